Background: an optimization exercise with open tools, aiming at a short achievable clock period, few clock cycles and low power. Do not read the settings as production practice.
Where RTL was checked, it was by simulation tests only, not by an equivalence proof against the original.
The runs stand in the order in which they began. Some may have run side by side, so a run need not build on the results above it, and the first need not be the original design.
The series may have gaps, and a smaller design here may also do less where the tests do not look.
Function not checked in runs 5 to 7, 9, 10, 12, 14, 16 to 19 and 27 to 29: the RTL went through the layout flow alone.
Power is estimated from default activity; no workload was simulated.

[flow/design.v]
module e20_core (
    input  wire        clk,
    input  wire        rst,          
    output reg         mem_req,
    output reg         mem_we,
    output reg  [12:0] mem_addr,
    output reg  [15:0] mem_wdata,
    input  wire        mem_gnt,
    input  wire        mem_rvalid,
    input  wire [15:0] mem_rdata,
    output wire        halted
);
    localparam [2:0] S_FETCH = 3'd0,   
                     S_FWAIT = 3'd1,   
                     S_EXEC  = 3'd2,   
                     S_MEM   = 3'd3,   
                     S_LWAIT = 3'd4,   
                     S_HALT  = 3'd5;
    localparam [2:0] OP_RRR  = 3'b000, OP_ADDI = 3'b001, OP_J   = 3'b010,
                     OP_JAL  = 3'b011, OP_LW   = 3'b100, OP_SW  = 3'b101,
                     OP_JEQ  = 3'b110, OP_SLTI = 3'b111;
    localparam [3:0] F_ADD = 4'b0000, F_SUB = 4'b0001, F_OR = 4'b0010,
                     F_AND = 4'b0011, F_SLT = 4'b0100, F_JR = 4'b1000;
    reg [2:0]  state;
    reg [12:0] pc;
    reg [15:0] ir;
    reg [15:0] regs [1:7];
    assign halted = (state == S_HALT);
    wire [2:0]  op     = ir[15:13];
    wire [2:0]  ra     = ir[12:10];
    wire [2:0]  rb     = ir[9:7];
    wire [2:0]  rd_rrr = ir[6:4];
    wire [3:0]  func   = ir[3:0];
    wire [6:0]  imm7   = ir[6:0];
    wire [12:0] imm13  = ir[12:0];
    wire [15:0] simm   = {{9{imm7[6]}}, imm7};
    wire [15:0] va = (ra == 3'd0) ? 16'd0 : regs[ra];
    wire [15:0] vb = (rb == 3'd0) ? 16'd0 : regs[rb];
    wire [12:0] npc = pc + 13'd1;
    wire [15:0] ea  = va + simm;    
    reg [15:0] result;
    reg [2:0]  dst;
    reg        wen;
    reg [12:0] next_pc;
    reg        do_halt;
    always @(*) begin
        result  = 16'd0;
        dst     = 3'd0;
        wen     = 1'b0;
        next_pc = npc;
        do_halt = 1'b0;
        case (op)
            OP_RRR: begin
                dst = rd_rrr;
                case (func)
                    F_ADD: begin result = va + vb; wen = 1'b1; end
                    F_SUB: begin result = va - vb; wen = 1'b1; end
                    F_OR:  begin result = va | vb; wen = 1'b1; end
                    F_AND: begin result = va & vb; wen = 1'b1; end
                    F_SLT: begin result = {15'd0, va < vb}; wen = 1'b1; end
                    F_JR:  next_pc = va[12:0];
                    default: ;   
                endcase
            end
            OP_ADDI: begin
                dst = rb; result = va + simm; wen = 1'b1;
            end
            OP_SLTI: begin
                dst = rb; result = {15'd0, va < simm}; wen = 1'b1;
            end
            OP_J: begin
                if (imm13 == pc) do_halt = 1'b1;
                else             next_pc = imm13;
            end
            OP_JAL: begin
                dst = 3'd7; result = {3'd0, npc}; wen = 1'b1; next_pc = imm13;
            end
            OP_JEQ: begin
                if (va == vb) next_pc = npc + simm[12:0];
            end
            default: ;   
        endcase
    end
    always @(*) begin
        mem_req   = 1'b0;
        mem_we    = 1'b0;
        mem_addr  = pc;
        mem_wdata = vb;
        if (state == S_FETCH) begin
            mem_req  = 1'b1;
        end else if (state == S_MEM) begin
            mem_req  = 1'b1;
            mem_we   = (op == OP_SW);
            mem_addr = ea[12:0];
        end
    end
    integer i;
    always @(posedge clk) begin
        if (rst) begin
            state <= S_FETCH;
            pc    <= 13'd0;
            ir    <= 16'd0;
            for (i = 1; i < 8; i = i + 1)
                regs[i] <= 16'd0;
        end else begin
            case (state)
                S_FETCH:
                    if (mem_gnt) state <= S_FWAIT;
                S_FWAIT:
                    if (mem_rvalid) begin
                        ir    <= mem_rdata;
                        state <= S_EXEC;
                    end
                S_EXEC: begin
                    if (op == OP_LW || op == OP_SW) begin
                        state <= S_MEM;
                    end else if (do_halt) begin
                        state <= S_HALT;
                    end else begin
                        if (wen && dst != 3'd0)
                            regs[dst] <= result;
                        pc    <= next_pc;
                        state <= S_FETCH;
                    end
                end
                S_MEM:
                    if (mem_gnt) begin
                        if (op == OP_SW) begin
                            pc    <= npc;
                            state <= S_FETCH;
                        end else begin
                            state <= S_LWAIT;
                        end
                    end
                S_LWAIT:
                    if (mem_rvalid) begin
                        if (rb != 3'd0)
                            regs[rb] <= mem_rdata;
                        pc    <= npc;
                        state <= S_FETCH;
                    end
                S_HALT: ;
                default: state <= S_FETCH;
            endcase
        end
    end
endmodule
[flow/config.mk]
export PLATFORM = sky130hd
export DESIGN_NAME = e20_core
export DESIGN_NICKNAME = e20_core
export VERILOG_FILES = /design/flow/design.v
export SDC_FILE = /design/flow/constraint.sdc
export NUM_CORES = 4
export LEC_CHECK = 0
export CAP_MARGIN = 20
export CORE_MARGIN = 2
export CORE_UTILIZATION = 40
export PLACE_DENSITY = 0.6
export SLEW_MARGIN = 20
[flow/constraint.sdc]
create_clock -name core_clock -period 8.0 [get_ports {clk}]
set_input_delay 1.6000 -clock core_clock [delete_from_list [all_inputs] [get_ports {clk}]]
set_output_delay 1.6000 -clock core_clock [all_outputs]
set_load 0.01 [all_outputs]
[flow/run.sh]
#!/bin/bash
# synth_recipe.tcl (not shown) runs the flow's synth.tcl, then flattens the netlist and writes it again
# the make line also repeats each setting of config.mk as NAME=value (left out here)
make -C /OpenROAD-flow-scripts/flow DESIGN_CONFIG=/design/flow/config.mk WORK_HOME=/design/flow/orfs CLKGATE_MAP_FILE= SYNTH_SCRIPT=/design/flow/synth_recipe.tcl finish
==> results of run 1 <==
routing by layer:
layer	GRT usage, %	up-vias
met2	43.9	503
met3	4.55	75
met4	10.6	0
li1	-	5435
met5	0	-
met1	35.3	5963
sequential cells by signal, indices dropped and copies added (netlist names), named ones only:
register	count
regs	128
pc	13
ir	16
state	3
worst max path at each step:
stage	cells past startpoint	start	to	slack, ns
2_1_floorplan	16	flop	mem_addr[12]	2.30
3_3_place_gp	16	flop	mem_addr[12]	1.32
3_5_place_dp	16	flop	mem_addr[12]	1.30
4_1_cts	16	flop	mem_addr[12]	0.78
5_1_grt	16	flop	mem_addr[12]	0.37
6_report	16	flop	mem_addr[12]	0.76
cells in the final DEF (no fill, tap or decap), types with 17 or more instances in the layout:
cell type        netlist  layout
a21oi_1              133     133
edfxtp_1             128     128
nand2b_1              40      40
a21o_1                25      25
inv_1                 84      84
mux2i_1               35      35
clkbuf_16              0      17
nor2_1               157     157
xor2_1                17      17
nor3_1                44      42
clkdlybuf4s50_1        0      51
ha_1                  90      90
xnor2_1               44      44
mux4_2                54      54
o21ai_0               67      67
buf_4                  2      29
a22oi_1               17      17
nand2_1              130     130
nand3_1               27      27
dfxtp_1               38      36
layout make-up:
cell class	count	area share (%)
flip-flops and latches	166	30.3
well taps	448	3.69
clock inverters	14	1.37
multi-input cells	1142	54.8
clock buffers	18	2.82
repair buffers	81	4.82
inverters	88	2.18
worst max-delay path, cell delays in order (launching register included):
cell             delay (ns)
dfxtp_2                0.58
mux4_2                 0.55
mux2i_1                0.23
or2_2                  0.22
inv_1                  0.10
ha_1                   0.22
fa_1                   0.42
nor2b_1                0.16
o311ai_0               0.60
a211oi_1               0.20
a211o_1                0.34
o21ai_1                0.35
nand3_1                0.15
a21oi_1                0.22
nor3_1                 0.11
a21oi_1                0.17
clkdlybuf4s50_1        0.56
metrics by stage:
step	utilization (%)	hold slack (ns)	setup WS, ns
after floorplan	-	0.490	2.30
after global placement	43.5	0.528	1.32
after detailed placement	43.5	0.526	1.30
after CTS	45.4	0.538	0.776
after global routing	45.4	0.573	0.369
final	45.4	0.545	0.763
report_power, final:
group	internal (mW)	total [mW]	switching (mW)
clock	0.533	0.934	0.401
sequential	0.985	1.05	0.0667
combinational	0.440	1.19	0.749
kinds of logic after synthesis:
| family | Yosys count | share of synthesized area (%) |
|---|---|---|
| flip-flops | 166 | 34.0 |
| AND/OR/NAND/NOR | 489 | 17.1 |
| XOR/XNOR | 61 | 3.94 |
| adder cells (fa/ha/maj) | 97 | 9.12 |
| other | 1 | 0.0277 |
| multiplexers | 93 | 11.9 |
| buffers and inverters | 174 | 5.22 |
| AO/OA/AOI/OAI | 386 | 18.7 |
==> run summary, run 1 <==
----------------------------------------------------
[STA]
  Post-layout min period ... 7.24 ns
  Worst Max-Slew Pin Slew ... 1.15 ns
  Largest clock skew in the final design ... 0.0130 ns
  Final-report setup violation count ... 0
  Final period utilization ... 90.5%
  Aggregate negative setup slack ... 0 ns
  Setup repair after global routing missed its margin ... no
  Slew Limit Fails ... 0
  Normalized max-slew margin ... 23.2%
  FMAX ... 0.138 GHz
  Number of hold violations in the final report ... 0

[Detailed routing]
  Total length of routed met2 wires ... 22.3 mm
  Average wire per standard cell ... 24.2 um
  Detailed-routed wire length on met3 ... 3.26 mm
  Routed met1 length ... 20.2 mm
  DRC violation total after the first TritonRoute iteration ... 1111
  Post-detailed-route count of antenna-violating nets ... 0
  Vias after detailed routing ... 12000
  DRC Markers ... 0
  Highest routed metal layer ... met4
  Sum of routed wire length over all layers ... 47.4 mm
  Detailed-routing iteration count for the pre-antenna-repair pass ... 6
  Via density per instance ... 6.12

[Clock tree]
  Number of clock sinks ... 166
  Clock latency at the later pin of the worst-skew pair ... 0.46 ns
  H-tree level count ... 4
  Hold-fix buffers at CTS ... 0
  Setup repair bufs after CTS ... 0
  Total CTS buffers ... 17
  Clk buf depth ... 2
  CTS Root Buffer Type ... clkbuf_16
  Clock Pin Slew Worst Setup and Hold Paths ... 0.08 ns
  Post-CTS sizing ... 0
  CTS tree ... done

[Placement]
  Area after detailed placement ... 14600 um2
  Detailed placement HPWL ... 34.6 mm
  Placed cell count ... 1924
  Placer Congestion ... 0.968
  Number of buffer cells added on primary ports ... 51

[Power]
  Ratio of total power to cell area ... 209 nW/um2
  Peak supply drop ... 0.148 mV
  Static Leakage ... 5.57 nW
  Pwr Total ... 3.17 mW

[Synthesis]
  Ys flop type ... edfxtp_1
  Number of flops mapped to enable cells by yosys ... 128
  Most instantiated library cell after synthesis ... nor2_1
  Top cell type's share of synthesized area ... 28.3%
  Count of synthesis-stage warnings from yosys ... 1
  Commonest cells in the netlist ... 157 x nor2_1, 133 x a21oi_1, 130 x nand2_1
  Cells taking the most area after synthesis ... edfxtp_1 28%, mux4_2 9.0%, ha_1 8.3%
  Mapped cell area ... 13600 um2
  Average cell area after synthesis ... 9.24 um2
  Flop and latch count out of synthesis ... 166
  Library cells used by synthesis ... 92
  Syn Inst Count ... 1467
  Fraction of synthesis flops using an asynchronous set or reset pin ... 0%
  Seq/Total Area, Yosys ... 34.0%
  Synth area leader ... edfxtp_1

[Worst setup path]
  Worst endpoint required time ... 6.40 ns
  Type of the worst setup path ... flop to output pin
  Critical Path Fanout Max ... 11
  Crit start category ... flop
  Endpoint kind of the worst setup timing path ... output pin
  Register-to-register path setup slack ... 2.30 ns
  Reg2reg path depth ... 15
  WP data arrival ... 5.64 ns
  Destination of the worst register-to-register timing path ... regs[4][4]

[GRT]
  Largest net degree at the start of global routing ... 41
  Number of antenna violations at the first check in global routing ... 1
  GRT Resource Usage Total ... 26.8%
  Vias in the first global route ... 11500
  Wire length of the first global-routing pass ... 71.0 mm
  Remaining global-route overflow ... 0

[Hold path]
  Class of the tightest hold or removal check ... flop to flop
  Hold-critical path depth ... 2
  Endpoint with the worst hold slack ... pc[11]
  Worst hold path startpoint ... pc[11]

[Floorplan]
  Total die area ... 35400 um2
  Y dimension of the die ... 188 um
  Starting Density ... 40.5%
  Horizontal die dimension ... 188 um
  # rows ... 67
  Core area ... 33400 um2
  Boundary pin count ... 52

[Outcome]
  Outcome ... finished clean

[Finish]
  Design area ... 15200 um2
  Fraction of layout cells with a size suffix above 1 ... 10.5%
  Count of inserted antenna diode cells ... 0
  Multi-input gate area ... 8330 um2
  Total number of nets in the final design ... 1610
  Total of fill cells in the finished design ... 3214
  FF/Latch Area ... 4610 um2
  Area growth from synthesis to layout ... 12.1%
  Layout Cells excl Fill ... 1957

[Run]
  Total of max-cap violations ... 0

----------------------------------------------------
Testbench counts, summed over its fixed seeds: cycles 688,915.
==> run 2: changes to the inputs <==
--- a/flow/config.mk
+++ b/flow/config.mk
@@ -7,2 +7,3 @@
 export LEC_CHECK = 0
+export ABC_CLOCK_PERIOD_IN_PS = 4000
 export CAP_MARGIN = 20
@@ -11,2 +12,3 @@
 export PLACE_DENSITY = 0.6
+export SETUP_SLACK_MARGIN = 3.0
 export SLEW_MARGIN = 20
==> run 2 against run 1 <==
- register-to-register slack improved by 0.83 ns
- critical endpoint unchanged
- highest routed layer unchanged
- clock power fell by 5.0%
- global-route usage rose by 1.1 points
- via count grew 2.5%
- core utilization increased by 2.2 points
- power grew 2.2%
- sequential share of layout area is 1.3 points lower
==> run summary, run 2 <==
----------------------------------------------------
[Clock tree]
  Clock latency at the later pin of the worst-skew pair ... 0.46 ns (about the same)
  Clk buf depth ... 2 (unchanged)
  CTS Root Buffer Type ... clkbuf_16
  Number of clock sinks ... 166 (unchanged)
  CTS tree ... done
  Clock Pin Slew Worst Setup and Hold Paths ... 0.09 ns (about the same)
  H-tree level count ... 4 (unchanged)
  Total CTS buffers ... 17 (unchanged)
  Hold-fix buffers at CTS ... 0 (unchanged)

[STA]
  Final-report setup violation count ... 0 (unchanged)
  Worst Max-Slew Pin Slew ... 1.09 ns (-0.0644 ns)
  Aggregate negative setup slack ... 0 ns (unchanged)
  FMAX ... 0.171 GHz (+24%)
  Largest clock skew in the final design ... 0.0191 ns (+0.00604 ns)
  Number of hold violations in the final report ... 0 (unchanged)
  Post-layout min period ... 5.84 ns (-1.39 ns)
  Final period utilization ... 73.0% (-17 points)
  Setup repair after global routing missed its margin ... yes
  Slew Limit Fails ... 0 (unchanged)
  Normalized max-slew margin ... 27.3% (+4.0 points)

[Finish]
  Count of inserted antenna diode cells ... 0 (unchanged)
  Most common library cell in the layout ignoring fill and taps ... nor2_1
  Layout Cells excl Fill ... 1991 (+1.7%)
  Total of fill cells in the finished design ... 3115 (-3.1%)
  Total number of nets in the final design ... 1644 (+2.1%)
  Fraction of layout cells with a size suffix above 1 ... 16.7% (+6.2 points)
  Largest register by flop count ... regs
  Top library cells by usage in the layout, fill and taps aside ... 152 x nor2_1, 130 x nand2_1, 129 x a21oi_1, 128 x edfxtp_1, 83 x ha_1
  Leading registers by flop count ... regs x128, ir x16, pc x13
  FF/Latch Area ... 4620 um2 (+0.22%)
  Area growth from synthesis to layout ... 17.5%
  Multi-input gate area ... 8760 um2 (+5.2%)
  Design area ... 15900 um2 (+4.8%)
  Max FFs per register ... 128 (unchanged)

[Placement]
  Placed cell count ... 1925 (+0.052%)
  Placer Congestion ... 0.945 (-2.4%)
  Area after detailed placement ... 14600 um2 (+0.63%)
  Number of buffer cells added on primary ports ... 51 (unchanged)
  Detailed placement HPWL ... 35.4 mm (+2.3%)

[Worst setup path]
  Register-to-register path setup slack ... 3.13 ns (+0.83 ns)
  Reg2reg path depth ... 17 (+2)
  Crit start category ... flop
  Endpoint kind of the worst setup timing path ... output pin
  Highest-delay cell along the critical path ... mux4_2
  Family with the most delay on the worst path ... compound AO/OA/AOI/OAI gates
  WP data arrival ... 4.24 ns (-1.40 ns)
  CP cell instances ... mux4_2 > mux2i_2 > or2_4 > inv_4 > ha_4 > fa_2 > nor2b_4 > o311ai_4 > a211oi_2 > a211o_1 > o21ai_4 > o41a_1 > and3_4 > nor3_4 > a21oi_2 > buf_2
  Type of the worst setup path ... flop to output pin
  Worst endpoint required time ... 6.40 ns (about the same)
  Destination of the worst register-to-register timing path ... regs[0][8]
  Critical Path Fanout Max ... 6 (-5)
  Maximum cell stage delay along the critical path ... 0.52 ns (-0.08 ns)
  Worst path buffer plus inverter count ... 2 (unchanged)

[Hold path]
  Class of the tightest hold or removal check ... flop to flop
  Hold-critical path depth ... 2 (unchanged)
  Endpoint with the worst hold slack ... pc[11]
  Worst hold path startpoint ... pc[11]

[Outcome]
  Outcome ... finished clean

[Synthesis]
  XOR/XNOR Fraction of Synth Area ... 3.94% (unchanged)
  Library cells used by synthesis ... 92 (unchanged)
  Area fraction in compound gates after synthesis ... 18.7% (unchanged)
  Top cell type's share of synthesized area ... 28.3% (unchanged)
  Fraction of synthesis flops using an asynchronous set or reset pin ... 0% (unchanged)
  Flop and latch count out of synthesis ... 166 (unchanged)
  Syn Inst Count ... 1467 (unchanged)
  Proportion of synthesized area in mux cells ... 11.9% (unchanged)
  Commonest cells in the netlist ... 157 x nor2_1, 133 x a21oi_1, 130 x nand2_1
  Seq/Total Area, Yosys ... 34.0% (unchanged)
  Mapped cell area ... 13600 um2 (unchanged)
  Cells taking the most area after synthesis ... edfxtp_1 28%, mux4_2 9.0%, ha_1 8.3%
  Ys flop type ... edfxtp_1
  Number of flops mapped to enable cells by yosys ... 128 (unchanged)
  Synth area leader ... edfxtp_1
  Largest family of logic cells by synthesized area ... compound AO/OA/AOI/OAI gates
  Average cell area after synthesis ... 9.24 um2 (unchanged)
  Adder and majority cell fraction of the synthesized area ... 9.12% (unchanged)
  Count of synthesis-stage warnings from yosys ... 1 (unchanged)
  Most instantiated library cell after synthesis ... nor2_1
  Post-synthesis simple-gate area fraction ... 17.1% (unchanged)

[Power]
  Static Leakage ... 5.93 nW (+6.4%)
  Ratio of total power to cell area ... 204 nW/um2 (-2.5%)
  Pwr Total ... 3.25 mW (+2.2%)
  Peak supply drop ... 0.180 mV (+22%)

[GRT]
  Remaining global-route overflow ... 0 (unchanged)
  Wire length of the first global-routing pass ... 74.0 mm (+4.2%)
  Largest net degree at the start of global routing ... 40 (-2.4%)
  GRT Resource Usage Total ... 27.9% (+1.1 points)
  Number of antenna violations at the first check in global routing ... 0 (-1)
  Vias in the first global route ... 11900 (+3.7%)

[Run]
  Total of max-cap violations ... 0 (unchanged)

[Floorplan]
  Starting Density ... 40.5% (unchanged)
  Y dimension of the die ... 188 um (unchanged)
  Total die area ... 35400 um2 (unchanged)
  Horizontal die dimension ... 188 um (unchanged)
  Core area ... 33400 um2 (unchanged)
  # rows ... 67 (unchanged)
  Boundary pin count ... 52 (unchanged)

[Detailed routing]
  Vias after detailed routing ... 12300 (+2.5%)
  Sum of routed wire length over all layers ... 49.0 mm (+3.5%)
  Detailed-routing iteration count for the pre-antenna-repair pass ... 5 (-1)
  Post-detailed-route count of antenna-violating nets ... 0 (unchanged)
  Via density per instance ... 6.17 (+0.79%)
  Average wire per standard cell ... 24.6 um (+1.8%)
  DRC violation total after the first TritonRoute iteration ... 1408 (+27%)
  DRC Markers ... 0 (unchanged)

----------------------------------------------------
[run 2: cell counts after synthesis]
Identical to the previous run, type by type.
[run 2: power breakdown]
group / total (mW) / internal [mW] / switching [mW]
clock network: 0.887 / 0.475 / 0.412
logic: 1.30 / 0.500 / 0.804
registers: 1.05 / 0.985 / 0.0689
total: 3.25 / 1.96 / 1.28
[run 2: cell type report]
type | instances | area share (%)
Inverter | 88 | 2.10
Multi-Input combinational cell | 1142 | 55.0
Sequential cell | 166 | 29.0
Tap cell | 448 | 3.52
Timing Repair Buffer | 115 | 6.58
Clock inverter | 15 | 1.19
Clock buffer | 17 | 2.67
[run 2: metal layers]
metal / track usage, % / vias to the layer above / share of wire, %
li1: - / 5517 / -
met1: 37.4 / 6048 / 42
met2: 44.0 / 602 / 45
met3: 3.91 / 113 / 7.6
met4: 14.1 / 0 / 4.8
met5: 0 / - / 0
[run 2: worst min-delay path, delay by kind of cell (launching register included)]
kind | cells | cell delay [ns]
flops | 1 | 0.37
compound gates | 1 | 0.05
simple gates | 1 | 0.08
[run 2: how the worst max path moves through the flow]
| stage | endpoint | cells after the start | slack, ns |
|---|---|---|---|
| 2_1_floorplan | mem_addr[12] | 17 | 2.78 |
| 3_3_place_gp | mem_addr[12] | 15 | 1.59 |
| 3_5_place_dp | mem_addr[12] | 15 | 1.51 |
| 4_1_cts | mem_addr[12] | 16 | 2.23 |
| 5_1_grt | mem_addr[12] | 16 | 2.06 |
| 6_report | mem_addr[12] | 16 | 2.16 |
[run 2: repair_timing]
item	4_1_cts	5_1_grt
gates cloned	1	0
pin swaps	27	8
setup endpoints to repair	195	157
setup buffers	28	5
resized for setup	88	15
[run 2: stage by stage]
step / hold WS (ns) / setup WS [ns] / utilization [%]
floorplan: 0.490 / 2.78 / -
global placement: 0.532 / 1.59 / 43.7
detailed placement: 0.539 / 1.51 / 43.8
CTS: 0.549 / 2.23 / 47.3
global route: 0.584 / 2.06 / 47.6
finish: 0.546 / 2.16 / 47.6
[run 2: kinds of logic after synthesis]
logic type               count (synthesis)
other                                    1
buffers and inverters                  174
adder cells (fa/ha/maj)                 97
XOR/XNOR                                61
multiplexers                            93
flip-flops                             166
AO/OA/AOI/OAI                          386
AND/OR/NAND/NOR                        489
==> run 3: changes to the inputs <==
==> flow/design.v (replaced) <==
module e20_core (
    input  wire        clk,
    input  wire        rst,          
    output reg         mem_req,
    output reg         mem_we,
    output reg  [12:0] mem_addr,
    output reg  [15:0] mem_wdata,
    input  wire        mem_gnt,
    input  wire        mem_rvalid,
    input  wire [15:0] mem_rdata,
    output reg         halted
);
    localparam [2:0] OP_RRR  = 3'b000, OP_ADDI = 3'b001, OP_J   = 3'b010,
                     OP_JAL  = 3'b011, OP_LW   = 3'b100, OP_SW  = 3'b101,
                     OP_JEQ  = 3'b110, OP_SLTI = 3'b111;
    localparam [3:0] F_ADD = 4'b0000, F_SUB = 4'b0001, F_OR = 4'b0010,
                     F_AND = 4'b0011, F_SLT = 4'b0100, F_JR = 4'b1000;
    reg [15:0] regs [1:7];
    reg [12:0] pc;         
    reg [12:0] fa;         
    reg        req_data;   
    reg [15:0] ibuf;       
    reg        ibuf_v;
    reg [2:0]  q_v, q_ld, q_dr;
    reg        ld_pend;    
    reg [2:0]  ld_d;       
    wire acc       = mem_req & mem_gnt;
    wire acc_read  = acc & ~mem_we;
    wire acc_fetch = acc & ~req_data;
    wire data_wait = mem_req & req_data & ~mem_gnt;    
    wire resp_ld   = mem_rvalid & q_ld[0];
    wire resp_ins  = mem_rvalid & ~q_ld[0] & ~q_dr[0];    
    wire        ivalid = (ibuf_v | resp_ins) & ~halted;
    wire [15:0] ir     = ibuf_v ? ibuf : mem_rdata;
    wire [2:0]  op     = ir[15:13];
    wire [2:0]  ra     = ir[12:10];
    wire [2:0]  rb     = ir[9:7];
    wire [2:0]  rd_rrr = ir[6:4];
    wire [3:0]  func   = ir[3:0];
    wire [6:0]  imm7   = ir[6:0];
    wire [12:0] imm13  = ir[12:0];
    wire [15:0] simm   = {{9{imm7[6]}}, imm7};
    wire [15:0] va = (ra == 3'd0) ? 16'd0 : regs[ra];
    wire [15:0] vb = (rb == 3'd0) ? 16'd0 : regs[rb];
    wire [12:0] npc = pc + 13'd1;
    wire [12:0] ea  = va[12:0] + simm[12:0];
    wire is_rrr  = (op == OP_RRR);
    wire is_lw   = (op == OP_LW);
    wire is_sw   = (op == OP_SW);
    wire is_j    = (op == OP_J);
    wire is_jal  = (op == OP_JAL);
    wire is_jeq  = (op == OP_JEQ);
    wire is_jr   = is_rrr & (func == F_JR);
    wire is_halt = is_j & (imm13 == pc);
    reg        wr;
    reg [2:0]  dst;
    reg [15:0] res;
    always @(*) begin
        wr  = 1'b0;
        dst = rb;
        res = va + simm;
        case (op)
            OP_RRR: begin
                dst = rd_rrr;
                wr  = (func[3:1] == 3'b000) | (func[3:1] == 3'b001) | (func == F_SLT);
                case (func)
                    F_ADD:   res = va + vb;
                    F_SUB:   res = va - vb;
                    F_OR:    res = va | vb;
                    F_AND:   res = va & vb;
                    default: res = {15'd0, va < vb};
                endcase
            end
            OP_ADDI: wr = 1'b1;
            OP_SLTI: begin wr = 1'b1; res = {15'd0, va < simm}; end
            OP_JAL:  begin wr = 1'b1; dst = 3'd7; res = {3'd0, npc}; end
            default: ;
        endcase
    end
    wire wr_nz = wr & (dst != 3'd0);
    wire rd_a = ~(is_j | is_jal);
    wire rd_b = is_rrr | is_sw | is_jeq;
    wire ld_hit = ld_pend & ((rd_a & ra == ld_d) | (rd_b & rb == ld_d) |
                             (wr_nz & dst == ld_d));
    wire stall = ld_hit
               | (resp_ld & wr_nz)                          
               | ((is_lw | is_sw) & data_wait)
               | (is_lw & ld_pend & ~resp_ld)
               | (is_halt & data_wait);
    wire exec = ivalid & ~stall;
    wire        eq      = (va == vb);
    wire [12:0] br_tgt  = npc + simm[12:0];
    wire        tk_jeq  = is_jeq & eq & (imm7 != 7'd0);
    wire        tk_j    = (is_j | is_jal) & (imm13 != npc) & ~is_halt;
    wire        tk_jr   = is_jr & (va[12:0] != npc);
    reg  [12:0] tgt;
    always @(*) begin
        if (is_jeq)     tgt = br_tgt;
        else if (is_jr) tgt = va[12:0];
        else            tgt = imm13;
    end
    wire taken = exec & (tk_jeq | tk_j | tk_jr);
    wire overflow = ibuf_v & resp_ins & stall & ~halted;
    wire smc = exec & is_sw & ((ea == npc) | (ea == npc + 13'd1) | (ea == npc + 13'd2));
    wire redirect = taken | overflow | smc;
    wire [12:0] fa_n = redirect ? (taken ? tgt : npc)
                                : (acc_fetch ? fa + 13'd1 : fa);
    wire mem_go  = exec & (is_sw | (is_lw & rb != 3'd0));
    wire halt_go = exec & is_halt;
    wire       pop  = mem_rvalid;
    wire [2:0] s_v  = pop ? {1'b0, q_v[2:1]}  : q_v;
    wire [2:0] s_ld = pop ? {1'b0, q_ld[2:1]} : q_ld;
    wire [2:0] s_dr = (pop ? {1'b0, q_dr[2:1]} : q_dr) | ({3{redirect}} & ~s_ld);
    wire [2:0] slot = ~s_v & {s_v[1:0], 1'b1};        
    wire [2:0] push = {3{acc_read}} & slot;
    wire       can_fetch = ~s_v[1] & ~(s_v[0] & acc_read);
    integer i;
    always @(posedge clk) begin
        if (rst) begin
            mem_req   <= 1'b1;
            mem_we    <= 1'b0;
            mem_addr  <= 13'd0;
            mem_wdata <= 16'd0;
            req_data  <= 1'b0;
            halted    <= 1'b0;
            pc        <= 13'd0;
            fa        <= 13'd0;
            ibuf      <= 16'd0;
            ibuf_v    <= 1'b0;
            q_v <= 3'd0; q_ld <= 3'd0; q_dr <= 3'd0;
            ld_pend   <= 1'b0;
            ld_d      <= 3'd0;
            for (i = 1; i < 8; i = i + 1)
                regs[i] <= 16'd0;
        end else begin
            if (resp_ld & ld_pend) begin
                if (ld_d != 3'd0) regs[ld_d] <= mem_rdata;
            end else if (exec & wr_nz) begin
                regs[dst] <= res;
            end
            if (resp_ld) ld_pend <= 1'b0;
            if (exec & is_lw & rb != 3'd0) begin
                ld_pend <= 1'b1;
                ld_d    <= rb;
            end
            if (exec) pc <= taken ? tgt : npc;
            if (halt_go) halted <= 1'b1;
            if (ibuf_v) begin
                if (exec) begin
                    ibuf_v <= resp_ins & ~redirect;
                    ibuf   <= mem_rdata;
                end
            end else if (resp_ins & ~exec) begin
                ibuf_v <= 1'b1;
                ibuf   <= mem_rdata;
            end
            q_v  <= s_v | push;
            q_ld <= (s_ld & ~push) | (push & {3{req_data}});
            q_dr <= (s_dr & ~push) | (push & {3{redirect & ~req_data}});
            fa <= fa_n;
            if (mem_go) begin
                mem_req   <= 1'b1;
                mem_we    <= is_sw;
                mem_addr  <= ea;
                mem_wdata <= vb;
                req_data  <= 1'b1;
            end else if (data_wait) begin
            end else if (halt_go | halted) begin
                mem_req   <= 1'b0;
                req_data  <= 1'b0;
            end else begin
                mem_req   <= can_fetch;
                mem_we    <= 1'b0;
                mem_addr  <= fa_n;
                req_data  <= 1'b0;
            end
        end
    end
endmodule
--- a/flow/config.mk
+++ b/flow/config.mk
@@ -7,3 +7,3 @@
 export LEC_CHECK = 0
-export ABC_CLOCK_PERIOD_IN_PS = 4000
+export ABC_CLOCK_PERIOD_IN_PS = 2500
 export CAP_MARGIN = 20
@@ -12,3 +12,3 @@
 export PLACE_DENSITY = 0.6
-export SETUP_SLACK_MARGIN = 3.0
+export SETUP_SLACK_MARGIN = 4.5
 export SLEW_MARGIN = 20
==> run 3 against run 2 <==
- sequential power up 21%
- worst setup slack worse by 0.092 ns
- count of clock-buffer cells in the layout up 15
- largest power group unchanged
- flip-flop and latch count up 50
- fmax down 1.6%
==> run summary, run 3 <==
----------------------------------------------------
[Outcome]
  Outcome ... finished clean

[Power]
  Combinational power share ... 42.4% (+2.2 points)
  Net switching share of the total power ... 36.6% (-3.0 points)
  Pwr Total ... 4.26 mW (+31%)
  Ratio of total power to cell area ... 165 nW/um2 (-19%)
  Static Leakage ... 9.99 nW (+69%)
  Peak supply drop ... 0.153 mV (-15%)
  P_sw ... 1.56 mW (+21%)
  Fraction of power consumed by the clock network ... 27.8% (+0.5 points)
  Sequential power share ... 29.8% (-2.7 points)
  Internal power summed over all cells ... 2.70 mW (+38%)

[Synthesis]
  Cells taking the most area after synthesis ... edfxtp_1 22%, dfxtp_1 11%, ha_1 7.4%
  Seq/Total Area, Yosys ... 33.0% (-0.97 points)
  Number of flops mapped to enable cells by yosys ... 127 (-0.78%)
  Count of synthesis-stage warnings from yosys ... 1 (unchanged)
  Area fraction in compound gates after synthesis ... 18.8% (about the same)
  Fraction of synthesis flops using an asynchronous set or reset pin ... 0% (unchanged)
  Average cell area after synthesis ... 8.90 um2 (-3.8%)
  Syn Inst Count ... 1907 (+30%)
  Most instantiated library cell after synthesis ... nor2_1
  Proportion of synthesized area in mux cells ... 11.6% (-0.28 points)
  Adder and majority cell fraction of the synthesized area ... 7.61% (-1.5 points)
  Synth area leader ... edfxtp_1
  Library cells used by synthesis ... 86 (-6.5%)
  XOR/XNOR Fraction of Synth Area ... 6.77% (+2.8 points)
  Ys flop type ... edfxtp_1
  Mapped cell area ... 17000 um2 (+25%)
  Top cell type's share of synthesized area ... 22.5% (-5.9 points)
  Largest family of logic cells by synthesized area ... compound AO/OA/AOI/OAI gates
  Commonest cells in the netlist ... 276 x nor2_1, 132 x nand2_1, 127 x edfxtp_1
  Post-synthesis simple-gate area fraction ... 17.2% (+0.067 points)
  Flop and latch count out of synthesis ... 216 (+30%)

[Finish]
  Most common library cell in the layout ignoring fill and taps ... buf_4
  Design area ... 25800 um2 (+62%)
  Total of fill cells in the finished design ... 3317 (+6.5%)
  Leading registers by flop count ... regs x127, ibuf x16, mem_wdata x16
  Total number of nets in the final design ... 2425 (+48%)
  Max FFs per register ... 127 (-0.78%)
  Count of inserted antenna diode cells ... 0 (unchanged)
  Top library cells by usage in the layout, fill and taps aside ... 255 x buf_4, 231 x nor2_1, 127 x edfxtp_1, 114 x nand2_1, 88 x dfxtp_1
  Area growth from synthesis to layout ... 52.1%
  Largest register by flop count ... regs
  Fraction of layout cells with a size suffix above 1 ... 39.7% (+23 points)
  Layout Cells excl Fill ... 2861 (+44%)

[Worst setup path]
  WP data arrival ... 6.35 ns (+2.11 ns)
  Most frequent cell on the critical path ... buf_12
  Beginning of the critical path ... mem_rdata[10]
  Origin of the critical flop-to-flop path ... ibuf_v
  Reg2reg path depth ... 22 (+5)
  Worst path buffer plus inverter count ... 6 (+4)
  Type of the worst setup path ... primary input to flop
  Crit path capture ... mem_addr[12]
  Highest-delay cell along the critical path ... a2111oi_4
  Endpoint kind of the worst setup timing path ... flop
  Stages on the worst setup path ... 22 (+6)
  Worst endpoint required time ... 8.41 ns (+2.01 ns)
  Family with the most delay on the worst path ... compound AO/OA/AOI/OAI gates
  Critical Path Fanout Max ... 5 (-1)
  Destination of the worst register-to-register timing path ... mem_addr[12]
  Maximum cell stage delay along the critical path ... 0.47 ns (-0.05 ns)
  Crit start category ... primary input
  Register-to-register path setup slack ... 2.23 ns (-0.90 ns)
  CP cell instances ... buf_12 > mux2_8 > buf_12 > mux4_2 > a22oi_2 > buf_6 > inv_6 > ha_4 > nor2_4 > a211o_1 > a211o_1 > a2111o_1 > o311ai_4 > xnor2_2 > xor2_1 > or3_4 > a2111oi_4 > o31a_1 > buf_4 > buf_12 > mux2i_4 > o41ai_2

[STA]
  Worst Max-Slew Pin Slew ... 1.24 ns (+0.152 ns)
  Setup repair after global routing missed its margin ... yes
  Number of hold violations in the final report ... 0 (unchanged)
  Post-layout min period ... 5.94 ns (+0.0922 ns)
  Final-report setup violation count ... 0 (unchanged)
  Slew Limit Fails ... 0 (unchanged)
  Aggregate negative setup slack ... 0 ns (unchanged)
  Normalized max-slew margin ... 17.1% (-10 points)
  FMAX ... 0.168 GHz (-1.6%)
  Largest clock skew in the final design ... 0.0359 ns (+0.0168 ns)
  Final period utilization ... 74.2% (+1.2 points)

[Floorplan]
  Starting Density ... 40.5% (-0.095 points)
  Horizontal die dimension ... 210 um (+12%)
  # rows ... 75 (+12%)
  Total die area ... 44100 um2 (+25%)
  Boundary pin count ... 52 (unchanged)
  Core area ... 41900 um2 (+25%)
  Y dimension of the die ... 210 um (+12%)

[Clock tree]
  Total CTS buffers ... 26 (+9)
  Number of clock sinks ... 216 (+30%)
  Clk buf depth ... 3 (+1)
  CTS tree ... done
  Clock Pin Slew Worst Setup and Hold Paths ... 0.06 ns (-0.03 ns)
  H-tree level count ... 1 (-3)
  Clock latency at the later pin of the worst-skew pair ... 0.58 ns (+0.12 ns)
  Hold-fix buffers at CTS ... 0 (unchanged)
  CTS Root Buffer Type ... clkbuf_16

[Run]
  Total of max-cap violations ... 0 (unchanged)

[Detailed routing]
  DRC Markers ... 0 (unchanged)
  Sum of routed wire length over all layers ... 77.8 mm (+59%)
  Vias after detailed routing ... 18000 (+47%)
  Detailed-routing iteration count for the pre-antenna-repair pass ... 6 (+1)
  Post-detailed-route count of antenna-violating nets ... 0 (unchanged)
  DRC violation total after the first TritonRoute iteration ... 2347 (+67%)
  Average wire per standard cell ... 27.2 um (+10%)
  Via density per instance ... 6.30 (+2.2%)

[Placement]
  Placer Congestion ... 0.988 (+4.6%)
  Number of buffer cells added on primary ports ... 51 (unchanged)
  Detailed placement HPWL ... 49.4 mm (+40%)
  Area after detailed placement ... 19700 um2 (+34%)
  Placed cell count ... 2526 (+31%)

[GRT]
  Number of antenna violations at the first check in global routing ... 2 (+2)
  GRT Resource Usage Total ... 33.9% (+6.0 points)
  Wire length of the first global-routing pass ... 111 mm (+50%)
  Largest net degree at the start of global routing ... 48 (+20%)
  Remaining global-route overflow ... 0 (unchanged)
  Vias in the first global route ... 17400 (+46%)

[Hold path]
  Class of the tightest hold or removal check ... flop to flop

----------------------------------------------------
[run 3: cell types whose count changed after synthesis, moves of 26 or more]
| cell | change |
|---|---|
| clkbuf_1 | +27 |
| mux2i_1 | +41 |
| dfxtp_1 | +51 |
| nor2_1 | +119 |
| a211oi_1 | +26 |
| xnor2_1 | +43 |
| nand2b_1 | -30 |
[run 3: worst min-delay path by stage]
| stage | start | endpoint | slack [ns] | depth (start not counted) |
|---|---|---|---|---|
| 2_1_floorplan | ibuf[4] | ibuf[4] | 0.46 | 2 |
| 6_report | mem_wdata[0] | mem_wdata[0] | 0.49 | 2 |
| 3_5_place_dp | mem_addr[2] | mem_addr[2] | 0.48 | 2 |
| 3_3_place_gp | mem_addr[8] | mem_addr[8] | 0.47 | 2 |
| 4_1_cts | mem_wdata[4] | mem_wdata[4] | 0.50 | 2 |
| 5_1_grt | mem_addr[4] | mem_addr[4] | 0.53 | 2 |
[run 3: layout make-up]
type	instances	area (um2)	share of cell area (%)
clock buffers	32	713	2.76
multi-input cells	1502	13600	52.8
clock inverters	15	131	0.509
well taps	539	674	2.61
flip-flops and latches	216	5600	21.7
inverters	112	454	1.76
repair buffers	445	4620	17.9
[run 3: routing by layer]
metal	share of wire (%)	track usage, %	routed length (um)
met1	38	43.5	29400
met2	45	53.4	35100
met3	10	7.20	7990
met4	6.8	18.4	5320
met5	0	0	0
[run 3: worst min-delay path, cell delays in order (launching register included)]
cell and delay, ns:
dfxtp_1 0.31, nor2_1 0.09, a211oi_1 0.05
[run 3: through the flow]
stage               util (%)  setup slack [ns]  hold slack [ns]
global placement        46.9             0.284            0.474
detailed placement      46.9             0.260            0.481
floorplan                  -              1.62            0.463
finish                  61.5              2.06            0.490
CTS                     57.9              2.00            0.495
global route            61.5              1.94            0.527
[run 3: power groups by stage]
stage / clock network [mW] / logic (mW) / registers, mW
2_1_floorplan: 0 / 0.850 / 1.28
5_1_grt: 1.23 / 1.89 / 1.27
6_report: 1.18 / 1.81 / 1.27
3_5_place_dp: 0 / 1.25 / 1.29
3_3_place_gp: 0 / 1.25 / 1.29
4_1_cts: 1.19 / 1.60 / 1.27
[run 3: kinds of logic after synthesis]
| group | after synthesis |
|---|---|
| buf+inv | 217 |
| compound gates | 474 |
| flops | 216 |
| mux | 138 |
| xor+xnor | 124 |
| simple gates | 635 |
| other cells | 1 |
| fa+ha+maj | 102 |
[run 3: timing repair]
action / CTS / global route
gates resized for setup: 420 / 187
endpoints found under the setup margin: 322 / 322
cloned: 22 / 3
pin swaps: 116 / 79
setup buffers: 189 / 74
Testbench counts for the RTL of run 3, summed over its fixed seeds: cycles 279,331.
==> run 4: changes to the inputs <==
--- a/flow/config.mk
+++ b/flow/config.mk
@@ -7,3 +7,3 @@
 export LEC_CHECK = 0
-export ABC_CLOCK_PERIOD_IN_PS = 2500
+export ABC_CLOCK_PERIOD_IN_PS = 3000
 export CAP_MARGIN = 20
@@ -12,3 +12,3 @@
 export PLACE_DENSITY = 0.6
-export SETUP_SLACK_MARGIN = 4.5
+export SETUP_SLACK_MARGIN = 3.0
 export SLEW_MARGIN = 20
==> run 4 against run 3 <==
- synthesized cell count did not move
- fmax down 1.9%
- sequential share of layout area grew 2.0 points
- critical path type unchanged
- largest power group unchanged
- highest routed layer unchanged
==> run summary, run 4 <==
----------------------------------------------------
[Outcome]
  Outcome ... finished clean

[Finish]
  Fraction of layout cells with a size suffix above 1 ... 33.9% (-5.8 points)
  Max FFs per register ... 127 (unchanged)
  Layout Cells excl Fill ... 2737 (-4.3%)
  Total number of nets in the final design ... 2301 (-5.1%)
  Top library cells by usage in the layout, fill and taps aside ... 226 x nor2_1, 205 x buf_4, 127 x edfxtp_1, 124 x nand2_1, 88 x dfxtp_1
  Leading registers by flop count ... regs x127, ibuf x16, mem_wdata x16
  Largest register by flop count ... regs
  Count of inserted antenna diode cells ... 0 (unchanged)
  Area growth from synthesis to layout ... 39.1%
  Total of fill cells in the finished design ... 3611 (+8.9%)
  Design area ... 23600 um2 (-8.6%)
  Most common library cell in the layout ignoring fill and taps ... nor2_1

[GRT]
  Remaining global-route overflow ... 0 (unchanged)
  GRT Resource Usage Total ... 31.3% (-2.6 points)
  Number of antenna violations at the first check in global routing ... 0 (-2)
  Wire length of the first global-routing pass ... 104 mm (-6.4%)
  Vias in the first global route ... 16400 (-5.5%)
  Largest net degree at the start of global routing ... 66 (+38%)

[Placement]
  Placed cell count ... 2540 (+0.55%)
  Worst-case setup slack after placement ... 0.360 ns (+0.101 ns)
  Number of buffer cells added on primary ports ... 51 (unchanged)
  Placer Congestion ... 0.975 (-1.4%)
  Area after detailed placement ... 19400 um2 (-1.4%)
  Detailed placement HPWL ... 48.0 mm (-2.9%)

[STA]
  Final-report setup violation count ... 0 (unchanged)
  Slew Limit Fails ... 0 (unchanged)
  Normalized max-slew margin ... 28.6% (+12 points)
  Aggregate negative setup slack ... 0 ns (unchanged)
  Setup repair after global routing missed its margin ... yes
  Least setup slack across all paths after layout ... 1.95 ns (-0.113 ns)
  FMAX ... 0.165 GHz (-1.9%)
  Post-layout min period ... 6.05 ns (+0.113 ns)
  Final period utilization ... 75.6% (+1.4 points)
  Worst Max-Slew Pin Slew ... 1.07 ns (-0.172 ns)
  Number of hold violations in the final report ... 0 (unchanged)
  Largest clock skew in the final design ... 0.0491 ns (+0.0132 ns)

[Worst setup path]
  Maximum cell stage delay along the critical path ... 0.45 ns (-0.02 ns)
  Register-to-register path setup slack ... 2.37 ns (+0.14 ns)
  Origin of the critical flop-to-flop path ... ibuf[10]
  Reg2reg path depth ... 20 (-9.1%)
  Destination of the worst register-to-register timing path ... mem_addr[12]
  Family with the most delay on the worst path ... compound AO/OA/AOI/OAI gates
  Endpoint kind of the worst setup timing path ... flop
  Worst endpoint required time ... 8.40 ns (about the same)
  Type of the worst setup path ... primary input to flop
  WP data arrival ... 6.44 ns (+0.09 ns)
  Critical Path Fanout Max ... 7 (+2)
  CP cell instances ... buf_12 > mux2_8 > buf_6 > mux4_2 > a22oi_2 > inv_2 > ha_4 > nor2_4 > a211o_1 > a211o_1 > a2111o_1 > o311ai_4 > xnor2_2 > xor2_1 > or3_4 > a2111oi_4 > o31a_1 > buf_4 > buf_12 > mux2i_4 > o41ai_2
  Crit start category ... primary input
  Worst path buffer plus inverter count ... 5 (-1)
  Highest-delay cell along the critical path ... a2111oi_4
  Stages on the worst setup path ... 21 (-4.5%)

[Power]
  Fraction of power consumed by the clock network ... 28.7% (+0.9 points)
  Net switching share of the total power ... 36.4% (-0.15 points)
  P_sw ... 1.49 mW (-4.5%)
  Peak supply drop ... 0.163 mV (+7.1%)
  Internal power summed over all cells ... 2.60 mW (-3.9%)
  Ratio of total power to cell area ... 173 nW/um2 (+4.9%)
  Static Leakage ... 9.03 nW (-9.7%)
  Sequential power share ... 31.0% (+1.2 points)
  Combinational power share ... 40.3% (-2.1 points)

[Synthesis]
  Synth area leader ... edfxtp_1
  Fraction of synthesis flops using an asynchronous set or reset pin ... 0% (unchanged)
  Commonest cells in the netlist ... 276 x nor2_1, 132 x nand2_1, 127 x edfxtp_1
  Count of synthesis-stage warnings from yosys ... 1 (unchanged)
  Library cells used by synthesis ... 86 (unchanged)
  Average cell area after synthesis ... 8.90 um2 (unchanged)
  Mapped cell area ... 17000 um2 (unchanged)
  Cells taking the most area after synthesis ... edfxtp_1 22%, dfxtp_1 11%, ha_1 7.4%
  Syn Inst Count ... 1907 (unchanged)
  Flop and latch count out of synthesis ... 216 (unchanged)
  Seq/Total Area, Yosys ... 33.0% (unchanged)
  Top cell type's share of synthesized area ... 22.5% (unchanged)
  Number of flops mapped to enable cells by yosys ... 127 (unchanged)
  Most instantiated library cell after synthesis ... nor2_1
  Ys flop type ... edfxtp_1

[Floorplan]
  Y dimension of the die ... 210 um (unchanged)
  # rows ... 75 (unchanged)
  Core area ... 41900 um2 (unchanged)
  Total die area ... 44100 um2 (unchanged)
  Boundary pin count ... 52 (unchanged)
  Starting Density ... 40.5% (unchanged)
  Horizontal die dimension ... 210 um (unchanged)

[Detailed routing]
  DRC violation total after the first TritonRoute iteration ... 1813 (-23%)
  Average wire per standard cell ... 25.9 um (-4.8%)
  Vias after detailed routing ... 17100 (-5.4%)
  DRC Markers ... 0 (unchanged)
  Sum of routed wire length over all layers ... 70.9 mm (-8.9%)
  Via density per instance ... 6.23 (-1.1%)
  Detailed-routing iteration count for the pre-antenna-repair pass ... 5 (-1)
  Post-detailed-route count of antenna-violating nets ... 0 (unchanged)

[Clock tree]
  CTS tree ... done
  Clock Pin Slew Worst Setup and Hold Paths ... 0.06 ns (about the same)
  Hold-fix buffers at CTS ... 0 (unchanged)
  Total CTS buffers ... 26 (unchanged)
  Clk buf depth ... 3 (unchanged)
  CTS Root Buffer Type ... clkbuf_16
  Number of clock sinks ... 216 (unchanged)
  Clock latency at the later pin of the worst-skew pair ... 0.59 ns (about the same)
  H-tree level count ... 1 (unchanged)

[Hold path]
  Worst hold path startpoint ... mem_wdata[10]
  Hold-critical path depth ... 2 (unchanged)
  Endpoint with the worst hold slack ... mem_wdata[10]
  Class of the tightest hold or removal check ... flop to flop

[Run]
  Total of max-cap violations ... 0 (unchanged)

----------------------------------------------------
==> run 4: changes by cell type in the layout (fill, tap and decap cells not counted), sizes merged, moves of 3 or more <==
cell / before / now
dlymetal6s2s: 1 / 4
buf: 397 / 284
clkdlybuf4s15: 4 / 1
clkinvlp: 4 / 1
clkdlybuf4s50: 33 / 38
bufbuf: 3 / 0
inv: 107 / 110
nand2: 139 / 133
==> run 4: metrics by stage <==
step / power (mW) / utilization, % / hold slack [ns]
6_report: 4.09 / 56.2 / 0.498
5_1_grt: 4.23 / 56.2 / 0.517
4_1_cts: 3.93 / 53.5 / 0.505
3_5_place_dp: 2.52 / 46.2 / 0.487
3_3_place_gp: 2.52 / 46.2 / 0.469
2_1_floorplan: 2.10 / - / 0.463
==> run 4: power by group through the flow <==
stage	registers [mW]	logic [mW]	clock network, mW
2_1_floorplan	1.28	0.820	0
6_report	1.27	1.65	1.17
4_1_cts	1.27	1.48	1.19
3_5_place_dp	1.29	1.23	0
5_1_grt	1.27	1.73	1.23
3_3_place_gp	1.29	1.23	0
==> run 4: cell type report <==
class	instances	area [um2]	area share [%]
Clock buffer	33	711	3.01
Clock inverter	14	118	0.498
Inverter	112	448	1.90
Multi-Input combinational cell	1494	13000	54.9
Sequential cell	216	5600	23.7
Tap cell	539	674	2.86
Timing Repair Buffer	329	3090	13.1
==> run 4: worst max path at each step <==
| stage | slack, ns | startpoint | to |
|---|---|---|---|
| 2_1_floorplan | 1.62 | mem_rdata[10] | mem_addr[3] |
| 3_3_place_gp | 0.40 | mem_rdata[10] | mem_addr[12] |
| 3_5_place_dp | 0.36 | mem_rdata[10] | mem_addr[12] |
| 4_1_cts | 2.12 | mem_rdata[10] | mem_addr[12] |
| 5_1_grt | 1.87 | mem_rdata[10] | mem_addr[3] |
| 6_report | 1.95 | mem_rdata[10] | mem_addr[12] |
==> run 4: metal layers <==
layer | GRT usage [%] | wire, um | up-vias
li1 | - | - | 7574
met1 | 41.9 | 28200 | 8310
met2 | 49.4 | 31900 | 942
met3 | 5.96 | 7210 | 234
met4 | 13.8 | 3610 | 0
met5 | 0 | 0 | -
==> run 4: what timing repair did <==
item / in CTS / in global routing
pin swaps: 98 / 95
gates resized for setup: 303 / 190
setup buffers: 107 / 33
endpoints found under the setup margin: 303 / 291
cloned: 10 / 0
==> run 4: worst reg2reg max path, delay by kind of cell (launching register included) <==
family,cells,cell delay [ns]
buffers and inverters,4,0.55
and+or+nand+nor,2,0.39
AOI/OAI and AO/OA,8,2.16
muxes,3,1.08
adders and majority gates,1,0.35
xor gates and xnor gates,2,0.26
DFF,1,0.70
==> run 4: cells by family (layout without fill, tap and decap cells) <==
group / count (synthesis) / count (layout) / share of synthesized area, %
AND/OR/NAND/NOR: 635 / 636 / 17.2
adder cells (fa/ha/maj): 102 / 102 / 7.61
AO/OA/AOI/OAI: 474 / 474 / 18.8
buffers and inverters: 217 / 488 / 5.08
other: 1 / 15 / 0.0221
XOR/XNOR: 124 / 124 / 6.77
flip-flops: 216 / 216 / 33.0
multiplexers: 138 / 143 / 11.6
==> run 5: changes to the inputs <==
--- a/flow/design.v
+++ b/flow/design.v
@@ -17,2 +17,25 @@
                      F_AND = 4'b0011, F_SLT = 4'b0100, F_JR = 4'b1000;
+    function [16:0] kadd;
+        input [15:0] a, b;
+        input        cin;
+        reg   [15:0] g, p, gg, pp, gn, pn;
+        integer      k, d;
+        begin
+            g  = a & b;
+            p  = a ^ b;
+            gg = {g[15:1], g[0] | (p[0] & cin)};
+            pp = p;
+            for (d = 1; d < 16; d = d * 2) begin
+                gn = gg;
+                pn = pp;
+                for (k = d; k < 16; k = k + 1) begin
+                    gn[k] = gg[k] | (pp[k] & gg[k-d]);
+                    pn[k] = pp[k] & pp[k-d];
+                end
+                gg = gn;
+                pp = pn;
+            end
+            kadd = {gg[15], p ^ {gg[14:0], cin}};
+        end
+    endfunction
     reg [15:0] regs [1:7];
@@ -24,2 +47,3 @@
     reg [2:0]  q_v, q_ld, q_dr;
+    reg        smc_q;      
     reg        ld_pend;    
@@ -32,3 +56,3 @@
     wire resp_ins  = mem_rvalid & ~q_ld[0] & ~q_dr[0];    
-    wire        ivalid = (ibuf_v | resp_ins) & ~halted;
+    wire        ivalid = (ibuf_v | resp_ins) & ~halted & ~smc_q;
     wire [15:0] ir     = ibuf_v ? ibuf : mem_rdata;
@@ -44,4 +68,4 @@
     wire [15:0] vb = (rb == 3'd0) ? 16'd0 : regs[rb];
-    wire [12:0] npc = pc + 13'd1;
-    wire [12:0] ea  = va[12:0] + simm[12:0];
+    wire [16:0] npc_s = kadd({3'd0, pc}, 16'd1, 1'b0);
+    wire [12:0] npc   = npc_s[12:0];
     wire is_rrr  = (op == OP_RRR);
@@ -54,2 +78,8 @@
     wire is_halt = is_j & (imm13 == pc);
+    wire        sub   = is_rrr ? (func == F_SUB | func == F_SLT) : (op == OP_SLTI);
+    wire [15:0] bop   = (is_rrr ? vb : simm) ^ {16{sub}};
+    wire [16:0] sum_s = kadd(va, bop, sub);
+    wire [15:0] sum   = sum_s[15:0];
+    wire        lt    = ~sum_s[16];
+    wire [12:0] ea    = sum[12:0];
     reg        wr;
@@ -60,3 +90,3 @@
         dst = rb;
-        res = va + simm;
+        res = sum;
         case (op)
@@ -66,7 +96,6 @@
                 case (func)
-                    F_ADD:   res = va + vb;
-                    F_SUB:   res = va - vb;
                     F_OR:    res = va | vb;
                     F_AND:   res = va & vb;
-                    default: res = {15'd0, va < vb};
+                    F_SLT:   res = {15'd0, lt};
+                    default: res = sum;
                 endcase
@@ -74,3 +103,3 @@
             OP_ADDI: wr = 1'b1;
-            OP_SLTI: begin wr = 1'b1; res = {15'd0, va < simm}; end
+            OP_SLTI: begin wr = 1'b1; res = {15'd0, lt}; end
             OP_JAL:  begin wr = 1'b1; dst = 3'd7; res = {3'd0, npc}; end
@@ -91,6 +120,7 @@
     wire        eq      = (va == vb);
-    wire [12:0] br_tgt  = npc + simm[12:0];
+    wire [16:0] br_s    = kadd({3'd0, npc}, simm, 1'b0);
+    wire [12:0] br_tgt  = br_s[12:0];
     wire        tk_jeq  = is_jeq & eq & (imm7 != 7'd0);
     wire        tk_j    = (is_j | is_jal) & (imm13 != npc) & ~is_halt;
-    wire        tk_jr   = is_jr & (va[12:0] != npc);
+    wire        tk_jr   = is_jr;
     reg  [12:0] tgt;
@@ -102,7 +132,8 @@
     wire taken = exec & (tk_jeq | tk_j | tk_jr);
-    wire overflow = ibuf_v & resp_ins & stall & ~halted;
-    wire smc = exec & is_sw & ((ea == npc) | (ea == npc + 13'd1) | (ea == npc + 13'd2));
-    wire redirect = taken | overflow | smc;
-    wire [12:0] fa_n = redirect ? (taken ? tgt : npc)
-                                : (acc_fetch ? fa + 13'd1 : fa);
+    wire overflow = ibuf_v & resp_ins & stall & ~halted & ~smc_q;
+    wire smc      = exec & is_sw & ((ea == npc) | (ea == npc + 13'd1) | (ea == npc + 13'd2));
+    wire refetch  = overflow | smc_q;
+    wire redirect = taken | refetch;
+    wire [16:0] fa1  = kadd({3'd0, fa}, 16'd1, 1'b0);
+    wire [12:0] fa_n = taken ? tgt : refetch ? pc : acc_fetch ? fa1[12:0] : fa;
     wire mem_go  = exec & (is_sw | (is_lw & rb != 3'd0));
@@ -132,2 +163,3 @@
             ld_d      <= 3'd0;
+            smc_q     <= 1'b0;
             for (i = 1; i < 8; i = i + 1)
@@ -147,3 +179,6 @@
             if (halt_go) halted <= 1'b1;
-            if (ibuf_v) begin
+            smc_q <= smc;
+            if (refetch) begin
+                ibuf_v <= 1'b0;
+            end else if (ibuf_v) begin
                 if (exec) begin
--- a/flow/config.mk
+++ b/flow/config.mk
@@ -7,3 +7,2 @@
 export LEC_CHECK = 0
-export ABC_CLOCK_PERIOD_IN_PS = 3000
 export CAP_MARGIN = 20
@@ -12,3 +11,2 @@
 export PLACE_DENSITY = 0.6
-export SETUP_SLACK_MARGIN = 3.0
 export SLEW_MARGIN = 20
==> run 5 against run 4 <==
- worst setup slack worse by 0.92 ns
- register-to-register slack worse by 0.95 ns
- clock power is 3% higher
- count of clock-buffer cells in the layout shrank 2
- via count is 14% lower
- final cell count decreased by 11%
- synthesized cell count is 3.2% lower
- global-route usage shrank 3.4 points
- hold slack worse by 0.010 ns
- critical path type unchanged
==> run summary, run 5 <==
----------------------------------------------------
[Outcome]
  Outcome ... finished clean

[Worst setup path]
  Register-to-register path setup slack ... 1.42 ns (-0.95 ns)
  Highest-delay cell along the critical path ... mux2_2
  Crit start category ... primary input
  Maximum cell stage delay along the critical path ... 0.59 ns (+0.14 ns)
  WP data arrival ... 7.49 ns (+1.05 ns)
  Family with the most delay on the worst path ... compound AO/OA/AOI/OAI gates
  Worst endpoint required time ... 8.51 ns (+0.11 ns)
  CP cell instances ... clkdlybuf4s50_1 > mux2_2 > nor2_4 > a221oi_1 > or2_1 > a21oi_1 > a21oi_1 > fa_1 > nor2b_1 > o211ai_1 > a211o_1 > a31oi_1 > a311oi_1 > buf_4 > xnor2_1 > xnor2_1 > nor4b_1 > nand4_1 > o41ai_1 > a221o_1
  Reg2reg path depth ... 20 (unchanged)
  Critical Path Fanout Max ... 21 (+14)
  Origin of the critical flop-to-flop path ... ibuf_v
  Type of the worst setup path ... primary input to flop
  Destination of the worst register-to-register timing path ... smc_q
  Endpoint kind of the worst setup timing path ... flop
  Worst path buffer plus inverter count ... 2 (-3)
  Stages on the worst setup path ... 20 (-4.8%)

[GRT]
  Number of antenna violations at the first check in global routing ... 0 (unchanged)
  Remaining global-route overflow ... 0 (unchanged)
  Vias in the first global route ... 14100 (-14%)
  Largest net degree at the start of global routing ... 67 (+1.5%)
  Wire length of the first global-routing pass ... 86.6 mm (-17%)
  GRT Resource Usage Total ... 27.9% (-3.4 points)

[STA]
  Setup repair after global routing missed its margin ... no
  Post-layout min period ... 6.97 ns (+0.922 ns)
  Worst Max-Slew Pin Slew ... 1.03 ns (-0.0361 ns)
  Largest clock skew in the final design ... 0.0272 ns (-0.0220 ns)
  Final-report setup violation count ... 0 (unchanged)
  Final period utilization ... 87.1% (+12 points)
  Slew Limit Fails ... 0 (unchanged)
  Normalized max-slew margin ... 30.8% (+2.2 points)
  Number of hold violations in the final report ... 0 (unchanged)
  Least setup slack across all paths after layout ... 1.03 ns (-0.922 ns)
  Aggregate negative setup slack ... 0 ns (unchanged)
  FMAX ... 0.143 GHz (-13%)

[Power]
  Fraction of power consumed by the clock network ... 26.0% (-2.7 points)
  Peak supply drop ... 0.165 mV (+1.1%)
  P_sw ... 1.89 mW (+27%)
  Combinational power share ... 45.9% (+5.6 points)
  Ratio of total power to cell area ... 263 nW/um2 (+52%)
  Internal power summed over all cells ... 2.75 mW (+5.8%)
  Net switching share of the total power ... 40.8% (+4.4 points)
  Static Leakage ... 6.92 nW (-23%)
  Sequential power share ... 28.1% (-2.9 points)

[Detailed routing]
  Detailed-routing iteration count for the pre-antenna-repair pass ... 6 (+1)
  DRC violation total after the first TritonRoute iteration ... 1588 (-12%)
  Sum of routed wire length over all layers ... 57.2 mm (-19%)
  Average wire per standard cell ... 23.5 um (-9.2%)
  Via density per instance ... 6.03 (-3.3%)
  Post-detailed-route count of antenna-violating nets ... 0 (unchanged)
  DRC Markers ... 0 (unchanged)
  Vias after detailed routing ... 14700 (-14%)

[Floorplan]
  Total die area ... 40300 um2 (-8.5%)
  Starting Density ... 40.3% (-0.16 points)
  Horizontal die dimension ... 201 um (-4.3%)
  # rows ... 72 (-4.0%)
  Y dimension of the die ... 201 um (-4.3%)
  Boundary pin count ... 52 (unchanged)
  Core area ... 38500 um2 (-8.3%)

[Synthesis]
  Cells taking the most area after synthesis ... edfxtp_1 23%, dfxtp_1 12%, nor2_1 7.2%
  Flop and latch count out of synthesis ... 208 (-3.7%)
  Synth area leader ... edfxtp_1
  Seq/Total Area, Yosys ... 34.5% (+1.5 points)
  Library cells used by synthesis ... 106 (+23%)
  Fraction of synthesis flops using an asynchronous set or reset pin ... 0% (unchanged)
  Average cell area after synthesis ... 8.40 um2 (-5.6%)
  Commonest cells in the netlist ... 298 x nor2_1, 234 x nand2_1, 153 x a21oi_1
  Most instantiated library cell after synthesis ... nor2_1
  Mapped cell area ... 15500 um2 (-8.7%)
  Ys flop type ... edfxtp_1
  Top cell type's share of synthesized area ... 22.9% (+0.39 points)
  Syn Inst Count ... 1846 (-3.2%)
  Number of flops mapped to enable cells by yosys ... 118 (-7.1%)
  Count of synthesis-stage warnings from yosys ... 1 (unchanged)

[Finish]
  Largest register by flop count ... regs
  Area growth from synthesis to layout ... 13.9%
  Top library cells by usage in the layout, fill and taps aside ... 298 x nor2_1, 234 x nand2_1, 153 x a21oi_1, 118 x edfxtp_1, 89 x dfxtp_1
  Max FFs per register ... 118 (-7.1%)
  Leading registers by flop count ... regs x118, ibuf x16, mem_wdata x16
  Total number of nets in the final design ... 1978 (-14%)
  Fraction of layout cells with a size suffix above 1 ... 10.1% (-24 points)
  Core utilization of the finished layout ... 45.9% (-10 points)
  Count of inserted antenna diode cells ... 0 (unchanged)
  Most common library cell in the layout ignoring fill and taps ... nor2_1

[Hold path]
  Endpoint with the worst hold slack ... mem_wdata[0]
  Class of the tightest hold or removal check ... flop to flop
  Hold-critical path depth ... 2 (unchanged)
  Worst hold path startpoint ... mem_wdata[0]

[Placement]
  Placer Congestion ... 0.966 (-0.90%)
  Worst-case setup slack after placement ... 0.563 ns (+0.202 ns)
  Detailed placement HPWL ... 41.6 mm (-13%)
  Number of buffer cells added on primary ports ... 51 (unchanged)

[Clock tree]
  Post-CTS sizing ... 0 (-100%)
  Clock Pin Slew Worst Setup and Hold Paths ... 0.06 ns (about the same)
  Clk buf depth ... 3 (unchanged)
  Number of clock sinks ... 208 (-3.7%)
  Total CTS buffers ... 25 (-3.8%)
  CTS tree ... done
  CTS Root Buffer Type ... clkbuf_16
  H-tree level count ... 1 (unchanged)
  Clock latency at the later pin of the worst-skew pair ... 0.57 ns (-0.02 ns)
  Setup repair bufs after CTS ... 0 (-100%)
  Hold-fix buffers at CTS ... 0 (unchanged)

[Run]
  Total of max-cap violations ... 0 (unchanged)

----------------------------------------------------
[run 5: worst reg2reg max path, delay by kind of cell, from the launching register on]
| family | cells | cell delay (ns) |
|---|---|---|
| buf+inv | 2 | 0.64 |
| mux | 1 | 0.66 |
| compound gates | 9 | 2.00 |
| flops | 1 | 0.70 |
| fa+ha+maj | 1 | 0.48 |
| xor+xnor | 2 | 0.58 |
| simple gates | 5 | 1.50 |
[run 5: layer usage]
layer  share of wire (%)  vias up  GRT usage (%)
met3                 8.0      129           3.94
li1                    -     6710              -
met4                 4.2        0           11.9
met1                  42     7104           37.3
met5                   0        -              0
met2                  46      708           45.1
[run 5: final cells by class]
type / instances / area (um2)
clock buffers: 31 / 709
clock inverters: 15 / 163
fillers: 3714 / 20800
inverters: 67 / 251
multi-input cells: 1466 / 9440
flip-flops and latches: 208 / 5350
well taps: 518 / 648
repair buffers: 125 / 1090
[run 5: logic make-up (layout without fill, tap and decap cells)]
logic type / Yosys count / after routing / synth area share (%)
and+or+nand+nor: 763 / 763 / 22.3
AOI/OAI and AO/OA: 422 / 422 / 18.6
DFF: 208 / 208 / 34.5
buffers and inverters: 177 / 238 / 5.03
xor gates and xnor gates: 114 / 114 / 6.99
muxes: 95 / 95 / 7.18
adders and majority gates: 66 / 66 / 5.41
other: 1 / 6 / 0.0242
[run 5: metrics by stage]
| step | hold WS (ns) | power, mW | area [um2] | std cells |
|---|---|---|---|---|
| final | 0.488 | 4.64 | 17600 | 2430 |
| after CTS | 0.495 | 4.61 | 17600 | 2430 |
| after global placement | 0.477 | 3.38 | 16800 | 2384 |
| after floorplan | 0.454 | 2.68 | 15500 | 1851 |
| after global routing | 0.527 | 4.85 | 17600 | 2430 |
| after detailed placement | 0.482 | 3.39 | 16800 | 2384 |
[run 5: worst max path at each step]
stage / startpoint / end
3_5_place_dp: mem_rdata[7] / smc_q
6_report: mem_rdata[7] / smc_q
5_1_grt: mem_rdata[8] / smc_q
2_1_floorplan: mem_rdata[15] / smc_q
3_3_place_gp: mem_rdata[8] / regs[1][10]
4_1_cts: mem_rdata[7] / smc_q
[run 5: power by group through the flow]
stage	logic (mW)	registers [mW]	clock network, mW
after CTS	2.08	1.30	1.22
after global placement	2.06	1.32	0
final	2.13	1.30	1.21
after floorplan	1.39	1.29	0
after global routing	2.27	1.31	1.27
after detailed placement	2.07	1.32	0
==> run 6: changes to the inputs <==
--- a/flow/config.mk
+++ b/flow/config.mk
@@ -7,2 +7,3 @@
 export LEC_CHECK = 0
+export ABC_CLOCK_PERIOD_IN_PS = 3000
 export CAP_MARGIN = 20
@@ -11,2 +12,3 @@
 export PLACE_DENSITY = 0.6
+export SETUP_SLACK_MARGIN = 3.0
 export SLEW_MARGIN = 20
==> run 6 against run 5 <==
- still clean on timing, DRC and antenna
- fmax grew 27%
- clock power shrank 7%
- worst setup slack gained 1.5 ns
- global-route usage grew 2.4 points
- via count grew 8.1%
- clock skew shrank 0.011 ns
- register-to-register slack gained 1.4 ns
- die area is the same
- critical path depth grew 1
==> run summary, run 6 <==
----------------------------------------------------
[Outcome]
  Outcome ... finished clean

[Worst setup path]
  Origin of the critical flop-to-flop path ... ibuf_v
  Worst path buffer plus inverter count ... 4 (+2)
  Reg2reg path depth ... 21 (+5.0%)
  Crit start category ... primary input
  Endpoint kind of the worst setup timing path ... flop
  Most frequent cell on the critical path ... buf_4
  Maximum cell stage delay along the critical path ... 0.41 ns (-0.18 ns)
  Critical Path Fanout Max ... 7 (-67%)
  Family with the most delay on the worst path ... simple AND/OR/NAND/NOR gates
  Worst endpoint required time ... 8.51 ns (about the same)
  Register-to-register path setup slack ... 2.78 ns (+1.36 ns)
  Type of the worst setup path ... primary input to flop
  CP cell instances ... buf_4 > mux2_4 > nor2_4 > buf_4 > a221oi_4 > or2_4 > a21oi_4 > a21oi_1 > fa_2 > nor2b_2 > o211ai_1 > buf_4 > a211o_1 > buf_4 > a311oi_4 > xnor2_2 > nor4b_4 > nand4_1 > or4_1 > o41ai_1 > a221o_1
  WP data arrival ... 6.02 ns (-1.47 ns)
  Highest-delay cell along the critical path ... fa_2
  Destination of the worst register-to-register timing path ... smc_q

[Clock tree]
  Number of clock sinks ... 208 (unchanged)
  Clock Pin Slew Worst Setup and Hold Paths ... 0.07 ns (about the same)
  CTS Root Buffer Type ... clkbuf_16
  Total CTS buffers ... 25 (unchanged)
  Hold-fix buffers at CTS ... 0 (unchanged)
  CTS tree ... done
  H-tree level count ... 1 (unchanged)
  Clock latency at the later pin of the worst-skew pair ... 0.57 ns (about the same)
  Clk buf depth ... 3 (unchanged)

[STA]
  Final period utilization ... 68.8% (-18 points)
  Final-report setup violation count ... 0 (unchanged)
  Aggregate negative setup slack ... 0 ns (unchanged)
  Worst Max-Slew Pin Slew ... 1.02 ns (-0.00689 ns)
  Slew Limit Fails ... 0 (unchanged)
  FMAX ... 0.182 GHz (+27%)
  Post-layout min period ... 5.51 ns (-1.46 ns)
  Number of hold violations in the final report ... 0 (unchanged)
  Normalized max-slew margin ... 31.5% (+0.76 points)
  Largest clock skew in the final design ... 0.0164 ns (-0.0108 ns)
  Setup repair after global routing missed its margin ... yes
  WHS ... 0.495 ns (+0.00714 ns)

[Floorplan]
  # rows ... 72 (unchanged)
  Starting Density ... 40.3% (unchanged)
  Horizontal die dimension ... 201 um (unchanged)
  Total die area ... 40300 um2 (unchanged)
  Y dimension of the die ... 201 um (unchanged)
  Core area ... 38500 um2 (unchanged)
  Boundary pin count ... 52 (unchanged)

[Placement]
  Number of buffer cells added on primary ports ... 51 (unchanged)
  Detailed placement HPWL ... 42.2 mm (+1.4%)
  Placer Congestion ... 0.934 (-3.2%)

[Synthesis]
  Average cell area after synthesis ... 8.40 um2 (unchanged)
  Fraction of synthesis flops using an asynchronous set or reset pin ... 0% (unchanged)
  Synth area leader ... edfxtp_1
  Seq/Total Area, Yosys ... 34.5% (unchanged)
  Top cell type's share of synthesized area ... 22.9% (unchanged)
  Most instantiated library cell after synthesis ... nor2_1
  Cells taking the most area after synthesis ... edfxtp_1 23%, dfxtp_1 12%, nor2_1 7.2%
  Flop and latch count out of synthesis ... 208 (unchanged)
  Number of flops mapped to enable cells by yosys ... 118 (unchanged)
  Mapped cell area ... 15500 um2 (unchanged)
  Ys flop type ... edfxtp_1
  Count of synthesis-stage warnings from yosys ... 1 (unchanged)
  Syn Inst Count ... 1846 (unchanged)
  Commonest cells in the netlist ... 298 x nor2_1, 234 x nand2_1, 153 x a21oi_1
  Library cells used by synthesis ... 106 (unchanged)

[Power]
  Static Leakage ... 8.25 nW (+19%)
  Ratio of total power to cell area ... 260 nW/um2 (-1.2%)
  Peak supply drop ... 0.175 mV (+6.0%)

[Finish]
  Leading registers by flop count ... regs x118, ibuf x16, mem_wdata x16
  Max FFs per register ... 118 (unchanged)
  Largest register by flop count ... regs
  Count of inserted antenna diode cells ... 0 (unchanged)
  Total number of nets in the final design ... 2134 (+7.9%)
  Fraction of layout cells with a size suffix above 1 ... 26.9% (+17 points)
  Area growth from synthesis to layout ... 35.7%
  Most common library cell in the layout ignoring fill and taps ... nor2_1
  Top library cells by usage in the layout, fill and taps aside ... 274 x nor2_1, 221 x nand2_1, 157 x buf_4, 126 x a21oi_1, 118 x edfxtp_1

[GRT]
  Largest net degree at the start of global routing ... 64 (-4.5%)
  Remaining global-route overflow ... 0 (unchanged)
  Wire length of the first global-routing pass ... 93.1 mm (+7.5%)
  GRT Resource Usage Total ... 30.3% (+2.4 points)
  Number of antenna violations at the first check in global routing ... 0 (unchanged)
  Vias in the first global route ... 14900 (+6.0%)

[Detailed routing]
  Via density per instance ... 6.12 (+1.5%)
  Average wire per standard cell ... 25.0 um (+6.1%)
  Sum of routed wire length over all layers ... 64.6 mm (+13%)
  Detailed-routing iteration count for the pre-antenna-repair pass ... 6 (unchanged)
  Vias after detailed routing ... 15800 (+8.1%)
  Post-detailed-route count of antenna-violating nets ... 0 (unchanged)
  DRC Markers ... 0 (unchanged)
  DRC violation total after the first TritonRoute iteration ... 1988 (+25%)

[Hold path]
  Endpoint with the worst hold slack ... ibuf[4]
  Hold-critical path depth ... 2 (unchanged)
  Worst hold path startpoint ... ibuf[4]
  Class of the tightest hold or removal check ... flop to flop

[Run]
  Total of max-cap violations ... 0 (unchanged)

----------------------------------------------------
==> run 6: changes by cell type in the layout (fill, tap and decap cells not counted), moves of 14 or more <==
| cell | before | now |
|---|---|---|
| a21oi_1 | 153 | 126 |
| a21oi_2 | 2 | 20 |
| buf_6 | 0 | 34 |
| nor2_4 | 2 | 19 |
| nor2_1 | 298 | 274 |
| clkdlybuf4s50_1 | 50 | 36 |
| buf_4 | 73 | 157 |
| buf_12 | 2 | 26 |
==> run 6: what timing repair did <==
| item | CTS | global route |
|---|---|---|
| setup endpoints to repair | 294 | 217 |
| gates resized for setup | 250 | 165 |
| setup buffers | 89 | 68 |
| gates cloned | 13 | 2 |
| pin swaps | 66 | 83 |
==> run 6: worst max path at each step <==
| stage | start | endpoint | cells after the start |
|---|---|---|---|
| 2_1_floorplan | mem_rdata[11] | smc_q | 22 |
| 3_3_place_gp | mem_rdata[11] | smc_q | 20 |
| 3_5_place_dp | mem_rdata[8] | smc_q | 20 |
| 4_1_cts | mem_rdata[8] | smc_q | 24 |
| 5_1_grt | mem_rdata[8] | smc_q | 21 |
| 6_report | mem_rdata[7] | smc_q | 21 |
==> run 6: cell families after synthesis <==
family,share of synthesized area (%)
XOR/XNOR,6.99
multiplexers,7.18
AO/OA/AOI/OAI,18.6
other,0.0242
buffers and inverters,5.03
AND/OR/NAND/NOR,22.3
adder cells (fa/ha/maj),5.41
flip-flops,34.5
==> run 6: where the power goes <==
part           internal [mW]  switching, mW  total (mW)
Sequential              1.22         0.0923        1.31
Combinational           1.34           1.70        3.04
Clock                  0.627          0.489        1.12
==> run 6: through the flow <==
stage | util [%] | instances | worst slack, ns | power [mW] | instance area [um2]
after floorplan | - | 1851 | 2.38 | 2.76 | 15800
after global placement | 43.6 | 2368 | 0.663 | 3.40 | 16800
after detailed placement | 43.6 | 2368 | 0.612 | 3.40 | 16800
after CTS | 51.0 | 2516 | 2.66 | 5.00 | 19600
after global routing | 54.7 | 2586 | 2.39 | 5.66 | 21000
final | 54.7 | 2586 | 2.49 | 5.46 | 21000
==> run 6: final cells by class <==
cell class	count	area [um2]
clock buffers	35	677
repair buffers	277	2890
multi-input cells	1470	11100
flip-flops and latches	208	5350
clock inverters	11	100
inverters	67	254
well taps	518	648
fillers	3391	17400
==> run 6: worst min-delay path, cell delays in order (launching register included) <==
cell and delay [ns]:
dfxtp_1 0.32, mux2i_1 0.06, nor2_1 0.07
==> run 6: metal layers <==
metal  GRT usage, %  vias to the layer above  wire (um)
met1           38.4                     7583      24700
li1               -                     7029          -
met4           17.8                        0       4150
met2           47.6                      964      28900
met3           6.70                      256       6810
met5              0                        -          0
==> run 7: changes to the inputs <==
--- a/flow/design.v
+++ b/flow/design.v
@@ -17,25 +17,2 @@
                      F_AND = 4'b0011, F_SLT = 4'b0100, F_JR = 4'b1000;
-    function [16:0] kadd;
-        input [15:0] a, b;
-        input        cin;
-        reg   [15:0] g, p, gg, pp, gn, pn;
-        integer      k, d;
-        begin
-            g  = a & b;
-            p  = a ^ b;
-            gg = {g[15:1], g[0] | (p[0] & cin)};
-            pp = p;
-            for (d = 1; d < 16; d = d * 2) begin
-                gn = gg;
-                pn = pp;
-                for (k = d; k < 16; k = k + 1) begin
-                    gn[k] = gg[k] | (pp[k] & gg[k-d]);
-                    pn[k] = pp[k] & pp[k-d];
-                end
-                gg = gn;
-                pp = pn;
-            end
-            kadd = {gg[15], p ^ {gg[14:0], cin}};
-        end
-    endfunction
     reg [15:0] regs [1:7];
@@ -68,4 +45,3 @@
     wire [15:0] vb = (rb == 3'd0) ? 16'd0 : regs[rb];
-    wire [16:0] npc_s = kadd({3'd0, pc}, 16'd1, 1'b0);
-    wire [12:0] npc   = npc_s[12:0];
+    wire [12:0] npc   = pc + 13'd1;
     wire is_rrr  = (op == OP_RRR);
@@ -80,3 +56,3 @@
     wire [15:0] bop   = (is_rrr ? vb : simm) ^ {16{sub}};
-    wire [16:0] sum_s = kadd(va, bop, sub);
+    wire [16:0] sum_s = {1'b0, va} + {1'b0, bop} + {16'd0, sub};
     wire [15:0] sum   = sum_s[15:0];
@@ -120,4 +96,3 @@
     wire        eq      = (va == vb);
-    wire [16:0] br_s    = kadd({3'd0, npc}, simm, 1'b0);
-    wire [12:0] br_tgt  = br_s[12:0];
+    wire [12:0] br_tgt  = npc + simm[12:0];
     wire        tk_jeq  = is_jeq & eq & (imm7 != 7'd0);
@@ -136,4 +111,4 @@
     wire redirect = taken | refetch;
-    wire [16:0] fa1  = kadd({3'd0, fa}, 16'd1, 1'b0);
-    wire [12:0] fa_n = taken ? tgt : refetch ? pc : acc_fetch ? fa1[12:0] : fa;
+    wire [12:0] fa1  = fa + 13'd1;
+    wire [12:0] fa_n = taken ? tgt : refetch ? pc : acc_fetch ? fa1 : fa;
     wire mem_go  = exec & (is_sw | (is_lw & rb != 3'd0));
==> run 7 against run 6 <==
- via count shrank 3.2%
- combinational power fell by 6%
- clock skew grew 0.0067 ns
- critical path type unchanged
- critical endpoint unchanged
- largest power group unchanged
==> run summary, run 7 <==
----------------------------------------------------
[Detailed routing]
  Detailed-routing iteration count for the pre-antenna-repair pass ... 7 (+1)
  Vias after detailed routing ... 15300 (-3.2%)
  Post-detailed-route count of antenna-violating nets ... 0 (unchanged)
  DRC Markers ... 0 (unchanged)
  Average wire per standard cell ... 25.5 um (+2.0%)
  Sum of routed wire length over all layers ... 63.8 mm (-1.2%)
  DRC violation total after the first TritonRoute iteration ... 1728 (-13%)
  Via density per instance ... 6.12 (about the same)

[Worst setup path]
  CP cell instances ... buf_12 > mux2i_4 > buf_12 > mux4_2 > a22oi_2 > a21oi_2 > xnor2_2 > inv_1 > fa_2 > nor2b_4 > o31ai_4 > a21oi_2 > o21bai_2 > a311oi_4 > or2_4 > nor2_1 > o311a_1 > o221ai_2 > o21ai_1 > a21oi_1 > o32ai_1
  Crit start category ... primary input
  Worst endpoint required time ... 8.43 ns (-0.08 ns)
  Endpoint kind of the worst setup timing path ... flop
  Type of the worst setup path ... primary input to flop
  Critical Path Fanout Max ... 7 (unchanged)
  WP data arrival ... 5.81 ns (-0.21 ns)
  Highest-delay cell along the critical path ... mux4_2
  Family with the most delay on the worst path ... compound AO/OA/AOI/OAI gates
  Maximum cell stage delay along the critical path ... 0.52 ns (+0.11 ns)
  Worst path buffer plus inverter count ... 3 (-1)

[Placement]
  Placer Congestion ... 0.983 (+5.2%)
  Number of buffer cells added on primary ports ... 51 (unchanged)
  Detailed placement HPWL ... 44.8 mm (+6.1%)
  Area after detailed placement ... 17200 um2 (+2.7%)

[STA]
  FMAX ... 0.186 GHz (+2.5%)
  Largest clock skew in the final design ... 0.0231 ns (+0.00671 ns)
  Final period utilization ... 67.2% (-1.7 points)
  Normalized max-slew margin ... 29.3% (-2.2 points)
  Number of hold violations in the final report ... 0 (unchanged)
  Aggregate negative setup slack ... 0 ns (unchanged)
  Post-layout min period ... 5.37 ns (-0.133 ns)
  Final-report setup violation count ... 0 (unchanged)
  WHS ... 0.502 ns (+0.00627 ns)
  Worst Max-Slew Pin Slew ... 1.05 ns (+0.0279 ns)
  Setup repair after global routing missed its margin ... yes
  Slew Limit Fails ... 0 (unchanged)

[Synthesis]
  Most instantiated library cell after synthesis ... nor2_1
  Average cell area after synthesis ... 8.81 um2 (+4.9%)
  Syn Inst Count ... 1771 (-4.1%)
  Count of synthesis-stage warnings from yosys ... 1 (unchanged)
  Seq/Total Area, Yosys ... 35.6% (+1.1 points)
  Synth area leader ... edfxtp_1
  Commonest cells in the netlist ... 305 x nor2_1, 162 x nand2_1, 138 x a21oi_1
  Number of flops mapped to enable cells by yosys ... 125 (+5.9%)
  Cells taking the most area after synthesis ... edfxtp_1 24%, dfxtp_1 12%, nor2_1 7.3%
  Fraction of synthesis flops using an asynchronous set or reset pin ... 0% (unchanged)
  Mapped cell area ... 15600 um2 (+0.63%)
  Flop and latch count out of synthesis ... 215 (+3.4%)
  Library cells used by synthesis ... 101 (-4.7%)
  Ys flop type ... edfxtp_1
  Top cell type's share of synthesized area ... 24.1% (+1.2 points)

[Floorplan]
  Boundary pin count ... 52 (unchanged)
  # rows ... 72 (unchanged)
  Core area ... 38600 um2 (+0.23%)
  Starting Density ... 40.4% (+0.16 points)
  Y dimension of the die ... 201 um (+0.31%)
  Total die area ... 40600 um2 (+0.62%)
  Horizontal die dimension ... 201 um (+0.31%)

[Run]
  Total of max-cap violations ... 0 (unchanged)

[Finish]
  Top library cells by usage in the layout, fill and taps aside ... 280 x nor2_1, 155 x buf_4, 153 x nand2_1, 125 x edfxtp_1, 117 x a21oi_1
  Leading registers by flop count ... regs x125, ibuf x16, mem_wdata x16
  Most common library cell in the layout ignoring fill and taps ... nor2_1
  Fraction of layout cells with a size suffix above 1 ... 28.0% (+1.1 points)
  Total of fill cells in the finished design ... 3560 (+5.0%)
  Total number of nets in the final design ... 2052 (-3.8%)
  Largest register by flop count ... regs
  Max FFs per register ... 125 (+5.9%)
  Core utilization of the finished layout ... 53.6% (-1.0 points)
  Area growth from synthesis to layout ... 32.6%
  Design area ... 20700 um2 (-1.7%)
  Count of inserted antenna diode cells ... 0 (unchanged)

[Clock tree]
  Clock latency at the later pin of the worst-skew pair ... 0.58 ns (about the same)
  Total CTS buffers ... 24 (-4.0%)
  CTS tree ... done
  Clk buf depth ... 3 (unchanged)
  Hold-fix buffers at CTS ... 0 (unchanged)
  Number of clock sinks ... 215 (+3.4%)
  CTS Root Buffer Type ... clkbuf_16
  Clock Pin Slew Worst Setup and Hold Paths ... 0.06 ns (about the same)
  H-tree level count ... 1 (unchanged)

[GRT]
  Largest net degree at the start of global routing ... 60 (-6.3%)
  Remaining global-route overflow ... 0 (unchanged)
  Number of antenna violations at the first check in global routing ... 0 (unchanged)
  Wire length of the first global-routing pass ... 93.0 mm (about the same)
  Vias in the first global route ... 14600 (-2.1%)
  GRT Resource Usage Total ... 30.4% (+0.12 points)

[Power]
  Static Leakage ... 7.96 nW (-3.4%)
  Ratio of total power to cell area ... 260 nW/um2 (-0.10%)
  Peak supply drop ... 0.174 mV (-0.50%)

[Hold path]
  Class of the tightest hold or removal check ... flop to flop

[Outcome]
  Outcome ... finished clean

----------------------------------------------------
## run 7: changes by cell type in the layout (fill, tap and decap cells not counted), moves of 13 or more
cell      before  now
a211oi_1      19   35
a22oi_1        7   20
a22oi_2        0   15
and3_1        24    6
mux2i_1       55   33
mux4_2         6   36
nand2_1      221  153
nor3_1        18   32
o211ai_1       9   23
o21ai_0       47   34
## run 7: repair_timing
item | in CTS | in global routing
setup endpoints to repair | 315 | 266
gates resized for setup | 210 | 131
setup buffers | 91 | 39
pin swaps | 85 | 88
cloned | 5 | 2
## run 7: per-stage QoR
step	cells	power, mW	setup WS [ns]
after detailed placement	2323	3.46	0.826
after global routing	2504	5.57	2.47
after global placement	2323	3.46	0.866
after floorplan	1783	2.79	2.19
after CTS	2463	5.02	2.71
final	2504	5.37	2.63
## run 7: worst reg2reg max path: stages, from the launching register on
cell and delay [ns]:
dfxtp_4 0.51, buf_6 0.37, mux2i_4 0.32, buf_12 0.15, buf_12 0.15, buf_4 0.12, mux4_2 0.49, a22oi_2 0.27
inv_1 0.10, ha_1 0.37, nand2_1 0.19, o22ai_1 0.18, o31a_1 0.33, o21a_1 0.24, nor2_4 0.22, xor2_4 0.26
o311a_1 0.24, o221ai_2 0.12, a2111oi_2 0.24, a32oi_1 0.10, o32ai_1 0.13
## run 7: logic make-up (layout without fill, tap and decap cells)
kind of cell    after synthesis  in the layout  share of synthesized area, %
mux                          99            100                          9.78
flops                       215            215                          35.6
compound gates              424            424                          18.5
fa+ha+maj                    66             66                          5.36
xor+xnor                    110            110                          6.49
simple gates                675            675                          19.4
other cells                   1             13                        0.0240
buf+inv                     181            383                          4.83
## run 7: where the power goes
| part | total (mW) | internal (mW) | switching, mW |
|---|---|---|---|
| registers | 1.36 | 1.26 | 0.0945 |
| clock network | 1.16 | 0.672 | 0.489 |
| logic | 2.85 | 1.24 | 1.61 |
| total | 5.37 | 3.18 | 2.19 |
## run 7: final cells by class
class | count | area (um2) | area share (%)
inverters | 73 | 292 | 1.41
clock inverters | 11 | 153 | 0.738
flip-flops and latches | 215 | 5560 | 26.9
clock buffers | 33 | 654 | 3.16
repair buffers | 266 | 2640 | 12.7
well taps | 518 | 648 | 3.13
multi-input cells | 1388 | 10700 | 51.9
## run 7: final timing paths
kind                       from       endpoint  slack (ns)  depth (start not counted)
hold reg to reg   mem_wdata[12]  mem_wdata[12]        0.50                          2
setup reg to reg         ibuf_v          smc_q        2.79                         20
setup / recovery   mem_rdata[7]          smc_q        2.63                         21
hold / removal    mem_wdata[12]  mem_wdata[12]        0.50                          2
## run 7: routing by layer
layer  share of wire [%]  GRT usage (%)  wire length (um)  up-vias
met5                   0              0                 0        -
met4                 7.7           20.2              4910        0
met3                 7.7           4.34              4910      239
met2                  46           49.5             29500      848
met1                  38           37.7             24500     7412
li1                    -              -                 -     6824
==> run 8: changes to the inputs <==
==> flow/design.v: back to that of run 3 <==
--- a/flow/config.mk
+++ b/flow/config.mk
@@ -11,2 +11,5 @@
 export CORE_UTILIZATION = 40
+export CTS_BUF_LIST = sky130_fd_sc_hd__clkbuf_16
+export CTS_CLUSTER_DIAMETER = 100
+export CTS_CLUSTER_SIZE = 20
 export PLACE_DENSITY = 0.6
==> run 8 against run 7 <==
- count of clock-buffer cells in the layout down 16
- core utilization up 0.77 points
- area after synthesis up 8.8%
- synthesized cell count up 7.7%
- non-clock buffer count up 54
- register-to-register slack worse by 0.31 ns
- hold slack worse by 0.0024 ns
- sequential power down 7%
- cell area up 10%
- critical path type unchanged
- critical endpoint is now mem_addr[12]
- largest cell class unchanged
- highest routed layer unchanged
==> run summary, run 8 <==
----------------------------------------------------
[Finish]
  Fraction of layout cells with a size suffix above 1 ... 30.9% (+2.9 points)
  Total number of nets in the final design ... 2283 (+11%)
  Layout Cells excl Fill ... 2711 (+8.3%)
  Top library cells by usage in the layout, fill and taps aside ... 254 x nor2_1, 214 x buf_4, 127 x edfxtp_1, 124 x nand2_1, 96 x inv_1
  Largest register by flop count ... regs
  Core utilization of the finished layout ... 54.4% (+0.77 points)
  Total of fill cells in the finished design ... 3694 (+3.8%)
  Leading registers by flop count ... regs x127, ibuf x16, mem_wdata x16
  Most common library cell in the layout ignoring fill and taps ... nor2_1
  Area growth from synthesis to layout ... 34.5%
  Max FFs per register ... 127 (+1.6%)

[STA]
  Setup repair after global routing missed its margin ... yes
  Post-layout min period ... 5.95 ns (+0.579 ns)
  Normalized max-slew margin ... 39.1% (+9.7 points)
  Slew Limit Fails ... 0 (unchanged)
  FMAX ... 0.168 GHz (-9.7%)
  Final period utilization ... 74.4% (+7.2 points)
  Final-report setup violation count ... 0 (unchanged)
  Least setup slack across all paths after layout ... 2.05 ns (-0.579 ns)
  Number of hold violations in the final report ... 0 (unchanged)
  Aggregate negative setup slack ... 0 ns (unchanged)
  Worst Max-Slew Pin Slew ... 0.908 ns (-0.145 ns)
  Largest clock skew in the final design ... 0.0340 ns (+0.0109 ns)

[Synthesis]
  Seq/Total Area, Yosys ... 33.0% (-2.6 points)
  Top cell type's share of synthesized area ... 22.5% (-1.6 points)
  Commonest cells in the netlist ... 276 x nor2_1, 132 x nand2_1, 127 x edfxtp_1
  Most instantiated library cell after synthesis ... nor2_1
  Ys flop type ... edfxtp_1
  Cells taking the most area after synthesis ... edfxtp_1 22%, dfxtp_1 11%, ha_1 7.4%
  Count of synthesis-stage warnings from yosys ... 1 (unchanged)
  Flop and latch count out of synthesis ... 216 (+0.47%)
  Library cells used by synthesis ... 86 (-15%)
  Mapped cell area ... 17000 um2 (+8.8%)
  Fraction of synthesis flops using an asynchronous set or reset pin ... 0% (unchanged)
  Number of flops mapped to enable cells by yosys ... 127 (+1.6%)
  Average cell area after synthesis ... 8.90 um2 (+1.0%)
  Synth area leader ... edfxtp_1
  Syn Inst Count ... 1907 (+7.7%)

[Outcome]
  Outcome ... finished clean

[Worst setup path]
  Worst endpoint required time ... 8.39 ns (-0.04 ns)
  Family with the most delay on the worst path ... multiplexers
  CP cell instances ... buf_12 > mux2_8 > mux2_4 > mux4_2 > ha_4 > inv_2 > ha_4 > nor3b_2 > or4_4 > and3_1 > o21ai_1 > and3_4 > xnor2_1 > nor3_2 > o2111ai_2 > a2111oi_4 > o31a_1 > buf_4 > buf_12 > mux2i_4 > o41ai_2
  Critical Path Fanout Max ... 8 (+1)
  Beginning of the critical path ... mem_rdata[10]
  Endpoint kind of the worst setup timing path ... flop
  Maximum cell stage delay along the critical path ... 0.57 ns (+0.05 ns)
  Type of the worst setup path ... primary input to flop
  Crit start category ... primary input
  Worst path buffer plus inverter count ... 4 (+1)
  WP data arrival ... 6.35 ns (+0.54 ns)
  Highest-delay cell along the critical path ... mux4_2
  Origin of the critical flop-to-flop path ... ibuf[10]

[Clock tree]
  Clk buf depth ... 3 (unchanged)
  CTS Root Buffer Type ... clkbuf_16
  Number of clock sinks ... 216 (+0.47%)
  CTS tree ... done
  Clock Pin Slew Worst Setup and Hold Paths ... 0.09 ns (+0.03 ns)
  Total CTS buffers ... 17 (-29%)
  H-tree level count ... 1 (unchanged)
  Clock latency at the later pin of the worst-skew pair ... 0.54 ns (-0.04 ns)

[Floorplan]
  Core area ... 41900 um2 (+8.8%)
  # rows ... 75 (+4.2%)
  Boundary pin count ... 52 (unchanged)
  Horizontal die dimension ... 210 um (+4.2%)
  Y dimension of the die ... 210 um (+4.2%)
  Starting Density ... 40.5% (about the same)
  Total die area ... 44100 um2 (+8.6%)

[Power]
  P_sw ... 1.42 mW (-35%)
  Fraction of power consumed by the clock network ... 24.1% (+2.5 points)
  Internal power summed over all cells ... 2.36 mW (-26%)
  Sequential power share ... 33.5% (+8.2 points)
  Combinational power share ... 42.4% (-11 points)
  Ratio of total power to cell area ... 166 nW/um2 (-36%)
  Peak supply drop ... 0.159 mV (-8.6%)
  Static Leakage ... 8.78 nW (+10%)
  Net switching share of the total power ... 37.6% (-3.2 points)

[Placement]
  Detailed placement HPWL ... 48.0 mm (+7.2%)
  Worst-case setup slack after placement ... 0.360 ns (-0.466 ns)
  Placed cell count ... 2540 (+9.3%)
  Number of buffer cells added on primary ports ... 51 (unchanged)
  Placer Congestion ... 0.975 (-0.82%)

[Detailed routing]
  Detailed-routing iteration count for the pre-antenna-repair pass ... 6 (-1)
  Post-detailed-route count of antenna-violating nets ... 0 (unchanged)
  DRC violation total after the first TritonRoute iteration ... 1809 (+4.7%)
  Via density per instance ... 6.26 (+2.2%)
  DRC Markers ... 0 (unchanged)
  Vias after detailed routing ... 17000 (+11%)
  Average wire per standard cell ... 25.7 um (+0.83%)
  Sum of routed wire length over all layers ... 69.6 mm (+9.2%)

[GRT]
  GRT Resource Usage Total ... 30.9% (+0.49 points)
  Vias in the first global route ... 16200 (+11%)
  Number of antenna violations at the first check in global routing ... 0 (unchanged)
  Largest net degree at the start of global routing ... 66 (+10%)
  Wire length of the first global-routing pass ... 102 mm (+10%)
  Remaining global-route overflow ... 0 (unchanged)

[Run]
  Total of max-cap violations ... 0 (unchanged)

[Hold path]
  Worst hold path startpoint ... mem_wdata[10]
  Class of the tightest hold or removal check ... flop to flop

----------------------------------------------------
-- run 8: routing by layer --
layer | vias up | global-route usage [%] | routed length [um] | share of wire (%)
met1 | 8291 | 41.3 | 27800 | 40
met5 | - | 0 | 0 | 0
met3 | 203 | 5.38 | 6770 | 9.7
met4 | 0 | 13.6 | 3400 | 4.9
li1 | 7543 | - | - | -
met2 | 922 | 49.4 | 31700 | 46
-- run 8: final timing paths --
kind | end | slack, ns | cells after the start
worst min register to register | mem_wdata[10] | 0.50 | 2
worst max register to register | mem_addr[12] | 2.48 | 20
worst min-delay path | mem_wdata[10] | 0.50 | 2
worst max-delay path | mem_addr[12] | 2.05 | 21
-- run 8: layout make-up --
class | count | area (um2) | share of cell area (%)
antenna | 1 | 2.50 | 0.0110
sequential | 216 | 5600 | 24.5
timing repair buffer | 320 | 2890 | 12.7
clock buffer | 17 | 425 | 1.86
tap | 539 | 674 | 2.96
clock inverter | 12 | 130 | 0.570
multi-input combinational | 1494 | 12700 | 55.5
inverter | 112 | 425 | 1.86
-- run 8: power groups by stage --
stage               Sequential (mW)  Clock [mW]  Combinational [mW]
floorplan                      1.28           0               0.820
CTS                            1.26       0.922                1.47
global route                   1.27       0.960                1.69
global placement               1.29           0                1.23
finish                         1.27       0.909                1.60
detailed placement             1.29           0                1.23
-- run 8: kinds of logic after synthesis --
kind of cell,share of synthesized area (%)
AO/OA/AOI/OAI,18.8
XOR/XNOR,6.77
adder cells (fa/ha/maj),7.61
buffers and inverters,5.08
flip-flops,33.0
multiplexers,11.6
other,0.0221
AND/OR/NAND/NOR,17.2
-- run 8: worst register-to-register path: cells and delay by family, from the launching register on --
| family | cells | cell delay [ns] |
|---|---|---|
| flip-flops | 1 | 0.70 |
| buffers and inverters | 3 | 0.30 |
| AND/OR/NAND/NOR | 5 | 1.21 |
| adder cells (fa/ha/maj) | 2 | 0.50 |
| XOR/XNOR | 1 | 0.09 |
| AO/OA/AOI/OAI | 5 | 1.05 |
| multiplexers | 4 | 1.53 |
-- run 8: metrics by stage --
stage / power [mW] / hold slack, ns / area, um2
after floorplan: 2.10 / 0.463 / 17700
after global placement: 2.52 / 0.469 / 19400
after detailed placement: 2.52 / 0.487 / 19400
after CTS: 3.65 / 0.506 / 22000
after global routing: 3.92 / 0.518 / 22800
final: 3.78 / 0.499 / 22800
-- run 8: timing repair --
item	CTS	global route
setup buffers	102	29
endpoints found under the setup margin	308	291
cloned	10	0
hold buffers	0	0
resized for setup	271	118
pin swaps	93	74
hold endpoints to repair	0	0
Testbench counts for the RTL of run 8, summed over its fixed seeds: cycles 279,331.
==> run 9: changes to the inputs <==
--- a/flow/design.v
+++ b/flow/design.v
@@ -24,2 +24,3 @@
     reg [2:0]  q_v, q_ld, q_dr;
+    reg        st_q;       
     reg        ld_pend;    
@@ -32,4 +33,6 @@
     wire resp_ins  = mem_rvalid & ~q_ld[0] & ~q_dr[0];    
-    wire        ivalid = (ibuf_v | resp_ins) & ~halted;
-    wire [15:0] ir     = ibuf_v ? ibuf : mem_rdata;
+    wire [12:0] npc = pc + 13'd1;
+    wire smc = st_q & ((mem_addr == pc) | (mem_addr == npc) | (mem_addr == pc + 13'd2));
+    wire        ivalid = ibuf_v & ~halted & ~smc;
+    wire [15:0] ir     = ibuf;
     wire [2:0]  op     = ir[15:13];
@@ -44,3 +47,2 @@
     wire [15:0] vb = (rb == 3'd0) ? 16'd0 : regs[rb];
-    wire [12:0] npc = pc + 13'd1;
     wire [12:0] ea  = va[12:0] + simm[12:0];
@@ -102,7 +104,6 @@
     wire taken = exec & (tk_jeq | tk_j | tk_jr);
-    wire overflow = ibuf_v & resp_ins & stall & ~halted;
-    wire smc = exec & is_sw & ((ea == npc) | (ea == npc + 13'd1) | (ea == npc + 13'd2));
+    wire overflow = ibuf_v & resp_ins & ~exec & ~halted & ~smc;
     wire redirect = taken | overflow | smc;
-    wire [12:0] fa_n = redirect ? (taken ? tgt : npc)
-                                : (acc_fetch ? fa + 13'd1 : fa);
+    wire [12:0] fa_n = taken ? tgt : smc ? pc : overflow ? npc
+                     : acc_fetch ? fa + 13'd1 : fa;
     wire mem_go  = exec & (is_sw | (is_lw & rb != 3'd0));
@@ -132,2 +133,3 @@
             ld_d      <= 3'd0;
+            st_q      <= 1'b0;
             for (i = 1; i < 8; i = i + 1)
@@ -147,9 +149,7 @@
             if (halt_go) halted <= 1'b1;
-            if (ibuf_v) begin
-                if (exec) begin
-                    ibuf_v <= resp_ins & ~redirect;
-                    ibuf   <= mem_rdata;
-                end
-            end else if (resp_ins & ~exec) begin
-                ibuf_v <= 1'b1;
+            st_q <= exec & is_sw;
+            if (smc) begin
+                ibuf_v <= 1'b0;
+            end else if (exec | ~ibuf_v) begin
+                ibuf_v <= resp_ins & ~taken;
                 ibuf   <= mem_rdata;
==> run 9 against run 8 <==
- synthesized cell count grew 0.21%
- global-route usage is 2.2 points lower
- non-clock buffer count is 204 lower
- fmax increased by 21%
- hold slack worse by 0.046 ns
- die area rose by 2.6%
- flip-flop and latch count increased by 8
- highest routed layer unchanged
==> run summary, run 9 <==
----------------------------------------------------
[Worst setup path]
  Critical Path Fanout Max ... 14 (+6)
  Worst endpoint required time ... 8.43 ns (+0.04 ns)
  Crit start category ... flop
  Type of the worst setup path ... flop to flop
  WP data arrival ... 5.36 ns (-0.99 ns)
  Reg2reg path depth ... 16 (-20%)
  Endpoint kind of the worst setup timing path ... flop

[Placement]
  Detailed placement HPWL ... 49.0 mm (+2.1%)
  Number of buffer cells added on primary ports ... 51 (unchanged)
  Placer Congestion ... 1.01 (+3.7%)
  Worst-case setup slack after placement ... 1.70 ns (+1.34 ns)
  Placed cell count ... 2470 (-2.8%)

[GRT]
  Largest net degree at the start of global routing ... 77 (+17%)
  Vias in the first global route ... 14600 (-9.8%)
  Remaining global-route overflow ... 0 (unchanged)
  Wire length of the first global-routing pass ... 95.5 mm (-6.8%)
  GRT Resource Usage Total ... 28.7% (-2.2 points)
  Number of antenna violations at the first check in global routing ... 0 (unchanged)

[Finish]
  Total number of nets in the final design ... 2066 (-9.5%)
  Area growth from synthesis to layout ... 13.4%
  Largest register by flop count ... regs
  Max FFs per register ... 128 (+0.79%)
  Core utilization of the finished layout ... 45.8% (-8.5 points)
  Top library cells by usage in the layout, fill and taps aside ... 247 x nor2_1, 156 x nand2_1, 128 x edfxtp_1, 115 x a21oi_1, 109 x inv_1
  Layout Cells excl Fill ... 2537 (-6.4%)
  Fraction of layout cells with a size suffix above 1 ... 14.3% (-17 points)
  Most common library cell in the layout ignoring fill and taps ... nor2_1
  Count of inserted antenna diode cells ... 0 (-1)
  Leading registers by flop count ... regs x128, ibuf x16, mem_wdata x16

[Detailed routing]
  Sum of routed wire length over all layers ... 65.4 mm (-6.0%)
  Detailed-routing iteration count for the pre-antenna-repair pass ... 6 (unchanged)
  DRC Markers ... 0 (unchanged)
  Via density per instance ... 6.21 (-0.75%)
  DRC violation total after the first TritonRoute iteration ... 1974 (+9.1%)
  Post-detailed-route count of antenna-violating nets ... 0 (unchanged)
  Average wire per standard cell ... 25.8 um (+0.41%)
  Vias after detailed routing ... 15800 (-7.1%)

[Clock tree]
  Clock Pin Slew Worst Setup and Hold Paths ... 0.09 ns (about the same)
  H-tree level count ... 1 (unchanged)
  Clk buf depth ... 3 (unchanged)
  Clock latency at the later pin of the worst-skew pair ... 0.53 ns (about the same)
  CTS tree ... done
  Number of clock sinks ... 224 (+3.7%)
  Hold-fix buffers at CTS ... 0 (unchanged)
  CTS Root Buffer Type ... clkbuf_16
  Total CTS buffers ... 17 (unchanged)

[Hold path]
  Class of the tightest hold or removal check ... flop to flop
  Hold-critical path depth ... 2 (unchanged)

[Power]
  P_sw ... 1.67 mW (+17%)
  Sequential power share ... 34.8% (+1.3 points)
  Fraction of power consumed by the clock network ... 22.4% (-1.7 points)
  Peak supply drop ... 0.205 mV (+29%)
  Net switching share of the total power ... 40.9% (+3.3 points)
  Ratio of total power to cell area ... 206 nW/um2 (+24%)
  Internal power summed over all cells ... 2.41 mW (+2.0%)
  Static Leakage ... 7.60 nW (-13%)
  Combinational power share ... 42.8% (+0.4 points)
  Pwr Total ... 4.07 mW (+7.7%)

[STA]
  Setup repair after global routing missed its margin ... yes
  Normalized max-slew margin ... 26.8% (-12 points)
  Final period utilization ... 61.6% (-13 points)
  Aggregate negative setup slack ... 0 ns (unchanged)
  Number of hold violations in the final report ... 0 (unchanged)
  Final-report setup violation count ... 0 (unchanged)
  Least setup slack across all paths after layout ... 3.07 ns (+1.03 ns)
  Largest clock skew in the final design ... 0.0189 ns (-0.0151 ns)
  FMAX ... 0.203 GHz (+21%)
  Post-layout min period ... 4.93 ns (-1.03 ns)
  Worst Max-Slew Pin Slew ... 1.10 ns (+0.190 ns)
  Slew Limit Fails ... 0 (unchanged)

[Synthesis]
  Mapped cell area ... 17400 um2 (+2.7%)
  Average cell area after synthesis ... 9.12 um2 (+2.5%)
  Count of synthesis-stage warnings from yosys ... 1 (unchanged)
  Most instantiated library cell after synthesis ... nor2_1
  Synth area leader ... edfxtp_1
  Cells taking the most area after synthesis ... edfxtp_1 22%, dfxtp_1 11%, mux4_2 8.3%
  Ys flop type ... edfxtp_1
  Top cell type's share of synthesized area ... 22.1% (-0.41 points)
  Library cells used by synthesis ... 101 (+17%)
  Number of flops mapped to enable cells by yosys ... 128 (+0.79%)
  Syn Inst Count ... 1911 (+0.21%)
  Flop and latch count out of synthesis ... 224 (+3.7%)
  Seq/Total Area, Yosys ... 33.1% (+0.12 points)
  Commonest cells in the netlist ... 257 x nor2_1, 165 x nand2_1, 128 x edfxtp_1
  Fraction of synthesis flops using an asynchronous set or reset pin ... 0% (unchanged)

[Floorplan]
  # rows ... 76 (+1.3%)
  Boundary pin count ... 52 (unchanged)
  Total die area ... 45200 um2 (+2.6%)
  Horizontal die dimension ... 213 um (+1.3%)
  Core area ... 43100 um2 (+2.7%)
  Starting Density ... 40.4% (about the same)
  Y dimension of the die ... 213 um (+1.3%)

[Run]
  Total of max-cap violations ... 0 (unchanged)

[Outcome]
  Outcome ... finished clean

----------------------------------------------------
[run 9: cell types whose count changed after synthesis, moves of 8 or more]
cell,before,now
clkbuf_1,83,62
a22oi_1,26,18
a31oi_1,26,9
mux4_2,45,64
mux2i_1,76,67
nand2b_1,10,18
buf_2,7,39
nand3_1,36,28
nor2_1,276,257
a211oi_1,37,24
o21ai_0,79,90
and3_1,19,9
nand2_1,132,165
[run 9: path summary, 6_finish.rpt]
path                     start           end  slack (ns)
setup / recovery         pc[0]   mem_addr[0]        3.07
hold / removal    mem_wdata[0]  mem_wdata[0]        0.45
setup reg to reg         pc[0]   mem_addr[0]        3.07
hold reg to reg   mem_wdata[0]  mem_wdata[0]        0.45
[run 9: layer usage]
metal | global-route usage, % | share of wire [%]
met3 | 3.62 | 9.2
met1 | 38.9 | 40
met5 | 0 | 0
met4 | 13.4 | 5.6
met2 | 45.7 | 45
[run 9: critical path, cell delays in order, from the launching register on]
cell and delay [ns]:
dfxtp_2 0.56, ha_2 0.33, nand3_4 0.23, nor2_4 0.23, xnor2_1 0.36, inv_1 0.10
ha_1 0.39, nor4_2 0.40, nand2_1 0.08, or4_1 0.49, o41ai_2 0.28, o211ai_2 0.25
buf_12 0.22, and3_4 0.21, buf_4 0.16, o31a_1 0.31, a22o_1 0.21
[run 9: kinds of logic (layout without fill, tap and decap cells)]
logic type / Yosys count / after routing / synth area share, %
adders and majority gates: 104 / 104 / 7.64
other: 1 / 16 / 0.0215
DFF: 224 / 224 / 33.1
AOI/OAI and AO/OA: 446 / 446 / 17.2
and+or+nand+nor: 646 / 646 / 17.4
muxes: 148 / 148 / 13.3
xor gates and xnor gates: 115 / 115 / 5.86
buffers and inverters: 227 / 253 / 5.45
[run 9: final cells by class]
cell class              instances  area, um2
clock inverters                11       97.6
well taps                     585        732
flip-flops and latches        224       5790
fillers                      4184      23300
clock buffers                  18        450
repair buffers                116       1150
multi-input cells            1475      11100
inverters                     108        405
[run 9: timing repair]
item	in CTS	in global routing
setup buffers	18	19
hold endpoints to repair	0	0
gates resized for setup	53	45
cloned	0	1
pin swaps	3	7
endpoints found under the setup margin	295	186
[run 9: power by group through the flow]
| stage | Combinational [mW] | Sequential (mW) | Clock (mW) |
|---|---|---|---|
| final | 1.74 | 1.42 | 0.912 |
| after global routing | 1.85 | 1.42 | 0.967 |
| after CTS | 1.62 | 1.41 | 0.930 |
| after detailed placement | 1.55 | 1.45 | 0 |
| after global placement | 1.54 | 1.45 | 0 |
| after floorplan | 1.10 | 1.37 | 0 |
[run 9: stage by stage]
stage / instance area (um2) / hold slack [ns]
2_1_floorplan: 17500 / 0.481
6_report: 19800 / 0.453
3_5_place_dp: 18400 / 0.451
5_1_grt: 19800 / 0.481
4_1_cts: 19300 / 0.461
3_3_place_gp: 18400 / 0.442
==> run 10: changes to the inputs <==
--- a/flow/design.v
+++ b/flow/design.v
@@ -23,2 +23,3 @@
     reg        ibuf_v;
+    reg        ibuf_p;     
     reg [2:0]  q_v, q_ld, q_dr;
@@ -95,14 +96,20 @@
     wire        tk_jeq  = is_jeq & eq & (imm7 != 7'd0);
-    wire        tk_j    = (is_j | is_jal) & (imm13 != npc) & ~is_halt;
-    wire        tk_jr   = is_jr & (va[12:0] != npc);
-    reg  [12:0] tgt;
-    always @(*) begin
-        if (is_jeq)     tgt = br_tgt;
-        else if (is_jr) tgt = va[12:0];
-        else            tgt = imm13;
-    end
-    wire taken = exec & (tk_jeq | tk_j | tk_jr);
+    wire        tk_jr   = is_jr & ~ibuf_p & (va[12:0] != npc);
+    wire [12:0] tgt     = is_jeq ? br_tgt : va[12:0];
+    wire taken = exec & (tk_jeq | tk_jr);
+    wire [12:0] seq_pc  = (is_j | is_jal) ? imm13 : (is_jr & ibuf_p) ? va[12:0] : npc;
+    wire [12:0] next_pc = taken ? tgt : seq_pc;
     wire overflow = ibuf_v & resp_ins & ~exec & ~halted & ~smc;
-    wire redirect = taken | overflow | smc;
-    wire [12:0] fa_n = taken ? tgt : smc ? pc : overflow ? npc
+    wire ld_ibuf  = resp_ins & (exec | ~ibuf_v) & ~taken & ~smc;
+    wire early    = ld_ibuf & (mem_rdata[15:14] == 2'b01);
+    wire [2:0]  n_ra  = mem_rdata[12:10];
+    wire [15:0] n_va  = (n_ra == 3'd0) ? 16'd0 : regs[n_ra];
+    wire n_hit = (ld_pend & ld_d == n_ra) |
+                 (exec & ((wr_nz & dst == n_ra) | (is_lw & rb == n_ra)));
+    wire early_jr = ld_ibuf & (mem_rdata[15:13] == OP_RRR) &
+                    (mem_rdata[3:0] == F_JR) & ~n_hit;
+    wire redirect = taken | overflow | smc | early | early_jr;
+    wire [12:0] fa_n = taken ? tgt : smc ? pc : overflow ? seq_pc
+                     : early ? mem_rdata[12:0]
+                     : early_jr ? n_va[12:0]
                      : acc_fetch ? fa + 13'd1 : fa;
@@ -130,2 +137,3 @@
             ibuf_v    <= 1'b0;
+            ibuf_p    <= 1'b0;
             q_v <= 3'd0; q_ld <= 3'd0; q_dr <= 3'd0;
@@ -147,3 +155,3 @@
             end
-            if (exec) pc <= taken ? tgt : npc;
+            if (exec & ~is_halt) pc <= next_pc;
             if (halt_go) halted <= 1'b1;
@@ -153,3 +161,4 @@
             end else if (exec | ~ibuf_v) begin
-                ibuf_v <= resp_ins & ~taken;
+                ibuf_v <= ld_ibuf;
+                ibuf_p <= early_jr;
                 ibuf   <= mem_rdata;
--- a/flow/config.mk
+++ b/flow/config.mk
@@ -7,3 +7,3 @@
 export LEC_CHECK = 0
-export ABC_CLOCK_PERIOD_IN_PS = 3000
+export ABC_CLOCK_PERIOD_IN_PS = 2500
 export CAP_MARGIN = 20
@@ -15,3 +15,3 @@
 export PLACE_DENSITY = 0.6
-export SETUP_SLACK_MARGIN = 3.0
+export SETUP_SLACK_MARGIN = 4.0
 export SLEW_MARGIN = 20
==> run 10 against run 9 <==
- still clean on timing, DRC and antenna
- power is 8.5% higher
- synthesized cell count increased by 7.7%
- wire length up 13%
- register-to-register slack improved by 0.46 ns
- largest power group unchanged
- highest routed layer unchanged
==> run summary, run 10 <==
----------------------------------------------------
[Outcome]
  Outcome ... finished clean

[Finish]
  Largest register by flop count ... regs
  Most common library cell in the layout ignoring fill and taps ... nor2_1
  Layout Cells excl Fill ... 2849 (+12%)
  Total number of nets in the final design ... 2363 (+14%)
  Max FFs per register ... 128 (unchanged)
  Area growth from synthesis to layout ... 31.0%
  Fraction of layout cells with a size suffix above 1 ... 31.7% (+17 points)
  Leading registers by flop count ... regs x128, ibuf x16, mem_wdata x16
  Design area ... 24100 um2 (+22%)
  Total of fill cells in the finished design ... 3928 (-6.1%)
  Core utilization of the finished layout ... 53.0% (+7.2 points)
  Multi-input gate area ... 13700 um2 (+24%)
  Top library cells by usage in the layout, fill and taps aside ... 248 x nor2_1, 154 x buf_4, 151 x nand2_1, 128 x edfxtp_1, 114 x a21oi_1
  FF/Latch Area ... 5850 um2 (+1.1%)

[Worst setup path]
  Type of the worst setup path ... flop to flop
  Critical Path Fanout Max ... 8 (-6)
  Destination of the worst register-to-register timing path ... regs[2][7]
  Reg2reg path depth ... 22 (+6)
  Worst endpoint required time ... 8.28 ns (-0.15 ns)
  WP data arrival ... 4.74 ns (-0.62 ns)
  Register-to-register path setup slack ... 3.54 ns (+0.46 ns)
  Crit start category ... flop
  Endpoint kind of the worst setup timing path ... flop

[Clock tree]
  Clock Pin Slew Worst Setup and Hold Paths ... 0.09 ns (about the same)
  Clock latency at the later pin of the worst-skew pair ... 0.55 ns (+0.02 ns)
  Clk buf depth ... 3 (unchanged)
  H-tree level count ... 1 (unchanged)
  CTS tree ... done
  Hold-fix buffers at CTS ... 0 (unchanged)
  Total CTS buffers ... 17 (unchanged)
  Number of clock sinks ... 225 (+0.45%)
  CTS Root Buffer Type ... clkbuf_16

[Detailed routing]
  DRC violation total after the first TritonRoute iteration ... 2088 (+5.8%)
  Post-detailed-route count of antenna-violating nets ... 0 (unchanged)
  Average wire per standard cell ... 26.1 um (+1.0%)
  Via density per instance ... 6.32 (+1.9%)
  Detailed-routing iteration count for the pre-antenna-repair pass ... 7 (+1)
  DRC Markers ... 0 (unchanged)
  Vias after detailed routing ... 18000 (+14%)
  Sum of routed wire length over all layers ... 74.2 mm (+13%)

[Synthesis]
  Flop and latch count out of synthesis ... 225 (+0.45%)
  Number of flops mapped to enable cells by yosys ... 128 (unchanged)
  Ys flop type ... edfxtp_1
  Count of synthesis-stage warnings from yosys ... 1 (unchanged)
  Synth area leader ... edfxtp_1
  Cells taking the most area after synthesis ... edfxtp_1 21%, dfxtp_1 11%, mux4_2 8.5%
  Top cell type's share of synthesized area ... 20.9% (-1.1 points)
  Commonest cells in the netlist ... 303 x nor2_1, 164 x nand2_1, 133 x a21oi_1
  Mapped cell area ... 18400 um2 (+5.4%)
  Library cells used by synthesis ... 102 (+0.99%)
  Fraction of synthesis flops using an asynchronous set or reset pin ... 0% (unchanged)
  Most instantiated library cell after synthesis ... nor2_1
  Seq/Total Area, Yosys ... 31.5% (-1.6 points)
  Average cell area after synthesis ... 8.92 um2 (-2.1%)
  Syn Inst Count ... 2059 (+7.7%)

[Floorplan]
  # rows ... 78 (+2.6%)
  Core area ... 45400 um2 (+5.4%)
  Total die area ... 47600 um2 (+5.3%)
  Boundary pin count ... 52 (unchanged)
  Y dimension of the die ... 218 um (+2.6%)
  Horizontal die dimension ... 218 um (+2.6%)
  Starting Density ... 40.5% (about the same)

[Placement]
  Number of buffer cells added on primary ports ... 51 (unchanged)
  Detailed placement HPWL ... 51.8 mm (+5.8%)
  Placer Congestion ... 1.00 (-0.66%)
  Worst-case setup slack after placement ... 2.01 ns (+0.311 ns)
  Placed cell count ... 2621 (+6.1%)
  Area after detailed placement ... 19500 um2 (+5.9%)

[GRT]
  Largest net degree at the start of global routing ... 82 (+6.5%)
  Vias in the first global route ... 17100 (+17%)
  GRT Resource Usage Total ... 30.4% (+1.7 points)
  Number of antenna violations at the first check in global routing ... 0 (unchanged)
  Remaining global-route overflow ... 0 (unchanged)
  Wire length of the first global-routing pass ... 109 mm (+14%)

[STA]
  Largest clock skew in the final design ... 0.0425 ns (+0.0237 ns)
  Final-report setup violation count ... 0 (unchanged)
  WHS ... 0.464 ns (+0.0103 ns)
  Final period utilization ... 55.8% (-5.8 points)
  Worst Max-Slew Pin Slew ... 0.981 ns (-0.117 ns)
  Least setup slack across all paths after layout ... 3.54 ns (+0.463 ns)
  Post-layout min period ... 4.46 ns (-0.463 ns)
  Setup repair after global routing missed its margin ... yes
  Number of hold violations in the final report ... 0 (unchanged)
  FMAX ... 0.224 GHz (+10%)
  Aggregate negative setup slack ... 0 ns (unchanged)
  Normalized max-slew margin ... 34.6% (+7.8 points)
  Slew Limit Fails ... 0 (unchanged)

[Hold path]
  Class of the tightest hold or removal check ... flop to flop
  Hold-critical path depth ... 2 (unchanged)
  Worst hold path startpoint ... mem_wdata[5]
  Endpoint with the worst hold slack ... mem_wdata[5]

[Power]
  Peak supply drop ... 0.106 mV (-48%)
  Static Leakage ... 8.96 nW (+18%)
  Ratio of total power to cell area ... 184 nW/um2 (-11%)
  Pwr Total ... 4.42 mW (+8.5%)

[Run]
  Total of max-cap violations ... 0 (unchanged)

----------------------------------------------------
==> run 10: cell count changes in the layout (fill, tap and decap cells not counted), moves of 18 or more <==
cell     previous run  this run
buf_4              51       154
buf_6               3        41
inv_1             109        72
ha_4                0        26
mux2i_1            60        34
nor2_4              4        30
ha_1               96        71
o21ai_0            90        65
inv_2               3        26
buf_12              8        27
nor2_2              7        26
dfxtp_1            86        68
==> run 10: power by group <==
| part | switching [mW] | internal, mW | leakage [nW] |
|---|---|---|---|
| Combinational | 1.19 | 0.910 | 6.55 |
| Clock | 0.470 | 0.421 | 0.284 |
| Sequential | 0.126 | 1.30 | 2.12 |
| Total | 1.79 | 2.63 | 8.96 |
==> run 10: metal layers <==
layer | vias up | global-route usage, % | wire length (um)
met3 | 247 | 4.68 | 7170
met1 | 8739 | 40.9 | 29500
met4 | 0 | 16.1 | 4670
met5 | - | 0 | 0
met2 | 1082 | 47.1 | 32900
li1 | 7949 | - | -
==> run 10: kinds of logic after synthesis <==
family / after synthesis / share of synthesized area, %
flops: 225 / 31.5
other cells: 1 / 0.0204
xor+xnor: 124 / 6.08
fa+ha+maj: 104 / 7.25
buf+inv: 235 / 5.33
simple gates: 733 / 18.7
compound gates: 498 / 18.8
mux: 139 / 12.4
==> run 10: cell type report <==
class | count | area share [%]
clock inverter | 11 | 0.432
multi-input combinational | 1616 | 57.1
sequential | 225 | 24.3
inverter | 98 | 1.60
tap | 600 | 3.12
timing repair buffer | 281 | 11.7
clock buffer | 17 | 1.77
antenna | 1 | 0.0104
==> run 10: how the worst max path moves through the flow <==
stage | slack (ns) | start | depth (start not counted) | end
global route | 3.49 | flop | 19 | regs[3][6]
detailed placement | 2.01 | mem_rvalid | 10 | regs[6][14]
finish | 3.54 | flop | 22 | regs[2][7]
global placement | 2.17 | mem_rvalid | 10 | regs[6][13]
floorplan | 3.97 | mem_rvalid | 11 | regs[7][0]
CTS | 3.69 | flop | 19 | regs[3][6]
==> run 10: worst max-delay path, stage by stage (launching register included) <==
cell	delay, ns
dfxtp_4	0.39
buf_8	0.15
buf_12	0.14
buf_4	0.13
mux4_2	0.33
mux2i_2	0.07
nor2_2	0.24
inv_2	0.09
buf_4	0.14
ha_2	0.18
o21bai_4	0.18
a2111o_1	0.46
buf_6	0.14
buf_6	0.10
buf_6	0.10
nand3_2	0.07
nand2_2	0.07
xnor2_2	0.13
o211ai_1	0.35
o221ai_2	0.24
mux2i_4	0.22
buf_12	0.19
nor2_1	0.06
==> run 10: what timing repair did <==
item	CTS	global route
resized for setup	391	143
cloned	5	1
pin swaps	161	80
setup buffers	173	20
setup endpoints to repair	324	264
==> run 11: changes to the inputs <==
--- a/flow/design.v
+++ b/flow/design.v
@@ -6,3 +6,3 @@
     output reg  [12:0] mem_addr,
-    output reg  [15:0] mem_wdata,
+    output wire [15:0] mem_wdata,
     input  wire        mem_gnt,
@@ -23,5 +23,5 @@
     reg        ibuf_v;
-    reg        ibuf_p;     
     reg [2:0]  q_v, q_ld, q_dr;
     reg        st_q;       
+    reg [2:0]  st_s;       
     reg        ld_pend;    
@@ -36,4 +36,5 @@
     wire smc = st_q & ((mem_addr == pc) | (mem_addr == npc) | (mem_addr == pc + 13'd2));
-    wire        ivalid = ibuf_v & ~halted & ~smc;
-    wire [15:0] ir     = ibuf;
+    assign mem_wdata = (st_s == 3'd0) ? 16'd0 : regs[st_s];
+    wire        ivalid = (ibuf_v | resp_ins) & ~halted & ~smc;
+    wire [15:0] ir     = ibuf_v ? ibuf : mem_rdata;
     wire [2:0]  op     = ir[15:13];
@@ -89,3 +90,3 @@
                | (resp_ld & wr_nz)                          
-               | ((is_lw | is_sw) & data_wait)
+               | data_wait
                | (is_lw & ld_pend & ~resp_ld)
@@ -96,20 +97,14 @@
     wire        tk_jeq  = is_jeq & eq & (imm7 != 7'd0);
-    wire        tk_jr   = is_jr & ~ibuf_p & (va[12:0] != npc);
-    wire [12:0] tgt     = is_jeq ? br_tgt : va[12:0];
-    wire taken = exec & (tk_jeq | tk_jr);
-    wire [12:0] seq_pc  = (is_j | is_jal) ? imm13 : (is_jr & ibuf_p) ? va[12:0] : npc;
-    wire [12:0] next_pc = taken ? tgt : seq_pc;
-    wire overflow = ibuf_v & resp_ins & ~exec & ~halted & ~smc;
-    wire ld_ibuf  = resp_ins & (exec | ~ibuf_v) & ~taken & ~smc;
-    wire early    = ld_ibuf & (mem_rdata[15:14] == 2'b01);
-    wire [2:0]  n_ra  = mem_rdata[12:10];
-    wire [15:0] n_va  = (n_ra == 3'd0) ? 16'd0 : regs[n_ra];
-    wire n_hit = (ld_pend & ld_d == n_ra) |
-                 (exec & ((wr_nz & dst == n_ra) | (is_lw & rb == n_ra)));
-    wire early_jr = ld_ibuf & (mem_rdata[15:13] == OP_RRR) &
-                    (mem_rdata[3:0] == F_JR) & ~n_hit;
-    wire redirect = taken | overflow | smc | early | early_jr;
-    wire [12:0] fa_n = taken ? tgt : smc ? pc : overflow ? seq_pc
-                     : early ? mem_rdata[12:0]
-                     : early_jr ? n_va[12:0]
+    wire        tk_j    = (is_j | is_jal) & (imm13 != npc) & ~is_halt;
+    wire        tk_jr   = is_jr & (va[12:0] != npc);
+    reg  [12:0] tgt;
+    always @(*) begin
+        if (is_jeq)     tgt = br_tgt;
+        else if (is_jr) tgt = va[12:0];
+        else            tgt = imm13;
+    end
+    wire taken = exec & (tk_jeq | tk_j | tk_jr);
+    wire overflow = ibuf_v & resp_ins & stall & ~halted & ~smc;
+    wire redirect = taken | overflow | smc;
+    wire [12:0] fa_n = taken ? tgt : smc ? pc : overflow ? npc
                      : acc_fetch ? fa + 13'd1 : fa;
@@ -130,3 +125,2 @@
             mem_addr  <= 13'd0;
-            mem_wdata <= 16'd0;
             req_data  <= 1'b0;
@@ -137,3 +131,2 @@
             ibuf_v    <= 1'b0;
-            ibuf_p    <= 1'b0;
             q_v <= 3'd0; q_ld <= 3'd0; q_dr <= 3'd0;
@@ -142,2 +135,3 @@
             st_q      <= 1'b0;
+            st_s      <= 3'd0;
             for (i = 1; i < 8; i = i + 1)
@@ -155,3 +149,3 @@
             end
-            if (exec & ~is_halt) pc <= next_pc;
+            if (exec) pc <= taken ? tgt : npc;
             if (halt_go) halted <= 1'b1;
@@ -160,5 +154,9 @@
                 ibuf_v <= 1'b0;
-            end else if (exec | ~ibuf_v) begin
-                ibuf_v <= ld_ibuf;
-                ibuf_p <= early_jr;
+            end else if (ibuf_v) begin
+                if (exec) begin
+                    ibuf_v <= resp_ins & ~taken;
+                    ibuf   <= mem_rdata;
+                end
+            end else if (resp_ins & ~exec) begin
+                ibuf_v <= 1'b1;
                 ibuf   <= mem_rdata;
@@ -173,3 +171,3 @@
                 mem_addr  <= ea;
-                mem_wdata <= vb;
+                st_s      <= rb;
                 req_data  <= 1'b1;
--- a/flow/config.mk
+++ b/flow/config.mk
@@ -7,3 +7,3 @@
 export LEC_CHECK = 0
-export ABC_CLOCK_PERIOD_IN_PS = 2500
+export ABC_CLOCK_PERIOD_IN_PS = 3000
 export CAP_MARGIN = 20
@@ -15,3 +15,3 @@
 export PLACE_DENSITY = 0.6
-export SETUP_SLACK_MARGIN = 4.0
+export SETUP_SLACK_MARGIN = 3.0
 export SLEW_MARGIN = 20
==> run 11 against run 10 <==
- highest routed layer unchanged
- clock power shrank 12%
- critical path depth down 3
- count of clock-buffer cells in the layout is 2 lower
- sequential power is 11% lower
- critical path type is now primary input to flop
- final cell count rose by 0.91%
- largest power group unchanged
- area after synthesis fell by 1.2%
- cell area fell by 4.6%
==> run summary, run 11 <==
----------------------------------------------------
[Floorplan]
  Boundary pin count ... 52 (unchanged)
  Core area ... 45100 um2 (-0.65%)
  Horizontal die dimension ... 217 um (-0.58%)
  # rows ... 78 (unchanged)
  Total die area ... 47100 um2 (-1.2%)
  Y dimension of the die ... 217 um (-0.58%)
  Starting Density ... 40.3% (-0.22 points)

[Synthesis]
  Cells taking the most area after synthesis ... edfxtp_1 21%, dfxtp_1 8.8%, nor2_1 7.9%
  Ys flop type ... edfxtp_1
  Number of flops mapped to enable cells by yosys ... 128 (unchanged)
  Seq/Total Area, Yosys ... 30.0% (-1.5 points)
  Most instantiated library cell after synthesis ... nor2_1
  Average cell area after synthesis ... 8.60 um2 (-3.6%)
  Top cell type's share of synthesized area ... 21.2% (+0.25 points)
  Mapped cell area ... 18100 um2 (-1.2%)
  Count of synthesis-stage warnings from yosys ... 1 (unchanged)
  Commonest cells in the netlist ... 384 x nor2_1, 144 x nand2_1, 128 x edfxtp_1
  Library cells used by synthesis ... 93 (-8.8%)
  Syn Inst Count ... 2110 (+2.5%)
  Flop and latch count out of synthesis ... 208 (-7.6%)
  Fraction of synthesis flops using an asynchronous set or reset pin ... 0% (unchanged)
  Synth area leader ... edfxtp_1

[Detailed routing]
  Post-detailed-route count of antenna-violating nets ... 0 (unchanged)
  Sum of routed wire length over all layers ... 75.5 mm (+1.8%)
  DRC Markers ... 0 (unchanged)
  Via density per instance ... 6.39 (+1.1%)
  Highest routed metal layer ... met4
  Average wire per standard cell ... 26.3 um (+0.85%)
  Detailed-routed wire length on met3 ... 7.90 mm (+10%)
  DRC violation total after the first TritonRoute iteration ... 2088 (unchanged)
  Vias after detailed routing ... 18400 (+2.0%)
  Total length of routed met2 wires ... 33.8 mm (+2.7%)
  Routed met1 length ... 29.5 mm (about the same)
  Detailed-routing iteration count for the pre-antenna-repair pass ... 9 (+2)

[Power]
  Ratio of total power to cell area ... 155 nW/um2 (-16%)
  Pwr Total ... 3.56 mW (-19%)
  Peak supply drop ... 0.186 mV (+76%)
  Static Leakage ... 8.82 nW (-1.5%)

[STA]
  Slew Limit Fails ... 0 (unchanged)
  WHS ... 0.511 ns (+0.0468 ns)
  Aggregate negative setup slack ... 0 ns (unchanged)
  Worst Max-Slew Pin Slew ... 1.17 ns (+0.193 ns)
  Final-report setup violation count ... 0 (unchanged)
  Setup repair after global routing missed its margin ... yes
  Number of hold violations in the final report ... 0 (unchanged)
  FMAX ... 0.186 GHz (-17%)
  Final period utilization ... 67.1% (+11 points)
  Normalized max-slew margin ... 21.6% (-13 points)
  Largest clock skew in the final design ... 0.0318 ns (-0.0107 ns)
  Post-layout min period ... 5.37 ns (+0.906 ns)

[Worst setup path]
  Most frequent cell on the critical path ... buf_4
  Family with the most delay on the worst path ... compound AO/OA/AOI/OAI gates
  Critical Path Fanout Max ... 9 (+1)
  Register-to-register path setup slack ... 2.82 ns (-0.72 ns)
  Endpoint kind of the worst setup timing path ... flop
  Worst path buffer plus inverter count ... 4 (-5)
  Type of the worst setup path ... primary input to flop
  WP data arrival ... 5.64 ns (+0.90 ns)
  Highest-delay cell along the critical path ... a222oi_1
  CP cell instances ... buf_8 > mux2_4 > buf_4 > nor2_1 > o221ai_1 > a32oi_2 > buf_4 > buf_4 > ha_2 > and3_1 > a221o_1 > o221ai_2 > a21oi_2 > nor2_2 > xnor2_1 > a222oi_1 > o221ai_2 > mux2i_4 > nor2_1
  Crit start category ... primary input
  Maximum cell stage delay along the critical path ... 0.44 ns (-0.02 ns)
  Worst endpoint required time ... 8.27 ns (about the same)

[GRT]
  Largest net degree at the start of global routing ... 66 (-20%)
  Wire length of the first global-routing pass ... 110 mm (+1.2%)
  Number of antenna violations at the first check in global routing ... 0 (unchanged)
  GRT Resource Usage Total ... 30.9% (+0.52 points)
  Remaining global-route overflow ... 0 (unchanged)
  Vias in the first global route ... 17400 (+1.7%)

[Finish]
  Area growth from synthesis to layout ... 26.4%
  Count of inserted antenna diode cells ... 0 (-1)
  Multi-input gate area ... 13500 um2 (-2.0%)
  Total number of nets in the final design ... 2384 (+0.89%)
  Max FFs per register ... 128 (unchanged)
  Largest register by flop count ... regs
  Leading registers by flop count ... regs x128, ibuf x16
  Core utilization of the finished layout ... 50.9% (-2.1 points)
  Top library cells by usage in the layout, fill and taps aside ... 376 x nor2_1, 156 x buf_4, 130 x nand2_1, 128 x edfxtp_1, 110 x a21oi_1
  Total of fill cells in the finished design ... 4208 (+7.1%)
  Most common library cell in the layout ignoring fill and taps ... nor2_1
  Layout Cells excl Fill ... 2875 (+0.91%)
  Fraction of layout cells with a size suffix above 1 ... 24.4% (-7.3 points)
  FF/Latch Area ... 5460 um2 (-6.7%)

[Clock tree]
  Hold-fix buffers at CTS ... 0 (unchanged)
  Clock Pin Slew Worst Setup and Hold Paths ... 0.08 ns (about the same)
  Number of clock sinks ... 208 (-7.6%)
  Clock latency at the later pin of the worst-skew pair ... 0.53 ns (-0.02 ns)
  CTS tree ... done
  CTS Root Buffer Type ... clkbuf_16
  Total CTS buffers ... 15 (-2)
  Clk buf depth ... 3 (unchanged)
  H-tree level count ... 1 (unchanged)

[Hold path]
  Class of the tightest hold or removal check ... flop to flop

[Placement]
  Placer Congestion ... 0.982 (-2.2%)
  Placed cell count ... 2692 (+2.7%)
  Number of buffer cells added on primary ports ... 51 (unchanged)
  Detailed placement HPWL ... 50.2 mm (-3.0%)

[Outcome]
  Outcome ... finished clean

[Run]
  Total of max-cap violations ... 0 (unchanged)

----------------------------------------------------
[run 11: worst reg2reg max path, delay by kind of cell (launching register included)]
family / cells / cell delay (ns)
xor+xnor: 1 / 0.08
mux: 1 / 0.34
flops: 1 / 0.76
buf+inv: 1 / 0.18
fa+ha+maj: 1 / 0.40
compound gates: 9 / 2.39
simple gates: 3 / 0.76
[run 11: repair_timing]
| action | CTS | global route |
|---|---|---|
| gates cloned | 10 | 2 |
| setup buffers | 98 | 48 |
| resized for setup | 232 | 107 |
| setup endpoints to repair | 310 | 289 |
| pin swaps | 73 | 68 |
[run 11: final timing paths]
check,endpoint,start,cells after the start
max,regs[4][12],mem_rdata[10],19
min reg2reg,ld_pend,ld_pend,2
min,ld_pend,ld_pend,2
max reg2reg,regs[4][12],ibuf[11],16
[run 11: per-stage QoR]
step | cell area (um2) | setup WS (ns)
2_1_floorplan | 18600 | 2.55
3_3_place_gp | 19600 | 0.713
3_5_place_dp | 19600 | 0.724
5_1_grt | 22900 | 2.47
4_1_cts | 22000 | 2.68
6_report | 22900 | 2.63
[run 11: final cells by class]
class,count,area share [%]
clock buffer,15,1.64
clock inverter,10,0.311
inverter,89,1.50
multi-input combinational,1697,58.7
sequential,208,23.8
tap,600,3.27
timing repair buffer,256,10.8
[run 11: kinds of logic after synthesis]
family / share of synthesized area, %
AND/OR/NAND/NOR: 18.5
AO/OA/AOI/OAI: 20.4
buffers and inverters: 5.46
flip-flops: 30.0
multiplexers: 13.6
XOR/XNOR: 5.26
adder cells (fa/ha/maj): 6.85
other: 0.0207
[run 11: metal layers]
layer / vias to the layer above / track usage, %
met5: - / 0
met4: 0 / 14.4
met3: 276 / 5.81
li1: 8033 / -
met1: 8891 / 40.3
met2: 1175 / 49.6
[run 11: power breakdown]
| part | internal (mW) | total (mW) | switching, mW | leakage [nW] |
|---|---|---|---|---|
| logic | 0.634 | 1.51 | 0.874 | 6.62 |
| registers | 1.19 | 1.27 | 0.0726 | 1.96 |
| clock network | 0.354 | 0.784 | 0.429 | 0.240 |
| total | 2.18 | 3.56 | 1.38 | 8.82 |
Testbench counts for the RTL of run 11, summed over its fixed seeds: cycles 279,331.
==> run 12: changes to the inputs <==
--- a/flow/design.v
+++ b/flow/design.v
@@ -23,2 +23,3 @@
     reg        ibuf_v;
+    reg        ibuf_p;     
     reg [2:0]  q_v, q_ld, q_dr;
@@ -37,4 +38,4 @@
     assign mem_wdata = (st_s == 3'd0) ? 16'd0 : regs[st_s];
-    wire        ivalid = (ibuf_v | resp_ins) & ~halted & ~smc;
-    wire [15:0] ir     = ibuf_v ? ibuf : mem_rdata;
+    wire        ivalid = ibuf_v & ~halted & ~smc;
+    wire [15:0] ir     = ibuf;
     wire [2:0]  op     = ir[15:13];
@@ -90,3 +91,4 @@
                | (resp_ld & wr_nz)                          
-               | data_wait
+               | ((is_lw | is_sw) & data_wait)
+               | (wr_nz & mem_req & mem_we & (dst == st_s))    
                | (is_lw & ld_pend & ~resp_ld)
@@ -97,14 +99,20 @@
     wire        tk_jeq  = is_jeq & eq & (imm7 != 7'd0);
-    wire        tk_j    = (is_j | is_jal) & (imm13 != npc) & ~is_halt;
-    wire        tk_jr   = is_jr & (va[12:0] != npc);
-    reg  [12:0] tgt;
-    always @(*) begin
-        if (is_jeq)     tgt = br_tgt;
-        else if (is_jr) tgt = va[12:0];
-        else            tgt = imm13;
-    end
-    wire taken = exec & (tk_jeq | tk_j | tk_jr);
-    wire overflow = ibuf_v & resp_ins & stall & ~halted & ~smc;
-    wire redirect = taken | overflow | smc;
-    wire [12:0] fa_n = taken ? tgt : smc ? pc : overflow ? npc
+    wire        tk_jr   = is_jr & ~ibuf_p & (va[12:0] != npc);
+    wire [12:0] tgt     = is_jeq ? br_tgt : va[12:0];
+    wire taken = exec & (tk_jeq | tk_jr);
+    wire [12:0] seq_pc  = (is_j | is_jal) ? imm13 : (is_jr & ibuf_p) ? va[12:0] : npc;
+    wire [12:0] next_pc = taken ? tgt : seq_pc;
+    wire overflow = ibuf_v & resp_ins & ~exec & ~halted & ~smc;
+    wire ld_ibuf  = resp_ins & (exec | ~ibuf_v) & ~taken & ~smc;
+    wire early    = ld_ibuf & (mem_rdata[15:14] == 2'b01);
+    wire [2:0]  n_ra  = mem_rdata[12:10];
+    wire [15:0] n_va  = (n_ra == 3'd0) ? 16'd0 : regs[n_ra];
+    wire n_hit = (ld_pend & ld_d == n_ra) |
+                 (exec & ((wr_nz & dst == n_ra) | (is_lw & rb == n_ra)));
+    wire early_jr = ld_ibuf & (mem_rdata[15:13] == OP_RRR) &
+                    (mem_rdata[3:0] == F_JR) & ~n_hit;
+    wire redirect = taken | overflow | smc | early | early_jr;
+    wire [12:0] fa_n = taken ? tgt : smc ? pc : overflow ? seq_pc
+                     : early ? mem_rdata[12:0]
+                     : early_jr ? n_va[12:0]
                      : acc_fetch ? fa + 13'd1 : fa;
@@ -119,2 +127,6 @@
     wire       can_fetch = ~s_v[1] & ~(s_v[0] & acc_read);
+    wire [15:0] rf_wd = resp_ld ? mem_rdata : res;
+    wire [2:0]  rf_wa = resp_ld ? ld_d : dst;
+    wire        rf_wr = resp_ld | (exec & wr_nz);
+    wire [7:0]  rf_we = {8{rf_wr}} & (8'd1 << rf_wa);
     integer i;
@@ -131,2 +143,3 @@
             ibuf_v    <= 1'b0;
+            ibuf_p    <= 1'b0;
             q_v <= 3'd0; q_ld <= 3'd0; q_dr <= 3'd0;
@@ -139,7 +152,4 @@
         end else begin
-            if (resp_ld & ld_pend) begin
-                if (ld_d != 3'd0) regs[ld_d] <= mem_rdata;
-            end else if (exec & wr_nz) begin
-                regs[dst] <= res;
-            end
+            for (i = 1; i < 8; i = i + 1)
+                if (rf_we[i]) regs[i] <= rf_wd;
             if (resp_ld) ld_pend <= 1'b0;
@@ -149,3 +159,3 @@
             end
-            if (exec) pc <= taken ? tgt : npc;
+            if (exec & ~is_halt) pc <= next_pc;
             if (halt_go) halted <= 1'b1;
@@ -154,9 +164,5 @@
                 ibuf_v <= 1'b0;
-            end else if (ibuf_v) begin
-                if (exec) begin
-                    ibuf_v <= resp_ins & ~taken;
-                    ibuf   <= mem_rdata;
-                end
-            end else if (resp_ins & ~exec) begin
-                ibuf_v <= 1'b1;
+            end else if (exec | ~ibuf_v) begin
+                ibuf_v <= ld_ibuf;
+                ibuf_p <= early_jr;
                 ibuf   <= mem_rdata;
--- a/flow/config.mk
+++ b/flow/config.mk
@@ -7,3 +7,3 @@
 export LEC_CHECK = 0
-export ABC_CLOCK_PERIOD_IN_PS = 3000
+export ABC_CLOCK_PERIOD_IN_PS = 2500
 export CAP_MARGIN = 20
@@ -15,3 +15,3 @@
 export PLACE_DENSITY = 0.6
-export SETUP_SLACK_MARGIN = 3.0
+export SETUP_SLACK_MARGIN = 4.0
 export SLEW_MARGIN = 20
==> run 12 against run 11 <==
- still clean
- cell area increased by 4.2%
- core utilization is 3.4 points higher
- flip-flop and latch count down 18
- critical path type is now flop to flop
- critical endpoint is now mem_addr[7]
- largest power group unchanged
==> run summary, run 12 <==
----------------------------------------------------
[Worst setup path]
  Type of the worst setup path ... flop to flop
  Endpoint kind of the worst setup timing path ... flop
  Crit start category ... flop
  Maximum cell stage delay along the critical path ... 0.54 ns (+0.10 ns)
  WP data arrival ... 5.02 ns (-0.62 ns)
  Worst endpoint required time ... 8.35 ns (+0.08 ns)
  Family with the most delay on the worst path ... simple AND/OR/NAND/NOR gates
  Highest-delay cell along the critical path ... or4_4
  Worst path buffer plus inverter count ... 2 (-2)
  CP cell instances ... buf_12 > buf_6 > o22ai_2 > a211o_1 > a221o_1 > a21oi_4 > ha_4 > nor3_4 > nand4_1 > nor3_4 > or4_4 > or4_4 > and3_4 > or3_4 > or3_4 > a31oi_4 > o221a_1 > nor2_1
  Critical Path Fanout Max ... 7 (-2)

[Detailed routing]
  Highest routed metal layer ... met5
  DRC violation total after the first TritonRoute iteration ... 2634 (+26%)
  Detailed-routing iteration count for the pre-antenna-repair pass ... 8 (-1)
  Average wire per standard cell ... 27.7 um (+5.4%)
  Via density per instance ... 6.62 (+3.6%)
  Routed met1 length ... 32.2 mm (+9.4%)
  DRC Markers ... 0 (unchanged)
  Detailed-routed wire length on met3 ... 9.61 mm (+22%)
  Sum of routed wire length over all layers ... 86.3 mm (+14%)
  Total length of routed met2 wires ... 37.0 mm (+9.4%)
  Vias after detailed routing ... 20700 (+12%)
  Post-detailed-route count of antenna-violating nets ... 0 (unchanged)

[Clock tree]
  Clock Pin Slew Worst Setup and Hold Paths ... 0.08 ns (about the same)
  Number of clock sinks ... 190 (-8.7%)
  CTS Root Buffer Type ... clkbuf_16
  H-tree level count ... 4 (+3)
  Clock latency at the later pin of the worst-skew pair ... 0.48 ns (-0.05 ns)
  Hold-fix buffers at CTS ... 0 (unchanged)
  Clk buf depth ... 2 (-1)
  Total CTS buffers ... 17 (+2)
  CTS tree ... done

[GRT]
  Largest net degree at the start of global routing ... 82 (+24%)
  Vias in the first global route ... 19600 (+13%)
  GRT Resource Usage Total ... 35.8% (+4.9 points)
  Wire length of the first global-routing pass ... 126 mm (+14%)
  Remaining global-route overflow ... 0 (unchanged)
  Number of antenna violations at the first check in global routing ... 2 (+2)

[STA]
  Final-report setup violation count ... 0 (unchanged)
  Normalized max-slew margin ... 22.4% (+0.86 points)
  Final period utilization ... 58.4% (-8.7 points)
  Largest clock skew in the final design ... 0.0120 ns (-0.0199 ns)
  Number of hold violations in the final report ... 0 (unchanged)
  Worst Max-Slew Pin Slew ... 1.16 ns (-0.0146 ns)
  FMAX ... 0.214 GHz (+15%)
  Slew Limit Fails ... 0 (unchanged)
  Aggregate negative setup slack ... 0 ns (unchanged)
  Post-layout min period ... 4.68 ns (-0.695 ns)
  Setup repair after global routing missed its margin ... yes

[Synthesis]
  Area fraction in compound gates after synthesis ... 24.9% (+4.5 points)
  Seq/Total Area, Yosys ... 21.4% (-8.6 points)
  Synth area leader ... dfxtp_1
  Largest family of logic cells by synthesized area ... compound AO/OA/AOI/OAI gates
  Number of flops mapped to enable cells by yosys ... 0 (-100%)
  Average cell area after synthesis ... 7.55 um2 (-12%)
  Count of synthesis-stage warnings from yosys ... 18 (+17)
  Most instantiated library cell after synthesis ... nor2_1
  XOR/XNOR Fraction of Synth Area ... 5.86% (+0.60 points)
  Cells taking the most area after synthesis ... dfxtp_1 21%, mux2i_1 8.4%, ha_1 7.0%
  Library cells used by synthesis ... 91 (-2.2%)
  Adder and majority cell fraction of the synthesized area ... 7.49% (+0.64 points)
  Commonest cells in the netlist ... 311 x nor2_1, 204 x a21oi_1, 190 x dfxtp_1
  Flop and latch count out of synthesis ... 190 (-8.7%)
  Proportion of synthesized area in mux cells ... 14.7% (+1.2 points)
  Mapped cell area ... 17800 um2 (-2.1%)
  Top cell type's share of synthesized area ... 21.4% (+0.22 points)
  Post-synthesis simple-gate area fraction ... 19.4% (+0.90 points)
  Ys flop type ... dfxtp_1
  Fraction of synthesis flops using an asynchronous set or reset pin ... 0% (unchanged)
  Syn Inst Count ... 2354 (+12%)

[Placement]
  Number of buffer cells added on primary ports ... 51 (unchanged)
  Detailed placement HPWL ... 57.8 mm (+15%)
  Area after detailed placement ... 18900 um2 (-3.4%)
  Placer Congestion ... 0.996 (+1.4%)

[Outcome]
  Outcome ... finished clean

[Power]
  Static Leakage ... 9.72 nW (+10%)
  Peak supply drop ... 0.164 mV (-12%)
  Ratio of total power to cell area ... 157 nW/um2 (+1.4%)

[Finish]
  Fraction of layout cells with a size suffix above 1 ... 28.3% (+3.9 points)
  Area growth from synthesis to layout ... 34.5%
  Top library cells by usage in the layout, fill and taps aside ... 284 x nor2_1, 179 x buf_4, 172 x dfxtp_1, 158 x nand2_1, 147 x a21oi_1
  Largest register by flop count ... regs
  Count of inserted antenna diode cells ... 0 (unchanged)
  Total number of nets in the final design ... 2637 (+11%)
  Leading registers by flop count ... regs x112, ibuf x16
  Max FFs per register ... 112 (-13%)
  Design area ... 23900 um2 (+4.2%)
  Most common library cell in the layout ignoring fill and taps ... nor2_1

[Floorplan]
  Core area ... 44000 um2 (-2.4%)
  Total die area ... 46100 um2 (-2.0%)
  Horizontal die dimension ... 215 um (-1.0%)
  Boundary pin count ... 52 (unchanged)
  # rows ... 77 (-1.3%)
  Starting Density ... 40.4% (+0.11 points)
  Y dimension of the die ... 215 um (-1.0%)

[Hold path]
  Class of the tightest hold or removal check ... flop to flop

[Run]
  Total of max-cap violations ... 0 (unchanged)

----------------------------------------------------
[run 12: cell count changes after synthesis, sizes merged, moves of 29 or more]
cell | before | now
edfxtp | 128 | 0
dfxtp | 80 | 190
a21oi | 130 | 204
nor2 | 385 | 312
mux2i | 93 | 150
nand3 | 33 | 72
a221oi | 12 | 47
mux4 | 54 | 20
mux2 | 26 | 59
clkbuf | 87 | 119
inv | 86 | 115
[run 12: worst paths after layout]
path / from / to / slack [ns] / depth (start not counted)
setup / recovery: ibuf[12] / mem_addr[7] / 3.32 / 18
hold / removal: ibuf_p / ibuf_p / 0.49 / 2
setup reg to reg: ibuf[12] / mem_addr[7] / 3.32 / 18
hold reg to reg: ibuf_p / ibuf_p / 0.49 / 2
[run 12: timing repair]
| action | in CTS | in global routing |
|---|---|---|
| endpoints found under the setup margin | 200 | 167 |
| cloned | 14 | 3 |
| resized for setup | 412 | 128 |
| pin swaps | 87 | 71 |
| setup buffers | 153 | 37 |
[run 12: cell families after synthesis]
kind of cell | count (synthesis)
flip-flops | 190
adder cells (fa/ha/maj) | 104
AO/OA/AOI/OAI | 679
buffers and inverters | 285
multiplexers | 229
AND/OR/NAND/NOR | 748
XOR/XNOR | 119
[run 12: cell type report]
type	count	area, um2
clock buffers	17	425
well taps	592	741
repair buffers	307	3190
flip-flops and latches	190	3840
inverters	116	452
multi-input cells	1881	15100
fillers	3961	20100
clock inverters	15	129
[run 12: power breakdown]
part	switching, mW	total (mW)	leakage (nW)	internal [mW]
clock network	0.459	0.867	0.269	0.409
registers	0.0940	1.08	1.55	0.990
logic	1.08	1.81	7.90	0.732
[run 12: stage by stage]
| stage | hold slack (ns) | std cells | setup slack [ns] | power, mW | util, % |
|---|---|---|---|---|---|
| after CTS | 0.485 | 3078 | 3.47 | 3.60 | 52.2 |
| after floorplan | 0.446 | 2354 | 3.29 | 1.94 | - |
| after detailed placement | 0.474 | 2879 | 1.72 | 2.36 | 42.9 |
| final | 0.489 | 3118 | 3.32 | 3.76 | 54.3 |
| after global placement | 0.472 | 2879 | 1.78 | 2.35 | 42.9 |
| after global routing | 0.542 | 3118 | 3.29 | 3.88 | 54.3 |
[run 12: worst register-to-register path: stages (launching register included)]
cell and delay, ns:
dfxtp_4 0.46, buf_12 0.17, buf_6 0.10, o22ai_2 0.05
a211o_1 0.31, a221o_1 0.31, a21oi_4 0.27, ha_4 0.20
nor3_4 0.04, nand4_1 0.17, nor3_4 0.09, or4_4 0.43
or4_4 0.54, and3_4 0.18, or3_4 0.37, or3_4 0.38
a31oi_4 0.21, o221a_1 0.22, nor2_1 0.04
[run 12: metal layers]
metal / up-vias / track usage [%]
met5: - / 0
met4: 4 / 25.5
met3: 438 / 9.74
met2: 1433 / 54.7
met1: 9896 / 43.5
li1: 8879 / -
==> run 13: changes to the inputs <==
--- a/flow/design.v
+++ b/flow/design.v
@@ -23,3 +23,2 @@
     reg        ibuf_v;
-    reg        ibuf_p;     
     reg [2:0]  q_v, q_ld, q_dr;
@@ -38,4 +37,4 @@
     assign mem_wdata = (st_s == 3'd0) ? 16'd0 : regs[st_s];
-    wire        ivalid = ibuf_v & ~halted & ~smc;
-    wire [15:0] ir     = ibuf;
+    wire        ivalid = (ibuf_v | resp_ins) & ~halted & ~smc;
+    wire [15:0] ir     = ibuf_v ? ibuf : mem_rdata;
     wire [2:0]  op     = ir[15:13];
@@ -91,4 +90,3 @@
                | (resp_ld & wr_nz)                          
-               | ((is_lw | is_sw) & data_wait)
-               | (wr_nz & mem_req & mem_we & (dst == st_s))    
+               | data_wait
                | (is_lw & ld_pend & ~resp_ld)
@@ -99,20 +97,14 @@
     wire        tk_jeq  = is_jeq & eq & (imm7 != 7'd0);
-    wire        tk_jr   = is_jr & ~ibuf_p & (va[12:0] != npc);
-    wire [12:0] tgt     = is_jeq ? br_tgt : va[12:0];
-    wire taken = exec & (tk_jeq | tk_jr);
-    wire [12:0] seq_pc  = (is_j | is_jal) ? imm13 : (is_jr & ibuf_p) ? va[12:0] : npc;
-    wire [12:0] next_pc = taken ? tgt : seq_pc;
-    wire overflow = ibuf_v & resp_ins & ~exec & ~halted & ~smc;
-    wire ld_ibuf  = resp_ins & (exec | ~ibuf_v) & ~taken & ~smc;
-    wire early    = ld_ibuf & (mem_rdata[15:14] == 2'b01);
-    wire [2:0]  n_ra  = mem_rdata[12:10];
-    wire [15:0] n_va  = (n_ra == 3'd0) ? 16'd0 : regs[n_ra];
-    wire n_hit = (ld_pend & ld_d == n_ra) |
-                 (exec & ((wr_nz & dst == n_ra) | (is_lw & rb == n_ra)));
-    wire early_jr = ld_ibuf & (mem_rdata[15:13] == OP_RRR) &
-                    (mem_rdata[3:0] == F_JR) & ~n_hit;
-    wire redirect = taken | overflow | smc | early | early_jr;
-    wire [12:0] fa_n = taken ? tgt : smc ? pc : overflow ? seq_pc
-                     : early ? mem_rdata[12:0]
-                     : early_jr ? n_va[12:0]
+    wire        tk_j    = (is_j | is_jal) & (imm13 != npc) & ~is_halt;
+    wire        tk_jr   = is_jr & (va[12:0] != npc);
+    reg  [12:0] tgt;
+    always @(*) begin
+        if (is_jeq)     tgt = br_tgt;
+        else if (is_jr) tgt = va[12:0];
+        else            tgt = imm13;
+    end
+    wire taken = exec & (tk_jeq | tk_j | tk_jr);
+    wire overflow = ibuf_v & resp_ins & stall & ~halted & ~smc;
+    wire redirect = taken | overflow | smc;
+    wire [12:0] fa_n = taken ? tgt : smc ? pc : overflow ? npc
                      : acc_fetch ? fa + 13'd1 : fa;
@@ -143,3 +135,2 @@
             ibuf_v    <= 1'b0;
-            ibuf_p    <= 1'b0;
             q_v <= 3'd0; q_ld <= 3'd0; q_dr <= 3'd0;
@@ -159,3 +150,3 @@
             end
-            if (exec & ~is_halt) pc <= next_pc;
+            if (exec) pc <= taken ? tgt : npc;
             if (halt_go) halted <= 1'b1;
@@ -164,5 +155,9 @@
                 ibuf_v <= 1'b0;
-            end else if (exec | ~ibuf_v) begin
-                ibuf_v <= ld_ibuf;
-                ibuf_p <= early_jr;
+            end else if (ibuf_v) begin
+                if (exec) begin
+                    ibuf_v <= resp_ins & ~taken;
+                    ibuf   <= mem_rdata;
+                end
+            end else if (resp_ins & ~exec) begin
+                ibuf_v <= 1'b1;
                 ibuf   <= mem_rdata;
--- a/flow/config.mk
+++ b/flow/config.mk
@@ -7,3 +7,3 @@
 export LEC_CHECK = 0
-export ABC_CLOCK_PERIOD_IN_PS = 2500
+export ABC_CLOCK_PERIOD_IN_PS = 3000
 export CAP_MARGIN = 20
@@ -15,3 +15,3 @@
 export PLACE_DENSITY = 0.6
-export SETUP_SLACK_MARGIN = 4.0
+export SETUP_SLACK_MARGIN = 3.0
 export SLEW_MARGIN = 20
==> run 13 against run 12 <==
- cell area shrank 9.3%
- fmax shrank 11%
- area after synthesis shrank 2.7%
- sequential power is essentially flat
- first-iteration DRC count shrank 8.8%
- clock skew grew 0.0022 ns
- critical path type is now primary input to flop
- power shrank 19%
- largest cell class unchanged
- via count shrank 8.1%
- synthesized cell count shrank 3.4%
- die area shrank 2.7%
==> run summary, run 13 <==
----------------------------------------------------
[Outcome]
  Outcome ... finished clean

[Worst setup path]
  Highest-delay cell along the critical path ... o41ai_2
  WP data arrival ... 5.68 ns (+0.66 ns)
  Maximum cell stage delay along the critical path ... 0.40 ns (-0.14 ns)
  Type of the worst setup path ... primary input to flop
  Critical Path Fanout Max ... 7 (unchanged)
  Endpoint kind of the worst setup timing path ... flop
  CP cell instances ... buf_12 > mux2i_4 > buf_6 > mux2_4 > a22oi_2 > nor2_2 > a211oi_4 > buf_12 > buf_8 > ha_4 > a21oi_4 > o211ai_1 > o41ai_2 > o31a_1 > o21a_1 > a221o_1 > a22oi_2 > o221ai_2 > o21ai_4 > a211oi_2
  Worst endpoint required time ... 8.42 ns (+0.07 ns)
  Crit start category ... primary input
  Worst path buffer plus inverter count ... 4 (+2)
  Family with the most delay on the worst path ... compound AO/OA/AOI/OAI gates

[Detailed routing]
  Post-detailed-route count of antenna-violating nets ... 0 (unchanged)
  DRC violation total after the first TritonRoute iteration ... 2402 (-8.8%)
  DRC Markers ... 0 (unchanged)
  Average wire per standard cell ... 25.4 um (-8.4%)
  Vias after detailed routing ... 19000 (-8.1%)
  Sum of routed wire length over all layers ... 75.3 mm (-13%)
  Detailed-routing iteration count for the pre-antenna-repair pass ... 7 (-1)
  Via density per instance ... 6.40 (-3.4%)

[Synthesis]
  Cells taking the most area after synthesis ... dfxtp_1 22%, ha_1 6.8%, nand2_1 6.7%
  Count of synthesis-stage warnings from yosys ... 18 (unchanged)
  Average cell area after synthesis ... 7.61 um2 (+0.76%)
  Synth area leader ... dfxtp_1
  Most instantiated library cell after synthesis ... nand2_1
  Ys flop type ... dfxtp_1
  Flop and latch count out of synthesis ... 189 (-0.53%)
  Number of flops mapped to enable cells by yosys ... 0 (unchanged)
  Syn Inst Count ... 2273 (-3.4%)
  Top cell type's share of synthesized area ... 21.9% (+0.48 points)
  Library cells used by synthesis ... 105 (+15%)
  Seq/Total Area, Yosys ... 21.9% (+0.48 points)
  Mapped cell area ... 17300 um2 (-2.7%)
  Fraction of synthesis flops using an asynchronous set or reset pin ... 0% (unchanged)
  Commonest cells in the netlist ... 310 x nand2_1, 191 x nor2_1, 189 x dfxtp_1

[Clock tree]
  Clock Pin Slew Worst Setup and Hold Paths ... 0.07 ns (about the same)
  CTS Root Buffer Type ... clkbuf_16
  CTS tree ... done
  Total CTS buffers ... 17 (unchanged)
  Number of clock sinks ... 189 (-0.53%)
  Clock latency at the later pin of the worst-skew pair ... 0.51 ns (+0.03 ns)
  Clk buf depth ... 2 (unchanged)
  H-tree level count ... 4 (unchanged)

[STA]
  Final period utilization ... 65.7% (+7.2 points)
  Number of hold violations in the final report ... 0 (unchanged)
  Largest clock skew in the final design ... 0.0142 ns (+0.00219 ns)
  Slew Limit Fails ... 0 (unchanged)
  FMAX ... 0.190 GHz (-11%)
  Worst Max-Slew Pin Slew ... 1.16 ns (-0.000266 ns)
  Aggregate negative setup slack ... 0 ns (unchanged)
  Least setup slack across all paths after layout ... 2.75 ns (-0.578 ns)
  Setup repair after global routing missed its margin ... yes
  Final-report setup violation count ... 0 (unchanged)
  Post-layout min period ... 5.25 ns (+0.578 ns)
  Normalized max-slew margin ... 22.7% (+0.30 points)

[GRT]
  GRT Resource Usage Total ... 33.0% (-2.8 points)
  Vias in the first global route ... 17900 (-8.5%)
  Number of antenna violations at the first check in global routing ... 1 (-1)
  Wire length of the first global-routing pass ... 111 mm (-12%)
  Largest net degree at the start of global routing ... 85 (+3.7%)
  Remaining global-route overflow ... 0 (unchanged)

[Finish]
  Largest register by flop count ... regs
  Area growth from synthesis to layout ... 25.5%
  Leading registers by flop count ... regs x112, ibuf x16
  Fraction of layout cells with a size suffix above 1 ... 21.9% (-6.4 points)
  Design area ... 21700 um2 (-9.3%)
  Most common library cell in the layout ignoring fill and taps ... nand2_1
  Layout Cells excl Fill ... 2967 (-4.8%)
  Total number of nets in the final design ... 2487 (-5.7%)
  Top library cells by usage in the layout, fill and taps aside ... 304 x nand2_1, 186 x dfxtp_1, 178 x nor2_1, 153 x a21oi_1, 137 x buf_4
  Max FFs per register ... 112 (unchanged)
  Count of inserted antenna diode cells ... 0 (unchanged)

[Floorplan]
  Total die area ... 44900 um2 (-2.7%)
  Boundary pin count ... 52 (unchanged)
  Starting Density ... 40.3% (-0.048 points)
  Core area ... 42900 um2 (-2.6%)
  Y dimension of the die ... 212 um (-1.3%)
  Horizontal die dimension ... 212 um (-1.3%)
  # rows ... 76 (-1.3%)

[Run]
  Total of max-cap violations ... 0 (unchanged)

[Power]
  Ratio of total power to cell area ... 140 nW/um2 (-11%)
  Peak supply drop ... 0.199 mV (+21%)
  Pwr Total ... 3.03 mW (-19%)
  Static Leakage ... 8.28 nW (-15%)

[Placement]
  Placed cell count ... 2793 (-3.0%)
  Area after detailed placement ... 18300 um2 (-3.3%)
  Detailed placement HPWL ... 51.7 mm (-11%)
  Placer Congestion ... 0.969 (-2.8%)
  Number of buffer cells added on primary ports ... 51 (unchanged)
  Worst-case setup slack after placement ... 0.834 ns (-0.886 ns)

[Hold path]
  Class of the tightest hold or removal check ... flop to flop

----------------------------------------------------
-- run 13: repair_timing --
action | CTS | global route
setup buffers | 85 | 48
cloned | 8 | 1
setup endpoints to repair | 181 | 169
gates resized for setup | 220 | 134
hold buffers | 0 | 0
pin swaps | 68 | 49
-- run 13: layout make-up --
| cell class | count | area [um2] |
|---|---|---|
| clock buffer | 17 | 425 |
| clock inverter | 15 | 159 |
| fill | 4080 | 21200 |
| inverter | 99 | 383 |
| multi-input combinational | 1838 | 14000 |
| sequential | 189 | 3790 |
| tap | 585 | 732 |
| timing repair buffer | 224 | 2180 |
-- run 13: worst paths after layout --
kind	startpoint	to	slack [ns]	depth (start not counted)
hold / removal	regs[3][10]	regs[3][10]	0.50	2
setup reg to reg	ibuf_v	regs[6][13]	2.83	20
hold reg to reg	regs[3][10]	regs[3][10]	0.50	2
setup / recovery	mem_rdata[11]	regs[6][13]	2.75	20
-- run 13: metal layers --
layer,track usage (%),share of wire [%],wire length (um),vias up
met5,0,0.017,13,-
met4,19.8,6.2,4700,2
met3,8.14,10,7830,283
met2,50.2,44,32900,1100
met1,42.1,40,29800,9131
li1,-,-,-,8460
-- run 13: worst reg2reg max path, delay by kind of cell, from the launching register on --
| family | cells | cell delay, ns |
|---|---|---|
| adders and majority gates | 1 | 0.21 |
| and+or+nand+nor | 1 | 0.07 |
| DFF | 1 | 0.62 |
| muxes | 2 | 0.76 |
| buffers and inverters | 4 | 0.81 |
| AOI/OAI and AO/OA | 12 | 2.61 |
-- run 13: kinds of logic (layout without fill, tap and decap cells) --
group                    count (synthesis)  count (layout)  synth area share, %
buffers and inverters                  252             355                 6.45
flip-flops                             189             189                 21.9
adder cells (fa/ha/maj)                 98              98                 7.26
XOR/XNOR                               113             113                 5.81
multiplexers                           168             174                 11.3
AO/OA/AOI/OAI                          648             648                 25.7
AND/OR/NAND/NOR                        805             805                 21.6
-- run 13: report_power, final --
| group | switching (mW) | total [mW] | internal, mW | leakage, nW |
|---|---|---|---|---|
| logic | 0.648 | 1.09 | 0.440 | 6.45 |
| clock network | 0.454 | 0.893 | 0.440 | 0.292 |
| registers | 0.0763 | 1.05 | 0.975 | 1.53 |
| total | 1.18 | 3.03 | 1.86 | 8.28 |
-- run 13: stage by stage --
stage                     util, %  hold WS [ns]
after floorplan                 -         0.456
after global placement       42.6         0.471
after detailed placement     42.6         0.484
after CTS                    48.2         0.494
after global routing         50.6         0.512
final                        50.6         0.495
Testbench counts for the RTL of run 13, summed over its fixed seeds: cycles 279,331.
==> run 14: changes to the inputs <==
--- a/flow/design.v
+++ b/flow/design.v
@@ -19,6 +19,3 @@
     reg [12:0] pc;         
-    reg [12:0] fa;         
     reg        req_data;   
-    reg [15:0] ibuf;       
-    reg        ibuf_v;
     reg [2:0]  q_v, q_ld, q_dr;
@@ -37,4 +34,4 @@
     assign mem_wdata = (st_s == 3'd0) ? 16'd0 : regs[st_s];
-    wire        ivalid = (ibuf_v | resp_ins) & ~halted & ~smc;
-    wire [15:0] ir     = ibuf_v ? ibuf : mem_rdata;
+    wire        ivalid = resp_ins & ~halted & ~smc;
+    wire [15:0] ir     = mem_rdata;
     wire [2:0]  op     = ir[15:13];
@@ -106,6 +103,9 @@
     wire taken = exec & (tk_jeq | tk_j | tk_jr);
-    wire overflow = ibuf_v & resp_ins & stall & ~halted & ~smc;
-    wire redirect = taken | overflow | smc;
-    wire [12:0] fa_n = taken ? tgt : smc ? pc : overflow ? npc
-                     : acc_fetch ? fa + 13'd1 : fa;
+    wire refetch  = (resp_ins & stall & ~halted) | smc;
+    wire redirect = taken | refetch;
+    wire [1:0]  n_live = {1'b0, q_v[0] & ~q_ld[0] & ~q_dr[0]}
+                       + {1'b0, q_v[1] & ~q_ld[1] & ~q_dr[1]}
+                       + {1'b0, q_v[2] & ~q_ld[2] & ~q_dr[2]}
+                       + {1'b0, acc_fetch};
+    wire [12:0] fa_n = taken ? tgt : refetch ? pc : pc + {11'd0, n_live};
     wire mem_go  = exec & (is_sw | (is_lw & rb != 3'd0));
@@ -132,5 +132,2 @@
             pc        <= 13'd0;
-            fa        <= 13'd0;
-            ibuf      <= 16'd0;
-            ibuf_v    <= 1'b0;
             q_v <= 3'd0; q_ld <= 3'd0; q_dr <= 3'd0;
@@ -153,13 +150,2 @@
             st_q <= exec & is_sw;
-            if (smc) begin
-                ibuf_v <= 1'b0;
-            end else if (ibuf_v) begin
-                if (exec) begin
-                    ibuf_v <= resp_ins & ~taken;
-                    ibuf   <= mem_rdata;
-                end
-            end else if (resp_ins & ~exec) begin
-                ibuf_v <= 1'b1;
-                ibuf   <= mem_rdata;
-            end
             q_v  <= s_v | push;
@@ -167,3 +153,2 @@
             q_dr <= (s_dr & ~push) | (push & {3{redirect & ~req_data}});
-            fa <= fa_n;
             if (mem_go) begin
--- a/flow/config.mk
+++ b/flow/config.mk
@@ -7,3 +7,3 @@
 export LEC_CHECK = 0
-export ABC_CLOCK_PERIOD_IN_PS = 3000
+export ABC_CLOCK_PERIOD_IN_PS = 2500
 export CAP_MARGIN = 20
@@ -15,3 +15,3 @@
 export PLACE_DENSITY = 0.6
-export SETUP_SLACK_MARGIN = 3.0
+export SETUP_SLACK_MARGIN = 3.5
 export SLEW_MARGIN = 20
==> run 14 against run 13 <==
- clock power up 0.9%
- wire length decreased by 13%
- worst setup slack better by 0.27 ns
- sequential power down 18%
- via count shrank 10%
- hold slack got worse by 0.0027 ns
- area after synthesis is 6.1% lower
- sequential share of layout area fell by 2.1 points
- fmax increased by 5.5%
- core utilization up 1.5 points
- critical path type unchanged
==> run summary, run 14 <==
----------------------------------------------------
[Outcome]
  Outcome ... finished clean

[Finish]
  Top library cells by usage in the layout, fill and taps aside ... 174 x nor2_1, 156 x dfxtp_1, 149 x mux2i_1, 139 x nand2_1, 119 x buf_4
  Area growth from synthesis to layout ... 28.0%
  Most common library cell in the layout ignoring fill and taps ... nor2_1
  Design area ... 20800 um2 (-4.2%)
  Fraction of layout cells with a size suffix above 1 ... 25.4% (+3.5 points)
  Largest register by flop count ... regs
  Max FFs per register ... 112 (unchanged)
  Total of fill cells in the finished design ... 3700 (-9.3%)
  Layout Cells excl Fill ... 2647 (-11%)
  Total number of nets in the final design ... 2237 (-10%)
  Count of inserted antenna diode cells ... 0 (unchanged)
  Leading registers by flop count ... regs x112, mem_addr x13, pc x13

[GRT]
  GRT Resource Usage Total ... 30.9% (-2.1 points)
  Remaining global-route overflow ... 0 (unchanged)
  Vias in the first global route ... 16400 (-8.9%)
  Largest net degree at the start of global routing ... 86 (+1.2%)
  Number of antenna violations at the first check in global routing ... 2 (+1)
  Wire length of the first global-routing pass ... 99.4 mm (-10%)

[Worst setup path]
  Crit start category ... primary input
  Highest-delay cell along the critical path ... or4_4
  Endpoint kind of the worst setup timing path ... flop
  Register-to-register path setup slack ... 3.52 ns (+0.69 ns)
  Family with the most delay on the worst path ... compound AO/OA/AOI/OAI gates
  Destination of the worst register-to-register timing path ... pc[4]
  CP cell instances ... buf_16 > buf_16 > buf_12 > mux2_4 > a221o_1 > and2_4 > inv_1 > ha_4 > inv_1 > or4_4 > o211ai_1 > a31o_2 > buf_4 > mux2i_1 > xnor2_1 > a221o_1 > o211ai_1 > buf_4 > o21ai_1
  Type of the worst setup path ... primary input to flop
  Maximum cell stage delay along the critical path ... 0.55 ns (+0.15 ns)
  Origin of the critical flop-to-flop path ... pc[1]
  WP data arrival ... 5.32 ns (-0.36 ns)
  Worst endpoint required time ... 8.34 ns (-0.08 ns)
  Critical Path Fanout Max ... 9 (+2)
  Reg2reg path depth ... 13 (-35%)
  Worst path buffer plus inverter count ... 7 (+3)

[Synthesis]
  XOR/XNOR Fraction of Synth Area ... 6.16% (+0.35 points)
  Top cell type's share of synthesized area ... 19.6% (-2.3 points)
  Most instantiated library cell after synthesis ... nor2_1
  Ys flop type ... dfxtp_1
  Library cells used by synthesis ... 106 (+0.95%)
  Fraction of synthesis flops using an asynchronous set or reset pin ... 0% (unchanged)
  Proportion of synthesized area in mux cells ... 16.4% (+5.1 points)
  Seq/Total Area, Yosys ... 19.6% (-2.3 points)
  Largest family of logic cells by synthesized area ... compound AO/OA/AOI/OAI gates
  Area fraction in compound gates after synthesis ... 22.4% (-3.3 points)
  Synth area leader ... dfxtp_1
  Post-synthesis simple-gate area fraction ... 19.9% (-1.8 points)
  Cells taking the most area after synthesis ... dfxtp_1 20%, mux2i_1 9.6%, ha_1 7.9%
  Syn Inst Count ... 2011 (-12%)
  Mapped cell area ... 16200 um2 (-6.1%)
  Average cell area after synthesis ... 8.07 um2 (+6.1%)
  Count of synthesis-stage warnings from yosys ... 18 (unchanged)
  Adder and majority cell fraction of the synthesized area ... 8.66% (+1.4 points)
  Commonest cells in the netlist ... 186 x nor2_1, 159 x dfxtp_1, 155 x mux2i_1
  Number of flops mapped to enable cells by yosys ... 0 (unchanged)
  Flop and latch count out of synthesis ... 159 (-16%)

[Clock tree]
  CTS Root Buffer Type ... clkbuf_16
  Number of clock sinks ... 159 (-16%)
  Clock latency at the later pin of the worst-skew pair ... 0.48 ns (-0.03 ns)
  Clk buf depth ... 2 (unchanged)
  Clock Pin Slew Worst Setup and Hold Paths ... 0.07 ns (about the same)
  Hold-fix buffers at CTS ... 0 (unchanged)
  CTS tree ... done
  Total CTS buffers ... 17 (unchanged)
  H-tree level count ... 4 (unchanged)

[STA]
  Normalized max-slew margin ... 30.3% (+7.5 points)
  Least setup slack across all paths after layout ... 3.02 ns (+0.274 ns)
  Slew Limit Fails ... 0 (unchanged)
  Worst Max-Slew Pin Slew ... 1.04 ns (-0.118 ns)
  Largest clock skew in the final design ... 0.0166 ns (+0.00244 ns)
  Final-report setup violation count ... 0 (unchanged)
  Setup repair after global routing missed its margin ... yes
  Final period utilization ... 62.2% (-3.4 points)
  Post-layout min period ... 4.98 ns (-0.274 ns)
  FMAX ... 0.201 GHz (+5.5%)
  Aggregate negative setup slack ... 0 ns (unchanged)
  Number of hold violations in the final report ... 0 (unchanged)

[Detailed routing]
  Average wire per standard cell ... 24.9 um (-1.9%)
  DRC Markers ... 0 (unchanged)
  DRC violation total after the first TritonRoute iteration ... 1938 (-19%)
  Via density per instance ... 6.44 (+0.64%)
  Sum of routed wire length over all layers ... 65.8 mm (-13%)
  Post-detailed-route count of antenna-violating nets ... 0 (unchanged)
  Detailed-routing iteration count for the pre-antenna-repair pass ... 7 (unchanged)
  Vias after detailed routing ... 17000 (-10%)

[Placement]
  Placer Congestion ... 1.00 (+3.4%)
  Area after detailed placement ... 17300 um2 (-5.5%)
  Worst-case setup slack after placement ... 1.12 ns (+0.290 ns)
  Number of buffer cells added on primary ports ... 51 (unchanged)
  Detailed placement HPWL ... 45.3 mm (-12%)
  Placed cell count ... 2485 (-11%)

[Hold path]
  Class of the tightest hold or removal check ... flop to flop
  Worst hold path startpoint ... regs[3][15]
  Endpoint with the worst hold slack ... regs[3][15]
  Hold-critical path depth ... 2 (unchanged)

[Floorplan]
  Total die area ... 42200 um2 (-6.0%)
  Horizontal die dimension ... 205 um (-3.0%)
  Boundary pin count ... 52 (unchanged)
  # rows ... 73 (-3.9%)
  Core area ... 39900 um2 (-6.9%)
  Starting Density ... 40.7% (+0.36 points)
  Y dimension of the die ... 205 um (-3.0%)

[Power]
  Ratio of total power to cell area ... 134 nW/um2 (-3.8%)
  Peak supply drop ... 0.165 mV (-17%)
  Static Leakage ... 7.83 nW (-5.4%)

[Run]
  Total of max-cap violations ... 0 (unchanged)

----------------------------------------------------
==> run 14: tightest hold or removal path, stage by stage (launching register included) <==
cell and delay [ns]:
dfxtp_1 0.34, nand2_1 0.06, mux2i_1 0.05
==> run 14: cell families (layout without fill, tap and decap cells) <==
group,after synthesis,count (layout)
simple gates,636,639
compound gates,519,520
mux,227,227
xor+xnor,110,110
flops,159,159
fa+ha+maj,109,109
buf+inv,251,358
==> run 14: layout make-up <==
cell class | instances | area [um2] | area share, %
flip-flops and latches | 159 | 3190 | 15.3
repair buffers | 223 | 2410 | 11.6
clock buffers | 17 | 425 | 2.05
inverters | 103 | 407 | 1.96
multi-input cells | 1605 | 13500 | 65.0
clock inverters | 15 | 190 | 0.915
well taps | 525 | 657 | 3.16
==> run 14: routing by layer <==
| metal | wire, um | up-vias | global-route usage [%] |
|---|---|---|---|
| li1 | - | 7567 | - |
| met1 | 27300 | 8337 | 39.7 |
| met2 | 29700 | 915 | 49.8 |
| met3 | 5400 | 217 | 5.16 |
| met4 | 3420 | 2 | 15.8 |
| met5 | 12 | - | 0 |
==> run 14: how the worst max path moves through the flow <==
| stage | startpoint | end | cells past startpoint |
|---|---|---|---|
| after floorplan | mem_rdata[11] | pc[4] | 19 |
| after global placement | mem_rdata[12] | mem_addr[8] | 15 |
| after detailed placement | mem_rdata[12] | regs[1][14] | 16 |
| after CTS | mem_rdata[8] | regs[5][14] | 22 |
| after global routing | mem_rdata[8] | regs[7][14] | 22 |
| final | mem_rdata[11] | regs[5][12] | 19 |
==> run 14: repair_timing <==
action                     in CTS  in global routing
resized for setup             259                 83
cloned                          9                  0
setup buffers                 109                 12
setup endpoints to repair     168                155
pin swaps                      84                 50
==> run 14: power by group <==
part,switching (mW),total (mW),internal (mW)
combinational,0.593,1.03,0.437
sequential,0.0460,0.863,0.817
clock,0.381,0.901,0.520
==> run 14: through the flow <==
stage / total power, mW / util, % / hold slack, ns
6_report: 2.79 / 52.1 / 0.493
3_3_place_gp: 1.66 / 43.3 / 0.474
3_5_place_dp: 1.66 / 43.3 / 0.481
4_1_cts: 2.73 / 50.9 / 0.491
5_1_grt: 2.89 / 52.1 / 0.516
2_1_floorplan: 1.43 / - / 0.452
==> run 15: changes to the inputs <==
--- a/flow/design.v
+++ b/flow/design.v
@@ -19,2 +19,3 @@
     reg [12:0] pc;         
+    reg [12:0] fa;         
     reg        req_data;   
@@ -105,7 +106,4 @@
     wire redirect = taken | refetch;
-    wire [1:0]  n_live = {1'b0, q_v[0] & ~q_ld[0] & ~q_dr[0]}
-                       + {1'b0, q_v[1] & ~q_ld[1] & ~q_dr[1]}
-                       + {1'b0, q_v[2] & ~q_ld[2] & ~q_dr[2]}
-                       + {1'b0, acc_fetch};
-    wire [12:0] fa_n = taken ? tgt : refetch ? pc : pc + {11'd0, n_live};
+    wire [12:0] fa_n = taken ? tgt : refetch ? pc
+                     : acc_fetch ? fa + 13'd1 : fa;
     wire mem_go  = exec & (is_sw | (is_lw & rb != 3'd0));
@@ -132,2 +130,3 @@
             pc        <= 13'd0;
+            fa        <= 13'd0;
             q_v <= 3'd0; q_ld <= 3'd0; q_dr <= 3'd0;
@@ -153,2 +152,3 @@
             q_dr <= (s_dr & ~push) | (push & {3{redirect & ~req_data}});
+            fa <= fa_n;
             if (mem_go) begin
--- a/flow/config.mk
+++ b/flow/config.mk
@@ -7,3 +7,3 @@
 export LEC_CHECK = 0
-export ABC_CLOCK_PERIOD_IN_PS = 2500
+export ABC_CLOCK_PERIOD_IN_PS = 3000
 export CAP_MARGIN = 20
@@ -15,3 +15,3 @@
 export PLACE_DENSITY = 0.6
-export SETUP_SLACK_MARGIN = 3.5
+export SETUP_SLACK_MARGIN = 3.0
 export SLEW_MARGIN = 20
==> run 15 against run 14 <==
- still clean on timing, DRC and antenna
- sequential share of layout area increased by 2.0 points
- area after synthesis rose by 0.86%
- power shrank 0.76%
- clock skew is 0.0018 ns lower
- synthesized cell count grew 5.9%
- hold slack got worse by 0.0030 ns
- cell area shrank 4.2%
- critical endpoint is now mem_addr[11]
==> run summary, run 15 <==
----------------------------------------------------
[Floorplan]
  # rows ... 74 (+1.4%)
  Horizontal die dimension ... 206 um (+0.42%)
  Core area ... 40600 um2 (+1.8%)
  Boundary pin count ... 52 (unchanged)
  Starting Density ... 40.3% (-0.39 points)
  Y dimension of the die ... 206 um (+0.42%)
  Total die area ... 42600 um2 (+0.84%)

[Worst setup path]
  Maximum cell stage delay along the critical path ... 0.50 ns (-0.05 ns)
  Worst path buffer plus inverter count ... 6 (-1)
  Endpoint kind of the worst setup timing path ... flop
  Most frequent cell on the critical path ... buf_4
  Type of the worst setup path ... primary input to flop
  WP data arrival ... 5.31 ns (about the same)
  Crit start category ... primary input
  Highest-delay cell along the critical path ... or4_1
  Worst endpoint required time ... 8.37 ns (+0.03 ns)
  CP cell instances ... buf_12 > buf_4 > buf_8 > nor2_4 > a21oi_1 > o21ai_1 > buf_4 > ha_2 > nor2_1 > nand3_1 > nor4_4 > nand4b_1 > nand3_2 > buf_6 > o21ai_4 > buf_4 > or4_1 > o311ai_1
  Critical Path Fanout Max ... 26 (+17)
  Family with the most delay on the worst path ... simple AND/OR/NAND/NOR gates

[Synthesis]
  Top cell type's share of synthesized area ... 21.0% (+1.4 points)
  Ys flop type ... dfxtp_1
  Most instantiated library cell after synthesis ... nand2_1
  Fraction of synthesis flops using an asynchronous set or reset pin ... 0% (unchanged)
  Number of flops mapped to enable cells by yosys ... 0 (unchanged)
  Syn Inst Count ... 2130 (+5.9%)
  Flop and latch count out of synthesis ... 172 (+8.2%)
  Library cells used by synthesis ... 89 (-16%)
  Synth area leader ... dfxtp_1
  Count of synthesis-stage warnings from yosys ... 18 (unchanged)
  Cells taking the most area after synthesis ... dfxtp_1 21%, ha_1 7.6%, mux2i_1 6.6%
  Seq/Total Area, Yosys ... 21.0% (+1.4 points)
  Mapped cell area ... 16400 um2 (+0.86%)
  Average cell area after synthesis ... 7.69 um2 (-4.8%)
  Commonest cells in the netlist ... 208 x nand2_1, 194 x nor2_1, 172 x dfxtp_1

[Detailed routing]
  Average wire per standard cell ... 25.0 um (+0.40%)
  DRC violation total after the first TritonRoute iteration ... 1924 (-0.72%)
  Detailed-routing iteration count for the pre-antenna-repair pass ... 6 (-1)
  Vias after detailed routing ... 17500 (+2.5%)
  Post-detailed-route count of antenna-violating nets ... 0 (unchanged)
  Sum of routed wire length over all layers ... 68.0 mm (+3.3%)
  DRC Markers ... 0 (unchanged)
  Via density per instance ... 6.41 (-0.38%)

[Clock tree]
  Clk buf depth ... 2 (unchanged)
  Clock latency at the later pin of the worst-skew pair ... 0.47 ns (about the same)
  H-tree level count ... 4 (unchanged)
  Number of clock sinks ... 172 (+8.2%)
  Total CTS buffers ... 17 (unchanged)
  CTS Root Buffer Type ... clkbuf_16
  Clock Pin Slew Worst Setup and Hold Paths ... 0.07 ns (about the same)
  CTS tree ... done

[GRT]
  Vias in the first global route ... 16100 (-1.3%)
  Fraction of met1 tracks used by global routing ... 42.4% (+2.7 points)
  GRT Resource Usage Total ... 31.3% (+0.35 points)
  Met3 track utilization from global routing ... 5.06% (-0.10 points)
  Busiest grt layer ... met2
  Global routing met2 resource utilization ... 48.0% (-1.8 points)
  Number of antenna violations at the first check in global routing ... 0 (-2)
  Remaining global-route overflow ... 0 (unchanged)
  Wire length of the first global-routing pass ... 101 mm (+1.1%)
  Largest net degree at the start of global routing ... 73 (-15%)

[STA]
  Normalized max-slew margin ... 29.8% (-0.46 points)
  Aggregate negative setup slack ... 0 ns (unchanged)
  WHS ... 0.490 ns (-0.00302 ns)
  Worst Max-Slew Pin Slew ... 1.05 ns (+0.0104 ns)
  Least setup slack across all paths after layout ... 3.06 ns (+0.0349 ns)
  FMAX ... 0.202 GHz (+0.71%)
  Final period utilization ... 61.8% (-0.44 points)
  Slew Limit Fails ... 0 (unchanged)
  Final-report setup violation count ... 0 (unchanged)
  Number of hold violations in the final report ... 0 (unchanged)
  Post-layout min period ... 4.94 ns (-0.0349 ns)
  Largest clock skew in the final design ... 0.0148 ns (-0.00182 ns)
  Setup repair after global routing missed its margin ... no

[Finish]
  Design area ... 19900 um2 (-4.2%)
  Area growth from synthesis to layout ... 21.5%
  Total of fill cells in the finished design ... 3961 (+7.1%)
  Largest register by flop count ... regs
  Top library cells by usage in the layout, fill and taps aside ... 206 x nand2_1, 186 x nor2_1, 165 x dfxtp_1, 156 x a21oi_1, 105 x mux2i_1
  Total number of nets in the final design ... 2303 (+3.0%)
  Count of inserted antenna diode cells ... 0 (unchanged)
  Max FFs per register ... 112 (unchanged)
  Most common library cell in the layout ignoring fill and taps ... nand2_1
  Fraction of layout cells with a size suffix above 1 ... 19.6% (-5.8 points)

[Placement]
  Worst-case setup slack after placement ... 1.10 ns (-0.0217 ns)
  Placer Congestion ... 0.986 (-1.5%)
  Number of buffer cells added on primary ports ... 51 (unchanged)
  Area after detailed placement ... 17300 um2 (+0.10%)
  Detailed placement HPWL ... 47.1 mm (+3.8%)

[Power]
  Ratio of total power to cell area ... 139 nW/um2 (+3.6%)
  Peak supply drop ... 0.156 mV (-5.6%)
  Static Leakage ... 7.47 nW (-4.6%)

[Hold path]
  Class of the tightest hold or removal check ... flop to flop

[Outcome]
  Outcome ... finished clean

[Run]
  Total of max-cap violations ... 0 (unchanged)

----------------------------------------------------
==> run 15: cell types whose count changed after synthesis, moves of 16 or more <==
cell      previous run  this run
nand2_1            147       208
mux2i_1            155       108
a21oi_1            128       170
nand3_1             43        62
a211oi_1            21        37
==> run 15: path summary, 6_finish.rpt <==
check	end	cells past startpoint	from	slack, ns
min reg2reg	regs[7][12]	2	regs[7][12]	0.49
min	regs[7][12]	2	regs[7][12]	0.49
max reg2reg	mem_addr[2]	17	pc[1]	3.28
max	mem_addr[11]	18	mem_rdata[8]	3.06
==> run 15: report_power, final <==
part	total, mW	leakage, nW	switching (mW)	internal [mW]
sequential	0.951	1.40	0.0619	0.889
clock	0.818	0.270	0.366	0.452
combinational	1.00	5.81	0.606	0.398
==> run 15: cells by family (layout without fill, tap and decap cells) <==
family | count (synthesis) | count (layout) | synth area share (%)
AOI/OAI and AO/OA | 610 | 611 | 25.2
xor gates and xnor gates | 105 | 105 | 5.62
adders and majority gates | 104 | 104 | 8.13
buffers and inverters | 258 | 318 | 6.61
DFF | 172 | 172 | 21.0
muxes | 182 | 182 | 13.1
and+or+nand+nor | 699 | 699 | 20.3
==> run 15: final cells by class <==
class,instances,area [um2],share of cell area [%]
multi-input combinational,1701,12900,65.0
sequential,172,3450,17.4
timing repair buffer,185,1890,9.51
tap,532,666,3.34
clock buffer,17,425,2.14
inverter,102,398,2.00
clock inverter,14,133,0.666
==> run 15: worst register-to-register path, delay by kind of cell (launching register included) <==
family | cells | cell delay [ns]
simple gates | 5 | 1.67
fa+ha+maj | 2 | 0.67
buf+inv | 4 | 0.59
compound gates | 4 | 0.59
flops | 1 | 0.54
xor+xnor | 1 | 0.31
mux | 1 | 0.22
==> run 15: repair_timing <==
action,in CTS,in global routing
setup buffers,46,36
gates cloned,5,2
pin swaps,20,50
setup endpoints to repair,160,166
resized for setup,169,118
hold buffers,0,0
==> run 15: per-stage QoR <==
| stage | utilization [%] | cells | power [mW] |
|---|---|---|---|
| after floorplan | - | 2130 | 1.51 |
| after global placement | 42.6 | 2603 | 1.77 |
| after detailed placement | 42.6 | 2603 | 1.78 |
| after CTS | 46.9 | 2685 | 2.68 |
| after global routing | 49.0 | 2723 | 2.88 |
| final | 49.0 | 2723 | 2.77 |
==> run 15: metal layers <==
metal	vias up	part of all wire, %
li1	7874	-
met2	957	44
met4	0	4.4
met1	8436	42
met5	-	0
met3	194	9.4
Testbench counts for the RTL of run 15, summed over its fixed seeds: cycles 284,735.
==> run 16: changes to the inputs <==
--- a/flow/design.v
+++ b/flow/design.v
@@ -19,3 +19,2 @@
     reg [12:0] pc;         
-    reg [12:0] fa;         
     reg        req_data;   
@@ -106,4 +105,7 @@
     wire redirect = taken | refetch;
-    wire [12:0] fa_n = taken ? tgt : refetch ? pc
-                     : acc_fetch ? fa + 13'd1 : fa;
+    wire [1:0]  n_live = {1'b0, q_v[0] & ~q_ld[0] & ~q_dr[0]}
+                       + {1'b0, q_v[1] & ~q_ld[1] & ~q_dr[1]}
+                       + {1'b0, q_v[2] & ~q_ld[2] & ~q_dr[2]}
+                       + {1'b0, acc_fetch};
+    wire [12:0] fa_n = taken ? tgt : refetch ? pc : pc + {11'd0, n_live};
     wire mem_go  = exec & (is_sw | (is_lw & rb != 3'd0));
@@ -130,3 +132,2 @@
             pc        <= 13'd0;
-            fa        <= 13'd0;
             q_v <= 3'd0; q_ld <= 3'd0; q_dr <= 3'd0;
@@ -152,3 +153,2 @@
             q_dr <= (s_dr & ~push) | (push & {3{redirect & ~req_data}});
-            fa <= fa_n;
             if (mem_go) begin
==> run 16 against run 15 <==
- worst setup slack got worse by 0.072 ns
- wire length shrank 4.3%
- count of clock-buffer cells in the layout is the same
- hold slack improved by 0.00079 ns
- cell area is 0.11% higher
- global-route usage down 0.94 points
- non-clock buffer count grew 5
- critical path type unchanged
- sequential share of layout area is 1.4 points lower
- clock power is 4.4% higher
- power down 3.0%
==> run summary, run 16 <==
----------------------------------------------------
[Outcome]
  Outcome ... finished clean

[Synthesis]
  Count of synthesis-stage warnings from yosys ... 18 (unchanged)
  Mapped cell area ... 16200 um2 (-0.86%)
  Syn Inst Count ... 2011 (-5.6%)
  Average cell area after synthesis ... 8.07 um2 (+5.0%)
  Synth area leader ... dfxtp_1
  Seq/Total Area, Yosys ... 19.6% (-1.4 points)
  Flop and latch count out of synthesis ... 159 (-7.6%)
  Top cell type's share of synthesized area ... 19.6% (-1.4 points)
  Ys flop type ... dfxtp_1
  Commonest cells in the netlist ... 186 x nor2_1, 159 x dfxtp_1, 155 x mux2i_1
  Number of flops mapped to enable cells by yosys ... 0 (unchanged)
  Fraction of synthesis flops using an asynchronous set or reset pin ... 0% (unchanged)
  Cells taking the most area after synthesis ... dfxtp_1 20%, mux2i_1 9.6%, ha_1 7.9%
  Most instantiated library cell after synthesis ... nor2_1
  Library cells used by synthesis ... 106 (+19%)

[GRT]
  GRT Resource Usage Total ... 30.3% (-0.94 points)
  Number of antenna violations at the first check in global routing ... 1 (+1)
  Wire length of the first global-routing pass ... 97.1 mm (-3.4%)
  Vias in the first global route ... 15400 (-4.4%)
  Remaining global-route overflow ... 0 (unchanged)
  Largest net degree at the start of global routing ... 107 (+47%)

[Worst setup path]
  Most frequent cell on the critical path ... buf_4
  WP data arrival ... 5.37 ns (+0.06 ns)
  Worst endpoint required time ... 8.36 ns (about the same)
  Type of the worst setup path ... primary input to flop
  Beginning of the critical path ... mem_rdata[7]
  Endpoint kind of the worst setup timing path ... flop
  Highest-delay cell along the critical path ... nor3_1
  Crit start category ... primary input
  Maximum cell stage delay along the critical path ... 0.59 ns (+0.09 ns)
  Origin of the critical flop-to-flop path ... pc[1]
  Worst path buffer plus inverter count ... 5 (-1)
  Family with the most delay on the worst path ... compound AO/OA/AOI/OAI gates
  Critical Path Fanout Max ... 27 (+3.8%)
  CP cell instances ... buf_6 > inv_4 > nor3_1 > a221oi_2 > buf_4 > ha_4 > o21bai_1 > a2111oi_4 > o21ai_2 > a221oi_4 > buf_4 > o21ai_1 > a32oi_1 > a21oi_1 > o211ai_1 > buf_4 > mux2i_1

[STA]
  Final-report setup violation count ... 0 (unchanged)
  FMAX ... 0.199 GHz (-1.4%)
  Normalized max-slew margin ... 24.3% (-5.5 points)
  Number of hold violations in the final report ... 0 (unchanged)
  Aggregate negative setup slack ... 0 ns (unchanged)
  Largest clock skew in the final design ... 0.0146 ns (-0.000183 ns)
  Worst Max-Slew Pin Slew ... 1.13 ns (+0.0797 ns)
  Least setup slack across all paths after layout ... 2.98 ns (-0.0722 ns)
  Post-layout min period ... 5.02 ns (+0.0723 ns)
  Final period utilization ... 62.7% (+0.90 points)
  Slew Limit Fails ... 0 (unchanged)
  Setup repair after global routing missed its margin ... yes

[Power]
  Peak supply drop ... 0.199 mV (+28%)
  Ratio of total power to cell area ... 135 nW/um2 (-3.1%)
  Static Leakage ... 7.45 nW (-0.26%)

[Finish]
  Top library cells by usage in the layout, fill and taps aside ... 175 x nor2_1, 156 x dfxtp_1, 149 x mux2i_1, 146 x nand2_1, 121 x a21oi_1
  Layout Cells excl Fill ... 2610 (-4.1%)
  Total of fill cells in the finished design ... 3709 (-6.4%)
  Count of inserted antenna diode cells ... 0 (unchanged)
  Leading registers by flop count ... regs x112, mem_addr x13, pc x13
  Total number of nets in the final design ... 2200 (-4.5%)
  Largest register by flop count ... regs
  Area growth from synthesis to layout ... 22.7%
  Most common library cell in the layout ignoring fill and taps ... nor2_1
  FF/Latch Area ... 3190 um2 (-7.8%)
  Fraction of layout cells with a size suffix above 1 ... 21.4% (+1.8 points)
  Multi-input gate area ... 13000 um2 (+0.83%)
  Max FFs per register ... 112 (unchanged)

[Placement]
  Placed cell count ... 2483 (-4.6%)
  Placer Congestion ... 0.970 (-1.7%)
  Number of buffer cells added on primary ports ... 51 (unchanged)
  Worst-case setup slack after placement ... 1.01 ns (-0.0943 ns)
  Detailed placement HPWL ... 45.7 mm (-2.8%)

[Detailed routing]
  DRC violation total after the first TritonRoute iteration ... 1661 (-14%)
  Via density per instance ... 6.35 (-0.96%)
  DRC Markers ... 0 (unchanged)
  Vias after detailed routing ... 16600 (-5.1%)
  Post-detailed-route count of antenna-violating nets ... 0 (unchanged)
  Sum of routed wire length over all layers ... 65.1 mm (-4.3%)
  Average wire per standard cell ... 24.9 um (-0.18%)
  Detailed-routing iteration count for the pre-antenna-repair pass ... 5 (-1)

[Clock tree]
  CTS tree ... done
  Clk buf depth ... 2 (unchanged)
  Clock Pin Slew Worst Setup and Hold Paths ... 0.07 ns (about the same)
  Hold-fix buffers at CTS ... 0 (unchanged)
  H-tree level count ... 4 (unchanged)
  Clock latency at the later pin of the worst-skew pair ... 0.47 ns (about the same)
  Total CTS buffers ... 17 (unchanged)
  CTS Root Buffer Type ... clkbuf_16
  Number of clock sinks ... 159 (-7.6%)

[Floorplan]
  Horizontal die dimension ... 205 um (-0.42%)
  Total die area ... 42200 um2 (-0.84%)
  Core area ... 39900 um2 (-1.8%)
  Starting Density ... 40.7% (+0.39 points)
  Boundary pin count ... 52 (unchanged)
  # rows ... 73 (-1.4%)
  Y dimension of the die ... 205 um (-0.42%)

[Run]
  Total of max-cap violations ... 0 (unchanged)

[Hold path]
  Worst hold path startpoint ... regs[6][10]
  Class of the tightest hold or removal check ... flop to flop

----------------------------------------------------
## run 16: changes by cell type after synthesis, moves of 16 or more
cell	before	now
nand2_1	208	147
mux2i_1	108	155
a21oi_1	170	128
nand3_1	62	43
a211oi_1	37	21
## run 16: worst reg2reg max path: stages, from the launching register on
cell and delay, ns:
dfxtp_2 0.53, ha_2 0.43, nand2_1 0.33, xnor2_2 0.49, ha_1 0.37, or4_1 0.55
nor4_2 0.40, nand4_2 0.19, o41ai_4 0.52, and2_4 0.42, buf_4 0.16, nand3_1 0.12
a31oi_1 0.19
## run 16: cells by family after synthesis
family	after synthesis	share of synthesized area, %
buffers and inverters	251	6.94
and+or+nand+nor	636	19.9
muxes	227	16.4
AOI/OAI and AO/OA	519	22.4
adders and majority gates	109	8.66
DFF	159	19.6
xor gates and xnor gates	110	6.16
## run 16: final cells by class
type / count / share of cell area (%)
Clock inverter: 15 / 0.854
Timing Repair Buffer: 190 / 10.3
Clock buffer: 17 / 2.13
Tap cell: 525 / 3.30
Inverter: 103 / 1.99
Multi-Input combinational cell: 1601 / 65.5
Sequential cell: 159 / 16.0
## run 16: path summary, 6_finish.rpt
check                              endpoint  slack, ns  cells after the start
worst max-delay path            regs[3][11]       2.98                     17
worst min-delay path            regs[6][10]       0.49                      2
worst max register to register        pc[0]       3.24                     12
worst min register to register  regs[6][10]       0.49                      2
## run 16: timing repair
item / 4_1_cts / 5_1_grt
pin swaps: 27 / 44
endpoints found under the hold margin: 0 / 0
gates cloned: 5 / 1
gates resized for setup: 139 / 94
endpoints found under the setup margin: 149 / 120
setup buffers: 42 / 47
## run 16: stage by stage
| stage | power, mW | cell area (um2) | hold WS (ns) | utilization (%) |
|---|---|---|---|---|
| after floorplan | 1.42 | 16500 | 0.452 | - |
| after global placement | 1.66 | 17200 | 0.474 | 43.0 |
| after detailed placement | 1.66 | 17200 | 0.483 | 43.1 |
| after CTS | 2.61 | 19100 | 0.493 | 47.8 |
| after global routing | 2.78 | 19900 | 0.514 | 49.9 |
| final | 2.69 | 19900 | 0.490 | 49.9 |
## run 16: power breakdown
| group | switching (mW) | total (mW) | internal, mW |
|---|---|---|---|
| clock | 0.367 | 0.854 | 0.488 |
| combinational | 0.578 | 0.973 | 0.395 |
| sequential | 0.0457 | 0.862 | 0.817 |
## run 16: routing by layer
| layer | global-route usage, % | vias to the layer above | part of all wire, % |
|---|---|---|---|
| li1 | - | 7498 | - |
| met1 | 40.3 | 8016 | 42 |
| met2 | 47.5 | 884 | 45 |
| met3 | 6.07 | 176 | 9.0 |
| met4 | 13.2 | 2 | 4.3 |
| met5 | 0 | - | 0.015 |
==> run 17: changes to the inputs <==
--- a/flow/config.mk
+++ b/flow/config.mk
@@ -12,4 +12,4 @@
 export CTS_BUF_LIST = sky130_fd_sc_hd__clkbuf_16
-export CTS_CLUSTER_DIAMETER = 100
-export CTS_CLUSTER_SIZE = 20
+export CTS_CLUSTER_DIAMETER = 70
+export CTS_CLUSTER_SIZE = 28
 export PLACE_DENSITY = 0.6
==> run 17 against run 16 <==
- area after synthesis unchanged
- flip-flop and latch count unchanged
- hold slack unchanged
- count of clock-buffer cells in the layout unchanged
- critical path type unchanged
- largest cell class unchanged
- largest power group unchanged
==> run summary, run 17 <==
----------------------------------------------------
[Outcome]
  Outcome ... finished clean

[Synthesis]
  Count of synthesis-stage warnings from yosys ... 18 (unchanged)
  Cells taking the most area after synthesis ... dfxtp_1 20%, mux2i_1 9.6%, ha_1 7.9%
  Synth area leader ... dfxtp_1
  Commonest cells in the netlist ... 186 x nor2_1, 159 x dfxtp_1, 155 x mux2i_1
  Library cells used by synthesis ... 106 (unchanged)
  Top cell type's share of synthesized area ... 19.6% (unchanged)
  Most instantiated library cell after synthesis ... nor2_1
  Number of flops mapped to enable cells by yosys ... 0 (unchanged)
  Syn Inst Count ... 2011 (unchanged)
  Ys flop type ... dfxtp_1
  Fraction of synthesis flops using an asynchronous set or reset pin ... 0% (unchanged)
  Seq/Total Area, Yosys ... 19.6% (unchanged)
  Flop and latch count out of synthesis ... 159 (unchanged)
  Mapped cell area ... 16200 um2 (unchanged)
  Average cell area after synthesis ... 8.07 um2 (unchanged)

[Finish]
  Largest register by flop count ... regs
  Leading registers by flop count ... regs x112, mem_addr x13, pc x13
  Fraction of layout cells with a size suffix above 1 ... 21.4% (unchanged)
  Count of inserted antenna diode cells ... 0 (unchanged)
  Total number of nets in the final design ... 2200 (unchanged)
  Most common library cell in the layout ignoring fill and taps ... nor2_1
  Core utilization of the finished layout ... 49.9% (unchanged)
  Area growth from synthesis to layout ... 22.7% (unchanged)
  Top library cells by usage in the layout, fill and taps aside ... 175 x nor2_1, 156 x dfxtp_1, 149 x mux2i_1, 146 x nand2_1, 121 x a21oi_1
  Max FFs per register ... 112 (unchanged)

[STA]
  Aggregate negative setup slack ... 0 ns (unchanged)
  FMAX ... 0.199 GHz (unchanged)
  Normalized max-slew margin ... 24.3% (unchanged)
  Final period utilization ... 62.7% (unchanged)
  Largest clock skew in the final design ... 0.0146 ns (unchanged)
  Slew Limit Fails ... 0 (unchanged)
  Number of hold violations in the final report ... 0 (unchanged)
  Final-report setup violation count ... 0 (unchanged)
  Post-layout min period ... 5.02 ns (unchanged)
  Setup repair after global routing missed its margin ... yes
  Worst Max-Slew Pin Slew ... 1.13 ns (unchanged)

[Detailed routing]
  Via density per instance ... 6.35 (unchanged)
  Detailed-routing iteration count for the pre-antenna-repair pass ... 5 (unchanged)
  Vias after detailed routing ... 16600 (unchanged)
  DRC violation total after the first TritonRoute iteration ... 1661 (unchanged)
  Post-detailed-route count of antenna-violating nets ... 0 (unchanged)
  Sum of routed wire length over all layers ... 65.1 mm (unchanged)
  Average wire per standard cell ... 24.9 um (unchanged)
  DRC Markers ... 0 (unchanged)

[GRT]
  Number of antenna violations at the first check in global routing ... 1 (unchanged)
  Vias in the first global route ... 15400 (unchanged)
  Largest net degree at the start of global routing ... 107 (unchanged)
  Wire length of the first global-routing pass ... 97.1 mm (unchanged)
  Remaining global-route overflow ... 0 (unchanged)
  GRT Resource Usage Total ... 30.3% (unchanged)

[Clock tree]
  Clock latency at the later pin of the worst-skew pair ... 0.47 ns (about the same)
  H-tree level count ... 4 (unchanged)
  CTS tree ... done
  Total CTS buffers ... 17 (unchanged)
  Number of clock sinks ... 159 (unchanged)
  Hold-fix buffers at CTS ... 0 (unchanged)
  CTS Root Buffer Type ... clkbuf_16
  Clk buf depth ... 2 (unchanged)
  Clock Pin Slew Worst Setup and Hold Paths ... 0.07 ns (about the same)

[Power]
  Ratio of total power to cell area ... 135 nW/um2 (unchanged)
  Static Leakage ... 7.45 nW (unchanged)
  Peak supply drop ... 0.199 mV (unchanged)
  Pwr Total ... 2.69 mW (unchanged)

[Worst setup path]
  Critical Path Fanout Max ... 27 (unchanged)
  Crit start category ... primary input
  Type of the worst setup path ... primary input to flop
  Worst endpoint required time ... 8.36 ns (about the same)
  WP data arrival ... 5.37 ns (about the same)
  Endpoint kind of the worst setup timing path ... flop

[Floorplan]
  # rows ... 73 (unchanged)
  Core area ... 39900 um2 (unchanged)
  Total die area ... 42200 um2 (unchanged)
  Starting Density ... 40.7% (unchanged)
  Boundary pin count ... 52 (unchanged)
  Horizontal die dimension ... 205 um (unchanged)
  Y dimension of the die ... 205 um (unchanged)

[Placement]
  Number of buffer cells added on primary ports ... 51 (unchanged)
  Detailed placement HPWL ... 45.7 mm (unchanged)
  Placer Congestion ... 0.970 (unchanged)

[Run]
  Total of max-cap violations ... 0 (unchanged)

[Hold path]
  Class of the tightest hold or removal check ... flop to flop

----------------------------------------------------
-- run 17: worst max-delay path, cell delays in order --
cell       delay (ns)
buf_6            0.17
inv_4            0.18
nor3_1           0.59
a221oi_2         0.18
buf_4            0.20
ha_4             0.28
o21bai_1         0.19
a2111oi_4        0.40
o21ai_2          0.11
a221oi_4         0.38
buf_4            0.18
o21ai_1          0.05
a32oi_1          0.21
a21oi_1          0.11
o211ai_1         0.22
buf_4            0.22
mux2i_1          0.09
-- run 17: kinds of logic after synthesis --
logic type / count (synthesis) / share of synthesized area (%)
mux: 227 / 16.4
flops: 159 / 19.6
fa+ha+maj: 109 / 8.66
simple gates: 636 / 19.9
xor+xnor: 110 / 6.16
buf+inv: 251 / 6.94
compound gates: 519 / 22.4
-- run 17: final timing paths --
kind | slack, ns | to | from | depth (start not counted)
setup / recovery | 2.98 | regs[3][11] | mem_rdata[7] | 17
setup reg to reg | 3.24 | pc[0] | pc[1] | 12
hold reg to reg | 0.49 | regs[6][10] | regs[6][10] | 2
hold / removal | 0.49 | regs[6][10] | regs[6][10] | 2
-- run 17: what timing repair did --
item | in CTS | in global routing
setup endpoints to repair | 149 | 120
setup buffers | 42 | 47
pin swaps | 27 | 44
resized for setup | 139 | 94
gates cloned | 5 | 1
-- run 17: area by class of cell --
cell class / instances / area [um2]
Clock buffer: 17 / 425
Clock inverter: 15 / 170
Fill cell: 3709 / 20000
Inverter: 103 / 397
Multi-Input combinational cell: 1601 / 13000
Sequential cell: 159 / 3190
Tap cell: 525 / 657
Timing Repair Buffer: 190 / 2050
-- run 17: metal layers --
| metal | global-route usage (%) | vias to the layer above | wire length [um] |
|---|---|---|---|
| li1 | - | 7498 | - |
| met1 | 40.3 | 8016 | 27200 |
| met2 | 47.5 | 884 | 29200 |
| met3 | 6.07 | 176 | 5880 |
| met4 | 13.2 | 2 | 2770 |
| met5 | 0 | - | 10 |
-- run 17: through the flow --
step	hold WS (ns)	setup WS (ns)	std cells	cell area (um2)
5_1_grt	0.514	2.88	2610	19900
3_3_place_gp	0.474	1.08	2478	17200
3_5_place_dp	0.483	1.01	2483	17200
6_report	0.490	2.98	2610	19900
4_1_cts	0.493	2.98	2562	19100
2_1_floorplan	0.452	2.68	2011	16500
-- run 17: report_power, final --
group / internal, mW / leakage [nW] / switching, mW
Sequential: 0.817 / 1.29 / 0.0457
Combinational: 0.395 / 5.88 / 0.578
Clock: 0.488 / 0.287 / 0.367
Total: 1.70 / 7.45 / 0.991
==> run 18: changes to the inputs <==
--- a/flow/config.mk
+++ b/flow/config.mk
@@ -10,7 +10,7 @@
 export CORE_MARGIN = 2
-export CORE_UTILIZATION = 40
+export CORE_UTILIZATION = 55
 export CTS_BUF_LIST = sky130_fd_sc_hd__clkbuf_16
-export CTS_CLUSTER_DIAMETER = 70
-export CTS_CLUSTER_SIZE = 28
-export PLACE_DENSITY = 0.6
+export CTS_CLUSTER_DIAMETER = 100
+export CTS_CLUSTER_SIZE = 20
+export PLACE_DENSITY = 0.75
 export SETUP_SLACK_MARGIN = 3.0
==> run 18 against run 17 <==
- sequential power up 0.5%
- cell area down 0.64%
- die area shrank 27%
- via count is 4.8% higher
- hold slack better by 0.0040 ns
- critical endpoint is now regs[1][14]
- highest routed layer is now met4
==> run summary, run 18 <==
----------------------------------------------------
[Outcome]
  Outcome ... finished clean

[Finish]
  Design area ... 19800 um2 (-0.64%)
  Core utilization of the finished layout ... 68.6% (+19 points)
  Fraction of layout cells with a size suffix above 1 ... 21.5% (about the same)
  Multi-input gate area ... 13200 um2 (+0.96%)
  Most common library cell in the layout ignoring fill and taps ... nor2_1
  FF/Latch Area ... 3190 um2 (about the same)
  Layout Cells excl Fill ... 2464 (-5.6%)
  Area growth from synthesis to layout ... 21.9%
  Total number of nets in the final design ... 2195 (-0.23%)
  Max FFs per register ... 112 (unchanged)
  Leading registers by flop count ... regs x112, mem_addr x13, pc x13
  Total of fill cells in the finished design ... 2243 (-40%)
  Top library cells by usage in the layout, fill and taps aside ... 176 x nor2_1, 157 x dfxtp_1, 149 x mux2i_1, 147 x nand2_1, 120 x a21oi_1
  Largest register by flop count ... regs

[Placement]
  Placer Congestion ... 1.01 (+3.8%)
  Detailed placement HPWL ... 42.5 mm (-7.2%)
  Number of buffer cells added on primary ports ... 51 (unchanged)
  Area after detailed placement ... 16900 um2 (-1.7%)
  Placed cell count ... 2333 (-6.0%)

[Clock tree]
  CTS Root Buffer Type ... clkbuf_16
  Hold-fix buffers at CTS ... 0 (unchanged)
  H-tree level count ... 4 (unchanged)
  Clock Pin Slew Worst Setup and Hold Paths ... 0.07 ns (about the same)
  Clk buf depth ... 2 (unchanged)
  Number of clock sinks ... 159 (unchanged)
  Total CTS buffers ... 17 (unchanged)
  Clock latency at the later pin of the worst-skew pair ... 0.47 ns (about the same)
  CTS tree ... done

[Synthesis]
  Proportion of synthesized area in mux cells ... 16.4% (unchanged)
  Top cell type's share of synthesized area ... 19.6% (unchanged)
  XOR/XNOR Fraction of Synth Area ... 6.16% (unchanged)
  Library cells used by synthesis ... 106 (unchanged)
  Largest family of logic cells by synthesized area ... compound AO/OA/AOI/OAI gates
  Mapped cell area ... 16200 um2 (unchanged)
  Area fraction in compound gates after synthesis ... 22.4% (unchanged)
  Most instantiated library cell after synthesis ... nor2_1
  Seq/Total Area, Yosys ... 19.6% (unchanged)
  Ys flop type ... dfxtp_1
  Cells taking the most area after synthesis ... dfxtp_1 20%, mux2i_1 9.6%, ha_1 7.9%
  Post-synthesis simple-gate area fraction ... 19.9% (unchanged)
  Count of synthesis-stage warnings from yosys ... 18 (unchanged)
  Commonest cells in the netlist ... 186 x nor2_1, 159 x dfxtp_1, 155 x mux2i_1
  Number of flops mapped to enable cells by yosys ... 0 (unchanged)
  Average cell area after synthesis ... 8.07 um2 (unchanged)
  Fraction of synthesis flops using an asynchronous set or reset pin ... 0% (unchanged)
  Syn Inst Count ... 2011 (unchanged)
  Synth area leader ... dfxtp_1
  Flop and latch count out of synthesis ... 159 (unchanged)
  Adder and majority cell fraction of the synthesized area ... 8.66% (unchanged)

[Floorplan]
  Horizontal die dimension ... 176 um (-14%)
  Total die area ... 30900 um2 (-27%)
  Starting Density ... 56.3% (+16 points)
  Core area ... 28900 um2 (-28%)
  Boundary pin count ... 52 (unchanged)
  # rows ... 62 (-15%)
  Y dimension of the die ... 176 um (-14%)

[GRT]
  Largest net degree at the start of global routing ... 75 (-30%)
  Remaining global-route overflow ... 0 (unchanged)
  Vias in the first global route ... 16100 (+4.1%)
  Number of antenna violations at the first check in global routing ... 1 (unchanged)
  Wire length of the first global-routing pass ... 93.6 mm (-3.6%)
  GRT Resource Usage Total ... 39.2% (+8.9 points)

[Detailed routing]
  DRC Markers ... 0 (unchanged)
  Detailed-routing iteration count for the pre-antenna-repair pass ... 8 (+3)
  Sum of routed wire length over all layers ... 63.7 mm (-2.0%)
  Average wire per standard cell ... 25.9 um (+3.8%)
  Post-detailed-route count of antenna-violating nets ... 0 (unchanged)
  DRC violation total after the first TritonRoute iteration ... 2780 (+67%)
  Via density per instance ... 7.05 (+11%)
  Vias after detailed routing ... 17400 (+4.8%)

[Power]
  Ratio of total power to cell area ... 135 nW/um2 (+0.25%)
  Sequential power share ... 32.3% (+0.2 points)
  P_sw ... 0.982 mW (-0.94%)
  Net switching share of the total power ... 36.6% (-0.20 points)
  Static Leakage ... 7.47 nW (+0.20%)
  Fraction of power consumed by the clock network ... 31.1% (-0.7 points)
  Peak supply drop ... 0.180 mV (-9.6%)
  Internal power summed over all cells ... 1.70 mW (about the same)
  Combinational power share ... 36.5% (+0.3 points)

[STA]
  Normalized max-slew margin ... 17.4% (-6.9 points)
  Number of hold violations in the final report ... 0 (unchanged)
  WHS ... 0.494 ns (+0.00405 ns)
  Worst Max-Slew Pin Slew ... 1.24 ns (+0.108 ns)
  Final period utilization ... 63.8% (+1.1 points)
  FMAX ... 0.196 GHz (-1.7%)
  Setup repair after global routing missed its margin ... yes
  Slew Limit Fails ... 0 (unchanged)
  Largest clock skew in the final design ... 0.0127 ns (-0.00193 ns)
  Post-layout min period ... 5.11 ns (+0.0892 ns)
  Aggregate negative setup slack ... 0 ns (unchanged)
  Final-report setup violation count ... 0 (unchanged)

[Worst setup path]
  Critical Path Fanout Max ... 7 (-74%)
  WP data arrival ... 5.42 ns (+0.05 ns)
  Type of the worst setup path ... primary input to flop
  Endpoint kind of the worst setup timing path ... flop
  Crit start category ... primary input
  Worst endpoint required time ... 8.31 ns (-0.05 ns)

[Hold path]
  Class of the tightest hold or removal check ... flop to flop

[Run]
  Total of max-cap violations ... 0 (unchanged)

----------------------------------------------------
==> run 18: cell counts after synthesis <==
No cell type changed its count.
==> run 18: timing repair <==
action / 4_1_cts / 5_1_grt
setup endpoints to repair: 148 / 133
gates resized for setup: 151 / 103
pin swaps: 39 / 30
gates cloned: 5 / 5
setup buffers: 45 / 44
==> run 18: layout make-up <==
cell class | instances | area share [%]
antenna | 1 | 0.0126
clock buffer | 17 | 2.15
clock inverter | 14 | 0.771
inverter | 103 | 2.03
multi-input combinational | 1603 | 66.5
sequential | 159 | 16.1
tap | 384 | 2.43
timing repair buffer | 183 | 10.0
==> run 18: path summary, 6_finish.rpt <==
path              cells after the start          end  slack (ns)         start
setup / recovery                     21  regs[1][14]        2.89  mem_rdata[8]
hold / removal                        2      q_dr[2]        0.49       q_dr[2]
setup reg to reg                     12   regs[5][6]        3.32         pc[0]
hold reg to reg                       2      q_dr[2]        0.49       q_dr[2]
==> run 18: kinds of logic after synthesis <==
logic type	after synthesis
fa+ha+maj	109
mux	227
xor+xnor	110
simple gates	636
compound gates	519
flops	159
buf+inv	251
==> run 18: power groups by stage <==
stage | Sequential, mW | Clock [mW] | Combinational (mW)
CTS | 0.862 | 0.833 | 0.872
finish | 0.866 | 0.834 | 0.979
global placement | 0.878 | 0 | 0.755
global route | 0.867 | 0.865 | 1.02
floorplan | 0.855 | 0 | 0.569
detailed placement | 0.879 | 0 | 0.766
==> run 18: worst max-delay path: stages <==
cell and delay (ns):
buf_16 0.12, buf_12 0.13, mux2i_1 0.23, o21ai_1 0.08
nand2_1 0.09, o21ai_2 0.08, a21oi_1 0.18, nor2b_1 0.10
a221oi_4 0.25, inv_2 0.11, fa_2 0.41, o21bai_4 0.19
a211oi_4 0.09, o31ai_4 0.34, a221oi_2 0.12, o31ai_2 0.31
mux2i_1 0.23, o211ai_1 0.15, a221oi_4 0.35, buf_12 0.18
o32ai_2 0.07
==> run 18: per-stage QoR <==
stage	setup WS, ns	power, mW
3_5_place_dp	1.11	1.65
5_1_grt	2.80	2.76
6_report	2.89	2.68
4_1_cts	2.99	2.57
2_1_floorplan	2.68	1.42
3_3_place_gp	1.36	1.63
==> run 18: metal layers <==
| layer | global-route usage, % | vias up | share of wire (%) |
|---|---|---|---|
| met5 | 0 | - | 0 |
| met4 | 20.5 | 0 | 6.8 |
| met3 | 10.4 | 380 | 13 |
| met2 | 59.3 | 1378 | 43 |
| met1 | 51.2 | 8147 | 38 |
| li1 | - | 7473 | - |
==> run 19: changes to the inputs <==
--- a/flow/config.mk
+++ b/flow/config.mk
@@ -10,7 +10,7 @@
 export CORE_MARGIN = 2
-export CORE_UTILIZATION = 55
+export CORE_UTILIZATION = 40
 export CTS_BUF_LIST = sky130_fd_sc_hd__clkbuf_16
-export CTS_CLUSTER_DIAMETER = 100
-export CTS_CLUSTER_SIZE = 20
-export PLACE_DENSITY = 0.75
+export CTS_CLUSTER_DIAMETER = 200
+export CTS_CLUSTER_SIZE = 24
+export PLACE_DENSITY = 0.6
 export SETUP_SLACK_MARGIN = 3.0
==> run 19 against run 18 <==
- core utilization down 19 points
- worst setup slack better by 0.089 ns
- largest cell class unchanged
- count of clock-buffer cells in the layout unchanged
- cell area up 0.64%
==> run summary, run 19 <==
----------------------------------------------------
[Outcome]
  Outcome ... finished clean

[STA]
  Worst Max-Slew Pin Slew ... 1.13 ns (-0.108 ns)
  Normalized max-slew margin ... 24.3% (+6.9 points)
  Post-layout min period ... 5.02 ns (-0.0892 ns)
  FMAX ... 0.199 GHz (+1.8%)
  Final period utilization ... 62.7% (-1.1 points)
  Number of hold violations in the final report ... 0 (unchanged)
  Aggregate negative setup slack ... 0 ns (unchanged)
  Slew Limit Fails ... 0 (unchanged)
  Setup repair after global routing missed its margin ... yes
  Largest clock skew in the final design ... 0.0146 ns (+0.00193 ns)
  Final-report setup violation count ... 0 (unchanged)

[Clock tree]
  Number of clock sinks ... 159 (unchanged)
  CTS Root Buffer Type ... clkbuf_16
  Clk buf depth ... 2 (unchanged)
  CTS tree ... done
  Clock latency at the later pin of the worst-skew pair ... 0.47 ns (about the same)
  Clock Pin Slew Worst Setup and Hold Paths ... 0.07 ns (about the same)
  Total CTS buffers ... 17 (unchanged)
  H-tree level count ... 4 (unchanged)

[GRT]
  Vias in the first global route ... 15400 (-3.9%)
  Remaining global-route overflow ... 0 (unchanged)
  Largest net degree at the start of global routing ... 107 (+43%)
  GRT Resource Usage Total ... 30.3% (-8.9 points)
  Number of antenna violations at the first check in global routing ... 1 (unchanged)
  Wire length of the first global-routing pass ... 97.1 mm (+3.7%)

[Hold path]
  Endpoint with the worst hold slack ... regs[6][10]
  Hold-critical path depth ... 2 (unchanged)
  Worst hold path startpoint ... regs[6][10]
  Class of the tightest hold or removal check ... flop to flop

[Finish]
  Largest register by flop count ... regs
  Max FFs per register ... 112 (unchanged)
  Area growth from synthesis to layout ... 22.7%
  Layout Cells excl Fill ... 2610 (+5.9%)
  Total number of nets in the final design ... 2200 (+0.23%)
  Most common library cell in the layout ignoring fill and taps ... nor2_1
  Count of inserted antenna diode cells ... 0 (-1)
  Top library cells by usage in the layout, fill and taps aside ... 175 x nor2_1, 156 x dfxtp_1, 149 x mux2i_1, 146 x nand2_1, 121 x a21oi_1
  Fraction of layout cells with a size suffix above 1 ... 21.4% (about the same)
  Leading registers by flop count ... regs x112, mem_addr x13, pc x13

[Synthesis]
  Library cells used by synthesis ... 106 (unchanged)
  Seq/Total Area, Yosys ... 19.6% (unchanged)
  Syn Inst Count ... 2011 (unchanged)
  Most instantiated library cell after synthesis ... nor2_1
  Commonest cells in the netlist ... 186 x nor2_1, 159 x dfxtp_1, 155 x mux2i_1
  Mapped cell area ... 16200 um2 (unchanged)
  Count of synthesis-stage warnings from yosys ... 18 (unchanged)
  Ys flop type ... dfxtp_1
  Synth area leader ... dfxtp_1
  Top cell type's share of synthesized area ... 19.6% (unchanged)
  Number of flops mapped to enable cells by yosys ... 0 (unchanged)
  Cells taking the most area after synthesis ... dfxtp_1 20%, mux2i_1 9.6%, ha_1 7.9%
  Fraction of synthesis flops using an asynchronous set or reset pin ... 0% (unchanged)
  Average cell area after synthesis ... 8.07 um2 (unchanged)
  Flop and latch count out of synthesis ... 159 (unchanged)

[Worst setup path]
  Register-to-register path setup slack ... 3.24 ns (-0.08 ns)
  Type of the worst setup path ... primary input to flop
  Crit start category ... primary input
  CP cell instances ... buf_6 > inv_4 > nor3_1 > a221oi_2 > buf_4 > ha_4 > o21bai_1 > a2111oi_4 > o21ai_2 > a221oi_4 > buf_4 > o21ai_1 > a32oi_1 > a21oi_1 > o211ai_1 > buf_4 > mux2i_1
  Endpoint kind of the worst setup timing path ... flop
  Most frequent cell on the critical path ... buf_4
  Destination of the worst register-to-register timing path ... pc[0]
  Origin of the critical flop-to-flop path ... pc[1]
  Family with the most delay on the worst path ... compound AO/OA/AOI/OAI gates
  WP data arrival ... 5.37 ns (-0.05 ns)
  Reg2reg path depth ... 12 (unchanged)
  Critical Path Fanout Max ... 27 (+20)
  Worst endpoint required time ... 8.36 ns (+0.05 ns)
  Maximum cell stage delay along the critical path ... 0.59 ns (+0.18 ns)
  Highest-delay cell along the critical path ... nor3_1
  Worst path buffer plus inverter count ... 5 (+1)

[Placement]
  Placed cell count ... 2483 (+6.4%)
  Number of buffer cells added on primary ports ... 51 (unchanged)
  Placer Congestion ... 0.970 (-3.6%)
  Detailed placement HPWL ... 45.7 mm (+7.7%)

[Run]
  Total of max-cap violations ... 0 (unchanged)

[Power]
  Ratio of total power to cell area ... 135 nW/um2 (-0.25%)
  Static Leakage ... 7.45 nW (-0.20%)
  Peak supply drop ... 0.199 mV (+11%)

[Floorplan]
  Starting Density ... 40.7% (-16 points)
  Boundary pin count ... 52 (unchanged)
  Y dimension of the die ... 205 um (+17%)
  Core area ... 39900 um2 (+38%)
  # rows ... 73 (+18%)
  Horizontal die dimension ... 205 um (+17%)
  Total die area ... 42200 um2 (+37%)

[Detailed routing]
  DRC Markers ... 0 (unchanged)
  Sum of routed wire length over all layers ... 65.1 mm (+2.1%)
  Average wire per standard cell ... 24.9 um (-3.6%)
  Post-detailed-route count of antenna-violating nets ... 0 (unchanged)
  Vias after detailed routing ... 16600 (-4.6%)
  Detailed-routing iteration count for the pre-antenna-repair pass ... 5 (-3)
  DRC violation total after the first TritonRoute iteration ... 1661 (-40%)
  Via density per instance ... 6.35 (-10%)

----------------------------------------------------
-- run 19: cell types whose count changed in the layout (fill, tap and decap cells not counted), moves of 4 or more --
| cell | previous run | this run |
|---|---|---|
| buf_12 | 24 | 18 |
| buf_6 | 3 | 9 |
| a221oi_2 | 5 | 10 |
| ha_2 | 6 | 11 |
| o32ai_1 | 4 | 9 |
| a221oi_4 | 13 | 9 |
| buf_8 | 0 | 4 |
| ha_1 | 84 | 80 |
| nor2b_4 | 6 | 2 |
| o21ai_0 | 83 | 87 |
| o32ai_2 | 5 | 1 |
-- run 19: cell families after synthesis --
family,share of synthesized area [%]
buffers and inverters,6.94
AOI/OAI and AO/OA,22.4
and+or+nand+nor,19.9
muxes,16.4
adders and majority gates,8.66
xor gates and xnor gates,6.16
DFF,19.6
-- run 19: through the flow --
| stage | worst slack [ns] | hold WS [ns] | power (mW) | util (%) | area (um2) |
|---|---|---|---|---|---|
| floorplan | 2.68 | 0.452 | 1.42 | - | 16500 |
| global placement | 1.08 | 0.474 | 1.66 | 43.0 | 17200 |
| detailed placement | 1.01 | 0.483 | 1.66 | 43.1 | 17200 |
| CTS | 2.98 | 0.493 | 2.61 | 47.8 | 19100 |
| global route | 2.88 | 0.514 | 2.78 | 49.9 | 19900 |
| finish | 2.98 | 0.490 | 2.69 | 49.9 | 19900 |
-- run 19: power breakdown --
group	switching, mW	internal [mW]	leakage [nW]
clock network	0.367	0.488	0.287
logic	0.578	0.395	5.88
registers	0.0457	0.817	1.29
-- run 19: how the worst max path moves through the flow --
stage | from | to | slack (ns) | cells after the start
after floorplan | mem_rdata[11] | pc[4] | 2.68 | 19
after global placement | mem_rdata[7] | mem_addr[8] | 1.08 | 12
after detailed placement | mem_rdata[7] | mem_addr[8] | 1.01 | 12
after CTS | mem_rdata[12] | regs[6][11] | 2.98 | 18
after global routing | mem_rdata[11] | regs[6][11] | 2.88 | 18
final | mem_rdata[7] | regs[3][11] | 2.98 | 17
-- run 19: routing by layer --
layer | part of all wire (%) | up-vias | GRT usage (%)
met2 | 45 | 884 | 47.5
met5 | 0.015 | - | 0
met3 | 9.0 | 176 | 6.07
li1 | - | 7498 | -
met4 | 4.3 | 2 | 13.2
met1 | 42 | 8016 | 40.3
-- run 19: worst register-to-register path, stage by stage, from the launching register on --
cell and delay (ns):
dfxtp_2 0.53, ha_2 0.43, nand2_1 0.33, xnor2_2 0.49
ha_1 0.37, or4_1 0.55, nor4_2 0.40, nand4_2 0.19
o41ai_4 0.52, and2_4 0.42, buf_4 0.16, nand3_1 0.12
a31oi_1 0.19
-- run 19: layout make-up --
cell class,count,area [um2]
clock buffers,17,425
clock inverters,15,170
fillers,3709,20000
inverters,103,397
multi-input cells,1601,13000
flip-flops and latches,159,3190
well taps,525,657
repair buffers,190,2050
-- run 19: repair_timing --
item                       in CTS  in global routing
setup buffers                  42                 47
pin swaps                      27                 44
resized for setup             139                 94
hold buffers                    0                  0
hold endpoints to repair        0                  0
gates cloned                    5                  1
setup endpoints to repair     149                120
==> run 20: changes to the inputs <==
--- a/flow/design.v
+++ b/flow/design.v
@@ -32,3 +32,4 @@
     wire [12:0] npc = pc + 13'd1;
-    wire smc = st_q & ((mem_addr == pc) | (mem_addr == npc) | (mem_addr == pc + 13'd2));
+    wire [12:0] pc2 = pc + 13'd2;
+    wire smc = st_q & ((mem_addr[12:2] == pc[12:2]) | (mem_addr[12:2] == pc2[12:2]));
     assign mem_wdata = (st_s == 3'd0) ? 16'd0 : regs[st_s];
@@ -94,4 +95,4 @@
     wire        tk_jeq  = is_jeq & eq & (imm7 != 7'd0);
-    wire        tk_j    = (is_j | is_jal) & (imm13 != npc) & ~is_halt;
-    wire        tk_jr   = is_jr & (va[12:0] != npc);
+    wire        tk_j    = (is_j | is_jal) & ~is_halt;
+    wire        tk_jr   = is_jr;
     reg  [12:0] tgt;
--- a/flow/config.mk
+++ b/flow/config.mk
@@ -11,5 +11,3 @@
 export CORE_UTILIZATION = 40
-export CTS_BUF_LIST = sky130_fd_sc_hd__clkbuf_16
-export CTS_CLUSTER_DIAMETER = 200
-export CTS_CLUSTER_SIZE = 24
+export CTS_BUF_LIST = sky130_fd_sc_hd__clkbuf_8
 export PLACE_DENSITY = 0.6
==> run 20 against run 19 <==
- sequential share of layout area increased by 2.1 points
- global-route usage decreased by 1.9 points
- non-clock buffer count decreased by 81
- count of clock-buffer cells in the layout increased by 3
- core utilization decreased by 3.0 points
- cell area decreased by 12%
- highest routed layer is now met4
- critical path depth unchanged
- flip-flop and latch count unchanged
- via count decreased by 11%
- clock skew increased by 0.0048 ns
- wire length decreased by 13%
==> run summary, run 20 <==
----------------------------------------------------
[Worst setup path]
  Register-to-register path setup slack ... 3.78 ns (+0.54 ns)
  Type of the worst setup path ... primary input to flop
  Highest-delay cell along the critical path ... a311o_2
  Worst path buffer plus inverter count ... 3 (-2)
  CP cell instances ... buf_16 > buf_12 > mux2_2 > a22o_1 > a221oi_4 > ha_4 > buf_4 > o21a_1 > o31ai_2 > a211oi_1 > o21ai_1 > a21oi_1 > o21ai_0 > nand2_1 > a21o_1 > a311o_2 > o21ai_0
  Maximum cell stage delay along the critical path ... 0.46 ns (-0.13 ns)
  Destination of the worst register-to-register timing path ... mem_addr[11]
  WP data arrival ... 5.38 ns (about the same)
  Origin of the critical flop-to-flop path ... pc[2]
  Worst endpoint required time ... 8.43 ns (+0.07 ns)
  Critical Path Fanout Max ... 11 (-59%)
  Reg2reg path depth ... 15 (+3)
  Family with the most delay on the worst path ... compound AO/OA/AOI/OAI gates
  Crit start category ... primary input
  Endpoint kind of the worst setup timing path ... flop
  Most frequent cell on the critical path ... o21ai_0

[Clock tree]
  Clk buf depth ... 2 (unchanged)
  Number of clock sinks ... 159 (unchanged)
  Clock Pin Slew Worst Setup and Hold Paths ... 0.09 ns (+0.02 ns)
  Clock latency at the later pin of the worst-skew pair ... 0.53 ns (+0.06 ns)
  CTS tree ... done
  CTS Root Buffer Type ... clkbuf_8
  Total CTS buffers ... 17 (unchanged)
  H-tree level count ... 4 (unchanged)

[GRT]
  Remaining global-route overflow ... 0 (unchanged)
  Vias in the first global route ... 14000 (-9.2%)
  Number of antenna violations at the first check in global routing ... 0 (-1)
  Largest net degree at the start of global routing ... 108 (+0.93%)
  GRT Resource Usage Total ... 28.4% (-1.9 points)
  Wire length of the first global-routing pass ... 85.3 mm (-12%)

[Placement]
  Worst-case setup slack after placement ... 1.00 ns (-0.00689 ns)
  Area after detailed placement ... 15900 um2 (-7.9%)
  Number of buffer cells added on primary ports ... 51 (unchanged)
  Placer Congestion ... 0.992 (+2.3%)
  Detailed placement HPWL ... 39.7 mm (-13%)

[Hold path]
  Endpoint with the worst hold slack ... regs[5][5]
  Hold-critical path depth ... 2 (unchanged)
  Class of the tightest hold or removal check ... flop to flop
  Worst hold path startpoint ... regs[5][5]

[STA]
  Slew Limit Fails ... 0 (unchanged)
  Setup repair after global routing missed its margin ... yes
  Final period utilization ... 61.9% (-0.77 points)
  Least setup slack across all paths after layout ... 3.05 ns (+0.0613 ns)
  Worst Max-Slew Pin Slew ... 1.20 ns (+0.0695 ns)
  Largest clock skew in the final design ... 0.0194 ns (+0.00481 ns)
  Number of hold violations in the final report ... 0 (unchanged)
  Aggregate negative setup slack ... 0 ns (unchanged)
  Post-layout min period ... 4.95 ns (-0.0613 ns)
  FMAX ... 0.202 GHz (+1.2%)
  Final-report setup violation count ... 0 (unchanged)
  Normalized max-slew margin ... 19.3% (-5.0 points)

[Finish]
  Core utilization of the finished layout ... 46.9% (-3.0 points)
  Top library cells by usage in the layout, fill and taps aside ... 158 x dfxtp_1, 146 x nor2_1, 133 x a21oi_1, 128 x nand2_1, 122 x o21ai_0
  Total number of nets in the final design ... 1992 (-9.5%)
  Max FFs per register ... 112 (unchanged)
  Fraction of layout cells with a size suffix above 1 ... 18.9% (-2.6 points)
  Leading registers by flop count ... regs x112, mem_addr x13, pc x13
  Most common library cell in the layout ignoring fill and taps ... dfxtp_1
  Largest register by flop count ... regs
  Count of inserted antenna diode cells ... 0 (unchanged)
  Area growth from synthesis to layout ... 15.9%
  Design area ... 17600 um2 (-12%)

[Power]
  Pwr Total ... 2.34 mW (-13%)
  Peak supply drop ... 0.131 mV (-34%)
  Static Leakage ... 6.65 nW (-11%)
  Ratio of total power to cell area ... 133 nW/um2 (-1.6%)

[Floorplan]
  # rows ... 71 (-2.7%)
  Boundary pin count ... 52 (unchanged)
  Starting Density ... 40.5% (-0.21 points)
  Horizontal die dimension ... 199 um (-3.2%)
  Y dimension of the die ... 199 um (-3.2%)
  Total die area ... 39600 um2 (-6.2%)
  Core area ... 37600 um2 (-5.9%)

[Outcome]
  Outcome ... finished clean

[Synthesis]
  Most instantiated library cell after synthesis ... dfxtp_1
  Number of flops mapped to enable cells by yosys ... 0 (unchanged)
  Average cell area after synthesis ... 8.09 um2 (+0.19%)
  Count of synthesis-stage warnings from yosys ... 18 (unchanged)
  Synth area leader ... dfxtp_1
  Mapped cell area ... 15200 um2 (-6.3%)
  Fraction of synthesis flops using an asynchronous set or reset pin ... 0% (unchanged)
  Cells taking the most area after synthesis ... dfxtp_1 21%, ha_1 8.4%, mux4_2 5.6%
  Syn Inst Count ... 1880 (-6.5%)
  Commonest cells in the netlist ... 159 x dfxtp_1, 151 x nor2_1, 145 x a21oi_1
  Seq/Total Area, Yosys ... 20.9% (+1.3 points)
  Top cell type's share of synthesized area ... 20.9% (+1.3 points)
  Library cells used by synthesis ... 106 (unchanged)
  Flop and latch count out of synthesis ... 159 (unchanged)
  Ys flop type ... dfxtp_1

[Detailed routing]
  Post-detailed-route count of antenna-violating nets ... 0 (unchanged)
  Vias after detailed routing ... 14800 (-11%)
  Sum of routed wire length over all layers ... 56.9 mm (-13%)
  DRC violation total after the first TritonRoute iteration ... 1471 (-11%)
  Average wire per standard cell ... 23.8 um (-4.5%)
  Detailed-routing iteration count for the pre-antenna-repair pass ... 6 (+1)
  DRC Markers ... 0 (unchanged)
  Via density per instance ... 6.20 (-2.3%)

[Run]
  Total of max-cap violations ... 0 (unchanged)

----------------------------------------------------
run 20: report_power, final:
group | leakage [nW] | switching [mW] | internal (mW) | total, mW
logic | 5.15 | 0.483 | 0.328 | 0.811
registers | 1.29 | 0.0469 | 0.819 | 0.866
clock network | 0.213 | 0.355 | 0.309 | 0.664
total | 6.65 | 0.885 | 1.46 | 2.34
run 20: worst reg2reg max path: cells and delay by family, from the launching register on:
kind / cells / cell delay [ns]
mux: 1 / 0.16
fa+ha+maj: 2 / 0.70
simple gates: 5 / 1.06
compound gates: 5 / 1.23
xor+xnor: 1 / 0.26
flops: 1 / 0.63
buf+inv: 1 / 0.09
run 20: logic make-up after synthesis:
group,count (synthesis),share of synthesized area [%]
AOI/OAI and AO/OA,538,23.3
DFF,159,20.9
and+or+nand+nor,591,20.4
muxes,151,13.5
buffers and inverters,245,7.33
xor gates and xnor gates,88,5.29
adders and majority gates,108,9.18
run 20: stage by stage:
step,std cells,hold slack (ns)
after floorplan,1880,0.450
after global placement,2322,0.463
after detailed placement,2322,0.472
after CTS,2365,0.489
after global routing,2388,0.518
final,2388,0.489
run 20: cell type report:
cell class	count	area (um2)
clock buffer	20	275
clock inverter	12	145
fill	3650	19900
inverter	100	375
multi-input combinational	1477	11700
sequential	159	3180
tap	511	639
timing repair buffer	109	1310
run 20: metal layers:
layer	global-route usage [%]	share of wire (%)
met2	45.2	45
met3	4.54	7.7
met1	38.0	42
met5	0	0
met4	12.3	4.9
run 20: worst max path at each step:
stage,start,end,cells past startpoint
after floorplan,mem_rdata[12],regs[1][13],16
after global placement,mem_rdata[10],regs[1][0],18
after detailed placement,mem_rdata[10],regs[1][0],18
after CTS,mem_rdata[9],regs[2][12],17
after global routing,mem_rdata[11],regs[4][15],17
final,mem_rdata[9],regs[1][11],17
run 20: timing repair:
| item | 4_1_cts | 5_1_grt |
|---|---|---|
| endpoints found under the hold margin | 0 | 0 |
| cloned | 4 | 6 |
| pin swaps | 9 | 21 |
| setup endpoints to repair | 143 | 108 |
| setup buffers | 7 | 16 |
| resized for setup | 86 | 95 |
| hold buffers | 0 | 0 |
Testbench counts for the RTL of run 20, summed over its fixed seeds: cycles 285,732.
==> run 21: changes to the inputs <==
--- a/flow/config.mk
+++ b/flow/config.mk
@@ -11,3 +11,3 @@
 export CORE_UTILIZATION = 40
-export CTS_BUF_LIST = sky130_fd_sc_hd__clkbuf_8
+export CTS_BUF_LIST = sky130_fd_sc_hd__clkbuf_4 sky130_fd_sc_hd__clkbuf_8
 export PLACE_DENSITY = 0.6
==> run 21 against run 20 <==
- combinational power barely moved
- clock power about the same
- non-clock buffer count unchanged
- count of clock-buffer cells in the layout unchanged
- still clean on timing, DRC and antenna
- register-to-register slack about the same
- highest routed layer unchanged
- cell area unchanged
==> run summary, run 21 <==
----------------------------------------------------
[Synthesis]
  Syn Inst Count ... 1880 (unchanged)
  Commonest cells in the netlist ... 159 x dfxtp_1, 151 x nor2_1, 145 x a21oi_1
  Average cell area after synthesis ... 8.09 um2 (unchanged)
  Mapped cell area ... 15200 um2 (unchanged)
  Number of flops mapped to enable cells by yosys ... 0 (unchanged)
  Most instantiated library cell after synthesis ... dfxtp_1
  Seq/Total Area, Yosys ... 20.9% (unchanged)
  Ys flop type ... dfxtp_1
  Flop and latch count out of synthesis ... 159 (unchanged)
  Synth area leader ... dfxtp_1
  Library cells used by synthesis ... 106 (unchanged)
  Top cell type's share of synthesized area ... 20.9% (unchanged)
  Fraction of synthesis flops using an asynchronous set or reset pin ... 0% (unchanged)
  Count of synthesis-stage warnings from yosys ... 18 (unchanged)
  Cells taking the most area after synthesis ... dfxtp_1 21%, ha_1 8.4%, mux4_2 5.6%

[STA]
  Aggregate negative setup slack ... 0 ns (unchanged)
  Largest clock skew in the final design ... 0.0194 ns (unchanged)
  Normalized max-slew margin ... 19.3% (unchanged)
  Number of hold violations in the final report ... 0 (unchanged)
  FMAX ... 0.202 GHz (unchanged)
  Final period utilization ... 61.9% (unchanged)
  Slew Limit Fails ... 0 (unchanged)
  Final-report setup violation count ... 0 (unchanged)
  Post-layout min period ... 4.95 ns (unchanged)
  Setup repair after global routing missed its margin ... yes
  Worst Max-Slew Pin Slew ... 1.20 ns (unchanged)

[Finish]
  Most common library cell in the layout ignoring fill and taps ... dfxtp_1
  Leading registers by flop count ... regs x112, mem_addr x13, pc x13
  Count of inserted antenna diode cells ... 0 (unchanged)
  Fraction of layout cells with a size suffix above 1 ... 18.9% (unchanged)
  Top library cells by usage in the layout, fill and taps aside ... 158 x dfxtp_1, 146 x nor2_1, 133 x a21oi_1, 128 x nand2_1, 122 x o21ai_0
  Max FFs per register ... 112 (unchanged)
  Area growth from synthesis to layout ... 15.9% (unchanged)
  Total number of nets in the final design ... 1992 (unchanged)
  Design area ... 17600 um2 (unchanged)
  Largest register by flop count ... regs

[Power]
  Ratio of total power to cell area ... 133 nW/um2 (unchanged)
  Fraction of power consumed by the clock network ... 28.4% (about the same)
  Net switching share of the total power ... 37.8% (unchanged)
  Combinational power share ... 34.7% (about the same)
  Sequential power share ... 37.0% (about the same)
  Peak supply drop ... 0.131 mV (unchanged)
  Static Leakage ... 6.65 nW (unchanged)
  Internal power summed over all cells ... 1.46 mW (unchanged)
  P_sw ... 0.885 mW (unchanged)

[Worst setup path]
  Origin of the critical flop-to-flop path ... pc[2]
  Crit start category ... primary input
  WP data arrival ... 5.38 ns (about the same)
  Worst endpoint required time ... 8.43 ns (about the same)
  Critical Path Fanout Max ... 11 (unchanged)
  Endpoint kind of the worst setup timing path ... flop
  Type of the worst setup path ... primary input to flop
  Beginning of the critical path ... mem_rdata[9]

[Placement]
  Area after detailed placement ... 15900 um2 (unchanged)
  Placer Congestion ... 0.992 (unchanged)
  Number of buffer cells added on primary ports ... 51 (unchanged)
  Detailed placement HPWL ... 39.7 mm (unchanged)

[Clock tree]
  Clock Pin Slew Worst Setup and Hold Paths ... 0.09 ns (about the same)
  Total CTS buffers ... 17 (unchanged)
  CTS Root Buffer Type ... clkbuf_8
  Clk buf depth ... 2 (unchanged)
  Number of clock sinks ... 159 (unchanged)
  Hold-fix buffers at CTS ... 0 (unchanged)
  H-tree level count ... 4 (unchanged)
  Clock latency at the later pin of the worst-skew pair ... 0.53 ns (about the same)
  CTS tree ... done

[Outcome]
  Outcome ... finished clean

[Floorplan]
  Horizontal die dimension ... 199 um (unchanged)
  Boundary pin count ... 52 (unchanged)
  Y dimension of the die ... 199 um (unchanged)
  Core area ... 37600 um2 (unchanged)
  Starting Density ... 40.5% (unchanged)
  Total die area ... 39600 um2 (unchanged)
  # rows ... 71 (unchanged)

[Detailed routing]
  DRC Markers ... 0 (unchanged)
  DRC violation total after the first TritonRoute iteration ... 1471 (unchanged)
  Post-detailed-route count of antenna-violating nets ... 0 (unchanged)
  Routed met1 length ... 24.1 mm (unchanged)
  Average wire per standard cell ... 23.8 um (unchanged)
  Detailed-routed wire length on met3 ... 4.40 mm (unchanged)
  Highest routed metal layer ... met4
  Vias after detailed routing ... 14800 (unchanged)
  Total length of routed met2 wires ... 25.6 mm (unchanged)
  Via density per instance ... 6.20 (unchanged)
  Detailed-routing iteration count for the pre-antenna-repair pass ... 6 (unchanged)
  Sum of routed wire length over all layers ... 56.9 mm (unchanged)

[GRT]
  Largest net degree at the start of global routing ... 108 (unchanged)
  Vias in the first global route ... 14000 (unchanged)
  Number of antenna violations at the first check in global routing ... 0 (unchanged)
  Wire length of the first global-routing pass ... 85.3 mm (unchanged)
  GRT Resource Usage Total ... 28.4% (unchanged)
  Remaining global-route overflow ... 0 (unchanged)

[Hold path]
  Class of the tightest hold or removal check ... flop to flop
  Worst hold path startpoint ... regs[5][5]

[Run]
  Total of max-cap violations ... 0 (unchanged)

----------------------------------------------------
==> run 21: cell counts in the layout (fill, tap and decap cells not counted) <==
Identical to the previous run, type by type.
==> run 21: routing by layer <==
layer	GRT usage, %	up-vias
met1	38.0	7101
met3	4.54	184
li1	-	6783
met4	12.3	0
met2	45.2	744
met5	0	-
==> run 21: cell type report <==
type / instances / area [um2]
clock buffer: 20 / 275
clock inverter: 12 / 145
fill: 3650 / 19900
inverter: 100 / 375
multi-input combinational: 1477 / 11700
sequential: 159 / 3180
tap: 511 / 639
timing repair buffer: 109 / 1310
==> run 21: worst max-delay path, cell delays in order <==
cell and delay, ns:
buf_16 0.13, buf_12 0.14, mux2_2 0.33, a22o_1 0.21, a221oi_4 0.45, ha_4 0.31
buf_4 0.15, o21a_1 0.18, o31ai_2 0.28, a211oi_1 0.11, o21ai_1 0.19, a21oi_1 0.10
o21ai_0 0.21, nand2_1 0.12, a21o_1 0.17, a311o_2 0.46, o21ai_0 0.20
==> run 21: path summary, 6_finish.rpt <==
check / end / slack, ns / cells after the start
worst min register to register: regs[5][5] / 0.49 / 2
worst max register to register: mem_addr[11] / 3.78 / 15
worst max-delay path: regs[1][11] / 3.05 / 17
worst min-delay path: regs[5][5] / 0.49 / 2
==> run 21: power groups by stage <==
stage / Sequential [mW] / Combinational (mW) / Clock (mW)
finish: 0.866 / 0.811 / 0.664
CTS: 0.864 / 0.741 / 0.677
detailed placement: 0.883 / 0.693 / 0
global route: 0.870 / 0.870 / 0.707
floorplan: 0.861 / 0.508 / 0
global placement: 0.882 / 0.691 / 0
==> run 21: repair_timing <==
action | 4_1_cts | 5_1_grt
setup buffers | 7 | 16
gates resized for setup | 86 | 95
pin swaps | 9 | 21
gates cloned | 4 | 6
endpoints found under the setup margin | 143 | 108
==> run 21: cells by family (layout without fill, tap and decap cells) <==
family,after synthesis,in the layout,synth area share [%]
compound gates,538,539,23.3
fa+ha+maj,108,108,9.18
flops,159,159,20.9
mux,151,151,13.5
xor+xnor,88,88,5.29
buf+inv,245,241,7.33
simple gates,591,591,20.4
==> run 21: metrics by stage <==
step	util, %	hold slack, ns	setup WS (ns)	power, mW	cells
floorplan	-	0.450	3.02	1.37	1880
global placement	42.2	0.463	1.00	1.57	2322
detailed placement	42.2	0.472	1.00	1.58	2322
CTS	45.0	0.489	3.00	2.28	2365
global route	46.9	0.518	2.95	2.45	2388
finish	46.9	0.489	3.05	2.34	2388
==> run 22: changes to the inputs <==
==> flow/config.mk (replaced) <==
export PLATFORM = sky130hd
export DESIGN_NAME = e20_core
export DESIGN_NICKNAME = e20_core
export VERILOG_FILES = /design/flow/design.v
export SDC_FILE = /design/flow/constraint.sdc
export NUM_CORES = 4
export LEC_CHECK = 0
export ABC_CLOCK_PERIOD_IN_PS = 3500
export CAP_MARGIN = 20
export CORE_MARGIN = 2
export CORE_UTILIZATION = 40
export CTS_BUF_LIST = sky130_fd_sc_hd__clkbuf_8
export PLACE_DENSITY = 0.6
export SETUP_SLACK_MARGIN = 2.5
export SLEW_MARGIN = 20
==> run 22 against run 21 <==
- non-clock buffer count shrank 32
- critical path depth is the same
- clock skew is essentially flat
- via count shrank 0.78%
- area after synthesis is the same
- largest power group unchanged
==> run summary, run 22 <==
----------------------------------------------------
[GRT]
  Vias in the first global route ... 13800 (-1.5%)
  Remaining global-route overflow ... 0 (unchanged)
  Number of antenna violations at the first check in global routing ... 0 (unchanged)
  Wire length of the first global-routing pass ... 83.3 mm (-2.3%)
  Largest net degree at the start of global routing ... 78 (-28%)
  GRT Resource Usage Total ... 27.5% (-0.93 points)

[Synthesis]
  Commonest cells in the netlist ... 159 x dfxtp_1, 151 x nor2_1, 145 x a21oi_1
  Flop and latch count out of synthesis ... 159 (unchanged)
  Synth area leader ... dfxtp_1
  Average cell area after synthesis ... 8.09 um2 (unchanged)
  Count of synthesis-stage warnings from yosys ... 18 (unchanged)
  Mapped cell area ... 15200 um2 (unchanged)
  Most instantiated library cell after synthesis ... dfxtp_1
  Ys flop type ... dfxtp_1
  Number of flops mapped to enable cells by yosys ... 0 (unchanged)
  Syn Inst Count ... 1880 (unchanged)
  Library cells used by synthesis ... 106 (unchanged)
  Seq/Total Area, Yosys ... 20.9% (unchanged)
  Cells taking the most area after synthesis ... dfxtp_1 21%, ha_1 8.4%, mux4_2 5.6%
  Fraction of synthesis flops using an asynchronous set or reset pin ... 0% (unchanged)
  Top cell type's share of synthesized area ... 20.9% (unchanged)

[Worst setup path]
  Origin of the critical flop-to-flop path ... regs[2][2]
  Destination of the worst register-to-register timing path ... regs[4][7]
  Type of the worst setup path ... primary input to flop
  Register-to-register path setup slack ... 3.68 ns (-0.10 ns)
  Critical Path Fanout Max ... 34 (+23)
  Crit start category ... primary input
  WP data arrival ... 5.81 ns (+0.43 ns)
  Worst endpoint required time ... 8.36 ns (-0.07 ns)
  Endpoint kind of the worst setup timing path ... flop
  Reg2reg path depth ... 14 (-1)

[Power]
  Ratio of total power to cell area ... 136 nW/um2 (+2.4%)
  Combinational power share ... 32.6% (-2.1 points)
  Static Leakage ... 6.23 nW (-6.3%)
  Peak supply drop ... 0.132 mV (+0.84%)
  Internal power summed over all cells ... 1.38 mW (-4.9%)
  Fraction of power consumed by the clock network ... 28.9% (+0.5 points)
  Pwr Total ... 2.25 mW (-3.9%)
  Sequential power share ... 38.6% (+1.6 points)
  Net switching share of the total power ... 38.5% (+0.67 points)
  P_sw ... 0.865 mW (-2.2%)

[Floorplan]
  Starting Density ... 40.5% (unchanged)
  Horizontal die dimension ... 199 um (unchanged)
  Core area ... 37600 um2 (unchanged)
  Y dimension of the die ... 199 um (unchanged)
  # rows ... 71 (unchanged)
  Boundary pin count ... 52 (unchanged)
  Total die area ... 39600 um2 (unchanged)

[Hold path]
  Worst hold path startpoint ... regs[5][5]
  Class of the tightest hold or removal check ... flop to flop
  Hold-critical path depth ... 2 (unchanged)
  Endpoint with the worst hold slack ... regs[5][5]

[STA]
  Setup repair after global routing missed its margin ... yes
  FMAX ... 0.184 GHz (-9.0%)
  Post-layout min period ... 5.45 ns (+0.491 ns)
  Slew Limit Fails ... 0 (unchanged)
  Final-report setup violation count ... 0 (unchanged)
  Largest clock skew in the final design ... 0.0198 ns (+0.000423 ns)
  Aggregate negative setup slack ... 0 ns (unchanged)
  Final period utilization ... 68.1% (+6.1 points)
  Number of hold violations in the final report ... 0 (unchanged)
  Normalized max-slew margin ... 13.0% (-6.3 points)
  Worst Max-Slew Pin Slew ... 1.29 ns (+0.0929 ns)

[Finish]
  Max FFs per register ... 112 (unchanged)
  Largest register by flop count ... regs
  Count of inserted antenna diode cells ... 0 (unchanged)
  Leading registers by flop count ... regs x112, mem_addr x13, pc x13
  Top library cells by usage in the layout, fill and taps aside ... 158 x dfxtp_1, 149 x nor2_1, 136 x a21oi_1, 129 x nand2_1, 128 x o21ai_0
  Total number of nets in the final design ... 1960 (-1.6%)
  Fraction of layout cells with a size suffix above 1 ... 14.3% (-4.6 points)
  Area growth from synthesis to layout ... 8.82%
  Most common library cell in the layout ignoring fill and taps ... dfxtp_1
  Total of fill cells in the finished design ... 3805 (+4.2%)

[Detailed routing]
  Post-detailed-route count of antenna-violating nets ... 0 (unchanged)
  Vias after detailed routing ... 14700 (-0.78%)
  Sum of routed wire length over all layers ... 54.2 mm (-4.6%)
  Average wire per standard cell ... 23.0 um (-3.3%)
  DRC Markers ... 0 (unchanged)
  Via density per instance ... 6.24 (+0.56%)
  Detailed-routing iteration count for the pre-antenna-repair pass ... 6 (unchanged)
  DRC violation total after the first TritonRoute iteration ... 1716 (+17%)

[Clock tree]
  Clk buf depth ... 2 (unchanged)
  CTS Root Buffer Type ... clkbuf_8
  Clock Pin Slew Worst Setup and Hold Paths ... 0.10 ns (about the same)
  H-tree level count ... 4 (unchanged)
  CTS tree ... done
  Clock latency at the later pin of the worst-skew pair ... 0.52 ns (about the same)
  Number of clock sinks ... 159 (unchanged)
  Total CTS buffers ... 17 (unchanged)

[Run]
  Total of max-cap violations ... 0 (unchanged)

[Placement]
  Placer Congestion ... 0.993 (+0.10%)
  Number of buffer cells added on primary ports ... 51 (unchanged)
  Detailed placement HPWL ... 39.4 mm (-0.76%)

[Outcome]
  Outcome ... finished clean

----------------------------------------------------
## run 22: cell counts after synthesis
Identical to the previous run, type by type.
## run 22: metal layers
| layer | global-route usage (%) | share of wire [%] |
|---|---|---|
| met1 | 37.7 | 44 |
| met2 | 43.2 | 45 |
| met3 | 4.63 | 8.5 |
| met4 | 9.89 | 2.8 |
| met5 | 0 | 0 |
## run 22: how the worst max path moves through the flow
stage / slack [ns] / end / from
finish: 2.55 / regs[4][7] / mem_rdata[10]
global route: 2.44 / regs[5][12] / mem_rdata[11]
CTS: 2.47 / regs[2][12] / mem_rdata[11]
detailed placement: 0.96 / regs[1][9] / mem_rdata[11]
global placement: 1.03 / regs[1][9] / mem_rdata[11]
floorplan: 2.55 / regs[2][12] / mem_rdata[9]
## run 22: repair_timing
| item | 4_1_cts | 5_1_grt |
|---|---|---|
| pin swaps | 0 | 4 |
| cloned | 0 | 1 |
| setup buffers | 0 | 2 |
| hold buffers | 0 | 0 |
| endpoints found under the setup margin | 119 | 85 |
| resized for setup | 35 | 42 |
## run 22: cell families (layout without fill, tap and decap cells)
logic type | Yosys count | after routing | share of synthesized area (%)
AO/OA/AOI/OAI | 538 | 539 | 23.3
XOR/XNOR | 88 | 88 | 5.29
adder cells (fa/ha/maj) | 108 | 108 | 9.18
buffers and inverters | 245 | 209 | 7.33
flip-flops | 159 | 159 | 20.9
multiplexers | 151 | 151 | 13.5
AND/OR/NAND/NOR | 591 | 591 | 20.4
## run 22: cell type report
class                      count  area (um2)  area share, %
multi-input combinational   1477       11200           67.7
timing repair buffer          77         734           4.44
inverter                     100         375           2.27
clock inverter                15         171           1.04
sequential                   159        3180           19.2
clock buffer                  17         234           1.41
tap                          511         639           3.86
## run 22: per-stage QoR
| stage | worst slack (ns) | util, % | instances | cell area (um2) | hold WS (ns) |
|---|---|---|---|---|---|
| finish | 2.55 | 44.0 | 2356 | 16500 | 0.493 |
| floorplan | 2.55 | - | 1880 | 15200 | 0.450 |
| global placement | 1.03 | 42.0 | 2321 | 15800 | 0.473 |
| global route | 2.44 | 44.0 | 2356 | 16500 | 0.517 |
| CTS | 2.47 | 43.4 | 2353 | 16300 | 0.490 |
| detailed placement | 0.962 | 42.0 | 2321 | 15800 | 0.476 |
## run 22: critical path, cell delays in order
cell	delay (ns)
buf_4	0.27
buf_12	0.26
nor2_2	0.11
a221o_1	0.35
o21ai_0	0.11
buf_4	0.22
inv_1	0.14
ha_1	0.25
nor2b_1	0.14
o21ai_0	0.35
a31oi_2	0.25
buf_4	0.19
xnor2_1	0.40
o221ai_1	0.30
a211oi_1	0.29
or3_1	0.39
o21ai_0	0.13
## run 22: power by group through the flow
stage               combinational (mW)  clock (mW)  sequential, mW
CTS                              0.701       0.660           0.867
detailed placement               0.688           0           0.885
global placement                 0.685           0           0.885
global route                     0.785       0.691           0.872
finish                           0.733       0.649           0.868
floorplan                        0.502           0           0.861
==> run 23: changes to the inputs <==
==> flow/flow/run.sh (new file) <==
#!/bin/bash
# The standard layout (standard.sh, unchanged synthesis and steps),
# with one change to clock tree synthesis: no dummy loads are added to
# balance the clock tree's leaf buffers.
set -euo pipefail
export CTS_ARGS="-sink_clustering_enable -repair_clock_nets -buf_list sky130_fd_sc_hd__clkbuf_8 -dont_use_dummy_load"
bash standard.sh > standard.log 2>&1
==> flow/standard.sh (new file) <==
#!/bin/bash
# synth_recipe.tcl (not shown) runs the flow's synth.tcl, then flattens the netlist and writes it again
# the make line also repeats each setting of config.mk as NAME=value (left out here)
make -C /OpenROAD-flow-scripts/flow DESIGN_CONFIG=/design/flow/config.mk WORK_HOME=/design/flow/orfs CLKGATE_MAP_FILE= SYNTH_SCRIPT=/design/flow/synth_recipe.tcl "${@:-finish}"
--- a/flow/config.mk
+++ b/flow/config.mk
@@ -7,3 +7,3 @@
 export LEC_CHECK = 0
-export ABC_CLOCK_PERIOD_IN_PS = 3500
+export ABC_CLOCK_PERIOD_IN_PS = 3000
 export CAP_MARGIN = 20
@@ -13,3 +13,3 @@
 export PLACE_DENSITY = 0.6
-export SETUP_SLACK_MARGIN = 2.5
+export SETUP_SLACK_MARGIN = 3.0
 export SLEW_MARGIN = 20
removed: flow/run.sh
==> run 23 against run 22 <==
- combinational power is 12% higher
- fmax is 9.3% higher
- clock skew is 0.012 ns higher
- clock power is 28% lower
- power is 4.1% lower
- area after synthesis stayed put
- register-to-register slack better by 0.11 ns
- die area stayed put
==> run summary, run 23 <==
----------------------------------------------------
[Synthesis]
  Proportion of synthesized area in mux cells ... 13.5% (unchanged)
  Library cells used by synthesis ... 106 (unchanged)
  Synth area leader ... dfxtp_1
  Count of synthesis-stage warnings from yosys ... 18 (unchanged)
  Area fraction in compound gates after synthesis ... 23.3% (unchanged)
  Cells taking the most area after synthesis ... dfxtp_1 21%, ha_1 8.4%, mux4_2 5.6%
  Flop and latch count out of synthesis ... 159 (unchanged)
  Mapped cell area ... 15200 um2 (unchanged)
  Adder and majority cell fraction of the synthesized area ... 9.18% (unchanged)
  Largest family of logic cells by synthesized area ... compound AO/OA/AOI/OAI gates
  Syn Inst Count ... 1880 (unchanged)
  Top cell type's share of synthesized area ... 20.9% (unchanged)
  Post-synthesis simple-gate area fraction ... 20.4% (unchanged)
  Seq/Total Area, Yosys ... 20.9% (unchanged)
  Commonest cells in the netlist ... 159 x dfxtp_1, 151 x nor2_1, 145 x a21oi_1
  Average cell area after synthesis ... 8.09 um2 (unchanged)
  Number of flops mapped to enable cells by yosys ... 0 (unchanged)
  Most instantiated library cell after synthesis ... dfxtp_1
  XOR/XNOR Fraction of Synth Area ... 5.29% (unchanged)
  Fraction of synthesis flops using an asynchronous set or reset pin ... 0% (unchanged)
  Ys flop type ... dfxtp_1

[Detailed routing]
  Via density per instance ... 6.20 (-0.55%)
  Vias after detailed routing ... 14800 (+0.67%)
  Average wire per standard cell ... 23.9 um (+3.9%)
  DRC violation total after the first TritonRoute iteration ... 1494 (-13%)
  Sum of routed wire length over all layers ... 57.0 mm (+5.2%)
  Post-detailed-route count of antenna-violating nets ... 0 (unchanged)
  Detailed-routing iteration count for the pre-antenna-repair pass ... 8 (+2)
  DRC Markers ... 0 (unchanged)

[Placement]
  Worst-case setup slack after placement ... 1.00 ns (+0.0394 ns)
  Detailed placement HPWL ... 39.7 mm (+0.76%)
  Placer Congestion ... 0.992 (-0.10%)
  Number of buffer cells added on primary ports ... 51 (unchanged)

[Finish]
  Fraction of layout cells with a size suffix above 1 ... 18.8% (+4.5 points)
  Max FFs per register ... 112 (unchanged)
  Core utilization of the finished layout ... 47.0% (+2.9 points)
  Leading registers by flop count ... regs x112, mem_addr x13, pc x13
  Count of inserted antenna diode cells ... 0 (unchanged)
  Most common library cell in the layout ignoring fill and taps ... dfxtp_1
  Area growth from synthesis to layout ... 16.0%
  Top library cells by usage in the layout, fill and taps aside ... 158 x dfxtp_1, 145 x nor2_1, 130 x a21oi_1, 128 x nand2_1, 122 x o21ai_0
  Largest register by flop count ... regs
  Total number of nets in the final design ... 2004 (+2.2%)
  Total of fill cells in the finished design ... 3650 (-4.1%)

[Floorplan]
  Total die area ... 39600 um2 (unchanged)
  Y dimension of the die ... 199 um (unchanged)
  Horizontal die dimension ... 199 um (unchanged)
  Core area ... 37600 um2 (unchanged)
  # rows ... 71 (unchanged)
  Boundary pin count ... 52 (unchanged)
  Starting Density ... 40.5% (unchanged)

[STA]
  Least setup slack across all paths after layout ... 3.02 ns (+0.464 ns)
  Number of hold violations in the final report ... 0 (unchanged)
  Largest clock skew in the final design ... 0.0319 ns (+0.0121 ns)
  FMAX ... 0.201 GHz (+9.3%)
  Worst Max-Slew Pin Slew ... 1.25 ns (-0.0457 ns)
  Setup repair after global routing missed its margin ... yes
  Final-report setup violation count ... 0 (unchanged)
  Slew Limit Fails ... 0 (unchanged)
  Normalized max-slew margin ... 16.1% (+3.1 points)
  Aggregate negative setup slack ... 0 ns (unchanged)
  Final period utilization ... 62.3% (-5.8 points)
  Post-layout min period ... 4.98 ns (-0.464 ns)

[Worst setup path]
  Crit start category ... primary input
  Endpoint kind of the worst setup timing path ... flop
  Type of the worst setup path ... primary input to flop
  Critical Path Fanout Max ... 7 (-79%)
  Worst endpoint required time ... 8.40 ns (+0.04 ns)
  WP data arrival ... 5.38 ns (-0.43 ns)

[Clock tree]
  Number of clock sinks ... 159 (unchanged)
  Clk buf depth ... 2 (unchanged)
  CTS Root Buffer Type ... clkbuf_8
  Clock latency at the later pin of the worst-skew pair ... 0.51 ns (about the same)
  H-tree level count ... 4 (unchanged)
  Clock Pin Slew Worst Setup and Hold Paths ... 0.08 ns (-0.02 ns)
  CTS tree ... done
  Hold-fix buffers at CTS ... 0 (unchanged)
  Total CTS buffers ... 17 (unchanged)

[GRT]
  Wire length of the first global-routing pass ... 85.2 mm (+2.3%)
  Met3 track utilization from global routing ... 4.27% (-0.36 points)
  Busiest grt layer ... met2
  Number of antenna violations at the first check in global routing ... 0 (unchanged)
  Vias in the first global route ... 13900 (+1.1%)
  Global routing met2 resource utilization ... 45.0% (+1.7 points)
  Largest net degree at the start of global routing ... 108 (+38%)
  Remaining global-route overflow ... 0 (unchanged)
  GRT Resource Usage Total ... 28.3% (+0.87 points)
  Fraction of met1 tracks used by global routing ... 38.2% (+0.44 points)

[Power]
  Static Leakage ... 6.66 nW (+6.9%)
  Ratio of total power to cell area ... 122 nW/um2 (-10%)
  Pwr Total ... 2.16 mW (-4.1%)
  Peak supply drop ... 0.113 mV (-14%)

[Outcome]
  Outcome ... finished clean

[Run]
  Total of max-cap violations ... 0 (unchanged)

[Hold path]
  Class of the tightest hold or removal check ... flop to flop

----------------------------------------------------
## run 23: cell counts after synthesis
No cell type changed its count.
## run 23: routing by layer
layer | vias to the layer above | part of all wire, %
li1 | 6791 | -
met1 | 7127 | 42
met2 | 726 | 46
met3 | 151 | 7.8
met4 | 0 | 4.2
met5 | - | 0
## run 23: kinds of logic after synthesis
logic type | Yosys count
simple gates | 591
compound gates | 538
buf+inv | 245
flops | 159
mux | 151
fa+ha+maj | 108
xor+xnor | 88
## run 23: repair_timing
item / CTS / global route
pin swaps: 9 / 30
gates cloned: 5 / 6
gates resized for setup: 92 / 104
endpoints found under the setup margin: 142 / 96
setup buffers: 10 / 24
## run 23: cell type report
cell class                 instances  area [um2]  share of cell area [%]
sequential                       159        3180                    18.0
inverter                         100         375                    2.13
timing repair buffer             121        1460                    8.27
multi-input combinational       1477       11800                    66.6
clock buffer                      17         234                    1.33
tap                              511         639                    3.62
## run 23: path summary, 6_finish.rpt
check                                   start            to  slack, ns  cells after the start
worst max-delay path            mem_rdata[11]   regs[1][11]       3.02                     18
worst min-delay path               regs[5][5]    regs[5][5]       0.49                      2
worst max register to register          pc[1]  mem_addr[11]       3.79                     15
worst min register to register     regs[5][5]    regs[5][5]       0.49                      2
## run 23: report_power, final
group          total (mW)  switching, mW  internal, mW
combinational       0.824          0.488         0.336
clock               0.467          0.280         0.187
sequential          0.866         0.0470         0.819
## run 23: worst max-delay path, stage by stage
cell and delay (ns):
buf_6 0.15, buf_12 0.16, mux2_2 0.37, a221oi_4 0.27
a21oi_4 0.10, buf_4 0.15, buf_4 0.15, ha_1 0.29
nor2b_1 0.06, o21ai_1 0.27, a31oi_4 0.16, a31oi_2 0.33
nor2_1 0.07, nor2_1 0.13, xnor2_1 0.18, a221oi_1 0.17
a311o_2 0.55, o21ai_0 0.20
## run 23: through the flow
step / area [um2] / hold slack, ns / std cells
2_1_floorplan: 15300 / 0.450 / 1880
3_3_place_gp: 15900 / 0.463 / 2322
3_5_place_dp: 15900 / 0.472 / 2322
5_1_grt: 17600 / 0.515 / 2385
4_1_cts: 16800 / 0.488 / 2354
6_report: 17600 / 0.487 / 2385
==> run 24: changes to the inputs <==
==> flow/run.sh (new file) <==
#!/bin/bash
# synth_recipe.tcl (not shown) runs the flow's synth.tcl, then flattens the netlist and writes it again
# the make line also repeats each setting of config.mk as NAME=value (left out here)
make -C /OpenROAD-flow-scripts/flow DESIGN_CONFIG=/design/flow/config.mk WORK_HOME=/design/flow/orfs CLKGATE_MAP_FILE= SYNTH_SCRIPT=/design/flow/synth_recipe.tcl finish
--- a/flow/config.mk
+++ b/flow/config.mk
@@ -7,2 +7,3 @@
 export LEC_CHECK = 0
+export ABC_AREA = 1
 export ABC_CLOCK_PERIOD_IN_PS = 3000
removed: flow/flow/run.sh
removed: flow/standard.sh
==> run 24 against run 23 <==
- register-to-register slack gained 0.13 ns
- flip-flop and latch count unchanged
- still clean
- global-route usage grew 5.5 points
==> run summary, run 24 <==
----------------------------------------------------
[Finish]
  Area growth from synthesis to layout ... 20.9%
  Most common library cell in the layout ignoring fill and taps ... nand2_1
  Multi-input gate area ... 10800 um2 (-8.5%)
  Top library cells by usage in the layout, fill and taps aside ... 516 x nand2_1, 329 x inv_1, 238 x nor2_1, 175 x a21oi_1, 159 x dfxtp_1
  Largest register by flop count ... regs
  FF/Latch Area ... 3180 um2 (about the same)
  Total number of nets in the final design ... 2705 (+35%)
  Total of fill cells in the finished design ... 3867 (+5.9%)
  Leading registers by flop count ... regs x112, mem_addr x13, pc x13
  Max FFs per register ... 112 (unchanged)
  Fraction of layout cells with a size suffix above 1 ... 15.6% (-3.2 points)
  Count of inserted antenna diode cells ... 0 (unchanged)

[GRT]
  Wire length of the first global-routing pass ... 101 mm (+18%)
  Largest net degree at the start of global routing ... 93 (-14%)
  Remaining global-route overflow ... 0 (unchanged)
  Number of antenna violations at the first check in global routing ... 0 (unchanged)
  Vias in the first global route ... 16800 (+20%)
  GRT Resource Usage Total ... 33.9% (+5.5 points)

[Floorplan]
  Y dimension of the die ... 197 um (-0.86%)
  Horizontal die dimension ... 197 um (-0.86%)
  Boundary pin count ... 52 (unchanged)
  # rows ... 70 (-1.4%)
  Total die area ... 38900 um2 (-1.7%)
  Core area ... 36700 um2 (-2.3%)
  Starting Density ... 40.7% (+0.25 points)

[Worst setup path]
  Crit start category ... primary input
  Worst endpoint required time ... 8.39 ns (about the same)
  WP data arrival ... 5.42 ns (+0.04 ns)
  Type of the worst setup path ... primary input to flop
  Endpoint kind of the worst setup timing path ... flop
  Critical Path Fanout Max ... 14 (+7)

[Synthesis]
  Cells taking the most area after synthesis ... dfxtp_1 21%, nand2_1 13%, inv_1 9.3%
  Mapped cell area ... 14900 um2 (-1.7%)
  Count of synthesis-stage warnings from yosys ... 18 (unchanged)
  Flop and latch count out of synthesis ... 159 (unchanged)
  Seq/Total Area, Yosys ... 21.3% (+0.37 points)
  Library cells used by synthesis ... 51 (-52%)
  Number of flops mapped to enable cells by yosys ... 0 (unchanged)
  Ys flop type ... dfxtp_1
  Syn Inst Count ... 2477 (+32%)
  Synth area leader ... dfxtp_1
  Top cell type's share of synthesized area ... 21.3% (+0.37 points)
  Commonest cells in the netlist ... 537 x nand2_1, 370 x inv_1, 255 x nor2_1
  Most instantiated library cell after synthesis ... nand2_1
  Average cell area after synthesis ... 6.03 um2 (-25%)
  Fraction of synthesis flops using an asynchronous set or reset pin ... 0% (unchanged)

[STA]
  Slew Limit Fails ... 0 (unchanged)
  Worst Max-Slew Pin Slew ... 0.987 ns (-0.260 ns)
  Post-layout min period ... 5.03 ns (+0.0447 ns)
  Setup repair after global routing missed its margin ... yes
  Final period utilization ... 62.8% (+0.56 points)
  Normalized max-slew margin ... 33.6% (+18 points)
  Final-report setup violation count ... 0 (unchanged)
  Aggregate negative setup slack ... 0 ns (unchanged)
  Largest clock skew in the final design ... 0.0184 ns (-0.0136 ns)
  Number of hold violations in the final report ... 0 (unchanged)
  FMAX ... 0.199 GHz (-0.89%)

[Placement]
  Number of buffer cells added on primary ports ... 51 (unchanged)
  Placer Congestion ... 0.975 (-1.7%)
  Detailed placement HPWL ... 48.9 mm (+23%)

[Detailed routing]
  Sum of routed wire length over all layers ... 67.5 mm (+18%)
  Via density per instance ... 5.97 (-3.8%)
  DRC violation total after the first TritonRoute iteration ... 2249 (+51%)
  Detailed-routing iteration count for the pre-antenna-repair pass ... 6 (-2)
  Average wire per standard cell ... 22.1 um (-7.7%)
  Vias after detailed routing ... 18200 (+23%)
  DRC Markers ... 0 (unchanged)
  Post-detailed-route count of antenna-violating nets ... 0 (unchanged)

[Power]
  Static Leakage ... 7.87 nW (+18%)
  Ratio of total power to cell area ... 150 nW/um2 (+23%)
  Pwr Total ... 2.72 mW (+26%)
  Peak supply drop ... 0.118 mV (+4.6%)

[Clock tree]
  CTS tree ... done
  Clock Pin Slew Worst Setup and Hold Paths ... 0.10 ns (+0.02 ns)
  CTS Root Buffer Type ... clkbuf_8
  Number of clock sinks ... 159 (unchanged)
  Total CTS buffers ... 17 (unchanged)
  Clock latency at the later pin of the worst-skew pair ... 0.51 ns (about the same)
  H-tree level count ... 4 (unchanged)
  Clk buf depth ... 2 (unchanged)

[Hold path]
  Class of the tightest hold or removal check ... flop to flop

[Outcome]
  Outcome ... finished clean

[Run]
  Total of max-cap violations ... 0 (unchanged)

----------------------------------------------------
-- run 24: through the flow --
| stage | instances | cell area, um2 | hold WS [ns] | utilization [%] | setup WS (ns) |
|---|---|---|---|---|---|
| 6_report | 3058 | 18100 | 0.471 | 49.2 | 2.97 |
| 5_1_grt | 3058 | 18100 | 0.514 | 49.2 | 2.92 |
| 4_1_cts | 3014 | 17200 | 0.471 | 46.8 | 2.97 |
| 3_5_place_dp | 2925 | 15900 | 0.455 | 43.2 | 0.989 |
| 3_3_place_gp | 2925 | 15900 | 0.456 | 43.2 | 0.916 |
| 2_1_floorplan | 2477 | 15000 | 0.445 | - | 3.00 |
-- run 24: worst max-delay path, stage by stage --
cell and delay, ns:
buf_8 0.15, clkinvlp_4 0.19, nand3_2 0.14, buf_4 0.26, o22ai_1 0.11, nor3_1 0.38
nand2_1 0.17, nand3_2 0.22, inv_2 0.11, fa_2 0.39, nand2_1 0.09, nand2_1 0.09
nand2_1 0.08, nand2_2 0.10, xor2_1 0.20, o22ai_1 0.11, o21ai_2 0.19, o211ai_1 0.13
a31oi_2 0.29, buf_6 0.20, nand2_1 0.07, nand2_1 0.08, a21oi_2 0.04
-- run 24: kinds of logic after synthesis --
| family | share of synthesized area (%) |
|---|---|
| and+or+nand+nor | 30.5 |
| adders and majority gates | 9.34 |
| DFF | 21.3 |
| AOI/OAI and AO/OA | 22.9 |
| xor gates and xnor gates | 3.17 |
| buffers and inverters | 12.9 |
-- run 24: final timing paths --
check,cells past startpoint,slack [ns],start,to
worst max-delay path,23,2.97,mem_rdata[12],regs[2][4]
worst min-delay path,2,0.47,regs[4][7],regs[4][7]
worst max register to register,20,3.92,pc[2],mem_addr[2]
worst min register to register,2,0.47,regs[4][7],regs[4][7]
-- run 24: power by group --
group	switching, mW	total [mW]	internal (mW)
Clock	0.358	0.671	0.313
Sequential	0.0452	0.877	0.832
Combinational	0.770	1.17	0.401
Total	1.17	2.72	1.55
-- run 24: layout make-up --
cell class / instances / area share, %
Sequential cell: 159 / 17.6
Timing Repair Buffer: 182 / 8.75
Inverter: 383 / 8.42
Tap cell: 468 / 3.24
Multi-Input combinational cell: 1831 / 59.5
Clock buffer: 17 / 1.29
Clock inverter: 15 / 1.04
Timing Repair inverter: 3 / 0.111
-- run 24: repair_timing --
item                                    CTS  global route
resized for setup                       151           152
setup buffers                            55            43
endpoints found under the hold margin     0             0
pin swaps                                21            31
hold buffers                              0             0
gates cloned                              2             1
endpoints found under the setup margin  141           138
-- run 24: routing by layer --
layer / vias to the layer above / GRT usage (%) / wire length [um]
li1: 8421 / - / -
met1: 8515 / 44.2 / 27600
met2: 1056 / 55.0 / 30100
met3: 249 / 5.65 / 6290
met4: 0 / 14.8 / 3530
met5: - / 0 / 0
==> run 25: changes to the inputs <==
==> flow/flow/run.sh (new file) <==
#!/bin/bash
# The standard layout (standard.sh, unchanged synthesis and steps),
# with one change to clock tree synthesis: no dummy loads are added to
# balance the clock tree's leaf buffers.
set -euo pipefail
export CTS_ARGS="-sink_clustering_enable -repair_clock_nets -buf_list sky130_fd_sc_hd__clkbuf_8 -dont_use_dummy_load"
bash standard.sh > standard.log 2>&1
==> flow/standard.sh (new file) <==
#!/bin/bash
# synth_recipe.tcl (not shown) runs the flow's synth.tcl, then flattens the netlist and writes it again
# the make line also repeats each setting of config.mk as NAME=value (left out here)
make -C /OpenROAD-flow-scripts/flow DESIGN_CONFIG=/design/flow/config.mk WORK_HOME=/design/flow/orfs CLKGATE_MAP_FILE= SYNTH_SCRIPT=/design/flow/synth_recipe.tcl "${@:-finish}"
--- a/flow/config.mk
+++ b/flow/config.mk
@@ -7,4 +7,3 @@
 export LEC_CHECK = 0
-export ABC_AREA = 1
-export ABC_CLOCK_PERIOD_IN_PS = 3000
+export ABC_CLOCK_PERIOD_IN_PS = 2000
 export CAP_MARGIN = 20
@@ -14,3 +13,3 @@
 export PLACE_DENSITY = 0.6
-export SETUP_SLACK_MARGIN = 3.0
+export SETUP_SLACK_MARGIN = 3.5
 export SLEW_MARGIN = 20
removed: flow/run.sh
==> run 25 against run 24 <==
- flip-flop and latch count is the same
- fmax grew 6.7%
- register-to-register slack got worse by 0.16 ns
- clock skew rose by 0.023 ns
- count of clock-buffer cells in the layout stayed put
- die area grew 1.7%
- wire length shrank 10%
- core utilization up 2.5 points
- area after synthesis increased by 1.8%
- sequential share of layout area fell by 1.2 points
- critical endpoint is now regs[2][13]
==> run summary, run 25 <==
----------------------------------------------------
[Synthesis]
  Area fraction in compound gates after synthesis ... 23.3% (+0.47 points)
  Most instantiated library cell after synthesis ... dfxtp_1
  Synth area leader ... dfxtp_1
  Number of flops mapped to enable cells by yosys ... 0 (unchanged)
  Syn Inst Count ... 1880 (-24%)
  Seq/Total Area, Yosys ... 20.9% (-0.37 points)
  Largest family of logic cells by synthesized area ... compound AO/OA/AOI/OAI gates
  Flop and latch count out of synthesis ... 159 (unchanged)
  XOR/XNOR Fraction of Synth Area ... 5.29% (+2.1 points)
  Library cells used by synthesis ... 106 (+110%)
  Mapped cell area ... 15200 um2 (+1.8%)
  Proportion of synthesized area in mux cells ... 13.5% (+14 points)
  Commonest cells in the netlist ... 159 x dfxtp_1, 151 x nor2_1, 145 x a21oi_1
  Post-synthesis simple-gate area fraction ... 20.4% (-10 points)
  Top cell type's share of synthesized area ... 20.9% (-0.37 points)
  Count of synthesis-stage warnings from yosys ... 18 (unchanged)
  Ys flop type ... dfxtp_1
  Cells taking the most area after synthesis ... dfxtp_1 21%, ha_1 8.4%, mux4_2 5.6%
  Average cell area after synthesis ... 8.09 um2 (+34%)
  Fraction of synthesis flops using an asynchronous set or reset pin ... 0% (unchanged)
  Adder and majority cell fraction of the synthesized area ... 9.18% (-0.16 points)

[Finish]
  Fraction of layout cells with a size suffix above 1 ... 28.5% (+13 points)
  Core utilization of the finished layout ... 51.8% (+2.5 points)
  Top library cells by usage in the layout, fill and taps aside ... 158 x dfxtp_1, 141 x nor2_1, 126 x a21oi_1, 124 x nand2_1, 120 x buf_4
  Count of inserted antenna diode cells ... 0 (unchanged)
  Layout Cells excl Fill ... 2482 (-19%)
  Area growth from synthesis to layout ... 28.0%
  Total number of nets in the final design ... 2101 (-22%)
  Most common library cell in the layout ignoring fill and taps ... dfxtp_1
  Max FFs per register ... 112 (unchanged)
  Largest register by flop count ... regs
  Leading registers by flop count ... regs x112, mem_addr x13, pc x13

[Floorplan]
  Y dimension of the die ... 199 um (+0.87%)
  Boundary pin count ... 52 (unchanged)
  Starting Density ... 40.5% (-0.25 points)
  # rows ... 71 (+1.4%)
  Core area ... 37600 um2 (+2.4%)
  Total die area ... 39600 um2 (+1.7%)
  Horizontal die dimension ... 199 um (+0.87%)

[STA]
  Normalized max-slew margin ... 24.8% (-8.9 points)
  Setup repair after global routing missed its margin ... yes
  Final-report setup violation count ... 0 (unchanged)
  Largest clock skew in the final design ... 0.0412 ns (+0.0229 ns)
  WHS ... 0.489 ns (+0.0183 ns)
  Slew Limit Fails ... 0 (unchanged)
  Worst Max-Slew Pin Slew ... 1.12 ns (+0.137 ns)
  FMAX ... 0.212 GHz (+6.7%)
  Post-layout min period ... 4.71 ns (-0.314 ns)
  Final period utilization ... 58.9% (-3.9 points)
  Number of hold violations in the final report ... 0 (unchanged)
  Aggregate negative setup slack ... 0 ns (unchanged)

[Clock tree]
  H-tree level count ... 4 (unchanged)
  CTS tree ... done
  Total CTS buffers ... 17 (unchanged)
  Clock latency at the later pin of the worst-skew pair ... 0.52 ns (about the same)
  Hold-fix buffers at CTS ... 0 (unchanged)
  CTS Root Buffer Type ... clkbuf_8
  Clk buf depth ... 2 (unchanged)
  Number of clock sinks ... 159 (unchanged)
  Clock Pin Slew Worst Setup and Hold Paths ... 0.07 ns (-0.03 ns)

[Placement]
  Placer Congestion ... 1.04 (+6.6%)
  Detailed placement HPWL ... 40.3 mm (-18%)
  Placed cell count ... 2324 (-21%)
  Number of buffer cells added on primary ports ... 51 (unchanged)

[Power]
  Peak supply drop ... 0.113 mV (-4.7%)
  Ratio of total power to cell area ... 118 nW/um2 (-22%)
  Static Leakage ... 7.43 nW (-5.6%)

[Worst setup path]
  Crit start category ... primary input
  Endpoint kind of the worst setup timing path ... flop
  WP data arrival ... 5.09 ns (-0.33 ns)
  Type of the worst setup path ... primary input to flop
  Critical Path Fanout Max ... 7 (-7)
  Worst endpoint required time ... 8.38 ns (about the same)
  Reg2reg path depth ... 15 (-25%)

[GRT]
  Number of antenna violations at the first check in global routing ... 0 (unchanged)
  GRT Resource Usage Total ... 30.4% (-3.5 points)
  Vias in the first global route ... 14900 (-11%)
  Largest net degree at the start of global routing ... 98 (+5.4%)
  Wire length of the first global-routing pass ... 90.8 mm (-9.6%)
  Remaining global-route overflow ... 0 (unchanged)

[Detailed routing]
  Vias after detailed routing ... 15500 (-15%)
  Detailed-routing iteration count for the pre-antenna-repair pass ... 5 (-1)
  Post-detailed-route count of antenna-violating nets ... 0 (unchanged)
  Average wire per standard cell ... 24.4 um (+11%)
  DRC Markers ... 0 (unchanged)
  DRC violation total after the first TritonRoute iteration ... 1583 (-30%)
  Sum of routed wire length over all layers ... 60.7 mm (-10%)
  Via density per instance ... 6.26 (+5.0%)

[Run]
  Total of max-cap violations ... 0 (unchanged)

[Hold path]
  Hold-critical path depth ... 2 (unchanged)
  Class of the tightest hold or removal check ... flop to flop

[Outcome]
  Outcome ... finished clean

----------------------------------------------------
run 25: final timing paths:
| kind | slack [ns] | end | from |
|---|---|---|---|
| setup / recovery | 3.29 | regs[2][13] | mem_rdata[8] |
| hold / removal | 0.49 | regs[7][13] | regs[7][13] |
| setup reg to reg | 3.76 | mem_addr[11] | pc[2] |
| hold reg to reg | 0.49 | regs[7][13] | regs[7][13] |
run 25: worst max-delay path: stages:
cell and delay [ns]:
buf_16 0.13, buf_12 0.14, nor2b_4 0.13, buf_12 0.13
a22o_4 0.25, mux2i_4 0.26, buf_4 0.18, ha_4 0.15
o21bai_4 0.09, a2111oi_4 0.41, o21ai_2 0.12, a2111oi_4 0.28
buf_4 0.20, a2bb2oi_2 0.17, xnor2_1 0.09, o21ai_2 0.18
o2bb2ai_4 0.20, nor2_1 0.09, mux2_4 0.28
run 25: cells by family (layout without fill, tap and decap cells):
| family | count (synthesis) | count (layout) |
|---|---|---|
| muxes | 151 | 151 |
| adders and majority gates | 108 | 108 |
| DFF | 159 | 159 |
| xor gates and xnor gates | 88 | 88 |
| and+or+nand+nor | 591 | 593 |
| AOI/OAI and AO/OA | 538 | 539 |
| buffers and inverters | 245 | 333 |
run 25: repair_timing:
action	CTS	global route
gates resized for setup	202	135
endpoints found under the setup margin	166	132
setup buffers	68	56
cloned	15	2
pin swaps	60	70
run 25: where the power goes:
part	internal (mW)	switching, mW
sequential	0.819	0.0471
combinational	0.415	0.534
clock	0.187	0.295
total	1.42	0.875
run 25: cell type report:
cell class	count	area, um2
clock buffers	17	234
multi-input cells	1479	12600
repair buffers	216	2420
fillers	3465	18100
inverters	100	395
flip-flops and latches	159	3180
well taps	511	639
run 25: routing by layer:
metal	vias to the layer above	track usage, %	routed length, um
met5	-	0	0
met4	0	17.7	3420
met3	204	4.54	4530
met2	745	48.5	27600
met1	7585	39.1	25100
li1	7008	-	-
run 25: metrics by stage:
| step | power (mW) | area (um2) | worst slack [ns] |
|---|---|---|---|
| after floorplan | 1.40 | 15900 | 3.11 |
| after global placement | 1.60 | 16300 | 1.66 |
| after detailed placement | 1.61 | 16300 | 1.58 |
| after CTS | 2.21 | 18400 | 3.37 |
| after global routing | 2.39 | 19500 | 3.20 |
| final | 2.30 | 19500 | 3.29 |
==> run 26: changes to the inputs <==
--- a/flow/flow/run.sh
+++ b/flow/flow/run.sh
@@ -5,3 +5,3 @@
 set -euo pipefail
-export CTS_ARGS="-sink_clustering_enable -repair_clock_nets -buf_list sky130_fd_sc_hd__clkbuf_8 -dont_use_dummy_load"
+export CTS_ARGS="-sink_clustering_enable -repair_clock_nets -buf_list sky130_fd_sc_hd__clkbuf_8 -sink_clustering_size 30 -sink_clustering_max_diameter 150 -dont_use_dummy_load"
 bash standard.sh > standard.log 2>&1
--- a/flow/config.mk
+++ b/flow/config.mk
@@ -7,3 +7,3 @@
 export LEC_CHECK = 0
-export ABC_CLOCK_PERIOD_IN_PS = 2000
+export ABC_CLOCK_PERIOD_IN_PS = 3000
 export CAP_MARGIN = 20
@@ -13,3 +13,3 @@
 export PLACE_DENSITY = 0.6
-export SETUP_SLACK_MARGIN = 3.5
+export SETUP_SLACK_MARGIN = 3.0
 export SLEW_MARGIN = 20
==> run 26 against run 25 <==
- still clean
- combinational power fell by 13%
- wire length shrank 6.0%
- global-route usage decreased by 2.1 points
- die area did not move
- flip-flop and latch count unchanged
- worst setup slack worse by 0.27 ns
- synthesized cell count is the same
- critical path type unchanged
- highest routed layer unchanged
==> run summary, run 26 <==
----------------------------------------------------
[Worst setup path]
  Destination of the worst register-to-register timing path ... mem_addr[11]
  Worst endpoint required time ... 8.40 ns (+0.02 ns)
  Origin of the critical flop-to-flop path ... pc[1]
  WP data arrival ... 5.38 ns (+0.29 ns)
  Critical Path Fanout Max ... 7 (unchanged)
  Type of the worst setup path ... primary input to flop
  Register-to-register path setup slack ... 3.79 ns (+0.03 ns)
  Crit start category ... primary input
  Endpoint kind of the worst setup timing path ... flop
  Reg2reg path depth ... 15 (unchanged)

[Finish]
  Largest register by flop count ... regs
  Area growth from synthesis to layout ... 16.0%
  Layout Cells excl Fill ... 2385 (-3.9%)
  Count of inserted antenna diode cells ... 0 (unchanged)
  Max FFs per register ... 112 (unchanged)
  Top library cells by usage in the layout, fill and taps aside ... 158 x dfxtp_1, 145 x nor2_1, 130 x a21oi_1, 128 x nand2_1, 122 x o21ai_0
  Design area ... 17600 um2 (-9.3%)
  Most common library cell in the layout ignoring fill and taps ... dfxtp_1
  Total number of nets in the final design ... 2004 (-4.6%)
  Leading registers by flop count ... regs x112, mem_addr x13, pc x13
  Fraction of layout cells with a size suffix above 1 ... 18.8% (-9.7 points)

[STA]
  WHS ... 0.487 ns (-0.00241 ns)
  Aggregate negative setup slack ... 0 ns (unchanged)
  Largest clock skew in the final design ... 0.0319 ns (-0.00931 ns)
  Slew Limit Fails ... 0 (unchanged)
  Setup repair after global routing missed its margin ... yes
  Worst Max-Slew Pin Slew ... 1.25 ns (+0.123 ns)
  Number of hold violations in the final report ... 0 (unchanged)
  Final-report setup violation count ... 0 (unchanged)
  FMAX ... 0.201 GHz (-5.4%)
  Normalized max-slew margin ... 16.1% (-8.7 points)
  Final period utilization ... 62.3% (+3.4 points)
  Post-layout min period ... 4.98 ns (+0.270 ns)

[Floorplan]
  # rows ... 71 (unchanged)
  Y dimension of the die ... 199 um (unchanged)
  Horizontal die dimension ... 199 um (unchanged)
  Starting Density ... 40.5% (unchanged)
  Boundary pin count ... 52 (unchanged)
  Total die area ... 39600 um2 (unchanged)
  Core area ... 37600 um2 (unchanged)

[Synthesis]
  Most instantiated library cell after synthesis ... dfxtp_1
  Library cells used by synthesis ... 106 (unchanged)
  Flop and latch count out of synthesis ... 159 (unchanged)
  Top cell type's share of synthesized area ... 20.9% (unchanged)
  Number of flops mapped to enable cells by yosys ... 0 (unchanged)
  Ys flop type ... dfxtp_1
  Count of synthesis-stage warnings from yosys ... 18 (unchanged)
  Seq/Total Area, Yosys ... 20.9% (unchanged)
  Commonest cells in the netlist ... 159 x dfxtp_1, 151 x nor2_1, 145 x a21oi_1
  Syn Inst Count ... 1880 (unchanged)
  Synth area leader ... dfxtp_1
  Mapped cell area ... 15200 um2 (unchanged)
  Average cell area after synthesis ... 8.09 um2 (unchanged)
  Cells taking the most area after synthesis ... dfxtp_1 21%, ha_1 8.4%, mux4_2 5.6%
  Fraction of synthesis flops using an asynchronous set or reset pin ... 0% (unchanged)

[GRT]
  Wire length of the first global-routing pass ... 85.2 mm (-6.2%)
  Global routing met2 resource utilization ... 45.0% (-3.6 points)
  Busiest grt layer ... met2
  Number of antenna violations at the first check in global routing ... 0 (unchanged)
  Remaining global-route overflow ... 0 (unchanged)
  GRT Resource Usage Total ... 28.3% (-2.1 points)
  Vias in the first global route ... 13900 (-6.2%)
  Largest net degree at the start of global routing ... 108 (+10%)
  Fraction of met1 tracks used by global routing ... 38.2% (-0.90 points)
  Met3 track utilization from global routing ... 4.27% (-0.27 points)

[Placement]
  Placed cell count ... 2322 (-0.086%)
  Detailed placement HPWL ... 39.7 mm (-1.4%)
  Number of buffer cells added on primary ports ... 51 (unchanged)
  Area after detailed placement ... 15900 um2 (-2.6%)
  Placer Congestion ... 0.992 (-4.5%)

[Detailed routing]
  Average wire per standard cell ... 23.9 um (-2.1%)
  Via density per instance ... 6.20 (-0.93%)
  DRC Markers ... 0 (unchanged)
  DRC violation total after the first TritonRoute iteration ... 1494 (-5.6%)
  Detailed-routing iteration count for the pre-antenna-repair pass ... 8 (+3)
  Vias after detailed routing ... 14800 (-4.8%)
  Post-detailed-route count of antenna-violating nets ... 0 (unchanged)
  Sum of routed wire length over all layers ... 57.0 mm (-6.0%)

[Outcome]
  Outcome ... finished clean

[Clock tree]
  Hold-fix buffers at CTS ... 0 (unchanged)
  Clk buf depth ... 2 (unchanged)
  Clock Pin Slew Worst Setup and Hold Paths ... 0.08 ns (about the same)
  Total CTS buffers ... 17 (unchanged)
  Number of clock sinks ... 159 (unchanged)
  CTS tree ... done
  CTS Root Buffer Type ... clkbuf_8
  Clock latency at the later pin of the worst-skew pair ... 0.51 ns (about the same)
  H-tree level count ... 4 (unchanged)

[Hold path]
  Class of the tightest hold or removal check ... flop to flop
  Endpoint with the worst hold slack ... regs[5][5]
  Hold-critical path depth ... 2 (unchanged)
  Worst hold path startpoint ... regs[5][5]

[Power]
  Peak supply drop ... 0.113 mV (+0.25%)
  Ratio of total power to cell area ... 122 nW/um2 (+3.6%)
  Static Leakage ... 6.66 nW (-10%)

[Run]
  Total of max-cap violations ... 0 (unchanged)

----------------------------------------------------
-- run 26: cell types whose count changed in the layout (fill, tap and decap cells not counted), moves of 15 or more --
cell,delta
ha_1,+17
mux2_4,-15
ha_4,-16
o21ai_1,-33
o21ai_0,+46
buf_4,-75
-- run 26: per-layer routing --
metal,routed length (um),vias up
met2,26000,726
met5,0,-
met4,2380,0
met3,4430,151
met1,24200,7127
li1,-,6791
-- run 26: area by class of cell --
cell class / instances / area, um2
flip-flops and latches: 159 / 3180
clock buffers: 17 / 234
multi-input cells: 1477 / 11800
well taps: 511 / 639
fillers: 3650 / 19900
inverters: 100 / 375
repair buffers: 121 / 1460
-- run 26: how the worst max path moves through the flow --
stage	slack [ns]	endpoint	from	cells past startpoint
4_1_cts	3.00	regs[2][12]	mem_rdata[12]	18
3_3_place_gp	1.00	regs[1][0]	mem_rdata[10]	18
6_report	3.02	regs[1][11]	mem_rdata[11]	18
2_1_floorplan	3.02	regs[1][13]	mem_rdata[12]	16
5_1_grt	2.93	regs[2][12]	mem_rdata[10]	20
3_5_place_dp	1.00	regs[1][0]	mem_rdata[10]	18
-- run 26: report_power, final --
part | leakage [nW] | internal [mW] | total [mW] | switching (mW)
Sequential | 1.29 | 0.819 | 0.866 | 0.0470
Combinational | 5.25 | 0.336 | 0.824 | 0.488
Clock | 0.122 | 0.187 | 0.467 | 0.280
Total | 6.66 | 1.34 | 2.16 | 0.815
-- run 26: timing repair --
action / 4_1_cts / 5_1_grt
setup endpoints to repair: 142 / 96
resized for setup: 92 / 104
setup buffers: 10 / 24
gates cloned: 5 / 6
pin swaps: 9 / 30
-- run 26: logic make-up (layout without fill, tap and decap cells) --
group	count (synthesis)	count (layout)	synth area share, %
adder cells (fa/ha/maj)	108	108	9.18
AND/OR/NAND/NOR	591	591	20.4
XOR/XNOR	88	88	5.29
AO/OA/AOI/OAI	538	539	23.3
flip-flops	159	159	20.9
buffers and inverters	245	238	7.33
multiplexers	151	151	13.5
-- run 26: per-stage QoR --
step                setup slack (ns)  util, %  total power, mW
global placement                1.00     42.2             1.57
CTS                             3.00     44.6             2.09
finish                          3.02     47.0             2.16
detailed placement              1.00     42.2             1.58
floorplan                       3.02        -             1.37
global route                    2.93     47.0             2.26
-- run 26: critical path, stage by stage --
cell	delay (ns)
buf_6	0.15
buf_12	0.16
mux2_2	0.37
a221oi_4	0.27
a21oi_4	0.10
buf_4	0.15
buf_4	0.15
ha_1	0.29
nor2b_1	0.06
o21ai_1	0.27
a31oi_4	0.16
a31oi_2	0.33
nor2_1	0.07
nor2_1	0.13
xnor2_1	0.18
a221oi_1	0.17
a311o_2	0.55
o21ai_0	0.20
==> run 27: changes to the inputs <==
--- a/flow/design.v
+++ b/flow/design.v
@@ -5,3 +5,3 @@
     output reg         mem_we,
-    output reg  [12:0] mem_addr,
+    output wire [12:0] mem_addr,
     output wire [15:0] mem_wdata,
@@ -19,7 +19,6 @@
     reg [12:0] pc;         
+    reg [12:0] addr_q;     
     reg        req_data;   
     reg [2:0]  q_v, q_ld, q_dr;
-    reg        st_q;       
     reg [2:0]  st_s;       
-    reg        ld_pend;    
     reg [2:0]  ld_d;       
@@ -30,2 +29,3 @@
     wire resp_ld   = mem_rvalid & q_ld[0];
+    wire ld_pend   = (mem_req & req_data & ~mem_we) | (|(q_v & q_ld));
     wire resp_ins  = mem_rvalid & ~q_ld[0] & ~q_dr[0];    
@@ -33,3 +33,4 @@
     wire [12:0] pc2 = pc + 13'd2;
-    wire smc = st_q & ((mem_addr[12:2] == pc[12:2]) | (mem_addr[12:2] == pc2[12:2]));
+    wire st_q = mem_req & mem_we;     
+    wire smc = st_q & ((addr_q[12:2] == pc[12:2]) | (addr_q[12:2] == pc2[12:2]));
     assign mem_wdata = (st_s == 3'd0) ? 16'd0 : regs[st_s];
@@ -110,3 +111,8 @@
                        + {1'b0, acc_fetch};
-    wire [12:0] fa_n = taken ? tgt : refetch ? pc : pc + {11'd0, n_live};
+    wire early_j = resp_ins & ~halted & ~smc & mem_req & ~req_data &
+                   (is_j | (is_jal & ~(ld_pend & ld_d == 3'd7) & ~resp_ld));
+    assign mem_addr = early_j ? imm13 : addr_q;
+    wire [12:0] jt1 = imm13 + 13'd1;
+    wire [12:0] fa_n = early_j ? (acc_fetch ? jt1 : imm13)
+                     : taken ? tgt : refetch ? pc : pc + {11'd0, n_live};
     wire mem_go  = exec & (is_sw | (is_lw & rb != 3'd0));
@@ -129,3 +135,3 @@
             mem_we    <= 1'b0;
-            mem_addr  <= 13'd0;
+            addr_q    <= 13'd0;
             req_data  <= 1'b0;
@@ -134,5 +140,3 @@
             q_v <= 3'd0; q_ld <= 3'd0; q_dr <= 3'd0;
-            ld_pend   <= 1'b0;
             ld_d      <= 3'd0;
-            st_q      <= 1'b0;
             st_s      <= 3'd0;
@@ -143,13 +147,9 @@
                 if (rf_we[i]) regs[i] <= rf_wd;
-            if (resp_ld) ld_pend <= 1'b0;
-            if (exec & is_lw & rb != 3'd0) begin
-                ld_pend <= 1'b1;
+            if (exec & is_lw & rb != 3'd0)
                 ld_d    <= rb;
-            end
             if (exec) pc <= taken ? tgt : npc;
             if (halt_go) halted <= 1'b1;
-            st_q <= exec & is_sw;
             q_v  <= s_v | push;
             q_ld <= (s_ld & ~push) | (push & {3{req_data}});
-            q_dr <= (s_dr & ~push) | (push & {3{redirect & ~req_data}});
+            q_dr <= (s_dr & ~push) | (push & {3{redirect & ~early_j & ~req_data}});
             if (mem_go) begin
@@ -157,3 +157,3 @@
                 mem_we    <= is_sw;
-                mem_addr  <= ea;
+                addr_q    <= ea;
                 st_s      <= rb;
@@ -167,3 +167,3 @@
                 mem_we    <= 1'b0;
-                mem_addr  <= fa_n;
+                addr_q    <= fa_n;
                 req_data  <= 1'b0;
==> flow/flow/run.sh (replaced) <==
#!/bin/bash
# The standard layout (standard.sh, unchanged synthesis and steps),
# with one change to clock tree synthesis: no dummy loads are added to
# balance the clock tree's leaf buffers.
set -euo pipefail
export CTS_ARGS="-sink_clustering_enable -repair_clock_nets -buf_list sky130_fd_sc_hd__clkbuf_8 -dont_use_dummy_load"
bash standard.sh > standard.log 2>&1
==> run 27 against run 26 <==
- power is 7.6% higher
- hold slack better by 0.0024 ns
- global-route usage is 3.0 points higher
- clock skew is 0.026 ns higher
- non-clock buffer count is 114 higher
==> run summary, run 27 <==
----------------------------------------------------
[Worst setup path]
  Type of the worst setup path ... primary input to flop
  Destination of the worst register-to-register timing path ... addr_q[12]
  CP cell instances ... buf_12 > buf_12 > mux2i_2 > a211oi_2 > nor2_1 > nor2_1 > nor2_2 > a311oi_4 > buf_6 > ha_4 > fa_2 > a21oi_4 > o21bai_4 > a2111oi_4 > o21bai_1 > a221o_1 > a221oi_4 > o221ai_2 > o21a_4 > mux2i_1 > nor2_1
  Crit path capture ... regs[7][8]
  Origin of the critical flop-to-flop path ... pc[1]
  Most frequent cell on the critical path ... nor2_1
  Register-to-register path setup slack ... 3.56 ns (-0.23 ns)
  Endpoint kind of the worst setup timing path ... flop
  Highest-delay cell along the critical path ... fa_2
  Worst endpoint required time ... 8.31 ns (-0.09 ns)
  Reg2reg path depth ... 16 (+1)
  Critical Path Fanout Max ... 7 (unchanged)
  Maximum cell stage delay along the critical path ... 0.39 ns (-0.16 ns)
  WP data arrival ... 5.39 ns (about the same)
  Beginning of the critical path ... mem_rdata[8]
  Crit start category ... primary input

[GRT]
  GRT Resource Usage Total ... 31.4% (+3.0 points)
  Remaining global-route overflow ... 0 (unchanged)
  Number of antenna violations at the first check in global routing ... 0 (unchanged)
  Wire length of the first global-routing pass ... 97.9 mm (+15%)
  Largest net degree at the start of global routing ... 80 (-26%)
  Vias in the first global route ... 16000 (+15%)

[Synthesis]
  Library cells used by synthesis ... 88 (-17%)
  Seq/Total Area, Yosys ... 20.2% (-0.71 points)
  Synth area leader ... dfxtp_1
  Average cell area after synthesis ... 7.70 um2 (-4.8%)
  Ys flop type ... dfxtp_1
  Syn Inst Count ... 2019 (+7.4%)
  Most instantiated library cell after synthesis ... nand2_1
  Top cell type's share of synthesized area ... 20.2% (-0.71 points)
  Flop and latch count out of synthesis ... 157 (-1.3%)
  Mapped cell area ... 15500 um2 (+2.2%)
  Count of synthesis-stage warnings from yosys ... 18 (unchanged)
  Fraction of synthesis flops using an asynchronous set or reset pin ... 0% (unchanged)
  Commonest cells in the netlist ... 218 x nand2_1, 193 x a21oi_1, 175 x nor2_1
  Number of flops mapped to enable cells by yosys ... 0 (unchanged)
  Cells taking the most area after synthesis ... dfxtp_1 20%, ha_1 8.5%, a21oi_1 6.2%

[Run]
  Total of max-cap violations ... 0 (unchanged)

[Finish]
  Total number of nets in the final design ... 2255 (+13%)
  Leading registers by flop count ... regs x112, addr_q x13, pc x13
  Fraction of layout cells with a size suffix above 1 ... 25.0% (+6.2 points)
  Largest register by flop count ... regs
  Most common library cell in the layout ignoring fill and taps ... nand2_1
  Area growth from synthesis to layout ... 24.8%
  Count of inserted antenna diode cells ... 0 (unchanged)
  Max FFs per register ... 112 (unchanged)
  Top library cells by usage in the layout, fill and taps aside ... 204 x nand2_1, 171 x a21oi_1, 167 x nor2_1, 149 x buf_4, 145 x dfxtp_1

[STA]
  Final period utilization ... 63.4% (+1.2 points)
  Post-layout min period ... 5.08 ns (+0.0940 ns)
  Aggregate negative setup slack ... 0 ns (unchanged)
  Setup repair after global routing missed its margin ... yes
  WHS ... 0.489 ns (+0.00244 ns)
  Final-report setup violation count ... 0 (unchanged)
  Worst Max-Slew Pin Slew ... 0.936 ns (-0.312 ns)
  FMAX ... 0.197 GHz (-1.9%)
  Normalized max-slew margin ... 37.4% (+21 points)
  Number of hold violations in the final report ... 0 (unchanged)
  Slew Limit Fails ... 0 (unchanged)
  Largest clock skew in the final design ... 0.0576 ns (+0.0257 ns)

[Floorplan]
  # rows ... 72 (+1.4%)
  Y dimension of the die ... 201 um (+1.1%)
  Total die area ... 40400 um2 (+2.1%)
  Horizontal die dimension ... 201 um (+1.1%)
  Boundary pin count ... 52 (unchanged)
  Starting Density ... 40.4% (-0.071 points)
  Core area ... 38500 um2 (+2.4%)

[Detailed routing]
  Via density per instance ... 6.43 (+3.6%)
  Detailed-routing iteration count for the pre-antenna-repair pass ... 6 (-2)
  DRC violation total after the first TritonRoute iteration ... 1749 (+17%)
  DRC Markers ... 0 (unchanged)
  Vias after detailed routing ... 17000 (+15%)
  Sum of routed wire length over all layers ... 66.3 mm (+16%)
  Average wire per standard cell ... 25.1 um (+5.0%)
  Post-detailed-route count of antenna-violating nets ... 0 (unchanged)

[Clock tree]
  Clock latency at the later pin of the worst-skew pair ... 0.50 ns (about the same)
  CTS tree ... done
  Total CTS buffers ... 17 (unchanged)
  H-tree level count ... 4 (unchanged)
  Clock Pin Slew Worst Setup and Hold Paths ... 0.09 ns (about the same)
  CTS Root Buffer Type ... clkbuf_8
  Clk buf depth ... 2 (unchanged)
  Number of clock sinks ... 157 (-1.3%)

[Power]
  Internal power summed over all cells ... 1.40 mW (+4.2%)
  P_sw ... 0.923 mW (+13%)
  Ratio of total power to cell area ... 120 nW/um2 (-2.1%)
  Net switching share of the total power ... 39.8% (+2.0 points)
  Static Leakage ... 7.75 nW (+16%)
  Sequential power share ... 36.7% (-3.5 points)
  Combinational power share ... 42.6% (+4.4 points)
  Peak supply drop ... 0.102 mV (-9.9%)
  Fraction of power consumed by the clock network ... 20.6% (-1.0 points)
  Pwr Total ... 2.32 mW (+7.6%)

[Hold path]
  Class of the tightest hold or removal check ... flop to flop

[Outcome]
  Outcome ... finished clean

[Placement]
  Number of buffer cells added on primary ports ... 51 (unchanged)
  Placer Congestion ... 1.01 (+2.1%)
  Detailed placement HPWL ... 45.2 mm (+14%)

----------------------------------------------------
-- run 27: what timing repair did --
| item | in CTS | in global routing |
|---|---|---|
| setup buffers | 56 | 77 |
| pin swaps | 40 | 72 |
| hold buffers | 0 | 0 |
| resized for setup | 228 | 137 |
| gates cloned | 10 | 1 |
| setup endpoints to repair | 163 | 146 |
-- run 27: power by group through the flow --
| stage | combinational, mW | clock [mW] | sequential (mW) |
|---|---|---|---|
| after floorplan | 0.553 | 0 | 0.846 |
| after global placement | 0.770 | 0 | 0.872 |
| after detailed placement | 0.774 | 0 | 0.873 |
| after CTS | 0.874 | 0.484 | 0.850 |
| after global routing | 1.04 | 0.513 | 0.856 |
| final | 0.989 | 0.479 | 0.853 |
-- run 27: worst min-delay path by stage --
stage                startpoint          end  slack, ns  cells past startpoint
floorplan            regs[6][7]   regs[6][7]       0.45                      2
global placement     regs[1][8]   regs[1][8]       0.47                      2
detailed placement   regs[3][9]   regs[3][9]       0.48                      2
CTS                  regs[4][9]   regs[4][9]       0.49                      2
global route         regs[4][9]   regs[4][9]       0.51                      2
finish              regs[3][11]  regs[3][11]       0.49                      2
-- run 27: layout make-up --
class	instances	area, um2
multi-input combinational	1601	12500
timing repair buffer	235	2370
inverter	111	433
clock buffer	17	234
fill	3753	19100
sequential	157	3170
tap	518	648
-- run 27: cells by family after synthesis --
family / Yosys count / synth area share, %
DFF: 157 / 20.2
xor gates and xnor gates: 92 / 5.18
AOI/OAI and AO/OA: 585 / 24.7
adders and majority gates: 112 / 9.31
buffers and inverters: 262 / 6.94
muxes: 165 / 14.0
and+or+nand+nor: 646 / 19.6
-- run 27: per-layer routing --
layer	track usage (%)	vias up	part of all wire (%)
met2	49.8	996	45
met5	0	-	0
met1	40.1	8186	40
li1	-	7531	-
met3	4.83	250	8.7
met4	19.3	0	6.1
-- run 27: through the flow --
stage | utilization, % | instances | worst slack [ns] | instance area (um2)
final | 50.4 | 2639 | 2.92 | 19400
after global routing | 50.4 | 2639 | 2.86 | 19400
after CTS | 47.3 | 2561 | 2.90 | 18200
after detailed placement | 43.1 | 2478 | 1.41 | 16600
after global placement | 43.1 | 2478 | 1.44 | 16600
after floorplan | - | 2019 | 2.92 | 16000
-- run 27: worst max-delay path: cells and delay by family --
kind / cells / cell delay [ns]
compound gates: 10 / 2.06
buf+inv: 3 / 0.38
mux: 2 / 0.35
fa+ha+maj: 2 / 0.56
simple gates: 4 / 0.44
==> run 28: changes to the inputs <==
--- a/flow/design.v
+++ b/flow/design.v
@@ -5,3 +5,3 @@
     output reg         mem_we,
-    output wire [12:0] mem_addr,
+    output reg  [12:0] mem_addr,
     output wire [15:0] mem_wdata,
@@ -19,3 +19,2 @@
     reg [12:0] pc;         
-    reg [12:0] addr_q;     
     reg        req_data;   
@@ -34,3 +33,3 @@
     wire st_q = mem_req & mem_we;     
-    wire smc = st_q & ((addr_q[12:2] == pc[12:2]) | (addr_q[12:2] == pc2[12:2]));
+    wire smc = st_q & ((mem_addr[12:2] == pc[12:2]) | (mem_addr[12:2] == pc2[12:2]));
     assign mem_wdata = (st_s == 3'd0) ? 16'd0 : regs[st_s];
@@ -111,8 +110,3 @@
                        + {1'b0, acc_fetch};
-    wire early_j = resp_ins & ~halted & ~smc & mem_req & ~req_data &
-                   (is_j | (is_jal & ~(ld_pend & ld_d == 3'd7) & ~resp_ld));
-    assign mem_addr = early_j ? imm13 : addr_q;
-    wire [12:0] jt1 = imm13 + 13'd1;
-    wire [12:0] fa_n = early_j ? (acc_fetch ? jt1 : imm13)
-                     : taken ? tgt : refetch ? pc : pc + {11'd0, n_live};
+    wire [12:0] fa_n = taken ? tgt : refetch ? pc : pc + {11'd0, n_live};
     wire mem_go  = exec & (is_sw | (is_lw & rb != 3'd0));
@@ -135,3 +129,3 @@
             mem_we    <= 1'b0;
-            addr_q    <= 13'd0;
+            mem_addr  <= 13'd0;
             req_data  <= 1'b0;
@@ -153,3 +147,3 @@
             q_ld <= (s_ld & ~push) | (push & {3{req_data}});
-            q_dr <= (s_dr & ~push) | (push & {3{redirect & ~early_j & ~req_data}});
+            q_dr <= (s_dr & ~push) | (push & {3{redirect & ~req_data}});
             if (mem_go) begin
@@ -157,3 +151,3 @@
                 mem_we    <= is_sw;
-                addr_q    <= ea;
+                mem_addr  <= ea;
                 st_s      <= rb;
@@ -167,3 +161,3 @@
                 mem_we    <= 1'b0;
-                addr_q    <= fa_n;
+                mem_addr  <= fa_n;
                 req_data  <= 1'b0;
--- a/flow/flow/run.sh
+++ b/flow/flow/run.sh
@@ -5,3 +5,3 @@
 set -euo pipefail
-export CTS_ARGS="-sink_clustering_enable -repair_clock_nets -buf_list sky130_fd_sc_hd__clkbuf_8 -dont_use_dummy_load"
+export CTS_ARGS="-repair_clock_nets -buf_list sky130_fd_sc_hd__clkbuf_8 -sink_clustering_size 25 -dont_use_dummy_load"
 bash standard.sh > standard.log 2>&1
==> run 28 against run 27 <==
- count of clock-buffer cells in the layout is the same
- worst setup slack gained 0.11 ns
- hold slack lost 0.0099 ns
- sequential share of layout area grew 1.4 points
- synthesized cell count shrank 5.0%
- critical path type unchanged
==> run summary, run 28 <==
----------------------------------------------------
[Outcome]
  Outcome ... finished clean

[Detailed routing]
  DRC Markers ... 0 (unchanged)
  Detailed-routing iteration count for the pre-antenna-repair pass ... 6 (unchanged)
  Via density per instance ... 6.29 (-2.2%)
  Post-detailed-route count of antenna-violating nets ... 0 (unchanged)
  Sum of routed wire length over all layers ... 60.3 mm (-9.1%)
  DRC violation total after the first TritonRoute iteration ... 1646 (-5.9%)
  Average wire per standard cell ... 24.5 um (-2.4%)
  Vias after detailed routing ... 15500 (-8.9%)

[Worst setup path]
  Register-to-register path setup slack ... 3.83 ns (+0.27 ns)
  WP data arrival ... 5.37 ns (-0.02 ns)
  Endpoint kind of the worst setup timing path ... flop
  Type of the worst setup path ... primary input to flop
  Crit start category ... primary input
  Worst endpoint required time ... 8.40 ns (+0.09 ns)
  Reg2reg path depth ... 14 (-2)
  Destination of the worst register-to-register timing path ... pc[12]
  Critical Path Fanout Max ... 13 (+6)
  Origin of the critical flop-to-flop path ... pc[2]

[Finish]
  Area growth from synthesis to layout ... 17.3%
  Fraction of layout cells with a size suffix above 1 ... 16.4% (-8.6 points)
  Largest register by flop count ... regs
  Design area ... 17700 um2 (-8.8%)
  Total number of nets in the final design ... 2077 (-7.9%)
  Count of inserted antenna diode cells ... 0 (unchanged)
  Top library cells by usage in the layout, fill and taps aside ... 177 x nor2_1, 154 x dfxtp_1, 140 x nand2_1, 138 x a21oi_1, 101 x o21ai_0
  Most common library cell in the layout ignoring fill and taps ... nor2_1
  Max FFs per register ... 112 (unchanged)
  Leading registers by flop count ... regs x112, mem_addr x13, pc x13

[Clock tree]
  CTS tree ... done
  CTS Root Buffer Type ... clkbuf_8
  Total CTS buffers ... 17 (unchanged)
  Clock latency at the later pin of the worst-skew pair ... 0.50 ns (about the same)
  Number of clock sinks ... 157 (unchanged)
  Clock Pin Slew Worst Setup and Hold Paths ... 0.07 ns (-0.02 ns)
  H-tree level count ... 4 (unchanged)
  Clk buf depth ... 2 (unchanged)

[Synthesis]
  Flop and latch count out of synthesis ... 157 (unchanged)
  Mapped cell area ... 15100 um2 (-3.0%)
  Cells taking the most area after synthesis ... dfxtp_1 21%, ha_1 8.5%, mux2i_1 7.2%
  Fraction of synthesis flops using an asynchronous set or reset pin ... 0% (unchanged)
  Number of flops mapped to enable cells by yosys ... 0 (unchanged)
  Syn Inst Count ... 1918 (-5.0%)
  Most instantiated library cell after synthesis ... nor2_1
  Commonest cells in the netlist ... 179 x nor2_1, 157 x dfxtp_1, 149 x a21oi_1
  Seq/Total Area, Yosys ... 20.8% (+0.62 points)
  Top cell type's share of synthesized area ... 20.8% (+0.62 points)
  Synth area leader ... dfxtp_1
  Library cells used by synthesis ... 85 (-3.4%)
  Ys flop type ... dfxtp_1
  Count of synthesis-stage warnings from yosys ... 18 (unchanged)
  Average cell area after synthesis ... 7.86 um2 (+2.1%)

[STA]
  Worst Max-Slew Pin Slew ... 1.14 ns (+0.204 ns)
  FMAX ... 0.201 GHz (+2.3%)
  Slew Limit Fails ... 0 (unchanged)
  Final-report setup violation count ... 0 (unchanged)
  Number of hold violations in the final report ... 0 (unchanged)
  Post-layout min period ... 4.96 ns (-0.112 ns)
  Largest clock skew in the final design ... 0.0331 ns (-0.0245 ns)
  Setup repair after global routing missed its margin ... yes
  Aggregate negative setup slack ... 0 ns (unchanged)
  Final period utilization ... 62.0% (-1.4 points)
  Normalized max-slew margin ... 23.7% (-14 points)

[GRT]
  Largest net degree at the start of global routing ... 78 (-2.5%)
  Vias in the first global route ... 14300 (-11%)
  GRT Resource Usage Total ... 29.6% (-1.8 points)
  Number of antenna violations at the first check in global routing ... 0 (unchanged)
  Remaining global-route overflow ... 0 (unchanged)
  Wire length of the first global-routing pass ... 88.2 mm (-10%)

[Run]
  Total of max-cap violations ... 0 (unchanged)

[Power]
  Peak supply drop ... 0.109 mV (+7.4%)
  Fraction of power consumed by the clock network ... 21.9% (+1.3 points)
  Internal power summed over all cells ... 1.32 mW (-5.4%)
  Ratio of total power to cell area ... 123 nW/um2 (+2.3%)
  P_sw ... 0.844 mW (-8.6%)
  Combinational power share ... 38.3% (-4.3 points)
  Static Leakage ... 6.58 nW (-15%)
  Net switching share of the total power ... 38.9% (-0.82 points)
  Sequential power share ... 39.7% (+3.0 points)

[Floorplan]
  Starting Density ... 40.3% (-0.088 points)
  # rows ... 71 (-1.4%)
  Horizontal die dimension ... 198 um (-1.5%)
  Y dimension of the die ... 198 um (-1.5%)
  Total die area ... 39300 um2 (-2.9%)
  Boundary pin count ... 52 (unchanged)
  Core area ... 37400 um2 (-2.8%)

[Hold path]
  Hold-critical path depth ... 2 (unchanged)
  Class of the tightest hold or removal check ... flop to flop
  Endpoint with the worst hold slack ... regs[5][14]
  Worst hold path startpoint ... regs[5][14]

[Placement]
  Number of buffer cells added on primary ports ... 51 (unchanged)
  Detailed placement HPWL ... 42.4 mm (-6.2%)
  Placer Congestion ... 1.01 (-0.23%)
  Area after detailed placement ... 16000 um2 (-3.6%)

----------------------------------------------------
==> run 28: cell types whose count changed in the layout (fill, tap and decap cells not counted), sizes merged, moves of 12 or more <==
| cell | previous run | this run |
|---|---|---|
| mux2 | 55 | 36 |
| a21oi | 193 | 151 |
| mux2i | 74 | 109 |
| nand3b | 5 | 20 |
| nand2 | 219 | 143 |
| a211oi | 25 | 42 |
| xnor2 | 62 | 43 |
| xor2 | 30 | 47 |
| buf | 191 | 101 |
| and3 | 23 | 11 |
| clkdlybuf4s50 | 24 | 40 |
| nand2b | 14 | 50 |
| o21ai | 102 | 119 |
==> run 28: through the flow <==
stage	power, mW	cells	util [%]	hold WS, ns	worst slack [ns]
3_3_place_gp	1.59	2382	42.8	0.474	1.35
2_1_floorplan	1.36	1918	-	0.451	3.00
3_5_place_dp	1.59	2382	42.8	0.474	1.24
4_1_cts	2.10	2422	45.1	0.486	2.93
5_1_grt	2.26	2458	47.3	0.519	2.91
6_report	2.17	2458	47.3	0.479	3.04
==> run 28: worst max-delay path by stage <==
stage	slack, ns	to	start	cells past startpoint
after global placement	1.35	regs[1][9]	mem_rdata[11]	12
final	3.04	regs[3][3]	mem_rdata[3]	10
after detailed placement	1.24	regs[6][9]	mem_rdata[11]	12
after CTS	2.93	mem_addr[4]	mem_rdata[15]	10
after floorplan	3.00	regs[1][12]	mem_rdata[10]	16
after global routing	2.91	regs[5][15]	mem_rdata[10]	16
==> run 28: final cells by class <==
cell class / instances / area, um2
multi-input cells: 1519 / 11600
flip-flops and latches: 157 / 3150
fillers: 3642 / 19700
well taps: 511 / 639
repair buffers: 153 / 1680
inverters: 101 / 394
clock buffers: 17 / 234
==> run 28: power groups by stage <==
| stage | clock network [mW] | logic, mW | registers [mW] |
|---|---|---|---|
| global placement | 0 | 0.711 | 0.876 |
| finish | 0.476 | 0.831 | 0.861 |
| CTS | 0.480 | 0.763 | 0.858 |
| global route | 0.510 | 0.886 | 0.864 |
| detailed placement | 0 | 0.716 | 0.876 |
| floorplan | 0 | 0.507 | 0.852 |
==> run 28: cells by family after synthesis <==
| logic type | count (synthesis) | synth area share [%] |
|---|---|---|
| and+or+nand+nor | 594 | 19.0 |
| adders and majority gates | 108 | 9.26 |
| xor gates and xnor gates | 90 | 5.23 |
| buffers and inverters | 242 | 6.57 |
| DFF | 157 | 20.8 |
| AOI/OAI and AO/OA | 549 | 24.2 |
| muxes | 178 | 14.9 |
==> run 28: metal layers <==
metal / routed length, um / global-route usage, % / vias up
met2: 27800 / 48.0 / 775
met3: 4860 / 4.58 / 143
met4: 2540 / 13.5 / 0
li1: - / - / 7026
met5: 0 / 0 / -
met1: 25100 / 38.6 / 7512
==> run 28: critical path: stages <==
cell and delay [ns]:
clkdlybuf4s50_1 0.84, nor2_1 0.58, nand3_1 0.55, nor2_1 0.23, a221oi_1 0.11, o221ai_1 0.21, nor2_1 0.07, a21oi_1 0.83
mux2i_1 0.18, nor2_1 0.14
==> run 28: repair_timing <==
action                     CTS  global route
resized for setup          102            86
setup endpoints to repair  141           130
setup buffers               22            29
pin swaps                   10            23
cloned                       1             7
hold buffers                 0             0
==> run 29: changes to the inputs <==
--- a/flow/flow/run.sh
+++ b/flow/flow/run.sh
@@ -5,3 +5,3 @@
 set -euo pipefail
-export CTS_ARGS="-repair_clock_nets -buf_list sky130_fd_sc_hd__clkbuf_8 -sink_clustering_size 25 -dont_use_dummy_load"
+export CTS_ARGS="-sink_clustering_enable -repair_clock_nets -buf_list sky130_fd_sc_hd__clkbuf_8 -dont_use_dummy_load -sink_buffer_max_cap_derate 2.0"
 bash standard.sh > standard.log 2>&1
==> run 29 against run 28 <==
- area after synthesis stayed put
- the flow now stops in clock tree synthesis (4_1_cts)
- synthesized cell count unchanged
==> run summary, run 29 <==
----------------------------------------------------
[Synthesis]
  Synth area leader ... dfxtp_1
  Commonest cells in the netlist ... 179 x nor2_1, 157 x dfxtp_1, 149 x a21oi_1
  Adder and majority cell fraction of the synthesized area ... 9.26% (unchanged)
  XOR/XNOR Fraction of Synth Area ... 5.23% (unchanged)
  Proportion of synthesized area in mux cells ... 14.9% (unchanged)
  Library cells used by synthesis ... 85 (unchanged)
  Seq/Total Area, Yosys ... 20.8% (unchanged)
  Most instantiated library cell after synthesis ... nor2_1
  Average cell area after synthesis ... 7.86 um2 (unchanged)
  Flop and latch count out of synthesis ... 157 (unchanged)
  Mapped cell area ... 15100 um2 (unchanged)
  Area fraction in compound gates after synthesis ... 24.2% (unchanged)
  Largest family of logic cells by synthesized area ... compound AO/OA/AOI/OAI gates
  Syn Inst Count ... 1918 (unchanged)
  Post-synthesis simple-gate area fraction ... 19.0% (unchanged)
  Fraction of synthesis flops using an asynchronous set or reset pin ... 0% (unchanged)
  Count of synthesis-stage warnings from yosys ... 18 (unchanged)
  Cells taking the most area after synthesis ... dfxtp_1 21%, ha_1 8.5%, mux2i_1 7.2%
  Top cell type's share of synthesized area ... 20.8% (unchanged)
  Ys flop type ... dfxtp_1
  Number of flops mapped to enable cells by yosys ... 0 (unchanged)

[Outcome]
  Halt Reason ... [ERROR CTS-0109] sink_buffer_max_cap_derate needs to be between 0 and 1.0.
  Outcome ... aborted with a tool error
  Stop stage ... clock tree synthesis (4_1_cts)

[Floorplan]
  Horizontal die dimension ... 198 um (unchanged)
  Boundary pin count ... 52 (unchanged)
  # rows ... 71 (unchanged)
  Starting Density ... 40.3% (unchanged)
  Y dimension of the die ... 198 um (unchanged)

[Placement]
  Detailed placement HPWL ... 42.4 mm (unchanged)
  Placer Congestion ... 1.01 (unchanged)
  Number of buffer cells added on primary ports ... 51 (unchanged)

----------------------------------------------------
[run 29: cell counts after synthesis]
Identical to the previous run, type by type.
[run 29: logic make-up after synthesis]
kind of cell | after synthesis
XOR/XNOR | 90
AND/OR/NAND/NOR | 594
multiplexers | 178
flip-flops | 157
AO/OA/AOI/OAI | 549
adder cells (fa/ha/maj) | 108
buffers and inverters | 242
[run 29: per-stage QoR]
stage / setup WS, ns / util [%] / cell area (um2) / instances
floorplan: 3.00 / - / 15300 / 1918
global placement: 1.35 / 42.8 / 16000 / 2382
detailed placement: 1.24 / 42.8 / 16000 / 2382
[run 29: how the worst max path moves through the flow]
| stage | startpoint | end | slack [ns] |
|---|---|---|---|
| detailed placement | mem_rdata[11] | regs[6][9] | 1.24 |
| global placement | mem_rdata[11] | regs[1][9] | 1.35 |
| floorplan | mem_rdata[10] | regs[1][12] | 3.00 |
[run 29: power by group through the flow]
stage               Sequential, mW  Combinational [mW]  Clock [mW]
global placement             0.876               0.711           0
detailed placement           0.876               0.716           0
floorplan                    0.852               0.507           0
==> run 30: changes to the inputs <==
--- a/flow/design.v
+++ b/flow/design.v
@@ -21,3 +21,5 @@
     reg [2:0]  q_v, q_ld, q_dr;
+    reg        st_q;       
     reg [2:0]  st_s;       
+    reg        ld_pend;    
     reg [2:0]  ld_d;       
@@ -28,3 +30,2 @@
     wire resp_ld   = mem_rvalid & q_ld[0];
-    wire ld_pend   = (mem_req & req_data & ~mem_we) | (|(q_v & q_ld));
     wire resp_ins  = mem_rvalid & ~q_ld[0] & ~q_dr[0];    
@@ -32,3 +33,2 @@
     wire [12:0] pc2 = pc + 13'd2;
-    wire st_q = mem_req & mem_we;     
     wire smc = st_q & ((mem_addr[12:2] == pc[12:2]) | (mem_addr[12:2] == pc2[12:2]));
@@ -134,3 +134,5 @@
             q_v <= 3'd0; q_ld <= 3'd0; q_dr <= 3'd0;
+            ld_pend   <= 1'b0;
             ld_d      <= 3'd0;
+            st_q      <= 1'b0;
             st_s      <= 3'd0;
@@ -141,6 +143,10 @@
                 if (rf_we[i]) regs[i] <= rf_wd;
-            if (exec & is_lw & rb != 3'd0)
+            if (resp_ld) ld_pend <= 1'b0;
+            if (exec & is_lw & rb != 3'd0) begin
+                ld_pend <= 1'b1;
                 ld_d    <= rb;
+            end
             if (exec) pc <= taken ? tgt : npc;
             if (halt_go) halted <= 1'b1;
+            st_q <= exec & is_sw;
             q_v  <= s_v | push;
==> flow/flow/run.sh (replaced) <==
#!/bin/bash
# The standard layout (standard.sh, unchanged synthesis and steps),
# with one change to clock tree synthesis: no dummy loads are added to
# balance the clock tree's leaf buffers.
set -euo pipefail
export CTS_ARGS="-sink_clustering_enable -repair_clock_nets -buf_list sky130_fd_sc_hd__clkbuf_8 -dont_use_dummy_load"
bash standard.sh > standard.log 2>&1
--- a/flow/config.mk
+++ b/flow/config.mk
@@ -8,3 +8,3 @@
 export ABC_CLOCK_PERIOD_IN_PS = 3000
-export CAP_MARGIN = 20
+export CAP_MARGIN = 0
 export CORE_MARGIN = 2
@@ -14,2 +14,2 @@
 export SETUP_SLACK_MARGIN = 3.0
-export SLEW_MARGIN = 20
+export SLEW_MARGIN = 0
==> run 30 against run 29 <==
- area after synthesis up 0.87%
- now clean on timing, DRC and antenna
- synthesized cell count down 2.0%
==> run summary, run 30 <==
----------------------------------------------------
[Worst setup path]
  Beginning of the critical path ... mem_rdata[10]
  Worst endpoint required time ... 8.36 ns
  Type of the worst setup path ... primary input to flop
  Endpoint kind of the worst setup timing path ... flop
  CP cell instances ... buf_12 > buf_16 > nor2b_4 > nand2_1 > o211ai_1 > o21ai_0 > a22oi_2 > buf_4 > ha_1 > nor2b_1 > o21ba_2 > a31oi_2 > buf_4 > a21oi_1 > o21ai_0 > xor2_1 > a311oi_2 > nand2_2 > o21ai_0
  Critical Path Fanout Max ... 18
  WP data arrival ... 5.41 ns
  Crit start category ... primary input
  Reg2reg path depth ... 15
  Maximum cell stage delay along the critical path ... 0.41 ns
  Destination of the worst register-to-register timing path ... mem_addr[11]
  Crit path capture ... regs[1][9]
  Origin of the critical flop-to-flop path ... pc[2]
  Register-to-register path setup slack ... 3.80 ns
  Highest-delay cell along the critical path ... xor2_1
  Most frequent cell on the critical path ... o21ai_0

[Detailed routing]
  DRC violation total after the first TritonRoute iteration ... 1528
  DRC Markers ... 0
  Via density per instance ... 6.24
  Average wire per standard cell ... 23.9 um
  Detailed-routing iteration count for the pre-antenna-repair pass ... 6
  Vias after detailed routing ... 14900
  Post-detailed-route count of antenna-violating nets ... 0
  Sum of routed wire length over all layers ... 57.3 mm

[STA]
  Final-report setup violation count ... 0
  Number of hold violations in the final report ... 0
  Post-layout min period ... 5.04 ns
  FMAX ... 0.198 GHz
  Largest clock skew in the final design ... 0.0282 ns
  Slew Limit Fails ... 0
  Final period utilization ... 63.0%
  Normalized max-slew margin ... 12.0%
  Worst Max-Slew Pin Slew ... 1.31 ns
  Aggregate negative setup slack ... 0 ns
  Setup repair after global routing missed its margin ... yes

[Floorplan]
  Horizontal die dimension ... 199 um (+0.43%)
  # rows ... 71 (unchanged)
  Y dimension of the die ... 199 um (+0.43%)
  Core area ... 37600 um2
  Boundary pin count ... 52 (unchanged)
  Total die area ... 39600 um2
  Starting Density ... 40.5% (+0.16 points)

[Power]
  Pwr Total ... 2.17 mW
  Static Leakage ... 6.68 nW
  Peak supply drop ... 0.113 mV
  Ratio of total power to cell area ... 123 nW/um2

[Synthesis]
  Count of synthesis-stage warnings from yosys ... 18 (unchanged)
  Library cells used by synthesis ... 106 (+25%)
  Seq/Total Area, Yosys ... 20.9% (+0.083 points)
  Flop and latch count out of synthesis ... 159 (+1.3%)
  Synth area leader ... dfxtp_1
  Commonest cells in the netlist ... 159 x dfxtp_1, 151 x nor2_1, 145 x a21oi_1
  Mapped cell area ... 15200 um2 (+0.87%)
  Ys flop type ... dfxtp_1
  Top cell type's share of synthesized area ... 20.9% (+0.083 points)
  Average cell area after synthesis ... 8.09 um2 (+2.9%)
  Number of flops mapped to enable cells by yosys ... 0 (unchanged)
  Cells taking the most area after synthesis ... dfxtp_1 21%, ha_1 8.4%, mux4_2 5.6%
  Most instantiated library cell after synthesis ... dfxtp_1
  Fraction of synthesis flops using an asynchronous set or reset pin ... 0% (unchanged)
  Syn Inst Count ... 1880 (-2.0%)

[Finish]
  Top library cells by usage in the layout, fill and taps aside ... 158 x dfxtp_1, 147 x nor2_1, 132 x a21oi_1, 128 x nand2_1, 122 x o21ai_0
  Core utilization of the finished layout ... 47.0%
  Multi-input gate area ... 11800 um2
  Count of inserted antenna diode cells ... 0
  Fraction of layout cells with a size suffix above 1 ... 19.2%
  Area growth from synthesis to layout ... 16.1%
  Most common library cell in the layout ignoring fill and taps ... dfxtp_1
  Total number of nets in the final design ... 2012
  Total of fill cells in the finished design ... 3655
  Leading registers by flop count ... regs x112, mem_addr x13, pc x13
  FF/Latch Area ... 3180 um2
  Largest register by flop count ... regs
  Layout Cells excl Fill ... 2393
  Max FFs per register ... 112

[GRT]
  Fraction of met1 tracks used by global routing ... 37.6%
  Global routing met2 resource utilization ... 45.4%
  Number of antenna violations at the first check in global routing ... 0
  GRT Resource Usage Total ... 28.1%
  Busiest grt layer ... met2
  Remaining global-route overflow ... 0
  Met3 track utilization from global routing ... 5.00%
  Vias in the first global route ... 13800
  Largest net degree at the start of global routing ... 108
  Wire length of the first global-routing pass ... 84.5 mm

[Clock tree]
  Clock Pin Slew Worst Setup and Hold Paths ... 0.08 ns
  Total CTS buffers ... 17
  Hold-fix buffers at CTS ... 0
  H-tree level count ... 4
  Clk buf depth ... 2
  Clock latency at the later pin of the worst-skew pair ... 0.52 ns
  CTS tree ... done
  Number of clock sinks ... 159
  CTS Root Buffer Type ... clkbuf_8

[Outcome]
  Outcome ... finished clean

[Placement]
  Placer Congestion ... 0.992 (-1.8%)
  Detailed placement HPWL ... 39.7 mm (-6.4%)
  Number of buffer cells added on primary ports ... 51 (unchanged)
  Placed cell count ... 2322 (-2.5%)

[Run]
  Total of max-cap violations ... 0

[Hold path]
  Class of the tightest hold or removal check ... flop to flop

----------------------------------------------------
==> run 30: changes by cell type after synthesis, sizes merged, moves of 11 or more <==
| cell | previous run | this run |
|---|---|---|
| mux2i | 109 | 54 |
| nand3b | 20 | 66 |
| o21ai | 119 | 155 |
| nor2 | 179 | 151 |
| buf | 48 | 73 |
| mux2 | 36 | 59 |
| clkbuf | 93 | 72 |
| nand3 | 59 | 39 |
| nand2b | 50 | 31 |
| a211oi | 42 | 24 |
| xor2 | 47 | 29 |
| xnor2 | 43 | 59 |
| nor2b | 23 | 37 |
| o22ai | 17 | 6 |
==> run 30: what timing repair did <==
item                                    4_1_cts  5_1_grt
setup buffers                                10       34
endpoints found under the setup margin      141      111
cloned                                        4        6
resized for setup                            89      105
pin swaps                                     8       35
==> run 30: power by group <==
group | switching, mW | internal, mW | leakage (nW)
Combinational | 0.488 | 0.335 | 5.27
Clock | 0.291 | 0.187 | 0.122
Sequential | 0.0470 | 0.819 | 1.29
Total | 0.826 | 1.34 | 6.68
==> run 30: final cells by class <==
cell class | count | share of cell area [%]
Inverter | 100 | 2.13
Clock buffer | 17 | 1.33
Timing Repair Buffer | 129 | 8.28
Multi-Input combinational cell | 1477 | 66.6
Sequential cell | 159 | 18.0
Tap cell | 511 | 3.62
==> run 30: cell families (layout without fill, tap and decap cells) <==
logic type / count (synthesis) / in the layout / share of synthesized area [%]
adder cells (fa/ha/maj): 108 / 108 / 9.18
AND/OR/NAND/NOR: 591 / 591 / 20.4
XOR/XNOR: 88 / 88 / 5.29
buffers and inverters: 245 / 246 / 7.33
flip-flops: 159 / 159 / 20.9
AO/OA/AOI/OAI: 538 / 539 / 23.3
multiplexers: 151 / 151 / 13.5
==> run 30: per-layer routing <==
metal / vias up / part of all wire [%]
li1: 6811 / -
met4: 2 / 3.7
met5: - / 0.10
met3: 145 / 7.6
met2: 727 / 46
met1: 7254 / 43
==> run 30: worst min-delay path by stage <==
stage / from / to / cells past startpoint
floorplan: regs[5][5] / regs[5][5] / 2
global placement: regs[5][5] / regs[5][5] / 2
detailed placement: regs[5][5] / regs[5][5] / 2
CTS: regs[5][5] / regs[5][5] / 2
global route: regs[4][13] / regs[4][13] / 2
finish: regs[5][5] / regs[5][5] / 2
==> run 30: metrics by stage <==
| step | hold slack (ns) | worst slack (ns) | area (um2) |
|---|---|---|---|
| final | 0.487 | 2.96 | 17700 |
| after global routing | 0.509 | 2.92 | 17700 |
| after global placement | 0.463 | 1.00 | 15900 |
| after detailed placement | 0.472 | 0.997 | 15900 |
| after floorplan | 0.450 | 3.02 | 15300 |
| after CTS | 0.488 | 2.96 | 16700 |
==> run 30: critical path, delay by kind of cell <==
kind | cells | cell delay [ns]
buffers and inverters | 4 | 0.74
adder cells (fa/ha/maj) | 1 | 0.27
XOR/XNOR | 1 | 0.41
AND/OR/NAND/NOR | 4 | 0.69
AO/OA/AOI/OAI | 9 | 1.66
Testbench counts for the RTL of run 30, summed over its fixed seeds: cycles 285,732.
==> run 31: changes to the inputs <==
--- a/flow/config.mk
+++ b/flow/config.mk
@@ -7,4 +7,4 @@
 export LEC_CHECK = 0
-export ABC_CLOCK_PERIOD_IN_PS = 3000
-export CAP_MARGIN = 0
+export ABC_CLOCK_PERIOD_IN_PS = 4000
+export CAP_MARGIN = 20
 export CORE_MARGIN = 2
@@ -14,2 +14,2 @@
 export SETUP_SLACK_MARGIN = 3.0
-export SLEW_MARGIN = 0
+export SLEW_MARGIN = 20
==> run 31 against run 30 <==
- global-route usage grew 0.19 points
- count of clock-buffer cells in the layout is the same
- fmax grew 1.2%
- sequential power is essentially flat
- via count shrank 0.96%
- core utilization is essentially flat
- non-clock buffer count shrank 8
- cell area is essentially flat
- combinational power is essentially flat
- wire length shrank 0.42%
- critical path type unchanged
==> run summary, run 31 <==
----------------------------------------------------
[Outcome]
  Outcome ... finished clean

[STA]
  Worst Max-Slew Pin Slew ... 1.25 ns (-0.0605 ns)
  Final period utilization ... 62.3% (-0.77 points)
  Number of hold violations in the final report ... 0 (unchanged)
  Slew Limit Fails ... 0 (unchanged)
  Post-layout min period ... 4.98 ns (-0.0616 ns)
  Setup repair after global routing missed its margin ... yes
  Largest clock skew in the final design ... 0.0319 ns (+0.00375 ns)
  Aggregate negative setup slack ... 0 ns (unchanged)
  Normalized max-slew margin ... 16.1% (+4.1 points)
  FMAX ... 0.201 GHz (+1.2%)
  Final-report setup violation count ... 0 (unchanged)

[Worst setup path]
  Maximum cell stage delay along the critical path ... 0.55 ns (+0.14 ns)
  Highest-delay cell along the critical path ... a311o_2
  Endpoint kind of the worst setup timing path ... flop
  Type of the worst setup path ... primary input to flop
  Worst endpoint required time ... 8.40 ns (+0.04 ns)
  Critical Path Fanout Max ... 7 (-11)
  Register-to-register path setup slack ... 3.79 ns (about the same)
  WP data arrival ... 5.38 ns (-0.03 ns)
  CP cell instances ... buf_6 > buf_12 > mux2_2 > a221oi_4 > a21oi_4 > buf_4 > buf_4 > ha_1 > nor2b_1 > o21ai_1 > a31oi_4 > a31oi_2 > nor2_1 > nor2_1 > xnor2_1 > a221oi_1 > a311o_2 > o21ai_0
  Crit start category ... primary input

[Finish]
  Fraction of layout cells with a size suffix above 1 ... 18.8% (-0.40 points)
  Count of inserted antenna diode cells ... 0 (unchanged)
  Most common library cell in the layout ignoring fill and taps ... dfxtp_1
  Design area ... 17600 um2 (about the same)
  Core utilization of the finished layout ... 47.0% (about the same)
  Leading registers by flop count ... regs x112, mem_addr x13, pc x13
  Max FFs per register ... 112 (unchanged)
  Total of fill cells in the finished design ... 3650 (-0.14%)
  Total number of nets in the final design ... 2004 (-0.40%)
  Largest register by flop count ... regs
  Area growth from synthesis to layout ... 16.0% (about the same)
  Top library cells by usage in the layout, fill and taps aside ... 158 x dfxtp_1, 145 x nor2_1, 130 x a21oi_1, 128 x nand2_1, 122 x o21ai_0

[Synthesis]
  Seq/Total Area, Yosys ... 20.9% (unchanged)
  Syn Inst Count ... 1880 (unchanged)
  Count of synthesis-stage warnings from yosys ... 18 (unchanged)
  Cells taking the most area after synthesis ... dfxtp_1 21%, ha_1 8.4%, mux4_2 5.6%
  Commonest cells in the netlist ... 159 x dfxtp_1, 151 x nor2_1, 145 x a21oi_1
  Number of flops mapped to enable cells by yosys ... 0 (unchanged)
  Synth area leader ... dfxtp_1
  Top cell type's share of synthesized area ... 20.9% (unchanged)
  Ys flop type ... dfxtp_1
  Most instantiated library cell after synthesis ... dfxtp_1
  Fraction of synthesis flops using an asynchronous set or reset pin ... 0% (unchanged)
  Library cells used by synthesis ... 106 (unchanged)
  Mapped cell area ... 15200 um2 (unchanged)
  Average cell area after synthesis ... 8.09 um2 (unchanged)
  Flop and latch count out of synthesis ... 159 (unchanged)

[Detailed routing]
  Vias after detailed routing ... 14800 (-0.96%)
  DRC Markers ... 0 (unchanged)
  Sum of routed wire length over all layers ... 57.0 mm (-0.42%)
  DRC violation total after the first TritonRoute iteration ... 1494 (-2.2%)
  Detailed-routing iteration count for the pre-antenna-repair pass ... 8 (+2)
  Via density per instance ... 6.20 (-0.63%)
  Average wire per standard cell ... 23.9 um (about the same)
  Post-detailed-route count of antenna-violating nets ... 0 (unchanged)

[GRT]
  Wire length of the first global-routing pass ... 85.2 mm (+0.88%)
  Vias in the first global route ... 13900 (+1.4%)
  Largest net degree at the start of global routing ... 108 (unchanged)
  Number of antenna violations at the first check in global routing ... 0 (unchanged)
  Remaining global-route overflow ... 0 (unchanged)
  GRT Resource Usage Total ... 28.3% (+0.19 points)

[Clock tree]
  Clk buf depth ... 2 (unchanged)
  Clock Pin Slew Worst Setup and Hold Paths ... 0.08 ns (about the same)
  Clock latency at the later pin of the worst-skew pair ... 0.51 ns (about the same)
  CTS Root Buffer Type ... clkbuf_8
  Hold-fix buffers at CTS ... 0 (unchanged)
  Total CTS buffers ... 17 (unchanged)
  CTS tree ... done
  Number of clock sinks ... 159 (unchanged)
  H-tree level count ... 4 (unchanged)

[Run]
  Total of max-cap violations ... 0 (unchanged)

[Power]
  Ratio of total power to cell area ... 122 nW/um2 (-0.42%)
  Combinational power share ... 38.2% (+0.2 points)
  Pwr Total ... 2.16 mW (-0.44%)
  P_sw ... 0.815 mW (-1.3%)
  Internal power summed over all cells ... 1.34 mW (+0.11%)
  Net switching share of the total power ... 37.8% (-0.34 points)
  Static Leakage ... 6.66 nW (-0.28%)
  Peak supply drop ... 0.113 mV (+0.39%)
  Sequential power share ... 40.2% (+0.2 points)
  Fraction of power consumed by the clock network ... 21.6% (-0.5 points)

[Floorplan]
  Core area ... 37600 um2 (unchanged)
  Total die area ... 39600 um2 (unchanged)
  Horizontal die dimension ... 199 um (unchanged)
  Y dimension of the die ... 199 um (unchanged)
  Boundary pin count ... 52 (unchanged)
  Starting Density ... 40.5% (unchanged)
  # rows ... 71 (unchanged)

[Hold path]
  Class of the tightest hold or removal check ... flop to flop

[Placement]
  Placer Congestion ... 0.992 (unchanged)
  Area after detailed placement ... 15900 um2 (about the same)
  Number of buffer cells added on primary ports ... 51 (unchanged)
  Detailed placement HPWL ... 39.7 mm (+0.12%)

----------------------------------------------------
-- run 31: critical path, delay by kind of cell --
kind	cells	cell delay [ns]
AND/OR/NAND/NOR	3	0.26
AO/OA/AOI/OAI	8	2.05
multiplexers	1	0.37
XOR/XNOR	1	0.18
adder cells (fa/ha/maj)	1	0.29
buffers and inverters	4	0.61
-- run 31: cell families after synthesis --
logic type	count (synthesis)	share of synthesized area [%]
buffers and inverters	245	7.33
multiplexers	151	13.5
AO/OA/AOI/OAI	538	23.3
adder cells (fa/ha/maj)	108	9.18
flip-flops	159	20.9
XOR/XNOR	88	5.29
AND/OR/NAND/NOR	591	20.4
-- run 31: routing by layer --
metal	vias up	wire, um	track usage, %
li1	6791	-	-
met1	7127	24200	38.2
met2	726	26000	45.0
met3	151	4430	4.27
met4	0	2380	12.2
met5	-	0	0
-- run 31: repair_timing --
item / CTS / global route
pin swaps: 9 / 30
hold endpoints to repair: 0 / 0
setup endpoints to repair: 142 / 96
resized for setup: 92 / 104
setup buffers: 10 / 24
gates cloned: 5 / 6
-- run 31: final cells by class --
class | instances | area (um2) | area share, %
multi-input combinational | 1477 | 11800 | 66.6
sequential | 159 | 3180 | 18.0
timing repair buffer | 121 | 1460 | 8.27
tap | 511 | 639 | 3.62
inverter | 100 | 375 | 2.13
clock buffer | 17 | 234 | 1.33
-- run 31: path summary, 6_finish.rpt --
path | startpoint | to | cells after the start
worst min register to register | regs[5][5] | regs[5][5] | 2
worst max register to register | pc[1] | mem_addr[11] | 15
worst max-delay path | mem_rdata[11] | regs[1][11] | 18
worst min-delay path | regs[5][5] | regs[5][5] | 2
-- run 31: power by group through the flow --
stage	clock, mW	combinational, mW	sequential, mW
after CTS	0.482	0.744	0.864
after global routing	0.507	0.881	0.870
final	0.467	0.824	0.866
after detailed placement	0	0.693	0.883
after global placement	0	0.691	0.882
after floorplan	0	0.508	0.861
-- run 31: through the flow --
stage	hold slack [ns]	std cells	worst slack (ns)
CTS	0.488	2354	3.00
global route	0.515	2385	2.93
global placement	0.463	2322	1.00
floorplan	0.450	1880	3.02
detailed placement	0.472	2322	1.00
finish	0.487	2385	3.02

## afterwards: timing with drivers on the ports
No port has a modelled driver above. Below, the same layouts with a new extraction and two added sets of constraints.
Step 1 assumes that a clkbuf_16 drives the clock port and a buf_2 every other input.
Step 2, shift: input delay + t, output delay - t, t = (earliest + latest rising clock arrival at the registers) / 2. This alone moves slack from input paths to output paths.
a / b / c = ideal / step 1 / step 2; a / b = the first two.
run	t, ns	setup slack, ns	hold WS [ns]	latest minus earliest clock arrival (ns)	worst register clock-pin slew, ns
run 1	0.502	0.763 / 0.714 / 1.217	0.545 / 0.545 / 0.545	0.013 / 0.013	0.08 / 0.08
run 2	0.508	2.157 / 2.104 / 2.611	0.546 / 0.546 / 0.546	0.021 / 0.021	0.09 / 0.09
run 3	0.620	2.065 / 2.028 / 1.408	0.490 / 0.490 / 0.490	0.036 / 0.036	0.07 / 0.07
run 4	0.619	1.952 / 1.959 / 1.341	0.498 / 0.498 / 0.498	0.049 / 0.049	0.07 / 0.07
run 5	0.606	1.030 / 1.062 / 0.456	0.488 / 0.488 / 0.488	0.027 / 0.028	0.06 / 0.06
run 6	0.615	2.493 / 2.519 / 1.904	0.495 / 0.495 / 0.495	0.016 / 0.016	0.07 / 0.07
run 7	0.622	2.626 / 2.634 / 2.012	0.502 / 0.502 / 0.502	0.024 / 0.024	0.07 / 0.07
run 8	0.583	2.047 / 2.059 / 1.476	0.499 / 0.499 / 0.499	0.034 / 0.034	0.09 / 0.09
run 9	0.575	3.073 / 3.073 / 2.732	0.453 / 0.453 / 0.453	0.019 / 0.019	0.09 / 0.09
run 10	0.587	3.536 / 3.536 / 3.318	0.464 / 0.464 / 0.464	0.042 / 0.043	0.11 / 0.11
run 11	0.573	2.630 / 2.648 / 2.075	0.511 / 0.511 / 0.511	0.032 / 0.032	0.10 / 0.10
run 12	0.537	3.325 / 3.325 / 2.950	0.489 / 0.489 / 0.489	0.012 / 0.012	0.08 / 0.08
run 13	0.560	2.747 / 2.752 / 2.192	0.495 / 0.495 / 0.495	0.014 / 0.014	0.08 / 0.08
run 14	0.520	3.021 / 2.877 / 2.357	0.493 / 0.493 / 0.493	0.017 / 0.017	0.08 / 0.08
run 15	0.516	3.056 / 2.980 / 2.464	0.490 / 0.490 / 0.490	0.014 / 0.015	0.08 / 0.08
run 16	0.516	2.984 / 2.866 / 2.351	0.490 / 0.490 / 0.490	0.015 / 0.015	0.07 / 0.07
run 17	0.516	2.984 / 2.866 / 2.351	0.490 / 0.490 / 0.490	0.015 / 0.015	0.07 / 0.07
run 18	0.516	2.895 / 2.680 / 2.164	0.494 / 0.494 / 0.494	0.013 / 0.012	0.07 / 0.07
run 19	0.516	2.984 / 2.866 / 2.351	0.490 / 0.490 / 0.490	0.015 / 0.015	0.07 / 0.07
run 20	0.565	3.045 / 2.946 / 2.382	0.489 / 0.489 / 0.489	0.019 / 0.019	0.10 / 0.10
run 21	0.565	3.045 / 2.946 / 2.382	0.489 / 0.489 / 0.489	0.019 / 0.019	0.10 / 0.10
run 22	0.562	2.554 / 2.573 / 2.011	0.493 / 0.493 / 0.493	0.020 / 0.020	0.11 / 0.11
run 23	0.541	3.018 / 2.990 / 2.449	0.487 / 0.487 / 0.487	0.032 / 0.032	0.09 / 0.09
run 24	0.555	2.974 / 2.944 / 2.389	0.471 / 0.471 / 0.471	0.018 / 0.018	0.10 / 0.10
run 25	0.556	3.288 / 3.143 / 2.587	0.489 / 0.489 / 0.489	0.042 / 0.041	0.10 / 0.10
run 26	0.541	3.018 / 2.990 / 2.449	0.487 / 0.487 / 0.487	0.032 / 0.032	0.09 / 0.09
run 27	0.522	2.924 / 2.822 / 2.300	0.489 / 0.489 / 0.489	0.058 / 0.057	0.11 / 0.11
run 28	0.530	3.037 / 2.897 / 2.366	0.479 / 0.479 / 0.479	0.033 / 0.033	0.10 / 0.10
run 30	0.556	2.957 / 2.937 / 2.381	0.487 / 0.487 / 0.487	0.028 / 0.028	0.09 / 0.09
run 31	0.541	3.018 / 2.990 / 2.449	0.487 / 0.487 / 0.487	0.032 / 0.032	0.09 / 0.09
After both steps every run listed still meets setup and hold. For run 18, which loses most, drivers alone change the setup slack by -0.215 ns; drivers and shift together by -0.731 ns.
